What follows belongs to an exercise in optimizing a design on an open flow for small area and a short achievable clock period; a production flow would make more cautious choices.
RTL that was checked went through simulation tests only; none was proved equivalent to the original.
The runs stand in the order in which they began. Some may have run side by side, so a run need not build on the results above it, and the first need not be the original design.
Some runs may be left out. An edit can pass the tests and still lose a function that they never use.
For runs 2 to 8, 12 to 23, 27 to 29, 35, 37, 42 and 43, only the layout was checked, not whether the RTL still works.
Power and IR drop assume default switching activity.

==> flow/config.mk <==
export PLATFORM = sky130hd
export DESIGN_NAME = frame_rx
export DESIGN_NICKNAME = frame_rx
export VERILOG_FILES = /design/flow/design.v
export SDC_FILE = /design/flow/constraint.sdc
export NUM_CORES = 4
export LEC_CHECK = 0
export CAP_MARGIN = 20
export CORE_MARGIN = 2
export CORE_UTILIZATION = 40
export SLEW_MARGIN = 20
==> flow/constraint.sdc <==
create_clock -name core_clock -period 6.0 [get_ports {clk}]
set_input_delay 1.2000 -clock core_clock [delete_from_list [all_inputs] [get_ports {clk}]]
set_output_delay 1.2000 -clock core_clock [all_outputs]
set_load 0.01 [all_outputs]
==> flow/design.v <==
module crc16_step (
    input  wire [15:0] crc_in,
    input  wire [7:0]  data,
    output wire [15:0] crc_out
);
    wire [7:0] idx = crc_in[15:8] ^ data;
    reg  [15:0] tbl;
    always @(*) begin
        case (idx)
            8'h00: tbl = 16'h0000;
            8'h01: tbl = 16'h1021;
            8'h02: tbl = 16'h2042;
            8'h03: tbl = 16'h3063;
            8'h04: tbl = 16'h4084;
            8'h05: tbl = 16'h50A5;
            8'h06: tbl = 16'h60C6;
            8'h07: tbl = 16'h70E7;
            8'h08: tbl = 16'h8108;
            8'h09: tbl = 16'h9129;
            8'h0A: tbl = 16'hA14A;
            8'h0B: tbl = 16'hB16B;
            8'h0C: tbl = 16'hC18C;
            8'h0D: tbl = 16'hD1AD;
            8'h0E: tbl = 16'hE1CE;
            8'h0F: tbl = 16'hF1EF;
            8'h10: tbl = 16'h1231;
            8'h11: tbl = 16'h0210;
            8'h12: tbl = 16'h3273;
            8'h13: tbl = 16'h2252;
            8'h14: tbl = 16'h52B5;
            8'h15: tbl = 16'h4294;
            8'h16: tbl = 16'h72F7;
            8'h17: tbl = 16'h62D6;
            8'h18: tbl = 16'h9339;
            8'h19: tbl = 16'h8318;
            8'h1A: tbl = 16'hB37B;
            8'h1B: tbl = 16'hA35A;
            8'h1C: tbl = 16'hD3BD;
            8'h1D: tbl = 16'hC39C;
            8'h1E: tbl = 16'hF3FF;
            8'h1F: tbl = 16'hE3DE;
            8'h20: tbl = 16'h2462;
            8'h21: tbl = 16'h3443;
            8'h22: tbl = 16'h0420;
            8'h23: tbl = 16'h1401;
            8'h24: tbl = 16'h64E6;
            8'h25: tbl = 16'h74C7;
            8'h26: tbl = 16'h44A4;
            8'h27: tbl = 16'h5485;
            8'h28: tbl = 16'hA56A;
            8'h29: tbl = 16'hB54B;
            8'h2A: tbl = 16'h8528;
            8'h2B: tbl = 16'h9509;
            8'h2C: tbl = 16'hE5EE;
            8'h2D: tbl = 16'hF5CF;
            8'h2E: tbl = 16'hC5AC;
            8'h2F: tbl = 16'hD58D;
            8'h30: tbl = 16'h3653;
            8'h31: tbl = 16'h2672;
            8'h32: tbl = 16'h1611;
            8'h33: tbl = 16'h0630;
            8'h34: tbl = 16'h76D7;
            8'h35: tbl = 16'h66F6;
            8'h36: tbl = 16'h5695;
            8'h37: tbl = 16'h46B4;
            8'h38: tbl = 16'hB75B;
            8'h39: tbl = 16'hA77A;
            8'h3A: tbl = 16'h9719;
            8'h3B: tbl = 16'h8738;
            8'h3C: tbl = 16'hF7DF;
            8'h3D: tbl = 16'hE7FE;
            8'h3E: tbl = 16'hD79D;
            8'h3F: tbl = 16'hC7BC;
            8'h40: tbl = 16'h48C4;
            8'h41: tbl = 16'h58E5;
            8'h42: tbl = 16'h6886;
            8'h43: tbl = 16'h78A7;
            8'h44: tbl = 16'h0840;
            8'h45: tbl = 16'h1861;
            8'h46: tbl = 16'h2802;
            8'h47: tbl = 16'h3823;
            8'h48: tbl = 16'hC9CC;
            8'h49: tbl = 16'hD9ED;
            8'h4A: tbl = 16'hE98E;
            8'h4B: tbl = 16'hF9AF;
            8'h4C: tbl = 16'h8948;
            8'h4D: tbl = 16'h9969;
            8'h4E: tbl = 16'hA90A;
            8'h4F: tbl = 16'hB92B;
            8'h50: tbl = 16'h5AF5;
            8'h51: tbl = 16'h4AD4;
            8'h52: tbl = 16'h7AB7;
            8'h53: tbl = 16'h6A96;
            8'h54: tbl = 16'h1A71;
            8'h55: tbl = 16'h0A50;
            8'h56: tbl = 16'h3A33;
            8'h57: tbl = 16'h2A12;
            8'h58: tbl = 16'hDBFD;
            8'h59: tbl = 16'hCBDC;
            8'h5A: tbl = 16'hFBBF;
            8'h5B: tbl = 16'hEB9E;
            8'h5C: tbl = 16'h9B79;
            8'h5D: tbl = 16'h8B58;
            8'h5E: tbl = 16'hBB3B;
            8'h5F: tbl = 16'hAB1A;
            8'h60: tbl = 16'h6CA6;
            8'h61: tbl = 16'h7C87;
            8'h62: tbl = 16'h4CE4;
            8'h63: tbl = 16'h5CC5;
            8'h64: tbl = 16'h2C22;
            8'h65: tbl = 16'h3C03;
            8'h66: tbl = 16'h0C60;
            8'h67: tbl = 16'h1C41;
            8'h68: tbl = 16'hEDAE;
            8'h69: tbl = 16'hFD8F;
            8'h6A: tbl = 16'hCDEC;
            8'h6B: tbl = 16'hDDCD;
            8'h6C: tbl = 16'hAD2A;
            8'h6D: tbl = 16'hBD0B;
            8'h6E: tbl = 16'h8D68;
            8'h6F: tbl = 16'h9D49;
            8'h70: tbl = 16'h7E97;
            8'h71: tbl = 16'h6EB6;
            8'h72: tbl = 16'h5ED5;
            8'h73: tbl = 16'h4EF4;
            8'h74: tbl = 16'h3E13;
            8'h75: tbl = 16'h2E32;
            8'h76: tbl = 16'h1E51;
            8'h77: tbl = 16'h0E70;
            8'h78: tbl = 16'hFF9F;
            8'h79: tbl = 16'hEFBE;
            8'h7A: tbl = 16'hDFDD;
            8'h7B: tbl = 16'hCFFC;
            8'h7C: tbl = 16'hBF1B;
            8'h7D: tbl = 16'hAF3A;
            8'h7E: tbl = 16'h9F59;
            8'h7F: tbl = 16'h8F78;
            8'h80: tbl = 16'h9188;
            8'h81: tbl = 16'h81A9;
            8'h82: tbl = 16'hB1CA;
            8'h83: tbl = 16'hA1EB;
            8'h84: tbl = 16'hD10C;
            8'h85: tbl = 16'hC12D;
            8'h86: tbl = 16'hF14E;
            8'h87: tbl = 16'hE16F;
            8'h88: tbl = 16'h1080;
            8'h89: tbl = 16'h00A1;
            8'h8A: tbl = 16'h30C2;
            8'h8B: tbl = 16'h20E3;
            8'h8C: tbl = 16'h5004;
            8'h8D: tbl = 16'h4025;
            8'h8E: tbl = 16'h7046;
            8'h8F: tbl = 16'h6067;
            8'h90: tbl = 16'h83B9;
            8'h91: tbl = 16'h9398;
            8'h92: tbl = 16'hA3FB;
            8'h93: tbl = 16'hB3DA;
            8'h94: tbl = 16'hC33D;
            8'h95: tbl = 16'hD31C;
            8'h96: tbl = 16'hE37F;
            8'h97: tbl = 16'hF35E;
            8'h98: tbl = 16'h02B1;
            8'h99: tbl = 16'h1290;
            8'h9A: tbl = 16'h22F3;
            8'h9B: tbl = 16'h32D2;
            8'h9C: tbl = 16'h4235;
            8'h9D: tbl = 16'h5214;
            8'h9E: tbl = 16'h6277;
            8'h9F: tbl = 16'h7256;
            8'hA0: tbl = 16'hB5EA;
            8'hA1: tbl = 16'hA5CB;
            8'hA2: tbl = 16'h95A8;
            8'hA3: tbl = 16'h8589;
            8'hA4: tbl = 16'hF56E;
            8'hA5: tbl = 16'hE54F;
            8'hA6: tbl = 16'hD52C;
            8'hA7: tbl = 16'hC50D;
            8'hA8: tbl = 16'h34E2;
            8'hA9: tbl = 16'h24C3;
            8'hAA: tbl = 16'h14A0;
            8'hAB: tbl = 16'h0481;
            8'hAC: tbl = 16'h7466;
            8'hAD: tbl = 16'h6447;
            8'hAE: tbl = 16'h5424;
            8'hAF: tbl = 16'h4405;
            8'hB0: tbl = 16'hA7DB;
            8'hB1: tbl = 16'hB7FA;
            8'hB2: tbl = 16'h8799;
            8'hB3: tbl = 16'h97B8;
            8'hB4: tbl = 16'hE75F;
            8'hB5: tbl = 16'hF77E;
            8'hB6: tbl = 16'hC71D;
            8'hB7: tbl = 16'hD73C;
            8'hB8: tbl = 16'h26D3;
            8'hB9: tbl = 16'h36F2;
            8'hBA: tbl = 16'h0691;
            8'hBB: tbl = 16'h16B0;
            8'hBC: tbl = 16'h6657;
            8'hBD: tbl = 16'h7676;
            8'hBE: tbl = 16'h4615;
            8'hBF: tbl = 16'h5634;
            8'hC0: tbl = 16'hD94C;
            8'hC1: tbl = 16'hC96D;
            8'hC2: tbl = 16'hF90E;
            8'hC3: tbl = 16'hE92F;
            8'hC4: tbl = 16'h99C8;
            8'hC5: tbl = 16'h89E9;
            8'hC6: tbl = 16'hB98A;
            8'hC7: tbl = 16'hA9AB;
            8'hC8: tbl = 16'h5844;
            8'hC9: tbl = 16'h4865;
            8'hCA: tbl = 16'h7806;
            8'hCB: tbl = 16'h6827;
            8'hCC: tbl = 16'h18C0;
            8'hCD: tbl = 16'h08E1;
            8'hCE: tbl = 16'h3882;
            8'hCF: tbl = 16'h28A3;
            8'hD0: tbl = 16'hCB7D;
            8'hD1: tbl = 16'hDB5C;
            8'hD2: tbl = 16'hEB3F;
            8'hD3: tbl = 16'hFB1E;
            8'hD4: tbl = 16'h8BF9;
            8'hD5: tbl = 16'h9BD8;
            8'hD6: tbl = 16'hABBB;
            8'hD7: tbl = 16'hBB9A;
            8'hD8: tbl = 16'h4A75;
            8'hD9: tbl = 16'h5A54;
            8'hDA: tbl = 16'h6A37;
            8'hDB: tbl = 16'h7A16;
            8'hDC: tbl = 16'h0AF1;
            8'hDD: tbl = 16'h1AD0;
            8'hDE: tbl = 16'h2AB3;
            8'hDF: tbl = 16'h3A92;
            8'hE0: tbl = 16'hFD2E;
            8'hE1: tbl = 16'hED0F;
            8'hE2: tbl = 16'hDD6C;
            8'hE3: tbl = 16'hCD4D;
            8'hE4: tbl = 16'hBDAA;
            8'hE5: tbl = 16'hAD8B;
            8'hE6: tbl = 16'h9DE8;
            8'hE7: tbl = 16'h8DC9;
            8'hE8: tbl = 16'h7C26;
            8'hE9: tbl = 16'h6C07;
            8'hEA: tbl = 16'h5C64;
            8'hEB: tbl = 16'h4C45;
            8'hEC: tbl = 16'h3CA2;
            8'hED: tbl = 16'h2C83;
            8'hEE: tbl = 16'h1CE0;
            8'hEF: tbl = 16'h0CC1;
            8'hF0: tbl = 16'hEF1F;
            8'hF1: tbl = 16'hFF3E;
            8'hF2: tbl = 16'hCF5D;
            8'hF3: tbl = 16'hDF7C;
            8'hF4: tbl = 16'hAF9B;
            8'hF5: tbl = 16'hBFBA;
            8'hF6: tbl = 16'h8FD9;
            8'hF7: tbl = 16'h9FF8;
            8'hF8: tbl = 16'h6E17;
            8'hF9: tbl = 16'h7E36;
            8'hFA: tbl = 16'h4E55;
            8'hFB: tbl = 16'h5E74;
            8'hFC: tbl = 16'h2E93;
            8'hFD: tbl = 16'h3EB2;
            8'hFE: tbl = 16'h0ED1;
            8'hFF: tbl = 16'h1EF0;
            default: tbl = 16'h0000;
        endcase
    end
    assign crc_out = {crc_in[7:0], 8'h00} ^ tbl;
endmodule
module dispatch_rom (
    input  wire [7:0]  opcode,
    output reg         hit,
    output reg  [7:0]  handler,
    output reg  [7:0]  resp_op,
    output reg  [15:0] plen_min,
    output reg  [15:0] plen_max
);
    always @(*) begin
        hit      = 1'b1;
        handler  = 8'd0;
        resp_op  = 8'h00;
        plen_min = 16'd0;
        plen_max = 16'd0;
        case (opcode)
            8'h65: begin handler = 8'd1; resp_op = 8'h66; plen_min = 16'd1;  plen_max = 16'd1;   end
            8'h10: begin handler = 8'd2; resp_op = 8'h11; plen_min = 16'd0;  plen_max = 16'd0;   end
            8'h22: begin handler = 8'd3; resp_op = 8'h23; plen_min = 16'd0;  plen_max = 16'd4;   end
            8'h31: begin handler = 8'd4; resp_op = 8'h32; plen_min = 16'd2;  plen_max = 16'd2;   end
            8'h40: begin handler = 8'd5; resp_op = 8'h41; plen_min = 16'd0;  plen_max = 16'd250; end
            8'h50: begin handler = 8'd6; resp_op = 8'h51; plen_min = 16'd4;  plen_max = 16'd64;  end
            8'h7A: begin handler = 8'd7; resp_op = 8'h7B; plen_min = 16'd8;  plen_max = 16'd16;  end
            8'h81: begin handler = 8'd8; resp_op = 8'h82; plen_min = 16'd3;  plen_max = 16'd2;   end
            default: hit = 1'b0;
        endcase
    end
endmodule
module frame_rx #(
    parameter MAX_FRAME_LEN = 256
) (
    input  wire        clk,
    input  wire        rst,
    input  wire        start,
    input  wire [1:0]  cfg_fmt,       
    input  wire        cfg_srv,       
    input  wire [15:0] cfg_tmo,       
    input  wire [15:0] cfg_fixlen,    
    input  wire        rx_valid,
    input  wire [7:0]  rx_data,
    output wire        rx_ready,
    input  wire        tick,
    input  wire        fault,
    output wire        awaiting_body,
    output reg         res_valid,
    output reg  [3:0]  res_code,
    output reg  [3:0]  res_cause,
    output reg  [7:0]  res_rxst,
    output reg  [15:0] rx_count,
    output reg  [15:0] rx_lenfield,
    output reg  [15:0] target,
    output reg  [15:0] idle_count,
    output reg  [15:0] field_rcv,
    output reg  [15:0] field_calc,
    output reg  [1:0]  dcode,
    output reg  [7:0]  handler,
    output reg  [7:0]  resp_op,
    output reg  [7:0]  req_op,
    output wire        disp_ok,
    output wire [7:0]  disp_handler
);
    localparam FMT_STD   = 2'd0;
    localparam FMT_ZB    = 2'd1;
    localparam FMT_FIXED = 2'd2;
    localparam CODE_OK        = 4'h0;
    localparam CODE_DEVSTAT   = 4'h1;
    localparam CODE_TIMEOUT   = 4'h2;
    localparam CODE_INTEGRITY = 4'h3;
    localparam CODE_LENREJ    = 4'h4;
    localparam CODE_TFAULT    = 4'h5;
    localparam CODE_CMDERR    = 4'h6;
    localparam CODE_NONE      = 4'hF;
    localparam CAUSE_BAD_OP     = 4'd1;
    localparam CAUSE_BAD_LENGTH = 4'd3;
    localparam DC_NONE    = 2'd0;
    localparam DC_OK      = 2'd1;
    localparam DC_UNKNOWN = 2'd2;
    localparam DC_BADLEN  = 2'd3;
    reg        active;       
    reg [1:0]  fmt;
    reg        srv;
    reg [15:0] tmo;
    reg [15:0] acc;          
    reg [7:0]  b0, b1, b3, b4, b5;
    assign rx_ready      = active;
    assign awaiting_body = active && (rx_count >= 16'd3);
    assign disp_ok       = (dcode == DC_OK);
    assign disp_handler  = (dcode == DC_OK) ? handler : 8'd0;
    wire [15:0] i  = rx_count;
    wire [7:0]  b  = rx_data;
    wire [7:0]  crc_byte = (i == 16'd3 || i == 16'd4) ? 8'h00 : b;
    wire [15:0] crc_next;
    crc16_step u_crc (
        .crc_in  (acc),
        .data    (crc_byte),
        .crc_out (crc_next)
    );
    wire [15:0] i_plus1 = i + 16'd1;
    reg [15:0] acc_next;
    always @(*) begin
        if (fmt == FMT_ZB) begin
            if (i >= 16'd3 && i_plus1 < target)
                acc_next = {8'h00, acc[7:0] + b};
            else
                acc_next = acc;
        end else begin
            acc_next = crc_next;
        end
    end
    wire [15:0] len_field  = {b1, b};
    wire [16:0] zb_target  = {1'b0, len_field} + 17'd4;
    wire        std_len_bad = (len_field < 16'd6) || (len_field > MAX_FRAME_LEN);
    wire        zb_len_bad  = (len_field < 16'd1) || (zb_target > MAX_FRAME_LEN);
    wire        complete  = (i >= 16'd3) && (i_plus1 == target);
    wire [7:0]  status_b  = (i == 16'd5) ? b : b5;
    wire [15:0] rcv_val   = (fmt == FMT_ZB) ? {8'h00, b} : {b3, b4};
    wire [15:0] calc_val  = (fmt == FMT_ZB) ? {8'h00, 8'hFF - acc_next[7:0]} : acc_next;
    wire        valid     = (rcv_val == calc_val);
    wire        dr_hit;
    wire [7:0]  dr_handler;
    wire [7:0]  dr_resp_op;
    wire [15:0] dr_plen_min;
    wire [15:0] dr_plen_max;
    dispatch_rom u_disp (
        .opcode   (b0),
        .hit      (dr_hit),
        .handler  (dr_handler),
        .resp_op  (dr_resp_op),
        .plen_min (dr_plen_min),
        .plen_max (dr_plen_max)
    );
    wire [15:0] plen = target - 16'd6;
    wire [16:0] idle_plus1 = {1'b0, idle_count} + 17'd1;
    always @(posedge clk) begin
        if (rst) begin
            active      <= 1'b0;
            fmt         <= FMT_STD;
            srv         <= 1'b0;
            tmo         <= 16'd0;
            acc         <= 16'd0;
            b0          <= 8'd0;
            b1          <= 8'd0;
            b3          <= 8'd0;
            b4          <= 8'd0;
            b5          <= 8'd0;
            res_valid   <= 1'b0;
            res_code    <= CODE_NONE;
            res_cause   <= 4'd0;
            res_rxst    <= 8'd0;
            rx_count    <= 16'd0;
            rx_lenfield <= 16'd0;
            target      <= 16'd0;
            idle_count  <= 16'd0;
            field_rcv   <= 16'd0;
            field_calc  <= 16'd0;
            dcode       <= DC_NONE;
            handler     <= 8'd0;
            resp_op     <= 8'd0;
            req_op      <= 8'd0;
        end else if (!active) begin
            if (start) begin
                if (cfg_fmt == 2'd3) begin
                    res_valid <= 1'b1;
                    res_code  <= CODE_CMDERR;
                    res_cause <= CAUSE_BAD_OP;
                    res_rxst  <= 8'd0;
                end else if (cfg_fmt == FMT_FIXED &&
                             (cfg_fixlen < 16'd6 || cfg_fixlen > MAX_FRAME_LEN)) begin
                    res_valid <= 1'b1;
                    res_code  <= CODE_CMDERR;
                    res_cause <= CAUSE_BAD_LENGTH;
                    res_rxst  <= 8'd0;
                end else begin
                    active      <= 1'b1;
                    fmt         <= cfg_fmt;
                    srv         <= cfg_srv;
                    tmo         <= cfg_tmo;
                    res_valid   <= 1'b0;
                    rx_count    <= 16'd0;
                    rx_lenfield <= 16'd0;
                    idle_count  <= 16'd0;
                    target      <= (cfg_fmt == FMT_FIXED) ? cfg_fixlen : 16'd0;
                    field_rcv   <= 16'd0;
                    field_calc  <= 16'd0;
                    acc         <= (cfg_fmt == FMT_ZB) ? 16'h0000 : 16'hFFFF;
                    dcode       <= DC_NONE;
                    handler     <= 8'd0;
                    resp_op     <= 8'd0;
                    req_op      <= 8'd0;
                end
            end
        end else begin
            if (fault) begin
                active    <= 1'b0;
                res_valid <= 1'b1;
                res_code  <= CODE_TFAULT;
                res_cause <= 4'd0;
                res_rxst  <= 8'd0;
            end else if (rx_valid) begin
                rx_count   <= i_plus1;
                idle_count <= 16'd0;
                acc        <= acc_next;
                case (i)
                    16'd0: b0 <= b;
                    16'd1: b1 <= b;
                    16'd3: b3 <= b;
                    16'd4: b4 <= b;
                    16'd5: b5 <= b;
                    default: ;
                endcase
                if (i == 16'd2) begin
                    rx_lenfield <= len_field;
                    if (fmt == FMT_STD) begin
                        if (std_len_bad) begin
                            active    <= 1'b0;
                            res_valid <= 1'b1;
                            res_code  <= CODE_LENREJ;
                            res_cause <= 4'd0;
                            res_rxst  <= 8'd0;
                        end else begin
                            target <= len_field;
                        end
                    end else if (fmt == FMT_ZB) begin
                        if (zb_len_bad) begin
                            active    <= 1'b0;
                            res_valid <= 1'b1;
                            res_code  <= CODE_LENREJ;
                            res_cause <= 4'd0;
                            res_rxst  <= 8'd0;
                        end else begin
                            target <= zb_target[15:0];
                        end
                    end
                end
                if (complete) begin
                    active     <= 1'b0;
                    res_valid  <= 1'b1;
                    res_cause  <= 4'd0;
                    field_rcv  <= rcv_val;
                    field_calc <= calc_val;
                    if (!valid) begin
                        res_code <= CODE_INTEGRITY;
                        res_rxst <= 8'd0;
                    end else if (fmt == FMT_ZB || status_b == 8'h00) begin
                        res_code <= CODE_OK;
                        res_rxst <= 8'd0;
                    end else begin
                        res_code <= CODE_DEVSTAT;
                        res_rxst <= status_b;
                    end
                    if (valid && srv && fmt != FMT_ZB) begin
                        req_op <= b0;
                        if (!dr_hit) begin
                            dcode   <= DC_UNKNOWN;
                            handler <= 8'd0;
                            resp_op <= 8'd0;
                        end else if (plen < dr_plen_min || plen > dr_plen_max) begin
                            dcode   <= DC_BADLEN;
                            handler <= dr_handler;
                            resp_op <= dr_resp_op;
                        end else begin
                            dcode   <= DC_OK;
                            handler <= dr_handler;
                            resp_op <= dr_resp_op;
                        end
                    end
                end
            end else if (tick) begin
                if (idle_plus1 >= {1'b0, tmo}) begin
                    active    <= 1'b0;
                    res_valid <= 1'b1;
                    res_code  <= CODE_TIMEOUT;
                    res_cause <= 4'd0;
                    res_rxst  <= 8'd0;
                end else begin
                    idle_count <= idle_plus1[15:0];
                end
            end
        end
    end
endmodule
==> flow/run.sh <==
#!/bin/bash
# synth_recipe.tcl (not shown) runs the flow's synth.tcl, then flattens the netlist and writes it again
# the make line also repeats each setting of config.mk as NAME=value (left out here)
make -C /OpenROAD-flow-scripts/flow DESIGN_CONFIG=/design/flow/config.mk WORK_HOME=/design/flow/orfs CLKGATE_MAP_FILE= SYNTH_SCRIPT=/design/flow/synth_recipe.tcl finish
==> results of run 1 <==
[worst min-delay path by stage]
stage | startpoint | endpoint | slack (ps)
CTS | b4[1] | b4[1] | 450
floorplan | b4[1] | b4[1] | 430
global placement | b4[1] | b4[1] | 440
detailed placement | b4[1] | b4[1] | 440
finish | b4[1] | b4[1] | 450
global route | rx_lenfield[7] | rx_lenfield[7] | 470
[layout by cell type, fill, tap and decap left out, drive strengths merged, types with 4 or more instances in the layout]
master	count
a211oi	19
ha	60
inv	57
dfxtp	208
nor4	16
nand3b	21
clkdlybuf4s50	187
nand4	21
nand2	174
nor2b	11
nor3	27
xnor2	48
xnor3	4
o21a	7
mux2i	22
and3	33
o2bb2ai	5
nor2	175
o21ai	73
nand2b	8
buf	35
mux2	5
a211o	4
o211ai	7
and2	17
nand3	62
o2111ai	4
conb	10
a22oi	30
xor2	38
or3	6
a21oi	178
a21o	14
a221oi	11
a31oi	12
a22o	16
clkbuf	35
[state kept, by name, summed over array words and instances, names as in the netlist, 4 cells and up]
name	count
acc	16
field_calc	16
field_rcv	16
idle_count	16
rx_count	16
rx_lenfield	16
target	16
tmo	16
b0	8
b1	8
b3	8
b4	8
b5	8
req_op	8
res_rxst	8
resp_op	7
handler	4
res_code	4
[through the flow]
stage               cells  hold WS (ps)  cell area, um2  total power, mW  util, %
floorplan            1553           431           12200             1.91        -
global placement     2057           437           14300             2.13     48.1
global route         2101           474           15200             3.82     51.0
detailed placement   2057           444           14300             2.13     48.1
CTS                  2099           451           15200             3.68     50.9
finish               2101           448           15200             3.66     51.0
[where the power goes]
part           switching [mW]  leakage (nW)  internal [mW]
clock network           0.598         0.410          0.951
registers              0.0418          1.68           1.41
logic                   0.398          3.75          0.260
total                    1.04          5.85           2.62
[cell type report]
type	count	area, um2	share of cell area [%]
Clock buffer	35	713	4.69
Clock inverter	7	116	0.766
Inverter	56	210	1.38
Multi-Input combinational cell	1183	7370	48.5
Sequential cell	208	4160	27.4
Tap cell	390	488	3.21
Timing Repair Buffer	222	2130	14.0
[what timing repair did]
item / CTS / global route
hold buffers: 0 / 0
endpoints found under the hold margin: 0 / 0
setup buffers: 0 / 2
endpoints found under the setup margin: 0 / 30
resized for setup: 0 / 5
[layer usage]
| metal | global-route usage [%] | up-vias | part of all wire [%] | wire [um] |
|---|---|---|---|---|
| li1 | - | 5748 | - | - |
| met1 | 34.1 | 5551 | 46 | 18200 |
| met5 | 0 | - | 0 | 0 |
| met3 | 3.58 | 81 | 7.3 | 2910 |
| met4 | 7.25 | 0 | 2.8 | 1120 |
| met2 | 39.3 | 457 | 44 | 17700 |
[worst register-to-register path, cell delays in order, from the launching register on]
cell and delay (ps):
dfxtp_1 420, ha_1 370, and3_1 280, and3_1 250
and3_1 240, and3_1 230, and3_1 250, nand3_1 110
xnor2_1 160, ha_1 300, nand4_1 170, nor4_2 400
o21ai_0 230, and3_4 270, mux2i_1 310, xnor2_1 120
a32oi_2 420, nor4_4 90, buf_4 180, o22ai_4 420
a22o_1 230
[synthesized netlist by cell type (all sizes together) (3+ instances only)]
| library cell | instances | area, um2 |
|---|---|---|
| dfxtp | 208 | 4160 |
| a21oi | 178 | 895 |
| nor2 | 175 | 657 |
| nand2 | 174 | 653 |
| clkbuf | 80 | 302 |
| o21ai | 73 | 369 |
| nand3 | 62 | 310 |
| ha | 60 | 751 |
| inv | 56 | 210 |
| xnor2 | 48 | 420 |
| xor2 | 38 | 340 |
| and3 | 33 | 211 |
| a22oi | 30 | 225 |
| nor3 | 27 | 135 |
| buf | 26 | 194 |
| mux2i | 22 | 220 |
| nand3b | 21 | 158 |
| nand4 | 21 | 144 |
| a211oi | 19 | 143 |
| and2 | 17 | 106 |
| a22o | 16 | 140 |
| nor4 | 16 | 128 |
| a21o | 14 | 105 |
| a31oi | 12 | 81.3 |
| a221oi | 11 | 96.3 |
| nor2b | 11 | 68.8 |
| nand2b | 8 | 50.1 |
| o211ai | 7 | 52.6 |
| o21a | 7 | 52.6 |
| or3 | 6 | 37.5 |
| mux2 | 5 | 56.3 |
| o2bb2ai | 5 | 43.8 |
| a211o | 4 | 35.0 |
| o2111ai | 4 | 35.0 |
| xnor3 | 4 | 90.1 |
| a2111oi | 3 | 63.8 |
| a311oi | 3 | 26.3 |
| or4 | 3 | 26.3 |
[kinds of logic after synthesis]
kind of cell             Yosys count  share of synthesized area, %
multiplexers                      27                          2.27
AO/OA/AOI/OAI                    410                          21.3
AND/OR/NAND/NOR                  584                          22.8
other                              1                        0.0308
adder cells (fa/ha/maj)           61                          6.34
flip-flops                       208                          34.2
XOR/XNOR                          91                          7.19
buffers and inverters            162                          5.80
==> results.cfg, run 1 <==
[global_routing]
antenna_found_initial = 0
track_usage_pct = 24.5
grt_pass1_vias = 11000
grt_pass1_wl_mm = 61.8
grt_overflow = 0
grt_max_degree = 86

[layout]
nFillCells = 2910
final_layout_size_suffix_gt1_share_pct = 5.90
insertedDiodeCount = 0
nets = 1806
area_growth_pct = 24.9

[timing]
period_minus_slack_ps = 5510
skew_ps = 19.1
max_slew_margin_pct = 36.9
tightest_slew_ps = 946
fmax_mhz = 181
setup_viol_count_final = 0
setup_ws_ps = 488
maxSlewViolCount = 0
final_hold_viol_count = 0
period_share_pct = 91.9
rsz0062_at_grt = false
tns_ps = 0

[clock_tree]
cts_buffer_depth = 3
clkTransAtPathRegs_ps = 60
cts_sinks = 208
insertion_delay_ps = 530
cts_tree = built
numCtsBuffers = 25
htree_levels = 1
root_buffer = clkbuf_16

[min_path]
hold_path.class = flop to flop
min_path_cells = 2

[placement]
gp_congestion = 0.889
post-place-ws_ps = 221
io_buffers = 188
dpl.hpwl_mm = 29.2

[worst_setup_path]
slowest_delay_ps = 420
endpoint_kind = flop
cp_top_family = simple AND/OR/NAND/NOR gates
cp-start-kind = flop
path_buf_inv = 1
path_cells = ha_1 -> and3_1 -> and3_1 -> and3_1 -> and3_1 -> and3_1 -> nand3_1 -> xnor2_1 -> ha_1 -> nand4_1 -> nor4_2 -> o21ai_0 -> and3_4 -> mux2i_1 -> xnor2_1 -> a32oi_2 -> nor4_4 -> buf_4 -> o22ai_4 -> a22o_1
crit_top_cell = and3_1
crit_arrival_ps = 5980
crit_start = rx_count[1]
crit_slowest_cell = dfxtp_1
cp.required_ps = 6470
reg2reg_to = resp_op[3]
crit_end = resp_op[3]
path_class = flop to flop
path_depth = 20
ff2ff_path_depth = 20
crit_fanout = 21
r2r_setup_slack_ps = 490
reg2reg_from = rx_count[1]

[detailed_routing]
wl_per_cell_um = 19.0
drtAntennaViolNets = 0
wirelength_mm = 40.0
drtIter0Drc = 1098
drc = 0
drtPass1Iterations = 8
viasPerCell = 5.63
num_vias = 11800

[logic_synthesis]
ys.flop_type = dfxtp_1
synth-seq-cells = 208
avgSynthCellArea_um2 = 7.88
syn_area_mm2 = 0.0122
async_flop_share_pct = 0
synth_warnings = 3
seq_area_frac_synth_pct = 34.2
syn_inst = 1544
synth_enable_flop_cells = 0
ys_types = 81

[floorplanning]
die_area_mm2 = 0.0318
die_y_um = 178
start_util_pct = 40.8
die_w_um = 178
pin_count = 199
row_count = 63
core_area_mm2 = 0.0298

[outcome]
status = no timing/DRC/antenna violations

[power]
p_leak_nw = 5.85
power.density_mw_per_mm2 = 241
ir_drop_uv = 214

[flow_run]
maxCapViolations = 0
==> inputs of run 2 (changes only) <==
==> flow/design.v (replaced) <==
module crc16_tab (
    input  wire [7:0]  x,
    output reg  [15:0] t
);
    integer k;
    always @(*) begin
        t = {x, 8'h00};
        for (k = 0; k < 8; k = k + 1)
            t = t[15] ? ((t << 1) ^ 16'h1021) : (t << 1);
    end
endmodule
module dispatch_hnd (
    input  wire [7:0] opcode,
    output reg  [3:0] handler
);
    always @(*) begin
        case (opcode)
            8'h65:   handler = 4'd1;
            8'h10:   handler = 4'd2;
            8'h22:   handler = 4'd3;
            8'h31:   handler = 4'd4;
            8'h40:   handler = 4'd5;
            8'h50:   handler = 4'd6;
            8'h7A:   handler = 4'd7;
            8'h81:   handler = 4'd8;
            default: handler = 4'd0;
        endcase
    end
endmodule
module dispatch_resp (
    input  wire [3:0] handler,
    output reg  [7:0] resp_op
);
    always @(*) begin
        case (handler)
            4'd1:    resp_op = 8'h66;
            4'd2:    resp_op = 8'h11;
            4'd3:    resp_op = 8'h23;
            4'd4:    resp_op = 8'h32;
            4'd5:    resp_op = 8'h41;
            4'd6:    resp_op = 8'h51;
            4'd7:    resp_op = 8'h7B;
            4'd8:    resp_op = 8'h82;
            default: resp_op = 8'h00;
        endcase
    end
endmodule
module frame_rx #(
    parameter MAX_FRAME_LEN = 256
) (
    input  wire        clk,
    input  wire        rst,
    input  wire        start,
    input  wire [1:0]  cfg_fmt,       
    input  wire        cfg_srv,       
    input  wire [15:0] cfg_tmo,       
    input  wire [15:0] cfg_fixlen,    
    input  wire        rx_valid,
    input  wire [7:0]  rx_data,
    output wire        rx_ready,
    input  wire        tick,
    input  wire        fault,
    output wire        awaiting_body,
    output wire        res_valid,
    output wire [3:0]  res_code,
    output wire [3:0]  res_cause,
    output wire [7:0]  res_rxst,
    output wire [15:0] rx_count,
    output wire [15:0] rx_lenfield,
    output wire [15:0] target,
    output wire [15:0] idle_count,
    output wire [15:0] field_rcv,
    output wire [15:0] field_calc,
    output wire [1:0]  dcode,
    output wire [7:0]  handler,
    output wire [7:0]  resp_op,
    output wire [7:0]  req_op,
    output wire        disp_ok,
    output wire [7:0]  disp_handler
);
    localparam S_OK        = 4'd0;
    localparam S_DEVSTAT   = 4'd1;
    localparam S_TIMEOUT   = 4'd2;
    localparam S_INTEGRITY = 4'd3;
    localparam S_LENREJ    = 4'd4;
    localparam S_TFAULT    = 4'd5;
    localparam S_CMD_OP    = 4'd6;
    localparam S_CMD_LEN   = 4'd7;
    localparam S_NONE      = 4'd15;
    localparam DC_NONE    = 2'd0;
    localparam DC_OK      = 2'd1;
    localparam DC_UNKNOWN = 2'd2;
    localparam DC_BADLEN  = 2'd3;
    reg        active;       
    reg        fzb;          
    reg        ffix;         
    reg        dsp;          
    reg [15:0] tmo;          
    reg [15:0] acc;          
    reg [15:0] frcv;         
    reg        done;         
    reg [7:0]  b0;
    reg [3:0]  hnd;          
    reg [7:0]  b5;
    reg [15:0] lf;           
    reg [3:0]  rs;           
    reg [7:0]  rxst;
    reg [8:0]  cnt;
    reg [8:0]  tgt;
    reg [15:0] idle;
    reg [1:0]  dc;
    wire ge3    = (|cnt[8:2]) | (cnt[1] & cnt[0]);
    wire rs_cmd = rs[2] & rs[1] & ~rs[3];
    wire rs_len = rs_cmd & rs[0];
    wire [7:0] rom_resp;
    dispatch_resp u_resp (.handler(hnd), .resp_op(rom_resp));
    assign rx_ready      = active;
    assign awaiting_body = active & ge3;
    assign res_valid     = ~active & ~rs[3];
    assign res_code      = {rs[3:1], rs[0] & ~rs_len};
    assign res_cause     = {2'b00, rs_len, rs_cmd};
    assign res_rxst      = rxst;
    assign rx_count      = {7'd0, cnt};
    assign rx_lenfield   = lf & {16{ge3}};
    assign target        = {7'd0, tgt};
    assign idle_count    = idle;
    assign field_rcv     = frcv & {16{done}};
    assign field_calc    = acc & {16{done}};
    assign dcode         = dc;
    assign handler       = {4'd0, hnd & {4{dc[0]}}};
    assign resp_op       = rom_resp & {8{dc[0]}};
    assign req_op        = b0 & {8{dc[0] | dc[1]}};
    assign disp_ok       = dc[0] & ~dc[1];
    assign disp_handler  = {4'd0, hnd & {4{dc[0] & ~dc[1]}}};
    wire [7:0] b = rx_data;
    wire i0 = (cnt == 9'd0);
    wire i1 = (cnt == 9'd1);
    wire i2 = (cnt == 9'd2);
    wire i3 = (cnt == 9'd3);
    wire i4 = (cnt == 9'd4);
    wire i5 = (cnt == 9'd5);
    wire [8:0] cnt1 = cnt + 9'd1;
    wire       last = (cnt1 == tgt);           
    wire [15:0] t_acc, t_b;
    crc16_tab u_ta (.x(acc[15:8]), .t(t_acc));
    crc16_tab u_tb (.x(b & {8{~(i3 | i4)}}), .t(t_b));
    wire [15:0] crc_next = {acc[7:0], 8'h00} ^ t_acc ^ t_b;
    wire [7:0] sum_next = acc[7:0] + acc[15:8];
    wire       valid = fzb ? (b == ~sum_next) : (crc_next == frcv);
    wire [7:0] status = i5 ? b : b5;
    wire       st_ok  = fzb | (status == 8'h00);
    wire [7:0] b1 = lf[15:8];
    wire       len_gt256 = (|b1[7:1]) | (b1[0] & (|b));
    wire       len_lt6   = ~(|b1) & (b < 8'd6);
    wire       len_gt252 = (|b1) | (b > 8'd252);
    wire       len_zero  = ~(|b1) & ~(|b);
    wire       len_bad   = fzb ? (len_zero | len_gt252) : (len_lt6 | len_gt256);
    wire [8:0] len_tgt   = fzb ? ({1'b0, b} + 9'd4) : {b1[0], b};
    reg in_range;
    always @(*) begin
        case (hnd)
            4'd1:    in_range = (tgt == 9'd7);
            4'd2:    in_range = (tgt == 9'd6);
            4'd3:    in_range = (tgt <= 9'd10);
            4'd4:    in_range = (tgt == 9'd8);
            4'd5:    in_range = 1'b1;
            4'd6:    in_range = (tgt >= 9'd10) & (tgt <= 9'd70);
            4'd7:    in_range = (tgt >= 9'd14) & (tgt <= 9'd22);
            default: in_range = 1'b0;
        endcase
    end
    wire [3:0] b_hnd;
    dispatch_hnd u_hnd (.opcode(b), .handler(b_hnd));
    wire [15:0] idle1   = idle + 16'd1;
    wire        tmo_hit = (idle1 == tmo);
    wire fixlen_bad = (cfg_fixlen < 16'd6) || (cfg_fixlen > MAX_FRAME_LEN);
    always @(posedge clk) begin
        if (rst) begin
            active <= 1'b0;
            done   <= 1'b0;
            rs     <= S_NONE;
            rxst   <= 8'd0;
            cnt    <= 9'd0;
            tgt    <= 9'd0;
            idle   <= 16'd0;
            dc     <= DC_NONE;
        end else if (!active) begin
            if (start) begin
                if (cfg_fmt == 2'd3) begin
                    rs   <= S_CMD_OP;
                    rxst <= 8'd0;
                end else if (cfg_fmt == 2'd2 && fixlen_bad) begin
                    rs   <= S_CMD_LEN;
                    rxst <= 8'd0;
                end else begin
                    active <= 1'b1;
                    fzb    <= (cfg_fmt == 2'd1);
                    ffix   <= (cfg_fmt == 2'd2);
                    dsp    <= cfg_srv & (cfg_fmt != 2'd1);
                    tmo    <= {cfg_tmo[15:1], cfg_tmo[0] | ~(|cfg_tmo[15:1])};
                    acc    <= (cfg_fmt == 2'd1) ? 16'h0000 : 16'hFFFF;
                    done   <= 1'b0;
                    cnt    <= 9'd0;
                    tgt    <= (cfg_fmt == 2'd2) ? cfg_fixlen[8:0] : 9'd0;
                    idle   <= 16'd0;
                    dc     <= DC_NONE;
                end
            end
        end else if (fault) begin
            active <= 1'b0;
            rs     <= S_TFAULT;
            rxst   <= 8'd0;
        end else if (rx_valid) begin
            cnt  <= cnt1;
            idle <= 16'd0;
            if (i0) begin
                b0  <= b;
                hnd <= b_hnd;
            end
            if (i1) lf[15:8] <= b;
            if (i2) lf[7:0]  <= b;
            if (i3) frcv[15:8] <= b;
            if (i4) frcv[7:0]  <= b;
            if (i5) b5 <= b;
            if (!fzb)
                acc <= crc_next;
            else if (ge3)
                acc <= {b, sum_next};
            if (i2 && !ffix) begin
                if (len_bad) begin
                    active <= 1'b0;
                    rs     <= S_LENREJ;
                    rxst   <= 8'd0;
                end else begin
                    tgt <= len_tgt;
                end
            end
            if (last) begin
                active <= 1'b0;
                done   <= 1'b1;
                if (fzb) begin
                    frcv <= {8'h00, b};
                    acc  <= {8'h00, ~sum_next};
                end
                if (!valid) begin
                    rs   <= S_INTEGRITY;
                    rxst <= 8'd0;
                end else if (st_ok) begin
                    rs   <= S_OK;
                    rxst <= 8'd0;
                end else begin
                    rs   <= S_DEVSTAT;
                    rxst <= status;
                end
                if (valid && dsp)
                    dc <= (hnd == 4'd0) ? DC_UNKNOWN : in_range ? DC_OK : DC_BADLEN;
            end
        end else if (tick) begin
            if (tmo_hit) begin
                active <= 1'b0;
                rs     <= S_TIMEOUT;
                rxst   <= 8'd0;
            end else begin
                idle <= idle1;
            end
        end
    end
endmodule
==> run 2 against run 1 <==
Design area fell by 19%. Flip-flop and latch count fell by 63. Synthesized area fell by 20%. Clock-buffer cell count fell by 16. Die area fell by 19%. Non-clock buffer count fell by 32. Via count fell by 29%. Sequential power fell by 25%. Critical endpoint is now rxst[2].
==> results.cfg, run 2 <==
[logic_synthesis]
synth-seq-cells = 145
seq_area_frac_synth_pct = 38.6
synth_enable_flop_cells = 87
synthTopCellsByCount = 102 x nor2_1, 87 x edfxtp_1, 75 x and2_1, 67 x xnor2_1, 65 x nand2_1
yosys-top-cells-area = edfxtp_1 27%, dfxtp_1 12%, xnor2_1 6.0%, and2_1 4.8%, nor2_1 3.9%
syn_area_mm2 = 0.00978
avgSynthCellArea_um2 = 9.16
syn_inst = 1067
yosysTopAreaCellShare_pct = 26.7
yosysMostFrequentCell = nor2_1
ys_types = 80
ys.flop_type = edfxtp_1
synth_warnings = 4
async_flop_share_pct = 0
synth_area_leader_cell = edfxtp_1

[floorplanning]
core_area_mm2 = 0.0242
die_w_um = 160
pin_count = 199
row_count = 57
die_y_um = 160
die_area_mm2 = 0.0257
start_util_pct = 40.4

[min_path]
min_path_cells = 1
hold_path.class = flop to flop

[global_routing]
grt_overflow = 0
antenna_found_initial = 0
grt_max_degree = 46
use_met2_pct = 35.3
track_usage_pct = 22.8
grt_util_met3_pct = 3.90
top_usage_layer = met2
grtUsageMet1_pct = 32.6
grt_pass1_vias = 8049
grt_pass1_wl_mm = 45.9

[layout]
layout_common_cells = 174 x clkdlybuf4s50_1, 100 x nor2_1, 87 x edfxtp_1
mostFrequentLayoutCell = clkdlybuf4s50_1
nFillCells = 2279
insertedDiodeCount = 0
area_growth_pct = 25.2
nets = 1269
final_layout_size_suffix_gt1_share_pct = 7.43
fin_area_mm2 = 0.0122

[timing]
maxSlewViolCount = 0
max_slew_margin_pct = 36.5
tightest_slew_ps = 953
final_hold_viol_count = 0
fmax_mhz = 224
period_minus_slack_ps = 4460
tns_ps = 0
setup_ws_ps = 1540
skew_ps = 10.8
rsz0062_at_grt = false
period_share_pct = 74.4
setup_viol_count_final = 0

[detailed_routing]
num_vias = 8379
drtAntennaViolNets = 0
wl_per_cell_um = 19.0
drtPass1Iterations = 6
viasPerCell = 5.46
wirelength_mm = 29.2
drc = 0
drtIter0Drc = 705

[placement]
post-place-ws_ps = 1190
gp_congestion = 0.881
place_area_mm2 = 0.0116
io_buffers = 174
dpl.hpwl_mm = 21.2

[power]
p_sw_share_pct = 26.7
pwr-share-seq_pct = 42.1
clkPwrFrac_pct = 43.4
ir_drop_uv = 174
p_int_mw = 1.92
p_switching_uw = 700
p_leak_nw = 4.37
p_comb_share_pct = 14.5
power.density_mw_per_mm2 = 214

[clock_tree]
ctsResizeCount = 0
cts_sinks = 145
clkTransAtPathRegs_ps = 70
cts_tree = built
cts_buffer_depth = 2
numCtsBuffers = 17
insertion_delay_ps = 430
root_buffer = clkbuf_16
ctsHoldBuffers = 0
postCtsSetupBuffers = 0
htree_levels = 4

[worst_setup_path]
crit_top_cell = o21ai_0
cp_top_family = compound AO/OA/AOI/OAI gates
cp.required_ps = 6350
crit_fanout = 13
path_cells = clkdlybuf4s50_1 -> buf_4 -> inv_1 -> ha_1 -> or3b_2 -> o21ai_0 -> nand4_1 -> a211oi_1 -> o21ai_0 -> a21o_1 -> o22ai_2 -> and2_1 -> o2bb2ai_1
ff2ff_path_depth = 10
path_depth = 13
path_class = input pin to flop
endpoint_kind = flop
crit_arrival_ps = 4810
slowest_delay_ps = 590
path_buf_inv = 3
cp-start-kind = input pin
crit_slowest_cell = a211oi_1

[flow_run]
maxCapViolations = 0

[outcome]
status = no timing/DRC/antenna violations
run 2: cell count changes in the layout (fill, tap and decap cells not counted), moves of 21 or more:
cell	previous run	this run
o21ai_0	65	43
nand3b_1	21	0
dfxtp_1	208	58
a21oi_1	176	60
nand2_1	174	65
nor2_1	174	100
a22oi_1	30	3
nand3_1	62	17
edfxtp_1	0	87
and2_1	16	75
ha_1	60	20
run 2: per-layer routing:
metal	share of wire, %	wire (um)	up-vias
met5	0	0	-
met4	2.0	583	0
met3	6.3	1840	42
met2	45	13100	336
met1	47	13700	3973
li1	-	-	4028
run 2: layout make-up:
type | instances | area, um2 | area share (%)
Timing Repair Buffer | 190 | 1860 | 15.2
Multi-Input combinational cell | 802 | 5410 | 44.2
Clock buffer | 19 | 443 | 3.62
Tap cell | 324 | 405 | 3.31
Inverter | 43 | 161 | 1.32
Sequential cell | 145 | 3770 | 30.8
Clock inverter | 13 | 179 | 1.46
run 2: logic make-up after synthesis:
family	count (synthesis)	synth area share, %
AO/OA/AOI/OAI	221	15.1
AND/OR/NAND/NOR	403	22.3
adder cells (fa/ha/maj)	21	2.76
other	1	0.0384
flip-flops	145	38.6
buffers and inverters	143	7.02
XOR/XNOR	103	10.9
multiplexers	30	3.22
run 2: final timing paths:
kind | end | slack (ps) | startpoint
setup / recovery | rxst[2] | 1540 | rx_data[3]
hold / removal | rxst[7] | 470 | rxst[7]
setup reg to reg | rxst[3] | 1780 | cnt[1]
hold reg to reg | rxst[7] | 470 | rxst[7]
run 2: worst register-to-register path: cells and delay by family (launching register included):
kind,cells,cell delay (ps)
DFF,1,520
adders and majority gates,1,450
and+or+nand+nor,5,2410
xor gates and xnor gates,1,160
AOI/OAI and AO/OA,3,560
run 2: power groups by stage:
stage,logic (mW),registers (mW),clock network [mW]
4_1_cts,0.378,1.10,1.15
3_3_place_gp,0.373,1.13,0
5_1_grt,0.412,1.11,1.19
6_report,0.380,1.10,1.14
2_1_floorplan,0.273,1.11,0
3_5_place_dp,0.375,1.13,0
run 2: stage by stage:
stage                     util (%)  hold WS, ps  std cells  total power [mW]
after floorplan                  -          450       1090              1.38
after global placement        48.0          454       1504              1.50
after detailed placement      48.0          445       1504              1.50
after CTS                     50.6          475       1536              2.63
after global routing          50.6          493       1536              2.71
final                         50.6          470       1536              2.62
==> inputs of run 3 (changes only) <==
--- a/flow/config.mk
+++ b/flow/config.mk
@@ -6,6 +6,8 @@
 export NUM_CORES = 4
 export LEC_CHECK = 0
+export ABC_CLOCK_PERIOD_IN_PS = 3000
 export CAP_MARGIN = 20
 export CORE_MARGIN = 2
 export CORE_UTILIZATION = 40
+export SETUP_SLACK_MARGIN = 3.0
 export SLEW_MARGIN = 20
==> run 3 against run 2 <==
Clock power rose by 9%. Critical path type is now flop to primary output. Critical endpoint is now rx_lenfield[10]. Synthesized area did not move. Sequential power barely moved. Synthesized cell count is the same. Final cell count increased by 6.1%.
==> results.cfg, run 3 <==
[outcome]
status = no timing/DRC/antenna violations

[clock_tree]
htree_levels = 4
numCtsBuffers = 17
ctsHoldBuffers = 0
cts_sinks = 145
insertion_delay_ps = 440
clkTransAtPathRegs_ps = 60
root_buffer = clkbuf_16
cts_tree = built
cts_buffer_depth = 2

[timing]
max_slew_margin_pct = 16.1
rsz0062_at_grt = true
tightest_slew_ps = 1250
maxSlewViolCount = 0
period_minus_slack_ps = 3290
skew_ps = 7.81
setup_viol_count_final = 0
fmax_mhz = 304
tns_ps = 0
period_share_pct = 54.8
whs_ps = 475
final_hold_viol_count = 0

[power]
p_leak_nw = 5.29
p_total_mw = 2.84
ir_drop_uv = 194
power.density_mw_per_mm2 = 201

[worst_setup_path]
crit_arrival_ps = 2090
reg2reg_from = acc[9]
cp-start-kind = flop
crit_start = cnt[4]
cp_top_family = simple AND/OR/NAND/NOR gates
crit_fanout = 5
cp.required_ps = 4800
endpoint_kind = primary output
path_cells = nor4_4 -> nand2_2 -> or3_4 -> buf_6 -> and2_4 -> buf_6
crit_top_cell = buf_6
path_buf_inv = 2
crit_slowest_cell = or3_4
path_class = flop to primary output
slowest_delay_ps = 400

[logic_synthesis]
ys_types = 80
yosys-top-cells-area = edfxtp_1 27%, dfxtp_1 12%, xnor2_1 6.0%, and2_1 4.8%, nor2_1 3.9%
avgSynthCellArea_um2 = 9.16
synth_enable_flop_cells = 87
synth-seq-cells = 145
synthTopCellsByCount = 102 x nor2_1, 87 x edfxtp_1, 75 x and2_1, 67 x xnor2_1, 65 x nand2_1
synth_area_leader_cell = edfxtp_1
ys.flop_type = edfxtp_1
seq_area_frac_synth_pct = 38.6
async_flop_share_pct = 0
yosysMostFrequentCell = nor2_1
syn_area_mm2 = 0.00978
syn_inst = 1067
yosysTopAreaCellShare_pct = 26.7
synth_warnings = 4

[floorplanning]
start_util_pct = 40.4
pin_count = 199
die_y_um = 160
core_area_mm2 = 0.0242
die_area_mm2 = 0.0257
row_count = 57
die_w_um = 160

[layout]
mostFrequentLayoutCell = clkdlybuf4s50_1
fin_area_mm2 = 0.0141
area_growth_pct = 44.1
final_core_util_pct = 58.3
layout_common_cells = 132 x clkdlybuf4s50_1, 94 x nor2_1, 87 x edfxtp_1
nets = 1361
final_layout_size_suffix_gt1_share_pct = 26.2
nFillCells = 2048

[placement]
place_area_mm2 = 0.0117
dpl.hpwl_mm = 21.5
io_buffers = 174
gp_congestion = 0.907

[global_routing]
antenna_found_initial = 1
grt_pass1_vias = 8531
grt_max_degree = 47
grt_pass1_wl_mm = 49.1
grt_overflow = 0
track_usage_pct = 24.4

[detailed_routing]
highest_layer = met4
drtIter0Drc = 718
dr_wl_met2_mm = 15.6
drtPass1Iterations = 6
drc = 0
viasPerCell = 5.57
wirelength_mm = 32.7
wl_per_cell_um = 20.1
wl_met1_mm = 13.9
dr_wl_met3_mm = 2.06
num_vias = 9081
drtAntennaViolNets = 0

[min_path]
hold_path.class = flop to flop
hp-start = rxst[1]

[flow_run]
maxCapViolations = 0
[run 3: cells by family (layout without fill, tap and decap cells)]
logic type,after synthesis,in the layout,share of synthesized area (%)
fa+ha+maj,21,21,2.76
flops,145,145,38.6
compound gates,221,222,15.1
mux,30,30,3.22
buf+inv,143,352,7.02
simple gates,403,407,22.3
xor+xnor,103,103,10.9
other cells,1,25,0.0384
[run 3: final timing paths]
kind / endpoint / slack [ps] / cells past startpoint
worst min register to register: rxst[1] / 480 / 1
worst max-delay path: rx_lenfield[10] / 2710 / 6
worst max register to register: rxst[0] / 2970 / 12
worst min-delay path: rxst[1] / 480 / 1
[run 3: cell type report]
type	instances	area, um2	share of cell area (%)
Multi-Input combinational cell	807	6240	44.3
Sequential cell	145	3820	27.1
Timing Repair Buffer	277	2780	19.7
Clock buffer	18	429	3.05
Tap cell	324	405	2.88
Clock inverter	14	236	1.68
Inverter	43	184	1.31
Antenna cell	1	2.50	0.0178
[run 3: per-layer routing]
layer / vias up / global-route usage [%]
met5: - / 0
met4: 0 / 9.54
met3: 82 / 5.14
met2: 368 / 39.8
met1: 4395 / 31.8
li1: 4236 / -
[run 3: stage by stage]
stage	worst slack, ps	cells
floorplan	2760	1090
global placement	1510	1498
detailed placement	1410	1498
CTS	2650	1592
global route	2650	1628
finish	2710	1629
[run 3: timing repair]
action	CTS	global route
cloned	7	2
pin swaps	40	44
endpoints found under the setup margin	230	142
gates resized for setup	233	111
setup buffers	55	34
endpoints found under the hold margin	0	0
[run 3: power by group]
group / total [mW] / switching (mW) / leakage [nW] / internal (mW)
Clock: 1.24 / 0.458 / 0.321 / 0.781
Sequential: 1.10 / 0.0274 / 1.26 / 1.07
Combinational: 0.499 / 0.260 / 3.70 / 0.239
Total: 2.84 / 0.745 / 5.29 / 2.09
==> inputs of run 4 (changes only) <==
--- a/flow/config.mk
+++ b/flow/config.mk
@@ -6,8 +6,8 @@
 export NUM_CORES = 4
 export LEC_CHECK = 0
-export ABC_CLOCK_PERIOD_IN_PS = 3000
+export ABC_CLOCK_PERIOD_IN_PS = 2500
 export CAP_MARGIN = 20
 export CORE_MARGIN = 2
-export CORE_UTILIZATION = 40
-export SETUP_SLACK_MARGIN = 3.0
+export CORE_UTILIZATION = 60
+export SETUP_SLACK_MARGIN = 3.5
 export SLEW_MARGIN = 20
==> run 4 against run 3 <==
The flow now stops in global routing. Synthesized area unchanged. Synthesized cell count unchanged.
==> results.cfg, run 4 <==
[outcome]
status = did not finish
haltStage = global routing
error = [ERROR DPL-0038] Utilization greater than 100%, impossible to legalize

[logic_synthesis]
synth_enable_flop_cells = 87
yosysTopAreaCellShare_pct = 26.7
syn_inst = 1067
ys_types = 80
synthTopCellsByCount = 102 x nor2_1, 87 x edfxtp_1, 75 x and2_1, 67 x xnor2_1, 65 x nand2_1
yosysMostFrequentCell = nor2_1
synth_area_leader_cell = edfxtp_1
synth_warnings = 4
ys.flop_type = edfxtp_1
async_flop_share_pct = 0
avgSynthCellArea_um2 = 9.16
synth-seq-cells = 145
seq_area_frac_synth_pct = 38.6
yosys-top-cells-area = edfxtp_1 27%, dfxtp_1 12%, xnor2_1 6.0%, and2_1 4.8%, nor2_1 3.9%
syn_area_mm2 = 0.00978

[clock_tree]
root_buffer = clkbuf_16
cts_buffer_depth = 2
numCtsBuffers = 17
ctsHoldBuffers = 0
htree_levels = 4
cts_sinks = 145

[floorplanning]
pin_count = 199
row_count = 46
start_util_pct = 61.6
die_y_um = 132
die_w_um = 132

[global_routing]
grt_max_degree = 47

[timing]
postGrtWorstEndpoint = rx_lenfield[8]
worst_path_end_type = primary output

[placement]
dpl.hpwl_mm = 20.5
gp_congestion = 0.939
post-place-ws_ps = 1440
io_buffers = 174
-- run 4: cell families after synthesis --
kind of cell,Yosys count,synth area share (%)
multiplexers,30,3.22
XOR/XNOR,103,10.9
AND/OR/NAND/NOR,403,22.3
AO/OA/AOI/OAI,221,15.1
flip-flops,145,38.6
adder cells (fa/ha/maj),21,2.76
other,1,0.0384
buffers and inverters,143,7.02
-- run 4: power by group through the flow --
stage / Combinational [mW] / Clock, mW / Sequential, mW
after detailed placement: 0.393 / 0 / 1.12
after global placement: 0.388 / 0 / 1.12
after CTS: 0.539 / 1.06 / 1.09
after floorplan: 0.304 / 0 / 1.11
-- run 4: repair_timing --
item | in CTS
setup buffers | 164
endpoints found under the setup margin | 315
gates resized for setup | 698
gates cloned | 16
pin swaps | 95
-- run 4: per-stage QoR --
step | area [um2] | std cells | util [%] | power, mW
2_1_floorplan | 10500 | 1090 | - | 1.42
3_3_place_gp | 11800 | 1389 | 74.5 | 1.51
3_5_place_dp | 11800 | 1389 | 74.5 | 1.52
4_1_cts | 14700 | 1601 | 92.8 | 2.69
-- run 4: worst max path at each step --
stage	from	end	cells after the start
global placement	rx_data[5]	rxst[5]	10
floorplan	rx_data[3]	rxst[0]	13
detailed placement	rx_data[5]	rxst[3]	10
CTS	cnt[4]	rx_lenfield[8]	6
==> inputs of run 5 (changes only) <==
==> flow/flow/run.sh (new file) <==
#!/bin/bash
# Standard layout, with the port buffers made of plain buf cells instead of
# the delay buffers buffer_ports picks by default. Every port still gets one.
set -euo pipefail
export BUFFER_PORTS_ARGS="-buffer_cell sky130_fd_sc_hd__buf_2"
bash standard.sh > flow_make.log 2>&1
==> flow/standard.sh (new file) <==
#!/bin/bash
# synth_recipe.tcl (not shown) runs the flow's synth.tcl, then flattens the netlist and writes it again
# the make line also repeats each setting of config.mk as NAME=value (left out here)
make -C /OpenROAD-flow-scripts/flow DESIGN_CONFIG=/design/flow/config.mk WORK_HOME=/design/flow/orfs CLKGATE_MAP_FILE= SYNTH_SCRIPT=/design/flow/synth_recipe.tcl "${@:-finish}"
--- a/flow/config.mk
+++ b/flow/config.mk
@@ -6,8 +6,8 @@
 export NUM_CORES = 4
 export LEC_CHECK = 0
-export ABC_CLOCK_PERIOD_IN_PS = 2500
+export ABC_CLOCK_PERIOD_IN_PS = 3000
 export CAP_MARGIN = 20
 export CORE_MARGIN = 2
-export CORE_UTILIZATION = 60
-export SETUP_SLACK_MARGIN = 3.5
+export CORE_UTILIZATION = 40
+export SETUP_SLACK_MARGIN = 3.0
 export SLEW_MARGIN = 20
removed: flow/run.sh
==> run 5 against run 4 <==
The run now finishes clean. Synthesized area unchanged. Synthesized cell count unchanged.
==> results.cfg, run 5 <==
[logic_synthesis]
ys_types = 80
yosysTopAreaCellShare_pct = 26.7
avgSynthCellArea_um2 = 9.16
synthTopCellsByCount = 102 x nor2_1, 87 x edfxtp_1, 75 x and2_1, 67 x xnor2_1, 65 x nand2_1
seq_area_frac_synth_pct = 38.6
syn_inst = 1067
yosysMostFrequentCell = nor2_1
syn_area_mm2 = 0.00978
ys.flop_type = edfxtp_1
synth_area_leader_cell = edfxtp_1
async_flop_share_pct = 0
synth_warnings = 4
synth-seq-cells = 145
synth_enable_flop_cells = 87
yosys-top-cells-area = edfxtp_1 27%, dfxtp_1 12%, xnor2_1 6.0%, and2_1 4.8%, nor2_1 3.9%

[placement]
dpl.hpwl_mm = 20.7
gp_congestion = 0.883
io_buffers = 174
place_area_mm2 = 0.0108
post-place-ws_ps = 2060
dp.cells = 1496

[timing]
whs_ps = 473
maxSlewViolCount = 0
skew_ps = 13.5
setup_ws_ps = 2770
max_slew_margin_pct = 43.0
final_hold_viol_count = 0
tns_ps = 0
tightest_slew_ps = 844
fmax_mhz = 309
period_minus_slack_ps = 3230
setup_viol_count_final = 0
period_share_pct = 53.9
rsz0062_at_grt = true

[worst_setup_path]
cp-start-kind = flop
crit_slowest_cell = or3_4
endpoint_kind = primary output
path_class = flop to primary output
slowest_delay_ps = 420
crit_arrival_ps = 2030
cp.required_ps = 4800
crit_fanout = 7
path_cells = nor4_4 -> nand2_2 -> or3_4 -> and2_4 -> buf_6

[detailed_routing]
viasPerCell = 5.52
drtPass1Iterations = 5
wirelength_mm = 31.2
drtAntennaViolNets = 0
num_vias = 8875
drtIter0Drc = 724
drc = 0
wl_per_cell_um = 19.4

[layout]
stdcell_count = 1607
final_layout_size_suffix_gt1_share_pct = 34.8
layout_common_cells = 160 x buf_2, 93 x nor2_1, 87 x edfxtp_1
mostFrequentLayoutCell = buf_2
area_growth_pct = 32.7
nets = 1339
final_core_util_pct = 53.7
fin_area_mm2 = 0.0130

[min_path]
hold_path.class = flop to flop

[floorplanning]
core_area_mm2 = 0.0242
die_w_um = 160
start_util_pct = 40.4
die_area_mm2 = 0.0257
die_y_um = 160
row_count = 57
pin_count = 199

[power]
power.density_mw_per_mm2 = 204
p_total_mw = 2.65
ir_drop_uv = 156
p_leak_nw = 5.30

[global_routing]
grt_overflow = 0
antenna_found_initial = 1
grt_pass1_vias = 7899
track_usage_pct = 22.9
grt_max_degree = 47
grt_pass1_wl_mm = 46.1

[clock_tree]
htree_levels = 4
cts_sinks = 145
clkTransAtPathRegs_ps = 60
root_buffer = clkbuf_16
numCtsBuffers = 17
cts_buffer_depth = 2
insertion_delay_ps = 440
cts_tree = built

[outcome]
status = no timing/DRC/antenna violations

[flow_run]
maxCapViolations = 0
## run 5: cell counts after synthesis
Identical to the previous run, type by type.
## run 5: final timing paths
| kind | startpoint | to | slack (ps) | cells past startpoint |
|---|---|---|---|---|
| worst max-delay path | cnt[4] | rx_lenfield[13] | 2770 | 5 |
| worst min-delay path | rxst[6] | rxst[6] | 470 | 1 |
| worst max register to register | acc[12] | rxst[6] | 3060 | 10 |
| worst min register to register | rxst[6] | rxst[6] | 470 | 1 |
## run 5: routing by layer
layer  GRT usage [%]  share of wire (%)
met5               0                  0
met4            7.74                2.4
met3            3.90                7.7
met2            36.3                 47
met1            31.9                 42
## run 5: cell type report
cell class / count / area (um2)
antenna: 1 / 2.50
inverter: 43 / 186
multi-input combinational: 805 / 6150
fill: 2157 / 11200
tap: 324 / 405
timing repair buffer: 257 / 1830
clock inverter: 10 / 96.3
clock buffer: 22 / 497
sequential: 145 / 3810
## run 5: repair_timing
item / in CTS / in global routing
setup buffers: 32 / 38
gates cloned: 3 / 5
endpoints found under the hold margin: 0 / 0
hold buffers: 0 / 0
resized for setup: 91 / 104
endpoints found under the setup margin: 148 / 90
pin swaps: 36 / 44
## run 5: cell families after synthesis
logic type / synth area share [%]
fa+ha+maj: 2.76
other cells: 0.0384
buf+inv: 7.02
xor+xnor: 10.9
simple gates: 22.3
flops: 38.6
mux: 3.22
compound gates: 15.1
## run 5: report_power, final
part | internal, mW | switching (mW)
clock | 0.636 | 0.451
combinational | 0.219 | 0.246
sequential | 1.07 | 0.0294
## run 5: worst max-delay path, delay by kind of cell (launching register included)
kind / cells / cell delay, ps
flops: 1 / 350
simple gates: 4 / 1140
buf+inv: 1 / 110
==> inputs of run 6 (changes only) <==
--- a/flow/design.v
+++ b/flow/design.v
@@ -9,4 +9,19 @@
             t = t[15] ? ((t << 1) ^ 16'h1021) : (t << 1);
     end
+endmodule
+module crc16_last (
+    input  wire [15:0] c,
+    input  wire [15:0] r,
+    output wire [7:0]  d_want,
+    output wire        c_ok
+);
+    wire [7:0] y = r[7:0];
+    wire [7:0] v = {y[7] ^ y[2], y[6] ^ y[1], y[5] ^ y[0], y[4],
+                    y[7] ^ y[3] ^ y[2], y[6] ^ y[2] ^ y[1], y[5] ^ y[1] ^ y[0],
+                    y[4] ^ y[0]};
+    wire [7:0] k = {y[3], y[2], y[1], y[7] ^ y[2] ^ y[0], y[6] ^ y[1],
+                    y[5] ^ y[0], y[4], y[3]};
+    assign d_want = c[15:8] ^ v;
+    assign c_ok   = (c[7:0] == (r[15:8] ^ k));
 endmodule
 module dispatch_hnd (
@@ -100,4 +115,7 @@
     reg [15:0] frcv;         
     reg        done;         
+    reg        ge3;          
+    reg        lastb;        
+    reg        tmo_hit;      
     reg [7:0]  b0;
     reg [3:0]  hnd;          
@@ -110,5 +128,4 @@
     reg [15:0] idle;
     reg [1:0]  dc;
-    wire ge3    = (|cnt[8:2]) | (cnt[1] & cnt[0]);
     wire rs_cmd = rs[2] & rs[1] & ~rs[3];
     wire rs_len = rs_cmd & rs[0];
@@ -141,5 +158,5 @@
     wire i5 = (cnt == 9'd5);
     wire [8:0] cnt1 = cnt + 9'd1;
-    wire       last = (cnt1 == tgt);           
+    wire       last = lastb;
     wire [15:0] t_acc, t_b;
     crc16_tab u_ta (.x(acc[15:8]), .t(t_acc));
@@ -147,5 +164,8 @@
     wire [15:0] crc_next = {acc[7:0], 8'h00} ^ t_acc ^ t_b;
     wire [7:0] sum_next = acc[7:0] + acc[15:8];
-    wire       valid = fzb ? (b == ~sum_next) : (crc_next == frcv);
+    wire [7:0] crc_want;
+    wire       crc_ok;
+    crc16_last u_last (.c(acc), .r(frcv), .d_want(crc_want), .c_ok(crc_ok));
+    wire       valid = fzb ? (b == ~sum_next) : ((b == crc_want) & crc_ok);
     wire [7:0] status = i5 ? b : b5;
     wire       st_ok  = fzb | (status == 8'h00);
@@ -173,5 +193,5 @@
     dispatch_hnd u_hnd (.opcode(b), .handler(b_hnd));
     wire [15:0] idle1   = idle + 16'd1;
-    wire        tmo_hit = (idle1 == tmo);
+    wire [15:0] tmo_in  = {cfg_tmo[15:1], cfg_tmo[0] | ~(|cfg_tmo[15:1])};
     wire fixlen_bad = (cfg_fixlen < 16'd6) || (cfg_fixlen > MAX_FRAME_LEN);
     always @(posedge clk) begin
@@ -185,4 +205,5 @@
             idle   <= 16'd0;
             dc     <= DC_NONE;
+            ge3    <= 1'b0;
         end else if (!active) begin
             if (start) begin
@@ -198,5 +219,8 @@
                     ffix   <= (cfg_fmt == 2'd2);
                     dsp    <= cfg_srv & (cfg_fmt != 2'd1);
-                    tmo    <= {cfg_tmo[15:1], cfg_tmo[0] | ~(|cfg_tmo[15:1])};
+                    tmo    <= tmo_in;
+                    tmo_hit <= ~(|cfg_tmo[15:1]);
+                    ge3    <= 1'b0;
+                    lastb  <= 1'b0;
                     acc    <= (cfg_fmt == 2'd1) ? 16'h0000 : 16'hFFFF;
                     done   <= 1'b0;
@@ -214,4 +238,7 @@
             cnt  <= cnt1;
             idle <= 16'd0;
+            tmo_hit <= (tmo == 16'd1);
+            if (i2) ge3 <= 1'b1;
+            lastb <= (cnt + 9'd2 == tgt) & ~i2;
             if (i0) begin
                 b0  <= b;
@@ -263,4 +290,5 @@
             end else begin
                 idle <= idle1;
+                tmo_hit <= (idle1 + 16'd1 == tmo);
             end
         end
==> flow/run.sh (new file) <==
#!/bin/bash
# synth_recipe.tcl (not shown) runs the flow's synth.tcl, then flattens the netlist and writes it again
# the make line also repeats each setting of config.mk as NAME=value (left out here)
make -C /OpenROAD-flow-scripts/flow DESIGN_CONFIG=/design/flow/config.mk WORK_HOME=/design/flow/orfs CLKGATE_MAP_FILE= SYNTH_SCRIPT=/design/flow/synth_recipe.tcl finish
removed: flow/flow/run.sh
removed: flow/standard.sh
==> run 6 against run 5 <==
Flip-flop and latch count increased by 3. Sequential power about the same. Critical path depth increased by 7. Fmax decreased by 0.96%. Via count increased by 4.6%. Routed wire length increased by 7.1%. Synthesized area increased by 4.5%. Combinational power decreased by 11%. Critical path type is now input pin to flop. Largest power group unchanged.
==> results.cfg, run 6 <==
[outcome]
status = no timing/DRC/antenna violations

[layout]
mostFrequentLayoutCell = clkdlybuf4s50_1
final_core_util_pct = 54.8
area_growth_pct = 34.6
stdcell_count = 1658
layout_common_cells = 155 x clkdlybuf4s50_1, 89 x edfxtp_1, 80 x nor2_1
final_layout_size_suffix_gt1_share_pct = 17.5
nets = 1386

[timing]
setup_ws_ps = 2740
rsz0062_at_grt = true
final_hold_viol_count = 0
period_share_pct = 54.4
tns_ps = 0
tightest_slew_ps = 962
maxSlewViolCount = 0
setup_viol_count_final = 0
max_slew_margin_pct = 35.8
skew_ps = 14.4
period_minus_slack_ps = 3260
fmax_mhz = 307

[floorplanning]
pin_count = 199
die_y_um = 164
core_area_mm2 = 0.0251
row_count = 58
start_util_pct = 40.7
die_area_mm2 = 0.0268
die_w_um = 164

[global_routing]
antenna_found_initial = 1
grt_overflow = 0
grt_max_degree = 41
track_usage_pct = 24.2
grt_pass1_wl_mm = 50.1
grt_pass1_vias = 8642

[detailed_routing]
drc = 0
drtAntennaViolNets = 0
wirelength_mm = 33.4
drtIter0Drc = 730
viasPerCell = 5.60
num_vias = 9281
drtPass1Iterations = 6
wl_per_cell_um = 20.1

[logic_synthesis]
synth_area_leader_cell = edfxtp_1
ys_types = 81
synth_enable_flop_cells = 89
synth_warnings = 4
yosysTopAreaCellShare_pct = 26.2
synth-seq-cells = 148
avgSynthCellArea_um2 = 9.11
ys.flop_type = edfxtp_1
seq_area_frac_synth_pct = 37.7
syn_area_mm2 = 0.0102
syn_inst = 1122
yosys-top-cells-area = edfxtp_1 26%, dfxtp_1 12%, xnor2_1 6.6%, xor2_1 4.4%, and2_1 4.3%
async_flop_share_pct = 0
synthTopCellsByCount = 89 x edfxtp_1, 89 x nor2_1, 79 x a21oi_1, 77 x xnor2_1, 71 x and2_1

[clock_tree]
numCtsBuffers = 17
root_buffer = clkbuf_16
clkTransAtPathRegs_ps = 70
cts_sinks = 148
cts_tree = built
ctsHoldBuffers = 0
insertion_delay_ps = 430
htree_levels = 4
cts_buffer_depth = 2

[min_path]
hold_path.class = flop to flop

[worst_setup_path]
crit_arrival_ps = 3550
r2r_setup_slack_ps = 3050
crit_fanout = 8
cp.required_ps = 6290
crit_start = rx_data[0]
reg2reg_to = rxst[6]
ff2ff_path_depth = 9
endpoint_kind = flop
reg2reg_from = acc[1]
path_class = input pin to flop
crit_end = tgt[7]
cp-start-kind = input pin

[placement]
dpl.hpwl_mm = 22.5
dp.cells = 1567
post-place-ws_ps = 1540
io_buffers = 174
gp_congestion = 0.872

[power]
power.density_mw_per_mm2 = 192
ir_drop_uv = 182
p_leak_nw = 5.00

[flow_run]
maxCapViolations = 0
[run 6: cell count changes after synthesis, sizes merged, moves of 9 or more]
cell	change
nor2	-12
nor3	-9
a21oi	+19
a31oi	-9
o211ai	-15
nand3	+17
nand2b	+10
xor2	+28
inv	-22
[run 6: cell type report]
cell class	instances	area, um2
multi-input cells	880	6300
clock buffers	19	433
inverters	22	85.1
clock inverters	13	158
flip-flops and latches	148	3880
fillers	2290	11400
diodes	1	2.50
repair buffers	245	2490
well taps	330	413
[run 6: power breakdown]
part	leakage [nW]	internal, mW	switching (mW)	total (mW)
clock network	0.281	0.653	0.448	1.10
logic	3.42	0.199	0.215	0.415
registers	1.30	1.09	0.0329	1.13
total	5.00	1.95	0.696	2.64
[run 6: worst max-delay path: stages]
cell,delay (ps)
buf_6,90
buf_12,120
or4_4,550
nor3b_4,210
mux2i_1,250
nand4_2,190
buf_6,210
o41ai_4,240
buf_4,190
buf_8,140
buf_6,100
a211oi_2,40
[run 6: cell families after synthesis]
kind of cell / synth area share [%]
AND/OR/NAND/NOR: 23.3
AO/OA/AOI/OAI: 15.1
flip-flops: 37.7
XOR/XNOR: 11.4
buffers and inverters: 5.73
multiplexers: 3.82
adder cells (fa/ha/maj): 2.89
other: 0.0367
[run 6: how the worst min path moves through the flow]
| stage | to | depth (start not counted) | slack, ps | from |
|---|---|---|---|---|
| after floorplan | rs[3] | 1 | 470 | rs[3] |
| after global placement | rxst[1] | 1 | 480 | rxst[1] |
| after detailed placement | rxst[4] | 1 | 470 | rxst[4] |
| after CTS | rxst[0] | 1 | 500 | rxst[0] |
| after global routing | rxst[1] | 1 | 520 | rxst[1] |
| final | rxst[1] | 1 | 500 | rxst[1] |
[run 6: repair_timing]
item / in CTS / in global routing
resized for setup: 143 / 53
cloned: 3 / 1
pin swaps: 27 / 14
hold endpoints to repair: 0 / 0
setup buffers: 34 / 20
setup endpoints to repair: 188 / 107
[run 6: routing by layer]
| metal | GRT usage (%) | part of all wire (%) |
|---|---|---|
| met2 | 37.7 | 46 |
| met1 | 35.2 | 46 |
| met5 | 0 | 0 |
| met3 | 4.02 | 6.7 |
| met4 | 5.66 | 1.7 |
[run 6: stage by stage]
step | area, um2 | hold WS (ps) | power (mW)
6_report | 13800 | 500 | 2.64
4_1_cts | 13400 | 500 | 2.63
2_1_floorplan | 10400 | 474 | 1.38
3_3_place_gp | 12100 | 476 | 1.50
3_5_place_dp | 12100 | 473 | 1.50
5_1_grt | 13800 | 519 | 2.72
==> inputs of run 7 (changes only) <==
==> flow/flow/run.sh (new file) <==
#!/bin/bash
# Standard layout, with the port buffers made of plain buf cells instead of
# the delay buffers buffer_ports picks by default. Every port still gets one.
set -euo pipefail
export BUFFER_PORTS_ARGS="-buffer_cell sky130_fd_sc_hd__buf_2"
bash standard.sh > flow_make.log 2>&1
==> flow/standard.sh (new file) <==
#!/bin/bash
# synth_recipe.tcl (not shown) runs the flow's synth.tcl, then flattens the netlist and writes it again
# the make line also repeats each setting of config.mk as NAME=value (left out here)
make -C /OpenROAD-flow-scripts/flow DESIGN_CONFIG=/design/flow/config.mk WORK_HOME=/design/flow/orfs CLKGATE_MAP_FILE= SYNTH_SCRIPT=/design/flow/synth_recipe.tcl "${@:-finish}"
removed: flow/run.sh
==> run 7 against run 6 <==
Still clean. Clock power barely moved. Synthesized area is the same. Non-clock buffer count decreased by 11. Fmax is 1.5% lower. Sequential share of layout area rose by 2.1 points. Worst hold slack got worse by 8.8 ps. Critical path depth fell by 1. Clock skew rose by 0.58 ps. Register-to-register slack hardly changed. Synthesized cell count is the same. Power is 1.2% lower. Critical endpoint is now lastb. Highest routed layer unchanged.
==> results.cfg, run 7 <==
[outcome]
status = no timing/DRC/antenna violations

[clock_tree]
cts_tree = built
root_buffer = clkbuf_16
cts_buffer_depth = 2
cts_sinks = 148
insertion_delay_ps = 440
clkTransAtPathRegs_ps = 70
htree_levels = 4
numCtsBuffers = 17

[global_routing]
grt_overflow = 0
grt_pass1_vias = 8404
grt_pass1_wl_mm = 48.7
grt_max_degree = 42
antenna_found_initial = 0
track_usage_pct = 23.7

[power]
pwr-share-seq_pct = 43.2
p_comb_share_pct = 14.8
p_leak_nw = 5.17
clkPwrFrac_pct = 42.0
power.density_mw_per_mm2 = 204
ir_drop_uv = 179
p_switching_uw = 709
p_sw_share_pct = 27.2
p_int_mw = 1.90

[timing]
period_minus_slack_ps = 3310
tightest_slew_ps = 997
skew_ps = 15.0
tns_ps = 0
fmax_mhz = 302
setup_ws_ps = 2690
max_slew_margin_pct = 31.8
period_share_pct = 55.2
final_hold_viol_count = 0
setup_viol_count_final = 0
rsz0062_at_grt = true
maxSlewViolCount = 0

[placement]
post-place-ws_ps = 1980
dp.cells = 1561
io_buffers = 174
dpl.hpwl_mm = 22.0
place_area_mm2 = 0.0112
gp_congestion = 0.832

[worst_setup_path]
ff2ff_path_depth = 7
r2r_setup_slack_ps = 3040
crit_slowest_cell = or4_4
endpoint_kind = flop
crit_arrival_ps = 3460
cp.required_ps = 6150
path_class = input pin to flop
reg2reg_from = cnt[4]
reg2reg_to = rxst[0]
path_buf_inv = 4
crit_fanout = 8
path_cells = buf_6 -> or4_4 -> o31a_1 -> o31ai_4 -> buf_4 -> buf_6 -> nand2_8 -> nand2_4 -> nand2_4 -> nor2_4 -> clkbuf_16
slowest_delay_ps = 530
cp_top_family = simple AND/OR/NAND/NOR gates
cp-start-kind = input pin

[logic_synthesis]
syn_inst = 1122
synth-seq-cells = 148
ys.flop_type = edfxtp_1
async_flop_share_pct = 0
syn_area_mm2 = 0.0102
ys_types = 81
avgSynthCellArea_um2 = 9.11
synth_enable_flop_cells = 89
synth_area_leader_cell = edfxtp_1
yosys-top-cells-area = edfxtp_1 26%, dfxtp_1 12%, xnor2_1 6.6%, xor2_1 4.4%, and2_1 4.3%
seq_area_frac_synth_pct = 37.7
synth_warnings = 4
yosysTopAreaCellShare_pct = 26.2
synthTopCellsByCount = 89 x edfxtp_1, 89 x nor2_1, 79 x a21oi_1, 77 x xnor2_1, 71 x and2_1

[min_path]
min_path_cells = 1
hp-start = rxst[2]
hold_path.class = flop to flop
whs_endpoint = rxst[2]

[flow_run]
maxCapViolations = 0

[floorplanning]
pin_count = 199
die_y_um = 164
die_area_mm2 = 0.0268
row_count = 58
core_area_mm2 = 0.0251
die_w_um = 164
start_util_pct = 40.7

[layout]
fin_area_mm2 = 0.0128
mostFrequentLayoutCell = buf_2
layout_common_cells = 166 x buf_2, 89 x edfxtp_1, 84 x nor2_1
stdcell_count = 1645
final_layout_size_suffix_gt1_share_pct = 27.9
final_core_util_pct = 50.9
insertedDiodeCount = 0
nets = 1374
area_growth_pct = 25.1

[detailed_routing]
drtAntennaViolNets = 0
num_vias = 9262
wirelength_mm = 32.5
drc = 0
wl_per_cell_um = 19.8
drtIter0Drc = 950
drtPass1Iterations = 5
viasPerCell = 5.63
[run 7: cell counts after synthesis]
Identical to the previous run, type by type.
[run 7: layer usage]
layer | share of wire [%] | track usage, %
met4 | 2.4 | 7.70
met1 | 45 | 34.1
met2 | 45 | 35.7
met3 | 7.4 | 4.47
met5 | 0 | 0
[run 7: worst max path at each step]
stage                        startpoint  endpoint  slack, ps  cells past startpoint
final                     cfg_fixlen[5]     lastb       2690                     11
after detailed placement  cfg_fixlen[3]    acc[0]       1980                      8
after CTS                 cfg_fixlen[4]     rs[1]       2760                      9
after global placement    cfg_fixlen[3]    acc[9]       2060                      8
after floorplan           cfg_fixlen[3]     rs[1]       2500                      8
after global routing      cfg_fixlen[5]    cnt[8]       2650                     11
[run 7: power groups by stage]
stage / clock network (mW) / registers (mW) / logic (mW)
after floorplan: 0 / 1.13 / 0.244
after global placement: 0 / 1.15 / 0.309
after detailed placement: 0 / 1.15 / 0.313
after CTS: 1.10 / 1.13 / 0.355
after global routing: 1.14 / 1.13 / 0.419
final: 1.10 / 1.13 / 0.387
[run 7: timing repair]
item	in CTS	in global routing
pin swaps	20	22
setup buffers	30	18
setup endpoints to repair	111	134
hold buffers	0	0
resized for setup	70	56
cloned	2	2
[run 7: cell families after synthesis]
| kind of cell | synth area share (%) |
|---|---|
| fa+ha+maj | 2.89 |
| buf+inv | 5.73 |
| compound gates | 15.1 |
| other cells | 0.0367 |
| simple gates | 23.3 |
| flops | 37.7 |
| xor+xnor | 11.4 |
| mux | 3.82 |
[run 7: cell type report]
| cell class | instances | area [um2] |
|---|---|---|
| multi-input combinational | 879 | 6230 |
| clock inverter | 10 | 95.1 |
| fill | 2373 | 12300 |
| tap | 330 | 413 |
| clock buffer | 22 | 497 |
| inverter | 22 | 88.8 |
| sequential | 148 | 3870 |
| timing repair buffer | 234 | 1590 |
[run 7: worst register-to-register path, stage by stage (launching register included)]
cell      delay [ps]
dfxtp_1          410
or4_4            630
nor2_1           120
nand4b_1         490
mux2i_1          470
a31oi_1          210
and3_1           320
a22o_1           220
[run 7: metrics by stage]
step	power (mW)	hold WS [ps]
floorplan	1.38	474
CTS	2.58	492
global route	2.69	518
global placement	1.46	467
detailed placement	1.46	467
finish	2.61	492
==> inputs of run 8 (changes only) <==
--- a/flow/design.v
+++ b/flow/design.v
@@ -163,18 +163,20 @@
     crc16_tab u_tb (.x(b & {8{~(i3 | i4)}}), .t(t_b));
     wire [15:0] crc_next = {acc[7:0], 8'h00} ^ t_acc ^ t_b;
-    wire [7:0] sum_next = acc[7:0] + acc[15:8];
+    wire [7:0] sum_next = acc[7:0] + b;
     wire [7:0] crc_want;
     wire       crc_ok;
     crc16_last u_last (.c(acc), .r(frcv), .d_want(crc_want), .c_ok(crc_ok));
-    wire       valid = fzb ? (b == ~sum_next) : ((b == crc_want) & crc_ok);
+    wire       valid = fzb ? (b == ~acc[7:0]) : ((b == crc_want) & crc_ok);
     wire [7:0] status = i5 ? b : b5;
     wire       st_ok  = fzb | (status == 8'h00);
     wire [7:0] b1 = lf[15:8];
-    wire       len_gt256 = (|b1[7:1]) | (b1[0] & (|b));
-    wire       len_lt6   = ~(|b1) & (b < 8'd6);
-    wire       len_gt252 = (|b1) | (b > 8'd252);
-    wire       len_zero  = ~(|b1) & ~(|b);
-    wire       len_bad   = fzb ? (len_zero | len_gt252) : (len_lt6 | len_gt256);
-    wire [8:0] len_tgt   = fzb ? ({1'b0, b} + 9'd4) : {b1[0], b};
+    wire       b1_zero   = ~(|b1);
+    wire       b1_one    = (b1 == 8'd1);
+    wire       std_ok    = (b1_zero & (b >= 8'd6)) | (b1_one & ~(|b));
+    wire       zb_ok     = b1_zero & (|b) & (b <= 8'd252);
+    wire       len_bad   = fzb ? ~zb_ok : ~std_ok;
+    wire [8:0] std_tgt   = {b1[0], b} & {9{std_ok}};
+    wire [8:0] zb_tgt    = ({1'b0, b} + 9'd4) & {9{zb_ok}};
+    wire [8:0] len_tgt   = fzb ? zb_tgt : std_tgt;
     reg in_range;
     always @(*) begin
@@ -253,5 +255,5 @@
                 acc <= crc_next;
             else if (ge3)
-                acc <= {b, sum_next};
+                acc[7:0] <= sum_next;
             if (i2 && !ffix) begin
                 if (len_bad) begin
@@ -259,7 +261,6 @@
                     rs     <= S_LENREJ;
                     rxst   <= 8'd0;
-                end else begin
-                    tgt <= len_tgt;
-                end
+                end
+                tgt <= len_tgt;
             end
             if (last) begin
@@ -268,5 +269,5 @@
                 if (fzb) begin
                     frcv <= {8'h00, b};
-                    acc  <= {8'h00, ~sum_next};
+                    acc  <= {8'h00, ~acc[7:0]};
                 end
                 if (!valid) begin
==> run 8 against run 7 <==
Highest routed layer unchanged. Critical endpoint is now rxst[6]. Clock power down 5%. Clock skew up 0.95 ps. Synthesized area down 1.0%. Power down 2.6%. Final cell count down 0.18%. Critical path depth down 1. Largest cell class unchanged. Sequential share of layout area up 0.57 points. Sequential power about the same. Worst hold slack better by 28 ps. Routed wire length down 5.0%. Synthesized cell count up 0.27%.
==> results.cfg, run 8 <==
[outcome]
status = no timing/DRC/antenna violations

[logic_synthesis]
seq_area_frac_synth_pct = 38.1
synth_warnings = 4
ys_types = 85
async_flop_share_pct = 0
syn_area_mm2 = 0.0101
synth_area_leader_cell = edfxtp_1
ys.flop_type = edfxtp_1
synth_enable_flop_cells = 89
yosys-top-cells-area = edfxtp_1 26%, dfxtp_1 12%, xnor2_1 5.6%, and2_1 4.5%, xor2_1 4.4%
avgSynthCellArea_um2 = 8.99
synthTopCellsByCount = 97 x nand2_1, 89 x edfxtp_1, 83 x nor2_1, 73 x and2_1, 65 x xnor2_1
syn_inst = 1125
yosysMostFrequentCell = nand2_1
synth-seq-cells = 148
yosysTopAreaCellShare_pct = 26.4

[layout]
regArea_mm2 = 0.00387
nets = 1369
stdcell_count = 1642
final_layout_size_suffix_gt1_share_pct = 28.9
fin_area_mm2 = 0.0125
layout_common_cells = 165 x buf_2, 95 x nand2_1, 89 x edfxtp_1
area_growth_pct = 24.0
final_core_util_pct = 50.1
nFillCells = 2297
mostFrequentLayoutCell = buf_2
multi_input_area_mm2 = 0.00613

[clock_tree]
cts_sinks = 148
htree_levels = 4
cts_tree = built
clkTransAtPathRegs_ps = 70
insertion_delay_ps = 440
root_buffer = clkbuf_16
ctsHoldBuffers = 0
cts_buffer_depth = 2
numCtsBuffers = 17

[min_path]
hold_path.class = flop to flop
hp-start = rxst[4]

[worst_setup_path]
endpoint_kind = flop
crit_fanout = 7
crit_arrival_ps = 3400
cp.required_ps = 6300
r2r_setup_slack_ps = 2940
reg2reg_from = idle[0]
crit_start = cfg_fixlen[6]
cp-start-kind = input pin
path_class = input pin to flop

[floorplanning]
pin_count = 199
die_y_um = 163
die_area_mm2 = 0.0266
start_util_pct = 40.4
row_count = 58
core_area_mm2 = 0.0250
die_w_um = 163

[detailed_routing]
wl_per_cell_um = 18.8
drtAntennaViolNets = 0
viasPerCell = 5.54
wirelength_mm = 30.9
drtIter0Drc = 739
drc = 0
num_vias = 9095
drtPass1Iterations = 5

[timing]
rsz0062_at_grt = true
fmax_mhz = 322
maxSlewViolCount = 0
skew_ps = 15.9
final_hold_viol_count = 0
period_minus_slack_ps = 3100
tns_ps = 0
setup_ws_ps = 2900
tightest_slew_ps = 852
max_slew_margin_pct = 43.0
period_share_pct = 51.7
setup_viol_count_final = 0

[global_routing]
grt_pass1_vias = 8047
grt_max_degree = 46
antenna_found_initial = 2
track_usage_pct = 22.6
grt_overflow = 0
grt_pass1_wl_mm = 46.3

[placement]
io_buffers = 174
place_area_mm2 = 0.0112
dp.cells = 1560
gp_congestion = 0.868
post-place-ws_ps = 1920
dpl.hpwl_mm = 21.6

[flow_run]
maxCapViolations = 0

[power]
power.density_mw_per_mm2 = 203
ir_drop_uv = 152
p_leak_nw = 5.03
-- run 8: changes by cell type after synthesis, moves of 7 or more --
cell,previous run,this run
nor2_2,0,7
xnor2_1,77,65
nand3_1,35,42
nor3_1,15,23
a21oi_1,79,54
o21ai_1,0,10
a22o_1,8,1
inv_1,21,29
mux2i_1,21,14
nand2_1,66,97
a22oi_2,0,7
-- run 8: where the power goes --
part / switching, mW / leakage, nW / internal, mW / total, mW
registers: 0.0353 / 1.29 / 1.09 / 1.13
clock network: 0.473 / 0.267 / 0.573 / 1.05
logic: 0.204 / 3.47 / 0.162 / 0.365
total: 0.712 / 5.03 / 1.83 / 2.54
-- run 8: cell type report --
type                    instances  area share [%]
multi-input cells             874            48.8
clock inverters                15            1.07
well taps                     330            3.29
flip-flops and latches        148            30.8
repair buffers                227            11.6
inverters                      29           0.987
diodes                          2          0.0399
clock buffers                  17            3.39
-- run 8: metal layers --
| layer | up-vias | wire [um] | GRT usage (%) | share of wire (%) |
|---|---|---|---|---|
| li1 | 4310 | - | - | - |
| met1 | 4360 | 14500 | 32.8 | 47 |
| met2 | 388 | 13500 | 33.3 | 44 |
| met3 | 37 | 2510 | 5.51 | 8.1 |
| met4 | 0 | 425 | 6.36 | 1.4 |
| met5 | - | 0 | 0 | 0 |
-- run 8: path summary, 6_finish.rpt --
check | end | cells after the start
hold / removal | rxst[4] | 2
setup / recovery | rxst[6] | 10
setup reg to reg | tmo_hit | 9
hold reg to reg | rxst[4] | 2
-- run 8: metrics by stage --
step / power (mW) / hold slack, ps
3_5_place_dp: 1.45 / 504
6_report: 2.54 / 519
5_1_grt: 2.62 / 550
4_1_cts: 2.52 / 524
3_3_place_gp: 1.45 / 496
2_1_floorplan: 1.37 / 442
-- run 8: logic make-up after synthesis --
kind of cell | Yosys count | synth area share [%]
xor+xnor | 119 | 10.7
simple gates | 465 | 24.7
other cells | 1 | 0.0371
fa+ha+maj | 23 | 2.92
compound gates | 211 | 14.3
flops | 148 | 38.1
buf+inv | 130 | 6.34
mux | 28 | 2.94
-- run 8: repair_timing --
| item | CTS | global route |
|---|---|---|
| cloned | 4 | 0 |
| setup buffers | 24 | 20 |
| resized for setup | 45 | 60 |
| endpoints found under the setup margin | 86 | 90 |
| pin swaps | 15 | 22 |
-- run 8: critical path: stages --
cell and delay, ps:
buf_6 90, or4_4 550, a2111oi_4 300, o31a_1 350
buf_4 190, a21oi_4 50, or2_4 300, buf_4 150
a22oi_2 150, nor2_1 60
==> inputs of run 9 (changes only) <==
==> flow/design.v (replaced) <==
module crc16_tab (
    input  wire [7:0]  x,
    output reg  [15:0] t
);
    integer k;
    always @(*) begin
        t = {x, 8'h00};
        for (k = 0; k < 8; k = k + 1)
            t = t[15] ? ((t << 1) ^ 16'h1021) : (t << 1);
    end
endmodule
module crc16_last (
    input  wire [15:0] c,
    input  wire [15:0] r,
    output wire [7:0]  d_want,
    output wire        c_ok
);
    wire [7:0] y = r[7:0];
    wire [7:0] v = {y[7] ^ y[2], y[6] ^ y[1], y[5] ^ y[0], y[4],
                    y[7] ^ y[3] ^ y[2], y[6] ^ y[2] ^ y[1], y[5] ^ y[1] ^ y[0],
                    y[4] ^ y[0]};
    wire [7:0] k = {y[3], y[2], y[1], y[7] ^ y[2] ^ y[0], y[6] ^ y[1],
                    y[5] ^ y[0], y[4], y[3]};
    assign d_want = c[15:8] ^ v;
    assign c_ok   = (c[7:0] == (r[15:8] ^ k));
endmodule
module dispatch_rom (
    input  wire [7:0] opcode,
    output reg  [3:0] handler,
    output reg  [7:0] resp_op
);
    always @(*) begin
        case (opcode)
            8'h65:   begin handler = 4'd1; resp_op = 8'h66; end
            8'h10:   begin handler = 4'd2; resp_op = 8'h11; end
            8'h22:   begin handler = 4'd3; resp_op = 8'h23; end
            8'h31:   begin handler = 4'd4; resp_op = 8'h32; end
            8'h40:   begin handler = 4'd5; resp_op = 8'h41; end
            8'h50:   begin handler = 4'd6; resp_op = 8'h51; end
            8'h7A:   begin handler = 4'd7; resp_op = 8'h7B; end
            8'h81:   begin handler = 4'd8; resp_op = 8'h82; end
            default: begin handler = 4'd0; resp_op = 8'h00; end
        endcase
    end
endmodule
module dispatch_len (
    input  wire [3:0] handler,
    input  wire [8:0] n,
    output reg        in_range
);
    always @(*) begin
        case (handler)
            4'd1:    in_range = (n == 9'd7);                      
            4'd2:    in_range = (n == 9'd6);                      
            4'd3:    in_range = (n <= 9'd10);                     
            4'd4:    in_range = (n == 9'd8);                      
            4'd5:    in_range = 1'b1;                             
            4'd6:    in_range = (n >= 9'd10) & (n <= 9'd70);      
            4'd7:    in_range = (n >= 9'd14) & (n <= 9'd22);      
            default: in_range = 1'b0;                             
        endcase
    end
endmodule
module frame_rx #(
    parameter MAX_FRAME_LEN = 256
) (
    input  wire        clk,
    input  wire        rst,
    input  wire        start,
    input  wire [1:0]  cfg_fmt,       
    input  wire        cfg_srv,       
    input  wire [15:0] cfg_tmo,       
    input  wire [15:0] cfg_fixlen,    
    input  wire        rx_valid,
    input  wire [7:0]  rx_data,
    output wire        rx_ready,
    input  wire        tick,
    input  wire        fault,
    output wire        awaiting_body,
    output wire        res_valid,
    output wire [3:0]  res_code,
    output wire [3:0]  res_cause,
    output wire [7:0]  res_rxst,
    output wire [15:0] rx_count,
    output wire [15:0] rx_lenfield,
    output wire [15:0] target,
    output wire [15:0] idle_count,
    output wire [15:0] field_rcv,
    output wire [15:0] field_calc,
    output wire [1:0]  dcode,
    output wire [7:0]  handler,
    output wire [7:0]  resp_op,
    output wire [7:0]  req_op,
    output wire        disp_ok,
    output wire [7:0]  disp_handler
);
    localparam CODE_OK        = 4'h0;
    localparam CODE_DEVSTAT   = 4'h1;
    localparam CODE_TIMEOUT   = 4'h2;
    localparam CODE_INTEGRITY = 4'h3;
    localparam CODE_LENREJ    = 4'h4;
    localparam CODE_TFAULT    = 4'h5;
    localparam CODE_CMDERR    = 4'h6;
    localparam CODE_NONE      = 4'hF;
    localparam CAUSE_BAD_OP     = 2'd1;
    localparam CAUSE_BAD_LENGTH = 2'd3;
    localparam DC_NONE    = 2'd0;
    localparam DC_OK      = 2'd1;
    localparam DC_UNKNOWN = 2'd2;
    localparam DC_BADLEN  = 2'd3;
    reg        active;       
    reg        fzb;          
    reg        ffix;         
    reg        dsp;          
    reg [15:0] tmo;          
    reg        tmo_hit;      
    reg        lastb;        
    reg [5:0]  pos;          
    reg [15:0] acc;          
    reg [15:0] frcv;         
    reg [15:0] lf;           
    reg [7:0]  b0;
    reg [3:0]  hnd;          
    reg [7:0]  rsp;          
    reg [7:0]  b5;
    reg        done;         
    reg        ge3;          
    reg        rv;
    reg [3:0]  rc;
    reg [1:0]  rcz;
    reg [7:0]  rxst;
    reg [8:0]  cnt;
    reg [8:0]  tgt;
    reg [15:0] idle;
    reg [1:0]  dc;
    reg        dnz;          
    reg        dok;          
    assign rx_ready      = active;
    assign awaiting_body = active & ge3;
    assign res_valid     = rv;
    assign res_code      = rc;
    assign res_cause     = {2'b00, rcz};
    assign res_rxst      = rxst;
    assign rx_count      = {7'd0, cnt};
    assign rx_lenfield   = lf & {16{ge3}};
    assign target        = {7'd0, tgt};
    assign idle_count    = idle;
    assign field_rcv     = frcv & {16{done}};
    assign field_calc    = acc & {16{done}};
    assign dcode         = dc;
    assign handler       = {4'd0, hnd & {4{dc[0]}}};
    assign resp_op       = rsp & {8{dc[0]}};
    assign req_op        = b0 & {8{dnz}};
    assign disp_ok       = dok;
    assign disp_handler  = {4'd0, hnd & {4{dok}}};
    wire [7:0] b = rx_data;
    wire [15:0] t_acc, t_b;
    crc16_tab u_ta (.x(acc[15:8]), .t(t_acc));
    crc16_tab u_tb (.x(b & {8{~(pos[3] | pos[4])}}), .t(t_b));
    wire [15:0] crc_next = {acc[7:0], 8'h00} ^ t_acc ^ t_b;
    wire [7:0] crc_want;
    wire       crc_ok;
    crc16_last u_last (.c(acc), .r(frcv), .d_want(crc_want), .c_ok(crc_ok));
    wire [7:0] want  = fzb ? ~acc[7:0] : crc_want;
    wire       valid = (b == want) & (fzb | crc_ok);
    wire [7:0] status = pos[5] ? b : b5;
    wire       st_ok  = fzb | (status == 8'h00);
    wire [7:0] b1        = lf[15:8];
    wire       b1_zero   = ~(|b1);
    wire       b1_one    = (b1 == 8'd1);
    wire       std_ok    = (b1_zero & (b >= 8'd6)) | (b1_one & ~(|b));
    wire       zb_ok     = b1_zero & (|b) & (b <= 8'd252);
    wire       len_bad   = fzb ? ~zb_ok : ~std_ok;
    wire [8:0] std_tgt   = {b1[0], b} & {9{std_ok}};
    wire [8:0] zb_tgt    = ({1'b0, b} + 9'd4) & {9{zb_ok}};
    wire [8:0] len_tgt   = fzb ? zb_tgt : std_tgt;
    wire [3:0] b_hnd;
    wire [7:0] b_rsp;
    dispatch_rom u_rom (.opcode(b), .handler(b_hnd), .resp_op(b_rsp));
    wire       in_range;
    dispatch_len u_len (.handler(hnd), .n(tgt), .in_range(in_range));
    wire [15:0] idle1  = idle + 16'd1;
    wire [15:0] tmo_in = {cfg_tmo[15:1], cfg_tmo[0] | ~(|cfg_tmo[15:1])};
    wire fixlen_bad = (cfg_fixlen < 16'd6) || (cfg_fixlen > MAX_FRAME_LEN);
    wire cmd_op     = (cfg_fmt == 2'd3);
    wire cmd_len    = (cfg_fmt == 2'd2) & fixlen_bad;
    always @(posedge clk) begin
        if (!active) begin
            if (start) begin
                fzb     <= (cfg_fmt == 2'd1);
                ffix    <= (cfg_fmt == 2'd2);
                dsp     <= cfg_srv & (cfg_fmt != 2'd1);
                tmo     <= tmo_in;
                tmo_hit <= ~(|cfg_tmo[15:1]);
                lastb   <= 1'b0;
                pos     <= 6'b000001;
            end
        end else if (!fault) begin
            if (rx_valid) begin
                pos     <= {pos[4:0], 1'b0};
                tmo_hit <= (tmo == 16'd1);
                lastb   <= (cnt + 9'd2 == tgt) & ~pos[2];
            end else if (tick) begin
                tmo_hit <= (idle1 + 16'd1 == tmo);
            end
        end
    end
    always @(posedge clk) begin
        if (active && !fault && rx_valid) begin
            if (pos[0]) begin
                b0  <= b;
                hnd <= b_hnd;
                rsp <= b_rsp;
            end
            if (pos[1]) lf[15:8] <= b;
            if (pos[2]) lf[7:0]  <= b;
            if (pos[3]) frcv[15:8] <= b;
            if (pos[4]) frcv[7:0]  <= b;
            if (pos[5]) b5 <= b;
            if (lastb && fzb) frcv <= {8'h00, b};
        end
    end
    always @(posedge clk) begin
        if (!active) begin
            if (start && !cmd_op && !cmd_len)
                acc <= (cfg_fmt == 2'd1) ? 16'h0000 : 16'hFFFF;
        end else if (!fault && rx_valid) begin
            if (!fzb)
                acc <= crc_next;
            else if (lastb)
                acc <= {8'h00, ~acc[7:0]};
            else if (ge3)
                acc[7:0] <= acc[7:0] + b;
        end
    end
    always @(posedge clk) begin
        if (rst) begin
            active <= 1'b0;
            done   <= 1'b0;
            ge3    <= 1'b0;
            rv     <= 1'b0;
            rc     <= CODE_NONE;
            rcz    <= 2'd0;
            rxst   <= 8'd0;
            cnt    <= 9'd0;
            tgt    <= 9'd0;
            idle   <= 16'd0;
            dc     <= DC_NONE;
            dnz    <= 1'b0;
            dok    <= 1'b0;
        end else if (!active) begin
            if (start) begin
                if (cmd_op) begin
                    rv   <= 1'b1;
                    rc   <= CODE_CMDERR;
                    rcz  <= CAUSE_BAD_OP;
                    rxst <= 8'd0;
                end else if (cmd_len) begin
                    rv   <= 1'b1;
                    rc   <= CODE_CMDERR;
                    rcz  <= CAUSE_BAD_LENGTH;
                    rxst <= 8'd0;
                end else begin
                    active <= 1'b1;
                    rv     <= 1'b0;
                    done   <= 1'b0;
                    ge3    <= 1'b0;
                    cnt    <= 9'd0;
                    tgt    <= (cfg_fmt == 2'd2) ? cfg_fixlen[8:0] : 9'd0;
                    idle   <= 16'd0;
                    dc     <= DC_NONE;
                    dnz    <= 1'b0;
                    dok    <= 1'b0;
                end
            end
        end else if (fault) begin
            active <= 1'b0;
            rv     <= 1'b1;
            rc     <= CODE_TFAULT;
            rcz    <= 2'd0;
            rxst   <= 8'd0;
        end else if (rx_valid) begin
            cnt  <= cnt + 9'd1;
            idle <= 16'd0;
            if (pos[2]) begin
                ge3 <= 1'b1;
                if (!ffix) begin
                    tgt <= len_tgt;
                    if (len_bad) begin
                        active <= 1'b0;
                        rv     <= 1'b1;
                        rc     <= CODE_LENREJ;
                        rcz    <= 2'd0;
                        rxst   <= 8'd0;
                    end
                end
            end
            if (lastb) begin
                active <= 1'b0;
                done   <= 1'b1;
                rv     <= 1'b1;
                rcz    <= 2'd0;
                if (!valid) begin
                    rc   <= CODE_INTEGRITY;
                    rxst <= 8'd0;
                end else if (st_ok) begin
                    rc   <= CODE_OK;
                    rxst <= 8'd0;
                end else begin
                    rc   <= CODE_DEVSTAT;
                    rxst <= status;
                end
                if (valid && dsp) begin
                    dnz <= 1'b1;
                    dok <= (hnd != 4'd0) & in_range;
                    dc  <= (hnd == 4'd0) ? DC_UNKNOWN : in_range ? DC_OK : DC_BADLEN;
                end
            end
        end else if (tick) begin
            if (tmo_hit) begin
                active <= 1'b0;
                rv     <= 1'b1;
                rc     <= CODE_TIMEOUT;
                rcz    <= 2'd0;
                rxst   <= 8'd0;
            end else begin
                idle <= idle1;
            end
        end
    end
endmodule
==> run 9 against run 8 <==
Still clean on timing, DRC and antenna. Combinational power shrank 12%. Sequential share of layout area grew 5.5 points. Clock power grew 4%. Synthesized area shrank 5.0%. Critical path type unchanged. Critical endpoint is now cnt[8].
==> results.cfg, run 9 <==
[layout]
multi_input_area_mm2 = 0.00514
nets = 1257
final_layout_size_suffix_gt1_share_pct = 23.3
regArea_mm2 = 0.00419
layout_common_cells = 167 x buf_2, 102 x edfxtp_1, 90 x nor2_1
area_growth_pct = 20.1
nFillCells = 2259
insertedDiodeCount = 0
stdcell_count = 1523
mostFrequentLayoutCell = buf_2
final_core_util_pct = 49.0

[power]
p_leak_nw = 4.68
power.density_mw_per_mm2 = 229
p_comb_share_pct = 12.2
ir_drop_uv = 162
clkPwrFrac_pct = 41.1
p_sw_share_pct = 28.9
p_switching_uw = 763
pwr-share-seq_pct = 46.7
p_int_mw = 1.88

[logic_synthesis]
syn_area_mm2 = 0.00961
yosysTopAreaCellShare_pct = 31.9
ys.flop_type = edfxtp_1
async_flop_share_pct = 0
yosysMostFrequentCell = edfxtp_1
synth-seq-cells = 158
yosys-top-cells-area = edfxtp_1 32%, dfxtp_1 12%, xnor2_1 7.2%, and2_1 5.6%, xor2_1 3.9%
synth_area_leader_cell = edfxtp_1
ys_types = 74
synth_warnings = 4
avgSynthCellArea_um2 = 9.24
seq_area_frac_synth_pct = 43.6
synth_enable_flop_cells = 102
synthTopCellsByCount = 102 x edfxtp_1, 94 x nor2_1, 86 x and2_1, 83 x nand2_1, 79 x xnor2_1
syn_inst = 1040

[floorplanning]
start_util_pct = 40.8
core_area_mm2 = 0.0235
pin_count = 199
die_w_um = 159
die_y_um = 159
row_count = 56
die_area_mm2 = 0.0253

[detailed_routing]
wirelength_mm = 27.3
drc = 0
drtPass1Iterations = 5
wl_per_cell_um = 17.9
drtIter0Drc = 722
num_vias = 8118
drtAntennaViolNets = 0
viasPerCell = 5.33

[placement]
gp_congestion = 0.877
dpl.hpwl_mm = 19.3
io_buffers = 174
dp.cells = 1475

[timing]
rsz0062_at_grt = true
maxSlewViolCount = 0
setup_viol_count_final = 0
max_slew_margin_pct = 44.7
final_hold_viol_count = 0
tns_ps = 0
skew_ps = 9.67
period_share_pct = 49.8
period_minus_slack_ps = 2990
tightest_slew_ps = 829
fmax_mhz = 334
whs_ps = 456

[clock_tree]
ctsHoldBuffers = 0
clkTransAtPathRegs_ps = 70
htree_levels = 4
insertion_delay_ps = 440
root_buffer = clkbuf_16
cts_sinks = 158
cts_buffer_depth = 2
cts_tree = built
numCtsBuffers = 17

[global_routing]
grt_max_degree = 42
track_usage_pct = 20.8
grt_overflow = 0
antenna_found_initial = 2
grt_pass1_vias = 7429
grt_pass1_wl_mm = 41.8

[outcome]
status = no timing/DRC/antenna violations

[worst_setup_path]
crit_arrival_ps = 3360
cp-start-kind = input pin
crit_fanout = 6
cp.required_ps = 6370
endpoint_kind = flop
path_class = input pin to flop

[min_path]
hold_path.class = flop to flop

[flow_run]
maxCapViolations = 0
==> run 9: cell count changes after synthesis, moves of 11 or more <==
cell / delta
nand2_1: -14
edfxtp_1: +13
nor2b_1: -17
xnor2_1: +14
nor2_1: +11
o21ai_0: +14
mux2_2: -12
and2_1: +13
nand3_1: -27
==> run 9: power groups by stage <==
stage          combinational (mW)  clock, mW  sequential (mW)
2_1_floorplan               0.227          0             1.24
3_3_place_gp                0.298          0             1.25
3_5_place_dp                0.300          0             1.26
4_1_cts                     0.309       1.10             1.23
5_1_grt                     0.355       1.14             1.23
6_report                    0.323       1.09             1.23
==> run 9: cell families after synthesis <==
logic type,Yosys count,synth area share [%]
and+or+nand+nor,405,22.6
AOI/OAI and AO/OA,200,12.7
DFF,158,43.6
xor gates and xnor gates,122,11.1
buffers and inverters,121,5.95
adders and majority gates,17,2.29
muxes,16,1.69
other,1,0.0390
==> run 9: critical path, stage by stage <==
cell and delay, ps:
buf_2 120, nor4b_1 290, a31oi_1 190, o21ai_2 250
nor2_1 160, a21oi_1 460, nand2_1 180, or3_1 370
a21oi_1 140
==> run 9: repair_timing <==
action                                  CTS  global route
setup buffers                             9             6
endpoints found under the hold margin     0             0
cloned                                    0             1
pin swaps                                 5             9
endpoints found under the setup margin   83            57
gates resized for setup                  29            24
==> run 9: routing by layer <==
layer  track usage [%]  part of all wire, %  up-vias
met5                 0                0.084        -
li1                  -                    -     3935
met1              28.4                   45     3810
met3              4.38                  7.0       42
met4              5.79                  1.6        4
met2              33.7                   47      327
==> run 9: final cells by class <==
| type | instances | share of cell area [%] |
|---|---|---|
| clock inverters | 15 | 1.42 |
| multi-input cells | 785 | 44.6 |
| repair buffers | 193 | 9.24 |
| well taps | 319 | 3.46 |
| inverters | 36 | 1.30 |
| clock buffers | 17 | 3.69 |
| flip-flops and latches | 158 | 36.3 |
==> run 9: path summary, 6_finish.rpt <==
path,slack (ps),startpoint,depth (start not counted),to
max,3010,cfg_fixlen[2],9,cnt[8]
min reg2reg,460,rxst[4],2,rxst[4]
max reg2reg,3060,idle[2],11,tmo_hit
min,460,rxst[4],2,rxst[4]
==> run 9: per-stage QoR <==
stage | power [mW] | area [um2] | setup WS [ps]
after floorplan | 1.46 | 9780 | 2860
after global routing | 2.73 | 11500 | 2820
after CTS | 2.64 | 11400 | 2970
final | 2.64 | 11500 | 3010
after detailed placement | 1.55 | 10600 | 2050
after global placement | 1.55 | 10600 | 2120
==> inputs of run 10 (changes only) <==
--- a/flow/config.mk
+++ b/flow/config.mk
@@ -6,8 +6,8 @@
 export NUM_CORES = 4
 export LEC_CHECK = 0
-export ABC_CLOCK_PERIOD_IN_PS = 3000
+export ABC_CLOCK_PERIOD_IN_PS = 2400
 export CAP_MARGIN = 20
 export CORE_MARGIN = 2
 export CORE_UTILIZATION = 40
-export SETUP_SLACK_MARGIN = 3.0
+export SETUP_SLACK_MARGIN = 3.6
 export SLEW_MARGIN = 20
==> run 10 against run 9 <==
Clock power increased by 5%. Core utilization increased by 12 points. Synthesized cell count is the same. Clock skew up 4.3 ps. Worst hold slack gained 3.5 ps. Global-route usage rose by 3.2 points. Sequential power barely moved. Flip-flop and latch count is the same. Still clean on timing, DRC and antenna. Largest cell class unchanged. Non-clock buffer count up 129. Via count grew 12%. Critical endpoint is now rv. Combinational power is 47% higher. Routed wire length grew 21%.
==> results.cfg, run 10 <==
[logic_synthesis]
seq_area_frac_synth_pct = 43.6
synth_enable_flop_cells = 102
async_flop_share_pct = 0
syn_inst = 1040
yosys-top-cells-area = edfxtp_1 32%, dfxtp_1 12%, xnor2_1 7.2%, and2_1 5.6%, xor2_1 3.9%
ys_types = 74
yosysMostFrequentCell = edfxtp_1
ys.flop_type = edfxtp_1
synth_warnings = 4
synth_area_leader_cell = edfxtp_1
syn_area_mm2 = 0.00961
synthTopCellsByCount = 102 x edfxtp_1, 94 x nor2_1, 86 x and2_1, 83 x nand2_1, 79 x xnor2_1
yosysTopAreaCellShare_pct = 31.9
synth-seq-cells = 158
avgSynthCellArea_um2 = 9.24

[global_routing]
antenna_found_initial = 1
grt_max_degree = 46
grt_pass1_wl_mm = 47.8
track_usage_pct = 24.0
grt_overflow = 0
grt_pass1_vias = 8271

[detailed_routing]
drtAntennaViolNets = 0
drtIter0Drc = 714
drtPass1Iterations = 5
viasPerCell = 5.51
num_vias = 9122
wl_per_cell_um = 19.9
drc = 0
wirelength_mm = 32.9

[timing]
final_hold_viol_count = 0
skew_ps = 13.9
max_slew_margin_pct = 42.7
period_share_pct = 47.0
tightest_slew_ps = 859
tns_ps = 0
maxSlewViolCount = 0
fmax_mhz = 355
rsz0062_at_grt = true
setup_viol_count_final = 0
period_minus_slack_ps = 2820

[placement]
dpl.hpwl_mm = 19.6
gp_congestion = 0.820
io_buffers = 174
dp.cells = 1475

[layout]
regArea_mm2 = 0.00423
area_growth_pct = 50.1
layout_common_cells = 114 x buf_2, 105 x buf_4, 102 x edfxtp_1
final_core_util_pct = 61.3
final_layout_size_suffix_gt1_share_pct = 43.8
nFillCells = 1867
nets = 1388
mostFrequentLayoutCell = buf_2
stdcell_count = 1655
multi_input_area_mm2 = 0.00620

[floorplanning]
die_area_mm2 = 0.0253
start_util_pct = 40.8
core_area_mm2 = 0.0235
row_count = 56
die_y_um = 159
die_w_um = 159
pin_count = 199

[worst_setup_path]
cp-start-kind = input pin
slowest_delay_ps = 310
crit_slowest_cell = o311a_4
crit_arrival_ps = 3180
reg2reg_to = tmo_hit
cp.required_ps = 6360
path_depth = 11
crit_top_cell = buf_6
r2r_setup_slack_ps = 3320
crit_start = rx_data[5]
crit_fanout = 19
path_class = input pin to flop
ff2ff_path_depth = 9
reg2reg_from = idle[3]
path_cells = buf_4 -> and3_1 -> o2111ai_1 -> nand3b_1 -> nand2_4 -> o311a_4 -> o21ai_4 -> buf_6 -> buf_6 -> nor2_2 -> nor3_1
crit_end = rv
endpoint_kind = flop
path_buf_inv = 3
cp_top_family = simple AND/OR/NAND/NOR gates

[power]
ir_drop_uv = 175
p_leak_nw = 5.93
power.density_mw_per_mm2 = 197

[clock_tree]
numCtsBuffers = 17
root_buffer = clkbuf_16
cts_sinks = 158
insertion_delay_ps = 440
cts_tree = built
htree_levels = 4
cts_buffer_depth = 2
clkTransAtPathRegs_ps = 70
ctsHoldBuffers = 0

[min_path]
hp-start = rxst[1]
hold_path.class = flop to flop

[flow_run]
maxCapViolations = 0

[outcome]
status = no timing/DRC/antenna violations
==> run 10: cell counts after synthesis <==
No cell type changed its count.
==> run 10: metal layers <==
| layer | GRT usage (%) | routed length [um] | vias up |
|---|---|---|---|
| met1 | 32.7 | 14100 | 4465 |
| met4 | 8.02 | 934 | 0 |
| met3 | 4.06 | 2160 | 64 |
| met2 | 39.0 | 15800 | 394 |
| met5 | 0 | 0 | - |
| li1 | - | - | 4199 |
==> run 10: kinds of logic after synthesis <==
group | count (synthesis) | share of synthesized area, %
muxes | 16 | 1.69
DFF | 158 | 43.6
buffers and inverters | 121 | 5.95
other | 1 | 0.0390
xor gates and xnor gates | 122 | 11.1
and+or+nand+nor | 405 | 22.6
adders and majority gates | 17 | 2.29
AOI/OAI and AO/OA | 200 | 12.7
==> run 10: per-stage QoR <==
step                      hold WS [ps]  total power, mW  setup WS, ps  area (um2)
after global placement             438             1.57          2130       11000
after CTS                          464             2.78          3190       13000
after floorplan                    484             1.50          2870       10300
final                              459             2.84          3180       14400
after detailed placement           443             1.58          2020       11000
after global routing               490             2.93          3080       14400
==> run 10: layout make-up <==
cell class / instances / share of cell area [%]
tap: 319 / 2.77
antenna: 1 / 0.0173
clock buffer: 17 / 2.95
inverter: 36 / 1.22
clock inverter: 15 / 1.33
timing repair buffer: 322 / 19.4
multi-input combinational: 787 / 43.0
sequential: 158 / 29.3
==> run 10: worst min path at each step <==
stage	end	slack, ps	depth (start not counted)
CTS	rxst[1]	460	2
finish	rxst[1]	460	2
floorplan	rcz[0]	480	2
detailed placement	rxst[5]	440	2
global route	dc[1]	490	2
global placement	rc[3]	440	1
==> run 10: report_power, final <==
group / internal [mW] / switching [mW] / total, mW
sequential: 1.19 / 0.0393 / 1.23
combinational: 0.216 / 0.260 / 0.476
clock: 0.601 / 0.538 / 1.14
==> run 10: worst register-to-register path, delay by kind of cell (launching register included) <==
family / cells / cell delay [ps]
compound gates: 2 / 480
flops: 1 / 480
simple gates: 5 / 1170
xor+xnor: 2 / 310
==> run 10: what timing repair did <==
item / in CTS / in global routing
gates resized for setup: 148 / 184
pin swaps: 76 / 74
setup buffers: 78 / 59
setup endpoints to repair: 189 / 157
cloned: 3 / 7
==> inputs of run 11 (changes only) <==
--- a/flow/config.mk
+++ b/flow/config.mk
@@ -6,8 +6,8 @@
 export NUM_CORES = 4
 export LEC_CHECK = 0
-export ABC_CLOCK_PERIOD_IN_PS = 2400
+export ABC_AREA = 1
 export CAP_MARGIN = 20
 export CORE_MARGIN = 2
 export CORE_UTILIZATION = 40
-export SETUP_SLACK_MARGIN = 3.6
+export SETUP_SLACK_MARGIN = 3.0
 export SLEW_MARGIN = 20
==> run 11 against run 10 <==
Still clean. Fmax is 0.71% lower. Die area increased by 6.7%. Global-route usage shrank 2.4 points. Clock skew shrank 3.2 ps. Synthesized cell count rose by 31%. Final cell count up 13%. Sequential power up 3%. Flip-flop and latch count unchanged. Clock power is 5% lower. Sequential share of layout area increased by 5.3 points. Design area down 16%. Synthesized area increased by 6.9%. Largest power group unchanged. Highest routed layer is now met5.
==> results.cfg, run 11 <==
[outcome]
status = no timing/DRC/antenna violations

[worst_setup_path]
crit_slowest_cell = dfxtp_1
cp-start-kind = flop
cp.required_ps = 4800
path_class = flop to primary output
crit_fanout = 19
crit_arrival_ps = 1640
path_cells = nand2_1 -> inv_1 -> buf_2
reg2reg_from = fzb
slowest_delay_ps = 830
endpoint_kind = primary output
r2r_setup_slack_ps = 3170
crit_start = ge3

[power]
pwr-share-seq_pct = 45.3
p_total_mw = 2.81
clkPwrFrac_pct = 38.6
ir_drop_uv = 161
p_sw_share_pct = 29.4
p_leak_nw = 5.78
p_int_mw = 1.99
p_switching_uw = 827
power.density_mw_per_mm2 = 233
p_comb_share_pct = 16.2

[logic_synthesis]
async_flop_share_pct = 0
synth_area_leader_cell = edfxtp_1
yosysTopAreaCellShare_pct = 29.8
avgSynthCellArea_um2 = 7.53
syn_inst = 1363
yosysMostFrequentCell = nand2_1
synth_enable_flop_cells = 102
ys.flop_type = edfxtp_1
yosys-top-cells-area = edfxtp_1 30%, nand2_1 12%, dfxtp_1 11%, inv_1 7.3%, nor2_1 4.9%
syn_area_mm2 = 0.0103
ys_types = 55
synth-seq-cells = 158
synth_warnings = 4
synthTopCellsByCount = 322 x nand2_1, 200 x inv_1, 133 x nor2_1, 102 x edfxtp_1, 78 x nand3_1
seq_area_frac_synth_pct = 40.8

[placement]
dpl.hpwl_mm = 22.2
post-place-ws_ps = 2170
io_buffers = 174
place_area_mm2 = 0.0113
gp_congestion = 0.912

[timing]
tns_ps = 0
rsz0062_at_grt = false
maxSlewViolCount = 0
period_share_pct = 47.3
max_slew_margin_pct = 33.7
tightest_slew_ps = 990
skew_ps = 10.8
setup_viol_count_final = 0
final_hold_viol_count = 0
setup_ws_ps = 3160
fmax_mhz = 352
period_minus_slack_ps = 2840

[floorplanning]
pin_count = 199
die_y_um = 164
die_w_um = 164
row_count = 58
die_area_mm2 = 0.0270
core_area_mm2 = 0.0252
start_util_pct = 40.8

[layout]
nets = 1590
fin_area_mm2 = 0.0121
mostFrequentLayoutCell = nand2_1
layout_common_cells = 320 x nand2_1, 193 x inv_1, 170 x buf_2
area_growth_pct = 17.7
final_layout_size_suffix_gt1_share_pct = 19.1

[clock_tree]
numCtsBuffers = 17
cts_buffer_depth = 2
root_buffer = clkbuf_16
clkTransAtPathRegs_ps = 70
cts_sinks = 158
htree_levels = 4
cts_tree = built
insertion_delay_ps = 430

[detailed_routing]
drtIter0Drc = 801
wirelength_mm = 29.6
dr_wl_met2_mm = 13.0
viasPerCell = 5.05
dr_wl_met3_mm = 2.51
highest_layer = met5
drtAntennaViolNets = 0
wl_met1_mm = 13.7
drc = 0
wl_per_cell_um = 15.9
num_vias = 9442
drtPass1Iterations = 5

[global_routing]
grt_overflow = 0
track_usage_pct = 21.6
grt_pass1_vias = 8260
grt_pass1_wl_mm = 44.9
grt_max_degree = 44
antenna_found_initial = 3

[min_path]
hold_path.class = flop to flop
hp-start = rc[3]

[flow_run]
maxCapViolations = 0
==> run 11: cell count changes after synthesis, moves of 13 or more <==
cell	change
mux2i_1	-14
a211oi_1	+14
inv_1	+166
a31oi_1	-13
nand3_1	+63
nand2_1	+239
and2_1	-85
xnor2_1	-45
clkbuf_1	-23
nor2_1	+39
==> run 11: power groups by stage <==
stage,clock network (mW),registers (mW),logic (mW)
2_1_floorplan,0,1.28,0.314
3_3_place_gp,0,1.30,0.426
3_5_place_dp,0,1.29,0.430
4_1_cts,1.10,1.27,0.437
5_1_grt,1.15,1.28,0.507
6_report,1.08,1.27,0.455
==> run 11: kinds of logic (layout without fill, tap and decap cells) <==
| group | Yosys count | in the layout | share of synthesized area, % |
|---|---|---|---|
| flops | 158 | 158 | 40.8 |
| fa+ha+maj | 17 | 17 | 2.15 |
| simple gates | 641 | 642 | 27.6 |
| xor+xnor | 83 | 83 | 7.23 |
| compound gates | 186 | 186 | 10.8 |
| buf+inv | 277 | 427 | 11.4 |
| other cells | 1 | 25 | 0.0365 |
==> run 11: final cells by class <==
cell class                 instances  area, um2
antenna                            1       2.50
clock buffer                      23        523
clock inverter                     9       65.1
fill                            2508      13100
inverter                         206        795
multi-input combinational        952       5100
sequential                       158       4190
tap                              330        413
timing repair buffer             188        998
timing repair inverter             1       5.00
==> run 11: per-stage QoR <==
stage | hold WS (ps) | cells | utilization [%]
final | 458 | 1868 | 48.0
after global routing | 470 | 1867 | 48.0
after CTS | 460 | 1857 | 47.4
after detailed placement | 443 | 1822 | 44.9
after global placement | 438 | 1822 | 44.9
after floorplan | 470 | 1386 | -
==> run 11: final timing paths <==
check | depth (start not counted) | endpoint
worst max register to register | 8 | dc[0]
worst min-delay path | 2 | rc[3]
worst max-delay path | 3 | awaiting_body
worst min register to register | 2 | rc[3]
==> run 11: per-layer routing <==
layer	vias up	GRT usage, %
li1	4718	-
met1	4303	30.9
met2	381	32.8
met3	36	4.72
met4	4	6.42
met5	-	0
==> run 11: worst max-delay path, delay by kind of cell, from the launching register on <==
kind / cells / cell delay [ps]
buf+inv: 2 / 210
flops: 1 / 830
simple gates: 1 / 180
==> run 11: what timing repair did <==
item,4_1_cts,5_1_grt
setup endpoints to repair,60,49
gates cloned,0,2
setup buffers,3,8
pin swaps,0,2
hold buffers,0,0
gates resized for setup,9,16
==> inputs of run 12 (changes only) <==
--- a/flow/design.v
+++ b/flow/design.v
@@ -181,4 +181,14 @@
     dispatch_len u_len (.handler(hnd), .n(tgt), .in_range(in_range));
     wire [15:0] idle1  = idle + 16'd1;
+    wire [15:0] inc2_flip;
+    assign inc2_flip[0] = 1'b0;
+    assign inc2_flip[1] = 1'b1;
+    genvar gi;
+    generate
+        for (gi = 2; gi < 16; gi = gi + 1) begin : g_flip
+            assign inc2_flip[gi] = &idle[gi-1:1];
+        end
+    endgenerate
+    wire        idle2_hit = ((idle ^ tmo) == inc2_flip);
     wire [15:0] tmo_in = {cfg_tmo[15:1], cfg_tmo[0] | ~(|cfg_tmo[15:1])};
     wire fixlen_bad = (cfg_fixlen < 16'd6) || (cfg_fixlen > MAX_FRAME_LEN);
@@ -202,5 +212,5 @@
                 lastb   <= (cnt + 9'd2 == tgt) & ~pos[2];
             end else if (tick) begin
-                tmo_hit <= (idle1 + 16'd1 == tmo);
+                tmo_hit <= idle2_hit;
             end
         end
--- a/flow/config.mk
+++ b/flow/config.mk
@@ -6,5 +6,4 @@
 export NUM_CORES = 4
 export LEC_CHECK = 0
-export ABC_AREA = 1
 export CAP_MARGIN = 20
 export CORE_MARGIN = 2
==> run 12 against run 11 <==
Still clean on timing, DRC and antenna. Worst hold slack better by 9.6 ps. Synthesized area down 9.3%. First-iteration DRC count shrank 31%. Non-clock buffer count rose by 19. Worst setup slack got worse by 250 ps. Power decreased by 1.7%. Clock-buffer cell count down 5. Clock skew increased by 12 ps. Fmax decreased by 8.1%. Clock power increased by 6%. Highest routed layer is now met4.
==> results.cfg, run 12 <==
[power]
p_comb_share_pct = 14.1
pwr-share-seq_pct = 44.8
p_int_mw = 2.03
p_sw_share_pct = 26.6
power.density_mw_per_mm2 = 240
p_switching_uw = 737
clkPwrFrac_pct = 41.1
p_leak_nw = 4.68
ir_drop_uv = 172

[logic_synthesis]
yosys-top-cells-area = edfxtp_1 33%, dfxtp_1 12%, xnor2_1 7.5%, and2_1 5.5%, xor2_1 3.7%
ys_types = 75
syn_area_mm2 = 0.00931
ys.flop_type = edfxtp_1
synth_enable_flop_cells = 102
synth-seq-cells = 158
syn_inst = 963
async_flop_share_pct = 0
yosysMostFrequentCell = edfxtp_1
seq_area_frac_synth_pct = 44.9
synth_area_leader_cell = edfxtp_1
avgSynthCellArea_um2 = 9.67
synthTopCellsByCount = 102 x edfxtp_1, 82 x and2_1, 80 x xnor2_1, 75 x nor2_1, 70 x nand2_1
yosysTopAreaCellShare_pct = 32.9
synth_warnings = 4

[worst_setup_path]
crit_start = cfg_fixlen[6]
slowest_delay_ps = 540
cp_top_family = compound AO/OA/AOI/OAI gates
cp-start-kind = input pin
path_depth = 10
ff2ff_path_depth = 8
path_buf_inv = 4
path_class = input pin to flop
crit_end = tgt[3]
crit_fanout = 4
r2r_setup_slack_ps = 3190
cp.required_ps = 6340
crit_arrival_ps = 3430
path_cells = buf_8 -> or4_4 -> o31a_1 -> o311a_4 -> buf_4 -> a211oi_4 -> buf_6 -> clkbuf_16 -> nor2_1 -> a211oi_2
reg2reg_to = dc[1]
endpoint_kind = flop
crit_slowest_cell = or4_4
reg2reg_from = acc[0]

[global_routing]
grt_max_degree = 39
grt_pass1_wl_mm = 39.8
grt_overflow = 0
antenna_found_initial = 0
grt_pass1_vias = 7101
track_usage_pct = 21.2

[floorplanning]
die_w_um = 157
die_y_um = 157
start_util_pct = 40.9
row_count = 55
core_area_mm2 = 0.0228
pin_count = 199
die_area_mm2 = 0.0245

[layout]
mostFrequentLayoutCell = buf_2
final_layout_size_suffix_gt1_share_pct = 25.9
nFillCells = 2142
area_growth_pct = 23.6
layout_common_cells = 164 x buf_2, 102 x edfxtp_1, 80 x and2_1
nets = 1200
insertedDiodeCount = 0

[detailed_routing]
num_vias = 7577
wirelength_mm = 26.1
drtIter0Drc = 550
viasPerCell = 5.18
wl_per_cell_um = 17.9
drtPass1Iterations = 5
drtAntennaViolNets = 0
drc = 0

[clock_tree]
root_buffer = clkbuf_16
clkTransAtPathRegs_ps = 70
cts_buffer_depth = 2
htree_levels = 4
cts_tree = built
numCtsBuffers = 17
cts_sinks = 158
insertion_delay_ps = 440

[timing]
final_hold_viol_count = 0
rsz0062_at_grt = true
maxSlewViolCount = 0
period_share_pct = 51.5
setup_viol_count_final = 0
skew_ps = 22.6
max_slew_margin_pct = 39.8
period_minus_slack_ps = 3090
setup_ws_ps = 2910
tightest_slew_ps = 900
fmax_mhz = 324
tns_ps = 0

[outcome]
status = no timing/DRC/antenna violations

[placement]
post-place-ws_ps = 2230
io_buffers = 174
dpl.hpwl_mm = 18.5
gp_congestion = 0.829

[flow_run]
maxCapViolations = 0

[min_path]
hold_path.class = flop to flop
[run 12: changes by cell type after synthesis, moves of 14 or more]
| cell | change |
|---|---|
| nand2_1 | -252 |
| nand4_1 | -14 |
| xnor2_1 | +46 |
| clkbuf_1 | +17 |
| nand3_1 | -51 |
| a21oi_1 | -27 |
| and2_1 | +81 |
| inv_1 | -173 |
| mux2i_1 | +15 |
| nand2b_1 | +15 |
| nor2_1 | -58 |
[run 12: cell type report]
cell class	count	area, um2	share of cell area [%]
repair buffers	207	1290	11.3
inverters	28	134	1.16
clock buffers	18	429	3.73
clock inverters	14	179	1.55
well taps	313	392	3.40
flip-flops and latches	158	4180	36.4
repair inverters	1	5.00	0.0435
multi-input cells	723	4890	42.5
[run 12: kinds of logic after synthesis]
group | Yosys count | synth area share, %
compound gates | 169 | 12.0
xor+xnor | 123 | 12.1
fa+ha+maj | 15 | 2.10
buf+inv | 105 | 5.47
flops | 158 | 44.9
mux | 18 | 1.97
other cells | 1 | 0.0403
simple gates | 374 | 21.4
[run 12: worst min-delay path by stage]
stage                     start    end  depth (start not counted)
after floorplan              rv     rv                          2
after global placement    rc[3]  rc[3]                          1
after detailed placement  rc[3]  rc[3]                          1
after CTS                 rc[3]  rc[3]                          1
after global routing      dc[1]  dc[1]                          2
final                     rc[3]  rc[3]                          1
[run 12: layer usage]
| metal | vias up | share of wire, % | global-route usage (%) |
|---|---|---|---|
| li1 | 3705 | - | - |
| met3 | 20 | 5.7 | 3.71 |
| met2 | 257 | 48 | 34.7 |
| met5 | - | 0 | 0 |
| met1 | 3595 | 45 | 28.9 |
| met4 | 0 | 1.3 | 6.12 |
[run 12: power groups by stage]
stage	sequential [mW]	combinational, mW	clock (mW)
global placement	1.26	0.338	0
finish	1.24	0.391	1.14
detailed placement	1.26	0.340	0
CTS	1.24	0.360	1.15
floorplan	1.25	0.263	0
global route	1.24	0.430	1.20
[run 12: per-stage QoR]
stage / power [mW] / utilization [%] / hold WS [ps] / std cells / area, um2
floorplan: 1.51 / - / 476 / 986 / 9570
global placement: 1.60 / 45.7 / 439 / 1399 / 10400
detailed placement: 1.60 / 45.7 / 444 / 1399 / 10400
CTS: 2.75 / 49.1 / 469 / 1441 / 11200
global route: 2.87 / 50.5 / 490 / 1462 / 11500
finish: 2.77 / 50.5 / 468 / 1462 / 11500
[run 12: timing repair]
| item | in CTS | in global routing |
|---|---|---|
| hold buffers | 0 | 0 |
| pin swaps | 7 | 9 |
| resized for setup | 22 | 33 |
| setup buffers | 10 | 18 |
| endpoints found under the setup margin | 58 | 51 |
| gates cloned | 0 | 3 |
==> inputs of run 13 (changes only) <==
--- a/flow/design.v
+++ b/flow/design.v
@@ -158,5 +158,5 @@
     crc16_tab u_ta (.x(acc[15:8]), .t(t_acc));
     crc16_tab u_tb (.x(b & {8{~(pos[3] | pos[4])}}), .t(t_b));
-    wire [15:0] crc_next = {acc[7:0], 8'h00} ^ t_acc ^ t_b;
+    wire [15:0] crc_next = pos[0] ? (16'hFF00 ^ 16'h1EF0 ^ t_b) : ({acc[7:0], 8'h00} ^ t_acc ^ t_b);
     wire [7:0] crc_want;
     wire       crc_ok;
@@ -177,5 +177,5 @@
     wire [3:0] b_hnd;
     wire [7:0] b_rsp;
-    dispatch_rom u_rom (.opcode(b), .handler(b_hnd), .resp_op(b_rsp));
+    dispatch_rom u_rom (.opcode(b0), .handler(b_hnd), .resp_op(b_rsp));
     wire       in_range;
     dispatch_len u_len (.handler(hnd), .n(tgt), .in_range(in_range));
@@ -218,10 +218,10 @@
     always @(posedge clk) begin
         if (active && !fault && rx_valid) begin
-            if (pos[0]) begin
-                b0  <= b;
+            if (pos[0]) b0 <= b;
+            if (pos[1]) begin
+                lf[15:8] <= b;
                 hnd <= b_hnd;
                 rsp <= b_rsp;
             end
-            if (pos[1]) lf[15:8] <= b;
             if (pos[2]) lf[7:0]  <= b;
             if (pos[3]) frcv[15:8] <= b;
@@ -232,12 +232,11 @@
     end
     always @(posedge clk) begin
-        if (!active) begin
-            if (start && !cmd_op && !cmd_len)
-                acc <= (cfg_fmt == 2'd1) ? 16'h0000 : 16'hFFFF;
-        end else if (!fault && rx_valid) begin
+        if (active && !fault && rx_valid) begin
             if (!fzb)
                 acc <= crc_next;
             else if (lastb)
                 acc <= {8'h00, ~acc[7:0]};
+            else if (pos[3])
+                acc <= {8'h00, b};
             else if (ge3)
                 acc[7:0] <= acc[7:0] + b;
==> run 13 against run 12 <==
Clock skew is 11 ps lower. Still clean on timing, DRC and antenna. Die area is 2.8% higher. Fmax is 5.2% higher. Clock power hardly changed. Worst hold slack worse by 1.1 ps. Sequential power hardly changed. Design area is 1.0% higher.
==> results.cfg, run 13 <==
[timing]
setup_ws_ps = 3060
rsz0062_at_grt = true
period_share_pct = 48.9
tightest_slew_ps = 959
max_slew_margin_pct = 36.0
tns_ps = 0
final_hold_viol_count = 0
maxSlewViolCount = 0
fmax_mhz = 340
whs_ps = 466
period_minus_slack_ps = 2940
skew_ps = 11.6
setup_viol_count_final = 0

[logic_synthesis]
synth_enable_flop_cells = 102
yosysTopAreaCellShare_pct = 32.0
synthTopCellsByCount = 102 x edfxtp_1, 95 x nor2_1, 85 x and2_1, 81 x nand2_1, 72 x xnor2_1
syn_inst = 1016
yosys-top-cells-area = edfxtp_1 32%, dfxtp_1 12%, xnor2_1 6.6%, and2_1 5.6%, nor2_1 3.7%
synth-seq-cells = 158
avgSynthCellArea_um2 = 9.43
seq_area_frac_synth_pct = 43.7
ys_types = 74
syn_area_mm2 = 0.00958
ys.flop_type = edfxtp_1
synth_area_leader_cell = edfxtp_1
async_flop_share_pct = 0
yosysMostFrequentCell = edfxtp_1
synth_warnings = 4

[clock_tree]
cts_buffer_depth = 2
clkTransAtPathRegs_ps = 70
root_buffer = clkbuf_16
cts_sinks = 158
cts_tree = built
ctsHoldBuffers = 0
numCtsBuffers = 17
insertion_delay_ps = 440
htree_levels = 4

[worst_setup_path]
crit_fanout = 15
cp_top_family = compound AO/OA/AOI/OAI gates
cp-start-kind = input pin
cp.required_ps = 6330
endpoint_kind = flop
path_class = input pin to flop
path_cells = buf_4 -> xnor3_1 -> xnor2_1 -> nor2_1 -> a41oi_2 -> nor4_2 -> o21ai_0 -> a211o_1
slowest_delay_ps = 470
crit_slowest_cell = xnor3_1
path_buf_inv = 1
crit_arrival_ps = 3270

[floorplanning]
die_area_mm2 = 0.0252
pin_count = 199
die_w_um = 159
core_area_mm2 = 0.0235
row_count = 56
start_util_pct = 40.8
die_y_um = 159

[detailed_routing]
drtIter0Drc = 647
drtPass1Iterations = 5
wirelength_mm = 27.5
wl_per_cell_um = 18.3
drc = 0
num_vias = 8050
viasPerCell = 5.36
drtAntennaViolNets = 0

[outcome]
status = no timing/DRC/antenna violations

[power]
p_leak_nw = 4.64
ir_drop_uv = 185
p_total_mw = 2.69
power.density_mw_per_mm2 = 232

[layout]
area_growth_pct = 21.4
fin_area_mm2 = 0.0116
insertedDiodeCount = 0
nets = 1234
final_layout_size_suffix_gt1_share_pct = 23.6
nFillCells = 2194
mostFrequentLayoutCell = buf_2
layout_common_cells = 166 x buf_2, 102 x edfxtp_1, 94 x nor2_1

[global_routing]
grt_pass1_vias = 7474
track_usage_pct = 21.5
antenna_found_initial = 1
grt_max_degree = 34
grt_pass1_wl_mm = 42.6
grt_overflow = 0

[placement]
gp_congestion = 0.852
io_buffers = 174
dpl.hpwl_mm = 19.6
place_area_mm2 = 0.0106
post-place-ws_ps = 2020

[flow_run]
maxCapViolations = 0

[min_path]
hold_path.class = flop to flop
run 13: cell types whose count changed after synthesis, moves of 7 or more:
| cell | change |
|---|---|
| o21ai_0 | -7 |
| nor3_1 | +7 |
| nor2_1 | +20 |
| xnor2_1 | -8 |
| clkbuf_1 | +8 |
| nand2_1 | +11 |
run 13: cells by family (layout without fill, tap and decap cells):
kind of cell	after synthesis	in the layout	share of synthesized area (%)
muxes	16	16	1.70
adders and majority gates	14	14	1.91
xor gates and xnor gates	113	113	11.5
DFF	158	158	43.7
and+or+nand+nor	413	413	22.6
AOI/OAI and AO/OA	187	188	13.1
other	1	24	0.0391
buffers and inverters	114	258	5.50
run 13: cell type report:
type                    count  area, um2  area share [%]
clock buffers              17        425            3.66
clock inverters            15        195            1.68
well taps                 319        399            3.43
multi-input cells         768       5170            44.5
repair buffers            196       1110            9.57
flip-flops and latches    158       4190            36.0
inverters                  30        140            1.21
run 13: routing by layer:
| metal | wire (um) | GRT usage [%] |
|---|---|---|
| met1 | 12900 | 30.5 |
| met2 | 12500 | 33.1 |
| met3 | 1560 | 4.26 |
| met4 | 550 | 6.55 |
| met5 | 13 | 0 |
run 13: worst paths after layout:
path | slack, ps | start | to | depth (start not counted)
hold reg to reg | 470 | rxst[4] | rxst[4] | 1
hold / removal | 470 | rxst[4] | rxst[4] | 1
setup / recovery | 3060 | rx_data[1] | rc[0] | 8
setup reg to reg | 3140 | acc[14] | rc[0] | 7
run 13: metrics by stage:
| step | utilization, % | instances |
|---|---|---|
| final | 49.5 | 1503 |
| after global routing | 49.5 | 1503 |
| after CTS | 48.3 | 1487 |
| after detailed placement | 45.3 | 1451 |
| after global placement | 45.3 | 1451 |
| after floorplan | - | 1039 |
run 13: power breakdown:
group / internal (mW) / switching (mW)
Sequential: 1.19 / 0.0467
Clock: 0.638 / 0.512
Combinational: 0.123 / 0.184
run 13: what timing repair did:
item | 4_1_cts | 5_1_grt
resized for setup | 14 | 37
setup buffers | 4 | 15
pin swaps | 4 | 12
hold endpoints to repair | 0 | 0
gates cloned | 0 | 1
endpoints found under the setup margin | 50 | 40
==> inputs of run 14 (changes only) <==
==> flow/flow/run.sh (replaced) <==
#!/bin/bash
# Standard layout, with the port buffers made of plain buf cells instead of
# the delay buffers buffer_ports picks by default. Every port still gets one.
set -euo pipefail
export BUFFER_PORTS_ARGS="-buffer_cell sky130_fd_sc_hd__buf_1"
bash standard.sh > flow_make.log 2>&1
--- a/flow/config.mk
+++ b/flow/config.mk
@@ -9,4 +9,5 @@
 export CORE_MARGIN = 2
 export CORE_UTILIZATION = 40
+export CTS_BUF_LIST = sky130_fd_sc_hd__clkbuf_8
 export SETUP_SLACK_MARGIN = 3.0
 export SLEW_MARGIN = 20
==> run 14 against run 13 <==
Sequential power hardly changed. Critical endpoint is now rc[2]. Die area unchanged. Critical path depth rose by 3. Design area shrank 3.1%. Largest cell class unchanged. Critical path type unchanged. Core utilization fell by 1.5 points. Global-route usage is 0.35 points lower. Still clean. Synthesized area unchanged.
==> results.cfg, run 14 <==
[timing]
setup_viol_count_final = 0
fmax_mhz = 338
tns_ps = 0
final_hold_viol_count = 0
rsz0062_at_grt = false
skew_ps = 24.8
setup_ws_ps = 3040
max_slew_margin_pct = 34.7
maxSlewViolCount = 0
period_minus_slack_ps = 2960
tightest_slew_ps = 979
period_share_pct = 49.3

[power]
power.density_mw_per_mm2 = 213
ir_drop_uv = 130
p_leak_nw = 3.95
p_total_mw = 2.40

[logic_synthesis]
syn_inst = 1016
yosysMostFrequentCell = edfxtp_1
avgSynthCellArea_um2 = 9.43
ys.flop_type = edfxtp_1
async_flop_share_pct = 0
synth_enable_flop_cells = 102
synthTopCellsByCount = 102 x edfxtp_1, 95 x nor2_1, 85 x and2_1, 81 x nand2_1, 72 x xnor2_1
syn_area_mm2 = 0.00958
synth_area_leader_cell = edfxtp_1
yosys-top-cells-area = edfxtp_1 32%, dfxtp_1 12%, xnor2_1 6.6%, and2_1 5.6%, nor2_1 3.7%
synth_warnings = 4
seq_area_frac_synth_pct = 43.7
synth-seq-cells = 158
yosysTopAreaCellShare_pct = 32.0
ys_types = 74

[floorplanning]
pin_count = 199
die_y_um = 159
core_area_mm2 = 0.0235
die_w_um = 159
die_area_mm2 = 0.0252
start_util_pct = 40.8
row_count = 56

[detailed_routing]
drtIter0Drc = 610
wl_per_cell_um = 18.2
drtPass1Iterations = 5
viasPerCell = 5.41
wirelength_mm = 27.6
drtAntennaViolNets = 0
num_vias = 8191
drc = 0

[global_routing]
track_usage_pct = 21.1
grt_overflow = 0
grt_max_degree = 34
grt_pass1_vias = 7436
grt_pass1_wl_mm = 42.3
antenna_found_initial = 2

[layout]
nets = 1246
mostFrequentLayoutCell = buf_1
fin_area_mm2 = 0.0113
final_layout_size_suffix_gt1_share_pct = 10.1
final_core_util_pct = 48.0
area_growth_pct = 17.6
layout_common_cells = 167 x buf_1, 102 x edfxtp_1, 94 x nor2_1

[clock_tree]
cts_buffer_depth = 2
insertion_delay_ps = 470
root_buffer = clkbuf_8
numCtsBuffers = 17
cts_sinks = 158
cts_tree = built
htree_levels = 4
clkTransAtPathRegs_ps = 80
ctsHoldBuffers = 0

[placement]
post-place-ws_ps = 1830
io_buffers = 174
place_area_mm2 = 0.0105
dpl.hpwl_mm = 19.5
gp_congestion = 0.859

[worst_setup_path]
cp.required_ps = 6350
crit_fanout = 5
ff2ff_path_depth = 7
cp-start-kind = input pin
crit_arrival_ps = 3310
r2r_setup_slack_ps = 3110
path_class = input pin to flop
endpoint_kind = flop

[flow_run]
maxCapViolations = 0

[min_path]
hold_path.class = flop to flop
min_path_cells = 1

[outcome]
status = no timing/DRC/antenna violations
run 14: cell counts after synthesis:
No cell type changed its count.
run 14: kinds of logic after synthesis:
family                   count (synthesis)  share of synthesized area, %
flip-flops                             158                          43.7
AO/OA/AOI/OAI                          187                          13.1
XOR/XNOR                               113                          11.5
multiplexers                            16                          1.70
adder cells (fa/ha/maj)                 14                          1.91
other                                    1                        0.0391
buffers and inverters                  114                          5.50
AND/OR/NAND/NOR                        413                          22.6
run 14: layout make-up:
type	instances	area (um2)
diodes	1	2.50
clock buffers	17	234
clock inverters	13	174
fillers	2269	12200
inverters	30	135
multi-input cells	768	5160
flip-flops and latches	158	4190
well taps	319	399
repair buffers	208	975
run 14: what timing repair did:
item                                    CTS  global route
setup buffers                             4            18
endpoints found under the setup margin   58            56
gates cloned                              0             2
gates resized for setup                  29            30
pin swaps                                 5            10
run 14: metrics by stage:
step                      hold slack, ps  instances
after floorplan                      493       1039
after global placement               437       1458
after detailed placement             450       1458
after CTS                            471       1492
after global routing                 502       1513
final                                471       1514
run 14: final timing paths:
path	to	start
worst max-delay path	rc[2]	rx_data[2]
worst min-delay path	rxst[6]	rxst[6]
worst max register to register	rc[2]	lf[13]
worst min register to register	rxst[6]	rxst[6]
run 14: power breakdown:
group	switching, mW	internal (mW)
registers	0.0447	1.19
clock network	0.410	0.445
logic	0.191	0.121
run 14: worst max-delay path, stage by stage:
cell	delay, ps
buf_8	110
buf_12	130
clkinv_8	50
ha_4	110
nor3b_4	260
nand2_2	100
a2111o_1	500
a31oi_4	290
nor3b_4	110
a21boi_2	180
a211o_1	260
run 14: per-layer routing:
layer / wire length, um / share of wire, % / vias to the layer above / global-route usage [%]
met3: 1780 / 6.5 / 38 / 3.68
li1: - / - / 3907 / -
met4: 503 / 1.8 / 2 / 6.26
met1: 12700 / 46 / 3936 / 30.3
met5: 14 / 0.051 / - / 0
met2: 12600 / 46 / 308 / 32.7
==> inputs of run 15 (changes only) <==
--- a/flow/design.v
+++ b/flow/design.v
@@ -163,16 +163,12 @@
     crc16_last u_last (.c(acc), .r(frcv), .d_want(crc_want), .c_ok(crc_ok));
     wire [7:0] want  = fzb ? ~acc[7:0] : crc_want;
-    wire       valid = (b == want) & (fzb | crc_ok);
+    wire       valid;
+    byte_match u_match (.b(b), .want(want), .ok(fzb | crc_ok), .match(valid));
     wire [7:0] status = pos[5] ? b : b5;
     wire       st_ok  = fzb | (status == 8'h00);
     wire [7:0] b1        = lf[15:8];
-    wire       b1_zero   = ~(|b1);
-    wire       b1_one    = (b1 == 8'd1);
-    wire       std_ok    = (b1_zero & (b >= 8'd6)) | (b1_one & ~(|b));
-    wire       zb_ok     = b1_zero & (|b) & (b <= 8'd252);
-    wire       len_bad   = fzb ? ~zb_ok : ~std_ok;
-    wire [8:0] std_tgt   = {b1[0], b} & {9{std_ok}};
-    wire [8:0] zb_tgt    = ({1'b0, b} + 9'd4) & {9{zb_ok}};
-    wire [8:0] len_tgt   = fzb ? zb_tgt : std_tgt;
+    wire       len_bad;
+    wire [8:0] len_tgt;
+    len_check u_len_chk (.b1(b1), .b(b), .zb(fzb), .bad(len_bad), .n(len_tgt));
     wire [3:0] b_hnd;
     wire [7:0] b_rsp;
@@ -192,7 +188,7 @@
     wire        idle2_hit = ((idle ^ tmo) == inc2_flip);
     wire [15:0] tmo_in = {cfg_tmo[15:1], cfg_tmo[0] | ~(|cfg_tmo[15:1])};
-    wire fixlen_bad = (cfg_fixlen < 16'd6) || (cfg_fixlen > MAX_FRAME_LEN);
-    wire cmd_op     = (cfg_fmt == 2'd3);
-    wire cmd_len    = (cfg_fmt == 2'd2) & fixlen_bad;
+    wire cmd_op, cmd_len;
+    cmd_check #(.MAX_FRAME_LEN(MAX_FRAME_LEN)) u_cmd (
+        .fmt(cfg_fmt), .fixlen(cfg_fixlen), .bad_op(cmd_op), .bad_len(cmd_len));
     always @(posedge clk) begin
         if (!active) begin
@@ -339,2 +335,37 @@
     end
 endmodule
+module cmd_check #(
+    parameter MAX_FRAME_LEN = 256
+) (
+    input  wire [1:0]  fmt,
+    input  wire [15:0] fixlen,
+    output wire        bad_op,
+    output wire        bad_len
+);
+    assign bad_op  = (fmt == 2'd3);
+    assign bad_len = (fmt == 2'd2) && ((fixlen < 16'd6) || (fixlen > MAX_FRAME_LEN));
+endmodule
+module byte_match (
+    input  wire [7:0] b,
+    input  wire [7:0] want,
+    input  wire       ok,
+    output wire       match
+);
+    assign match = (b == want) & ok;
+endmodule
+module len_check (
+    input  wire [7:0] b1,
+    input  wire [7:0] b,
+    input  wire       zb,
+    output wire       bad,
+    output wire [8:0] n
+);
+    wire       b1_zero = ~(|b1);
+    wire       b1_one  = (b1 == 8'd1);
+    wire       std_ok  = (b1_zero & (b >= 8'd6)) | (b1_one & ~(|b));
+    wire       zb_ok   = b1_zero & (|b) & (b <= 8'd252);
+    wire [8:0] std_n   = {b1[0], b} & {9{std_ok}};
+    wire [8:0] zb_n    = ({1'b0, b} + 9'd4) & {9{zb_ok}};
+    assign bad = zb ? ~zb_ok : ~std_ok;
+    assign n   = zb ? zb_n : std_n;
+endmodule
==> flow/flow/run.sh (replaced) <==
#!/bin/bash
# Standard layout, with the port buffers made of plain buf cells instead of
# the delay buffers buffer_ports picks by default. Every port still gets one.
set -euo pipefail
export BUFFER_PORTS_ARGS="-buffer_cell sky130_fd_sc_hd__buf_2"
bash standard.sh > flow_make.log 2>&1
--- a/flow/config.mk
+++ b/flow/config.mk
@@ -9,5 +9,6 @@
 export CORE_MARGIN = 2
 export CORE_UTILIZATION = 40
-export CTS_BUF_LIST = sky130_fd_sc_hd__clkbuf_8
 export SETUP_SLACK_MARGIN = 3.0
 export SLEW_MARGIN = 20
+export SYNTH_HIERARCHICAL = 1
+export SYNTH_MINIMUM_KEEP_SIZE = 0
==> run 15 against run 14 <==
Still clean on timing, DRC and antenna. Clock-buffer cell count grew 3. Clock power grew 26%. Critical path depth is the same. Critical endpoint is now idle[14]. Largest cell class unchanged.
==> results.cfg, run 15 <==
[logic_synthesis]
syn_inst = 1003
ys.flop_type = edfxtp_1
synthTopCellsByCount = 103 x edfxtp_1, 95 x and2_1, 77 x nor2_1, 58 x xnor2_1, 56 x dfxtp_1
synth-seq-cells = 159
avgSynthCellArea_um2 = 9.87
ys_types = 84
syn_area_mm2 = 0.00990
async_flop_share_pct = 0
yosys-top-cells-area = edfxtp_1 31%, dfxtp_1 11%, and2_1 6.0%, xnor2_1 5.1%, xor2_1 4.8%
synth_warnings = 10
synth_area_leader_cell = edfxtp_1
yosysMostFrequentCell = edfxtp_1
yosysTopAreaCellShare_pct = 31.2
synth_enable_flop_cells = 103
seq_area_frac_synth_pct = 42.6

[timing]
setup_viol_count_final = 0
final_hold_viol_count = 0
fmax_mhz = 318
period_minus_slack_ps = 3140
tightest_slew_ps = 1040
max_slew_margin_pct = 30.9
period_share_pct = 52.4
skew_ps = 10.0
rsz0062_at_grt = true
maxSlewViolCount = 0
tns_ps = 0

[min_path]
whs_endpoint = rc[3]
hp-start = rc[3]
min_path_cells = 1
hold_path.class = flop to flop

[floorplanning]
die_y_um = 161
start_util_pct = 40.7
core_area_mm2 = 0.0243
row_count = 57
die_area_mm2 = 0.0260
pin_count = 199
die_w_um = 161

[detailed_routing]
wirelength_mm = 27.8
drtIter0Drc = 511
wl_per_cell_um = 18.4
drtPass1Iterations = 7
num_vias = 8026
drtAntennaViolNets = 0
drc = 0
viasPerCell = 5.30

[worst_setup_path]
r2r_setup_slack_ps = 3120
cp-start-kind = input pin
cp.required_ps = 6360
ff2ff_path_depth = 11
crit_fanout = 8
reg2reg_from = acc[3]
crit_arrival_ps = 3500
path_class = input pin to flop
endpoint_kind = flop
reg2reg_to = rxst[5]

[power]
p_switching_uw = 734
p_sw_share_pct = 27.1
p_comb_share_pct = 14.0
p_int_mw = 1.98
pwr-share-seq_pct = 46.2
clkPwrFrac_pct = 39.8
power.density_mw_per_mm2 = 223
p_leak_nw = 4.98
ir_drop_uv = 176

[layout]
nets = 1239
layout_common_cells = 164 x buf_2, 103 x edfxtp_1, 94 x and2_1
mostFrequentLayoutCell = buf_2
area_growth_pct = 22.9
final_core_util_pct = 50.0
final_layout_size_suffix_gt1_share_pct = 28.2

[clock_tree]
numCtsBuffers = 17
cts_buffer_depth = 2
ctsHoldBuffers = 0
cts_tree = built
insertion_delay_ps = 430
root_buffer = clkbuf_16
cts_sinks = 159
htree_levels = 4
clkTransAtPathRegs_ps = 60

[placement]
io_buffers = 174
dpl.hpwl_mm = 19.4
gp_congestion = 0.850

[global_routing]
grt_max_degree = 36
track_usage_pct = 21.1
antenna_found_initial = 3
grt_pass1_wl_mm = 42.5
grt_overflow = 0
grt_pass1_vias = 7449

[flow_run]
maxCapViolations = 0

[outcome]
status = no timing/DRC/antenna violations
## run 15: area by class of cell
| class | instances | area [um2] |
|---|---|---|
| clock buffer | 20 | 457 |
| antenna | 1 | 2.50 |
| timing repair buffer | 212 | 1320 |
| inverter | 24 | 111 |
| clock inverter | 12 | 125 |
| fill | 2271 | 12200 |
| multi-input combinational | 762 | 5530 |
| sequential | 159 | 4220 |
| tap | 324 | 405 |
## run 15: per-stage QoR
stage,hold slack [ps],instances,power [mW],cell area [um2],worst slack [ps]
2_1_floorplan,477,1026,1.51,10100,2670
3_3_place_gp,438,1445,1.60,10900,1960
3_5_place_dp,443,1445,1.60,10900,1880
4_1_cts,458,1500,2.70,11900,2880
5_1_grt,500,1513,2.82,12200,2760
6_report,454,1514,2.71,12200,2860
## run 15: repair_timing
item                                    in CTS  in global routing
setup buffers                               22                 12
pin swaps                                   24                 16
gates cloned                                 1                  1
gates resized for setup                     48                 33
endpoints found under the setup margin      53                 62
## run 15: modules after synthesis, one instance, submodules excluded, a selection
module | cell area, um2 | times used | flip-flops and latches | cells
byte_match | 95.1 | 1 | 0 | 12
frame_rx | 8280 | 1 | 159 | 810
dispatch_rom | 236 | 1 | 0 | 32
crc16_tab | 190 | 2 | 0 | 16
len_check | 333 | 1 | 0 | 41
crc16_last | 298 | 1 | 0 | 35
dispatch_len | 190 | 1 | 0 | 30
## run 15: how the worst max path moves through the flow
stage | start | endpoint | depth (start not counted)
after global routing | cfg_fixlen[2] | tgt[1] | 11
final | cfg_fixlen[2] | idle[14] | 11
after CTS | cfg_fixlen[9] | idle[14] | 11
after floorplan | rx_data[6] | rc[2] | 10
after global placement | rx_data[3] | rc[2] | 13
after detailed placement | rx_data[3] | rc[2] | 13
## run 15: worst max-delay path, stage by stage
cell and delay [ps]:
buf_6 90, or4b_4 530, nor4_4 210, o21ai_1 100, and3b_2 250, nor2_4 150
a2bb2oi_4 180, and2_4 230, nand3_4 90, or3_1 310, a21oi_1 140
## run 15: metal layers
metal	routed length [um]	track usage, %
met1	12600	29.1
met2	13000	33.3
met3	1670	5.03
met4	508	5.24
met5	23	0
## run 15: cells by family (layout without fill, tap and decap cells)
group / after synthesis / count (layout) / synth area share [%]
compound gates: 164 / 165 / 11.3
fa+ha+maj: 14 / 14 / 1.84
flops: 159 / 159 / 42.6
other cells: 1 / 25 / 0.0379
mux: 24 / 24 / 2.58
simple gates: 415 / 415 / 24.2
buf+inv: 106 / 268 / 5.74
xor+xnor: 120 / 120 / 11.8
## run 15: power groups by stage
| stage | Combinational (mW) | Sequential (mW) | Clock, mW |
|---|---|---|---|
| 2_1_floorplan | 0.256 | 1.25 | 0 |
| 3_3_place_gp | 0.321 | 1.28 | 0 |
| 3_5_place_dp | 0.324 | 1.28 | 0 |
| 4_1_cts | 0.359 | 1.25 | 1.09 |
| 5_1_grt | 0.415 | 1.26 | 1.14 |
| 6_report | 0.380 | 1.25 | 1.08 |
==> inputs of run 16 (changes only) <==
==> flow/design.v: back to that of run 13 <==
==> flow/flow/run.sh (replaced) <==
#!/bin/bash
# Standard layout, with the port buffers made of plain buf cells instead of
# the delay buffers buffer_ports picks by default. Every port still gets one.
set -euo pipefail
export BUFFER_PORTS_ARGS="-buffer_cell sky130_fd_sc_hd__buf_1"
bash standard.sh > flow_make.log 2>&1
--- a/flow/config.mk
+++ b/flow/config.mk
@@ -9,6 +9,5 @@
 export CORE_MARGIN = 2
 export CORE_UTILIZATION = 40
-export SETUP_SLACK_MARGIN = 3.0
+export CTS_BUF_LIST = sky130_fd_sc_hd__clkbuf_8
+export SETUP_SLACK_MARGIN = 3.2
 export SLEW_MARGIN = 20
-export SYNTH_HIERARCHICAL = 1
-export SYNTH_MINIMUM_KEEP_SIZE = 0
==> run 16 against run 15 <==
Core utilization down 0.21 points. Still clean on timing, DRC and antenna. Flip-flop and latch count down 1. Largest power group unchanged. Sequential power about the same. Critical endpoint is now rc[2]. Register-to-register slack about the same.
==> results.cfg, run 16 <==
[outcome]
status = no timing/DRC/antenna violations

[floorplanning]
pin_count = 199
die_area_mm2 = 0.0252
core_area_mm2 = 0.0235
start_util_pct = 40.8
die_w_um = 159
row_count = 56
die_y_um = 159

[clock_tree]
cts_tree = built
insertion_delay_ps = 470
htree_levels = 4
cts_sinks = 158
numCtsBuffers = 17
root_buffer = clkbuf_8
ctsHoldBuffers = 0
cts_buffer_depth = 2
clkTransAtPathRegs_ps = 100

[logic_synthesis]
synth_area_leader_cell = edfxtp_1
syn_area_mm2 = 0.00958
synthTopCellsByCount = 102 x edfxtp_1, 95 x nor2_1, 85 x and2_1, 81 x nand2_1, 72 x xnor2_1
yosys-top-cells-area = edfxtp_1 32%, dfxtp_1 12%, xnor2_1 6.6%, and2_1 5.6%, nor2_1 3.7%
ys.flop_type = edfxtp_1
ys_types = 74
synth-seq-cells = 158
syn_inst = 1016
seq_area_frac_synth_pct = 43.7
avgSynthCellArea_um2 = 9.43
synth_warnings = 4
synth_enable_flop_cells = 102
yosysTopAreaCellShare_pct = 32.0
async_flop_share_pct = 0
yosysMostFrequentCell = edfxtp_1

[detailed_routing]
wirelength_mm = 28.3
num_vias = 8231
drtPass1Iterations = 5
viasPerCell = 5.37
wl_per_cell_um = 18.4
drtIter0Drc = 688
drc = 0
drtAntennaViolNets = 0

[worst_setup_path]
crit_fanout = 4
path_class = flop to flop
crit_start = lf[12]
reg2reg_from = lf[12]
cp-start-kind = flop
endpoint_kind = flop
cp.required_ps = 6360
crit_arrival_ps = 3240

[power]
power.density_mw_per_mm2 = 201
clkPwrFrac_pct = 33.1
p_int_mw = 1.66
p_leak_nw = 4.06
p_total_mw = 2.35
p_comb_share_pct = 14.4
p_switching_uw = 694
p_sw_share_pct = 29.5
pwr-share-seq_pct = 52.5
ir_drop_uv = 141

[timing]
skew_ps = 17.8
setup_ws_ps = 3110
setup_viol_count_final = 0
maxSlewViolCount = 0
tns_ps = 0
period_share_pct = 48.1
final_hold_viol_count = 0
fmax_mhz = 346
rsz0062_at_grt = true
max_slew_margin_pct = 35.4
tightest_slew_ps = 969
whs_ps = 471
period_minus_slack_ps = 2890

[layout]
insertedDiodeCount = 0
final_layout_size_suffix_gt1_share_pct = 14.7
stdcell_count = 1534
layout_common_cells = 167 x buf_1, 102 x edfxtp_1, 93 x nor2_1
area_growth_pct = 22.1
mostFrequentLayoutCell = buf_1
nets = 1265

[min_path]
hold_path.class = flop to flop
hp-start = rxst[7]

[placement]
dpl.hpwl_mm = 19.7
post-place-ws_ps = 1900
dp.cells = 1459
gp_congestion = 0.862
io_buffers = 174

[global_routing]
grt_pass1_vias = 7476
grt_overflow = 0
grt_max_degree = 55
grt_pass1_wl_mm = 42.8
track_usage_pct = 21.5
antenna_found_initial = 1

[flow_run]
maxCapViolations = 0
[run 16: worst max-delay path: stages, from the launching register on]
cell and delay [ps]:
edfxtp_1 420, or4_4 550, or4_4 460, a2111o_1 540, a31oi_4 270, nor3b_4 90, a21boi_2 180, a211o_1 260
[run 16: logic make-up after synthesis]
kind of cell	after synthesis	synth area share, %
compound gates	187	13.1
xor+xnor	113	11.5
mux	16	1.70
flops	158	43.7
simple gates	413	22.6
other cells	1	0.0391
buf+inv	114	5.50
fa+ha+maj	14	1.91
[run 16: routing by layer]
metal / wire (um) / vias to the layer above / track usage [%] / part of all wire [%]
met2: 12800 / 326 / 33.2 / 45
li1: - / 3956 / - / -
met5: 0 / - / 0 / 0
met4: 442 / 0 / 5.75 / 1.6
met1: 13000 / 3918 / 30.7 / 46
met3: 1960 / 31 / 4.36 / 6.9
[run 16: layout make-up]
class / count / area, um2
timing repair buffer: 228 / 1170
clock inverter: 15 / 135
multi-input combinational: 767 / 5420
fill: 2206 / 11800
inverter: 30 / 141
clock buffer: 17 / 234
sequential: 158 / 4190
tap: 319 / 399
[run 16: power groups by stage]
stage / Combinational (mW) / Sequential, mW / Clock [mW]
after floorplan: 0.236 / 1.24 / 0
after global placement: 0.285 / 1.26 / 0
after detailed placement: 0.290 / 1.26 / 0
after CTS: 0.315 / 1.23 / 0.790
after global routing: 0.371 / 1.24 / 0.830
final: 0.340 / 1.23 / 0.778
[run 16: metrics by stage]
stage          utilization (%)  cell area, um2
4_1_cts                   48.5           11400
2_1_floorplan                -           10000
5_1_grt                   49.8           11700
3_5_place_dp              45.3           10600
3_3_place_gp              45.3           10600
6_report                  49.8           11700
[run 16: what timing repair did]
item,CTS,global route
hold endpoints to repair,0,0
setup buffers,27,15
setup endpoints to repair,120,56
pin swaps,17,29
resized for setup,44,37
gates cloned,0,0
[run 16: path summary, 6_finish.rpt]
check | slack, ps | cells after the start | to
max reg2reg | 3110 | 7 | rc[2]
max | 3110 | 7 | rc[2]
min | 470 | 1 | rxst[7]
min reg2reg | 470 | 1 | rxst[7]
==> inputs of run 17 (changes only) <==
--- a/flow/design.v
+++ b/flow/design.v
@@ -124,6 +124,10 @@
     reg [7:0]  rsp;          
     reg [7:0]  b5;
+    reg        b1z;          
+    reg        b1o;          
     reg        done;         
     reg        ge3;          
+    reg        done2;        
+    reg        ge3b;         
     reg        rv;
     reg [3:0]  rc;
@@ -143,9 +147,9 @@
     assign res_rxst      = rxst;
     assign rx_count      = {7'd0, cnt};
-    assign rx_lenfield   = lf & {16{ge3}};
+    assign rx_lenfield   = {lf[15:8] & {8{ge3}}, lf[7:0] & {8{ge3b}}};
     assign target        = {7'd0, tgt};
     assign idle_count    = idle;
     assign field_rcv     = frcv & {16{done}};
-    assign field_calc    = acc & {16{done}};
+    assign field_calc    = acc & {16{done2}};
     assign dcode         = dc;
     assign handler       = {4'd0, hnd & {4{dc[0]}}};
@@ -167,6 +171,6 @@
     wire       st_ok  = fzb | (status == 8'h00);
     wire [7:0] b1        = lf[15:8];
-    wire       b1_zero   = ~(|b1);
-    wire       b1_one    = (b1 == 8'd1);
+    wire       b1_zero   = b1z;
+    wire       b1_one    = b1o;
     wire       std_ok    = (b1_zero & (b >= 8'd6)) | (b1_one & ~(|b));
     wire       zb_ok     = b1_zero & (|b) & (b <= 8'd252);
@@ -221,4 +225,6 @@
             if (pos[1]) begin
                 lf[15:8] <= b;
+                b1z <= (b == 8'd0);
+                b1o <= (b == 8'd1);
                 hnd <= b_hnd;
                 rsp <= b_rsp;
@@ -248,4 +254,6 @@
             done   <= 1'b0;
             ge3    <= 1'b0;
+            done2  <= 1'b0;
+            ge3b   <= 1'b0;
             rv     <= 1'b0;
             rc     <= CODE_NONE;
@@ -275,4 +283,6 @@
                     done   <= 1'b0;
                     ge3    <= 1'b0;
+                    done2  <= 1'b0;
+                    ge3b   <= 1'b0;
                     cnt    <= 9'd0;
                     tgt    <= (cfg_fmt == 2'd2) ? cfg_fixlen[8:0] : 9'd0;
@@ -292,4 +302,6 @@
             cnt  <= cnt + 9'd1;
             idle <= 16'd0;
+            if (cnt == 9'd2) ge3b <= 1'b1;
+            if (cnt + 9'd1 == tgt) done2 <= 1'b1;
             if (pos[2]) begin
                 ge3 <= 1'b1;
--- a/flow/config.mk
+++ b/flow/config.mk
@@ -10,4 +10,4 @@
 export CORE_UTILIZATION = 40
 export CTS_BUF_LIST = sky130_fd_sc_hd__clkbuf_8
-export SETUP_SLACK_MARGIN = 3.2
+export SETUP_SLACK_MARGIN = 3.0
 export SLEW_MARGIN = 20
==> run 17 against run 16 <==
Power decreased by 0.11%. Design area down 2.7%. Clock-buffer cell count is the same. Flip-flop and latch count rose by 4. Largest cell class unchanged.
==> results.cfg, run 17 <==
[outcome]
status = no timing/DRC/antenna violations

[power]
p_comb_share_pct = 14.3
p_switching_uw = 702
pwr-share-seq_pct = 53.5
p_int_mw = 1.65
p_sw_share_pct = 29.9
power.density_mw_per_mm2 = 206
ir_drop_uv = 143
clkPwrFrac_pct = 32.2
p_leak_nw = 4.04

[layout]
layout_common_cells = 168 x buf_1, 113 x nor2_1, 104 x edfxtp_1
mostFrequentLayoutCell = buf_1
final_layout_size_suffix_gt1_share_pct = 8.69
multi_input_area_mm2 = 0.00525
regArea_mm2 = 0.00428
fin_area_mm2 = 0.0114
nFillCells = 2365
area_growth_pct = 15.1
nets = 1283

[floorplanning]
core_area_mm2 = 0.0243
die_w_um = 161
pin_count = 199
die_y_um = 161
row_count = 57
start_util_pct = 40.7
die_area_mm2 = 0.0260

[logic_synthesis]
ys.flop_type = edfxtp_1
avgSynthCellArea_um2 = 9.33
yosysMostFrequentCell = nor2_1
synth-seq-cells = 162
synthTopCellsByCount = 113 x nor2_1, 104 x edfxtp_1, 81 x nand2_1, 80 x and2_1, 73 x xnor2_1
yosysTopAreaCellShare_pct = 31.6
async_flop_share_pct = 0
synth_enable_flop_cells = 104
ys_types = 71
seq_area_frac_synth_pct = 43.3
yosys-top-cells-area = edfxtp_1 32%, dfxtp_1 12%, xnor2_1 6.5%, and2_1 5.1%, nor2_1 4.3%
synth_warnings = 4
syn_area_mm2 = 0.00989
syn_inst = 1060
synth_area_leader_cell = edfxtp_1

[global_routing]
track_usage_pct = 21.1
grt_max_degree = 47
grt_pass1_vias = 7680
grt_pass1_wl_mm = 42.9
grt_overflow = 0
antenna_found_initial = 0

[timing]
maxSlewViolCount = 0
max_slew_margin_pct = 31.6
final_hold_viol_count = 0
period_share_pct = 51.8
setup_viol_count_final = 0
fmax_mhz = 322
tns_ps = 0
skew_ps = 14.0
rsz0062_at_grt = true
tightest_slew_ps = 1030
period_minus_slack_ps = 3110

[clock_tree]
cts_tree = built
numCtsBuffers = 17
insertion_delay_ps = 460
cts_sinks = 162
root_buffer = clkbuf_8
clkTransAtPathRegs_ps = 100
htree_levels = 4
cts_buffer_depth = 2

[min_path]
hold_path.class = flop to flop

[placement]
place_area_mm2 = 0.0107
gp_congestion = 0.868
dpl.hpwl_mm = 19.9
io_buffers = 174

[detailed_routing]
num_vias = 8344
drtAntennaViolNets = 0
drc = 0
wirelength_mm = 28.0
drtIter0Drc = 620
wl_per_cell_um = 18.0
drtPass1Iterations = 5
viasPerCell = 5.36

[worst_setup_path]
endpoint_kind = flop
cp.required_ps = 6400
path_class = input pin to flop
crit_fanout = 10
cp-start-kind = input pin
crit_arrival_ps = 3500

[flow_run]
maxCapViolations = 0
-- run 17: area by class of cell --
type                            instances  share of cell area [%]
Antenna cell                            1                  0.0220
Clock buffer                           17                    2.06
Clock inverter                         15                    1.07
Inverter                               26                   0.858
Multi-Input combinational cell        807                    46.1
Sequential cell                       162                    37.6
Tap cell                              324                    3.56
Timing Repair Buffer                  205                    8.66
-- run 17: stage by stage --
stage | cells | total power, mW | worst slack [ps] | hold WS [ps] | util, %
6_report | 1557 | 2.35 | 2890 | 476 | 46.8
5_1_grt | 1556 | 2.44 | 2820 | 494 | 46.8
4_1_cts | 1552 | 2.35 | 2910 | 474 | 46.4
3_5_place_dp | 1505 | 1.58 | 1790 | 459 | 44.0
3_3_place_gp | 1505 | 1.58 | 1850 | 455 | 44.0
2_1_floorplan | 1083 | 1.50 | 2700 | 492 | -
-- run 17: layer usage --
metal | wire length, um | GRT usage [%]
met5 | 0 | 0
met4 | 643 | 6.70
met3 | 1650 | 4.01
met2 | 12800 | 33.7
met1 | 13000 | 28.9
-- run 17: what timing repair did --
| action | CTS | global route |
|---|---|---|
| resized for setup | 29 | 10 |
| setup endpoints to repair | 59 | 32 |
| setup buffers | 15 | 4 |
| hold buffers | 0 | 0 |
| pin swaps | 4 | 3 |
| hold endpoints to repair | 0 | 0 |
-- run 17: final timing paths --
check                           depth (start not counted)       start      end  slack [ps]
worst max-delay path                                   10  rx_data[6]  rxst[0]        2890
worst min-delay path                                    2          rv       rv         480
worst max register to register                          7      acc[7]    rc[1]        3170
worst min register to register                          2          rv       rv         480
-- run 17: cell families after synthesis --
| group | after synthesis | share of synthesized area (%) |
|---|---|---|
| mux | 21 | 2.27 |
| fa+ha+maj | 16 | 2.08 |
| other cells | 1 | 0.0379 |
| buf+inv | 114 | 5.49 |
| xor+xnor | 123 | 11.8 |
| flops | 162 | 43.3 |
| simple gates | 443 | 23.4 |
| compound gates | 180 | 11.6 |
-- run 17: power by group through the flow --
stage	combinational (mW)	clock [mW]	sequential, mW
CTS	0.324	0.772	1.26
floorplan	0.234	0	1.26
global route	0.368	0.812	1.26
global placement	0.296	0	1.28
finish	0.335	0.757	1.26
detailed placement	0.300	0	1.28
-- run 17: worst max-delay path, stage by stage --
cell and delay [ps]:
buf_1 80, buf_6 120, or4_4 550, or4_4 500
a21o_1 190, a311o_4 350, o211ai_4 150, buf_12 170
a32oi_1 60, nor2_1 110
==> inputs of run 18 (changes only) <==
--- a/flow/design.v
+++ b/flow/design.v
@@ -128,6 +128,4 @@
     reg        done;         
     reg        ge3;          
-    reg        done2;        
-    reg        ge3b;         
     reg        rv;
     reg [3:0]  rc;
@@ -147,9 +145,9 @@
     assign res_rxst      = rxst;
     assign rx_count      = {7'd0, cnt};
-    assign rx_lenfield   = {lf[15:8] & {8{ge3}}, lf[7:0] & {8{ge3b}}};
+    assign rx_lenfield   = lf & {16{ge3}};
     assign target        = {7'd0, tgt};
     assign idle_count    = idle;
     assign field_rcv     = frcv & {16{done}};
-    assign field_calc    = acc & {16{done2}};
+    assign field_calc    = acc & {16{done}};
     assign dcode         = dc;
     assign handler       = {4'd0, hnd & {4{dc[0]}}};
@@ -254,6 +252,4 @@
             done   <= 1'b0;
             ge3    <= 1'b0;
-            done2  <= 1'b0;
-            ge3b   <= 1'b0;
             rv     <= 1'b0;
             rc     <= CODE_NONE;
@@ -283,6 +279,4 @@
                     done   <= 1'b0;
                     ge3    <= 1'b0;
-                    done2  <= 1'b0;
-                    ge3b   <= 1'b0;
                     cnt    <= 9'd0;
                     tgt    <= (cfg_fmt == 2'd2) ? cfg_fixlen[8:0] : 9'd0;
@@ -302,6 +296,4 @@
             cnt  <= cnt + 9'd1;
             idle <= 16'd0;
-            if (cnt == 9'd2) ge3b <= 1'b1;
-            if (cnt + 9'd1 == tgt) done2 <= 1'b1;
             if (pos[2]) begin
                 ge3 <= 1'b1;
==> run 18 against run 17 <==
Routed wire length rose by 0.14%. Critical path type unchanged. Non-clock buffer count rose by 9. Core utilization rose by 0.97 points. Die area fell by 0.48%. Critical endpoint is now rc[0]. First-iteration DRC count rose by 3.7%. Synthesized cell count fell by 4.2%. Synthesized area fell by 0.49%. Largest cell class unchanged. Still clean. Power fell by 0.57%. Worst hold slack got worse by 6.3 ps. Clock-buffer cell count rose by 1. Sequential share of layout area fell by 0.98 points.
==> results.cfg, run 18 <==
[clock_tree]
root_buffer = clkbuf_8
cts_buffer_depth = 2
ctsHoldBuffers = 0
cts_sinks = 160
insertion_delay_ps = 450
htree_levels = 4
clkTransAtPathRegs_ps = 90
numCtsBuffers = 17
cts_tree = built

[layout]
mostFrequentLayoutCell = buf_1
layout_common_cells = 170 x buf_1, 104 x edfxtp_1, 102 x nor2_1
final_layout_size_suffix_gt1_share_pct = 12.7
area_growth_pct = 17.7
nets = 1258
stdcell_count = 1534
nFillCells = 2343

[detailed_routing]
viasPerCell = 5.28
wl_per_cell_um = 18.3
drtAntennaViolNets = 0
drtIter0Drc = 643
drc = 0
num_vias = 8097
drtPass1Iterations = 5
wirelength_mm = 28.1

[logic_synthesis]
synth_area_leader_cell = edfxtp_1
ys_types = 86
syn_inst = 1016
yosys-top-cells-area = edfxtp_1 32%, dfxtp_1 11%, xnor2_1 5.7%, and2_1 5.3%, xor2_1 4.5%
async_flop_share_pct = 0
avgSynthCellArea_um2 = 9.68
synth_enable_flop_cells = 104
syn_area_mm2 = 0.00984
yosysMostFrequentCell = nor2_1
yosysTopAreaCellShare_pct = 31.7
synth-seq-cells = 160
ys.flop_type = edfxtp_1
synth_warnings = 4
synthTopCellsByCount = 110 x nor2_1, 104 x edfxtp_1, 84 x and2_1, 72 x nand2_1, 64 x xnor2_1
seq_area_frac_synth_pct = 43.1

[worst_setup_path]
path_cells = buf_4 -> buf_6 -> or4_4 -> o311ai_4 -> a21oi_4 -> o211ai_4 -> buf_6 -> nand3_4 -> a211o_1
crit_fanout = 12
cp.required_ps = 6340
crit_slowest_cell = or4_4
endpoint_kind = flop
crit_top_cell = buf_6
cp-start-kind = input pin
crit_start = rx_data[6]
reg2reg_from = active
crit_arrival_ps = 3330
slowest_delay_ps = 560
path_class = input pin to flop

[floorplanning]
die_w_um = 161
die_area_mm2 = 0.0259
pin_count = 199
die_y_um = 161
start_util_pct = 40.6
row_count = 57
core_area_mm2 = 0.0242

[timing]
fmax_mhz = 335
maxSlewViolCount = 0
skew_ps = 23.0
period_minus_slack_ps = 2990
tightest_slew_ps = 1040
final_hold_viol_count = 0
max_slew_margin_pct = 30.8
period_share_pct = 49.8
setup_viol_count_final = 0
rsz0062_at_grt = true
tns_ps = 0

[min_path]
hold_path.class = flop to flop
hp-start = rc[3]

[power]
p_leak_nw = 4.19
ir_drop_uv = 153
p_total_mw = 2.34
power.density_mw_per_mm2 = 202

[flow_run]
maxCapViolations = 0

[global_routing]
grt_pass1_wl_mm = 42.9
grt_pass1_vias = 7500
grt_overflow = 0
track_usage_pct = 21.2
antenna_found_initial = 1
grt_max_degree = 38

[placement]
dpl.hpwl_mm = 19.4
gp_congestion = 0.866
dp.cells = 1464
io_buffers = 174

[outcome]
status = no timing/DRC/antenna violations
-- run 18: cell types whose count changed after synthesis, moves of 5 or more --
cell      delta
a22o_1       +5
xor2_1       +6
clkbuf_1    -12
buf_6        +7
a21oi_1     -12
xnor2_1      -9
nor4_1      -10
o21ai_0     -10
nand2_1      -9
a31oi_1      -7
-- run 18: final timing paths --
kind,end,slack [ps],depth (start not counted)
min reg2reg,rc[3],470,1
max,rc[0],3010,9
min,rc[3],470,1
max reg2reg,idle[3],3170,9
-- run 18: per-stage QoR --
stage	setup WS, ps	area (um2)	hold slack [ps]	utilization (%)
6_report	3010	11600	470	47.8
2_1_floorplan	2820	10000	475	-
3_3_place_gp	2040	10600	435	43.9
4_1_cts	2970	11300	475	46.5
5_1_grt	2970	11600	487	47.8
3_5_place_dp	2010	10600	452	43.9
-- run 18: cells by family (layout without fill, tap and decap cells) --
logic type               count (synthesis)  count (layout)  synth area share (%)
flip-flops                             160             160                  43.1
XOR/XNOR                               123             123                  12.3
adder cells (fa/ha/maj)                 14              14                  1.86
multiplexers                            19              19                  2.05
other                                    1              26                0.0381
AND/OR/NAND/NOR                        421             422                  22.5
buffers and inverters                  106             272                  5.89
AO/OA/AOI/OAI                          172             174                  12.2
-- run 18: per-layer routing --
layer / global-route usage (%) / up-vias / share of wire (%)
met5: 0 / - / 0
met4: 5.93 / 0 / 1.4
met3: 3.87 / 27 / 5.9
met2: 33.4 / 259 / 46
met1: 29.9 / 3893 / 47
li1: - / 3918 / -
-- run 18: worst max-delay path, delay by kind of cell --
family	cells	cell delay, ps
buf+inv	3	490
compound gates	4	950
simple gates	2	680
-- run 18: power by group --
group          switching, mW  internal, mW  leakage, nW  total, mW
Combinational          0.184         0.126         2.55      0.310
Sequential            0.0410          1.20         1.44       1.24
Clock                  0.441         0.346        0.195      0.787
Total                  0.666          1.67         4.19       2.34
-- run 18: final cells by class --
type,instances,area (um2),share of cell area [%]
Antenna cell,2,5.00,0.0432
Sequential cell,160,4250,36.7
Clock buffer,18,248,2.14
Clock inverter,14,125,1.08
Timing Repair inverter,1,5.00,0.0432
Multi-Input combinational cell,776,5400,46.7
Timing Repair Buffer,214,1040,9.01
Tap cell,324,405,3.50
Inverter,25,101,0.875
-- run 18: what timing repair did --
| action | in CTS | in global routing |
|---|---|---|
| hold endpoints to repair | 0 | 0 |
| resized for setup | 33 | 30 |
| setup buffers | 17 | 15 |
| pin swaps | 6 | 13 |
| setup endpoints to repair | 88 | 85 |
| gates cloned | 1 | 3 |
==> inputs of run 19 (changes only) <==
--- a/flow/design.v
+++ b/flow/design.v
@@ -124,6 +124,4 @@
     reg [7:0]  rsp;          
     reg [7:0]  b5;
-    reg        b1z;          
-    reg        b1o;          
     reg        done;         
     reg        ge3;          
@@ -169,6 +167,6 @@
     wire       st_ok  = fzb | (status == 8'h00);
     wire [7:0] b1        = lf[15:8];
-    wire       b1_zero   = b1z;
-    wire       b1_one    = b1o;
+    wire       b1_zero   = ~(|b1);
+    wire       b1_one    = (b1 == 8'd1);
     wire       std_ok    = (b1_zero & (b >= 8'd6)) | (b1_one & ~(|b));
     wire       zb_ok     = b1_zero & (|b) & (b <= 8'd252);
@@ -223,6 +221,4 @@
             if (pos[1]) begin
                 lf[15:8] <= b;
-                b1z <= (b == 8'd0);
-                b1o <= (b == 8'd1);
                 hnd <= b_hnd;
                 rsp <= b_rsp;
--- a/flow/config.mk
+++ b/flow/config.mk
@@ -8,5 +8,5 @@
 export CAP_MARGIN = 20
 export CORE_MARGIN = 2
-export CORE_UTILIZATION = 40
+export CORE_UTILIZATION = 55
 export CTS_BUF_LIST = sky130_fd_sc_hd__clkbuf_8
 export SETUP_SLACK_MARGIN = 3.0
==> run 19 against run 18 <==
Register-to-register slack about the same. Design area decreased by 5.1%. Clock skew decreased by 9.7 ps. Via count decreased by 0.44%. Synthesized cell count unchanged. Largest cell class unchanged. Core utilization increased by 16 points. Non-clock buffer count decreased by 14. Sequential power about the same. Critical endpoint is now rc[2]. Die area decreased by 29%. Flip-flop and latch count decreased by 2. Fmax decreased by 0.37%. Synthesized area decreased by 2.6%.
==> results.cfg, run 19 <==
[outcome]
status = no timing/DRC/antenna violations

[timing]
tns_ps = 0
tightest_slew_ps = 944
max_slew_margin_pct = 37.1
whs_ps = 468
rsz0062_at_grt = false
period_share_pct = 49.9
maxSlewViolCount = 0
fmax_mhz = 334
setup_ws_ps = 3000
period_minus_slack_ps = 3000
final_hold_viol_count = 0
setup_viol_count_final = 0
skew_ps = 13.4

[worst_setup_path]
path_class = input pin to flop
endpoint_kind = flop
cp.required_ps = 6350
crit_fanout = 13
crit_arrival_ps = 3350
cp-start-kind = input pin
r2r_setup_slack_ps = 3180

[placement]
dpl.hpwl_mm = 18.5
post-place-ws_ps = 1970
io_buffers = 174
gp_congestion = 0.896

[logic_synthesis]
ys_types = 74
synth-seq-cells = 158
yosysTopAreaCellShare_pct = 32.0
syn_inst = 1016
seq_area_frac_synth_pct = 43.7
avgSynthCellArea_um2 = 9.43
synth_enable_flop_cells = 102
yosysMostFrequentCell = edfxtp_1
yosys-top-cells-area = edfxtp_1 32%, dfxtp_1 12%, xnor2_1 6.6%, and2_1 5.6%, nor2_1 3.7%
synth_area_leader_cell = edfxtp_1
async_flop_share_pct = 0
syn_area_mm2 = 0.00958
synthTopCellsByCount = 102 x edfxtp_1, 95 x nor2_1, 85 x and2_1, 81 x nand2_1, 72 x xnor2_1
ys.flop_type = edfxtp_1
synth_warnings = 4

[floorplanning]
row_count = 48
pin_count = 199
die_area_mm2 = 0.0185
core_area_mm2 = 0.0172
die_w_um = 136
start_util_pct = 55.8
die_y_um = 136

[detailed_routing]
highest_layer = met4
dr_wl_met2_mm = 11.3
num_vias = 8061
wl_met1_mm = 11.9
dr_wl_met3_mm = 1.95
viasPerCell = 5.71
drc = 0
drtIter0Drc = 597
wl_per_cell_um = 18.1
drtAntennaViolNets = 0
drtPass1Iterations = 5
wirelength_mm = 25.6

[layout]
area_growth_pct = 14.7
insertedDiodeCount = 0
layout_common_cells = 170 x buf_1, 102 x edfxtp_1, 94 x nor2_1
final_layout_size_suffix_gt1_share_pct = 8.85
mostFrequentLayoutCell = buf_1
nFillCells = 1489
final_core_util_pct = 64.0
nets = 1237

[global_routing]
track_usage_pct = 27.8
grt_max_degree = 37
antenna_found_initial = 0
grt_pass1_vias = 7026
grt_pass1_wl_mm = 39.2
grt_overflow = 0

[clock_tree]
insertion_delay_ps = 460
htree_levels = 4
numCtsBuffers = 17
cts_sinks = 158
clkTransAtPathRegs_ps = 90
ctsHoldBuffers = 0
cts_buffer_depth = 2
root_buffer = clkbuf_8
cts_tree = built

[power]
p_leak_nw = 3.86
p_total_mw = 2.34
power.density_mw_per_mm2 = 213
ir_drop_uv = 149

[min_path]
hold_path.class = flop to flop

[flow_run]
maxCapViolations = 0
[run 19: cell count changes in the layout (fill, tap and decap cells not counted), moves of 8 or more]
cell / before / now
a211oi_2: 11 / 0
xor2_1: 50 / 33
xnor2_1: 63 / 72
buf_4: 33 / 23
nor2_1: 102 / 94
o2bb2ai_1: 0 / 10
nand2_1: 70 / 79
a211oi_1: 2 / 19
[run 19: through the flow]
| step | instance area (um2) | instances |
|---|---|---|
| 2_1_floorplan | 9820 | 1039 |
| 3_3_place_gp | 10400 | 1367 |
| 3_5_place_dp | 10400 | 1367 |
| 4_1_cts | 10900 | 1404 |
| 5_1_grt | 11000 | 1412 |
| 6_report | 11000 | 1412 |
[run 19: cell type report]
| class | count | area (um2) | area share (%) |
|---|---|---|---|
| Multi-Input combinational cell | 767 | 5100 | 46.4 |
| Sequential cell | 158 | 4190 | 38.1 |
| Timing Repair Buffer | 200 | 893 | 8.13 |
| Inverter | 30 | 128 | 1.16 |
| Clock inverter | 15 | 161 | 1.47 |
| Tap cell | 225 | 282 | 2.56 |
| Clock buffer | 17 | 234 | 2.13 |
[run 19: cell families after synthesis]
group	count (synthesis)	share of synthesized area [%]
AOI/OAI and AO/OA	187	13.1
xor gates and xnor gates	113	11.5
adders and majority gates	14	1.91
buffers and inverters	114	5.50
DFF	158	43.7
muxes	16	1.70
other	1	0.0391
and+or+nand+nor	413	22.6
[run 19: repair_timing]
item                       in CTS  in global routing
setup buffers                   5                  8
pin swaps                       5                 12
gates resized for setup        17                 23
setup endpoints to repair      54                 61
[run 19: per-layer routing]
layer | GRT usage [%] | up-vias
met4 | 7.87 | 0
met2 | 41.8 | 344
met3 | 4.92 | 30
li1 | - | 3891
met1 | 41.1 | 3796
met5 | 0 | -
[run 19: worst paths after layout]
check,start,to,depth (start not counted)
setup / recovery,rx_data[7],rc[2],9
hold / removal,rxst[1],rxst[1],1
setup reg to reg,idle[1],tmo_hit,7
hold reg to reg,rxst[1],rxst[1],1
[run 19: critical path, stage by stage]
cell and delay (ps):
buf_2 180, buf_8 180, nor4_4 310, nand2_1 140, a2111o_1 540, a31oi_4 280, nor3b_4 100, a21boi_2 180
a211o_1 230
[run 19: power by group]
| group | switching [mW] | internal [mW] | leakage, nW |
|---|---|---|---|
| Sequential | 0.0393 | 1.19 | 1.38 |
| Combinational | 0.187 | 0.114 | 2.29 |
| Clock | 0.432 | 0.375 | 0.191 |
==> inputs of run 20 (changes only) <==
--- a/flow/design.v
+++ b/flow/design.v
@@ -27,35 +27,55 @@
 module dispatch_rom (
     input  wire [7:0] opcode,
-    output reg  [3:0] handler,
-    output reg  [7:0] resp_op
+    output reg        hit,
+    output reg  [2:0] entry
 );
     always @(*) begin
+        hit = 1'b1;
         case (opcode)
-            8'h65:   begin handler = 4'd1; resp_op = 8'h66; end
-            8'h10:   begin handler = 4'd2; resp_op = 8'h11; end
-            8'h22:   begin handler = 4'd3; resp_op = 8'h23; end
-            8'h31:   begin handler = 4'd4; resp_op = 8'h32; end
-            8'h40:   begin handler = 4'd5; resp_op = 8'h41; end
-            8'h50:   begin handler = 4'd6; resp_op = 8'h51; end
-            8'h7A:   begin handler = 4'd7; resp_op = 8'h7B; end
-            8'h81:   begin handler = 4'd8; resp_op = 8'h82; end
-            default: begin handler = 4'd0; resp_op = 8'h00; end
+            8'h65:   entry = 3'd0;
+            8'h10:   entry = 3'd1;
+            8'h22:   entry = 3'd2;
+            8'h31:   entry = 3'd3;
+            8'h40:   entry = 3'd4;
+            8'h50:   entry = 3'd5;
+            8'h7A:   entry = 3'd6;
+            8'h81:   entry = 3'd7;
+            default: begin hit = 1'b0; entry = 3'd0; end
+        endcase
+    end
+endmodule
+module dispatch_out (
+    input  wire [2:0] entry,
+    output wire [3:0] handler,
+    output reg  [7:0] resp_op
+);
+    assign handler = {1'b0, entry} + 4'd1;
+    always @(*) begin
+        case (entry)
+            3'd0: resp_op = 8'h66;
+            3'd1: resp_op = 8'h11;
+            3'd2: resp_op = 8'h23;
+            3'd3: resp_op = 8'h32;
+            3'd4: resp_op = 8'h41;
+            3'd5: resp_op = 8'h51;
+            3'd6: resp_op = 8'h7B;
+            3'd7: resp_op = 8'h82;
         endcase
     end
 endmodule
 module dispatch_len (
-    input  wire [3:0] handler,
+    input  wire [2:0] entry,
     input  wire [8:0] n,
     output reg        in_range
 );
     always @(*) begin
-        case (handler)
-            4'd1:    in_range = (n == 9'd7);                      
-            4'd2:    in_range = (n == 9'd6);                      
-            4'd3:    in_range = (n <= 9'd10);                     
-            4'd4:    in_range = (n == 9'd8);                      
-            4'd5:    in_range = 1'b1;                             
-            4'd6:    in_range = (n >= 9'd10) & (n <= 9'd70);      
-            4'd7:    in_range = (n >= 9'd14) & (n <= 9'd22);      
+        case (entry)
+            3'd0:    in_range = (n == 9'd7);                      
+            3'd1:    in_range = (n == 9'd6);                      
+            3'd2:    in_range = (n <= 9'd10);                     
+            3'd3:    in_range = (n == 9'd8);                      
+            3'd4:    in_range = 1'b1;                             
+            3'd5:    in_range = (n >= 9'd10) & (n <= 9'd70);      
+            3'd6:    in_range = (n >= 9'd14) & (n <= 9'd22);      
             default: in_range = 1'b0;                             
         endcase
@@ -121,7 +141,9 @@
     reg [15:0] lf;           
     reg [7:0]  b0;
-    reg [3:0]  hnd;          
-    reg [7:0]  rsp;          
+    reg        hit;          
+    reg [2:0]  ent;          
     reg [7:0]  b5;
+    reg        b1z;          
+    reg        b1o;          
     reg        done;         
     reg        ge3;          
@@ -149,14 +171,17 @@
     assign field_calc    = acc & {16{done}};
     assign dcode         = dc;
-    assign handler       = {4'd0, hnd & {4{dc[0]}}};
-    assign resp_op       = rsp & {8{dc[0]}};
+    wire [3:0] ent_hnd;
+    wire [7:0] ent_rsp;
+    dispatch_out u_out (.entry(ent), .handler(ent_hnd), .resp_op(ent_rsp));
+    assign handler       = {4'd0, ent_hnd & {4{dc[0]}}};
+    assign resp_op       = ent_rsp & {8{dc[0]}};
     assign req_op        = b0 & {8{dnz}};
     assign disp_ok       = dok;
-    assign disp_handler  = {4'd0, hnd & {4{dok}}};
+    assign disp_handler  = {4'd0, ent_hnd & {4{dok}}};
     wire [7:0] b = rx_data;
-    wire [15:0] t_acc, t_b;
-    crc16_tab u_ta (.x(acc[15:8]), .t(t_acc));
-    crc16_tab u_tb (.x(b & {8{~(pos[3] | pos[4])}}), .t(t_b));
-    wire [15:0] crc_next = pos[0] ? (16'hFF00 ^ 16'h1EF0 ^ t_b) : ({acc[7:0], 8'h00} ^ t_acc ^ t_b);
+    wire [15:0] crc_cur = pos[0] ? 16'hFFFF : acc;
+    wire [15:0] t_idx;
+    crc16_tab u_t (.x(crc_cur[15:8] ^ (b & {8{~(pos[3] | pos[4])}})), .t(t_idx));
+    wire [15:0] crc_next = {crc_cur[7:0], 8'h00} ^ t_idx;
     wire [7:0] crc_want;
     wire       crc_ok;
@@ -167,6 +192,6 @@
     wire       st_ok  = fzb | (status == 8'h00);
     wire [7:0] b1        = lf[15:8];
-    wire       b1_zero   = ~(|b1);
-    wire       b1_one    = (b1 == 8'd1);
+    wire       b1_zero   = b1z;
+    wire       b1_one    = b1o;
     wire       std_ok    = (b1_zero & (b >= 8'd6)) | (b1_one & ~(|b));
     wire       zb_ok     = b1_zero & (|b) & (b <= 8'd252);
@@ -175,9 +200,9 @@
     wire [8:0] zb_tgt    = ({1'b0, b} + 9'd4) & {9{zb_ok}};
     wire [8:0] len_tgt   = fzb ? zb_tgt : std_tgt;
-    wire [3:0] b_hnd;
-    wire [7:0] b_rsp;
-    dispatch_rom u_rom (.opcode(b0), .handler(b_hnd), .resp_op(b_rsp));
+    wire       b_hit;
+    wire [2:0] b_ent;
+    dispatch_rom u_rom (.opcode(b0), .hit(b_hit), .entry(b_ent));
     wire       in_range;
-    dispatch_len u_len (.handler(hnd), .n(tgt), .in_range(in_range));
+    dispatch_len u_len (.entry(ent), .n(tgt), .in_range(in_range));
     wire [15:0] idle1  = idle + 16'd1;
     wire [15:0] inc2_flip;
@@ -221,6 +246,8 @@
             if (pos[1]) begin
                 lf[15:8] <= b;
-                hnd <= b_hnd;
-                rsp <= b_rsp;
+                b1z <= (b == 8'd0);
+                b1o <= (b == 8'd1);
+                hit <= b_hit;
+                ent <= b_ent;
             end
             if (pos[2]) lf[7:0]  <= b;
@@ -322,6 +349,6 @@
                 if (valid && dsp) begin
                     dnz <= 1'b1;
-                    dok <= (hnd != 4'd0) & in_range;
-                    dc  <= (hnd == 4'd0) ? DC_UNKNOWN : in_range ? DC_OK : DC_BADLEN;
+                    dok <= hit & in_range;
+                    dc  <= !hit ? DC_UNKNOWN : in_range ? DC_OK : DC_BADLEN;
                 end
             end
--- a/flow/config.mk
+++ b/flow/config.mk
@@ -8,5 +8,5 @@
 export CAP_MARGIN = 20
 export CORE_MARGIN = 2
-export CORE_UTILIZATION = 55
+export CORE_UTILIZATION = 40
 export CTS_BUF_LIST = sky130_fd_sc_hd__clkbuf_8
 export SETUP_SLACK_MARGIN = 3.0
==> run 20 against run 19 <==
Die area up 38%. Power up 3.9%. Worst hold slack better by 34 ps. First-iteration DRC count up 7.7%. Synthesized cell count up 0.59%. Largest cell class unchanged.
==> results.cfg, run 20 <==
[timing]
setup_viol_count_final = 0
period_share_pct = 49.4
period_minus_slack_ps = 2960
final_hold_viol_count = 0
tns_ps = 0
rsz0062_at_grt = true
tightest_slew_ps = 954
skew_ps = 24.6
maxSlewViolCount = 0
max_slew_margin_pct = 35.9
fmax_mhz = 338

[placement]
gp_congestion = 0.814
dp.cells = 1473
dpl.hpwl_mm = 19.6
io_buffers = 174

[global_routing]
grtUsageMet1_pct = 30.2
grt_max_degree = 36
grt_pass1_wl_mm = 42.3
use_met2_pct = 32.5
grt_pass1_vias = 7528
track_usage_pct = 21.0
grt_util_met3_pct = 3.61
grt_overflow = 0
top_usage_layer = met2
antenna_found_initial = 2

[detailed_routing]
drc = 0
wl_per_cell_um = 17.9
viasPerCell = 5.28
num_vias = 8112
wirelength_mm = 27.5
drtAntennaViolNets = 0
drtPass1Iterations = 5
drtIter0Drc = 643

[power]
p_int_mw = 1.75
power.density_mw_per_mm2 = 211
p_comb_share_pct = 12.0
pwr-share-seq_pct = 51.1
clkPwrFrac_pct = 36.9
p_leak_nw = 4.18
p_switching_uw = 673
p_sw_share_pct = 27.7
ir_drop_uv = 119

[logic_synthesis]
syn_area_mm2 = 0.00970
synth_warnings = 5
syn_inst = 1022
yosys-top-cells-area = edfxtp_1 30%, dfxtp_1 13%, xnor2_1 5.5%, and2_1 5.1%, nor2_1 4.0%
synth-seq-cells = 161
avgSynthCellArea_um2 = 9.49
ys_types = 72
yosysMostFrequentCell = nor2_1
synth_enable_flop_cells = 97
synthTopCellsByCount = 104 x nor2_1, 97 x edfxtp_1, 79 x and2_1, 73 x nand2_1, 64 x dfxtp_1
synth_area_leader_cell = edfxtp_1
async_flop_share_pct = 0
seq_area_frac_synth_pct = 43.2
yosysTopAreaCellShare_pct = 30.0
ys.flop_type = edfxtp_1

[flow_run]
maxCapViolations = 0

[worst_setup_path]
path_class = input pin to flop
endpoint_kind = flop
cp.required_ps = 6350
crit_fanout = 17
crit_arrival_ps = 3310
cp-start-kind = input pin

[layout]
nFillCells = 2257
area_growth_pct = 18.8
final_layout_size_suffix_gt1_share_pct = 11.5
stdcell_count = 1536
nets = 1276
mostFrequentLayoutCell = buf_1
layout_common_cells = 167 x buf_1, 104 x nor2_1, 97 x edfxtp_1

[min_path]
hold_path.class = flop to flop

[floorplanning]
row_count = 56
core_area_mm2 = 0.0236
die_area_mm2 = 0.0255
pin_count = 199
die_y_um = 160
die_w_um = 160
start_util_pct = 41.1

[clock_tree]
htree_levels = 4
cts_buffer_depth = 2
numCtsBuffers = 17
insertion_delay_ps = 460
cts_tree = built
cts_sinks = 161
root_buffer = clkbuf_8
clkTransAtPathRegs_ps = 90
ctsHoldBuffers = 0

[outcome]
status = no timing/DRC/antenna violations
run 20: cell count changes after synthesis, sizes merged, moves of 8 or more:
cell	change
xor2	+9
a22o	+10
xnor2	-11
clkbuf	-9
o2bb2ai	-9
nor2	+8
mux2	+9
ha	+10
dfxtp	+8
run 20: worst paths after layout:
path	cells past startpoint	slack, ps	startpoint	end
worst min-delay path	1	500	rxst[6]	rxst[6]
worst max-delay path	9	3040	rx_data[7]	rc[0]
worst min register to register	1	500	rxst[6]	rxst[6]
worst max register to register	7	3180	acc[7]	rxst[6]
run 20: repair_timing:
item	CTS	global route
resized for setup	20	22
setup buffers	7	19
cloned	0	3
setup endpoints to repair	54	80
pin swaps	2	12
run 20: per-layer routing:
| metal | wire, um | up-vias |
|---|---|---|
| met5 | 12 | - |
| met4 | 371 | 2 |
| met3 | 1580 | 28 |
| met2 | 12500 | 288 |
| met1 | 13000 | 3831 |
| li1 | - | 3963 |
run 20: power groups by stage:
stage          combinational, mW  clock [mW]  sequential, mW
6_report                   0.290       0.895            1.24
5_1_grt                    0.320       0.951            1.25
3_3_place_gp               0.259           0            1.26
3_5_place_dp               0.263           0            1.26
4_1_cts                    0.271       0.910            1.24
2_1_floorplan              0.205           0            1.25
run 20: worst max-delay path, stage by stage:
cell and delay, ps:
buf_1 70, buf_4 220, or4_4 590, o31ai_4 190, a21oi_2 140, o21ai_2 230
a21o_2 250, nand2_1 110, a211o_1 290
run 20: logic make-up (layout without fill, tap and decap cells):
kind of cell             after synthesis  after routing  synth area share (%)
flip-flops                           161            161                  43.2
XOR/XNOR                             110            110                  10.9
other                                  1             25                0.0387
adder cells (fa/ha/maj)               24             24                  3.17
buffers and inverters                107            275                  5.25
multiplexers                          24             24                  2.62
AND/OR/NAND/NOR                      412            414                  21.9
AO/OA/AOI/OAI                        183            184                  12.8
run 20: per-stage QoR:
| stage | setup WS (ps) | area (um2) | util (%) | hold WS [ps] | power [mW] |
|---|---|---|---|---|---|
| detailed placement | 2020 | 10700 | 45.2 | 463 | 1.53 |
| floorplan | 2730 | 9960 | - | 482 | 1.45 |
| global placement | 2080 | 10700 | 45.2 | 445 | 1.52 |
| finish | 3040 | 11500 | 48.8 | 502 | 2.43 |
| CTS | 2990 | 11200 | 47.6 | 496 | 2.42 |
| global route | 2880 | 11500 | 48.8 | 514 | 2.52 |
run 20: layout make-up:
class                      instances  area [um2]  share of cell area, %
sequential                       161        4200                   36.5
antenna                            1        2.50                 0.0217
clock inverter                    14         193                   1.67
multi-input combinational        780        5370                   46.6
inverter                          34         135                   1.17
clock buffer                      18         248                   2.15
tap                              319         399                   3.46
timing repair buffer             209         968                   8.41
==> inputs of run 21 (changes only) <==
--- a/flow/config.mk
+++ b/flow/config.mk
@@ -8,5 +8,5 @@
 export CAP_MARGIN = 20
 export CORE_MARGIN = 2
-export CORE_UTILIZATION = 40
+export CORE_UTILIZATION = 55
 export CTS_BUF_LIST = sky130_fd_sc_hd__clkbuf_8
 export SETUP_SLACK_MARGIN = 3.0
==> run 21 against run 20 <==
Via count grew 1.1%. Critical path type unchanged. Non-clock buffer count shrank 8. Clock power fell by 5.4%. Die area fell by 27%. Synthesized cell count stayed put. Sequential share of layout area grew 0.71 points. Worst hold slack worse by 5.6 ps. Still clean. Core utilization increased by 16 points. Largest cell class unchanged. Flip-flop and latch count unchanged.
==> results.cfg, run 21 <==
[power]
pwr-share-seq_pct = 52.3
p_comb_share_pct = 12.0
p_leak_nw = 4.13
p_sw_share_pct = 27.2
clkPwrFrac_pct = 35.7
p_switching_uw = 644
ir_drop_uv = 137
power.density_mw_per_mm2 = 210
p_int_mw = 1.73

[detailed_routing]
drc = 0
num_vias = 8203
drtAntennaViolNets = 0
drtIter0Drc = 603
drtPass1Iterations = 5
viasPerCell = 5.73
wirelength_mm = 25.8
wl_per_cell_um = 18.0

[logic_synthesis]
yosys.area_share.xor_xnor_pct = 10.9
synth-simple-area-share_pct = 21.9
seq_area_frac_synth_pct = 43.2
yosysMostFrequentCell = nor2_1
ys.flop_type = edfxtp_1
yosysTopAreaCellShare_pct = 30.0
synth-seq-cells = 161
avgSynthCellArea_um2 = 9.49
synth_area_leader_cell = edfxtp_1
syn_inst = 1022
muxShareOfSynthArea_pct = 2.62
synth_compound_area_share_pct = 12.8
yosys-top-cells-area = edfxtp_1 30%, dfxtp_1 13%, xnor2_1 5.5%, and2_1 5.1%, nor2_1 4.0%
synthTopCellsByCount = 104 x nor2_1, 97 x edfxtp_1, 79 x and2_1, 73 x nand2_1, 64 x dfxtp_1
ys_types = 72
synth_warnings = 5
synthAdderAreaFrac_pct = 3.17
syn_area_mm2 = 0.00970
async_flop_share_pct = 0
synth_enable_flop_cells = 97
synth_comb_area_leader = simple AND/OR/NAND/NOR gates

[floorplanning]
row_count = 48
pin_count = 199
start_util_pct = 56.1
core_area_mm2 = 0.0173
die_y_um = 137
die_w_um = 137
die_area_mm2 = 0.0187

[min_path]
hp-start = rxst[3]
hold_path.class = flop to flop

[layout]
mostFrequentLayoutCell = buf_1
final_layout_size_suffix_gt1_share_pct = 10.4
nFillCells = 1492
nets = 1266
area_growth_pct = 16.4
layout_common_cells = 167 x buf_1, 104 x nor2_1, 97 x edfxtp_1
fin_area_mm2 = 0.0113
insertedDiodeCount = 0

[flow_run]
maxCapViolations = 0

[timing]
skew_ps = 17.0
tns_ps = 0
max_slew_margin_pct = 38.1
period_minus_slack_ps = 2970
final_hold_viol_count = 0
rsz0062_at_grt = true
setup_viol_count_final = 0
tightest_slew_ps = 921
maxSlewViolCount = 0
period_share_pct = 49.5
fmax_mhz = 337

[global_routing]
grt_pass1_wl_mm = 39.1
grt_max_degree = 36
track_usage_pct = 27.3
antenna_found_initial = 0
grt_pass1_vias = 7222
grt_overflow = 0

[clock_tree]
cts_buffer_depth = 2
cts_sinks = 161
clkTransAtPathRegs_ps = 90
root_buffer = clkbuf_8
insertion_delay_ps = 460
cts_tree = built
htree_levels = 4
numCtsBuffers = 17

[worst_setup_path]
crit_start = cfg_fixlen[6]
cp.required_ps = 6350
crit_arrival_ps = 3310
cp_top_family = simple AND/OR/NAND/NOR gates
path_buf_inv = 2
path_cells = buf_1 -> or4_4 -> o31a_1 -> o31ai_4 -> buf_12 -> o211ai_4 -> nor4_2 -> xnor2_1 -> nor2_1
cp-start-kind = input pin
path_class = input pin to flop
reg2reg_from = acc[0]
crit_slowest_cell = or4_4
slowest_delay_ps = 550
endpoint_kind = flop
crit_fanout = 8

[placement]
place_area_mm2 = 0.0106
io_buffers = 174
gp_congestion = 0.874
dpl.hpwl_mm = 18.2

[outcome]
status = no timing/DRC/antenna violations
-- run 21: worst paths after layout --
kind / to / slack (ps) / depth (start not counted)
setup / recovery: cnt[8] / 3030 / 9
hold reg to reg: rxst[3] / 500 / 1
hold / removal: rxst[3] / 500 / 1
setup reg to reg: rxst[6] / 3270 / 7
-- run 21: power groups by stage --
| stage | sequential [mW] | clock (mW) | combinational [mW] |
|---|---|---|---|
| 2_1_floorplan | 1.25 | 0 | 0.205 |
| 3_3_place_gp | 1.26 | 0 | 0.260 |
| 3_5_place_dp | 1.26 | 0 | 0.262 |
| 4_1_cts | 1.24 | 0.863 | 0.272 |
| 5_1_grt | 1.24 | 0.904 | 0.314 |
| 6_report | 1.24 | 0.847 | 0.284 |
-- run 21: logic make-up after synthesis --
family / Yosys count
flip-flops: 161
multiplexers: 24
AND/OR/NAND/NOR: 412
other: 1
AO/OA/AOI/OAI: 183
XOR/XNOR: 110
adder cells (fa/ha/maj): 24
buffers and inverters: 107
-- run 21: layout make-up --
cell class	instances	area (um2)	share of cell area, %
Inverter	34	135	1.20
Sequential cell	161	4200	37.2
Multi-Input combinational cell	778	5370	47.6
Clock buffer	17	234	2.07
Clock inverter	15	181	1.61
Tap cell	225	282	2.49
Timing Repair Buffer	201	891	7.89
-- run 21: what timing repair did --
item | in CTS | in global routing
endpoints found under the setup margin | 56 | 83
hold buffers | 0 | 0
cloned | 0 | 1
pin swaps | 3 | 8
gates resized for setup | 23 | 22
setup buffers | 6 | 12
-- run 21: layer usage --
metal	GRT usage (%)	part of all wire [%]	up-vias	routed length, um
met1	39.5	46	3887	11700
met2	42.0	45	346	11700
met4	7.79	1.5	0	398
li1	-	-	3940	-
met5	0	0	-	0
met3	4.85	7.7	30	1990
-- run 21: metrics by stage --
step                setup slack [ps]  hold WS (ps)  instances  power [mW]  utilization [%]
floorplan                       2730           482       1045        1.45                -
global placement                2080           465       1380        1.52             61.0
detailed placement              2020           467       1380        1.53             61.0
CTS                             3010           501       1418        2.37             64.2
global route                    2910           523       1431        2.46             65.3
finish                          3030           497       1431        2.37             65.3
-- run 21: worst register-to-register path, delay by kind of cell (launching register included) --
kind / cells / cell delay [ps]
AOI/OAI and AO/OA: 3 / 820
xor gates and xnor gates: 1 / 240
DFF: 1 / 570
and+or+nand+nor: 3 / 1030
==> inputs of run 22 (changes only) <==
--- a/flow/design.v
+++ b/flow/design.v
@@ -48,19 +48,16 @@
     input  wire [2:0] entry,
     output wire [3:0] handler,
-    output reg  [7:0] resp_op
+    output wire [7:0] resp_op
 );
     assign handler = {1'b0, entry} + 4'd1;
-    always @(*) begin
-        case (entry)
-            3'd0: resp_op = 8'h66;
-            3'd1: resp_op = 8'h11;
-            3'd2: resp_op = 8'h23;
-            3'd3: resp_op = 8'h32;
-            3'd4: resp_op = 8'h41;
-            3'd5: resp_op = 8'h51;
-            3'd6: resp_op = 8'h7B;
-            3'd7: resp_op = 8'h82;
-        endcase
-    end
+    wire [7:0] sel = 8'd1 << entry;
+    assign resp_op[0] = |(sel & 8'b01110110);
+    assign resp_op[1] = |(sel & 8'b11001101);
+    assign resp_op[2] = |(sel & 8'b00000001);
+    assign resp_op[3] = |(sel & 8'b01000000);
+    assign resp_op[4] = |(sel & 8'b01101010);
+    assign resp_op[5] = |(sel & 8'b01001101);
+    assign resp_op[6] = |(sel & 8'b01110001);
+    assign resp_op[7] = |(sel & 8'b10000000);
 endmodule
 module dispatch_len (
@@ -136,5 +133,4 @@
     reg        tmo_hit;      
     reg        lastb;        
-    reg [5:0]  pos;          
     reg [15:0] acc;          
     reg [15:0] frcv;         
@@ -144,6 +140,4 @@
     reg [2:0]  ent;          
     reg [7:0]  b5;
-    reg        b1z;          
-    reg        b1o;          
     reg        done;         
     reg        ge3;          
@@ -180,4 +174,12 @@
     assign disp_handler  = {4'd0, ent_hnd & {4{dok}}};
     wire [7:0] b = rx_data;
+    wire       cnt_lo = ~(|cnt[8:3]);
+    wire [5:0] pos;
+    assign pos[0] = cnt_lo & (cnt[2:0] == 3'd0);
+    assign pos[1] = cnt_lo & (cnt[2:0] == 3'd1);
+    assign pos[2] = cnt_lo & (cnt[2:0] == 3'd2);
+    assign pos[3] = cnt_lo & (cnt[2:0] == 3'd3);
+    assign pos[4] = cnt_lo & (cnt[2:0] == 3'd4);
+    assign pos[5] = cnt_lo & (cnt[2:0] == 3'd5);
     wire [15:0] crc_cur = pos[0] ? 16'hFFFF : acc;
     wire [15:0] t_idx;
@@ -192,6 +194,6 @@
     wire       st_ok  = fzb | (status == 8'h00);
     wire [7:0] b1        = lf[15:8];
-    wire       b1_zero   = b1z;
-    wire       b1_one    = b1o;
+    wire       b1_zero   = ~(|b1);
+    wire       b1_one    = (b1 == 8'd1);
     wire       std_ok    = (b1_zero & (b >= 8'd6)) | (b1_one & ~(|b));
     wire       zb_ok     = b1_zero & (|b) & (b <= 8'd252);
@@ -229,9 +231,7 @@
                 tmo_hit <= ~(|cfg_tmo[15:1]);
                 lastb   <= 1'b0;
-                pos     <= 6'b000001;
             end
         end else if (!fault) begin
             if (rx_valid) begin
-                pos     <= {pos[4:0], 1'b0};
                 tmo_hit <= (tmo == 16'd1);
                 lastb   <= (cnt + 9'd2 == tgt) & ~pos[2];
@@ -246,6 +246,4 @@
             if (pos[1]) begin
                 lf[15:8] <= b;
-                b1z <= (b == 8'd0);
-                b1o <= (b == 8'd1);
                 hit <= b_hit;
                 ent <= b_ent;
--- a/flow/config.mk
+++ b/flow/config.mk
@@ -8,5 +8,5 @@
 export CAP_MARGIN = 20
 export CORE_MARGIN = 2
-export CORE_UTILIZATION = 55
+export CORE_UTILIZATION = 40
 export CTS_BUF_LIST = sky130_fd_sc_hd__clkbuf_8
 export SETUP_SLACK_MARGIN = 3.0
==> run 22 against run 21 <==
Critical path depth rose by 2. Design area increased by 1.1%. Clock-buffer cell count unchanged. Largest cell class unchanged. First-iteration DRC count up 16%. Critical endpoint is now rxst[3]. Highest routed layer unchanged.
==> results.cfg, run 22 <==
[outcome]
status = no timing/DRC/antenna violations

[clock_tree]
cts_tree = built
root_buffer = clkbuf_8
cts_buffer_depth = 2
ctsHoldBuffers = 0
insertion_delay_ps = 460
cts_sinks = 145
htree_levels = 4
numCtsBuffers = 17
clkTransAtPathRegs_ps = 80

[placement]
io_buffers = 174
dpl.hpwl_mm = 20.1
gp_congestion = 0.887
place_area_mm2 = 0.0103
post-place-ws_ps = 1720

[logic_synthesis]
synth_comb_area_leader = simple AND/OR/NAND/NOR gates
avgSynthCellArea_um2 = 9.36
syn_area_mm2 = 0.00934
synthAdderAreaFrac_pct = 3.40
synth-seq-cells = 145
synthTopCellsByCount = 102 x nor2_1, 89 x edfxtp_1, 69 x and2_1, 68 x nand2_1, 56 x dfxtp_1
yosys.area_share.xor_xnor_pct = 10.7
async_flop_share_pct = 0
seq_area_frac_synth_pct = 40.6
synth_warnings = 4
yosysTopAreaCellShare_pct = 28.6
muxShareOfSynthArea_pct = 2.01
synth_enable_flop_cells = 89
synth_area_leader_cell = edfxtp_1
synth_compound_area_share_pct = 13.7
yosysMostFrequentCell = nor2_1
ys.flop_type = edfxtp_1
synth-simple-area-share_pct = 23.5
syn_inst = 998
ys_types = 83
yosys-top-cells-area = edfxtp_1 29%, dfxtp_1 12%, xnor2_1 5.1%, and2_1 4.6%, nor2_1 4.1%

[floorplanning]
core_area_mm2 = 0.0228
die_w_um = 157
start_util_pct = 41.0
die_area_mm2 = 0.0246
pin_count = 199
die_y_um = 157
row_count = 55

[worst_setup_path]
cp-start-kind = input pin
path_buf_inv = 3
crit_fanout = 8
slowest_delay_ps = 400
cp.required_ps = 6390
reg2reg_from = acc[15]
path_cells = buf_1 -> buf_6 -> clkinv_4 -> ha_4 -> or3b_4 -> or2_1 -> a221o_1 -> a31oi_4 -> o21bai_4 -> nor2b_4 -> a22o_1
path_class = input pin to flop
ff2ff_path_depth = 8
endpoint_kind = flop
cp_top_family = compound AO/OA/AOI/OAI gates
reg2reg_to = rxst[3]
crit_slowest_cell = or3b_4
crit_arrival_ps = 3460
r2r_setup_slack_ps = 3040

[detailed_routing]
drtIter0Drc = 702
num_vias = 8343
wirelength_mm = 28.9
wl_per_cell_um = 18.9
drtAntennaViolNets = 0
drc = 0
drtPass1Iterations = 8
viasPerCell = 5.46

[layout]
mostFrequentLayoutCell = buf_1
area_growth_pct = 22.1
layout_common_cells = 167 x buf_1, 102 x nor2_1, 89 x edfxtp_1
final_core_util_pct = 50.1
nets = 1275
insertedDiodeCount = 0
regArea_mm2 = 0.00380
final_layout_size_suffix_gt1_share_pct = 15.9
nFillCells = 2162
multi_input_area_mm2 = 0.00551
fin_area_mm2 = 0.0114

[global_routing]
grt_pass1_vias = 7628
antenna_found_initial = 0
grt_pass1_wl_mm = 43.5
grt_max_degree = 40
grt_overflow = 0
track_usage_pct = 23.0

[min_path]
hold_path.class = flop to flop
min_path_cells = 1
hp-start = rc[3]
whs_endpoint = rc[3]

[power]
ir_drop_uv = 127
p_leak_nw = 4.09
power.density_mw_per_mm2 = 189

[timing]
period_share_pct = 51.3
setup_ws_ps = 2920
maxSlewViolCount = 0
fmax_mhz = 325
rsz0062_at_grt = true
max_slew_margin_pct = 29.2
period_minus_slack_ps = 3080
whs_ps = 480
final_hold_viol_count = 0
skew_ps = 18.2
tightest_slew_ps = 1050
setup_viol_count_final = 0
tns_ps = 0

[flow_run]
maxCapViolations = 0
-- run 22: cell count changes in the layout (fill, tap and decap cells not counted), moves of 9 or more --
cell     delta
buf_4      +26
o21ai_1    +12
and2_1     -11
buf_6      +10
inv_1      -10
dfxtp_1     -9
o21ai_0     -9
xor2_1      -9
-- run 22: worst max path at each step --
stage                     cells after the start  slack, ps    endpoint        from
final                                        11       2920     rxst[3]  rx_data[2]
after global routing                          5       2890  resp_op[1]      ent[0]
after global placement                        8       1820     rxst[5]  rx_data[3]
after floorplan                               8       2560     rxst[0]  rx_data[3]
after detailed placement                      8       1720     rxst[2]  rx_data[3]
after CTS                                     5       2970  resp_op[1]      ent[1]
-- run 22: kinds of logic (layout without fill, tap and decap cells) --
logic type | after synthesis | in the layout
simple gates | 416 | 417
compound gates | 190 | 190
flops | 145 | 145
buf+inv | 104 | 297
xor+xnor | 99 | 99
fa+ha+maj | 25 | 25
mux | 18 | 18
other cells | 1 | 24
-- run 22: cell type report --
| type | count | area share (%) |
|---|---|---|
| clock buffer | 17 | 2.05 |
| clock inverter | 15 | 1.29 |
| inverter | 27 | 1.01 |
| multi-input combinational | 773 | 48.3 |
| sequential | 145 | 33.3 |
| tap | 313 | 3.43 |
| timing repair buffer | 238 | 10.6 |
-- run 22: timing repair --
item | 4_1_cts | 5_1_grt
resized for setup | 42 | 46
cloned | 0 | 1
pin swaps | 15 | 18
setup endpoints to repair | 72 | 85
setup buffers | 27 | 27
-- run 22: per-layer routing --
| metal | vias to the layer above | track usage (%) | wire length, um |
|---|---|---|---|
| met5 | - | 0 | 0 |
| met4 | 0 | 7.12 | 597 |
| met3 | 42 | 4.76 | 2310 |
| met2 | 372 | 35.7 | 13200 |
| met1 | 3985 | 32.2 | 12800 |
| li1 | 3944 | - | - |
-- run 22: per-stage QoR --
step,instances,total power [mW]
floorplan,1021,1.31
finish,1528,2.16
global placement,1441,1.37
detailed placement,1441,1.37
global route,1528,2.24
CTS,1500,2.15
-- run 22: power by group --
group | internal, mW | switching, mW | total, mW | leakage, nW
Combinational | 0.112 | 0.169 | 0.281 | 2.63
Clock | 0.339 | 0.432 | 0.772 | 0.192
Sequential | 1.08 | 0.0274 | 1.11 | 1.27
==> inputs of run 23 (changes only) <==
--- a/flow/design.v
+++ b/flow/design.v
@@ -140,4 +140,6 @@
     reg [2:0]  ent;          
     reg [7:0]  b5;
+    reg        b1z;          
+    reg        b1o;          
     reg        done;         
     reg        ge3;          
@@ -194,6 +196,6 @@
     wire       st_ok  = fzb | (status == 8'h00);
     wire [7:0] b1        = lf[15:8];
-    wire       b1_zero   = ~(|b1);
-    wire       b1_one    = (b1 == 8'd1);
+    wire       b1_zero   = b1z;
+    wire       b1_one    = b1o;
     wire       std_ok    = (b1_zero & (b >= 8'd6)) | (b1_one & ~(|b));
     wire       zb_ok     = b1_zero & (|b) & (b <= 8'd252);
@@ -246,4 +248,6 @@
             if (pos[1]) begin
                 lf[15:8] <= b;
+                b1z <= (b == 8'd0);
+                b1o <= (b == 8'd1);
                 hit <= b_hit;
                 ent <= b_ent;
==> run 23 against run 22 <==
First-iteration DRC count increased by 0.28%. Fmax decreased by 1.3%. Synthesized area increased by 0.19%. Combinational power increased by 15%. Critical endpoint is now rxst[4]. Still clean. Clock skew decreased by 3.6 ps.
==> results.cfg, run 23 <==
[detailed_routing]
num_vias = 8293
drtIter0Drc = 704
drtAntennaViolNets = 0
drtPass1Iterations = 5
wl_per_cell_um = 18.6
viasPerCell = 5.38
wirelength_mm = 28.6
drc = 0

[power]
p_leak_nw = 4.36
power.density_mw_per_mm2 = 191
ir_drop_uv = 135

[timing]
setup_viol_count_final = 0
final_hold_viol_count = 0
tightest_slew_ps = 914
maxSlewViolCount = 0
period_share_pct = 51.9
rsz0062_at_grt = true
skew_ps = 14.6
max_slew_margin_pct = 38.7
period_minus_slack_ps = 3110
setup_ws_ps = 2890
fmax_mhz = 321
tns_ps = 0

[floorplanning]
pin_count = 199
die_area_mm2 = 0.0246
core_area_mm2 = 0.0228
start_util_pct = 41.1
die_w_um = 157
die_y_um = 157
row_count = 55

[worst_setup_path]
reg2reg_from = fzb
path_cells = buf_6 -> buf_6 -> or4_4 -> or4_4 -> and4_4 -> o31a_4 -> nor2_4 -> a21oi_4 -> o2bb2ai_2
crit_arrival_ps = 3460
crit_fanout = 8
cp-start-kind = input pin
reg2reg_to = rxst[7]
endpoint_kind = flop
cp.required_ps = 6350
crit_slowest_cell = or4_4
ff2ff_path_depth = 10
path_class = input pin to flop
cp_top_family = simple AND/OR/NAND/NOR gates
path_buf_inv = 2
slowest_delay_ps = 540
r2r_setup_slack_ps = 3100

[layout]
area_growth_pct = 26.2
mostFrequentLayoutCell = buf_1
insertedDiodeCount = 0
final_layout_size_suffix_gt1_share_pct = 20.0
final_core_util_pct = 51.9
layout_common_cells = 164 x buf_1, 101 x nor2_1, 91 x edfxtp_1
nets = 1289

[logic_synthesis]
ys_types = 86
yosysMostFrequentCell = nor2_1
synth_area_leader_cell = edfxtp_1
syn_area_mm2 = 0.00936
ys.flop_type = edfxtp_1
synth_warnings = 4
avgSynthCellArea_um2 = 9.40
synth-seq-cells = 147
yosys-top-cells-area = edfxtp_1 29%, dfxtp_1 12%, xnor2_1 5.6%, xor2_1 4.5%, and2_1 4.4%
syn_inst = 996
yosysTopAreaCellShare_pct = 29.2
seq_area_frac_synth_pct = 41.2
synth_enable_flop_cells = 91
synthTopCellsByCount = 104 x nor2_1, 91 x edfxtp_1, 68 x nand2_1, 66 x and2_1, 60 x xnor2_1
async_flop_share_pct = 0

[outcome]
status = no timing/DRC/antenna violations

[placement]
gp_congestion = 0.854
post-place-ws_ps = 1770
io_buffers = 174
dpl.hpwl_mm = 19.7

[clock_tree]
cts_tree = built
numCtsBuffers = 17
root_buffer = clkbuf_8
htree_levels = 4
clkTransAtPathRegs_ps = 90
cts_buffer_depth = 2
ctsHoldBuffers = 0
cts_sinks = 147
insertion_delay_ps = 470

[min_path]
hold_path.class = flop to flop
min_path_cells = 2
whs_endpoint = rc[3]
hp-start = rc[3]

[flow_run]
maxCapViolations = 0

[global_routing]
track_usage_pct = 22.3
grt_max_degree = 41
antenna_found_initial = 0
grt_pass1_wl_mm = 42.2
grt_overflow = 0
grt_pass1_vias = 7512
run 23: cell count changes after synthesis, sizes merged, moves of 7 or more:
cell	delta
a31oi	-7
inv	+13
nand2b	-8
nand4	+13
nor3	-11
o21ai	-8
o2bb2ai	+9
xor2	+11
run 23: worst min-delay path, delay by kind of cell, from the launching register on:
family / cells / cell delay (ps)
flip-flops: 1 / 320
AND/OR/NAND/NOR: 2 / 90
run 23: worst max-delay path by stage:
stage / startpoint / to / slack, ps / cells past startpoint
6_report: rx_data[4] / rxst[4] / 2890 / 9
5_1_grt: rx_data[4] / rc[0] / 2870 / 9
4_1_cts: rx_data[4] / rc[0] / 2930 / 9
3_5_place_dp: cfg_fixlen[6] / idle[8] / 1770 / 7
3_3_place_gp: cfg_fixlen[6] / idle[12] / 1780 / 7
2_1_floorplan: rx_data[6] / rc[1] / 2660 / 7
run 23: cell type report:
type	instances	area, um2
sequential	147	3860
clock buffer	17	234
fill	2137	11000
timing repair buffer	254	1390
clock inverter	15	169
tap	313	392
inverter	42	178
multi-input combinational	754	5590
run 23: layer usage:
layer	vias up	GRT usage, %	wire (um)
li1	3948	-	-
met1	3988	30.7	13000
met2	330	35.4	13200
met3	27	5.15	2090
met4	0	5.94	352
met5	-	0	0
run 23: power by group:
group,internal [mW],switching (mW),total (mW)
registers,1.10,0.0272,1.12
logic,0.131,0.190,0.322
clock network,0.382,0.436,0.818
total,1.61,0.653,2.26
run 23: timing repair:
action                                  in CTS  in global routing
endpoints found under the setup margin      95                 55
cloned                                       0                  3
setup buffers                               36                 33
pin swaps                                   17                 43
resized for setup                           48                 79
run 23: logic make-up (layout without fill, tap and decap cells):
family | count (synthesis) | after routing | synth area share [%]
AO/OA/AOI/OAI | 190 | 192 | 14.3
XOR/XNOR | 114 | 114 | 11.6
adder cells (fa/ha/maj) | 24 | 24 | 3.29
buffers and inverters | 120 | 328 | 6.56
flip-flops | 147 | 147 | 41.2
multiplexers | 13 | 13 | 1.40
other | 1 | 24 | 0.0401
AND/OR/NAND/NOR | 387 | 387 | 21.6
run 23: through the flow:
stage | hold slack, ps | instance area [um2] | power (mW) | std cells
after global placement | 433 | 10300 | 1.40 | 1438
after floorplan | 467 | 9660 | 1.34 | 1019
after global routing | 471 | 11800 | 2.34 | 1542
after detailed placement | 438 | 10300 | 1.41 | 1438
final | 454 | 11800 | 2.26 | 1542
after CTS | 455 | 11200 | 2.24 | 1506
==> inputs of run 24 (changes only) <==
--- a/flow/design.v
+++ b/flow/design.v
@@ -27,52 +27,35 @@
 module dispatch_rom (
     input  wire [7:0] opcode,
-    output reg        hit,
-    output reg  [2:0] entry
+    output reg  [3:0] handler,
+    output reg  [7:0] resp_op
 );
     always @(*) begin
-        hit = 1'b1;
         case (opcode)
-            8'h65:   entry = 3'd0;
-            8'h10:   entry = 3'd1;
-            8'h22:   entry = 3'd2;
-            8'h31:   entry = 3'd3;
-            8'h40:   entry = 3'd4;
-            8'h50:   entry = 3'd5;
-            8'h7A:   entry = 3'd6;
-            8'h81:   entry = 3'd7;
-            default: begin hit = 1'b0; entry = 3'd0; end
+            8'h65:   begin handler = 4'd1; resp_op = 8'h66; end
+            8'h10:   begin handler = 4'd2; resp_op = 8'h11; end
+            8'h22:   begin handler = 4'd3; resp_op = 8'h23; end
+            8'h31:   begin handler = 4'd4; resp_op = 8'h32; end
+            8'h40:   begin handler = 4'd5; resp_op = 8'h41; end
+            8'h50:   begin handler = 4'd6; resp_op = 8'h51; end
+            8'h7A:   begin handler = 4'd7; resp_op = 8'h7B; end
+            8'h81:   begin handler = 4'd8; resp_op = 8'h82; end
+            default: begin handler = 4'd0; resp_op = 8'h00; end
         endcase
     end
 endmodule
-module dispatch_out (
-    input  wire [2:0] entry,
-    output wire [3:0] handler,
-    output wire [7:0] resp_op
-);
-    assign handler = {1'b0, entry} + 4'd1;
-    wire [7:0] sel = 8'd1 << entry;
-    assign resp_op[0] = |(sel & 8'b01110110);
-    assign resp_op[1] = |(sel & 8'b11001101);
-    assign resp_op[2] = |(sel & 8'b00000001);
-    assign resp_op[3] = |(sel & 8'b01000000);
-    assign resp_op[4] = |(sel & 8'b01101010);
-    assign resp_op[5] = |(sel & 8'b01001101);
-    assign resp_op[6] = |(sel & 8'b01110001);
-    assign resp_op[7] = |(sel & 8'b10000000);
-endmodule
 module dispatch_len (
-    input  wire [2:0] entry,
+    input  wire [3:0] handler,
     input  wire [8:0] n,
     output reg        in_range
 );
     always @(*) begin
-        case (entry)
-            3'd0:    in_range = (n == 9'd7);                      
-            3'd1:    in_range = (n == 9'd6);                      
-            3'd2:    in_range = (n <= 9'd10);                     
-            3'd3:    in_range = (n == 9'd8);                      
-            3'd4:    in_range = 1'b1;                             
-            3'd5:    in_range = (n >= 9'd10) & (n <= 9'd70);      
-            3'd6:    in_range = (n >= 9'd14) & (n <= 9'd22);      
+        case (handler)
+            4'd1:    in_range = (n == 9'd7);                      
+            4'd2:    in_range = (n == 9'd6);                      
+            4'd3:    in_range = (n <= 9'd10);                     
+            4'd4:    in_range = (n == 9'd8);                      
+            4'd5:    in_range = 1'b1;                             
+            4'd6:    in_range = (n >= 9'd10) & (n <= 9'd70);      
+            4'd7:    in_range = (n >= 9'd14) & (n <= 9'd22);      
             default: in_range = 1'b0;                             
         endcase
@@ -133,10 +116,11 @@
     reg        tmo_hit;      
     reg        lastb;        
+    reg [5:0]  pos;          
     reg [15:0] acc;          
     reg [15:0] frcv;         
     reg [15:0] lf;           
     reg [7:0]  b0;
-    reg        hit;          
-    reg [2:0]  ent;          
+    reg [3:0]  hnd;          
+    reg [7:0]  rsp;          
     reg [7:0]  b5;
     reg        b1z;          
@@ -167,21 +151,10 @@
     assign field_calc    = acc & {16{done}};
     assign dcode         = dc;
-    wire [3:0] ent_hnd;
-    wire [7:0] ent_rsp;
-    dispatch_out u_out (.entry(ent), .handler(ent_hnd), .resp_op(ent_rsp));
-    assign handler       = {4'd0, ent_hnd & {4{dc[0]}}};
-    assign resp_op       = ent_rsp & {8{dc[0]}};
+    assign handler       = {4'd0, hnd & {4{dc[0]}}};
+    assign resp_op       = rsp & {8{dc[0]}};
     assign req_op        = b0 & {8{dnz}};
     assign disp_ok       = dok;
-    assign disp_handler  = {4'd0, ent_hnd & {4{dok}}};
+    assign disp_handler  = {4'd0, hnd & {4{dok}}};
     wire [7:0] b = rx_data;
-    wire       cnt_lo = ~(|cnt[8:3]);
-    wire [5:0] pos;
-    assign pos[0] = cnt_lo & (cnt[2:0] == 3'd0);
-    assign pos[1] = cnt_lo & (cnt[2:0] == 3'd1);
-    assign pos[2] = cnt_lo & (cnt[2:0] == 3'd2);
-    assign pos[3] = cnt_lo & (cnt[2:0] == 3'd3);
-    assign pos[4] = cnt_lo & (cnt[2:0] == 3'd4);
-    assign pos[5] = cnt_lo & (cnt[2:0] == 3'd5);
     wire [15:0] crc_cur = pos[0] ? 16'hFFFF : acc;
     wire [15:0] t_idx;
@@ -204,9 +177,9 @@
     wire [8:0] zb_tgt    = ({1'b0, b} + 9'd4) & {9{zb_ok}};
     wire [8:0] len_tgt   = fzb ? zb_tgt : std_tgt;
-    wire       b_hit;
-    wire [2:0] b_ent;
-    dispatch_rom u_rom (.opcode(b0), .hit(b_hit), .entry(b_ent));
+    wire [3:0] b_hnd;
+    wire [7:0] b_rsp;
+    dispatch_rom u_rom (.opcode(b0), .handler(b_hnd), .resp_op(b_rsp));
     wire       in_range;
-    dispatch_len u_len (.entry(ent), .n(tgt), .in_range(in_range));
+    dispatch_len u_len (.handler(hnd), .n(tgt), .in_range(in_range));
     wire [15:0] idle1  = idle + 16'd1;
     wire [15:0] inc2_flip;
@@ -233,7 +206,9 @@
                 tmo_hit <= ~(|cfg_tmo[15:1]);
                 lastb   <= 1'b0;
+                pos     <= 6'b000001;
             end
         end else if (!fault) begin
             if (rx_valid) begin
+                pos     <= {pos[4:0], 1'b0};
                 tmo_hit <= (tmo == 16'd1);
                 lastb   <= (cnt + 9'd2 == tgt) & ~pos[2];
@@ -250,6 +225,6 @@
                 b1z <= (b == 8'd0);
                 b1o <= (b == 8'd1);
-                hit <= b_hit;
-                ent <= b_ent;
+                hnd <= b_hnd;
+                rsp <= b_rsp;
             end
             if (pos[2]) lf[7:0]  <= b;
@@ -351,6 +326,6 @@
                 if (valid && dsp) begin
                     dnz <= 1'b1;
-                    dok <= hit & in_range;
-                    dc  <= !hit ? DC_UNKNOWN : in_range ? DC_OK : DC_BADLEN;
+                    dok <= (hnd != 4'd0) & in_range;
+                    dc  <= (hnd == 4'd0) ? DC_UNKNOWN : in_range ? DC_OK : DC_BADLEN;
                 end
             end
==> run 24 against run 23 <==
Still clean. Die area grew 1.1%. Critical endpoint is now acc[7]. Largest cell class unchanged. Worst hold slack improved by 8.4 ps. Core utilization fell by 5.3 points. Non-clock buffer count shrank 63. Design area fell by 8.0%. Clock-buffer cell count is 1 higher.
==> results.cfg, run 24 <==
[logic_synthesis]
syn_inst = 971
synthTopCellsByCount = 104 x edfxtp_1, 88 x nor2_1, 80 x and2_1, 74 x nand2_1, 63 x xnor2_1
yosys-top-cells-area = edfxtp_1 33%, dfxtp_1 12%, xnor2_1 5.8%, and2_1 5.3%, xor2_1 4.4%
synth_area_leader_cell = edfxtp_1
async_flop_share_pct = 0
avgSynthCellArea_um2 = 9.75
synth_enable_flop_cells = 104
seq_area_frac_synth_pct = 44.8
yosysMostFrequentCell = edfxtp_1
ys_types = 77
syn_area_mm2 = 0.00947
yosysTopAreaCellShare_pct = 33.0
synth_warnings = 4
ys.flop_type = edfxtp_1
synth-seq-cells = 160

[power]
clkPwrFrac_pct = 36.0
p_comb_share_pct = 13.0
power.density_mw_per_mm2 = 225
p_sw_share_pct = 28.1
p_switching_uw = 688
p_int_mw = 1.76
ir_drop_uv = 128
pwr-share-seq_pct = 51.1
p_leak_nw = 3.87

[worst_setup_path]
cp.required_ps = 6180
path_class = input pin to flop
path_cells = buf_4 -> ha_1 -> a21o_1 -> a211oi_1 -> o21ai_0 -> o211ai_1 -> mux2i_1 -> o311ai_0 -> o22ai_1
crit_arrival_ps = 3130
cp-start-kind = input pin
crit_slowest_cell = o311ai_0
crit_fanout = 16
slowest_delay_ps = 370
endpoint_kind = flop

[clock_tree]
cts_tree = built
root_buffer = clkbuf_8
insertion_delay_ps = 470
cts_sinks = 160
ctsHoldBuffers = 0
numCtsBuffers = 17
cts_buffer_depth = 2
clkTransAtPathRegs_ps = 90
htree_levels = 4

[timing]
tightest_slew_ps = 943
period_share_pct = 49.1
tns_ps = 0
maxSlewViolCount = 0
final_hold_viol_count = 0
period_minus_slack_ps = 2940
max_slew_margin_pct = 37.1
fmax_mhz = 340
rsz0062_at_grt = true
setup_viol_count_final = 0
skew_ps = 22.8

[floorplanning]
row_count = 56
core_area_mm2 = 0.0233
start_util_pct = 40.6
die_w_um = 158
pin_count = 199
die_y_um = 158
die_area_mm2 = 0.0249

[global_routing]
track_usage_pct = 20.5
grt_overflow = 0
grt_pass1_vias = 6766
grt_max_degree = 43
antenna_found_initial = 0
grt_pass1_wl_mm = 39.0

[placement]
dpl.hpwl_mm = 18.7
gp_congestion = 0.844
place_area_mm2 = 0.0103
io_buffers = 174

[detailed_routing]
num_vias = 7691
viasPerCell = 5.26
drtIter0Drc = 665
drtAntennaViolNets = 0
drtPass1Iterations = 5
wl_per_cell_um = 17.7
wirelength_mm = 25.9
drc = 0

[layout]
insertedDiodeCount = 0
mostFrequentLayoutCell = buf_1
fin_area_mm2 = 0.0109
final_layout_size_suffix_gt1_share_pct = 8.23
final_core_util_pct = 46.6
layout_common_cells = 169 x buf_1, 104 x edfxtp_1, 87 x nor2_1
area_growth_pct = 14.8
nets = 1192

[min_path]
hold_path.class = flop to flop

[outcome]
status = no timing/DRC/antenna violations

[flow_run]
maxCapViolations = 0
[run 24: cell types whose count changed after synthesis, moves of 6 or more]
cell	change
mux2_2	+10
o41ai_1	-7
nand4_1	-11
o2bb2ai_1	-9
inv_1	-15
nor2_1	-16
edfxtp_1	+13
a21oi_1	-8
a22o_1	+9
and2_1	+14
ha_1	-10
nand2_1	+6
[run 24: path summary, 6_finish.rpt]
check,start,to,slack [ps],cells past startpoint
setup / recovery,rx_data[1],acc[7],3060,9
hold / removal,rcz[1],rcz[1],460,2
setup reg to reg,active,tgt[8],3230,7
hold reg to reg,rcz[1],rcz[1],460,2
[run 24: final cells by class]
cell class | count | area (um2)
Fill cell | 2277 | 12500
Multi-Input combinational cell | 733 | 4900
Sequential cell | 160 | 4250
Timing Repair Buffer | 191 | 796
Tap cell | 319 | 399
Clock buffer | 18 | 248
Clock inverter | 14 | 179
Inverter | 26 | 105
[run 24: logic make-up after synthesis]
group,after synthesis,synth area share [%]
DFF,160,44.8
AOI/OAI and AO/OA,157,10.8
other,1,0.0396
adders and majority gates,14,1.93
buffers and inverters,101,5.26
and+or+nand+nor,398,22.6
muxes,21,2.37
xor gates and xnor gates,119,12.2
[run 24: power by group through the flow]
stage,sequential [mW],clock (mW),combinational [mW]
finish,1.25,0.881,0.318
global route,1.26,0.933,0.351
CTS,1.25,0.892,0.311
detailed placement,1.28,0,0.303
global placement,1.28,0,0.300
floorplan,1.26,0,0.234
[run 24: per-stage QoR]
step	cells	hold slack, ps	total power, mW	setup WS [ps]
floorplan	994	475	1.49	3000
global placement	1420	446	1.58	2080
detailed placement	1420	450	1.58	1980
CTS	1454	463	2.45	3000
global route	1461	493	2.54	2990
finish	1461	462	2.45	3060
[run 24: what timing repair did]
action                                 in CTS  in global routing
endpoints found under the hold margin       0                  0
gates resized for setup                    15                 11
setup buffers                               2                  7
gates cloned                                0                  0
setup endpoints to repair                  54                 69
pin swaps                                   2                  5
[run 24: critical path: cells and delay by family]
| kind | cells | cell delay (ps) |
|---|---|---|
| multiplexers | 1 | 110 |
| AO/OA/AOI/OAI | 6 | 1310 |
| adder cells (fa/ha/maj) | 1 | 310 |
| buffers and inverters | 1 | 190 |
[run 24: layer usage]
layer,global-route usage (%),vias up,share of wire (%)
met5,0,-,0
met4,5.28,0,1.2
met3,3.42,26,5.9
met2,32.9,286,47
met1,28.6,3667,46
li1,-,3712,-
==> inputs of run 25 (changes only) <==
--- a/flow/config.mk
+++ b/flow/config.mk
@@ -10,4 +10,4 @@
 export CORE_UTILIZATION = 40
 export CTS_BUF_LIST = sky130_fd_sc_hd__clkbuf_8
-export SETUP_SLACK_MARGIN = 3.0
+export SETUP_SLACK_MARGIN = 2.7
 export SLEW_MARGIN = 20
==> run 25 against run 24 <==
Final cell count fell by 0.41%. Fmax fell by 7.3%. Combinational power decreased by 2%. Die area is the same. Design area down 0.76%. Critical path type unchanged. First-iteration DRC count fell by 5.7%. Critical endpoint is now rxst[3]. Sequential power about the same. Via count shrank 1.8%. Routed wire length is 0.84% lower. Worst setup slack got worse by 230 ps. Flip-flop and latch count stayed put.
==> results.cfg, run 25 <==
[outcome]
status = no timing/DRC/antenna violations

[placement]
io_buffers = 174
dpl.hpwl_mm = 18.6
gp_congestion = 0.818
dp.cells = 1422

[clock_tree]
cts_tree = built
insertion_delay_ps = 460
htree_levels = 4
cts_sinks = 160
root_buffer = clkbuf_8
ctsHoldBuffers = 0
clkTransAtPathRegs_ps = 100
numCtsBuffers = 17
cts_buffer_depth = 2

[logic_synthesis]
synth-seq-cells = 160
yosysTopAreaCellShare_pct = 33.0
synth_warnings = 4
async_flop_share_pct = 0
syn_inst = 971
seq_area_frac_synth_pct = 44.8
syn_area_mm2 = 0.00947
synthTopCellsByCount = 104 x edfxtp_1, 88 x nor2_1, 80 x and2_1, 74 x nand2_1, 63 x xnor2_1
avgSynthCellArea_um2 = 9.75
yosys-top-cells-area = edfxtp_1 33%, dfxtp_1 12%, xnor2_1 5.8%, and2_1 5.3%, xor2_1 4.4%
ys_types = 77
synth_enable_flop_cells = 104
ys.flop_type = edfxtp_1
yosysMostFrequentCell = edfxtp_1
synth_area_leader_cell = edfxtp_1

[global_routing]
grt_overflow = 0
antenna_found_initial = 0
grt_pass1_wl_mm = 38.9
grt_pass1_vias = 6748
track_usage_pct = 20.5
grt_max_degree = 43

[layout]
layout_common_cells = 169 x buf_1, 104 x edfxtp_1, 87 x nor2_1
area_growth_pct = 13.9
stdcell_count = 1455
final_core_util_pct = 46.2
insertedDiodeCount = 0
nets = 1186
mostFrequentLayoutCell = buf_1
nFillCells = 2321
final_layout_size_suffix_gt1_share_pct = 6.95

[timing]
max_slew_margin_pct = 29.7
maxSlewViolCount = 0
fmax_mhz = 315
rsz0062_at_grt = false
tightest_slew_ps = 1050
skew_ps = 12.4
tns_ps = 0
final_hold_viol_count = 0
period_minus_slack_ps = 3180
period_share_pct = 52.9
setup_viol_count_final = 0

[flow_run]
maxCapViolations = 0

[floorplanning]
start_util_pct = 40.6
die_w_um = 158
row_count = 56
die_y_um = 158
core_area_mm2 = 0.0233
pin_count = 199
die_area_mm2 = 0.0249

[worst_setup_path]
ff2ff_path_depth = 7
cp-start-kind = input pin
path_cells = clkdlybuf4s15_2 -> ha_1 -> and3_1 -> nand3_1 -> o21ai_2 -> nand3_2 -> a32oi_4 -> nor2_2 -> a22o_1
crit_fanout = 15
slowest_delay_ps = 450
path_class = input pin to flop
endpoint_kind = flop
cp.required_ps = 6360
crit_arrival_ps = 3540
r2r_setup_slack_ps = 3210
crit_slowest_cell = clkdlybuf4s15_2
reg2reg_from = active
reg2reg_to = tgt[8]

[power]
p_leak_nw = 3.85
ir_drop_uv = 139
pwr-share-seq_pct = 50.9
p_int_mw = 1.75
power.density_mw_per_mm2 = 228
p_comb_share_pct = 12.6
clkPwrFrac_pct = 36.4
p_sw_share_pct = 28.6
p_switching_uw = 703

[detailed_routing]
num_vias = 7555
wl_per_cell_um = 17.6
wirelength_mm = 25.7
drc = 0
drtIter0Drc = 627
viasPerCell = 5.19
drtAntennaViolNets = 0
drtPass1Iterations = 6

[min_path]
hold_path.class = flop to flop
hp-start = rcz[1]
whs_endpoint = rcz[1]
min_path_cells = 2
## run 25: cell counts after synthesis
Identical to the previous run, type by type.
## run 25: kinds of logic after synthesis
family / count (synthesis) / synth area share [%]
simple gates: 398 / 22.6
xor+xnor: 119 / 12.2
buf+inv: 101 / 5.26
mux: 21 / 2.37
other cells: 1 / 0.0396
flops: 160 / 44.8
fa+ha+maj: 14 / 1.93
compound gates: 157 / 10.8
## run 25: per-layer routing
| layer | up-vias | track usage [%] | wire length [um] |
|---|---|---|---|
| met5 | - | 0 | 0 |
| met1 | 3563 | 29.2 | 11900 |
| met2 | 259 | 31.7 | 11800 |
| met3 | 31 | 4.11 | 1620 |
| met4 | 0 | 5.71 | 349 |
| li1 | 3702 | - | - |
## run 25: worst max-delay path by stage
stage          slack, ps  endpoint  startpoint  cells after the start
3_3_place_gp        1960   rxst[1]  rx_data[3]                      9
6_report            2820   rxst[3]  rx_data[3]                      9
3_5_place_dp        1850   rxst[0]  rx_data[3]                     10
5_1_grt             2690   rxst[6]  rx_data[3]                     10
2_1_floorplan       2710    acc[4]  rx_data[1]                      9
4_1_cts             2730   rxst[2]  rx_data[3]                      9
## run 25: layout make-up
class / instances / area, um2 / share of cell area (%)
multi-input cells: 733 / 4860 / 45.0
flip-flops and latches: 160 / 4240 / 39.3
repair buffers: 185 / 748 / 6.94
well taps: 319 / 399 / 3.70
clock buffers: 17 / 234 / 2.17
clock inverters: 15 / 204 / 1.89
inverters: 26 / 101 / 0.939
## run 25: power by group through the flow
stage | sequential, mW | clock (mW) | combinational (mW)
3_5_place_dp | 1.28 | 0 | 0.305
4_1_cts | 1.25 | 0.908 | 0.308
3_3_place_gp | 1.28 | 0 | 0.302
6_report | 1.25 | 0.895 | 0.311
2_1_floorplan | 1.26 | 0 | 0.233
5_1_grt | 1.26 | 0.952 | 0.344
## run 25: what timing repair did
item	4_1_cts	5_1_grt
hold endpoints to repair	0	0
resized for setup	8	8
pin swaps	0	1
endpoints found under the setup margin	20	22
setup buffers	0	1
## run 25: critical path: cells and delay by family
| kind | cells | cell delay, ps |
|---|---|---|
| AOI/OAI and AO/OA | 3 | 960 |
| and+or+nand+nor | 4 | 650 |
| buffers and inverters | 1 | 450 |
| adders and majority gates | 1 | 270 |
## run 25: through the flow
step	setup WS [ps]	instance area (um2)	hold slack [ps]	power [mW]
6_report	2820	10800	479	2.46
5_1_grt	2690	10800	494	2.55
3_5_place_dp	1850	10300	455	1.58
3_3_place_gp	1960	10300	436	1.58
2_1_floorplan	2710	9560	475	1.49
4_1_cts	2730	10800	468	2.47
==> inputs of run 26 (changes only) <==
--- a/flow/config.mk
+++ b/flow/config.mk
@@ -10,4 +10,4 @@
 export CORE_UTILIZATION = 40
 export CTS_BUF_LIST = sky130_fd_sc_hd__clkbuf_8
-export SETUP_SLACK_MARGIN = 2.7
+export SETUP_SLACK_MARGIN = 3.3
 export SLEW_MARGIN = 20
==> run 26 against run 25 <==
Critical path type unchanged. Fmax up 16%. Sequential share of layout area decreased by 2.4 points. Design area is 6.7% higher. Worst setup slack better by 440 ps. Critical path depth shrank 1. Routed wire length is 5.3% higher. Clock skew grew 5.0 ps. Combinational power rose by 15%. Still clean. Non-clock buffer count increased by 28. Synthesized cell count did not move. Largest power group unchanged.
==> results.cfg, run 26 <==
[worst_setup_path]
path_cells = buf_8 -> nor4_4 -> a31oi_4 -> o41ai_4 -> nand4_1 -> buf_6 -> or3_1 -> a21oi_1
cp-start-kind = input pin
endpoint_kind = flop
cp.required_ps = 6410
path_class = input pin to flop
crit_slowest_cell = o41ai_4
slowest_delay_ps = 470
crit_fanout = 7
crit_arrival_ps = 3150

[clock_tree]
cts_sinks = 160
cts_tree = built
root_buffer = clkbuf_8
insertion_delay_ps = 470
numCtsBuffers = 17
ctsHoldBuffers = 0
cts_buffer_depth = 2
htree_levels = 4
clkTransAtPathRegs_ps = 100

[timing]
fmax_mhz = 365
period_share_pct = 45.6
maxSlewViolCount = 0
max_slew_margin_pct = 30.5
final_hold_viol_count = 0
skew_ps = 17.4
whs_ps = 500
setup_ws_ps = 3260
rsz0062_at_grt = true
period_minus_slack_ps = 2740
tightest_slew_ps = 1040
tns_ps = 0
setup_viol_count_final = 0

[logic_synthesis]
ys.flop_type = edfxtp_1
syn_area_mm2 = 0.00947
synth_enable_flop_cells = 104
synthTopCellsByCount = 104 x edfxtp_1, 88 x nor2_1, 80 x and2_1, 74 x nand2_1, 63 x xnor2_1
synth_area_leader_cell = edfxtp_1
synth_warnings = 4
seq_area_frac_synth_pct = 44.8
ys_types = 77
syn_inst = 971
avgSynthCellArea_um2 = 9.75
yosys-top-cells-area = edfxtp_1 33%, dfxtp_1 12%, xnor2_1 5.8%, and2_1 5.3%, xor2_1 4.4%
synth-seq-cells = 160
yosysMostFrequentCell = edfxtp_1
yosysTopAreaCellShare_pct = 33.0
async_flop_share_pct = 0

[global_routing]
grt_overflow = 0
antenna_found_initial = 0
grt_pass1_vias = 7328
track_usage_pct = 21.4
grt_max_degree = 43
grt_pass1_wl_mm = 40.8

[outcome]
status = no timing/DRC/antenna violations

[placement]
place_area_mm2 = 0.0105
gp_congestion = 0.834
io_buffers = 174
post-place-ws_ps = 2220
dp.cells = 1423
dpl.hpwl_mm = 19.1

[power]
p_switching_uw = 724
p_sw_share_pct = 28.4
p_int_mw = 1.82
ir_drop_uv = 153
pwr-share-seq_pct = 49.2
p_leak_nw = 4.10
clkPwrFrac_pct = 36.7
power.density_mw_per_mm2 = 221
p_comb_share_pct = 14.1
p_total_mw = 2.55

[layout]
layout_common_cells = 163 x buf_1, 104 x edfxtp_1, 85 x nor2_1
final_core_util_pct = 49.3
nFillCells = 2242
nets = 1216
final_layout_size_suffix_gt1_share_pct = 14.3
area_growth_pct = 21.6
stdcell_count = 1486
fin_area_mm2 = 0.0115
mostFrequentLayoutCell = buf_1

[detailed_routing]
wl_per_cell_um = 18.2
drtIter0Drc = 624
drc = 0
viasPerCell = 5.31
wirelength_mm = 27.0
drtPass1Iterations = 5
drtAntennaViolNets = 0
num_vias = 7891

[flow_run]
maxCapViolations = 0

[min_path]
hold_path.class = flop to flop

[floorplanning]
pin_count = 199
start_util_pct = 40.6
row_count = 56
core_area_mm2 = 0.0233
die_area_mm2 = 0.0249
die_y_um = 158
die_w_um = 158
-- run 26: worst paths after layout --
check                                   start       end  slack (ps)  cells after the start
worst max-delay path            cfg_fixlen[6]  idle[12]        3260                      8
worst min-delay path                   rcz[1]    rcz[1]         500                      2
worst max register to register         acc[0]     dc[1]        3360                      8
worst min register to register         rcz[1]    rcz[1]         500                      2
-- run 26: cell families (layout without fill, tap and decap cells) --
group,count (synthesis),in the layout,share of synthesized area (%)
AOI/OAI and AO/OA,157,158,10.8
muxes,21,21,2.37
other,1,25,0.0396
adders and majority gates,14,14,1.93
and+or+nand+nor,398,398,22.6
xor gates and xnor gates,119,119,12.2
buffers and inverters,101,272,5.26
DFF,160,160,44.8
-- run 26: worst max-delay path: cells and delay by family --
| kind | cells | cell delay [ps] |
|---|---|---|
| AO/OA/AOI/OAI | 3 | 780 |
| AND/OR/NAND/NOR | 3 | 900 |
| buffers and inverters | 2 | 270 |
-- run 26: routing by layer --
metal,share of wire (%),GRT usage (%)
met2,47,34.0
met5,0,0
met4,1.9,6.49
met1,46,29.8
met3,4.9,3.70
-- run 26: repair_timing --
item	in CTS	in global routing
endpoints found under the setup margin	144	77
gates cloned	1	1
pin swaps	10	35
gates resized for setup	52	43
setup buffers	15	13
-- run 26: cell type report --
type,instances,area (um2),share of cell area [%]
multi-input cells,734,5210,45.3
flip-flops and latches,160,4260,37.0
repair buffers,213,1060,9.19
well taps,319,399,3.47
clock buffers,17,234,2.03
clock inverters,15,225,1.96
inverters,26,118,1.02
repair inverters,1,5.00,0.0435
diodes,1,2.50,0.0217
-- run 26: power groups by stage --
stage / clock (mW) / sequential (mW) / combinational, mW
2_1_floorplan: 0 / 1.26 / 0.247
3_3_place_gp: 0 / 1.28 / 0.313
4_1_cts: 0.949 / 1.25 / 0.337
5_1_grt: 0.987 / 1.26 / 0.390
3_5_place_dp: 0 / 1.28 / 0.317
6_report: 0.935 / 1.25 / 0.358
==> inputs of run 27 (changes only) <==
--- a/flow/design.v
+++ b/flow/design.v
@@ -128,5 +128,4 @@
     reg        done;         
     reg        ge3;          
-    reg        rv;
     reg [3:0]  rc;
     reg [1:0]  rcz;
@@ -136,9 +135,7 @@
     reg [15:0] idle;
     reg [1:0]  dc;
-    reg        dnz;          
-    reg        dok;          
     assign rx_ready      = active;
     assign awaiting_body = active & ge3;
-    assign res_valid     = rv;
+    assign res_valid     = ~active & ~rc[3];    
     assign res_code      = rc;
     assign res_cause     = {2'b00, rcz};
@@ -153,5 +150,6 @@
     assign handler       = {4'd0, hnd & {4{dc[0]}}};
     assign resp_op       = rsp & {8{dc[0]}};
-    assign req_op        = b0 & {8{dnz}};
+    assign req_op        = b0 & {8{dc[0] | dc[1]}};
+    wire   dok           = dc[0] & ~dc[1];
     assign disp_ok       = dok;
     assign disp_handler  = {4'd0, hnd & {4{dok}}};
@@ -252,5 +250,4 @@
             done   <= 1'b0;
             ge3    <= 1'b0;
-            rv     <= 1'b0;
             rc     <= CODE_NONE;
             rcz    <= 2'd0;
@@ -260,15 +257,11 @@
             idle   <= 16'd0;
             dc     <= DC_NONE;
-            dnz    <= 1'b0;
-            dok    <= 1'b0;
         end else if (!active) begin
             if (start) begin
                 if (cmd_op) begin
-                    rv   <= 1'b1;
                     rc   <= CODE_CMDERR;
                     rcz  <= CAUSE_BAD_OP;
                     rxst <= 8'd0;
                 end else if (cmd_len) begin
-                    rv   <= 1'b1;
                     rc   <= CODE_CMDERR;
                     rcz  <= CAUSE_BAD_LENGTH;
@@ -276,5 +269,4 @@
                 end else begin
                     active <= 1'b1;
-                    rv     <= 1'b0;
                     done   <= 1'b0;
                     ge3    <= 1'b0;
@@ -283,11 +275,8 @@
                     idle   <= 16'd0;
                     dc     <= DC_NONE;
-                    dnz    <= 1'b0;
-                    dok    <= 1'b0;
                 end
             end
         end else if (fault) begin
             active <= 1'b0;
-            rv     <= 1'b1;
             rc     <= CODE_TFAULT;
             rcz    <= 2'd0;
@@ -302,5 +291,4 @@
                     if (len_bad) begin
                         active <= 1'b0;
-                        rv     <= 1'b1;
                         rc     <= CODE_LENREJ;
                         rcz    <= 2'd0;
@@ -312,19 +300,13 @@
                 active <= 1'b0;
                 done   <= 1'b1;
-                rv     <= 1'b1;
                 rcz    <= 2'd0;
-                if (!valid) begin
-                    rc   <= CODE_INTEGRITY;
-                    rxst <= 8'd0;
-                end else if (st_ok) begin
-                    rc   <= CODE_OK;
-                    rxst <= 8'd0;
-                end else begin
-                    rc   <= CODE_DEVSTAT;
-                    rxst <= status;
-                end
+                rxst <= status & {8{valid & ~fzb}};
+                if (!valid)
+                    rc <= CODE_INTEGRITY;
+                else if (st_ok)
+                    rc <= CODE_OK;
+                else
+                    rc <= CODE_DEVSTAT;
                 if (valid && dsp) begin
-                    dnz <= 1'b1;
-                    dok <= (hnd != 4'd0) & in_range;
                     dc  <= (hnd == 4'd0) ? DC_UNKNOWN : in_range ? DC_OK : DC_BADLEN;
                 end
@@ -333,5 +315,4 @@
             if (tmo_hit) begin
                 active <= 1'b0;
-                rv     <= 1'b1;
                 rc     <= CODE_TIMEOUT;
                 rcz    <= 2'd0;
--- a/flow/config.mk
+++ b/flow/config.mk
@@ -10,4 +10,4 @@
 export CORE_UTILIZATION = 40
 export CTS_BUF_LIST = sky130_fd_sc_hd__clkbuf_8
-export SETUP_SLACK_MARGIN = 3.3
+export SETUP_SLACK_MARGIN = 3.0
 export SLEW_MARGIN = 20
==> run 27 against run 26 <==
Clock power fell by 9.4%. Final cell count did not move. First-iteration DRC count fell by 11%. Design area fell by 1.9%. Non-clock buffer count rose by 5. Core utilization rose by 0.084 points. Die area fell by 1.1%. Critical endpoint is now tgt[8]. Highest routed layer unchanged. Worst hold slack improved by 12 ps. Register-to-register slack got worse by 250 ps. Clock-buffer cell count did not move. Fmax fell by 11%.
==> results.cfg, run 27 <==
[logic_synthesis]
synth-seq-cells = 157
avgSynthCellArea_um2 = 9.65
yosysMostFrequentCell = edfxtp_1
yosys-top-cells-area = edfxtp_1 33%, dfxtp_1 11%, xnor2_1 5.7%, and2_1 5.1%, nor2_1 4.1%
syn_inst = 971
ys_types = 75
synthTopCellsByCount = 104 x edfxtp_1, 102 x nor2_1, 77 x and2_1, 64 x nand2_1, 61 x xnor2_1
async_flop_share_pct = 0
synth_area_leader_cell = edfxtp_1
ys.flop_type = edfxtp_1
seq_area_frac_synth_pct = 44.7
synth_warnings = 4
yosysTopAreaCellShare_pct = 33.3
synth_enable_flop_cells = 104
syn_area_mm2 = 0.00937

[layout]
area_growth_pct = 20.5
stdcell_count = 1486
nets = 1223
final_layout_size_suffix_gt1_share_pct = 12.4
regArea_mm2 = 0.00419
multi_input_area_mm2 = 0.00511
nFillCells = 2227
mostFrequentLayoutCell = buf_1
insertedDiodeCount = 0
layout_common_cells = 169 x buf_1, 104 x edfxtp_1, 97 x nor2_1
final_core_util_pct = 49.4

[timing]
period_share_pct = 51.3
fmax_mhz = 325
tns_ps = 0
setup_viol_count_final = 0
rsz0062_at_grt = true
period_minus_slack_ps = 3080
final_hold_viol_count = 0
skew_ps = 20.4
maxSlewViolCount = 0
tightest_slew_ps = 938
max_slew_margin_pct = 37.0
whs_ps = 512

[floorplanning]
start_util_pct = 41.0
core_area_mm2 = 0.0228
die_y_um = 157
die_w_um = 157
pin_count = 199
row_count = 55
die_area_mm2 = 0.0247

[clock_tree]
insertion_delay_ps = 470
cts_sinks = 157
htree_levels = 4
numCtsBuffers = 17
root_buffer = clkbuf_8
cts_buffer_depth = 2
clkTransAtPathRegs_ps = 90
cts_tree = built

[placement]
gp_congestion = 0.846
dp.cells = 1420
dpl.hpwl_mm = 18.9
io_buffers = 174

[worst_setup_path]
cp.required_ps = 6340
cp_top_family = simple AND/OR/NAND/NOR gates
path_buf_inv = 4
crit_arrival_ps = 3410
crit_slowest_cell = or4_4
crit_fanout = 5
crit_top_cell = buf_6
path_cells = buf_6 -> or4_4 -> or3_4 -> a311oi_4 -> buf_6 -> buf_6 -> o21ai_4 -> o21ai_4 -> buf_12 -> mux2i_1 -> nor2_1
path_class = input pin to flop
cp-start-kind = input pin
endpoint_kind = flop
slowest_delay_ps = 570

[min_path]
hold_path.class = flop to flop

[flow_run]
maxCapViolations = 0

[outcome]
status = no timing/DRC/antenna violations

[detailed_routing]
drc = 0
viasPerCell = 5.32
drtAntennaViolNets = 0
drtPass1Iterations = 5
drtIter0Drc = 553
wirelength_mm = 26.9
num_vias = 7909
wl_per_cell_um = 18.1

[power]
p_comb_share_pct = 13.3
p_int_mw = 1.70
ir_drop_uv = 138
power.density_mw_per_mm2 = 211
p_switching_uw = 684
pwr-share-seq_pct = 51.1
p_leak_nw = 3.95
clkPwrFrac_pct = 35.6
p_total_mw = 2.38
p_sw_share_pct = 28.7

[global_routing]
grt_max_degree = 38
track_usage_pct = 21.3
grt_pass1_vias = 7184
grt_overflow = 0
antenna_found_initial = 0
grt_pass1_wl_mm = 40.5
-- run 27: metrics by stage --
step	cell area, um2	setup WS, ps
after floorplan	9520	2700
after global placement	10300	2170
after detailed placement	10300	2050
after CTS	10900	2910
after global routing	11300	2860
final	11300	2920
-- run 27: worst register-to-register path, stage by stage (launching register included) --
cell	delay [ps]
dfxtp_1	350
buf_4	380
clkinv_1	500
nand2_1	300
inv_1	440
nand2_8	270
o21ai_4	120
clkbuf_16	170
buf_6	110
a211oi_2	180
-- run 27: cells by family after synthesis --
family	after synthesis	synth area share [%]
simple gates	398	22.0
compound gates	173	12.8
flops	157	44.7
xor+xnor	110	11.2
buf+inv	98	5.06
mux	20	2.26
fa+ha+maj	14	1.95
other cells	1	0.0400
-- run 27: power by group through the flow --
stage / combinational [mW] / sequential, mW / clock, mW
6_report: 0.316 / 1.22 / 0.847
5_1_grt: 0.347 / 1.22 / 0.900
4_1_cts: 0.285 / 1.22 / 0.864
3_5_place_dp: 0.265 / 1.24 / 0
3_3_place_gp: 0.262 / 1.24 / 0
2_1_floorplan: 0.203 / 1.23 / 0
-- run 27: layout make-up --
| class | instances | area share (%) |
|---|---|---|
| Multi-Input combinational cell | 740 | 45.2 |
| Timing Repair Buffer | 218 | 9.68 |
| Inverter | 26 | 0.898 |
| Clock inverter | 15 | 1.58 |
| Clock buffer | 17 | 2.07 |
| Sequential cell | 157 | 37.1 |
| Tap cell | 313 | 3.47 |
-- run 27: per-layer routing --
layer | share of wire [%] | GRT usage, % | up-vias
li1 | - | - | 3796
met1 | 46 | 30.1 | 3841
met2 | 48 | 34.0 | 249
met3 | 5.2 | 3.61 | 23
met4 | 1.1 | 5.32 | 0
met5 | 0 | 0 | -
-- run 27: repair_timing --
item,CTS,global route
pin swaps,7,34
gates resized for setup,31,37
setup endpoints to repair,48,77
hold buffers,0,0
hold endpoints to repair,0,0
cloned,0,2
setup buffers,12,19
-- run 27: final timing paths --
check / start / end / slack, ps / cells past startpoint
min reg2reg: rxst[6] / rxst[6] / 510 / 1
max reg2reg: active / tgt[6] / 3110 / 9
min: rxst[6] / rxst[6] / 510 / 1
max: cfg_fixlen[5] / tgt[8] / 2920 / 11
==> inputs of run 28 (changes only) <==
--- a/flow/design.v
+++ b/flow/design.v
@@ -233,15 +233,10 @@
         end
     end
+    wire [7:0] zb_sum = (pos[3] ? 8'h00 : acc[7:0]) + b;
     always @(posedge clk) begin
-        if (active && !fault && rx_valid) begin
-            if (!fzb)
-                acc <= crc_next;
-            else if (lastb)
-                acc <= {8'h00, ~acc[7:0]};
-            else if (pos[3])
-                acc <= {8'h00, b};
-            else if (ge3)
-                acc[7:0] <= acc[7:0] + b;
-        end
+        if (active && !fault && rx_valid && (!fzb || ge3))
+            acc <= !fzb  ? crc_next :
+                   lastb ? {8'h00, ~acc[7:0]} :
+                           {8'h00, zb_sum};
     end
     always @(posedge clk) begin
--- a/flow/config.mk
+++ b/flow/config.mk
@@ -10,4 +10,4 @@
 export CORE_UTILIZATION = 40
 export CTS_BUF_LIST = sky130_fd_sc_hd__clkbuf_8
-export SETUP_SLACK_MARGIN = 3.0
+export SETUP_SLACK_MARGIN = 3.3
 export SLEW_MARGIN = 20
==> run 28 against run 27 <==
Worst hold slack got worse by 25 ps. Final cell count increased by 1.5%. Clock skew decreased by 3.5 ps. Synthesized cell count decreased by 0.31%. Largest power group unchanged. Highest routed layer unchanged. Clock power decreased by 6.8%. Power decreased by 0.82%. Sequential power about the same. Combinational power increased by 12%.
==> results.cfg, run 28 <==
[outcome]
status = no timing/DRC/antenna violations

[clock_tree]
cts_buffer_depth = 2
root_buffer = clkbuf_8
ctsHoldBuffers = 0
numCtsBuffers = 17
cts_tree = built
clkTransAtPathRegs_ps = 100
htree_levels = 4
cts_sinks = 157
insertion_delay_ps = 460

[timing]
setup_viol_count_final = 0
maxSlewViolCount = 0
skew_ps = 16.9
period_share_pct = 46.8
max_slew_margin_pct = 30.4
tightest_slew_ps = 1040
rsz0062_at_grt = true
setup_ws_ps = 3190
period_minus_slack_ps = 2810
tns_ps = 0
whs_ps = 487
final_hold_viol_count = 0
fmax_mhz = 356

[layout]
final_layout_size_suffix_gt1_share_pct = 15.6
nets = 1240
layout_common_cells = 165 x buf_1, 104 x edfxtp_1, 77 x nor2_1
mostFrequentLayoutCell = buf_1
fin_area_mm2 = 0.0116
area_growth_pct = 22.9
final_core_util_pct = 49.7
insertedDiodeCount = 0
stdcell_count = 1509

[detailed_routing]
wirelength_mm = 27.6
drc = 0
viasPerCell = 5.40
wl_per_cell_um = 18.3
drtPass1Iterations = 5
drtAntennaViolNets = 0
drtIter0Drc = 604
num_vias = 8146

[power]
ir_drop_uv = 128
p_total_mw = 2.36
power.density_mw_per_mm2 = 204
p_leak_nw = 4.12

[floorplanning]
row_count = 56
core_area_mm2 = 0.0233
pin_count = 199
die_area_mm2 = 0.0248
start_util_pct = 40.4
die_y_um = 157
die_w_um = 157

[logic_synthesis]
async_flop_share_pct = 0
synth-seq-cells = 157
yosys.area_share.xor_xnor_pct = 11.1
syn_area_mm2 = 0.00941
ys.flop_type = edfxtp_1
ys_types = 68
synth_compound_area_share_pct = 12.1
synth_warnings = 4
synth_comb_area_leader = simple AND/OR/NAND/NOR gates
synthAdderAreaFrac_pct = 1.94
syn_inst = 968
synth-simple-area-share_pct = 22.8
synth_enable_flop_cells = 104
seq_area_frac_synth_pct = 44.5
synth_area_leader_cell = edfxtp_1
muxShareOfSynthArea_pct = 2.45
yosys-top-cells-area = edfxtp_1 33%, dfxtp_1 11%, xnor2_1 5.4%, and2_1 4.9%, xor2_1 3.4%
yosysMostFrequentCell = edfxtp_1
synthTopCellsByCount = 104 x edfxtp_1, 80 x nor2_1, 73 x and2_1, 67 x nand2_1, 58 x xnor2_1
yosysTopAreaCellShare_pct = 33.2
avgSynthCellArea_um2 = 9.72

[flow_run]
maxCapViolations = 0

[min_path]
hp-start = rxst[6]
hold_path.class = flop to flop

[placement]
gp_congestion = 0.841
dpl.hpwl_mm = 19.2
place_area_mm2 = 0.0104
io_buffers = 174
dp.cells = 1423
post-place-ws_ps = 2120

[worst_setup_path]
crit_fanout = 3
cp-start-kind = input pin
endpoint_kind = flop
cp.required_ps = 6210
crit_start = rx_data[3]
path_class = input pin to flop
reg2reg_from = pos[3]
crit_arrival_ps = 3020

[global_routing]
grt_pass1_wl_mm = 41.8
antenna_found_initial = 0
grt_pass1_vias = 7413
grt_max_degree = 40
grt_overflow = 0
track_usage_pct = 21.9
==> run 28: changes by cell type in the layout (fill, tap and decap cells not counted), sizes merged, moves of 6 or more <==
cell    previous run  this run
a22o              12         1
xor2              43        37
a21oi             38        52
a22oi              9         2
nor2b             19        28
nor2             103        81
nor3              27        36
a211oi            12         5
nor4              14        20
a32o               1        10
buf              216       236
==> run 28: critical path, cell delays in order <==
cell and delay [ps]:
buf_12 110, buf_4 140, ha_4 210, o21a_1 210
a2111oi_2 370, nor3_1 120, xnor2_1 170, mux2_2 350
a2bb2oi_1 140
==> run 28: what timing repair did <==
action,CTS,global route
resized for setup,64,38
gates cloned,0,1
endpoints found under the setup margin,179,86
pin swaps,13,18
setup buffers,34,19
==> run 28: power breakdown <==
part / total [mW] / switching (mW) / internal, mW / leakage [nW]
clock: 0.789 / 0.479 / 0.310 / 0.194
combinational: 0.354 / 0.206 / 0.148 / 2.51
sequential: 1.22 / 0.0376 / 1.18 / 1.41
==> run 28: layout make-up <==
type / count / area [um2]
fillers: 2247 / 11700
multi-input cells: 739 / 5190
flip-flops and latches: 157 / 4200
repair buffers: 238 / 1280
well taps: 319 / 399
clock buffers: 17 / 234
clock inverters: 15 / 149
inverters: 24 / 106
==> run 28: worst paths after layout <==
path              to  slack [ps]  depth (start not counted)
max           acc[7]        3190                          9
min          rxst[6]         490                          1
max reg2reg   acc[7]        3290                          9
min reg2reg  rxst[6]         490                          1
==> run 28: layer usage <==
metal | vias to the layer above | global-route usage, % | routed length, um
met5 | - | 0 | 0
met4 | 0 | 5.80 | 483
met3 | 36 | 4.19 | 1670
met2 | 310 | 36.0 | 13100
met1 | 3940 | 29.5 | 12300
li1 | 3860 | - | -
==> run 28: cell families (layout without fill, tap and decap cells) <==
kind of cell,count (synthesis),in the layout
flops,157,157
other cells,1,24
buf+inv,96,294
fa+ha+maj,14,14
compound gates,172,173
mux,22,22
simple gates,402,402
xor+xnor,104,104
==> inputs of run 29 (changes only) <==
--- a/flow/config.mk
+++ b/flow/config.mk
@@ -10,4 +10,4 @@
 export CORE_UTILIZATION = 40
 export CTS_BUF_LIST = sky130_fd_sc_hd__clkbuf_8
-export SETUP_SLACK_MARGIN = 3.3
+export SETUP_SLACK_MARGIN = 3.0
 export SLEW_MARGIN = 20
==> run 29 against run 28 <==
Flip-flop and latch count stayed put. Synthesized area stayed put. Via count is 3.5% lower. Synthesized cell count stayed put. Critical path type unchanged. Largest cell class unchanged.
==> results.cfg, run 29 <==
[worst_setup_path]
path_buf_inv = 5
reg2reg_from = fzb
ff2ff_path_depth = 8
path_depth = 13
cp_top_family = compound AO/OA/AOI/OAI gates
cp-start-kind = input pin
path_cells = buf_1 -> buf_6 -> buf_6 -> inv_4 -> ha_4 -> nor3b_4 -> a21oi_4 -> a211o_1 -> o31ai_4 -> buf_4 -> a21oi_4 -> nor2b_4 -> a32o_1
cp.required_ps = 6360
slowest_delay_ps = 320
r2r_setup_slack_ps = 3090
crit_end = rxst[3]
crit_fanout = 8
crit_arrival_ps = 3350
path_class = input pin to flop
crit_start = rx_data[2]
reg2reg_to = dc[0]
endpoint_kind = flop
crit_slowest_cell = a211o_1

[global_routing]
antenna_found_initial = 0
track_usage_pct = 20.8
grt_max_degree = 40
grt_pass1_vias = 7088
grt_overflow = 0
grt_pass1_wl_mm = 39.9

[logic_synthesis]
synth-seq-cells = 157
seq_area_frac_synth_pct = 44.5
syn_area_mm2 = 0.00941
ys_types = 68
yosys-top-cells-area = edfxtp_1 33%, dfxtp_1 11%, xnor2_1 5.4%, and2_1 4.9%, xor2_1 3.4%
ys.flop_type = edfxtp_1
synth_area_leader_cell = edfxtp_1
synthTopCellsByCount = 104 x edfxtp_1, 80 x nor2_1, 73 x and2_1, 67 x nand2_1, 58 x xnor2_1
yosysMostFrequentCell = edfxtp_1
synth_warnings = 4
syn_inst = 968
yosysTopAreaCellShare_pct = 33.2
avgSynthCellArea_um2 = 9.72
async_flop_share_pct = 0
synth_enable_flop_cells = 104

[timing]
skew_ps = 12.9
maxSlewViolCount = 0
setup_viol_count_final = 0
period_share_pct = 49.8
tns_ps = 0
final_hold_viol_count = 0
fmax_mhz = 335
rsz0062_at_grt = true
max_slew_margin_pct = 28.6
tightest_slew_ps = 1060
period_minus_slack_ps = 2990

[layout]
mostFrequentLayoutCell = buf_1
layout_common_cells = 171 x buf_1, 104 x edfxtp_1, 80 x nor2_1
nets = 1208
area_growth_pct = 17.0
stdcell_count = 1477
insertedDiodeCount = 0
final_core_util_pct = 47.3
final_layout_size_suffix_gt1_share_pct = 9.67

[min_path]
hold_path.class = flop to flop
hp-start = rxst[1]

[power]
p_leak_nw = 3.86
p_sw_share_pct = 29.6
power.density_mw_per_mm2 = 207
p_comb_share_pct = 13.9
p_int_mw = 1.61
p_total_mw = 2.28
ir_drop_uv = 130
clkPwrFrac_pct = 32.9
p_switching_uw = 676
pwr-share-seq_pct = 53.2

[clock_tree]
cts_sinks = 157
cts_buffer_depth = 2
insertion_delay_ps = 460
root_buffer = clkbuf_8
cts_tree = built
clkTransAtPathRegs_ps = 100
ctsHoldBuffers = 0
htree_levels = 4
numCtsBuffers = 17

[flow_run]
maxCapViolations = 0

[floorplanning]
die_w_um = 157
pin_count = 199
row_count = 56
start_util_pct = 40.4
die_y_um = 157
die_area_mm2 = 0.0248
core_area_mm2 = 0.0233

[placement]
dpl.hpwl_mm = 18.9
io_buffers = 174
dp.cells = 1425
gp_congestion = 0.858

[detailed_routing]
viasPerCell = 5.32
drtPass1Iterations = 4
drc = 0
wirelength_mm = 26.2
wl_per_cell_um = 17.7
num_vias = 7857
drtIter0Drc = 575
drtAntennaViolNets = 0

[outcome]
status = no timing/DRC/antenna violations
## run 29: cell counts after synthesis
No cell type changed its count.
## run 29: power by group through the flow
| stage | sequential [mW] | clock, mW | combinational, mW |
|---|---|---|---|
| CTS | 1.22 | 0.769 | 0.298 |
| floorplan | 1.23 | 0 | 0.223 |
| global route | 1.22 | 0.812 | 0.350 |
| detailed placement | 1.24 | 0 | 0.291 |
| finish | 1.22 | 0.751 | 0.317 |
| global placement | 1.24 | 0 | 0.290 |
## run 29: area by class of cell
| type | count | area (um2) |
|---|---|---|
| flip-flops and latches | 157 | 4190 |
| multi-input cells | 738 | 5010 |
| well taps | 319 | 399 |
| clock buffers | 17 | 234 |
| fillers | 2269 | 12300 |
| repair buffers | 207 | 948 |
| clock inverters | 15 | 130 |
| inverters | 24 | 103 |
## run 29: metrics by stage
step	hold WS [ps]	cell area [um2]	worst slack, ps
after global placement	463	10300	2010
after floorplan	475	9600	2960
after global routing	505	11000	2950
after CTS	491	10800	2990
final	485	11000	3010
after detailed placement	459	10300	1920
## run 29: what timing repair did
item                       CTS  global route
setup buffers                5            15
gates resized for setup     18            27
pin swaps                    2            13
hold endpoints to repair     0             0
setup endpoints to repair   45            41
## run 29: kinds of logic (layout without fill, tap and decap cells)
| logic type | after synthesis | in the layout | share of synthesized area, % |
|---|---|---|---|
| simple gates | 402 | 402 | 22.8 |
| compound gates | 172 | 172 | 12.1 |
| flops | 157 | 157 | 44.5 |
| xor+xnor | 104 | 104 | 11.1 |
| buf+inv | 96 | 263 | 5.15 |
| mux | 22 | 22 | 2.45 |
| fa+ha+maj | 14 | 14 | 1.94 |
| other cells | 1 | 24 | 0.0399 |
## run 29: worst min-delay path by stage
stage,slack (ps),cells past startpoint,to
CTS,490,1,rxst[1]
detailed placement,460,1,rxst[1]
floorplan,470,2,done
finish,480,1,rxst[1]
global placement,460,1,rxst[1]
global route,510,1,rxst[1]
## run 29: routing by layer
metal	track usage (%)	up-vias	share of wire [%]
li1	-	3788	-
met1	28.8	3767	45
met2	34.1	271	48
met3	3.28	31	5.7
met4	5.06	0	1.4
met5	0	-	0
==> inputs of run 30 (changes only) <==
==> flow/design.v: back to that of run 24 <==
--- a/flow/config.mk
+++ b/flow/config.mk
@@ -10,4 +10,5 @@
 export CORE_UTILIZATION = 40
 export CTS_BUF_LIST = sky130_fd_sc_hd__clkbuf_8
-export SETUP_SLACK_MARGIN = 3.0
+export SETUP_SLACK_MARGIN = 3.3
 export SLEW_MARGIN = 20
+export TNS_END_PERCENT = 5
==> run 30 against run 29 <==
Die area increased by 0.65%. Critical path type unchanged. Clock skew up 2.0 ps. Clock-buffer cell count is the same. Worst setup slack improved by 240 ps. Design area increased by 1.8%. Still clean on timing, DRC and antenna. Routed wire length barely moved.
==> results.cfg, run 30 <==
[outcome]
status = no timing/DRC/antenna violations

[logic_synthesis]
ys_types = 77
ys.flop_type = edfxtp_1
synth_enable_flop_cells = 104
yosysTopAreaCellShare_pct = 33.0
yosysMostFrequentCell = edfxtp_1
syn_area_mm2 = 0.00947
syn_inst = 971
yosys-top-cells-area = edfxtp_1 33%, dfxtp_1 12%, xnor2_1 5.8%, and2_1 5.3%, xor2_1 4.4%
async_flop_share_pct = 0
seq_area_frac_synth_pct = 44.8
synth-seq-cells = 160
synth_area_leader_cell = edfxtp_1
avgSynthCellArea_um2 = 9.75
synth_warnings = 4
synthTopCellsByCount = 104 x edfxtp_1, 88 x nor2_1, 80 x and2_1, 74 x nand2_1, 63 x xnor2_1

[timing]
maxSlewViolCount = 0
whs_ps = 462
fmax_mhz = 365
tightest_slew_ps = 1040
setup_viol_count_final = 0
period_minus_slack_ps = 2740
max_slew_margin_pct = 30.4
period_share_pct = 45.7
skew_ps = 14.9
rsz0062_at_grt = true
final_hold_viol_count = 0
tns_ps = 0

[clock_tree]
clkTransAtPathRegs_ps = 100
root_buffer = clkbuf_8
insertion_delay_ps = 470
cts_sinks = 160
cts_tree = built
cts_buffer_depth = 2
htree_levels = 4
ctsHoldBuffers = 0
numCtsBuffers = 17

[floorplanning]
pin_count = 199
start_util_pct = 40.6
die_w_um = 158
row_count = 56
die_y_um = 158
die_area_mm2 = 0.0249
core_area_mm2 = 0.0233

[layout]
final_core_util_pct = 48.0
mostFrequentLayoutCell = buf_1
nets = 1214
insertedDiodeCount = 0
layout_common_cells = 167 x buf_1, 104 x edfxtp_1, 87 x nor2_1
final_layout_size_suffix_gt1_share_pct = 11.6
fin_area_mm2 = 0.0112
stdcell_count = 1483
area_growth_pct = 18.3

[power]
p_leak_nw = 4.00
ir_drop_uv = 113
power.density_mw_per_mm2 = 220

[worst_setup_path]
crit_start = rx_data[7]
endpoint_kind = flop
path_buf_inv = 1
crit_slowest_cell = nor4_4
path_class = input pin to flop
slowest_delay_ps = 450
crit_arrival_ps = 3110
crit_fanout = 13
cp.required_ps = 6370
cp-start-kind = input pin
cp_top_family = compound AO/OA/AOI/OAI gates
reg2reg_from = pos[3]
path_cells = buf_2 -> nor4_4 -> a31oi_2 -> o21ai_4 -> nand3_4 -> a32oi_4 -> nor2_4 -> a22o_1

[global_routing]
grt_overflow = 0
track_usage_pct = 20.6
grt_max_degree = 43
antenna_found_initial = 0
grt_pass1_wl_mm = 39.3
grt_pass1_vias = 6999

[detailed_routing]
drtIter0Drc = 578
drtPass1Iterations = 6
drc = 0
drtAntennaViolNets = 0
wl_per_cell_um = 17.6
viasPerCell = 5.21
wirelength_mm = 26.2
num_vias = 7731

[placement]
place_area_mm2 = 0.0104
io_buffers = 174
dpl.hpwl_mm = 18.4
gp_congestion = 0.806
dp.cells = 1422

[min_path]
hp-start = rcz[1]
hold_path.class = flop to flop

[flow_run]
maxCapViolations = 0
[run 30: stage by stage]
stage / power [mW] / setup slack (ps)
after floorplan: 1.50 / 3180
after global placement: 1.58 / 2140
after detailed placement: 1.59 / 2110
after CTS: 2.46 / 3020
after global routing: 2.56 / 3200
final: 2.46 / 3260
[run 30: power by group]
group | switching [mW] | total (mW) | internal, mW | leakage [nW]
Sequential | 0.0412 | 1.25 | 1.21 | 1.44
Clock | 0.481 | 0.873 | 0.392 | 0.213
Combinational | 0.205 | 0.338 | 0.133 | 2.34
Total | 0.727 | 2.46 | 1.74 | 4.00
[run 30: worst paths after layout]
path	to	slack, ps	cells past startpoint
max	rxst[1]	3260	8
min	rcz[1]	460	2
max reg2reg	acc[15]	3360	6
min reg2reg	rcz[1]	460	2
[run 30: final cells by class]
type                    count  area, um2
fillers                  2272      12100
clock inverters            15        190
well taps                 319        399
clock buffers              17        234
repair inverters            1       5.00
inverters                  26        109
flip-flops and latches    160       4250
repair buffers            210        967
multi-input cells         735       5050
[run 30: worst min-delay path, cell delays in order, from the launching register on]
cell and delay, ps:
dfxtp_1 330, nand2_1 50, a21oi_1 50
[run 30: cells by family (layout without fill, tap and decap cells)]
family                   after synthesis  in the layout  share of synthesized area (%)
AND/OR/NAND/NOR                      398            398                           22.6
flip-flops                           160            160                           44.8
AO/OA/AOI/OAI                        157            159                           10.8
XOR/XNOR                             119            119                           12.2
buffers and inverters                101            269                           5.26
multiplexers                          21             21                           2.37
adder cells (fa/ha/maj)               14             14                           1.93
other                                  1             24                         0.0396
[run 30: timing repair]
action                     CTS  global route
gates cloned                 0             3
gates resized for setup     27            29
setup buffers               13            13
setup endpoints to repair  135           130
pin swaps                    8            22
[run 30: layer usage]
metal / track usage, % / part of all wire [%] / up-vias / wire length, um
li1: - / - / 3768 / -
met1: 29.1 / 47 / 3746 / 12200
met2: 32.3 / 47 / 195 / 12300
met3: 4.02 / 5.2 / 22 / 1370
met4: 5.54 / 1.3 / 0 / 333
met5: 0 / 0 / - / 0
==> inputs of run 31 (changes only) <==
--- a/flow/config.mk
+++ b/flow/config.mk
@@ -10,5 +10,5 @@
 export CORE_UTILIZATION = 40
 export CTS_BUF_LIST = sky130_fd_sc_hd__clkbuf_8
-export SETUP_SLACK_MARGIN = 3.3
+export SETUP_SLACK_MARGIN = 3.6
 export SLEW_MARGIN = 20
 export TNS_END_PERCENT = 5
==> run 31 against run 30 <==
Still clean. Clock power fell by 9.0%. Critical path depth did not move. Via count rose by 2.9%. Fmax fell by 0.19%. Core utilization rose by 2.0 points. Power fell by 1.8%. Routed wire length rose by 3.5%. Critical path type unchanged. Critical endpoint is now acc[7]. Highest routed layer unchanged.
==> results.cfg, run 31 <==
[worst_setup_path]
crit_arrival_ps = 2960
path_class = input pin to flop
crit_fanout = 13
cp-start-kind = input pin
cp.required_ps = 6210
endpoint_kind = flop

[logic_synthesis]
yosysTopAreaCellShare_pct = 33.0
ys_types = 77
muxShareOfSynthArea_pct = 2.37
syn_inst = 971
syn_area_mm2 = 0.00947
synthAdderAreaFrac_pct = 1.93
synth-seq-cells = 160
yosys.area_share.xor_xnor_pct = 12.2
ys.flop_type = edfxtp_1
synthTopCellsByCount = 104 x edfxtp_1, 88 x nor2_1, 80 x and2_1, 74 x nand2_1, 63 x xnor2_1
synth_warnings = 4
async_flop_share_pct = 0
yosys-top-cells-area = edfxtp_1 33%, dfxtp_1 12%, xnor2_1 5.8%, and2_1 5.3%, xor2_1 4.4%
seq_area_frac_synth_pct = 44.8
synth-simple-area-share_pct = 22.6
yosysMostFrequentCell = edfxtp_1
synth_comb_area_leader = simple AND/OR/NAND/NOR gates
avgSynthCellArea_um2 = 9.75
synth_compound_area_share_pct = 10.8
synth_area_leader_cell = edfxtp_1
synth_enable_flop_cells = 104

[timing]
maxSlewViolCount = 0
rsz0062_at_grt = true
setup_viol_count_final = 0
tightest_slew_ps = 1070
period_minus_slack_ps = 2750
skew_ps = 23.6
tns_ps = 0
final_hold_viol_count = 0
period_share_pct = 45.8
fmax_mhz = 364
max_slew_margin_pct = 28.5

[clock_tree]
ctsHoldBuffers = 0
htree_levels = 4
cts_buffer_depth = 2
insertion_delay_ps = 460
cts_sinks = 160
cts_tree = built
root_buffer = clkbuf_8
clkTransAtPathRegs_ps = 100
numCtsBuffers = 17

[floorplanning]
die_y_um = 158
pin_count = 199
die_w_um = 158
start_util_pct = 40.6
die_area_mm2 = 0.0249
row_count = 56
core_area_mm2 = 0.0233

[global_routing]
antenna_found_initial = 0
grt_max_degree = 43
grt_pass1_wl_mm = 40.2
grt_overflow = 0
grt_pass1_vias = 7303
track_usage_pct = 20.9

[power]
ir_drop_uv = 132
p_total_mw = 2.42
power.density_mw_per_mm2 = 207
p_leak_nw = 4.26

[detailed_routing]
drtPass1Iterations = 7
wl_per_cell_um = 17.9
drc = 0
drtIter0Drc = 715
wirelength_mm = 27.1
drtAntennaViolNets = 0
viasPerCell = 5.25
num_vias = 7954

[outcome]
status = no timing/DRC/antenna violations

[layout]
layout_common_cells = 163 x buf_1, 104 x edfxtp_1, 84 x nor2_1
insertedDiodeCount = 0
nets = 1246
mostFrequentLayoutCell = buf_1
final_layout_size_suffix_gt1_share_pct = 16.0
area_growth_pct = 23.3

[placement]
io_buffers = 174
dpl.hpwl_mm = 18.8
gp_congestion = 0.841

[min_path]
hold_path.class = flop to flop

[flow_run]
maxCapViolations = 0
[run 31: path summary, 6_finish.rpt]
check,start,to,slack (ps),cells after the start
setup reg to reg,acc[7],dc[1],3410,8
hold / removal,dc[1],dc[1],480,2
hold reg to reg,dc[1],dc[1],480,2
setup / recovery,rx_data[5],acc[7],3250,8
[run 31: layer usage]
metal  vias to the layer above  global-route usage [%]  part of all wire [%]
met5                         -                       0                     0
met4                         0                    5.50                   1.5
met3                        30                    3.81                   5.8
met2                       277                    34.2                    47
met1                      3827                    28.4                    45
li1                       3820                       -                     -
[run 31: power breakdown]
group / switching, mW / total (mW) / internal (mW)
registers: 0.0425 / 1.25 / 1.21
clock network: 0.446 / 0.794 / 0.348
logic: 0.216 / 0.372 / 0.157
[run 31: cell type report]
class / count / area, um2
Fill cell: 2229 / 11700
Multi-Input combinational cell: 734 / 5170
Sequential cell: 160 / 4250
Timing Repair Buffer: 243 / 1360
Tap cell: 319 / 399
Clock buffer: 18 / 248
Clock inverter: 14 / 133
Inverter: 26 / 115
Timing Repair inverter: 1 / 5.00
[run 31: worst max-delay path, cell delays in order]
cell and delay [ps]:
buf_4 190, buf_4 180, ha_1 330, or3_1 370
o211ai_1 150, mux2i_1 110, o311ai_1 290, o22ai_1 120
[run 31: logic make-up after synthesis]
logic type | Yosys count
multiplexers | 21
other | 1
AO/OA/AOI/OAI | 157
XOR/XNOR | 119
AND/OR/NAND/NOR | 398
flip-flops | 160
buffers and inverters | 101
adder cells (fa/ha/maj) | 14
[run 31: repair_timing]
action | 4_1_cts | 5_1_grt
pin swaps | 13 | 43
setup endpoints to repair | 222 | 185
endpoints found under the hold margin | 0 | 0
setup buffers | 22 | 36
resized for setup | 51 | 64
cloned | 0 | 2
[run 31: stage by stage]
step	area, um2	hold slack [ps]	std cells	util, %	worst slack (ps)
2_1_floorplan	9690	475	994	-	3180
3_3_place_gp	10400	458	1423	44.6	2210
5_1_grt	11700	503	1515	50.0	3220
4_1_cts	11100	484	1477	47.6	3270
6_report	11700	480	1515	50.0	3250
3_5_place_dp	10400	472	1423	44.6	2220
==> inputs of run 32 (changes only) <==
--- a/flow/config.mk
+++ b/flow/config.mk
@@ -10,5 +10,5 @@
 export CORE_UTILIZATION = 40
 export CTS_BUF_LIST = sky130_fd_sc_hd__clkbuf_8
-export SETUP_SLACK_MARGIN = 3.6
+export SETUP_SLACK_MARGIN = 3.3
 export SLEW_MARGIN = 20
-export TNS_END_PERCENT = 5
+export TNS_END_PERCENT = 0
==> run 32 against run 31 <==
Still clean on timing, DRC and antenna. Critical path depth up 3. Global-route usage down 0.21 points. Design area down 4.4%. Critical path type unchanged. Highest routed layer unchanged.
==> results.cfg, run 32 <==
[logic_synthesis]
ys_types = 77
syn_area_mm2 = 0.00947
synthTopCellsByCount = 104 x edfxtp_1, 88 x nor2_1, 80 x and2_1, 74 x nand2_1, 63 x xnor2_1
ys.flop_type = edfxtp_1
syn_inst = 971
synth_enable_flop_cells = 104
yosysTopAreaCellShare_pct = 33.0
avgSynthCellArea_um2 = 9.75
async_flop_share_pct = 0
yosys-top-cells-area = edfxtp_1 33%, dfxtp_1 12%, xnor2_1 5.8%, and2_1 5.3%, xor2_1 4.4%
seq_area_frac_synth_pct = 44.8
yosysMostFrequentCell = edfxtp_1
synth_area_leader_cell = edfxtp_1
synth-seq-cells = 160
synth_warnings = 4

[timing]
tightest_slew_ps = 1080
skew_ps = 20.9
period_share_pct = 46.8
setup_ws_ps = 3190
max_slew_margin_pct = 27.7
rsz0062_at_grt = true
final_hold_viol_count = 0
maxSlewViolCount = 0
tns_ps = 0
period_minus_slack_ps = 2810
fmax_mhz = 356
setup_viol_count_final = 0

[worst_setup_path]
ff2ff_path_depth = 9
crit_arrival_ps = 3160
endpoint_kind = flop
path_buf_inv = 3
cp.required_ps = 6350
reg2reg_to = rxst[0]
slowest_delay_ps = 290
path_cells = clkbuf_4 -> buf_8 -> ha_2 -> and3_4 -> nand3_1 -> o21ai_4 -> nand3_4 -> a32oi_4 -> buf_6 -> nor2_1 -> a211oi_1
r2r_setup_slack_ps = 3360
path_class = input pin to flop
reg2reg_from = acc[7]
cp-start-kind = input pin
crit_fanout = 9
crit_slowest_cell = a32oi_4
cp_top_family = compound AO/OA/AOI/OAI gates
path_depth = 11

[detailed_routing]
wl_per_cell_um = 17.6
drc = 0
drtIter0Drc = 658
num_vias = 7742
drtAntennaViolNets = 0
viasPerCell = 5.23
wirelength_mm = 26.1
drtPass1Iterations = 5

[clock_tree]
ctsHoldBuffers = 0
cts_tree = built
numCtsBuffers = 17
cts_sinks = 160
cts_buffer_depth = 2
root_buffer = clkbuf_8
clkTransAtPathRegs_ps = 100
htree_levels = 4
insertion_delay_ps = 470

[layout]
layout_common_cells = 166 x buf_1, 104 x edfxtp_1, 87 x nor2_1
final_layout_size_suffix_gt1_share_pct = 11.6
fin_area_mm2 = 0.0112
nFillCells = 2255
multi_input_area_mm2 = 0.00503
mostFrequentLayoutCell = buf_1
nets = 1209
regArea_mm2 = 0.00425
area_growth_pct = 17.8

[power]
p_int_mw = 1.73
power.density_mw_per_mm2 = 219
p_comb_share_pct = 13.8
pwr-share-seq_pct = 51.3
ir_drop_uv = 139
p_switching_uw = 713
p_sw_share_pct = 29.2
p_leak_nw = 3.99
clkPwrFrac_pct = 35.0

[min_path]
hp-start = dc[1]
hold_path.class = flop to flop
whs_endpoint = dc[1]
min_path_cells = 2

[flow_run]
maxCapViolations = 0

[global_routing]
grt_pass1_wl_mm = 39.5
grt_max_degree = 43
antenna_found_initial = 1
grt_pass1_vias = 6892
track_usage_pct = 20.6
grt_overflow = 0

[placement]
place_area_mm2 = 0.0104
io_buffers = 174
post-place-ws_ps = 2130
dpl.hpwl_mm = 18.5
gp_congestion = 0.807

[floorplanning]
die_y_um = 158
pin_count = 199
start_util_pct = 40.6
core_area_mm2 = 0.0233
die_w_um = 158
die_area_mm2 = 0.0249
row_count = 56

[outcome]
status = no timing/DRC/antenna violations
-- run 32: worst reg2reg max path: stages, from the launching register on --
cell      delay [ps]
edfxtp_1         570
xor2_1           240
or3_1            330
a211o_1          340
nor4_4           270
buf_4            180
o21ai_2          100
nor4_4           240
buf_6            170
a22o_1           130
-- run 32: kinds of logic (layout without fill, tap and decap cells) --
group	Yosys count	in the layout	share of synthesized area, %
simple gates	398	398	22.6
flops	160	160	44.8
compound gates	157	158	10.8
xor+xnor	119	119	12.2
buf+inv	101	265	5.26
mux	21	21	2.37
fa+ha+maj	14	14	1.93
other cells	1	25	0.0396
-- run 32: worst max-delay path by stage --
stage / from / slack, ps / to
2_1_floorplan: rx_data[0] / 3180 / acc[4]
6_report: rx_data[2] / 3190 / rv
3_3_place_gp: rx_data[1] / 2180 / rxst[1]
3_5_place_dp: rx_data[1] / 2130 / rxst[6]
5_1_grt: rx_data[2] / 3200 / rxst[2]
4_1_cts: rx_data[2] / 3020 / rv
-- run 32: repair_timing --
| item | 4_1_cts | 5_1_grt |
|---|---|---|
| resized for setup | 16 | 48 |
| setup endpoints to repair | 141 | 124 |
| pin swaps | 3 | 21 |
| gates cloned | 0 | 2 |
| setup buffers | 4 | 18 |
-- run 32: power groups by stage --
stage	clock network, mW	registers, mW	logic, mW
6_report	0.853	1.25	0.336
5_1_grt	0.910	1.26	0.369
4_1_cts	0.862	1.25	0.315
3_5_place_dp	0	1.28	0.308
3_3_place_gp	0	1.28	0.305
2_1_floorplan	0	1.26	0.239
-- run 32: cell type report --
cell class                 instances  area share (%)
antenna                            1          0.0224
clock buffer                      17            2.10
clock inverter                    15            1.56
inverter                          26           0.976
multi-input combinational        734            45.1
sequential                       160            38.1
tap                              319            3.58
timing repair buffer             206            8.55
timing repair inverter             1          0.0449
-- run 32: per-stage QoR --
stage                     power, mW  instances  hold slack [ps]  util, %
after floorplan                1.50        994              475        -
after global placement         1.58       1422              469     44.4
after detailed placement       1.58       1422              465     44.4
after CTS                      2.43       1458              489     46.5
after global routing           2.54       1478              496     47.8
final                          2.44       1479              486     47.8
-- run 32: per-layer routing --
metal	vias to the layer above	part of all wire, %	global-route usage, %
li1	3757	-	-
met1	3733	46	29.0
met2	229	47	32.5
met3	23	5.4	4.11
met4	0	1.4	5.32
met5	-	0	0
==> inputs of run 33 (changes only) <==
--- a/flow/config.mk
+++ b/flow/config.mk
@@ -10,5 +10,5 @@
 export CORE_UTILIZATION = 40
 export CTS_BUF_LIST = sky130_fd_sc_hd__clkbuf_8
-export SETUP_SLACK_MARGIN = 3.3
+export SETUP_SLACK_MARGIN = 3.45
 export SLEW_MARGIN = 20
-export TNS_END_PERCENT = 0
+export TNS_END_PERCENT = 2
==> run 33 against run 32 <==
Non-clock buffer count rose by 22. Via count rose by 1.4%. Register-to-register slack improved by 40 ps. Routed wire length rose by 2.5%. Flip-flop and latch count did not move. Combinational power rose by 6.0%. First-iteration DRC count fell by 5.8%. Clock power barely moved. Largest cell class unchanged. Largest power group unchanged.
==> results.cfg, run 33 <==
[outcome]
status = no timing/DRC/antenna violations

[floorplanning]
die_y_um = 158
die_w_um = 158
pin_count = 199
row_count = 56
start_util_pct = 40.6
core_area_mm2 = 0.0233
die_area_mm2 = 0.0249

[layout]
mostFrequentLayoutCell = buf_1
final_core_util_pct = 49.0
area_growth_pct = 20.8
nets = 1231
layout_common_cells = 164 x buf_1, 104 x edfxtp_1, 87 x nor2_1
final_layout_size_suffix_gt1_share_pct = 13.6

[worst_setup_path]
reg2reg_from = acc[0]
r2r_setup_slack_ps = 3400
endpoint_kind = flop
cp-start-kind = input pin
ff2ff_path_depth = 9
crit_arrival_ps = 2900
crit_fanout = 4
reg2reg_to = rxst[3]
path_class = input pin to flop
cp.required_ps = 6210

[min_path]
hp-start = rcz[1]
min_path_cells = 2
whs_endpoint = rcz[1]
hold_path.class = flop to flop

[detailed_routing]
wirelength_mm = 26.7
viasPerCell = 5.23
num_vias = 7848
wl_per_cell_um = 17.8
drtIter0Drc = 620
drtAntennaViolNets = 0
drc = 0
drtPass1Iterations = 5

[power]
ir_drop_uv = 137
power.density_mw_per_mm2 = 215
p_leak_nw = 4.14

[timing]
setup_viol_count_final = 0
period_share_pct = 44.9
period_minus_slack_ps = 2690
rsz0062_at_grt = true
whs_ps = 485
tightest_slew_ps = 1050
tns_ps = 0
fmax_mhz = 371
skew_ps = 19.3
max_slew_margin_pct = 30.0
final_hold_viol_count = 0
maxSlewViolCount = 0

[global_routing]
antenna_found_initial = 1
grt_pass1_wl_mm = 40.5
track_usage_pct = 21.1
grt_pass1_vias = 7146
grt_max_degree = 43
grt_overflow = 0

[placement]
io_buffers = 174
gp_congestion = 0.807
dpl.hpwl_mm = 18.5

[logic_synthesis]
synth_enable_flop_cells = 104
yosys-top-cells-area = edfxtp_1 33%, dfxtp_1 12%, xnor2_1 5.8%, and2_1 5.3%, xor2_1 4.4%
syn_inst = 971
ys.flop_type = edfxtp_1
synth_area_leader_cell = edfxtp_1
avgSynthCellArea_um2 = 9.75
ys_types = 77
synthTopCellsByCount = 104 x edfxtp_1, 88 x nor2_1, 80 x and2_1, 74 x nand2_1, 63 x xnor2_1
syn_area_mm2 = 0.00947
async_flop_share_pct = 0
synth_warnings = 4
synth-seq-cells = 160
seq_area_frac_synth_pct = 44.8
yosysTopAreaCellShare_pct = 33.0
yosysMostFrequentCell = edfxtp_1

[clock_tree]
cts_buffer_depth = 2
insertion_delay_ps = 460
clkTransAtPathRegs_ps = 90
root_buffer = clkbuf_8
htree_levels = 4
cts_tree = built
ctsHoldBuffers = 0
cts_sinks = 160
numCtsBuffers = 17

[flow_run]
maxCapViolations = 0
[run 33: cell counts after synthesis]
Identical to the previous run, type by type.
[run 33: cell families (layout without fill, tap and decap cells)]
group / after synthesis / after routing / share of synthesized area, %
multiplexers: 21 / 21 / 2.37
AND/OR/NAND/NOR: 398 / 398 / 22.6
XOR/XNOR: 119 / 119 / 12.2
flip-flops: 160 / 160 / 44.8
AO/OA/AOI/OAI: 157 / 158 / 10.8
buffers and inverters: 101 / 287 / 5.26
adder cells (fa/ha/maj): 14 / 14 / 1.93
other: 1 / 25 / 0.0396
[run 33: through the flow]
step	setup WS, ps	cell area, um2	total power [mW]	instances
after floorplan	3180	9640	1.50	994
final	3310	11400	2.46	1501
after global placement	2180	10400	1.58	1422
after global routing	3210	11400	2.55	1500
after CTS	3350	11300	2.45	1489
after detailed placement	2130	10400	1.58	1422
[run 33: critical path, stage by stage]
cell	delay (ps)
buf_6	110
buf_8	110
ha_4	130
inv_2	30
fa_2	340
nor2b_1	150
o21ai_1	90
a21boi_1	190
nor3_1	60
a211o_1	250
a31o_2	230
[run 33: power breakdown]
part / internal [mW] / switching, mW
clock: 0.386 / 0.465
sequential: 1.21 / 0.0415
combinational: 0.146 / 0.210
[run 33: what timing repair did]
item	in CTS	in global routing
endpoints found under the setup margin	169	108
gates resized for setup	72	19
gates cloned	0	3
setup buffers	35	8
pin swaps	28	5
[run 33: cell type report]
class / instances / area (um2)
Tap cell: 319 / 399
Clock buffer: 17 / 234
Sequential cell: 160 / 4250
Timing Repair Buffer: 228 / 1200
Inverter: 26 / 106
Clock inverter: 15 / 174
Antenna cell: 1 / 2.50
Fill cell: 2229 / 11900
Timing Repair inverter: 1 / 5.00
Multi-Input combinational cell: 734 / 5060
[run 33: metal layers]
metal	track usage, %	share of wire, %	up-vias
met5	0	0	-
met1	29.6	46	3779
met3	3.61	5.7	31
met2	33.5	47	232
met4	6.10	1.7	0
li1	-	-	3806
[run 33: how the worst max path moves through the flow]
stage                     startpoint       to  slack, ps  cells past startpoint
after global routing      rx_data[0]   acc[4]       3210                     11
final                     rx_data[0]   acc[4]       3310                     11
after global placement    rx_data[1]  rxst[1]       2180                      8
after floorplan           rx_data[0]   acc[4]       3180                      9
after CTS                 rx_data[0]   acc[4]       3350                     11
after detailed placement  rx_data[1]  rxst[6]       2130                      8
==> inputs of run 34 (changes only) <==
--- a/flow/config.mk
+++ b/flow/config.mk
@@ -8,5 +8,5 @@
 export CAP_MARGIN = 20
 export CORE_MARGIN = 2
-export CORE_UTILIZATION = 40
+export CORE_UTILIZATION = 55
 export CTS_BUF_LIST = sky130_fd_sc_hd__clkbuf_8
 export SETUP_SLACK_MARGIN = 3.45
==> run 34 against run 33 <==
Clock skew shrank 1.5 ps. Worst setup slack worse by 33 ps. Power down 3.4%. Register-to-register slack worse by 30 ps. Core utilization increased by 19 points. Clock-buffer cell count stayed put. Global-route usage increased by 6.4 points. Non-clock buffer count down 2. Critical endpoint is now dc[1]. Largest power group unchanged.
==> results.cfg, run 34 <==
[layout]
insertedDiodeCount = 0
area_growth_pct = 19.2
final_layout_size_suffix_gt1_share_pct = 13.5
stdcell_count = 1399
mostFrequentLayoutCell = buf_1
nets = 1229
nFillCells = 1418
layout_common_cells = 166 x buf_1, 104 x edfxtp_1, 87 x nor2_1

[timing]
tns_ps = 0
skew_ps = 17.8
tightest_slew_ps = 1010
final_hold_viol_count = 0
fmax_mhz = 367
setup_viol_count_final = 0
period_share_pct = 45.5
maxSlewViolCount = 0
max_slew_margin_pct = 32.5
period_minus_slack_ps = 2730
rsz0062_at_grt = true

[floorplanning]
die_w_um = 135
start_util_pct = 56.7
die_y_um = 135
core_area_mm2 = 0.0167
row_count = 47
die_area_mm2 = 0.0183
pin_count = 199

[logic_synthesis]
synth-seq-cells = 160
ys_types = 77
seq_area_frac_synth_pct = 44.8
synth_warnings = 4
yosysTopAreaCellShare_pct = 33.0
async_flop_share_pct = 0
synthTopCellsByCount = 104 x edfxtp_1, 88 x nor2_1, 80 x and2_1, 74 x nand2_1, 63 x xnor2_1
avgSynthCellArea_um2 = 9.75
ys.flop_type = edfxtp_1
yosys-top-cells-area = edfxtp_1 33%, dfxtp_1 12%, xnor2_1 5.8%, and2_1 5.3%, xor2_1 4.4%
syn_inst = 971
synth_enable_flop_cells = 104
syn_area_mm2 = 0.00947
synth_area_leader_cell = edfxtp_1
yosysMostFrequentCell = edfxtp_1

[clock_tree]
root_buffer = clkbuf_8
ctsHoldBuffers = 0
cts_sinks = 160
clkTransAtPathRegs_ps = 90
htree_levels = 4
cts_tree = built
cts_buffer_depth = 2
numCtsBuffers = 17
insertion_delay_ps = 470

[worst_setup_path]
crit_arrival_ps = 3130
crit_fanout = 7
cp-start-kind = input pin
ff2ff_path_depth = 8
cp.required_ps = 6410
endpoint_kind = flop
crit_start = rx_data[2]
path_class = input pin to flop
reg2reg_from = acc[3]

[power]
p_sw_share_pct = 28.9
p_leak_nw = 4.10
power.density_mw_per_mm2 = 210
p_switching_uw = 686
p_int_mw = 1.69
pwr-share-seq_pct = 52.6
clkPwrFrac_pct = 32.5
p_comb_share_pct = 14.9
ir_drop_uv = 165

[outcome]
status = no timing/DRC/antenna violations

[detailed_routing]
wirelength_mm = 25.2
drtIter0Drc = 521
num_vias = 7963
wl_per_cell_um = 18.0
drc = 0
viasPerCell = 5.69
drtAntennaViolNets = 0
drtPass1Iterations = 5

[min_path]
min_path_cells = 1
hold_path.class = flop to flop
hp-start = rc[3]

[flow_run]
maxCapViolations = 0

[global_routing]
grt_max_degree = 43
track_usage_pct = 27.5
grt_pass1_vias = 7234
grt_overflow = 0
antenna_found_initial = 0
grt_pass1_wl_mm = 38.6

[placement]
gp_congestion = 0.865
dp.cells = 1325
io_buffers = 174
dpl.hpwl_mm = 17.0
run 34: cell counts after synthesis:
Identical to the previous run, type by type.
run 34: area by class of cell:
cell class	count	area (um2)	share of cell area, %
flip-flops and latches	160	4250	37.6
repair inverters	1	5.00	0.0443
clock inverters	15	134	1.19
clock buffers	17	234	2.07
inverters	26	109	0.965
well taps	220	275	2.44
multi-input cells	734	5090	45.1
repair buffers	226	1190	10.5
run 34: kinds of logic after synthesis:
family	synth area share [%]
and+or+nand+nor	22.6
AOI/OAI and AO/OA	10.8
muxes	2.37
xor gates and xnor gates	12.2
buffers and inverters	5.26
adders and majority gates	1.93
other	0.0396
DFF	44.8
run 34: metal layers:
metal	vias up	global-route usage, %	part of all wire, %
met1	3835	39.4	45
met2	298	42.9	47
li1	3793	-	-
met3	37	4.38	6.1
met5	-	0	0
met4	0	8.85	1.9
run 34: path summary, 6_finish.rpt:
check	to	slack [ps]
min reg2reg	rc[3]	460
max reg2reg	dc[1]	3370
min	rc[3]	460
max	dc[1]	3270
run 34: what timing repair did:
| item | 4_1_cts | 5_1_grt |
|---|---|---|
| gates cloned | 0 | 2 |
| endpoints found under the setup margin | 148 | 115 |
| pin swaps | 21 | 16 |
| gates resized for setup | 58 | 30 |
| setup buffers | 34 | 6 |
run 34: stage by stage:
| step | setup slack, ps | hold slack (ps) | util (%) | total power [mW] | instance area [um2] |
|---|---|---|---|---|---|
| finish | 3270 | 462 | 67.6 | 2.37 | 11300 |
| global route | 3160 | 476 | 67.6 | 2.46 | 11300 |
| CTS | 3310 | 465 | 66.5 | 2.37 | 11100 |
| detailed placement | 2100 | 444 | 61.3 | 1.58 | 10200 |
| global placement | 2140 | 443 | 61.3 | 1.58 | 10200 |
| floorplan | 3180 | 475 | - | 1.50 | 9640 |
run 34: critical path, stage by stage:
cell,delay (ps)
buf_6,90
buf_6,110
xnor3_1,210
xnor2_1,230
nand2_1,130
nor4_4,360
buf_4,180
o2111ai_4,200
or2_1,300
a21oi_2,120
run 34: power by group through the flow:
stage	clock network, mW	logic (mW)	registers (mW)
finish	0.772	0.353	1.25
global route	0.818	0.385	1.26
CTS	0.781	0.338	1.25
detailed placement	0	0.306	1.28
global placement	0	0.303	1.27
floorplan	0	0.239	1.26
==> inputs of run 35 (changes only) <==
--- a/flow/design.v
+++ b/flow/design.v
@@ -314,14 +314,11 @@
                 rv     <= 1'b1;
                 rcz    <= 2'd0;
-                if (!valid) begin
-                    rc   <= CODE_INTEGRITY;
-                    rxst <= 8'd0;
-                end else if (st_ok) begin
-                    rc   <= CODE_OK;
-                    rxst <= 8'd0;
-                end else begin
-                    rc   <= CODE_DEVSTAT;
-                    rxst <= status;
-                end
+                rxst <= status & {8{valid & ~fzb}};
+                if (!valid)
+                    rc <= CODE_INTEGRITY;
+                else if (st_ok)
+                    rc <= CODE_OK;
+                else
+                    rc <= CODE_DEVSTAT;
                 if (valid && dsp) begin
                     dnz <= 1'b1;
--- a/flow/config.mk
+++ b/flow/config.mk
@@ -8,5 +8,5 @@
 export CAP_MARGIN = 20
 export CORE_MARGIN = 2
-export CORE_UTILIZATION = 55
+export CORE_UTILIZATION = 40
 export CTS_BUF_LIST = sky130_fd_sc_hd__clkbuf_8
 export SETUP_SLACK_MARGIN = 3.45
==> run 35 against run 34 <==
Critical endpoint is now rc[1]. Synthesized cell count is 0.31% higher. Critical path depth stayed put. Critical path type unchanged. Non-clock buffer count decreased by 1. Final cell count increased by 7.0%. Design area grew 0.71%. Clock power up 9.1%.
==> results.cfg, run 35 <==
[outcome]
status = no timing/DRC/antenna violations

[logic_synthesis]
seq_area_frac_synth_pct = 45.5
synthAdderAreaFrac_pct = 1.96
synth_enable_flop_cells = 104
syn_inst = 974
syn_area_mm2 = 0.00933
ys.flop_type = edfxtp_1
synth_comb_area_leader = simple AND/OR/NAND/NOR gates
async_flop_share_pct = 0
muxShareOfSynthArea_pct = 2.60
synth-seq-cells = 160
synth_compound_area_share_pct = 11.9
synth-simple-area-share_pct = 22.5
yosysTopAreaCellShare_pct = 33.5
yosysMostFrequentCell = edfxtp_1
synth_warnings = 4
ys_types = 74
yosys-top-cells-area = edfxtp_1 33%, dfxtp_1 12%, xnor2_1 7.0%, and2_1 5.4%, nor2_1 3.9%
yosys.area_share.xor_xnor_pct = 10.6
synth_area_leader_cell = edfxtp_1
avgSynthCellArea_um2 = 9.58
synthTopCellsByCount = 104 x edfxtp_1, 98 x nor2_1, 80 x and2_1, 75 x xnor2_1, 68 x nand2_1

[timing]
setup_viol_count_final = 0
skew_ps = 20.6
final_hold_viol_count = 0
tns_ps = 0
fmax_mhz = 342
period_minus_slack_ps = 2920
max_slew_margin_pct = 31.3
tightest_slew_ps = 1030
period_share_pct = 48.7
maxSlewViolCount = 0
rsz0062_at_grt = true

[worst_setup_path]
crit_arrival_ps = 3320
cp.required_ps = 6390
endpoint_kind = flop
cp_top_family = compound AO/OA/AOI/OAI gates
path_buf_inv = 3
crit_start = rx_data[5]
path_cells = buf_1 -> buf_6 -> or4_4 -> a211o_1 -> a32o_2 -> and2b_2 -> o211ai_4 -> buf_4 -> a22oi_1 -> a2bb2oi_1
crit_slowest_cell = or4_4
slowest_delay_ps = 580
crit_fanout = 4
path_class = input pin to flop
reg2reg_from = acc[7]
cp-start-kind = input pin

[clock_tree]
clkTransAtPathRegs_ps = 90
numCtsBuffers = 17
insertion_delay_ps = 470
htree_levels = 4
ctsHoldBuffers = 0
root_buffer = clkbuf_8
cts_sinks = 160
cts_tree = built
cts_buffer_depth = 2

[layout]
area_growth_pct = 21.9
final_layout_size_suffix_gt1_share_pct = 13.7
stdcell_count = 1497
nets = 1233
layout_common_cells = 166 x buf_1, 104 x edfxtp_1, 98 x nor2_1
mostFrequentLayoutCell = buf_1

[power]
power.density_mw_per_mm2 = 211
clkPwrFrac_pct = 35.2
p_total_mw = 2.39
p_sw_share_pct = 28.3
p_comb_share_pct = 13.3
pwr-share-seq_pct = 51.5
p_switching_uw = 676
p_int_mw = 1.72
ir_drop_uv = 134
p_leak_nw = 3.99

[placement]
dp.cells = 1421
io_buffers = 174
dpl.hpwl_mm = 18.6
gp_congestion = 0.867

[flow_run]
maxCapViolations = 0

[global_routing]
grt_pass1_vias = 7454
use_met2_pct = 34.4
antenna_found_initial = 1
grt_util_met3_pct = 3.79
grt_pass1_wl_mm = 41.3
top_usage_layer = met2
grt_max_degree = 37
grt_overflow = 0
grtUsageMet1_pct = 30.5
track_usage_pct = 21.7

[floorplanning]
die_y_um = 157
die_w_um = 157
core_area_mm2 = 0.0228
die_area_mm2 = 0.0246
row_count = 55
start_util_pct = 41.0
pin_count = 199

[detailed_routing]
drc = 0
viasPerCell = 5.34
wl_per_cell_um = 18.0
drtAntennaViolNets = 0
drtPass1Iterations = 5
drtIter0Drc = 686
num_vias = 7989
wirelength_mm = 27.0

[min_path]
hp-start = rc[3]
hold_path.class = flop to flop
-- run 35: metrics by stage --
stage / hold WS (ps) / worst slack, ps / cell area (um2) / utilization [%]
floorplan: 481 / 2740 / 9470 / -
global placement: 463 / 1890 / 10200 / 44.8
detailed placement: 456 / 1770 / 10200 / 44.8
CTS: 477 / 3010 / 11000 / 48.1
global route: 511 / 3010 / 11400 / 49.9
finish: 480 / 3080 / 11400 / 49.9
-- run 35: what timing repair did --
item,4_1_cts,5_1_grt
pin swaps,14,20
gates cloned,0,1
endpoints found under the setup margin,126,186
setup buffers,24,18
gates resized for setup,45,45
-- run 35: path summary, 6_finish.rpt --
check	to	slack, ps	depth (start not counted)
min reg2reg	rc[3]	480	1
max reg2reg	dc[0]	3150	6
min	rc[3]	480	1
max	rc[1]	3080	10
-- run 35: final cells by class --
cell class / instances / area, um2
diodes: 1 / 2.50
clock buffers: 17 / 234
clock inverters: 15 / 173
fillers: 2140 / 11400
inverters: 23 / 90.1
multi-input cells: 743 / 5060
flip-flops and latches: 160 / 4250
well taps: 313 / 392
repair buffers: 225 / 1170
-- run 35: power groups by stage --
stage,sequential (mW),clock (mW),combinational [mW]
global route,1.24,0.898,0.348
global placement,1.26,0,0.255
detailed placement,1.26,0,0.258
finish,1.23,0.842,0.318
floorplan,1.24,0,0.198
CTS,1.23,0.855,0.285
-- run 35: logic make-up (layout without fill, tap and decap cells) --
logic type | after synthesis | in the layout
compound gates | 171 | 171
xor+xnor | 110 | 110
fa+ha+maj | 14 | 14
buf+inv | 94 | 280
flops | 160 | 160
mux | 22 | 22
other cells | 1 | 25
simple gates | 402 | 402
-- run 35: layer usage --
layer / part of all wire (%) / up-vias / routed length [um]
met4: 1.0 / 0 / 269
met2: 47 / 282 / 12800
met1: 46 / 3854 / 12400
li1: - / 3820 / -
met3: 5.7 / 33 / 1540
met5: 0 / - / 0
==> inputs of run 36 (changes only) <==
--- a/flow/design.v
+++ b/flow/design.v
@@ -314,11 +314,14 @@
                 rv     <= 1'b1;
                 rcz    <= 2'd0;
-                rxst <= status & {8{valid & ~fzb}};
-                if (!valid)
-                    rc <= CODE_INTEGRITY;
-                else if (st_ok)
-                    rc <= CODE_OK;
-                else
-                    rc <= CODE_DEVSTAT;
+                if (!valid) begin
+                    rc   <= CODE_INTEGRITY;
+                    rxst <= 8'd0;
+                end else if (st_ok) begin
+                    rc   <= CODE_OK;
+                    rxst <= 8'd0;
+                end else begin
+                    rc   <= CODE_DEVSTAT;
+                    rxst <= status;
+                end
                 if (valid && dsp) begin
                     dnz <= 1'b1;
--- a/flow/config.mk
+++ b/flow/config.mk
@@ -10,4 +10,6 @@
 export CORE_UTILIZATION = 40
 export CTS_BUF_LIST = sky130_fd_sc_hd__clkbuf_8
+export GPL_ROUTABILITY_DRIVEN = 0
+export PLACE_DENSITY = 0.75
 export SETUP_SLACK_MARGIN = 3.45
 export SLEW_MARGIN = 20
==> run 36 against run 35 <==
First-iteration DRC count grew 3.4%. Sequential power about the same. Register-to-register slack improved by 330 ps. Synthesized cell count shrank 0.31%. Worst setup slack better by 250 ps. Clock power grew 4.5%. Combinational power increased by 14%. Flip-flop and latch count stayed put. Design area up 1.5%. Critical endpoint is now rxst[0].
==> results.cfg, run 36 <==
[flow_run]
maxCapViolations = 0

[timing]
max_slew_margin_pct = 27.9
fmax_mhz = 375
maxSlewViolCount = 0
final_hold_viol_count = 0
setup_viol_count_final = 0
tns_ps = 0
skew_ps = 15.0
tightest_slew_ps = 1080
period_minus_slack_ps = 2670
period_share_pct = 44.5
rsz0062_at_grt = true

[floorplanning]
die_area_mm2 = 0.0249
start_util_pct = 40.6
core_area_mm2 = 0.0233
pin_count = 199
row_count = 56
die_y_um = 158
die_w_um = 158

[logic_synthesis]
synth_enable_flop_cells = 104
yosysMostFrequentCell = edfxtp_1
yosys-top-cells-area = edfxtp_1 33%, dfxtp_1 12%, xnor2_1 5.8%, and2_1 5.3%, xor2_1 4.4%
ys.flop_type = edfxtp_1
synth-seq-cells = 160
yosysTopAreaCellShare_pct = 33.0
syn_area_mm2 = 0.00947
synth_warnings = 4
synthTopCellsByCount = 104 x edfxtp_1, 88 x nor2_1, 80 x and2_1, 74 x nand2_1, 63 x xnor2_1
ys_types = 77
synth_area_leader_cell = edfxtp_1
syn_inst = 971
async_flop_share_pct = 0
avgSynthCellArea_um2 = 9.75
seq_area_frac_synth_pct = 44.8

[worst_setup_path]
crit_slowest_cell = nor4_4
path_class = input pin to flop
crit_fanout = 8
path_cells = buf_6 -> nor4_4 -> and4_4 -> nor3_2 -> buf_4 -> nand2b_4 -> a32oi_4 -> nor2_4 -> a22o_1
endpoint_kind = flop
slowest_delay_ps = 380
r2r_setup_slack_ps = 3480
crit_arrival_ps = 3030
ff2ff_path_depth = 6
cp.required_ps = 6360
cp-start-kind = input pin

[power]
p_leak_nw = 4.15
p_total_mw = 2.49
power.density_mw_per_mm2 = 216
ir_drop_uv = 160

[placement]
dpl.hpwl_mm = 18.6
io_buffers = 174

[global_routing]
track_usage_pct = 20.7
grt_max_degree = 43
grt_pass1_wl_mm = 40.1
grt_overflow = 0
antenna_found_initial = 1
grt_pass1_vias = 7355

[detailed_routing]
drtAntennaViolNets = 0
wl_per_cell_um = 17.9
num_vias = 8124
viasPerCell = 5.42
drc = 0
drtIter0Drc = 709
drtPass1Iterations = 5
wirelength_mm = 26.9

[min_path]
hold_path.class = flop to flop
min_path_cells = 2

[outcome]
status = no timing/DRC/antenna violations

[clock_tree]
clkTransAtPathRegs_ps = 90
cts_tree = built
numCtsBuffers = 17
cts_sinks = 160
cts_buffer_depth = 2
insertion_delay_ps = 470
root_buffer = clkbuf_8
ctsHoldBuffers = 0
htree_levels = 4

[layout]
nets = 1230
layout_common_cells = 167 x buf_1, 104 x edfxtp_1, 87 x nor2_1
mostFrequentLayoutCell = buf_1
insertedDiodeCount = 0
final_layout_size_suffix_gt1_share_pct = 14.5
area_growth_pct = 21.8
-- run 36: critical path: cells and delay by family --
kind	cells	cell delay, ps
AND/OR/NAND/NOR	5	980
AO/OA/AOI/OAI	2	580
buffers and inverters	2	270
-- run 36: logic make-up (layout without fill, tap and decap cells) --
group	Yosys count	count (layout)	synth area share, %
DFF	160	160	44.8
muxes	21	21	2.37
other	1	24	0.0396
AOI/OAI and AO/OA	157	157	10.8
and+or+nand+nor	398	398	22.6
buffers and inverters	101	287	5.26
xor gates and xnor gates	119	119	12.2
adders and majority gates	14	14	1.93
-- run 36: worst paths after layout --
check / from / endpoint
worst max-delay path: cfg_fixlen[5] / rxst[0]
worst min-delay path: rcz[1] / rcz[1]
worst max register to register: cnt[1] / lastb
worst min register to register: rcz[1] / rcz[1]
-- run 36: timing repair --
item	CTS	global route
resized for setup	59	43
endpoints found under the setup margin	168	159
cloned	0	1
pin swaps	33	33
setup buffers	20	25
hold endpoints to repair	0	0
-- run 36: per-stage QoR --
step	area, um2	instances	utilization (%)	hold WS (ps)	setup WS, ps
after floorplan	9640	994	-	475	3180
after global placement	10300	1421	44.3	436	2170
after detailed placement	10300	1421	44.3	461	2130
after CTS	11100	1473	47.7	474	3320
after global routing	11500	1499	49.4	485	3260
final	11500	1499	49.4	476	3330
-- run 36: cell type report --
cell class / count / area, um2
multi-input cells: 733 / 5150
well taps: 319 / 399
fillers: 2091 / 11800
repair buffers: 229 / 1180
clock inverters: 14 / 188
inverters: 26 / 110
clock buffers: 18 / 248
flip-flops and latches: 160 / 4250
-- run 36: where the power goes --
| part | leakage [nW] | internal [mW] | total [mW] | switching (mW) |
|---|---|---|---|---|
| Clock | 0.221 | 0.406 | 0.880 | 0.474 |
| Combinational | 2.49 | 0.151 | 0.363 | 0.212 |
| Sequential | 1.44 | 1.21 | 1.25 | 0.0420 |
| Total | 4.15 | 1.77 | 2.49 | 0.728 |
-- run 36: metal layers --
metal	GRT usage, %	vias to the layer above	wire length, um
met1	27.2	3865	10800
li1	-	3796	-
met4	7.23	2	920
met2	33.6	384	13000
met5	0	-	13
met3	4.68	77	2160
==> inputs of run 37 (changes only) <==
==> flow/design.v: back to that of run 28 <==
--- a/flow/config.mk
+++ b/flow/config.mk
@@ -10,6 +10,4 @@
 export CORE_UTILIZATION = 40
 export CTS_BUF_LIST = sky130_fd_sc_hd__clkbuf_8
-export GPL_ROUTABILITY_DRIVEN = 0
-export PLACE_DENSITY = 0.75
 export SETUP_SLACK_MARGIN = 3.45
 export SLEW_MARGIN = 20
==> run 37 against run 36 <==
Still clean on timing, DRC and antenna. Power fell by 3.0%. Clock skew rose by 0.57 ps. Synthesized area fell by 0.66%. Combinational power fell by 13%. Worst hold slack improved by 9.9 ps. Largest cell class unchanged. Highest routed layer is now met4.
==> results.cfg, run 37 <==
[outcome]
status = no timing/DRC/antenna violations

[power]
clkPwrFrac_pct = 36.6
pwr-share-seq_pct = 50.4
p_sw_share_pct = 28.2
power.density_mw_per_mm2 = 218
p_leak_nw = 3.93
ir_drop_uv = 138
p_comb_share_pct = 13.1
p_switching_uw = 683
p_int_mw = 1.74

[timing]
setup_viol_count_final = 0
skew_ps = 15.6
tns_ps = 0
max_slew_margin_pct = 28.2
period_share_pct = 46.8
tightest_slew_ps = 1070
fmax_mhz = 356
period_minus_slack_ps = 2810
maxSlewViolCount = 0
rsz0062_at_grt = true
final_hold_viol_count = 0

[global_routing]
grt_max_degree = 40
grt_pass1_vias = 7323
grt_overflow = 0
grt_pass1_wl_mm = 41.4
antenna_found_initial = 0
track_usage_pct = 21.6

[logic_synthesis]
syn_inst = 968
yosysTopAreaCellShare_pct = 33.2
synthTopCellsByCount = 104 x edfxtp_1, 80 x nor2_1, 73 x and2_1, 67 x nand2_1, 58 x xnor2_1
avgSynthCellArea_um2 = 9.72
synth_warnings = 4
synth_enable_flop_cells = 104
async_flop_share_pct = 0
seq_area_frac_synth_pct = 44.5
yosys-top-cells-area = edfxtp_1 33%, dfxtp_1 11%, xnor2_1 5.4%, and2_1 4.9%, xor2_1 3.4%
ys.flop_type = edfxtp_1
synth-seq-cells = 157
ys_types = 68
yosysMostFrequentCell = edfxtp_1
synth_area_leader_cell = edfxtp_1
syn_area_mm2 = 0.00941

[worst_setup_path]
endpoint_kind = flop
cp.required_ps = 6210
path_class = input pin to flop
path_cells = buf_1 -> buf_12 -> ha_4 -> a21oi_2 -> o211ai_1 -> a2111oi_2 -> nor3_1 -> xnor2_1 -> mux2_2 -> a2bb2oi_1
crit_arrival_ps = 3020
cp-start-kind = input pin
crit_slowest_cell = mux2_2
slowest_delay_ps = 340
crit_fanout = 6

[floorplanning]
pin_count = 199
start_util_pct = 40.4
die_w_um = 157
core_area_mm2 = 0.0233
die_y_um = 157
row_count = 56
die_area_mm2 = 0.0248

[detailed_routing]
drtAntennaViolNets = 0
wl_per_cell_um = 18.0
num_vias = 7877
drtPass1Iterations = 5
viasPerCell = 5.33
drtIter0Drc = 608
wirelength_mm = 26.5
drc = 0

[layout]
fin_area_mm2 = 0.0111
area_growth_pct = 18.0
mostFrequentLayoutCell = buf_1
nFillCells = 2269
insertedDiodeCount = 0
final_core_util_pct = 47.7
layout_common_cells = 169 x buf_1, 104 x edfxtp_1, 79 x nor2_1
nets = 1209
stdcell_count = 1478
final_layout_size_suffix_gt1_share_pct = 10.5

[flow_run]
maxCapViolations = 0

[clock_tree]
numCtsBuffers = 17
htree_levels = 4
cts_sinks = 157
root_buffer = clkbuf_8
insertion_delay_ps = 470
clkTransAtPathRegs_ps = 100
cts_tree = built
cts_buffer_depth = 2

[min_path]
hold_path.class = flop to flop

[placement]
io_buffers = 174
place_area_mm2 = 0.0103
dpl.hpwl_mm = 18.8
gp_congestion = 0.859
dp.cells = 1422
## run 37: final cells by class
type	count	area, um2	area share, %
Clock buffer	17	234	2.11
Clock inverter	15	196	1.77
Inverter	24	98.8	0.890
Multi-Input combinational cell	738	4990	45.0
Sequential cell	157	4190	37.7
Tap cell	319	399	3.60
Timing Repair Buffer	208	993	8.95
## run 37: timing repair
| item | CTS | global route |
|---|---|---|
| setup buffers | 22 | 2 |
| gates cloned | 0 | 0 |
| pin swaps | 11 | 8 |
| gates resized for setup | 55 | 7 |
| endpoints found under the setup margin | 186 | 115 |
| hold buffers | 0 | 0 |
## run 37: path summary, 6_finish.rpt
check,from,end,slack [ps],cells after the start
setup / recovery,rx_data[1],acc[7],3190,10
hold / removal,rxst[2],rxst[2],490,1
setup reg to reg,pos[3],acc[7],3300,11
hold reg to reg,rxst[2],rxst[2],490,1
## run 37: cells by family (layout without fill, tap and decap cells)
logic type,Yosys count,in the layout,share of synthesized area [%]
AND/OR/NAND/NOR,402,402,22.8
AO/OA/AOI/OAI,172,172,12.1
flip-flops,157,157,44.5
XOR/XNOR,104,104,11.1
buffers and inverters,96,264,5.15
multiplexers,22,22,2.45
adder cells (fa/ha/maj),14,14,1.94
other,1,24,0.0399
## run 37: layer usage
metal	global-route usage (%)	wire length (um)	up-vias
met5	0	0	-
met4	5.58	435	0
met3	3.80	1710	32
met2	34.9	12300	301
met1	30.1	12100	3757
li1	-	-	3787
## run 37: critical path, delay by kind of cell
kind | cells | cell delay, ps
XOR/XNOR | 1 | 150
adder cells (fa/ha/maj) | 1 | 230
multiplexers | 1 | 340
buffers and inverters | 2 | 240
AO/OA/AOI/OAI | 4 | 740
AND/OR/NAND/NOR | 1 | 110
## run 37: power by group through the flow
stage	clock network, mW	registers (mW)	logic [mW]
floorplan	0	1.23	0.219
global placement	0	1.24	0.281
detailed placement	0	1.24	0.285
CTS	0.897	1.22	0.313
global route	0.940	1.22	0.349
finish	0.884	1.22	0.317
## run 37: per-stage QoR
step	total power, mW	hold WS (ps)	setup WS [ps]
6_report	2.42	486	3190
4_1_cts	2.43	488	3190
3_5_place_dp	1.53	457	2030
3_3_place_gp	1.52	448	2090
2_1_floorplan	1.45	475	2950
5_1_grt	2.51	495	3110
==> inputs of run 38 (changes only) <==
==> flow/design.v: back to that of run 24 <==
--- a/flow/config.mk
+++ b/flow/config.mk
@@ -12,3 +12,3 @@
 export SETUP_SLACK_MARGIN = 3.45
 export SLEW_MARGIN = 20
-export TNS_END_PERCENT = 2
+export TNS_END_PERCENT = 10
==> run 38 against run 37 <==
Combinational power up 19%. Via count is 0.83% higher. Core utilization rose by 2.5 points. Highest routed layer unchanged.
==> results.cfg, run 38 <==
[detailed_routing]
drtAntennaViolNets = 0
drtPass1Iterations = 8
drtIter0Drc = 587
wl_per_cell_um = 17.8
num_vias = 7942
wirelength_mm = 27.0
viasPerCell = 5.24
drc = 0

[global_routing]
grt_pass1_wl_mm = 40.6
track_usage_pct = 21.1
grt_pass1_vias = 7341
grt_overflow = 0
antenna_found_initial = 0
grt_max_degree = 43

[layout]
nets = 1246
area_growth_pct = 23.7
regArea_mm2 = 0.00425
nFillCells = 2214
layout_common_cells = 163 x buf_1, 104 x edfxtp_1, 86 x nor2_1
stdcell_count = 1515
mostFrequentLayoutCell = buf_1
final_layout_size_suffix_gt1_share_pct = 16.5
insertedDiodeCount = 0
multi_input_area_mm2 = 0.00524

[power]
power.density_mw_per_mm2 = 207
p_total_mw = 2.42
p_leak_nw = 4.25
ir_drop_uv = 141

[placement]
gp_congestion = 0.841
dpl.hpwl_mm = 18.8
io_buffers = 174
dp.cells = 1423
post-place-ws_ps = 2220

[min_path]
hold_path.class = flop to flop

[worst_setup_path]
crit_arrival_ps = 2810
cp.required_ps = 6100
crit_fanout = 9
r2r_setup_slack_ps = 3400
path_class = input pin to flop
cp_top_family = compound AO/OA/AOI/OAI gates
crit_slowest_cell = a21oi_1
endpoint_kind = flop
slowest_delay_ps = 830
cp-start-kind = input pin
path_buf_inv = 1
path_cells = buf_1 -> nor2b_4 -> nand2_2 -> a21oi_1

[clock_tree]
insertion_delay_ps = 470
clkTransAtPathRegs_ps = 100
ctsHoldBuffers = 0
root_buffer = clkbuf_8
cts_sinks = 160
cts_tree = built
htree_levels = 4
numCtsBuffers = 17
cts_buffer_depth = 2

[logic_synthesis]
synth_area_leader_cell = edfxtp_1
syn_area_mm2 = 0.00947
async_flop_share_pct = 0
ys.flop_type = edfxtp_1
syn_inst = 971
yosysMostFrequentCell = edfxtp_1
avgSynthCellArea_um2 = 9.75
synth_warnings = 4
yosysTopAreaCellShare_pct = 33.0
yosys-top-cells-area = edfxtp_1 33%, dfxtp_1 12%, xnor2_1 5.8%, and2_1 5.3%, xor2_1 4.4%
synth-seq-cells = 160
seq_area_frac_synth_pct = 44.8
ys_types = 77
synthTopCellsByCount = 104 x edfxtp_1, 88 x nor2_1, 80 x and2_1, 74 x nand2_1, 63 x xnor2_1
synth_enable_flop_cells = 104

[timing]
setup_viol_count_final = 0
period_minus_slack_ps = 2710
fmax_mhz = 369
tightest_slew_ps = 1080
skew_ps = 18.6
max_slew_margin_pct = 27.9
maxSlewViolCount = 0
whs_ps = 484
setup_ws_ps = 3290
final_hold_viol_count = 0
tns_ps = 0
rsz0062_at_grt = true
period_share_pct = 45.1

[flow_run]
maxCapViolations = 0

[floorplanning]
row_count = 56
core_area_mm2 = 0.0233
die_area_mm2 = 0.0249
start_util_pct = 40.6
die_y_um = 158
pin_count = 199
die_w_um = 158

[outcome]
status = no timing/DRC/antenna violations
[run 38: kinds of logic (layout without fill, tap and decap cells)]
| family | Yosys count | in the layout | share of synthesized area, % |
|---|---|---|---|
| buf+inv | 101 | 301 | 5.26 |
| compound gates | 157 | 159 | 10.8 |
| other cells | 1 | 24 | 0.0396 |
| fa+ha+maj | 14 | 14 | 1.93 |
| flops | 160 | 160 | 44.8 |
| xor+xnor | 119 | 119 | 12.2 |
| mux | 21 | 21 | 2.37 |
| simple gates | 398 | 398 | 22.6 |
[run 38: final timing paths]
path           from  endpoint  cells after the start
max           fault    acc[8]                      4
min           dc[1]     dc[1]                      2
max reg2reg  pos[3]    acc[8]                      6
min reg2reg   dc[1]     dc[1]                      2
[run 38: cell type report]
type                       count  area share, %
clock inverter                14           1.13
timing repair buffer         242           11.3
inverter                      26          0.983
timing repair inverter         1         0.0427
tap                          319           3.41
sequential                   160           36.3
clock buffer                  18           2.11
multi-input combinational    735           44.7
[run 38: timing repair]
| action | in CTS | in global routing |
|---|---|---|
| gates resized for setup | 64 | 52 |
| setup buffers | 30 | 27 |
| pin swaps | 25 | 33 |
| setup endpoints to repair | 172 | 152 |
| cloned | 0 | 3 |
[run 38: worst register-to-register path: stages, from the launching register on]
cell and delay (ps):
edfxtp_1 660, nor2_1 630, nand2_1 150, xor2_1 400, xnor2_1 280, xnor2_1 170
nor2_1 50
[run 38: power by group]
group / internal [mW] / switching [mW] / total [mW]
clock: 0.347 / 0.444 / 0.791
sequential: 1.21 / 0.0423 / 1.25
combinational: 0.159 / 0.218 / 0.377
total: 1.72 / 0.705 / 2.42
[run 38: layer usage]
layer / global-route usage (%) / vias up / share of wire (%)
li1: - / 3817 / -
met1: 28.6 / 3850 / 46
met2: 34.6 / 245 / 47
met3: 4.16 / 30 / 5.7
met4: 5.45 / 0 / 1.5
met5: 0 / - / 0
[run 38: per-stage QoR]
step	cell area, um2	utilization [%]
final	11700	50.2
after global routing	11700	50.2
after CTS	11200	48.2
after detailed placement	10400	44.6
after global placement	10400	44.6
after floorplan	9690	-
==> inputs of run 39 (changes only) <==
--- a/flow/config.mk
+++ b/flow/config.mk
@@ -10,5 +10,5 @@
 export CORE_UTILIZATION = 40
 export CTS_BUF_LIST = sky130_fd_sc_hd__clkbuf_8
-export SETUP_SLACK_MARGIN = 3.45
+export SETUP_SLACK_MARGIN = 3.8
 export SLEW_MARGIN = 20
-export TNS_END_PERCENT = 10
+export TNS_END_PERCENT = 2
==> run 39 against run 38 <==
Flip-flop and latch count did not move. Design area fell by 0.90%. Routed wire length is essentially flat. Highest routed layer unchanged. Combinational power is 2% lower. Still clean. Synthesized cell count unchanged. Largest power group unchanged. Register-to-register slack better by 20 ps. Synthesized area stayed put. Critical endpoint is now acc[7]. Sequential power is essentially flat. Power shrank 0.20%.
==> results.cfg, run 39 <==
[timing]
tightest_slew_ps = 1070
tns_ps = 0
fmax_mhz = 364
period_share_pct = 45.8
rsz0062_at_grt = true
final_hold_viol_count = 0
setup_viol_count_final = 0
max_slew_margin_pct = 28.7
period_minus_slack_ps = 2750
skew_ps = 25.5
maxSlewViolCount = 0

[power]
clkPwrFrac_pct = 32.8
power.density_mw_per_mm2 = 208
p_switching_uw = 703
p_int_mw = 1.71
p_sw_share_pct = 29.1
pwr-share-seq_pct = 51.8
ir_drop_uv = 130
p_leak_nw = 4.24
p_comb_share_pct = 15.3

[worst_setup_path]
path_class = input pin to flop
crit_fanout = 13
crit_arrival_ps = 2960
cp-start-kind = input pin
cp.required_ps = 6210
endpoint_kind = flop

[detailed_routing]
num_vias = 7963
drtIter0Drc = 604
wl_per_cell_um = 17.9
drtAntennaViolNets = 0
viasPerCell = 5.27
wirelength_mm = 27.0
drtPass1Iterations = 7
drc = 0

[clock_tree]
numCtsBuffers = 17
ctsHoldBuffers = 0
htree_levels = 4
cts_tree = built
insertion_delay_ps = 460
clkTransAtPathRegs_ps = 110
root_buffer = clkbuf_8
cts_sinks = 160
cts_buffer_depth = 2

[logic_synthesis]
syn_area_mm2 = 0.00947
syn_inst = 971
synth_warnings = 4
ys.flop_type = edfxtp_1
yosys-top-cells-area = edfxtp_1 33%, dfxtp_1 12%, xnor2_1 5.8%, and2_1 5.3%, xor2_1 4.4%
yosysMostFrequentCell = edfxtp_1
synth-seq-cells = 160
synth_enable_flop_cells = 104
synthTopCellsByCount = 104 x edfxtp_1, 88 x nor2_1, 80 x and2_1, 74 x nand2_1, 63 x xnor2_1
yosysTopAreaCellShare_pct = 33.0
ys_types = 77
async_flop_share_pct = 0
avgSynthCellArea_um2 = 9.75
seq_area_frac_synth_pct = 44.8
synth_area_leader_cell = edfxtp_1

[layout]
layout_common_cells = 164 x buf_1, 104 x edfxtp_1, 86 x nor2_1
nets = 1243
nFillCells = 2233
mostFrequentLayoutCell = buf_1
final_layout_size_suffix_gt1_share_pct = 15.3
regArea_mm2 = 0.00425
area_growth_pct = 22.6
fin_area_mm2 = 0.0116
stdcell_count = 1512
insertedDiodeCount = 0
final_core_util_pct = 49.8
multi_input_area_mm2 = 0.00515

[global_routing]
grt_pass1_vias = 7280
grt_max_degree = 43
grt_overflow = 0
track_usage_pct = 20.8
grt_pass1_wl_mm = 40.1
antenna_found_initial = 0

[flow_run]
maxCapViolations = 0

[floorplanning]
die_area_mm2 = 0.0249
start_util_pct = 40.6
row_count = 56
core_area_mm2 = 0.0233
die_y_um = 158
die_w_um = 158
pin_count = 199

[placement]
dpl.hpwl_mm = 18.8
gp_congestion = 0.841
io_buffers = 174
place_area_mm2 = 0.0104
dp.cells = 1423

[outcome]
status = no timing/DRC/antenna violations

[min_path]
hold_path.class = flop to flop
==> run 39: changes by cell type in the layout (fill, tap and decap cells not counted), sizes merged <==
cell	delta
buf	+1
clkbuf	-3
clkinv	+1
inv	-1
o31ai	-1
==> run 39: routing by layer <==
metal	part of all wire, %	GRT usage, %
met1	46	28.4
met3	5.9	3.81
met2	47	34.1
met4	1.7	5.50
met5	0	0
==> run 39: kinds of logic (layout without fill, tap and decap cells) <==
kind of cell	after synthesis	after routing	share of synthesized area (%)
AO/OA/AOI/OAI	157	158	10.8
buffers and inverters	101	299	5.26
flip-flops	160	160	44.8
AND/OR/NAND/NOR	398	398	22.6
adder cells (fa/ha/maj)	14	14	1.93
XOR/XNOR	119	119	12.2
other	1	24	0.0396
multiplexers	21	21	2.37
==> run 39: critical path: stages <==
cell,delay [ps]
buf_4,190
buf_4,180
ha_1,330
or3_1,370
o211ai_1,150
mux2i_1,110
o311ai_1,290
o22ai_1,120
==> run 39: final timing paths <==
check,startpoint,to,slack [ps],cells past startpoint
setup / recovery,rx_data[5],acc[7],3250,8
setup reg to reg,acc[7],dc[1],3420,8
hold reg to reg,dc[1],dc[1],480,2
hold / removal,dc[1],dc[1],480,2
==> run 39: what timing repair did <==
| item | CTS | global route |
|---|---|---|
| setup buffers | 20 | 35 |
| gates resized for setup | 46 | 58 |
| setup endpoints to repair | 275 | 251 |
| cloned | 0 | 2 |
| pin swaps | 12 | 37 |
==> run 39: metrics by stage <==
stage / total power, mW / hold slack (ps) / setup WS (ps)
CTS: 2.39 / 484 / 3270
global route: 2.51 / 502 / 3220
finish: 2.41 / 480 / 3250
global placement: 1.59 / 458 / 2210
floorplan: 1.50 / 475 / 3180
detailed placement: 1.59 / 472 / 2220
==> run 39: layout make-up <==
cell class	instances	share of cell area (%)
Inverter	26	0.981
Timing Repair Buffer	240	11.3
Clock inverter	14	1.14
Sequential cell	160	36.6
Clock buffer	18	2.13
Tap cell	319	3.44
Timing Repair inverter	1	0.0431
Multi-Input combinational cell	734	44.3
==> run 39: power by group through the flow <==
stage | registers [mW] | logic (mW) | clock network (mW)
floorplan | 1.26 | 0.241 | 0
global placement | 1.28 | 0.308 | 0
detailed placement | 1.28 | 0.311 | 0
CTS | 1.25 | 0.331 | 0.805
global route | 1.26 | 0.403 | 0.846
finish | 1.25 | 0.370 | 0.793
==> inputs of run 40 (changes only) <==
--- a/flow/config.mk
+++ b/flow/config.mk
@@ -10,5 +10,5 @@
 export CORE_UTILIZATION = 40
 export CTS_BUF_LIST = sky130_fd_sc_hd__clkbuf_8
-export SETUP_SLACK_MARGIN = 3.8
+export SETUP_SLACK_MARGIN = 3.6
 export SLEW_MARGIN = 20
-export TNS_END_PERCENT = 2
+export TNS_END_PERCENT = 0
==> run 40 against run 39 <==
First-iteration DRC count up 2.2%. Sequential power barely moved. Worst setup slack improved by 16 ps. Global-route usage is 0.16 points higher. Critical path type unchanged. Register-to-register slack got worse by 60 ps. Largest cell class unchanged. Synthesized area unchanged. Core utilization fell by 2.0 points. Die area did not move. Largest power group unchanged. Still clean.
==> results.cfg, run 40 <==
[worst_setup_path]
crit_top_cell = buf_4
crit_slowest_cell = nor4_4
cp.required_ps = 6380
endpoint_kind = flop
path_cells = buf_1 -> buf_4 -> nor4_4 -> a311o_1 -> nand3_4 -> a32oi_4 -> buf_4 -> nor3_1 -> a31oi_1
crit_arrival_ps = 3120
path_depth = 9
cp_top_family = compound AO/OA/AOI/OAI gates
path_buf_inv = 3
reg2reg_from = acc[7]
ff2ff_path_depth = 9
crit_start = rx_data[6]
crit_fanout = 17
cp-start-kind = input pin
path_class = input pin to flop
slowest_delay_ps = 430

[logic_synthesis]
ys.flop_type = edfxtp_1
synth_area_leader_cell = edfxtp_1
avgSynthCellArea_um2 = 9.75
ys_types = 77
syn_inst = 971
synth_enable_flop_cells = 104
yosysMostFrequentCell = edfxtp_1
synth-seq-cells = 160
async_flop_share_pct = 0
synth_warnings = 4
yosysTopAreaCellShare_pct = 33.0
syn_area_mm2 = 0.00947
seq_area_frac_synth_pct = 44.8
yosys-top-cells-area = edfxtp_1 33%, dfxtp_1 12%, xnor2_1 5.8%, and2_1 5.3%, xor2_1 4.4%
synthTopCellsByCount = 104 x edfxtp_1, 88 x nor2_1, 80 x and2_1, 74 x nand2_1, 63 x xnor2_1

[detailed_routing]
wirelength_mm = 26.0
num_vias = 7704
drc = 0
drtAntennaViolNets = 0
drtIter0Drc = 617
drtPass1Iterations = 5
wl_per_cell_um = 17.6
viasPerCell = 5.21

[clock_tree]
clkTransAtPathRegs_ps = 100
root_buffer = clkbuf_8
cts_buffer_depth = 2
insertion_delay_ps = 460
cts_sinks = 160
ctsHoldBuffers = 0
htree_levels = 4
cts_tree = built
numCtsBuffers = 17

[timing]
skew_ps = 18.7
setup_viol_count_final = 0
tightest_slew_ps = 1090
max_slew_margin_pct = 27.5
fmax_mhz = 366
maxSlewViolCount = 0
tns_ps = 0
period_share_pct = 45.6
period_minus_slack_ps = 2730
setup_ws_ps = 3270
final_hold_viol_count = 0
rsz0062_at_grt = true

[global_routing]
track_usage_pct = 21.0
grt_max_degree = 43
antenna_found_initial = 1
grt_pass1_wl_mm = 40.2
grt_overflow = 0
grt_pass1_vias = 7043

[min_path]
min_path_cells = 2
hold_path.class = flop to flop
hp-start = dc[1]

[floorplanning]
start_util_pct = 40.6
row_count = 56
die_y_um = 158
pin_count = 199
die_w_um = 158
die_area_mm2 = 0.0249
core_area_mm2 = 0.0233

[layout]
layout_common_cells = 166 x buf_1, 104 x edfxtp_1, 87 x nor2_1
nFillCells = 2259
mostFrequentLayoutCell = buf_1
regArea_mm2 = 0.00425
final_layout_size_suffix_gt1_share_pct = 11.1
area_growth_pct = 17.7
nets = 1210
multi_input_area_mm2 = 0.00500

[power]
ir_drop_uv = 137
power.density_mw_per_mm2 = 218
p_leak_nw = 4.01

[outcome]
status = no timing/DRC/antenna violations

[placement]
io_buffers = 174
post-place-ws_ps = 2130
dpl.hpwl_mm = 18.5
gp_congestion = 0.807

[flow_run]
maxCapViolations = 0
## run 40: cell count changes in the layout (fill, tap and decap cells not counted), moves of 4 or more
cell	delta
buf_12	-4
buf_4	-25
buf_6	-4
nor3_1	+4
## run 40: path summary, 6_finish.rpt
path / to / slack (ps)
setup / recovery: rc[0] / 3270
hold / removal: dc[1] / 490
setup reg to reg: rxst[0] / 3360
hold reg to reg: dc[1] / 490
## run 40: report_power, final
part	switching, mW	total (mW)	internal (mW)
Combinational	0.202	0.335	0.133
Clock	0.464	0.849	0.385
Sequential	0.0414	1.25	1.21
Total	0.707	2.44	1.73
## run 40: cells by family after synthesis
group | Yosys count | synth area share (%)
AOI/OAI and AO/OA | 157 | 10.8
xor gates and xnor gates | 119 | 12.2
and+or+nand+nor | 398 | 22.6
DFF | 160 | 44.8
buffers and inverters | 101 | 5.26
adders and majority gates | 14 | 1.93
muxes | 21 | 2.37
other | 1 | 0.0396
## run 40: what timing repair did
| action | 4_1_cts | 5_1_grt |
|---|---|---|
| gates resized for setup | 57 | 1 |
| setup endpoints to repair | 210 | 178 |
| setup buffers | 25 | 0 |
| pin swaps | 27 | 0 |
| gates cloned | 0 | 0 |
## run 40: per-layer routing
metal  share of wire, %  vias up  GRT usage (%)
met3                5.7       23           3.67
met2                 47      239           33.1
li1                   -     3766              -
met1                 46     3676           29.6
met4                1.4        0           5.89
met5                  0        -              0
## run 40: through the flow
step	hold WS, ps	power [mW]	area [um2]	cells	util [%]
2_1_floorplan	475	1.50	9640	994	-
3_3_place_gp	469	1.58	10400	1422	44.4
3_5_place_dp	465	1.58	10400	1422	44.4
4_1_cts	489	2.45	11100	1479	47.7
5_1_grt	496	2.53	11100	1479	47.8
6_report	488	2.44	11100	1480	47.8
## run 40: worst min-delay path: cells and delay by family, from the launching register on
kind / cells / cell delay, ps
AND/OR/NAND/NOR: 1 / 60
AO/OA/AOI/OAI: 1 / 60
flip-flops: 1 / 330
## run 40: layout make-up
type	instances	share of cell area, %
timing repair buffer	209	8.78
clock inverter	15	1.56
multi-input combinational	733	44.9
tap	319	3.58
sequential	160	38.1
clock buffer	17	2.10
antenna	1	0.0224
inverter	26	0.954
==> inputs of run 41 (changes only) <==
--- a/flow/config.mk
+++ b/flow/config.mk
@@ -12,3 +12,3 @@
 export SETUP_SLACK_MARGIN = 3.6
 export SLEW_MARGIN = 20
-export TNS_END_PERCENT = 0
+export TNS_END_PERCENT = 2
==> run 41 against run 40 <==
Non-clock buffer count grew 12. Via count grew 1.6%. Largest cell class unchanged. Sequential share of layout area fell by 0.89 points.
==> results.cfg, run 41 <==
[timing]
final_hold_viol_count = 0
period_minus_slack_ps = 2630
max_slew_margin_pct = 32.0
tightest_slew_ps = 1020
setup_viol_count_final = 0
rsz0062_at_grt = true
setup_ws_ps = 3370
fmax_mhz = 380
maxSlewViolCount = 0
skew_ps = 13.8
tns_ps = 0
period_share_pct = 43.8

[layout]
layout_common_cells = 166 x buf_1, 104 x edfxtp_1, 85 x nor2_1
area_growth_pct = 20.5
nets = 1223
fin_area_mm2 = 0.0114
insertedDiodeCount = 0
final_core_util_pct = 48.9
mostFrequentLayoutCell = buf_1
final_layout_size_suffix_gt1_share_pct = 13.5

[clock_tree]
numCtsBuffers = 17
cts_tree = built
htree_levels = 4
cts_buffer_depth = 2
cts_sinks = 160
root_buffer = clkbuf_8
insertion_delay_ps = 470
ctsHoldBuffers = 0
clkTransAtPathRegs_ps = 100

[worst_setup_path]
endpoint_kind = flop
reg2reg_to = dc[1]
reg2reg_from = acc[0]
crit_start = rx_data[2]
cp-start-kind = input pin
crit_end = acc[4]
ff2ff_path_depth = 8
r2r_setup_slack_ps = 3530
cp.required_ps = 6230
crit_fanout = 7
path_class = input pin to flop
crit_arrival_ps = 2860

[floorplanning]
die_area_mm2 = 0.0249
row_count = 56
core_area_mm2 = 0.0233
die_w_um = 158
start_util_pct = 40.6
die_y_um = 158
pin_count = 199

[power]
ir_drop_uv = 114
power.density_mw_per_mm2 = 217
p_leak_nw = 4.09

[detailed_routing]
drc = 0
wirelength_mm = 26.4
wl_per_cell_um = 17.7
drtIter0Drc = 604
drtAntennaViolNets = 0
drtPass1Iterations = 5
num_vias = 7829
viasPerCell = 5.25

[logic_synthesis]
avgSynthCellArea_um2 = 9.75
yosysTopAreaCellShare_pct = 33.0
synth_warnings = 4
async_flop_share_pct = 0
yosys-top-cells-area = edfxtp_1 33%, dfxtp_1 12%, xnor2_1 5.8%, and2_1 5.3%, xor2_1 4.4%
syn_inst = 971
seq_area_frac_synth_pct = 44.8
synth_enable_flop_cells = 104
ys.flop_type = edfxtp_1
yosysMostFrequentCell = edfxtp_1
synth-seq-cells = 160
synth_area_leader_cell = edfxtp_1
ys_types = 77
syn_area_mm2 = 0.00947
synthTopCellsByCount = 104 x edfxtp_1, 88 x nor2_1, 80 x and2_1, 74 x nand2_1, 63 x xnor2_1

[min_path]
hold_path.class = flop to flop
hp-start = rcz[1]

[global_routing]
antenna_found_initial = 0
grt_max_degree = 43
grt_pass1_vias = 7106
grt_pass1_wl_mm = 40.0
track_usage_pct = 21.0
grt_overflow = 0

[placement]
gp_congestion = 0.806
post-place-ws_ps = 2110
io_buffers = 174
dpl.hpwl_mm = 18.4
place_area_mm2 = 0.0104

[flow_run]
maxCapViolations = 0

[outcome]
status = no timing/DRC/antenna violations
==> run 41: cell counts after synthesis <==
No cell type changed its count.
==> run 41: routing by layer <==
metal / global-route usage [%] / up-vias / part of all wire, %
met2: 33.5 / 226 / 47
met3: 3.89 / 29 / 5.4
met4: 4.89 / 0 / 1.3
met1: 29.6 / 3796 / 46
met5: 0 / - / 0
li1: - / 3778 / -
==> run 41: cells by family after synthesis <==
family                   after synthesis  synth area share [%]
buffers and inverters                101                  5.26
AO/OA/AOI/OAI                        157                  10.8
multiplexers                          21                  2.37
other                                  1                0.0396
XOR/XNOR                             119                  12.2
adder cells (fa/ha/maj)               14                  1.93
AND/OR/NAND/NOR                      398                  22.6
flip-flops                           160                  44.8
==> run 41: worst min path at each step <==
stage | endpoint | slack, ps | cells after the start
3_5_place_dp | rcz[1] | 450 | 2
6_report | rcz[1] | 460 | 2
2_1_floorplan | done | 470 | 2
5_1_grt | rcz[1] | 480 | 2
4_1_cts | rcz[1] | 460 | 2
3_3_place_gp | rcz[1] | 440 | 2
==> run 41: power breakdown <==
group	leakage, nW	total, mW	internal (mW)	switching, mW
logic	2.44	0.352	0.142	0.210
clock network	0.213	0.874	0.392	0.482
registers	1.44	1.25	1.21	0.0400
==> run 41: through the flow <==
step / power, mW / std cells / hold slack, ps
3_3_place_gp: 1.58 / 1422 / 441
5_1_grt: 2.57 / 1492 / 480
4_1_cts: 2.48 / 1484 / 463
3_5_place_dp: 1.59 / 1422 / 449
6_report: 2.48 / 1492 / 464
2_1_floorplan: 1.50 / 994 / 475
==> run 41: cell type report <==
| cell class | instances | area [um2] |
|---|---|---|
| clock buffers | 17 | 234 |
| clock inverters | 15 | 190 |
| well taps | 319 | 399 |
| inverters | 26 | 106 |
| repair buffers | 221 | 1110 |
| flip-flops and latches | 160 | 4250 |
| fillers | 2246 | 11900 |
| repair inverters | 1 | 5.00 |
| multi-input cells | 733 | 5120 |
==> run 41: worst max-delay path, stage by stage <==
cell      delay (ps)
buf_1             80
buf_6            140
buf_6            130
ha_4             300
nor2b_4          150
o21ai_1           80
a21boi_1         180
nor3_1            70
a211o_1          290
a31o_2           220
==> run 41: what timing repair did <==
action,4_1_cts,5_1_grt
setup buffers,29,8
resized for setup,78,9
gates cloned,1,0
pin swaps,34,6
endpoints found under the setup margin,209,180
==> inputs of run 42 (changes only) <==
==> flow/design.v: back to that of run 28 <==
==> run 42 against run 41 <==
Still clean on timing, DRC and antenna. Power fell by 4.0%. Routed wire length down 2.0%. Fmax is 11% lower. Register-to-register slack got worse by 360 ps. Synthesized area shrank 0.66%. Critical endpoint is now rxst[3]. Largest cell class unchanged.
==> results.cfg, run 42 <==
[outcome]
status = no timing/DRC/antenna violations

[timing]
max_slew_margin_pct = 26.6
final_hold_viol_count = 0
tightest_slew_ps = 1100
maxSlewViolCount = 0
setup_viol_count_final = 0
period_minus_slack_ps = 2940
rsz0062_at_grt = true
tns_ps = 0
fmax_mhz = 340
period_share_pct = 49.0
skew_ps = 14.3

[layout]
area_growth_pct = 18.3
nets = 1214
nFillCells = 2276
mostFrequentLayoutCell = buf_1
insertedDiodeCount = 0
final_layout_size_suffix_gt1_share_pct = 10.4
stdcell_count = 1483
layout_common_cells = 172 x buf_1, 104 x edfxtp_1, 79 x nor2_1

[floorplanning]
row_count = 56
die_area_mm2 = 0.0248
start_util_pct = 40.4
die_w_um = 157
die_y_um = 157
pin_count = 199
core_area_mm2 = 0.0233

[worst_setup_path]
crit_arrival_ps = 3300
crit_top_cell = buf_6
endpoint_kind = flop
slowest_delay_ps = 320
path_cells = buf_1 -> buf_6 -> buf_6 -> inv_8 -> ha_4 -> nor3b_4 -> and4_4 -> a211o_1 -> o31ai_4 -> buf_6 -> a21oi_4 -> nor2b_4 -> a32o_1
cp_top_family = compound AO/OA/AOI/OAI gates
cp.required_ps = 6350
crit_fanout = 8
path_class = input pin to flop
ff2ff_path_depth = 11
reg2reg_from = pos[3]
cp-start-kind = input pin
reg2reg_to = acc[7]
r2r_setup_slack_ps = 3170
path_buf_inv = 5
crit_slowest_cell = a211o_1

[detailed_routing]
drtIter0Drc = 561
drtAntennaViolNets = 0
drtPass1Iterations = 5
drc = 0
wirelength_mm = 25.9
viasPerCell = 5.33
wl_per_cell_um = 17.5
num_vias = 7899

[placement]
dpl.hpwl_mm = 18.6
gp_congestion = 0.868
dp.cells = 1424
io_buffers = 174

[logic_synthesis]
seq_area_frac_synth_pct = 44.5
synth_warnings = 4
yosys-top-cells-area = edfxtp_1 33%, dfxtp_1 11%, xnor2_1 5.4%, and2_1 4.9%, xor2_1 3.4%
synthTopCellsByCount = 104 x edfxtp_1, 80 x nor2_1, 73 x and2_1, 67 x nand2_1, 58 x xnor2_1
syn_inst = 968
async_flop_share_pct = 0
syn_area_mm2 = 0.00941
synth-seq-cells = 157
ys.flop_type = edfxtp_1
synth_area_leader_cell = edfxtp_1
yosysMostFrequentCell = edfxtp_1
ys_types = 68
yosysTopAreaCellShare_pct = 33.2
avgSynthCellArea_um2 = 9.72
synth_enable_flop_cells = 104

[global_routing]
grt_overflow = 0
track_usage_pct = 20.6
antenna_found_initial = 0
grt_pass1_wl_mm = 39.4
grt_pass1_vias = 7110
grt_max_degree = 40

[flow_run]
maxCapViolations = 0

[min_path]
whs_endpoint = rxst[6]
hp-start = rxst[6]
hold_path.class = flop to flop
min_path_cells = 1

[clock_tree]
root_buffer = clkbuf_8
ctsHoldBuffers = 0
insertion_delay_ps = 460
numCtsBuffers = 17
htree_levels = 4
cts_tree = built
cts_buffer_depth = 2
cts_sinks = 157
clkTransAtPathRegs_ps = 90

[power]
p_leak_nw = 3.94
ir_drop_uv = 132
power.density_mw_per_mm2 = 214
run 42: final cells by class:
cell class	instances	area [um2]	area share, %
Multi-Input combinational cell	738	5010	45.0
Sequential cell	157	4190	37.6
Timing Repair Buffer	213	1010	9.06
Tap cell	319	399	3.59
Clock buffer	17	234	2.10
Clock inverter	15	183	1.64
Inverter	24	105	0.944
run 42: power breakdown:
part	total, mW	switching [mW]	internal, mW
clock network	0.837	0.451	0.386
logic	0.320	0.191	0.129
registers	1.22	0.0367	1.18
total	2.38	0.679	1.70
run 42: kinds of logic (layout without fill, tap and decap cells):
group	Yosys count	count (layout)	synth area share, %
flops	157	157	44.5
xor+xnor	104	104	11.1
other cells	1	24	0.0399
buf+inv	96	269	5.15
fa+ha+maj	14	14	1.94
simple gates	402	402	22.8
mux	22	22	2.45
compound gates	172	172	12.1
run 42: what timing repair did:
item / 4_1_cts / 5_1_grt
pin swaps: 11 / 5
setup endpoints to repair: 195 / 208
gates resized for setup: 29 / 23
cloned: 0 / 0
setup buffers: 16 / 11
run 42: per-layer routing:
layer	wire length [um]	vias up	GRT usage, %
li1	-	3797	-
met1	12100	3816	29.1
met2	12100	260	33.3
met3	1380	26	3.33
met4	327	0	4.68
met5	0	-	0
run 42: worst reg2reg max path, delay by kind of cell, from the launching register on:
kind            cells  cell delay (ps)
fa+ha+maj           1              200
simple gates        2              230
compound gates      4              730
flops               1              560
xor+xnor            1              160
mux                 1              350
buf+inv             2              350
run 42: worst max-delay path by stage:
stage	end	slack, ps	from	cells after the start
floorplan	acc[7]	2950	rx_data[2]	8
finish	rxst[3]	3060	rx_data[3]	13
CTS	awaiting_body	3010	ge3	3
detailed placement	rc[0]	2090	rx_data[2]	10
global placement	rc[0]	2190	rx_data[2]	10
global route	acc[6]	3000	rx_data[1]	11
run 42: stage by stage:
stage	worst slack [ps]	util [%]	hold slack (ps)	power [mW]	instance area, um2
6_report	3060	47.8	485	2.38	11100
2_1_floorplan	2950	-	475	1.45	9580
3_3_place_gp	2190	44.3	449	1.53	10300
5_1_grt	3000	47.8	509	2.47	11100
4_1_cts	3010	47.1	494	2.38	11000
3_5_place_dp	2090	44.3	463	1.53	10300
==> inputs of run 43 (changes only) <==
--- a/flow/design.v
+++ b/flow/design.v
@@ -233,10 +233,15 @@
         end
     end
-    wire [7:0] zb_sum = (pos[3] ? 8'h00 : acc[7:0]) + b;
     always @(posedge clk) begin
-        if (active && !fault && rx_valid && (!fzb || ge3))
-            acc <= !fzb  ? crc_next :
-                   lastb ? {8'h00, ~acc[7:0]} :
-                           {8'h00, zb_sum};
+        if (active && !fault && rx_valid) begin
+            if (!fzb)
+                acc <= crc_next;
+            else if (lastb)
+                acc <= {8'h00, ~acc[7:0]};
+            else if (pos[3])
+                acc <= {8'h00, b};
+            else if (ge3)
+                acc[7:0] <= acc[7:0] + b;
+        end
     end
     always @(posedge clk) begin
@@ -296,11 +301,14 @@
                 done   <= 1'b1;
                 rcz    <= 2'd0;
-                rxst <= status & {8{valid & ~fzb}};
-                if (!valid)
-                    rc <= CODE_INTEGRITY;
-                else if (st_ok)
-                    rc <= CODE_OK;
-                else
-                    rc <= CODE_DEVSTAT;
+                if (!valid) begin
+                    rc   <= CODE_INTEGRITY;
+                    rxst <= 8'd0;
+                end else if (st_ok) begin
+                    rc   <= CODE_OK;
+                    rxst <= 8'd0;
+                end else begin
+                    rc   <= CODE_DEVSTAT;
+                    rxst <= status;
+                end
                 if (valid && dsp) begin
                     dc  <= (hnd == 4'd0) ? DC_UNKNOWN : in_range ? DC_OK : DC_BADLEN;
==> run 43 against run 42 <==
Core utilization fell by 0.15 points. Sequential power hardly changed. Critical endpoint is now dc[1]. Largest power group unchanged. Routed wire length increased by 0.36%. Global-route usage rose by 0.60 points. Synthesized area shrank 1.3%. Flip-flop and latch count did not move. Combinational power shrank 12%.
==> results.cfg, run 43 <==
[floorplanning]
die_area_mm2 = 0.0244
core_area_mm2 = 0.0227
row_count = 55
pin_count = 199
die_w_um = 156
die_y_um = 156
start_util_pct = 40.9

[logic_synthesis]
avgSynthCellArea_um2 = 9.56
synth_area_leader_cell = edfxtp_1
synthTopCellsByCount = 104 x edfxtp_1, 96 x nor2_1, 80 x nand2_1, 75 x and2_1, 55 x xnor2_1
seq_area_frac_synth_pct = 45.1
ys_types = 77
syn_area_mm2 = 0.00928
ys.flop_type = edfxtp_1
yosysMostFrequentCell = edfxtp_1
yosys-top-cells-area = edfxtp_1 34%, dfxtp_1 11%, xnor2_1 5.2%, and2_1 5.1%, xor2_1 4.8%
synth-seq-cells = 157
async_flop_share_pct = 0
syn_inst = 971
synth_warnings = 4
yosysTopAreaCellShare_pct = 33.7
synth_enable_flop_cells = 104

[clock_tree]
clkTransAtPathRegs_ps = 90
numCtsBuffers = 17
cts_tree = built
cts_sinks = 157
htree_levels = 4
root_buffer = clkbuf_8
insertion_delay_ps = 470
cts_buffer_depth = 2

[detailed_routing]
drc = 0
drtIter0Drc = 588
viasPerCell = 5.35
drtAntennaViolNets = 0
wirelength_mm = 26.0
wl_per_cell_um = 18.0
drtPass1Iterations = 5
num_vias = 7705

[layout]
fin_area_mm2 = 0.0108
mostFrequentLayoutCell = buf_1
area_growth_pct = 16.7
nets = 1205
insertedDiodeCount = 0
final_layout_size_suffix_gt1_share_pct = 9.52
layout_common_cells = 172 x buf_1, 104 x edfxtp_1, 93 x nor2_1

[worst_setup_path]
crit_top_cell = buf_6
reg2reg_to = rc[0]
slowest_delay_ps = 560
ff2ff_path_depth = 7
endpoint_kind = flop
path_class = input pin to flop
crit_arrival_ps = 3470
crit_slowest_cell = or4_4
cp_top_family = simple AND/OR/NAND/NOR gates
cp-start-kind = input pin
crit_fanout = 8
r2r_setup_slack_ps = 3030
path_buf_inv = 2
reg2reg_from = acc[0]
path_cells = buf_6 -> or4_4 -> or3_4 -> a311oi_4 -> buf_6 -> o21a_4 -> and3_4 -> nand4_1 -> mux2i_1
cp.required_ps = 6340

[timing]
period_minus_slack_ps = 3130
rsz0062_at_grt = true
final_hold_viol_count = 0
skew_ps = 15.4
tightest_slew_ps = 1090
setup_viol_count_final = 0
fmax_mhz = 320
max_slew_margin_pct = 26.6
tns_ps = 0
maxSlewViolCount = 0
period_share_pct = 52.1

[min_path]
hold_path.class = flop to flop
hp-start = rcz[1]
whs_endpoint = rcz[1]
min_path_cells = 2

[outcome]
status = no timing/DRC/antenna violations

[global_routing]
antenna_found_initial = 0
grt_pass1_wl_mm = 40.1
grt_overflow = 0
grt_max_degree = 43
grt_pass1_vias = 7043
track_usage_pct = 21.2

[power]
p_leak_nw = 3.86
ir_drop_uv = 138
p_total_mw = 2.27
power.density_mw_per_mm2 = 210

[placement]
dpl.hpwl_mm = 18.6
gp_congestion = 0.826
place_area_mm2 = 0.0101
io_buffers = 174

[flow_run]
maxCapViolations = 0
## run 43: changes by cell type in the layout (fill, tap and decap cells not counted), sizes merged, moves of 7 or more
cell	change
nor2b	-11
a22oi	+7
xor2	+14
buf	-9
a32o	-10
a21oi	-8
nor3	-16
and3	-7
nand2	+13
nand3	+9
nor2	+15
## run 43: worst reg2reg max path, delay by kind of cell, from the launching register on
| family | cells | cell delay, ps |
|---|---|---|
| DFF | 1 | 570 |
| and+or+nand+nor | 1 | 360 |
| xor gates and xnor gates | 1 | 240 |
| AOI/OAI and AO/OA | 5 | 1700 |
## run 43: cells by family after synthesis
logic type | synth area share (%)
AO/OA/AOI/OAI | 12.7
XOR/XNOR | 11.0
adder cells (fa/ha/maj) | 1.97
buffers and inverters | 5.34
flip-flops | 45.1
multiplexers | 1.86
other | 0.0404
AND/OR/NAND/NOR | 22.0
## run 43: routing by layer
| metal | GRT usage [%] | wire (um) |
|---|---|---|
| met1 | 30.8 | 12100 |
| met2 | 32.8 | 12000 |
| met3 | 3.63 | 1600 |
| met4 | 5.68 | 322 |
| met5 | 0 | 0 |
## run 43: cell type report
type / instances / area, um2
inverters: 27 / 105
flip-flops and latches: 157 / 4190
clock buffers: 18 / 248
well taps: 285 / 357
multi-input cells: 735 / 4900
repair buffers: 204 / 910
fillers: 2221 / 11900
clock inverters: 14 / 125
## run 43: stage by stage
step	hold slack, ps	cells	utilization [%]	setup slack [ps]
final	472	1440	47.7	2870
after global routing	485	1440	47.7	2880
after CTS	478	1430	46.9	2880
after detailed placement	452	1388	44.5	1880
after global placement	455	1388	44.5	1950
after floorplan	475	994	-	2620
## run 43: what timing repair did
| action | 4_1_cts | 5_1_grt |
|---|---|---|
| resized for setup | 20 | 25 |
| pin swaps | 7 | 11 |
| endpoints found under the hold margin | 0 | 0 |
| setup endpoints to repair | 240 | 226 |
| hold buffers | 0 | 0 |
| setup buffers | 10 | 10 |
## run 43: where the power goes
group | internal [mW] | leakage (nW) | total (mW) | switching (mW)
combinational | 0.110 | 2.28 | 0.283 | 0.173
clock | 0.314 | 0.196 | 0.771 | 0.457
sequential | 1.18 | 1.38 | 1.22 | 0.0395
total | 1.60 | 3.86 | 2.27 | 0.669
## run 43: worst max path at each step
stage / from / end / cells after the start
4_1_cts: cfg_fixlen[4] / dc[1] / 9
3_5_place_dp: rx_data[3] / rxst[0] / 8
2_1_floorplan: cfg_fixlen[6] / tgt[7] / 9
3_3_place_gp: rx_data[3] / rxst[1] / 8
5_1_grt: cfg_fixlen[3] / dc[1] / 9
6_report: cfg_fixlen[3] / dc[1] / 9
==> inputs of run 44 (changes only) <==
==> flow/design.v: back to that of run 24 <==
--- a/flow/config.mk
+++ b/flow/config.mk
@@ -8,5 +8,5 @@
 export CAP_MARGIN = 20
 export CORE_MARGIN = 2
-export CORE_UTILIZATION = 40
+export CORE_UTILIZATION = 50
 export CTS_BUF_LIST = sky130_fd_sc_hd__clkbuf_8
 export SETUP_SLACK_MARGIN = 3.6
==> run 44 against run 43 <==
Still clean on timing, DRC and antenna. Critical path depth rose by 2. Design area increased by 4.8%. Synthesized cell count is the same. First-iteration DRC count rose by 6.3%. Critical path type unchanged. Largest cell class unchanged. Largest power group unchanged.
==> results.cfg, run 44 <==
[global_routing]
grt_max_degree = 43
grt_pass1_vias = 7299
grt_pass1_wl_mm = 40.1
track_usage_pct = 25.7
grt_overflow = 0
antenna_found_initial = 0

[clock_tree]
clkTransAtPathRegs_ps = 90
htree_levels = 4
insertion_delay_ps = 470
cts_sinks = 160
root_buffer = clkbuf_8
numCtsBuffers = 17
ctsHoldBuffers = 0
cts_tree = built
cts_buffer_depth = 2

[timing]
setup_viol_count_final = 0
skew_ps = 14.5
period_share_pct = 44.2
rsz0062_at_grt = true
period_minus_slack_ps = 2650
final_hold_viol_count = 0
fmax_mhz = 377
tns_ps = 0
tightest_slew_ps = 1030
max_slew_margin_pct = 31.6
maxSlewViolCount = 0

[layout]
final_layout_size_suffix_gt1_share_pct = 13.7
insertedDiodeCount = 0
nFillCells = 1702
area_growth_pct = 19.9
nets = 1232
layout_common_cells = 167 x buf_1, 104 x edfxtp_1, 87 x nor2_1
mostFrequentLayoutCell = buf_1
final_core_util_pct = 60.9

[worst_setup_path]
endpoint_kind = flop
crit_top_cell = buf_6
path_class = input pin to flop
cp-start-kind = input pin
cp.required_ps = 6220
crit_slowest_cell = fa_2
r2r_setup_slack_ps = 3370
slowest_delay_ps = 390
crit_arrival_ps = 2870
path_cells = buf_1 -> buf_6 -> buf_6 -> inv_2 -> fa_2 -> nor2b_1 -> o21ai_1 -> a21boi_1 -> nor3_1 -> a211o_1 -> a31o_2
crit_fanout = 4

[detailed_routing]
viasPerCell = 5.56
wl_per_cell_um = 18.3
drc = 0
num_vias = 7878
drtIter0Drc = 625
drtAntennaViolNets = 0
drtPass1Iterations = 5
wirelength_mm = 26.0

[floorplanning]
die_y_um = 142
pin_count = 199
start_util_pct = 50.8
die_area_mm2 = 0.0201
die_w_um = 142
row_count = 50
core_area_mm2 = 0.0186

[power]
ir_drop_uv = 163
power.density_mw_per_mm2 = 212
p_total_mw = 2.41
p_leak_nw = 4.10

[logic_synthesis]
synth_enable_flop_cells = 104
synth_warnings = 4
yosysMostFrequentCell = edfxtp_1
synthTopCellsByCount = 104 x edfxtp_1, 88 x nor2_1, 80 x and2_1, 74 x nand2_1, 63 x xnor2_1
avgSynthCellArea_um2 = 9.75
ys_types = 77
syn_area_mm2 = 0.00947
seq_area_frac_synth_pct = 44.8
yosysTopAreaCellShare_pct = 33.0
syn_inst = 971
synth-seq-cells = 160
yosys-top-cells-area = edfxtp_1 33%, dfxtp_1 12%, xnor2_1 5.8%, and2_1 5.3%, xor2_1 4.4%
async_flop_share_pct = 0
synth_area_leader_cell = edfxtp_1
ys.flop_type = edfxtp_1

[placement]
dpl.hpwl_mm = 17.7
io_buffers = 174
gp_congestion = 0.831

[outcome]
status = no timing/DRC/antenna violations

[min_path]
hold_path.class = flop to flop

[flow_run]
maxCapViolations = 0
-- run 44: changes by cell type after synthesis, sizes merged, moves of 7 or more --
cell,change
and3,+8
nor2,-8
buf,+7
mux2,+9
clkbuf,-7
xnor2,+8
or3,-7
o2bb2ai,-8
-- run 44: layer usage --
metal | vias to the layer above | global-route usage [%] | part of all wire (%)
met4 | 0 | 7.74 | 1.6
met5 | - | 0 | 0
li1 | 3801 | - | -
met3 | 35 | 4.15 | 5.1
met2 | 259 | 40.9 | 47
met1 | 3783 | 36.5 | 47
-- run 44: power breakdown --
group | leakage [nW] | internal (mW) | switching [mW] | total (mW)
sequential | 1.44 | 1.21 | 0.0415 | 1.25
combinational | 2.47 | 0.147 | 0.212 | 0.359
clock | 0.193 | 0.342 | 0.459 | 0.801
total | 4.10 | 1.70 | 0.713 | 2.41
-- run 44: path summary, 6_finish.rpt --
path | start | endpoint | cells after the start
max | rx_data[1] | acc[4] | 11
min | rc[3] | rc[3] | 1
max reg2reg | acc[0] | dc[1] | 8
min reg2reg | rc[3] | rc[3] | 1
-- run 44: repair_timing --
action                     CTS  global route
pin swaps                   31             9
gates cloned                 1             1
setup buffers               44             0
setup endpoints to repair  199           175
resized for setup           72            11
-- run 44: cell families (layout without fill, tap and decap cells) --
| group | Yosys count | count (layout) | share of synthesized area (%) |
|---|---|---|---|
| adders and majority gates | 14 | 14 | 1.93 |
| buffers and inverters | 101 | 288 | 5.26 |
| DFF | 160 | 160 | 44.8 |
| xor gates and xnor gates | 119 | 119 | 12.2 |
| and+or+nand+nor | 398 | 398 | 22.6 |
| muxes | 21 | 21 | 2.37 |
| AOI/OAI and AO/OA | 157 | 158 | 10.8 |
| other | 1 | 24 | 0.0396 |
-- run 44: cell type report --
class / instances / area [um2] / area share (%)
clock buffer: 17 / 234 / 2.06
timing repair buffer: 229 / 1170 / 10.3
multi-input combinational: 734 / 5130 / 45.2
timing repair inverter: 1 / 5.00 / 0.0441
tap: 234 / 293 / 2.58
sequential: 160 / 4250 / 37.4
inverter: 26 / 109 / 0.959
clock inverter: 15 / 156 / 1.38
-- run 44: stage by stage --
| step | cells | hold WS (ps) | instance area (um2) | worst slack [ps] |
|---|---|---|---|---|
| detailed placement | 1338 | 459 | 10300 | 2380 |
| floorplan | 994 | 475 | 9640 | 3180 |
| finish | 1416 | 473 | 11400 | 3350 |
| global route | 1416 | 491 | 11400 | 3270 |
| global placement | 1338 | 463 | 10300 | 2430 |
| CTS | 1415 | 481 | 11300 | 3360 |
-- run 44: critical path: cells and delay by family --
kind / cells / cell delay, ps
buf+inv: 4 / 370
fa+ha+maj: 1 / 390
compound gates: 4 / 720
simple gates: 2 / 180
==> inputs of run 45 (changes only) <==
--- a/flow/config.mk
+++ b/flow/config.mk
@@ -8,7 +8,7 @@
 export CAP_MARGIN = 20
 export CORE_MARGIN = 2
-export CORE_UTILIZATION = 50
+export CORE_UTILIZATION = 40
 export CTS_BUF_LIST = sky130_fd_sc_hd__clkbuf_8
-export SETUP_SLACK_MARGIN = 3.6
+export SETUP_SLACK_MARGIN = 3.7
 export SLEW_MARGIN = 20
-export TNS_END_PERCENT = 2
+export TNS_END_PERCENT = 1
==> run 45 against run 44 <==
Global-route usage shrank 4.6 points. Worst hold slack gained 12 ps. Power grew 1.9%. Synthesized cell count is the same. Synthesized area is the same. Combinational power is essentially flat. Non-clock buffer count shrank 1. Register-to-register slack gained 30 ps. Die area grew 24%. Largest cell class unchanged. Highest routed layer unchanged.
==> results.cfg, run 45 <==
[outcome]
status = no timing/DRC/antenna violations

[floorplanning]
start_util_pct = 40.6
die_w_um = 158
pin_count = 199
die_area_mm2 = 0.0249
die_y_um = 158
core_area_mm2 = 0.0233
row_count = 56

[logic_synthesis]
yosysTopAreaCellShare_pct = 33.0
synth_enable_flop_cells = 104
yosys-top-cells-area = edfxtp_1 33%, dfxtp_1 12%, xnor2_1 5.8%, and2_1 5.3%, xor2_1 4.4%
async_flop_share_pct = 0
yosys.area_share.xor_xnor_pct = 12.2
syn_area_mm2 = 0.00947
synthAdderAreaFrac_pct = 1.93
yosysMostFrequentCell = edfxtp_1
syn_inst = 971
synth_comb_area_leader = simple AND/OR/NAND/NOR gates
ys_types = 77
synth_compound_area_share_pct = 10.8
seq_area_frac_synth_pct = 44.8
ys.flop_type = edfxtp_1
synthTopCellsByCount = 104 x edfxtp_1, 88 x nor2_1, 80 x and2_1, 74 x nand2_1, 63 x xnor2_1
synth_area_leader_cell = edfxtp_1
avgSynthCellArea_um2 = 9.75
synth_warnings = 4
synth-seq-cells = 160
muxShareOfSynthArea_pct = 2.37
synth-simple-area-share_pct = 22.6

[timing]
tns_ps = 0
setup_viol_count_final = 0
rsz0062_at_grt = true
whs_ps = 485
period_share_pct = 44.9
setup_ws_ps = 3310
skew_ps = 19.3
tightest_slew_ps = 1050
fmax_mhz = 371
maxSlewViolCount = 0
max_slew_margin_pct = 30.0
period_minus_slack_ps = 2690
final_hold_viol_count = 0

[detailed_routing]
wl_met1_mm = 12.3
wl_per_cell_um = 17.8
drtPass1Iterations = 5
highest_layer = met4
num_vias = 7848
viasPerCell = 5.23
drtIter0Drc = 620
drtAntennaViolNets = 0
dr_wl_met2_mm = 12.5
drc = 0
dr_wl_met3_mm = 1.52
wirelength_mm = 26.7

[clock_tree]
cts_buffer_depth = 2
root_buffer = clkbuf_8
cts_tree = built
cts_sinks = 160
insertion_delay_ps = 460
clkTransAtPathRegs_ps = 90
htree_levels = 4
numCtsBuffers = 17

[placement]
place_area_mm2 = 0.0104
io_buffers = 174
post-place-ws_ps = 2130
dp.cells = 1422
gp_congestion = 0.807
dpl.hpwl_mm = 18.5

[global_routing]
track_usage_pct = 21.1
grt_max_degree = 43
grt_overflow = 0
antenna_found_initial = 1
grt_pass1_vias = 7146
grt_pass1_wl_mm = 40.5

[layout]
fin_area_mm2 = 0.0114
final_layout_size_suffix_gt1_share_pct = 13.6
stdcell_count = 1501
layout_common_cells = 164 x buf_1, 104 x edfxtp_1, 87 x nor2_1
final_core_util_pct = 49.0
nets = 1231
area_growth_pct = 20.8
mostFrequentLayoutCell = buf_1

[power]
power.density_mw_per_mm2 = 215
ir_drop_uv = 137
p_total_mw = 2.46
p_leak_nw = 4.14

[worst_setup_path]
cp.required_ps = 6210
endpoint_kind = flop
cp-start-kind = input pin
path_class = input pin to flop
crit_fanout = 4
crit_arrival_ps = 2900
ff2ff_path_depth = 9

[flow_run]
maxCapViolations = 0

[min_path]
min_path_cells = 2
hold_path.class = flop to flop
==> run 45: per-layer routing <==
metal,up-vias,GRT usage [%]
li1,3806,-
met1,3779,29.6
met2,232,33.5
met3,31,3.61
met4,0,6.10
met5,-,0
==> run 45: cell families after synthesis <==
group	after synthesis
compound gates	157
mux	21
buf+inv	101
simple gates	398
xor+xnor	119
fa+ha+maj	14
other cells	1
flops	160
==> run 45: worst max-delay path, cell delays in order <==
cell      delay, ps
buf_6           110
buf_8           110
ha_4            130
inv_2            30
fa_2            340
nor2b_1         150
o21ai_1          90
a21boi_1        190
nor3_1           60
a211o_1         250
a31o_2          230
==> run 45: layout make-up <==
type,count,area [um2]
Inverter,26,106
Multi-Input combinational cell,734,5060
Clock inverter,15,174
Antenna cell,1,2.50
Clock buffer,17,234
Fill cell,2229,11900
Tap cell,319,399
Timing Repair Buffer,228,1200
Sequential cell,160,4250
Timing Repair inverter,1,5.00
==> run 45: worst paths after layout <==
check,startpoint,end,slack (ps)
worst max-delay path,rx_data[0],acc[4],3310
worst min-delay path,rcz[1],rcz[1],490
worst max register to register,acc[0],rxst[3],3400
worst min register to register,rcz[1],rcz[1],490
==> run 45: timing repair <==
item,4_1_cts,5_1_grt
setup endpoints to repair,236,231
hold buffers,0,0
resized for setup,72,19
setup buffers,35,8
pin swaps,28,5
gates cloned,0,3
==> run 45: power breakdown <==
part | total, mW | internal, mW | switching (mW)
combinational | 0.356 | 0.146 | 0.210
sequential | 1.25 | 1.21 | 0.0415
clock | 0.850 | 0.386 | 0.465
total | 2.46 | 1.74 | 0.716
==> inputs of run 46 (changes only) <==
--- a/flow/config.mk
+++ b/flow/config.mk
@@ -6,9 +6,9 @@
 export NUM_CORES = 4
 export LEC_CHECK = 0
-export CAP_MARGIN = 20
+export CAP_MARGIN = 10
 export CORE_MARGIN = 2
 export CORE_UTILIZATION = 40
 export CTS_BUF_LIST = sky130_fd_sc_hd__clkbuf_8
-export SETUP_SLACK_MARGIN = 3.7
-export SLEW_MARGIN = 20
-export TNS_END_PERCENT = 1
+export SETUP_SLACK_MARGIN = 3.6
+export SLEW_MARGIN = 10
+export TNS_END_PERCENT = 2
==> run 46 against run 45 <==
Flip-flop and latch count did not move. Via count shrank 0.24%. Power is 0.75% higher. Sequential share of layout area increased by 0.077 points. Design area decreased by 0.21%. Critical path type unchanged. Largest cell class unchanged. Largest power group unchanged. Highest routed layer unchanged.
==> results.cfg, run 46 <==
[layout]
final_layout_size_suffix_gt1_share_pct = 13.5
regArea_mm2 = 0.00425
nets = 1223
layout_common_cells = 166 x buf_1, 104 x edfxtp_1, 85 x nor2_1
mostFrequentLayoutCell = buf_1
area_growth_pct = 20.5
nFillCells = 2246
insertedDiodeCount = 0
multi_input_area_mm2 = 0.00512

[timing]
tns_ps = 0
final_hold_viol_count = 0
maxSlewViolCount = 0
period_minus_slack_ps = 2630
period_share_pct = 43.8
setup_viol_count_final = 0
rsz0062_at_grt = true
skew_ps = 13.8
tightest_slew_ps = 1020
max_slew_margin_pct = 32.0
fmax_mhz = 380

[global_routing]
grt_pass1_wl_mm = 40.0
antenna_found_initial = 0
grt_pass1_vias = 7106
grt_overflow = 0
track_usage_pct = 21.0
grt_max_degree = 43

[logic_synthesis]
synth-seq-cells = 160
syn_area_mm2 = 0.00947
synth_enable_flop_cells = 104
avgSynthCellArea_um2 = 9.75
seq_area_frac_synth_pct = 44.8
yosysTopAreaCellShare_pct = 33.0
ys.flop_type = edfxtp_1
synthAdderAreaFrac_pct = 1.93
yosys.area_share.xor_xnor_pct = 12.2
syn_inst = 971
async_flop_share_pct = 0
synth_warnings = 4
synth_compound_area_share_pct = 10.8
muxShareOfSynthArea_pct = 2.37
yosys-top-cells-area = edfxtp_1 33%, dfxtp_1 12%, xnor2_1 5.8%, and2_1 5.3%, xor2_1 4.4%
ys_types = 77
synth-simple-area-share_pct = 22.6
yosysMostFrequentCell = edfxtp_1
synth_comb_area_leader = simple AND/OR/NAND/NOR gates
synthTopCellsByCount = 104 x edfxtp_1, 88 x nor2_1, 80 x and2_1, 74 x nand2_1, 63 x xnor2_1
synth_area_leader_cell = edfxtp_1

[power]
ir_drop_uv = 114
p_total_mw = 2.48
p_leak_nw = 4.09
power.density_mw_per_mm2 = 217

[clock_tree]
cts_buffer_depth = 2
cts_tree = built
root_buffer = clkbuf_8
ctsHoldBuffers = 0
htree_levels = 4
numCtsBuffers = 17
cts_sinks = 160
clkTransAtPathRegs_ps = 100
insertion_delay_ps = 470

[floorplanning]
start_util_pct = 40.6
die_area_mm2 = 0.0249
pin_count = 199
core_area_mm2 = 0.0233
die_y_um = 158
die_w_um = 158
row_count = 56

[detailed_routing]
drtPass1Iterations = 5
wirelength_mm = 26.4
wl_per_cell_um = 17.7
drtIter0Drc = 604
drtAntennaViolNets = 0
drc = 0
num_vias = 7829
viasPerCell = 5.25

[placement]
gp_congestion = 0.806
dpl.hpwl_mm = 18.4
io_buffers = 174

[worst_setup_path]
path_class = input pin to flop
crit_start = rx_data[2]
endpoint_kind = flop
crit_arrival_ps = 2860
crit_fanout = 7
cp-start-kind = input pin
reg2reg_from = acc[0]
cp.required_ps = 6230

[flow_run]
maxCapViolations = 0

[min_path]
hp-start = rcz[1]
hold_path.class = flop to flop

[outcome]
status = no timing/DRC/antenna violations
run 46: cell counts after synthesis:
No cell type changed its count.
run 46: routing by layer:
layer	vias to the layer above	global-route usage, %	wire length (um)
met4	0	4.89	353
met3	29	3.89	1420
met2	226	33.5	12500
li1	3778	-	-
met5	-	0	0
met1	3796	29.6	12100
run 46: power breakdown:
| part | total, mW | internal [mW] | switching [mW] |
|---|---|---|---|
| Clock | 0.874 | 0.392 | 0.482 |
| Combinational | 0.352 | 0.142 | 0.210 |
| Sequential | 1.25 | 1.21 | 0.0400 |
| Total | 2.48 | 1.74 | 0.731 |
run 46: layout make-up:
class | count | share of cell area [%]
clock buffer | 17 | 2.05
timing repair inverter | 1 | 0.0438
sequential | 160 | 37.2
multi-input combinational | 733 | 44.8
timing repair buffer | 221 | 9.73
tap | 319 | 3.50
clock inverter | 15 | 1.67
inverter | 26 | 0.932
run 46: final timing paths:
kind / endpoint / slack (ps) / cells past startpoint
worst min register to register: rcz[1] / 460 / 2
worst max register to register: dc[1] / 3530 / 8
worst max-delay path: acc[4] / 3370 / 10
worst min-delay path: rcz[1] / 460 / 2
run 46: critical path, stage by stage:
cell	delay, ps
buf_1	80
buf_6	140
buf_6	130
ha_4	300
nor2b_4	150
o21ai_1	80
a21boi_1	180
nor3_1	70
a211o_1	290
a31o_2	220
run 46: kinds of logic (layout without fill, tap and decap cells):
kind of cell,after synthesis,in the layout
XOR/XNOR,119,119
AND/OR/NAND/NOR,398,398
other,1,24
multiplexers,21,21
buffers and inverters,101,280
AO/OA/AOI/OAI,157,157
adder cells (fa/ha/maj),14,14
flip-flops,160,160
run 46: through the flow:
stage	instances	worst slack, ps	util, %	hold WS [ps]	area (um2)
floorplan	994	3180	-	475	9640
global placement	1422	2140	44.4	441	10400
detailed placement	1422	2110	44.4	449	10400
CTS	1484	3400	48.5	463	11300
global route	1492	3320	48.9	480	11400
finish	1492	3370	48.9	464	11400
run 46: timing repair:
| item | 4_1_cts | 5_1_grt |
|---|---|---|
| setup buffers | 29 | 8 |
| pin swaps | 34 | 6 |
| gates cloned | 1 | 0 |
| setup endpoints to repair | 209 | 180 |
| gates resized for setup | 78 | 9 |

[afterwards: timing with drivers on the ports]
In the flow no input, the clock included, has a driving cell. The finished layouts below were timed again as built, in two steps.
Step 1 sets driving cells, clkbuf_16 on the clock port and buf_2 on the other inputs (assumed; they add their load-dependent delay and slew).
Step 2 times the ports against the registers' clock, not the clock port: input delays grow and output delays shrink by t, the midpoint of the rising clock arrivals with the driver on.
a / b / c = no drivers / after step 1 / after step 2; a / b = the first two.
| run | shift t [ns] | setup slack, ns | clock arrival spread, ns |
|---|---|---|---|
| run 1 | 0.572 | 0.488 / 0.488 / 0.488 | 0.019 / 0.019 |
| run 2 | 0.471 | 1.536 / 1.558 / 1.087 | 0.012 / 0.012 |
| run 3 | 0.480 | 2.713 / 2.666 / 2.373 | 0.008 / 0.007 |
| run 5 | 0.474 | 2.769 / 2.723 / 2.441 | 0.015 / 0.014 |
| run 6 | 0.473 | 2.737 / 2.757 / 2.284 | 0.015 / 0.014 |
| run 7 | 0.479 | 2.689 / 2.705 / 2.226 | 0.015 / 0.015 |
| run 8 | 0.482 | 2.897 / 2.914 / 2.432 | 0.016 / 0.016 |
| run 9 | 0.479 | 3.010 / 3.004 / 2.525 | 0.011 / 0.010 |
| run 10 | 0.486 | 3.182 / 3.151 / 2.665 | 0.014 / 0.014 |
| run 11 | 0.474 | 3.162 / 3.113 / 2.729 | 0.011 / 0.011 |
| run 12 | 0.478 | 2.911 / 2.919 / 2.441 | 0.023 / 0.023 |
| run 13 | 0.481 | 3.063 / 3.051 / 2.570 | 0.013 / 0.014 |
| run 14 | 0.498 | 3.042 / 3.043 / 2.544 | 0.025 / 0.025 |
| run 15 | 0.473 | 2.858 / 2.870 / 2.397 | 0.012 / 0.012 |
| run 16 | 0.504 | 3.113 / 3.113 / 2.635 | 0.021 / 0.021 |
| run 17 | 0.489 | 2.893 / 2.911 / 2.421 | 0.017 / 0.017 |
| run 18 | 0.483 | 3.015 / 3.030 / 2.547 | 0.023 / 0.024 |
| run 19 | 0.497 | 3.003 / 3.019 / 2.522 | 0.015 / 0.015 |
| run 20 | 0.490 | 3.039 / 3.024 / 2.534 | 0.026 / 0.026 |
| run 21 | 0.495 | 3.031 / 3.049 / 2.553 | 0.017 / 0.017 |
| run 22 | 0.489 | 2.925 / 2.910 / 2.458 | 0.019 / 0.019 |
| run 23 | 0.505 | 2.885 / 2.888 / 2.392 | 0.015 / 0.014 |
| run 24 | 0.502 | 3.056 / 3.066 / 2.564 | 0.022 / 0.023 |
| run 25 | 0.499 | 2.825 / 2.845 / 2.346 | 0.019 / 0.019 |
| run 26 | 0.499 | 3.262 / 3.264 / 2.765 | 0.018 / 0.019 |
| run 27 | 0.498 | 2.923 / 2.928 / 2.430 | 0.022 / 0.022 |
| run 28 | 0.498 | 3.190 / 3.184 / 2.685 | 0.017 / 0.017 |
| run 29 | 0.494 | 3.013 / 3.036 / 2.541 | 0.013 / 0.013 |
| run 30 | 0.508 | 3.257 / 3.271 / 2.763 | 0.017 / 0.017 |
| run 31 | 0.494 | 3.252 / 3.272 / 2.778 | 0.024 / 0.024 |
| run 32 | 0.499 | 3.194 / 3.215 / 2.716 | 0.022 / 0.023 |
| run 33 | 0.494 | 3.306 / 3.309 / 2.815 | 0.023 / 0.022 |
| run 34 | 0.505 | 3.273 / 3.272 / 2.767 | 0.019 / 0.018 |
| run 35 | 0.496 | 3.079 / 3.094 / 2.600 | 0.021 / 0.021 |
| run 36 | 0.510 | 3.331 / 3.315 / 2.805 | 0.017 / 0.017 |
| run 37 | 0.507 | 3.190 / 3.165 / 2.689 | 0.018 / 0.018 |
| run 38 | 0.501 | 3.292 / 3.297 / 2.796 | 0.020 / 0.020 |
| run 39 | 0.494 | 3.249 / 3.272 / 2.778 | 0.027 / 0.026 |
| run 40 | 0.496 | 3.266 / 3.288 / 2.792 | 0.023 / 0.023 |
| run 41 | 0.506 | 3.370 / 3.368 / 2.862 | 0.015 / 0.014 |
| run 42 | 0.496 | 3.058 / 3.076 / 2.580 | 0.016 / 0.016 |
| run 43 | 0.497 | 2.873 / 2.872 / 2.375 | 0.017 / 0.017 |
| run 44 | 0.497 | 3.349 / 3.355 / 2.867 | 0.015 / 0.015 |
| run 45 | 0.494 | 3.306 / 3.309 / 2.815 | 0.023 / 0.022 |
| run 46 | 0.506 | 3.370 / 3.368 / 2.862 | 0.015 / 0.014 |
After both steps setup and hold are still met in every run listed. For run 36, which loses most, drivers alone change the setup slack by -0.016 ns; drivers and shift together by -0.526 ns.
